This is an optimization exercise on Yosys and OpenROAD, whose aim is small area, not a production implementation. RTL that was checked went through simulation tests only; none was proved equivalent to the original. Runs are listed by start time; runs that overlapped did not see each other's results, and the first one shown may already differ from the original design. The series may have gaps, and a smaller design here may also do less where the tests do not look. The RTL of runs 1, 6 to 10 and 15 was laid out without a check of its function. No activity file was given, so power comes from the tool's default toggle rates.

**design/flow/run.sh**
```bash
#!/bin/bash
# synth_recipe.tcl (not shown) runs the flow's synth.tcl, then flattens the netlist and writes it again
# the make line also repeats each setting of config.mk as NAME=value (left out here)
make -C /OpenROAD-flow-scripts/flow DESIGN_CONFIG=/design/flow/config.mk WORK_HOME=/design/flow/orfs CLKGATE_MAP_FILE= SYNTH_SCRIPT=/design/flow/synth_recipe.tcl finish
```
**design/flow/config.mk**
```make
export PLATFORM = sky130hd
export DESIGN_NAME = lfsr_memtest
export DESIGN_NICKNAME = lfsr_memtest
export VERILOG_FILES = /design/flow/design.v
export SDC_FILE = /design/flow/constraint.sdc
export NUM_CORES = 4
export LEC_CHECK = 0
export CAP_MARGIN = 20
export CORE_AREA = 5 5 315 315
export DIE_AREA = 0 0 320 320
export SLEW_MARGIN = 20
```
**design/flow/constraint.sdc**
```tcl
create_clock -name core_clock -period 5.0 [get_ports {clk}]
set_input_delay 1.0000 -clock core_clock [delete_from_list [all_inputs] [get_ports {clk}]]
set_output_delay 1.0000 -clock core_clock [all_outputs]
set_load 0.01 [all_outputs]
```
**design/flow/design.v**
```verilog
module lfsr_gen #(
    parameter DW = 256
) (
    input  wire          clk,
    input  wire          rst,     
    input  wire          ce,      
    output wire [DW-1:0] o        
);
    localparam NS   = 31;
    localparam TAP0 = 27;
    localparam TAP1 = 30;
    reg [NS-1:0] state;
    reg [DW-1:0] word;
    reg [NS+DW-1:0] stream;
    integer p;
    always @* begin
        stream = {state, {DW{1'b0}}};
        for (p = DW - 1; p >= 0; p = p - 1)
            stream[p] = ~(stream[p+1+TAP0] ^ stream[p+1+TAP1]);
    end
    always @(posedge clk) begin
        if (rst) begin
            state <= {NS{1'b0}};
            word  <= {DW{1'b0}};
        end else if (ce) begin
            state <= stream[NS-1:0];
            word  <= stream[DW-1:0];
        end
    end
    assign o = word;
endmodule
module lfsr_memtest #(
    parameter DW = 256,
    parameter AW = 24
) (
    input  wire          clk,
    input  wire          rst,
    input  wire [4:0]    host_cmd,
    input  wire [AW-1:0] host_wdata,
    output reg  [AW-1:0] host_rdata,
    output wire          w_stb,
    output wire [DW-1:0] w_data,
    input  wire          w_ack,
    input  wire          r_stb,
    input  wire [DW-1:0] r_data,
    output wire          r_ack
);
    localparam [15:0] MAGIC = 16'h361f;
    localparam [2:0] IDX_MAGIC   = 3'd0;
    localparam [2:0] IDX_W_RESET = 3'd1;
    localparam [2:0] IDX_W_SHOOT = 3'd2;
    localparam [2:0] IDX_LENGTH  = 3'd3;
    localparam [2:0] IDX_R_RESET = 3'd4;
    localparam [2:0] IDX_ERRORS  = 3'd5;
    wire       cmd_en  = host_cmd[4];
    wire       cmd_we  = host_cmd[3];
    wire [2:0] cmd_idx = host_cmd[2:0];
    wire       cmd_wr  = cmd_en & cmd_we;
    wire       cmd_rd  = cmd_en & ~cmd_we;
    reg [AW-1:0] length;
    reg [AW-1:0] err_count;
    reg          p_w_reset;    
    reg          p_w_shoot;
    reg          p_r_reset;
    always @(posedge clk) begin
        if (rst) begin
            length    <= {AW{1'b0}};
            p_w_reset <= 1'b0;
            p_w_shoot <= 1'b0;
            p_r_reset <= 1'b0;
        end else begin
            if (cmd_wr && cmd_idx == IDX_LENGTH)
                length <= host_wdata;
            p_w_reset <= cmd_wr && cmd_idx == IDX_W_RESET;
            p_w_shoot <= cmd_wr && cmd_idx == IDX_W_SHOOT;
            p_r_reset <= cmd_wr && cmd_idx == IDX_R_RESET;
        end
    end
    always @* begin
        host_rdata = {AW{1'b0}};
        if (cmd_rd) begin
            case (cmd_idx)
                IDX_MAGIC:  host_rdata = MAGIC;
                IDX_LENGTH: host_rdata = length;
                IDX_ERRORS: host_rdata = err_count;
                default:    host_rdata = {AW{1'b0}};
            endcase
        end
    end
    reg  [AW-1:0] remaining;
    wire          w_ce = w_stb & w_ack;
    assign w_stb = (remaining != {AW{1'b0}});
    always @(posedge clk) begin
        if (rst)
            remaining <= {AW{1'b0}};
        else if (p_w_shoot)
            remaining <= length;
        else if (w_ce)
            remaining <= remaining - 1'b1;
    end
    lfsr_gen #(.DW(DW)) u_wgen (
        .clk (clk),
        .rst (rst | p_w_reset),
        .ce  (w_ce),
        .o   (w_data)
    );
    wire [DW-1:0] expected;
    wire          mismatch = r_stb & (r_data != expected);
    assign r_ack = 1'b1;
    always @(posedge clk) begin
        if (rst | p_r_reset)
            err_count <= {AW{1'b0}};
        else if (mismatch)
            err_count <= err_count + 1'b1;
    end
    lfsr_gen #(.DW(DW)) u_rgen (
        .clk (clk),
        .rst (rst | p_r_reset),
        .ce  (r_stb),
        .o   (expected)
    );
endmodule
```
==> results of run 1 <==
## cell usage after synthesis (2+ instances only)
| master | count |
|---|---|
| dfxtp_1 | 587 |
| or2_2 | 5 |
| buf_1 | 12 |
| inv_1 | 8 |
| ha_1 | 3 |
| and2_1 | 3 |
| nor2_1 | 436 |
| xor2_1 | 142 |
| a22oi_1 | 15 |
| o31ai_1 | 13 |
| and4_1 | 5 |
| xnor2_2 | 2 |
| o21ai_0 | 9 |
| buf_4 | 32 |
| xnor2_1 | 665 |
| nor2b_1 | 3 |
| nor4_1 | 25 |
| nor4b_1 | 2 |
| inv_2 | 2 |
| mux2i_1 | 215 |
| or4_4 | 3 |
| nand2_1 | 524 |
| nand3_1 | 10 |
| clkbuf_1 | 187 |
| or3_1 | 11 |
| and3_1 | 3 |
| o211ai_1 | 2 |
| xor2_2 | 2 |
| a211oi_1 | 4 |
| nand4_1 | 72 |
| or4_1 | 18 |
| a21oi_1 | 378 |
| o21a_1 | 3 |
| nor3_1 | 6 |
| buf_2 | 41 |
## registers in the layout, summed over array words and instances, names as in the netlist
name	cells
u_rgen.word	256
u_wgen.word	256
err_count	24
length	24
remaining	24
p_r_reset	1
p_w_reset	1
p_w_shoot	1
## final cells by class
class | instances | area [um^2]
Fill cell | 9628 | 56200
Clock buffer | 105 | 2150
Clock inverter | 27 | 402
Multi-Input combinational cell | 2596 | 16500
Inverter | 10 | 38.8
Tap cell | 1265 | 1580
Antenna cell | 4 | 10.0
Sequential cell | 587 | 11800
Timing Repair Buffer | 663 | 6550
## kinds of logic after synthesis
logic type | count (synthesis) | share of synthesized area
AND/OR/NAND/NOR | 1133 | 0.161
XOR/XNOR | 813 | 0.244
flip-flops | 587 | 0.400
AO/OA/AOI/OAI | 431 | 0.0779
buffers and inverters | 283 | 0.0422
multiplexers | 215 | 0.0732
adder cells (fa/ha/maj) | 3 | 0.00128
other | 1 | 0.000128
## cell usage in the layout, fill, tap and decap left out, types with 5 or more instances in the layout
cell	synthesis	layout
nand2_1	524	523
mux2i_1	215	215
and4_1	5	5
xnor2_1	665	663
xor2_1	142	142
nor4_1	25	24
or3_1	11	11
clkdlybuf4s50_1	0	567
buf_4	32	82
nor3_1	6	6
clkbuf_1	187	12
nand3_1	10	10
inv_1	8	8
buf_12	0	12
or4_1	18	18
o21ai_0	9	9
bufinv_16	0	6
dfxtp_1	587	587
clkinv_2	0	11
nand4_1	72	72
a22oi_1	15	15
nor2_1	436	436
o31ai_1	13	13
a21oi_1	378	378
clkbuf_8	0	20
clkbuf_16	0	73
## worst min-delay path by stage
stage	startpoint	endpoint	slack, ps	cells after the start
2_1_floorplan	length[14]$_SDFFE_PP0P_	length[14]$_SDFFE_PP0P_	450	2
3_3_place_gp	u_wgen.word[86]$_SDFFE_PP0P_	u_wgen.word[86]$_SDFFE_PP0P_	440	2
3_5_place_dp	u_wgen.word[202]$_SDFFE_PP0P_	u_wgen.word[202]$_SDFFE_PP0P_	440	2
4_1_cts	u_wgen.word[94]$_SDFFE_PP0P_	u_wgen.word[94]$_SDFFE_PP0P_	450	2
5_1_grt	u_wgen.word[35]$_SDFFE_PP0P_	u_wgen.word[35]$_SDFFE_PP0P_	460	2
6_report	u_wgen.word[61]$_SDFFE_PP0P_	u_wgen.word[61]$_SDFFE_PP0P_	450	2
## routing by layer
metal | global-route usage | vias up
met3 | 0.0501 | 231
li1 | - | 12200
met2 | 0.355 | 1122
met5 | 0 | -
met1 | 0.300 | 12300
met4 | 0.0918 | 4
## repair_timing
action,CTS,global route
setup buffers,0,0
hold buffers,0,0
gates resized for setup,0,1
setup endpoints to repair,0,8
## worst register-to-register path, cell delays in order, from the launching register on
cell and delay, ps:
dfxtp_1 350, or4_4 580, or4_4 590, or2_1 340
o21ai_4 810, buf_12 380, nor2_1 110, a21oi_1 140
nor2_1 50
## stage by stage
stage	area [um^2]	hold WS [ps]	cells	utilization	worst slack, ps
2_1_floorplan	29400	448	3466	-	1270
3_3_place_gp	36400	438	5121	0.382	207
3_5_place_dp	36400	444	5121	0.382	178
4_1_cts	38900	450	5253	0.409	171
5_1_grt	38900	462	5253	0.409	200
6_report	38900	449	5257	0.409	334
==> run summary, run 1 <==
CP delay by family, top=buffers and inverters; Clock Skews=around 35 ps; Initial DRT Pass Iterations=5; All-Layer GR Usage=0.225; initial DRC count=2,695; RSZ-0062 raised after global routing=no; CTS tree=done; CP max stage cell=clkdlybuf4s50_1; Fin. Hold Viols=0; kind of critical path=in2out; Sink Count=approximately 590; # rows=~110; wire length on met2=54,200 um; WL final=roughly 120,000 um; crit path time final=roughly 4700 ps; total negative slack=0 ps; DIE HEIGHT=320 um; number of synthesized register bits=a little under 600; leading area contributor after synthesis=dfxtp_1; Clock Tree Buf Depth=3; R2R cell count=8; Post-synth ARST share=0; Max-slew headroom=0.171; largest net degree at the start of global routing=129; Clock Latency Late Sink=about 650 ps; Boundary Pins=around 570; met3 WL=between 9000 and 10,000 um; r2r endpoint=u_wgen.word[101]$_SDFFE_PP0P_; share of post-route cells with drive strength above 1=0.0604; Setup crit end kind=primary output; Top cell by count, worst path=clkdlybuf4s50_1; Initial Utilization=0.309; Critical Path Source=host_cmd[0]; Final period util=0.933; Syn-to-layout area delta=32.4%; Worst EP arrival=between 3000 and 4000 ps; syn avg cell area=8.48 um^2; CTS Buf Count=just over 70; Synth warnings=2; crit path buf inv count=3; Crit path largest cell delay=roughly 700 ps; NumNets Final=between 4,000 and 5,000; FF-to-FF Start=remaining[2]$_SDFFE_PP0P_; wire per inst=23.2 um; MaxCap Viol Count=0; fmax=~0.21 GHz; register area share after synthesis=0.400; # port buffers=569; Synth Cell Area=between 20,000 and 30,000 um^2; final setup vio count=0; Max Used Layer=met5; HP Class=reg2reg; CP Data Required Time=~4000 ps; Final Max Tran Viols=0; first-pass GRT wire length=172,000 um; Met1 Routed Length=approximately 52,000 um; # H-tree levels=3; Vias=25,900; Netlist cell types=between 50 and 60; Worst Setup EP=host_rdata[23]; # DRC=0; clk root buf=clkbuf_16; die area=roughly 100,000 um^2; CTS clock-pin slew for the worst setup and hold paths=60 ps; status=complete, no violations; synthesized instance count=3,466; antenna violations before repair=6; Worst Tran Pin Value=approximately 1200 ps; post-route ant nets=0; Critical Path Fanout Max=15; top cell type's share of synthesized area=0.400; DIE WIDTH=between 300 and 400 um; Synth Flop Type=dfxtp_1; routability cong.=0.930; Overflow after GRT=0; R2R Setup Slk=~1500 ps; Worst setup SP type=primary input; stages on the worst setup path=8; DR vias/cell=~5; top cells by area, synth=dfxtp_1 (40%), xnor2_1 (20%), mux2i_1 (7.3%); number of global-route vias before repair=24,600; EDFF count, synth=0; Core ar.=around 95,000 um^2; CP Cell Sequence=clkdlybuf4s50_1 > or2_2 > a21oi_1 > o21ai_1 > inv_1 > nand2_2 > nor2_1 > clkdlybuf4s50_1; DPL Wire Length=between 90,000 and 100,000 um
Power of run 1 is not shown: the default activity estimate is doubtful for this run.
==> run 2, diff against run 1 <==
--- a/design/flow/design.v
+++ b/design/flow/design.v
@@ -6,28 +6,532 @@
     input  wire          ce,      
     output wire [DW-1:0] o        
 );
-    localparam NS   = 31;
-    localparam TAP0 = 27;
-    localparam TAP1 = 30;
-    reg [NS-1:0] state;
-    reg [DW-1:0] word;
-    reg [NS+DW-1:0] stream;
-    integer p;
-    always @* begin
-        stream = {state, {DW{1'b0}}};
-        for (p = DW - 1; p >= 0; p = p - 1)
-            stream[p] = ~(stream[p+1+TAP0] ^ stream[p+1+TAP1]);
-    end
+    localparam NS = 31;
+    localparam [NS-1:0] PSTAR = 31'h4dc6e371;
+    reg  [NS-1:0] p;
+    reg           z;
+    wire [255:0]  x;
     always @(posedge clk) begin
         if (rst) begin
-            state <= {NS{1'b0}};
-            word  <= {DW{1'b0}};
+            p <= PSTAR;
+            z <= 1'b1;
         end else if (ce) begin
-            state <= stream[NS-1:0];
-            word  <= stream[DW-1:0];
+            p <= o[NS-1:0];
+            z <= 1'b0;
         end
     end
-    assign o = word;
+    assign x[255] = ~(p[30] ^ p[27]);
+    assign x[254] = ~(p[29] ^ p[26]);
+    assign x[253] = ~(p[28] ^ p[25]);
+    assign x[252] = ~(p[27] ^ p[24]);
+    assign x[251] = ~(p[26] ^ p[23]);
+    assign x[250] = ~(p[25] ^ p[22]);
+    assign x[249] = ~(p[24] ^ p[21]);
+    assign x[248] = ~(p[23] ^ p[20]);
+    assign x[247] = ~(p[22] ^ p[19]);
+    assign x[246] = ~(p[21] ^ p[18]);
+    assign x[245] = ~(p[20] ^ p[17]);
+    assign x[244] = ~(p[19] ^ p[16]);
+    assign x[243] = ~(p[18] ^ p[15]);
+    assign x[242] = ~(p[17] ^ p[14]);
+    assign x[241] = ~(p[16] ^ p[13]);
+    assign x[240] = ~(p[15] ^ p[12]);
+    assign x[239] = ~(p[14] ^ p[11]);
+    assign x[238] = ~(p[13] ^ p[10]);
+    assign x[237] = ~(p[12] ^ p[9]);
+    assign x[236] = ~(p[11] ^ p[8]);
+    assign x[235] = ~(p[10] ^ p[7]);
+    assign x[234] = ~(p[9] ^ p[6]);
+    assign x[233] = ~(p[8] ^ p[5]);
+    assign x[232] = ~(p[7] ^ p[4]);
+    assign x[231] = ~(p[6] ^ p[3]);
+    assign x[230] = ~(p[5] ^ p[2]);
+    assign x[229] = ~(p[4] ^ p[1]);
+    assign x[228] = ~(p[3] ^ p[0]);
+    assign x[227] = ~(p[2] ^ x[255]);
+    assign x[226] = ~(p[1] ^ x[254]);
+    assign x[225] = ~(p[0] ^ x[253]);
+    assign x[224] = ~(p[30] ^ p[24]);
+    assign x[223] = ~(p[29] ^ p[23]);
+    assign x[222] = ~(p[28] ^ p[22]);
+    assign x[221] = ~(p[27] ^ p[21]);
+    assign x[220] = ~(p[26] ^ p[20]);
+    assign x[219] = ~(p[25] ^ p[19]);
+    assign x[218] = ~(p[24] ^ p[18]);
+    assign x[217] = ~(p[23] ^ p[17]);
+    assign x[216] = ~(p[22] ^ p[16]);
+    assign x[215] = ~(p[21] ^ p[15]);
+    assign x[214] = ~(p[20] ^ p[14]);
+    assign x[213] = ~(p[19] ^ p[13]);
+    assign x[212] = ~(p[18] ^ p[12]);
+    assign x[211] = ~(p[17] ^ p[11]);
+    assign x[210] = ~(p[16] ^ p[10]);
+    assign x[209] = ~(p[15] ^ p[9]);
+    assign x[208] = ~(p[14] ^ p[8]);
+    assign x[207] = ~(p[13] ^ p[7]);
+    assign x[206] = ~(p[12] ^ p[6]);
+    assign x[205] = ~(p[11] ^ p[5]);
+    assign x[204] = ~(p[10] ^ p[4]);
+    assign x[203] = ~(p[9] ^ p[3]);
+    assign x[202] = ~(p[8] ^ p[2]);
+    assign x[201] = ~(p[7] ^ p[1]);
+    assign x[200] = ~(p[6] ^ p[0]);
+    assign x[199] = ~(p[5] ^ x[255]);
+    assign x[198] = ~(p[4] ^ x[254]);
+    assign x[197] = ~(p[3] ^ x[253]);
+    assign x[196] = ~(p[2] ^ x[252]);
+    assign x[195] = ~(p[1] ^ x[251]);
+    assign x[194] = ~(p[0] ^ x[250]);
+    assign x[193] = ~(x[224] ^ x[221]);
+    assign x[192] = ~(x[223] ^ x[220]);
+    assign x[191] = ~(x[222] ^ x[219]);
+    assign x[190] = ~(x[221] ^ x[218]);
+    assign x[189] = ~(x[220] ^ x[217]);
+    assign x[188] = ~(x[219] ^ x[216]);
+    assign x[187] = ~(x[218] ^ x[215]);
+    assign x[186] = ~(x[217] ^ x[214]);
+    assign x[185] = ~(x[216] ^ x[213]);
+    assign x[184] = ~(x[215] ^ x[212]);
+    assign x[183] = ~(x[214] ^ x[211]);
+    assign x[182] = ~(x[213] ^ x[210]);
+    assign x[181] = ~(x[212] ^ x[209]);
+    assign x[180] = ~(x[211] ^ x[208]);
+    assign x[179] = ~(x[210] ^ x[207]);
+    assign x[178] = ~(x[209] ^ x[206]);
+    assign x[177] = ~(x[208] ^ x[205]);
+    assign x[176] = ~(x[207] ^ x[204]);
+    assign x[175] = ~(x[206] ^ x[203]);
+    assign x[174] = ~(x[205] ^ x[202]);
+    assign x[173] = ~(x[204] ^ x[201]);
+    assign x[172] = ~(x[203] ^ x[200]);
+    assign x[171] = ~(x[202] ^ x[199]);
+    assign x[170] = ~(x[201] ^ x[198]);
+    assign x[169] = ~(x[200] ^ x[197]);
+    assign x[168] = ~(x[230] ^ x[224]);
+    assign x[167] = ~(x[229] ^ x[223]);
+    assign x[166] = ~(x[228] ^ x[222]);
+    assign x[165] = ~(x[196] ^ x[193]);
+    assign x[164] = ~(x[195] ^ x[192]);
+    assign x[163] = ~(x[194] ^ x[191]);
+    assign x[162] = ~(p[30] ^ p[18]);
+    assign x[161] = ~(p[29] ^ p[17]);
+    assign x[160] = ~(p[28] ^ p[16]);
+    assign x[159] = ~(p[27] ^ p[15]);
+    assign x[158] = ~(p[26] ^ p[14]);
+    assign x[157] = ~(p[25] ^ p[13]);
+    assign x[156] = ~(p[24] ^ p[12]);
+    assign x[155] = ~(p[23] ^ p[11]);
+    assign x[154] = ~(p[22] ^ p[10]);
+    assign x[153] = ~(p[21] ^ p[9]);
+    assign x[152] = ~(p[20] ^ p[8]);
+    assign x[151] = ~(p[19] ^ p[7]);
+    assign x[150] = ~(p[18] ^ p[6]);
+    assign x[149] = ~(p[17] ^ p[5]);
+    assign x[148] = ~(p[16] ^ p[4]);
+    assign x[147] = ~(p[15] ^ p[3]);
+    assign x[146] = ~(p[14] ^ p[2]);
+    assign x[145] = ~(p[13] ^ p[1]);
+    assign x[144] = ~(p[12] ^ p[0]);
+    assign x[143] = ~(p[11] ^ x[255]);
+    assign x[142] = ~(p[10] ^ x[254]);
+    assign x[141] = ~(p[9] ^ x[253]);
+    assign x[140] = ~(p[8] ^ x[252]);
+    assign x[139] = ~(p[7] ^ x[251]);
+    assign x[138] = ~(p[6] ^ x[250]);
+    assign x[137] = ~(p[5] ^ x[249]);
+    assign x[136] = ~(p[4] ^ x[248]);
+    assign x[135] = ~(p[3] ^ x[247]);
+    assign x[134] = ~(p[2] ^ x[246]);
+    assign x[133] = ~(p[1] ^ x[245]);
+    assign x[132] = ~(p[0] ^ x[244]);
+    assign x[131] = ~(x[162] ^ x[159]);
+    assign x[130] = ~(x[161] ^ x[158]);
+    assign x[129] = ~(x[160] ^ x[157]);
+    assign x[128] = ~(x[159] ^ x[156]);
+    assign x[127] = ~(x[158] ^ x[155]);
+    assign x[126] = ~(x[157] ^ x[154]);
+    assign x[125] = ~(x[156] ^ x[153]);
+    assign x[124] = ~(x[155] ^ x[152]);
+    assign x[123] = ~(x[154] ^ x[151]);
+    assign x[122] = ~(x[153] ^ x[150]);
+    assign x[121] = ~(x[152] ^ x[149]);
+    assign x[120] = ~(x[151] ^ x[148]);
+    assign x[119] = ~(x[150] ^ x[147]);
+    assign x[118] = ~(x[149] ^ x[146]);
+    assign x[117] = ~(x[148] ^ x[145]);
+    assign x[116] = ~(x[147] ^ x[144]);
+    assign x[115] = ~(x[146] ^ x[143]);
+    assign x[114] = ~(x[145] ^ x[142]);
+    assign x[113] = ~(x[144] ^ x[141]);
+    assign x[112] = ~(x[236] ^ x[224]);
+    assign x[111] = ~(x[235] ^ x[223]);
+    assign x[110] = ~(x[234] ^ x[222]);
+    assign x[109] = ~(x[233] ^ x[221]);
+    assign x[108] = ~(x[232] ^ x[220]);
+    assign x[107] = ~(x[231] ^ x[219]);
+    assign x[106] = ~(x[230] ^ x[218]);
+    assign x[105] = ~(x[229] ^ x[217]);
+    assign x[104] = ~(x[228] ^ x[216]);
+    assign x[103] = ~(x[134] ^ x[131]);
+    assign x[102] = ~(x[133] ^ x[130]);
+    assign x[101] = ~(x[132] ^ x[129]);
+    assign x[100] = ~(x[162] ^ x[156]);
+    assign x[99] = ~(x[161] ^ x[155]);
+    assign x[98] = ~(x[160] ^ x[154]);
+    assign x[97] = ~(x[159] ^ x[153]);
+    assign x[96] = ~(x[158] ^ x[152]);
+    assign x[95] = ~(x[157] ^ x[151]);
+    assign x[94] = ~(x[156] ^ x[150]);
+    assign x[93] = ~(x[155] ^ x[149]);
+    assign x[92] = ~(x[154] ^ x[148]);
+    assign x[91] = ~(x[153] ^ x[147]);
+    assign x[90] = ~(x[152] ^ x[146]);
+    assign x[89] = ~(x[151] ^ x[145]);
+    assign x[88] = ~(x[150] ^ x[144]);
+    assign x[87] = ~(x[149] ^ x[143]);
+    assign x[86] = ~(x[148] ^ x[142]);
+    assign x[85] = ~(x[147] ^ x[141]);
+    assign x[84] = ~(x[146] ^ x[140]);
+    assign x[83] = ~(x[145] ^ x[139]);
+    assign x[82] = ~(x[144] ^ x[138]);
+    assign x[81] = ~(x[112] ^ x[109]);
+    assign x[80] = ~(x[111] ^ x[108]);
+    assign x[79] = ~(x[110] ^ x[107]);
+    assign x[78] = ~(x[109] ^ x[106]);
+    assign x[77] = ~(x[108] ^ x[105]);
+    assign x[76] = ~(x[107] ^ x[104]);
+    assign x[75] = ~(x[137] ^ x[131]);
+    assign x[74] = ~(x[136] ^ x[130]);
+    assign x[73] = ~(x[135] ^ x[129]);
+    assign x[72] = ~(x[134] ^ x[128]);
+    assign x[71] = ~(x[133] ^ x[127]);
+    assign x[70] = ~(x[132] ^ x[126]);
+    assign x[69] = ~(x[100] ^ x[97]);
+    assign x[68] = ~(x[99] ^ x[96]);
+    assign x[67] = ~(x[98] ^ x[95]);
+    assign x[66] = ~(x[97] ^ x[94]);
+    assign x[65] = ~(x[96] ^ x[93]);
+    assign x[64] = ~(x[95] ^ x[92]);
+    assign x[63] = ~(x[94] ^ x[91]);
+    assign x[62] = ~(x[93] ^ x[90]);
+    assign x[61] = ~(x[92] ^ x[89]);
+    assign x[60] = ~(x[91] ^ x[88]);
+    assign x[59] = ~(x[90] ^ x[87]);
+    assign x[58] = ~(x[89] ^ x[86]);
+    assign x[57] = ~(x[88] ^ x[85]);
+    assign x[56] = ~(x[118] ^ x[112]);
+    assign x[55] = ~(x[117] ^ x[111]);
+    assign x[54] = ~(x[116] ^ x[110]);
+    assign x[53] = ~(x[84] ^ x[81]);
+    assign x[52] = ~(x[83] ^ x[80]);
+    assign x[51] = ~(x[82] ^ x[79]);
+    assign x[50] = ~(x[112] ^ x[106]);
+    assign x[49] = ~(x[111] ^ x[105]);
+    assign x[48] = ~(x[110] ^ x[104]);
+    assign x[47] = ~(x[78] ^ x[75]);
+    assign x[46] = ~(x[77] ^ x[74]);
+    assign x[45] = ~(x[76] ^ x[73]);
+    assign x[44] = ~(x[106] ^ x[100]);
+    assign x[43] = ~(x[105] ^ x[99]);
+    assign x[42] = ~(x[104] ^ x[98]);
+    assign x[41] = ~(x[72] ^ x[69]);
+    assign x[40] = ~(x[71] ^ x[68]);
+    assign x[39] = ~(x[70] ^ x[67]);
+    assign x[38] = ~(p[30] ^ p[6]);
+    assign x[37] = ~(p[29] ^ p[5]);
+    assign x[36] = ~(p[28] ^ p[4]);
+    assign x[35] = ~(p[27] ^ p[3]);
+    assign x[34] = ~(p[26] ^ p[2]);
+    assign x[33] = ~(p[25] ^ p[1]);
+    assign x[32] = ~(p[24] ^ p[0]);
+    assign x[31] = ~(p[23] ^ x[255]);
+    assign x[30] = ~(p[22] ^ x[254]);
+    assign x[29] = ~(p[21] ^ x[253]);
+    assign x[28] = ~(p[20] ^ x[252]);
+    assign x[27] = ~(p[19] ^ x[251]);
+    assign x[26] = ~(p[18] ^ x[250]);
+    assign x[25] = ~(p[17] ^ x[249]);
+    assign x[24] = ~(p[16] ^ x[248]);
+    assign x[23] = ~(p[15] ^ x[247]);
+    assign x[22] = ~(p[14] ^ x[246]);
+    assign x[21] = ~(p[13] ^ x[245]);
+    assign x[20] = ~(p[12] ^ x[244]);
+    assign x[19] = ~(p[11] ^ x[243]);
+    assign x[18] = ~(p[10] ^ x[242]);
+    assign x[17] = ~(p[9] ^ x[241]);
+    assign x[16] = ~(p[8] ^ x[240]);
+    assign x[15] = ~(p[7] ^ x[239]);
+    assign x[14] = ~(p[6] ^ x[238]);
+    assign x[13] = ~(p[5] ^ x[237]);
+    assign x[12] = ~(p[4] ^ x[236]);
+    assign x[11] = ~(p[3] ^ x[235]);
+    assign x[10] = ~(p[2] ^ x[234]);
+    assign x[9] = ~(p[1] ^ x[233]);
+    assign x[8] = ~(p[0] ^ x[232]);
+    assign x[7] = ~(x[38] ^ x[35]);
+    assign x[6] = ~(x[37] ^ x[34]);
+    assign x[5] = ~(x[36] ^ x[33]);
+    assign x[4] = ~(x[35] ^ x[32]);
+    assign x[3] = ~(x[34] ^ x[31]);
+    assign x[2] = ~(x[33] ^ x[30]);
+    assign x[1] = ~(x[32] ^ x[29]);
+    assign x[0] = ~(x[248] ^ x[224]);
+    assign o[255] = x[255] & ~z;
+    assign o[254] = x[254];
+    assign o[253] = x[253] & ~z;
+    assign o[252] = x[252] & ~z;
+    assign o[251] = x[251] & ~z;
+    assign o[250] = x[250];
+    assign o[249] = x[249];
+    assign o[248] = x[248];
+    assign o[247] = x[247];
+    assign o[246] = x[246];
+    assign o[245] = x[245];
+    assign o[244] = x[244] & ~z;
+    assign o[243] = x[243] & ~z;
+    assign o[242] = x[242] & ~z;
+    assign o[241] = x[241];
+    assign o[240] = x[240];
+    assign o[239] = x[239];
+    assign o[238] = x[238];
+    assign o[237] = x[237];
+    assign o[236] = x[236];
+    assign o[235] = x[235] & ~z;
+    assign o[234] = x[234] & ~z;
+    assign o[233] = x[233] & ~z;
+    assign o[232] = x[232];
+    assign o[231] = x[231];
+    assign o[230] = x[230];
+    assign o[229] = x[229];
+    assign o[228] = x[228];
+    assign o[227] = x[227];
+    assign o[226] = x[226] & ~z;
+    assign o[225] = x[225] & ~z;
+    assign o[224] = x[224] & ~z;
+    assign o[223] = x[223];
+    assign o[222] = x[222];
+    assign o[221] = x[221];
+    assign o[220] = x[220];
+    assign o[219] = x[219] & ~z;
+    assign o[218] = x[218] & ~z;
+    assign o[217] = x[217] & ~z;
+    assign o[216] = x[216];
+    assign o[215] = x[215];
+    assign o[214] = x[214];
+    assign o[213] = x[213];
+    assign o[212] = x[212];
+    assign o[211] = x[211];
+    assign o[210] = x[210] & ~z;
+    assign o[209] = x[209] & ~z;
+    assign o[208] = x[208] & ~z;
+    assign o[207] = x[207];
+    assign o[206] = x[206];
+    assign o[205] = x[205];
+    assign o[204] = x[204];
+    assign o[203] = x[203];
+    assign o[202] = x[202];
+    assign o[201] = x[201] & ~z;
+    assign o[200] = x[200] & ~z;
+    assign o[199] = x[199] & ~z;
+    assign o[198] = x[198];
+    assign o[197] = x[197];
+    assign o[196] = x[196];
+    assign o[195] = x[195];
+    assign o[194] = x[194];
+    assign o[193] = x[193];
+    assign o[192] = x[192] & ~z;
+    assign o[191] = x[191];
+    assign o[190] = x[190];
+    assign o[189] = x[189];
+    assign o[188] = x[188];
+    assign o[187] = x[187];
+    assign o[186] = x[186];
+    assign o[185] = x[185] & ~z;
+    assign o[184] = x[184] & ~z;
+    assign o[183] = x[183] & ~z;
+    assign o[182] = x[182];
+    assign o[181] = x[181];
+    assign o[180] = x[180];
+    assign o[179] = x[179];
+    assign o[178] = x[178];
+    assign o[177] = x[177];
+    assign o[176] = x[176] & ~z;
+    assign o[175] = x[175] & ~z;
+    assign o[174] = x[174] & ~z;
+    assign o[173] = x[173];
+    assign o[172] = x[172];
+    assign o[171] = x[171];
+    assign o[170] = x[170];
+    assign o[169] = x[169];
+    assign o[168] = x[168];
+    assign o[167] = x[167] & ~z;
+    assign o[166] = x[166] & ~z;
+    assign o[165] = x[165] & ~z;
+    assign o[164] = x[164];
+    assign o[163] = x[163] & ~z;
+    assign o[162] = x[162] & ~z;
+    assign o[161] = x[161];
+    assign o[160] = x[160] & ~z;
+    assign o[159] = x[159] & ~z;
+    assign o[158] = x[158] & ~z;
+    assign o[157] = x[157];
+    assign o[156] = x[156];
+    assign o[155] = x[155];
+    assign o[154] = x[154];
+    assign o[153] = x[153];
+    assign o[152] = x[152];
+    assign o[151] = x[151] & ~z;
+    assign o[150] = x[150] & ~z;
+    assign o[149] = x[149] & ~z;
+    assign o[148] = x[148];
+    assign o[147] = x[147];
+    assign o[146] = x[146];
+    assign o[145] = x[145];
+    assign o[144] = x[144];
+    assign o[143] = x[143];
+    assign o[142] = x[142] & ~z;
+    assign o[141] = x[141] & ~z;
+    assign o[140] = x[140] & ~z;
+    assign o[139] = x[139];
+    assign o[138] = x[138];
+    assign o[137] = x[137];
+    assign o[136] = x[136];
+    assign o[135] = x[135] & ~z;
+    assign o[134] = x[134] & ~z;
+    assign o[133] = x[133] & ~z;
+    assign o[132] = x[132] & ~z;
+    assign o[131] = x[131] & ~z;
+    assign o[130] = x[130];
+    assign o[129] = x[129];
+    assign o[128] = x[128];
+    assign o[127] = x[127];
+    assign o[126] = x[126] & ~z;
+    assign o[125] = x[125] & ~z;
+    assign o[124] = x[124] & ~z;
+    assign o[123] = x[123];
+    assign o[122] = x[122];
+    assign o[121] = x[121];
+    assign o[120] = x[120];
+    assign o[119] = x[119];
+    assign o[118] = x[118];
+    assign o[117] = x[117] & ~z;
+    assign o[116] = x[116] & ~z;
+    assign o[115] = x[115] & ~z;
+    assign o[114] = x[114];
+    assign o[113] = x[113];
+    assign o[112] = x[112];
+    assign o[111] = x[111];
+    assign o[110] = x[110];
+    assign o[109] = x[109];
+    assign o[108] = x[108] & ~z;
+    assign o[107] = x[107];
+    assign o[106] = x[106];
+    assign o[105] = x[105];
+    assign o[104] = x[104] & ~z;
+    assign o[103] = x[103] & ~z;
+    assign o[102] = x[102];
+    assign o[101] = x[101];
+    assign o[100] = x[100];
+    assign o[99] = x[99] & ~z;
+    assign o[98] = x[98];
+    assign o[97] = x[97];
+    assign o[96] = x[96];
+    assign o[95] = x[95];
+    assign o[94] = x[94];
+    assign o[93] = x[93];
+    assign o[92] = x[92] & ~z;
+    assign o[91] = x[91] & ~z;
+    assign o[90] = x[90] & ~z;
+    assign o[89] = x[89];
+    assign o[88] = x[88];
+    assign o[87] = x[87];
+    assign o[86] = x[86];
+    assign o[85] = x[85];
+    assign o[84] = x[84];
+    assign o[83] = x[83] & ~z;
+    assign o[82] = x[82] & ~z;
+    assign o[81] = x[81] & ~z;
+    assign o[80] = x[80];
+    assign o[79] = x[79] & ~z;
+    assign o[78] = x[78] & ~z;
+    assign o[77] = x[77];
+    assign o[76] = x[76];
+    assign o[75] = x[75];
+    assign o[74] = x[74] & ~z;
+    assign o[73] = x[73];
+    assign o[72] = x[72];
+    assign o[71] = x[71];
+    assign o[70] = x[70] & ~z;
+    assign o[69] = x[69] & ~z;
+    assign o[68] = x[68];
+    assign o[67] = x[67] & ~z;
+    assign o[66] = x[66] & ~z;
+    assign o[65] = x[65] & ~z;
+    assign o[64] = x[64];
+    assign o[63] = x[63];
+    assign o[62] = x[62];
+    assign o[61] = x[61];
+    assign o[60] = x[60];
+    assign o[59] = x[59];
+    assign o[58] = x[58] & ~z;
+    assign o[57] = x[57] & ~z;
+    assign o[56] = x[56] & ~z;
+    assign o[55] = x[55];
+    assign o[54] = x[54];
+    assign o[53] = x[53];
+    assign o[52] = x[52];
+    assign o[51] = x[51] & ~z;
+    assign o[50] = x[50] & ~z;
+    assign o[49] = x[49] & ~z;
+    assign o[48] = x[48];
+    assign o[47] = x[47];
+    assign o[46] = x[46];
+    assign o[45] = x[45] & ~z;
+    assign o[44] = x[44] & ~z;
+    assign o[43] = x[43];
+    assign o[42] = x[42];
+    assign o[41] = x[41];
+    assign o[40] = x[40] & ~z;
+    assign o[39] = x[39] & ~z;
+    assign o[38] = x[38] & ~z;
+    assign o[37] = x[37];
+    assign o[36] = x[36];
+    assign o[35] = x[35];
+    assign o[34] = x[34];
+    assign o[33] = x[33] & ~z;
+    assign o[32] = x[32] & ~z;
+    assign o[31] = x[31] & ~z;
+    assign o[30] = x[30];
+    assign o[29] = x[29];
+    assign o[28] = x[28];
+    assign o[27] = x[27];
+    assign o[26] = x[26];
+    assign o[25] = x[25];
+    assign o[24] = x[24] & ~z;
+    assign o[23] = x[23];
+    assign o[22] = x[22];
+    assign o[21] = x[21];
+    assign o[20] = x[20];
+    assign o[19] = x[19];
+    assign o[18] = x[18];
+    assign o[17] = x[17];
+    assign o[16] = x[16];
+    assign o[15] = x[15] & ~z;
+    assign o[14] = x[14];
+    assign o[13] = x[13];
+    assign o[12] = x[12];
+    assign o[11] = x[11];
+    assign o[10] = x[10];
+    assign o[9] = x[9];
+    assign o[8] = x[8];
+    assign o[7] = x[7];
+    assign o[6] = x[6] & ~z;
+    assign o[5] = x[5];
+    assign o[4] = x[4];
+    assign o[3] = x[3];
+    assign o[2] = x[2];
+    assign o[1] = x[1];
+    assign o[0] = x[0];
 endmodule
 module lfsr_memtest #(
     parameter DW = 256,
==> run 2 against run 1 <==
Net effect:
- still clean
- clock skew decreased by 19 ps
- global-route usage decreased by 2.3 points
- wire length decreased by 8.7%
- via count decreased by 22%
- worst hold slack improved by 38 ps
- register-to-register slack got worse by 1200 ps
- design area decreased by 32%
- critical path type is now reg2out
- highest routed layer unchanged
==> run summary, run 2 <==
post-CTS setup buffers=0; syn avg cell area=between 8 and 9 um^2; # DRC=0; Clock Latency Late Sink=around 440 ps; most frequent cells in the layout=clkdlybuf4s50_1 (567), xnor2_1 (436), nor2_1 (226), nand2_1 (201), xor2_1 (190); top cells by count, synth=xnor2_1 (436), nor2_1 (228), nand2_1 (201); WL final=111,000 um; Hold Startpoint=err_count[23]$_SDFFE_PP0P_; CTS tree=done; initial DRC count=between 2,000 and 3,000; largest registers=u_rgen.p (31), u_wgen.p (31); top cell type's share of synthesized area=0.208; EDFF count, synth=0; CTS Buf Count=17; Syn-to-layout area delta=45.0%; number of synthesized register bits=approximately 140; register area share after synthesis=0.152; Sink Count=~140; Setup crit end kind=primary output; Clock Skews=~16 ps; # port buffers=between 500 and 600; clk root buf=clkbuf_16; leading area contributor after synthesis=xnor2_1; wire per inst=approximately 27 um; fmax=between 0.2 and 0.25 GHz; post-route cell area=26,600 um^2; Critical Path Fanout Max=7; # H-tree levels=4; Synth Cell Area=18,300 um^2; HP Class=reg2reg; top cells by area, synth=xnor2_1 (21%), dfxtp_1 (15%), xor2_1 (9.1%); Worst setup SP type=flop; share of post-route cells with drive strength above 1=0.0815; Synth warnings=2; routability cong.=1.01; CP Data Required Time=about 4000 ps; MaxCap Viol Count=0; Worst Tran Pin Value=1230 ps; FF-to-FF Start=u_rgen.p[1]$_SDFFE_PP0P_; Vias=20,100; NumNets Final=3,137; most common cell after layout, fill and taps aside=clkdlybuf4s50_1; CTS clock-pin slew for the worst setup and hold paths=roughly 70 ps; Netlist cell types=about 80; die area=around 100,000 um^2; Fin. Hold Viols=0; Core ar.=between 90,000 and 100,000 um^2; Overflow after GRT=0; hold path depth=2; DIE HEIGHT=between 300 and 400 um; R2R cell count=11; RSZ-0062 raised after global routing=no; Clock Tree Buf Depth=2; first-pass GRT wire length=149,000 um; largest net degree at the start of global routing=47; Hold-fix buffers, CTS=0; status=complete, no violations; DR vias/cell=a little under 5; post-route ant nets=0; DIE WIDTH=320 um; # rows=about 110; kind of critical path=reg2out; placed instance area=about 26,000 um^2; Final Max Tran Viols=0; Initial DRT Pass Iterations=6; Boundary Pins=approximately 570; CTS resizes=0; Critical Path Source=u_wgen.p[22]$_SDFFE_PP1P_; Worst EP arrival=about 3700 ps; final setup vio count=0; synthesized instance count=~2,300; Final period util=0.937; total negative slack=0 ps; most common cell in the netlist=xnor2_1; Post-synth ARST share=0; DPL Wire Length=between 90,000 and 100,000 um; Max-slew headroom=0.175; number of global-route vias before repair=roughly 19,000; antenna violations before repair=6; crit path time final=between 4000 and 5000 ps; Synth Flop Type=dfxtp_1; All-Layer GR Usage=0.203; Initial Utilization=0.193
==> run 2: cell families after synthesis <==
family | share of synthesized area
adders and majority gates | 0.00137
AOI/OAI and AO/OA | 0.119
xor gates and xnor gates | 0.425
and+or+nand+nor | 0.227
muxes | 0.0264
buffers and inverters | 0.0490
DFF | 0.152
other | 0.000205
==> run 2: final cells by class <==
type	count	area, um^2
diodes	4	10.0
clock buffers	17	425
clock inverters	15	191
fillers	10100	68600
inverters	37	139
multi-input cells	1944	14700
flip-flops and latches	139	2790
well taps	1265	1580
repair buffers	707	6780
==> run 2: worst max-delay path, stage by stage (launching register included) <==
cell and delay, ps:
dfxtp_1 590, xnor2_1 280, xnor2_1 500, xnor2_1 300
or2_2 360, a21oi_1 540, clkdlybuf4s50_1 680
==> run 2: path summary, 6_finish.rpt <==
kind / end / slack, ps
worst max-delay path: w_data[45] / 310
worst min-delay path: err_count[23]$_SDFFE_PP0P_ / 490
worst max register to register: err_count[12]$_SDFFE_PP0P_ / 330
worst min register to register: err_count[23]$_SDFFE_PP0P_ / 490
==> run 2: through the flow <==
step                      instances  worst slack, ps   util  hold slack [ps]
final                          4128              313  0.279              487
after CTS                      4123              425  0.279              486
after floorplan                2283             1140      -              444
after global routing           4125              168  0.279              517
after global placement         4091              118  0.272              464
after detailed placement       4091              125  0.273              470
==> run 2: per-layer routing <==
| layer | track usage | share of wire | wire length [um] |
|---|---|---|---|
| met2 | 0.314 | 0.44 | 48700 |
| met5 | 0 | 0.000072 | 8 |
| met4 | 0.0706 | 0.040 | 4480 |
| met1 | 0.277 | 0.43 | 47600 |
| met3 | 0.0458 | 0.095 | 10600 |
Power of run 2 is not shown: the default activity estimate is doubtful for this run.
==> run 3, diff against run 2 <==
==> design/flow/flow/run.sh (new file) <==
#!/bin/bash
# The standard layout, except that the port buffers are sky130_fd_sc_hd__buf_1
# instead of the buffer buffer_ports picks by default (clkdlybuf4s50_1).
set -euo pipefail
export BUFFER_PORTS_ARGS="-buffer_cell sky130_fd_sc_hd__buf_1"
bash standard.sh > standard_flow.log 2>&1
==> design/flow/standard.sh (new file) <==
#!/bin/bash
# synth_recipe.tcl (not shown) runs the flow's synth.tcl, then flattens the netlist and writes it again
# the make line also repeats each setting of config.mk as NAME=value (left out here)
make -C /OpenROAD-flow-scripts/flow DESIGN_CONFIG=/design/flow/config.mk WORK_HOME=/design/flow/orfs CLKGATE_MAP_FILE= SYNTH_SCRIPT=/design/flow/synth_recipe.tcl "${@:-finish}"
removed: design/flow/run.sh
==> run 3 against run 2 <==
Net effect:
- fmax decreased by 2.2%
- wire length decreased by 2.9%
- sequential share of layout area increased by 1.7 points
- design area decreased by 14%
- clock skew decreased by 2.1 ps
- register-to-register slack got worse by 120 ps
- critical endpoint is now err_count[12]$_SDFFE_PP0P_
- largest cell class unchanged
==> run summary, run 3 <==
WL final=between 100,000 and 150,000 um; Setup crit end kind=flop; final setup vio count=0; NumNets Final=between 3,000 and 4,000; Worst setup SP type=flop; status=complete, no violations; Clock Tree Buf Depth=2; Max-slew headroom=0.142; CP Cell Sequence=xnor2_1 > xnor2_2 > xor2_1 > xnor2_1 > nand3_1 > nor4b_1 > or4bb_1 > nor4_4 > buf_12 > nor4_1 > mux2i_1; Top cell by count, worst path=xnor2_1; share of post-route cells with drive strength above 1=0.0753; most common cell in the netlist=xnor2_1; DIE WIDTH=approximately 320 um; fmax=approximately 0.21 GHz; number of synthesized register bits=about 140; antenna violations before repair=9; wire per inst=26.3 um; Final period util=0.959; Clock Skews=approximately 14 ps; Overflow after GRT=0; routability cong.=around 1.0; CTS Buf Count=17; wire length on met2=between 40,000 and 50,000 um; Sink Count=between 100 and 150; Syn-to-layout area delta=24.7%; HP Class=reg2reg; syn avg cell area=around 8 um^2; All-Layer GR Usage=0.197; Post-synth ARST share=0; Cell Count, Final, Fillers Out=4,112; met3 WL=approximately 11,000 um; crit path time final=4790 ps; most frequent cells in the layout=buf_1 (567), xnor2_1 (436), nor2_1 (226), nand2_1 (201), xor2_1 (190); MaxCap Viol Count=0; largest net degree at the start of global routing=100; post-route ant nets=0; Placed Cells=between 4,000 and 5,000; DIE HEIGHT=between 300 and 400 um; initial DRC count=~2,400; largest registers=u_rgen.p (31), u_wgen.p (31); Synth Flop Type=dfxtp_1; Max Used Layer=met5; first-pass GRT wire length=145,000 um; Synth warnings=2; Initial DRT Pass Iterations=6; Worst EP arrival=~5100 ps; EDFF count, synth=0; post-CTS setup buffers=0; Met1 Routed Length=45,600 um; Initial Utilization=0.193; Worst Tran Pin Value=between 1000 and 1500 ps; # rows=approximately 110; CTS resizes=0; Vias=just over 20,000; # port buffers=between 500 and 600; top cell type's share of synthesized area=0.208; top cells by area, synth=xnor2_1 (21%), dfxtp_1 (15%), xor2_1 (9.1%); Hold-fix buffers, CTS=0; DR vias/cell=between 4 and 5; CTS tree=done; Crit path largest cell delay=around 1000 ps; most common cell after layout, fill and taps aside=buf_1; die area=a little over 100,000 um^2; # DRC=0; Critical Path Fanout Max=29; kind of critical path=reg2reg; Boundary Pins=roughly 570; Core ar.=approximately 95,000 um^2; leading area contributor after synthesis=xnor2_1; number of global-route vias before repair=18,700; total negative slack=0 ps; Netlist cell types=82; Clock Latency Late Sink=between 400 and 500 ps; top cells by count, synth=xnor2_1 (436), nor2_1 (228), nand2_1 (201); DPL Wire Length=90,500 um; RSZ-0062 raised after global routing=no; CTS clock-pin slew for the worst setup and hold paths=60 ps; Final Max Tran Viols=0; CP max stage cell=dfxtp_1; # H-tree levels=4; clk root buf=clkbuf_16; Fin. Hold Viols=0; CP Data Required Time=~5300 ps; Synth Cell Area=18,300 um^2; register area share after synthesis=0.152; synthesized instance count=around 2,300
[run 3: cell counts after synthesis]
No cell type changed its count.
[run 3: final cells by class]
| type | instances | area, um^2 |
|---|---|---|
| Fill cell | 10600 | 72300 |
| Antenna cell | 6 | 15.0 |
| Clock buffer | 18 | 429 |
| Timing Repair Buffer | 689 | 3070 |
| Multi-Input combinational cell | 1944 | 14700 |
| Tap cell | 1265 | 1580 |
| Sequential cell | 139 | 2790 |
| Clock inverter | 14 | 159 |
| Inverter | 37 | 139 |
[run 3: final timing paths]
check	startpoint	to	slack, ps	cells past startpoint
min reg2reg	err_count[12]$_SDFFE_PP0P_	err_count[12]$_SDFFE_PP0P_	480	2
min	err_count[12]$_SDFFE_PP0P_	err_count[12]$_SDFFE_PP0P_	480	2
max	u_rgen.p[3]$_SDFFE_PP0P_	err_count[12]$_SDFFE_PP0P_	210	11
max reg2reg	u_rgen.p[3]$_SDFFE_PP0P_	err_count[12]$_SDFFE_PP0P_	210	11
[run 3: worst max-delay path, delay by kind of cell (launching register included)]
family / cells / cell delay (ps)
xor gates and xnor gates: 4 / 1300
muxes: 1 / 130
buffers and inverters: 1 / 220
and+or+nand+nor: 5 / 1960
DFF: 1 / 1040
[run 3: through the flow]
| step | hold slack [ps] | utilization | setup slack [ps] | cell area, um^2 |
|---|---|---|---|---|
| 6_report | 483 | 0.240 | 205 | 22800 |
| 5_1_grt | 510 | 0.240 | 168 | 22800 |
| 4_1_cts | 485 | 0.240 | 366 | 22800 |
| 3_5_place_dp | 470 | 0.234 | 392 | 22200 |
| 3_3_place_gp | 460 | 0.234 | 427 | 22200 |
| 2_1_floorplan | 444 | - | 1140 | 18300 |
[run 3: cells by family (layout without fill, tap and decap cells)]
logic type / Yosys count / after routing / synth area share
DFF: 139 / 139 / 0.152
adders and majority gates: 2 / 2 / 0.00137
muxes: 48 / 48 / 0.0264
buffers and inverters: 200 / 758 / 0.0490
xor gates and xnor gates: 734 / 734 / 0.425
and+or+nand+nor: 816 / 816 / 0.227
AOI/OAI and AO/OA: 343 / 343 / 0.119
other: 1 / 7 / 0.000205
[run 3: layer usage]
| layer | track usage | vias up |
|---|---|---|
| met5 | 0 | - |
| met4 | 0.0937 | 6 |
| met3 | 0.0452 | 243 |
| met2 | 0.290 | 1264 |
| met1 | 0.272 | 9846 |
| li1 | - | 8973 |
Power of run 3 is not shown: the default activity estimate is doubtful for this run.
==> run 4, diff against run 3 <==
==> design/flow/design.v (replaced) <==
module lfsr_gen #(
    parameter DW = 256
) (
    input  wire          clk,
    input  wire          rst,     
    input  wire          ce,      
    output wire [DW-1:0] o        
);
    localparam NS = 31;
    localparam [NS-1:0] PSTAR = 31'h4dc6e371;
    reg  [NS-1:0] p;
    reg           z;
    always @(posedge clk) begin
        if (rst) begin
            p <= PSTAR;
            z <= 1'b1;
        end else if (ce) begin
            p <= o[NS-1:0];
            z <= 1'b0;
        end
    end
    lfsr_word u_word (.p(p), .z(z), .o(o));
endmodule
module lfsr_word (
    input  wire [30:0]  p,
    input  wire         z,
    output wire [255:0] o
);
    wire [255:0] x;    
    lfsr_xor g255 (.a(p[30]), .b(p[27]), .y(x[255]));
    lfsr_xnor g254 (.a(p[29]), .b(p[26]), .y(o[254]));
    lfsr_xor g253 (.a(p[28]), .b(p[25]), .y(x[253]));
    lfsr_xor g252 (.a(p[27]), .b(p[24]), .y(x[252]));
    lfsr_xor g251 (.a(p[26]), .b(p[23]), .y(x[251]));
    lfsr_xnor g250 (.a(p[25]), .b(p[22]), .y(o[250]));
    lfsr_xnor g249 (.a(p[24]), .b(p[21]), .y(o[249]));
    lfsr_xnor g248 (.a(p[23]), .b(p[20]), .y(o[248]));
    lfsr_xnor g247 (.a(p[22]), .b(p[19]), .y(o[247]));
    lfsr_xnor g246 (.a(p[21]), .b(p[18]), .y(o[246]));
    lfsr_xnor g245 (.a(p[20]), .b(p[17]), .y(o[245]));
    lfsr_xor g244 (.a(p[19]), .b(p[16]), .y(x[244]));
    lfsr_xor g243 (.a(p[18]), .b(p[15]), .y(x[243]));
    lfsr_xor g242 (.a(p[17]), .b(p[14]), .y(x[242]));
    lfsr_xnor g241 (.a(p[16]), .b(p[13]), .y(o[241]));
    lfsr_xnor g240 (.a(p[15]), .b(p[12]), .y(o[240]));
    lfsr_xnor g239 (.a(p[14]), .b(p[11]), .y(o[239]));
    lfsr_xnor g238 (.a(p[13]), .b(p[10]), .y(o[238]));
    lfsr_xnor g237 (.a(p[12]), .b(p[9]), .y(o[237]));
    lfsr_xnor g236 (.a(p[11]), .b(p[8]), .y(o[236]));
    lfsr_xor g235 (.a(p[10]), .b(p[7]), .y(x[235]));
    lfsr_xor g234 (.a(p[9]), .b(p[6]), .y(x[234]));
    lfsr_xor g233 (.a(p[8]), .b(p[5]), .y(x[233]));
    lfsr_xnor g232 (.a(p[7]), .b(p[4]), .y(o[232]));
    lfsr_xnor g231 (.a(p[6]), .b(p[3]), .y(o[231]));
    lfsr_xnor g230 (.a(p[5]), .b(p[2]), .y(o[230]));
    lfsr_xnor g229 (.a(p[4]), .b(p[1]), .y(o[229]));
    lfsr_xnor g228 (.a(p[3]), .b(p[0]), .y(o[228]));
    lfsr_xor g227 (.a(p[2]), .b(x[255]), .y(o[227]));
    lfsr_xor g226 (.a(p[1]), .b(o[254]), .y(x[226]));
    lfsr_xnor g225 (.a(p[0]), .b(x[253]), .y(x[225]));
    lfsr_xor g224 (.a(p[30]), .b(p[24]), .y(x[224]));
    lfsr_xnor g223 (.a(p[29]), .b(p[23]), .y(o[223]));
    lfsr_xnor g222 (.a(p[28]), .b(p[22]), .y(o[222]));
    lfsr_xnor g221 (.a(p[27]), .b(p[21]), .y(o[221]));
    lfsr_xnor g220 (.a(p[26]), .b(p[20]), .y(o[220]));
    lfsr_xor g219 (.a(p[25]), .b(p[19]), .y(x[219]));
    lfsr_xor g218 (.a(p[24]), .b(p[18]), .y(x[218]));
    lfsr_xor g217 (.a(p[23]), .b(p[17]), .y(x[217]));
    lfsr_xnor g216 (.a(p[22]), .b(p[16]), .y(o[216]));
    lfsr_xnor g215 (.a(p[21]), .b(p[15]), .y(o[215]));
    lfsr_xnor g214 (.a(p[20]), .b(p[14]), .y(o[214]));
    lfsr_xnor g213 (.a(p[19]), .b(p[13]), .y(o[213]));
    lfsr_xnor g212 (.a(p[18]), .b(p[12]), .y(o[212]));
    lfsr_xnor g211 (.a(p[17]), .b(p[11]), .y(o[211]));
    lfsr_xor g210 (.a(p[16]), .b(p[10]), .y(x[210]));
    lfsr_xor g209 (.a(p[15]), .b(p[9]), .y(x[209]));
    lfsr_xor g208 (.a(p[14]), .b(p[8]), .y(x[208]));
    lfsr_xnor g207 (.a(p[13]), .b(p[7]), .y(o[207]));
    lfsr_xnor g206 (.a(p[12]), .b(p[6]), .y(o[206]));
    lfsr_xnor g205 (.a(p[11]), .b(p[5]), .y(o[205]));
    lfsr_xnor g204 (.a(p[10]), .b(p[4]), .y(o[204]));
    lfsr_xnor g203 (.a(p[9]), .b(p[3]), .y(o[203]));
    lfsr_xnor g202 (.a(p[8]), .b(p[2]), .y(o[202]));
    lfsr_xor g201 (.a(p[7]), .b(p[1]), .y(x[201]));
    lfsr_xor g200 (.a(p[6]), .b(p[0]), .y(x[200]));
    lfsr_xnor g199 (.a(p[5]), .b(x[255]), .y(x[199]));
    lfsr_xnor g198 (.a(p[4]), .b(o[254]), .y(o[198]));
    lfsr_xor g197 (.a(p[3]), .b(x[253]), .y(o[197]));
    lfsr_xor g196 (.a(p[2]), .b(x[252]), .y(o[196]));
    lfsr_xor g195 (.a(p[1]), .b(x[251]), .y(o[195]));
    lfsr_xnor g194 (.a(p[0]), .b(o[250]), .y(o[194]));
    lfsr_xor g193 (.a(x[224]), .b(o[221]), .y(o[193]));
    lfsr_xor g192 (.a(o[223]), .b(o[220]), .y(x[192]));
    lfsr_xor g191 (.a(o[222]), .b(x[219]), .y(o[191]));
    lfsr_xor g190 (.a(o[221]), .b(x[218]), .y(o[190]));
    lfsr_xor g189 (.a(o[220]), .b(x[217]), .y(o[189]));
    lfsr_xor g188 (.a(x[219]), .b(o[216]), .y(o[188]));
    lfsr_xor g187 (.a(x[218]), .b(o[215]), .y(o[187]));
    lfsr_xor g186 (.a(x[217]), .b(o[214]), .y(o[186]));
    lfsr_xor g185 (.a(o[216]), .b(o[213]), .y(x[185]));
    lfsr_xor g184 (.a(o[215]), .b(o[212]), .y(x[184]));
    lfsr_xor g183 (.a(o[214]), .b(o[211]), .y(x[183]));
    lfsr_xor g182 (.a(o[213]), .b(x[210]), .y(o[182]));
    lfsr_xor g181 (.a(o[212]), .b(x[209]), .y(o[181]));
    lfsr_xor g180 (.a(o[211]), .b(x[208]), .y(o[180]));
    lfsr_xor g179 (.a(x[210]), .b(o[207]), .y(o[179]));
    lfsr_xor g178 (.a(x[209]), .b(o[206]), .y(o[178]));
    lfsr_xor g177 (.a(x[208]), .b(o[205]), .y(o[177]));
    lfsr_xor g176 (.a(o[207]), .b(o[204]), .y(x[176]));
    lfsr_xor g175 (.a(o[206]), .b(o[203]), .y(x[175]));
    lfsr_xor g174 (.a(o[205]), .b(o[202]), .y(x[174]));
    lfsr_xor g173 (.a(o[204]), .b(x[201]), .y(o[173]));
    lfsr_xor g172 (.a(o[203]), .b(x[200]), .y(o[172]));
    lfsr_xor g171 (.a(o[202]), .b(x[199]), .y(o[171]));
    lfsr_xor g170 (.a(x[201]), .b(o[198]), .y(o[170]));
    lfsr_xor g169 (.a(x[200]), .b(o[197]), .y(o[169]));
    lfsr_xor g168 (.a(o[230]), .b(x[224]), .y(o[168]));
    lfsr_xor g167 (.a(o[229]), .b(o[223]), .y(x[167]));
    lfsr_xor g166 (.a(o[228]), .b(o[222]), .y(x[166]));
    lfsr_xor g165 (.a(o[196]), .b(o[193]), .y(x[165]));
    lfsr_xor g164 (.a(o[195]), .b(x[192]), .y(o[164]));
    lfsr_xor g163 (.a(o[194]), .b(o[191]), .y(x[163]));
    lfsr_xor g162 (.a(p[30]), .b(p[18]), .y(x[162]));
    lfsr_xnor g161 (.a(p[29]), .b(p[17]), .y(o[161]));
    lfsr_xor g160 (.a(p[28]), .b(p[16]), .y(x[160]));
    lfsr_xor g159 (.a(p[27]), .b(p[15]), .y(x[159]));
    lfsr_xor g158 (.a(p[26]), .b(p[14]), .y(x[158]));
    lfsr_xnor g157 (.a(p[25]), .b(p[13]), .y(o[157]));
    lfsr_xnor g156 (.a(p[24]), .b(p[12]), .y(o[156]));
    lfsr_xnor g155 (.a(p[23]), .b(p[11]), .y(o[155]));
    lfsr_xnor g154 (.a(p[22]), .b(p[10]), .y(o[154]));
    lfsr_xnor g153 (.a(p[21]), .b(p[9]), .y(o[153]));
    lfsr_xnor g152 (.a(p[20]), .b(p[8]), .y(o[152]));
    lfsr_xor g151 (.a(p[19]), .b(p[7]), .y(x[151]));
    lfsr_xor g150 (.a(p[18]), .b(p[6]), .y(x[150]));
    lfsr_xor g149 (.a(p[17]), .b(p[5]), .y(x[149]));
    lfsr_xnor g148 (.a(p[16]), .b(p[4]), .y(o[148]));
    lfsr_xnor g147 (.a(p[15]), .b(p[3]), .y(o[147]));
    lfsr_xnor g146 (.a(p[14]), .b(p[2]), .y(o[146]));
    lfsr_xnor g145 (.a(p[13]), .b(p[1]), .y(o[145]));
    lfsr_xnor g144 (.a(p[12]), .b(p[0]), .y(o[144]));
    lfsr_xor g143 (.a(p[11]), .b(x[255]), .y(o[143]));
    lfsr_xor g142 (.a(p[10]), .b(o[254]), .y(x[142]));
    lfsr_xnor g141 (.a(p[9]), .b(x[253]), .y(x[141]));
    lfsr_xnor g140 (.a(p[8]), .b(x[252]), .y(x[140]));
    lfsr_xor g139 (.a(p[7]), .b(x[251]), .y(o[139]));
    lfsr_xnor g138 (.a(p[6]), .b(o[250]), .y(o[138]));
    lfsr_xnor g137 (.a(p[5]), .b(o[249]), .y(o[137]));
    lfsr_xnor g136 (.a(p[4]), .b(o[248]), .y(o[136]));
    lfsr_xor g135 (.a(p[3]), .b(o[247]), .y(x[135]));
    lfsr_xor g134 (.a(p[2]), .b(o[246]), .y(x[134]));
    lfsr_xor g133 (.a(p[1]), .b(o[245]), .y(x[133]));
    lfsr_xnor g132 (.a(p[0]), .b(x[244]), .y(x[132]));
    lfsr_xor g131 (.a(x[162]), .b(x[159]), .y(x[131]));
    lfsr_xor g130 (.a(o[161]), .b(x[158]), .y(o[130]));
    lfsr_xor g129 (.a(x[160]), .b(o[157]), .y(o[129]));
    lfsr_xor g128 (.a(x[159]), .b(o[156]), .y(o[128]));
    lfsr_xor g127 (.a(x[158]), .b(o[155]), .y(o[127]));
    lfsr_xor g126 (.a(o[157]), .b(o[154]), .y(x[126]));
    lfsr_xor g125 (.a(o[156]), .b(o[153]), .y(x[125]));
    lfsr_xor g124 (.a(o[155]), .b(o[152]), .y(x[124]));
    lfsr_xor g123 (.a(o[154]), .b(x[151]), .y(o[123]));
    lfsr_xor g122 (.a(o[153]), .b(x[150]), .y(o[122]));
    lfsr_xor g121 (.a(o[152]), .b(x[149]), .y(o[121]));
    lfsr_xor g120 (.a(x[151]), .b(o[148]), .y(o[120]));
    lfsr_xor g119 (.a(x[150]), .b(o[147]), .y(o[119]));
    lfsr_xor g118 (.a(x[149]), .b(o[146]), .y(o[118]));
    lfsr_xor g117 (.a(o[148]), .b(o[145]), .y(x[117]));
    lfsr_xor g116 (.a(o[147]), .b(o[144]), .y(x[116]));
    lfsr_xor g115 (.a(o[146]), .b(o[143]), .y(x[115]));
    lfsr_xor g114 (.a(o[145]), .b(x[142]), .y(o[114]));
    lfsr_xor g113 (.a(o[144]), .b(x[141]), .y(o[113]));
    lfsr_xor g112 (.a(o[236]), .b(x[224]), .y(o[112]));
    lfsr_xor g111 (.a(x[235]), .b(o[223]), .y(o[111]));
    lfsr_xor g110 (.a(x[234]), .b(o[222]), .y(o[110]));
    lfsr_xor g109 (.a(x[233]), .b(o[221]), .y(o[109]));
    lfsr_xor g108 (.a(o[232]), .b(o[220]), .y(x[108]));
    lfsr_xor g107 (.a(o[231]), .b(x[219]), .y(o[107]));
    lfsr_xor g106 (.a(o[230]), .b(x[218]), .y(o[106]));
    lfsr_xor g105 (.a(o[229]), .b(x[217]), .y(o[105]));
    lfsr_xor g104 (.a(o[228]), .b(o[216]), .y(x[104]));
    lfsr_xor g103 (.a(x[134]), .b(x[131]), .y(x[103]));
    lfsr_xor g102 (.a(x[133]), .b(o[130]), .y(o[102]));
    lfsr_xor g101 (.a(x[132]), .b(o[129]), .y(o[101]));
    lfsr_xor g100 (.a(x[162]), .b(o[156]), .y(o[100]));
    lfsr_xor g99 (.a(o[161]), .b(o[155]), .y(x[99]));
    lfsr_xor g98 (.a(x[160]), .b(o[154]), .y(o[98]));
    lfsr_xor g97 (.a(x[159]), .b(o[153]), .y(o[97]));
    lfsr_xor g96 (.a(x[158]), .b(o[152]), .y(o[96]));
    lfsr_xor g95 (.a(o[157]), .b(x[151]), .y(o[95]));
    lfsr_xor g94 (.a(o[156]), .b(x[150]), .y(o[94]));
    lfsr_xor g93 (.a(o[155]), .b(x[149]), .y(o[93]));
    lfsr_xor g92 (.a(o[154]), .b(o[148]), .y(x[92]));
    lfsr_xor g91 (.a(o[153]), .b(o[147]), .y(x[91]));
    lfsr_xor g90 (.a(o[152]), .b(o[146]), .y(x[90]));
    lfsr_xor g89 (.a(x[151]), .b(o[145]), .y(o[89]));
    lfsr_xor g88 (.a(x[150]), .b(o[144]), .y(o[88]));
    lfsr_xor g87 (.a(x[149]), .b(o[143]), .y(o[87]));
    lfsr_xor g86 (.a(o[148]), .b(x[142]), .y(o[86]));
    lfsr_xor g85 (.a(o[147]), .b(x[141]), .y(o[85]));
    lfsr_xor g84 (.a(o[146]), .b(x[140]), .y(o[84]));
    lfsr_xor g83 (.a(o[145]), .b(o[139]), .y(x[83]));
    lfsr_xor g82 (.a(o[144]), .b(o[138]), .y(x[82]));
    lfsr_xor g81 (.a(o[112]), .b(o[109]), .y(x[81]));
    lfsr_xor g80 (.a(o[111]), .b(x[108]), .y(o[80]));
    lfsr_xor g79 (.a(o[110]), .b(o[107]), .y(x[79]));
    lfsr_xor g78 (.a(o[109]), .b(o[106]), .y(x[78]));
    lfsr_xor g77 (.a(x[108]), .b(o[105]), .y(o[77]));
    lfsr_xor g76 (.a(o[107]), .b(x[104]), .y(o[76]));
    lfsr_xor g75 (.a(o[137]), .b(x[131]), .y(o[75]));
    lfsr_xor g74 (.a(o[136]), .b(o[130]), .y(x[74]));
    lfsr_xor g73 (.a(x[135]), .b(o[129]), .y(o[73]));
    lfsr_xor g72 (.a(x[134]), .b(o[128]), .y(o[72]));
    lfsr_xor g71 (.a(x[133]), .b(o[127]), .y(o[71]));
    lfsr_xor g70 (.a(x[132]), .b(x[126]), .y(x[70]));
    lfsr_xor g69 (.a(o[100]), .b(o[97]), .y(x[69]));
    lfsr_xor g68 (.a(x[99]), .b(o[96]), .y(o[68]));
    lfsr_xor g67 (.a(o[98]), .b(o[95]), .y(x[67]));
    lfsr_xor g66 (.a(o[97]), .b(o[94]), .y(x[66]));
    lfsr_xor g65 (.a(o[96]), .b(o[93]), .y(x[65]));
    lfsr_xor g64 (.a(o[95]), .b(x[92]), .y(o[64]));
    lfsr_xor g63 (.a(o[94]), .b(x[91]), .y(o[63]));
    lfsr_xor g62 (.a(o[93]), .b(x[90]), .y(o[62]));
    lfsr_xor g61 (.a(x[92]), .b(o[89]), .y(o[61]));
    lfsr_xor g60 (.a(x[91]), .b(o[88]), .y(o[60]));
    lfsr_xor g59 (.a(x[90]), .b(o[87]), .y(o[59]));
    lfsr_xor g58 (.a(o[89]), .b(o[86]), .y(x[58]));
    lfsr_xor g57 (.a(o[88]), .b(o[85]), .y(x[57]));
    lfsr_xor g56 (.a(o[118]), .b(o[112]), .y(x[56]));
    lfsr_xor g55 (.a(x[117]), .b(o[111]), .y(o[55]));
    lfsr_xor g54 (.a(x[116]), .b(o[110]), .y(o[54]));
    lfsr_xor g53 (.a(o[84]), .b(x[81]), .y(o[53]));
    lfsr_xor g52 (.a(x[83]), .b(o[80]), .y(o[52]));
    lfsr_xor g51 (.a(x[82]), .b(x[79]), .y(x[51]));
    lfsr_xor g50 (.a(o[112]), .b(o[106]), .y(x[50]));
    lfsr_xor g49 (.a(o[111]), .b(o[105]), .y(x[49]));
    lfsr_xor g48 (.a(o[110]), .b(x[104]), .y(o[48]));
    lfsr_xor g47 (.a(x[78]), .b(o[75]), .y(o[47]));
    lfsr_xor g46 (.a(o[77]), .b(x[74]), .y(o[46]));
    lfsr_xor g45 (.a(o[76]), .b(o[73]), .y(x[45]));
    lfsr_xor g44 (.a(o[106]), .b(o[100]), .y(x[44]));
    lfsr_xor g43 (.a(o[105]), .b(x[99]), .y(o[43]));
    lfsr_xor g42 (.a(x[104]), .b(o[98]), .y(o[42]));
    lfsr_xor g41 (.a(o[72]), .b(x[69]), .y(o[41]));
    lfsr_xor g40 (.a(o[71]), .b(o[68]), .y(x[40]));
    lfsr_xor g39 (.a(x[70]), .b(x[67]), .y(x[39]));
    lfsr_xor g38 (.a(p[30]), .b(p[6]), .y(x[38]));
    lfsr_xnor g37 (.a(p[29]), .b(p[5]), .y(o[37]));
    lfsr_xnor g36 (.a(p[28]), .b(p[4]), .y(o[36]));
    lfsr_xnor g35 (.a(p[27]), .b(p[3]), .y(o[35]));
    lfsr_xnor g34 (.a(p[26]), .b(p[2]), .y(o[34]));
    lfsr_xor g33 (.a(p[25]), .b(p[1]), .y(x[33]));
    lfsr_xor g32 (.a(p[24]), .b(p[0]), .y(x[32]));
    lfsr_xnor g31 (.a(p[23]), .b(x[255]), .y(x[31]));
    lfsr_xnor g30 (.a(p[22]), .b(o[254]), .y(o[30]));
    lfsr_xor g29 (.a(p[21]), .b(x[253]), .y(o[29]));
    lfsr_xor g28 (.a(p[20]), .b(x[252]), .y(o[28]));
    lfsr_xor g27 (.a(p[19]), .b(x[251]), .y(o[27]));
    lfsr_xnor g26 (.a(p[18]), .b(o[250]), .y(o[26]));
    lfsr_xnor g25 (.a(p[17]), .b(o[249]), .y(o[25]));
    lfsr_xor g24 (.a(p[16]), .b(o[248]), .y(x[24]));
    lfsr_xnor g23 (.a(p[15]), .b(o[247]), .y(o[23]));
    lfsr_xnor g22 (.a(p[14]), .b(o[246]), .y(o[22]));
    lfsr_xnor g21 (.a(p[13]), .b(o[245]), .y(o[21]));
    lfsr_xor g20 (.a(p[12]), .b(x[244]), .y(o[20]));
    lfsr_xor g19 (.a(p[11]), .b(x[243]), .y(o[19]));
    lfsr_xor g18 (.a(p[10]), .b(x[242]), .y(o[18]));
    lfsr_xnor g17 (.a(p[9]), .b(o[241]), .y(o[17]));
    lfsr_xnor g16 (.a(p[8]), .b(o[240]), .y(o[16]));
    lfsr_xor g15 (.a(p[7]), .b(o[239]), .y(x[15]));
    lfsr_xnor g14 (.a(p[6]), .b(o[238]), .y(o[14]));
    lfsr_xnor g13 (.a(p[5]), .b(o[237]), .y(o[13]));
    lfsr_xnor g12 (.a(p[4]), .b(o[236]), .y(o[12]));
    lfsr_xor g11 (.a(p[3]), .b(x[235]), .y(o[11]));
    lfsr_xor g10 (.a(p[2]), .b(x[234]), .y(o[10]));
    lfsr_xor g9 (.a(p[1]), .b(x[233]), .y(o[9]));
    lfsr_xnor g8 (.a(p[0]), .b(o[232]), .y(o[8]));
    lfsr_xor g7 (.a(x[38]), .b(o[35]), .y(o[7]));
    lfsr_xor g6 (.a(o[37]), .b(o[34]), .y(x[6]));
    lfsr_xor g5 (.a(o[36]), .b(x[33]), .y(o[5]));
    lfsr_xor g4 (.a(o[35]), .b(x[32]), .y(o[4]));
    lfsr_xor g3 (.a(o[34]), .b(x[31]), .y(o[3]));
    lfsr_xor g2 (.a(x[33]), .b(o[30]), .y(o[2]));
    lfsr_xor g1 (.a(x[32]), .b(o[29]), .y(o[1]));
    lfsr_xor g0 (.a(o[248]), .b(x[224]), .y(o[0]));
    lfsr_nor m255 (.a(x[255]), .b(z), .y(o[255]));
    lfsr_nor m253 (.a(x[253]), .b(z), .y(o[253]));
    lfsr_nor m252 (.a(x[252]), .b(z), .y(o[252]));
    lfsr_nor m251 (.a(x[251]), .b(z), .y(o[251]));
    lfsr_nor m244 (.a(x[244]), .b(z), .y(o[244]));
    lfsr_nor m243 (.a(x[243]), .b(z), .y(o[243]));
    lfsr_nor m242 (.a(x[242]), .b(z), .y(o[242]));
    lfsr_nor m235 (.a(x[235]), .b(z), .y(o[235]));
    lfsr_nor m234 (.a(x[234]), .b(z), .y(o[234]));
    lfsr_nor m233 (.a(x[233]), .b(z), .y(o[233]));
    lfsr_nor m226 (.a(x[226]), .b(z), .y(o[226]));
    lfsr_nor m225 (.a(x[225]), .b(z), .y(o[225]));
    lfsr_nor m224 (.a(x[224]), .b(z), .y(o[224]));
    lfsr_nor m219 (.a(x[219]), .b(z), .y(o[219]));
    lfsr_nor m218 (.a(x[218]), .b(z), .y(o[218]));
    lfsr_nor m217 (.a(x[217]), .b(z), .y(o[217]));
    lfsr_nor m210 (.a(x[210]), .b(z), .y(o[210]));
    lfsr_nor m209 (.a(x[209]), .b(z), .y(o[209]));
    lfsr_nor m208 (.a(x[208]), .b(z), .y(o[208]));
    lfsr_nor m201 (.a(x[201]), .b(z), .y(o[201]));
    lfsr_nor m200 (.a(x[200]), .b(z), .y(o[200]));
    lfsr_nor m199 (.a(x[199]), .b(z), .y(o[199]));
    lfsr_nor m192 (.a(x[192]), .b(z), .y(o[192]));
    lfsr_nor m185 (.a(x[185]), .b(z), .y(o[185]));
    lfsr_nor m184 (.a(x[184]), .b(z), .y(o[184]));
    lfsr_nor m183 (.a(x[183]), .b(z), .y(o[183]));
    lfsr_nor m176 (.a(x[176]), .b(z), .y(o[176]));
    lfsr_nor m175 (.a(x[175]), .b(z), .y(o[175]));
    lfsr_nor m174 (.a(x[174]), .b(z), .y(o[174]));
    lfsr_nor m167 (.a(x[167]), .b(z), .y(o[167]));
    lfsr_nor m166 (.a(x[166]), .b(z), .y(o[166]));
    lfsr_nor m165 (.a(x[165]), .b(z), .y(o[165]));
    lfsr_nor m163 (.a(x[163]), .b(z), .y(o[163]));
    lfsr_nor m162 (.a(x[162]), .b(z), .y(o[162]));
    lfsr_nor m160 (.a(x[160]), .b(z), .y(o[160]));
    lfsr_nor m159 (.a(x[159]), .b(z), .y(o[159]));
    lfsr_nor m158 (.a(x[158]), .b(z), .y(o[158]));
    lfsr_nor m151 (.a(x[151]), .b(z), .y(o[151]));
    lfsr_nor m150 (.a(x[150]), .b(z), .y(o[150]));
    lfsr_nor m149 (.a(x[149]), .b(z), .y(o[149]));
    lfsr_nor m142 (.a(x[142]), .b(z), .y(o[142]));
    lfsr_nor m141 (.a(x[141]), .b(z), .y(o[141]));
    lfsr_nor m140 (.a(x[140]), .b(z), .y(o[140]));
    lfsr_nor m135 (.a(x[135]), .b(z), .y(o[135]));
    lfsr_nor m134 (.a(x[134]), .b(z), .y(o[134]));
    lfsr_nor m133 (.a(x[133]), .b(z), .y(o[133]));
    lfsr_nor m132 (.a(x[132]), .b(z), .y(o[132]));
    lfsr_nor m131 (.a(x[131]), .b(z), .y(o[131]));
    lfsr_nor m126 (.a(x[126]), .b(z), .y(o[126]));
    lfsr_nor m125 (.a(x[125]), .b(z), .y(o[125]));
    lfsr_nor m124 (.a(x[124]), .b(z), .y(o[124]));
    lfsr_nor m117 (.a(x[117]), .b(z), .y(o[117]));
    lfsr_nor m116 (.a(x[116]), .b(z), .y(o[116]));
    lfsr_nor m115 (.a(x[115]), .b(z), .y(o[115]));
    lfsr_nor m108 (.a(x[108]), .b(z), .y(o[108]));
    lfsr_nor m104 (.a(x[104]), .b(z), .y(o[104]));
    lfsr_nor m103 (.a(x[103]), .b(z), .y(o[103]));
    lfsr_nor m99 (.a(x[99]), .b(z), .y(o[99]));
    lfsr_nor m92 (.a(x[92]), .b(z), .y(o[92]));
    lfsr_nor m91 (.a(x[91]), .b(z), .y(o[91]));
    lfsr_nor m90 (.a(x[90]), .b(z), .y(o[90]));
    lfsr_nor m83 (.a(x[83]), .b(z), .y(o[83]));
    lfsr_nor m82 (.a(x[82]), .b(z), .y(o[82]));
    lfsr_nor m81 (.a(x[81]), .b(z), .y(o[81]));
    lfsr_nor m79 (.a(x[79]), .b(z), .y(o[79]));
    lfsr_nor m78 (.a(x[78]), .b(z), .y(o[78]));
    lfsr_nor m74 (.a(x[74]), .b(z), .y(o[74]));
    lfsr_nor m70 (.a(x[70]), .b(z), .y(o[70]));
    lfsr_nor m69 (.a(x[69]), .b(z), .y(o[69]));
    lfsr_nor m67 (.a(x[67]), .b(z), .y(o[67]));
    lfsr_nor m66 (.a(x[66]), .b(z), .y(o[66]));
    lfsr_nor m65 (.a(x[65]), .b(z), .y(o[65]));
    lfsr_nor m58 (.a(x[58]), .b(z), .y(o[58]));
    lfsr_nor m57 (.a(x[57]), .b(z), .y(o[57]));
    lfsr_nor m56 (.a(x[56]), .b(z), .y(o[56]));
    lfsr_nor m51 (.a(x[51]), .b(z), .y(o[51]));
    lfsr_nor m50 (.a(x[50]), .b(z), .y(o[50]));
    lfsr_nor m49 (.a(x[49]), .b(z), .y(o[49]));
    lfsr_nor m45 (.a(x[45]), .b(z), .y(o[45]));
    lfsr_nor m44 (.a(x[44]), .b(z), .y(o[44]));
    lfsr_nor m40 (.a(x[40]), .b(z), .y(o[40]));
    lfsr_nor m39 (.a(x[39]), .b(z), .y(o[39]));
    lfsr_nor m38 (.a(x[38]), .b(z), .y(o[38]));
    lfsr_nor m33 (.a(x[33]), .b(z), .y(o[33]));
    lfsr_nor m32 (.a(x[32]), .b(z), .y(o[32]));
    lfsr_nor m31 (.a(x[31]), .b(z), .y(o[31]));
    lfsr_nor m24 (.a(x[24]), .b(z), .y(o[24]));
    lfsr_nor m15 (.a(x[15]), .b(z), .y(o[15]));
    lfsr_nor m6 (.a(x[6]), .b(z), .y(o[6]));
endmodule
module lfsr_xnor (input wire a, input wire b, output wire y);
    assign y = ~(a ^ b);
endmodule
module lfsr_xor (input wire a, input wire b, output wire y);
    assign y = a ^ b;
endmodule
module lfsr_nor (input wire a, input wire b, output wire y);
    assign y = ~(a | b);
endmodule
module lfsr_memtest #(
    parameter DW = 256,
    parameter AW = 24
) (
    input  wire          clk,
    input  wire          rst,
    input  wire [4:0]    host_cmd,
    input  wire [AW-1:0] host_wdata,
    output reg  [AW-1:0] host_rdata,
    output wire          w_stb,
    output wire [DW-1:0] w_data,
    input  wire          w_ack,
    input  wire          r_stb,
    input  wire [DW-1:0] r_data,
    output wire          r_ack
);
    localparam [15:0] MAGIC = 16'h361f;
    localparam [2:0] IDX_MAGIC   = 3'd0;
    localparam [2:0] IDX_W_RESET = 3'd1;
    localparam [2:0] IDX_W_SHOOT = 3'd2;
    localparam [2:0] IDX_LENGTH  = 3'd3;
    localparam [2:0] IDX_R_RESET = 3'd4;
    localparam [2:0] IDX_ERRORS  = 3'd5;
    wire       cmd_en  = host_cmd[4];
    wire       cmd_we  = host_cmd[3];
    wire [2:0] cmd_idx = host_cmd[2:0];
    wire       cmd_wr  = cmd_en & cmd_we;
    wire       cmd_rd  = cmd_en & ~cmd_we;
    reg [AW-1:0] length;
    reg [AW-1:0] err_count;
    reg          p_w_reset;    
    reg          p_w_shoot;
    reg          p_r_reset;
    always @(posedge clk) begin
        if (rst) begin
            length    <= {AW{1'b0}};
            p_w_reset <= 1'b0;
            p_w_shoot <= 1'b0;
            p_r_reset <= 1'b0;
        end else begin
            if (cmd_wr && cmd_idx == IDX_LENGTH)
                length <= host_wdata;
            p_w_reset <= cmd_wr && cmd_idx == IDX_W_RESET;
            p_w_shoot <= cmd_wr && cmd_idx == IDX_W_SHOOT;
            p_r_reset <= cmd_wr && cmd_idx == IDX_R_RESET;
        end
    end
    always @* begin
        host_rdata = {AW{1'b0}};
        if (cmd_rd) begin
            case (cmd_idx)
                IDX_MAGIC:  host_rdata = MAGIC;
                IDX_LENGTH: host_rdata = length;
                IDX_ERRORS: host_rdata = err_count;
                default:    host_rdata = {AW{1'b0}};
            endcase
        end
    end
    reg  [AW-1:0] remaining;
    wire          w_ce = w_stb & w_ack;
    assign w_stb = (remaining != {AW{1'b0}});
    always @(posedge clk) begin
        if (rst)
            remaining <= {AW{1'b0}};
        else if (p_w_shoot)
            remaining <= length;
        else if (w_ce)
            remaining <= remaining - 1'b1;
    end
    lfsr_gen #(.DW(DW)) u_wgen (
        .clk (clk),
        .rst (rst | p_w_reset),
        .ce  (w_ce),
        .o   (w_data)
    );
    wire [DW-1:0] expected;
    wire mm; cmpmod u_cmp(.a(r_data),.b(expected),.y(mm)); wire mismatch = r_stb & mm;
    assign r_ack = 1'b1;
    always @(posedge clk) begin
        if (rst | p_r_reset)
            err_count <= {AW{1'b0}};
        else if (mismatch)
            err_count <= err_count + 1'b1;
    end
    lfsr_gen #(.DW(DW)) u_rgen (
        .clk (clk),
        .rst (rst | p_r_reset),
        .ce  (r_stb),
        .o   (expected)
    );
endmodule
module cmpmod(input [255:0] a, input [255:0] b, output y);
assign y = a != b;
endmodule
--- a/design/flow/config.mk
+++ b/design/flow/config.mk
@@ -8,4 +8,7 @@
 export CAP_MARGIN = 20
 export CORE_AREA = 5 5 315 315
 export DIE_AREA = 0 0 320 320
+export GPL_TIMING_DRIVEN = 0
+export SETUP_SLACK_MARGIN = 0.3
 export SLEW_MARGIN = 20
+export SYNTH_HIERARCHICAL = 1
==> run 4 against run 3 <==
Net effect:
- sequential share of layout area up 2.4 points
- worst setup slack better by 240 ps
- design area down 15%
- critical path depth up 5
- first-iteration DRC count down 25%
- die area unchanged
- worst hold slack better by 20 ps
- global-route usage down 4.9 points
- utilization down 3.7 points
- synthesized cell count down 23%
- still clean
- flip-flop and latch count unchanged
- fmax up 5.3%
==> run summary, run 4 <==
RSZ-0062 raised after global routing=no; top cells by count, synth=xor2_1 (635), nor2_1 (273), xnor2_1 (159); status=complete, no violations; CP Data Required Time=5330 ps; Critical Path Fanout Max=10; CTS tree=done; Syn-to-layout area delta=35.8%; Sink Count=~140; top cell type's share of synthesized area=0.391; DR vias/cell=~4.3; DPL Wire Length=about 68,000 um; number of synthesized register bits=~140; # H-tree levels=4; HP Class=reg2reg; DIE HEIGHT=about 320 um; EDFF count, synth=0; Clock Latency Late Sink=470 ps; final setup vio count=0; Crit path largest cell delay=approximately 570 ps; Clock Tree Buf Depth=2; Worst Tran Pin Value=between 1000 and 1500 ps; Netlist cell types=a little over 60; antenna violations before repair=10; most common cell in the netlist=xor2_1; Max-slew headroom=0.212; register area share after synthesis=0.195; initial DRC count=about 1,800; Worst EP arrival=just under 5000 ps; post-route ant nets=0; MaxCap Viol Count=0; crit path buf inv count=1; FILL cells=between 10,000 and 15,000; Synth warnings=8; Vias=between 15,000 and 20,000; NumNets Final=roughly 2,600; Setup crit end kind=flop; Cell Count, Final, Fillers Out=3,625; most common cell after layout, fill and taps aside=xor2_1; Worst setup SP type=flop; Synth Flop Type=dfxtp_1; Overflow after GRT=0; synthesized instance count=about 1,800; routability cong.=about 1; CTS Buf Count=17; Core ar.=95,200 um^2; leading area contributor after synthesis=xor2_1; syn avg cell area=between 8 and 9 um^2; clk root buf=clkbuf_16; Initial Utilization=0.150; wire per inst=~22 um; Post-synth ARST share=0; largest net degree at the start of global routing=65; Top cell by count, worst path=xor2_1; # DRC=0; Boundary Pins=about 570; die area=a little over 100,000 um^2; CTS clock-pin slew for the worst setup and hold paths=~70 ps; most frequent cells in the layout=xor2_1 (608), buf_1 (568), nor2_1 (273), xnor2_1 (131), dfxtp_1 (107); Final period util=0.911; All-Layer GR Usage=0.148; # rows=113; # port buffers=567; CP delay by family, top=simple AND/OR/NAND/NOR gates; first-pass GRT wire length=110,000 um; number of global-route vias before repair=14,700; Final Max Tran Viols=0; largest registers=u_rgen.p (31), u_wgen.p (31); DIE WIDTH=around 320 um; Placed Cells=3,588; Initial DRT Pass Iterations=5; crit path time final=about 4600 ps; top cells by area, synth=xor2_1 (39%), dfxtp_1 (20%), xnor2_1 (9.8%); CP max stage cell=dfxtp_2; Synth Cell Area=around 14,000 um^2; share of post-route cells with drive strength above 1=0.0709; Clock Skews=between 15 and 20 ps; Fin. Hold Viols=0; fmax=~0.22 GHz; WL final=about 81,000 um; CP Cell Sequence=xor2_4 > xor2_4 > xor2_1 > xor2_1 > nor2_1 > xor2_1 > nor4_2 > nand4_1 > nor4_1 > nand4_1 > buf_4 > and4_1 > nand3_2 > nor3_1 > xnor2_1 > nor2_1; kind of critical path=reg2reg
==> run 4: cell types whose count changed in the layout (fill, tap and decap cells not counted), moves of 49 or more <==
cell	change
xor2_1	+418
buf_4	-114
xnor3_1	-59
nand2_1	-127
a21oi_1	-67
o21ai_0	-49
xnor2_1	-305
==> run 4: per-module statistics from Yosys, one instance, submodules excluded, a selection <==
module | copies in the design | flip-flops and latches
lfsr_xor | 366 | 0
lfsr_nor | 178 | 0
lfsr_xnor | 146 | 0
cmpmod | 1 | 0
lfsr_memtest | 1 | 75
==> run 4: logic make-up after synthesis <==
family          Yosys count  synth area share
compound gates          156            0.0773
xor+xnor                794             0.488
fa+ha+maj                 3           0.00264
buf+inv                  71            0.0256
flops                   139             0.195
mux                      29            0.0205
other cells               1          0.000263
simple gates            561             0.190
==> run 4: layout make-up <==
type / instances / area (um^2) / share of cell area
Buffer: 50 / 280 / 0.0145
Antenna cell: 3 / 7.51 / 0.000388
Clock buffer: 18 / 450 / 0.0233
Timing Repair Buffer: 571 / 2200 / 0.114
Tap cell: 1265 / 1580 / 0.0819
Multi-Input combinational cell: 1544 / 11700 / 0.607
Sequential cell: 139 / 2830 / 0.146
Clock inverter: 14 / 170 / 0.00880
Inverter: 21 / 83.8 / 0.00434
==> run 4: path summary, 6_finish.rpt <==
kind,from,to,slack (ps),cells past startpoint
setup / recovery,u_rgen.p[25]$_SDFFE_PP0P_,err_count[22]$_SDFFE_PP0P_,450,16
hold / removal,length[0]$_SDFFE_PP0P_,length[0]$_SDFFE_PP0P_,500,2
setup reg to reg,u_rgen.p[25]$_SDFFE_PP0P_,err_count[22]$_SDFFE_PP0P_,450,16
hold reg to reg,length[0]$_SDFFE_PP0P_,length[0]$_SDFFE_PP0P_,500,2
==> run 4: repair_timing <==
action	in CTS	in global routing
setup buffers	2	0
resized for setup	69	39
hold buffers	0	0
setup endpoints to repair	24	10
cloned	0	0
pin swaps	2	0
==> run 4: tightest hold or removal path, stage by stage, from the launching register on <==
cell,delay [ps]
dfxtp_1,340
nand2_1,60
a21oi_1,50
==> run 4: per-layer routing <==
metal	GRT usage	routed length, um
met5	0	66
met4	0.0425	2170
met3	0.0414	7910
met2	0.223	35200
met1	0.207	35300
==> run 4: stage by stage <==
stage / setup slack, ps / util / cell area [um^2] / setup TNS, ps / hold slack, ps
5_1_grt: 324 / 0.203 / 19300 / 0 / 539
3_5_place_dp: -949 / 0.189 / 18000 / -14950 / 497
6_report: 447 / 0.203 / 19300 / 0 / 503
2_1_floorplan: 1200 / - / 14200 / 0 / 446
3_3_place_gp: -1710 / 0.189 / 18000 / -32950 / 494
4_1_cts: 302 / 0.201 / 19100 / 0 / 509
Power of run 4 is not shown: the default activity estimate is doubtful for this run.
==> run 5, diff against run 4 <==
--- a/design/flow/config.mk
+++ b/design/flow/config.mk
@@ -8,7 +8,6 @@
 export CAP_MARGIN = 20
 export CORE_AREA = 5 5 315 315
 export DIE_AREA = 0 0 320 320
-export GPL_TIMING_DRIVEN = 0
 export SETUP_SLACK_MARGIN = 0.3
 export SLEW_MARGIN = 20
 export SYNTH_HIERARCHICAL = 1
==> run 5 against run 4 <==
Net effect:
- still clean
- global-route usage up 0.063 points
- cell count increased by 0.69%
- worst hold slack got worse by 12 ps
- wire length is 1.4% higher
- design area fell by 1.4%
- critical path type unchanged
==> run summary, run 5 <==
status=complete, no violations; DPL Wire Length=approximately 69,000 um; hold_ws=about 490 ps; Worst EP arrival=slightly above 5000 ps; CP Data Required Time=roughly 5300 ps; DIE HEIGHT=320 um; Final Max Tran Viols=0; register area share after synthesis=0.195; All-Layer GR Usage=0.149; crit path time final=4700 ps; # DRC=0; wire per inst=around 22 um; # port buffers=about 570; Netlist cell types=62; top cell type's share of synthesized area=0.391; largest net degree at the start of global routing=58; share of post-route cells with drive strength above 1=0.0709; most frequent cells in the layout=xor2_1 (627), buf_1 (567), nor2_1 (273), xnor2_1 (148), dfxtp_1 (131); # H-tree levels=4; Synth Flop Type=dfxtp_1; Post-synth ARST share=0; number of global-route vias before repair=roughly 15,000; most common cell in the netlist=xor2_1; most common cell after layout, fill and taps aside=xor2_1; Fin. Hold Viols=0; initial DRC count=about 1,500; post-route ant nets=0; Hold-fix buffers, CTS=0; fmax=~0.21 GHz; synthesized instance count=1,754; FF-to-FF Start=u_rgen.p[21]$_SDFFE_PP0P_; Vias=15,700; leading area contributor after synthesis=xor2_1; clk root buf=clkbuf_16; Critical Path Source=u_rgen.p[21]$_SDFFE_PP0P_; CTS tree=done; Setup crit end kind=flop; DR vias/cell=about 4.3; CTS Buf Count=17; top cells by count, synth=xor2_1 (635), nor2_1 (273), xnor2_1 (159); kind of critical path=reg2reg; routability cong.=approximately 1.0; MaxCap Viol Count=0; top cells by area, synth=xor2_1 (39%), dfxtp_1 (20%), xnor2_1 (9.8%); DIE WIDTH=~320 um; Clock Latency Late Sink=480 ps; final setup vio count=0; Synth Cell Area=~14,000 um^2; antenna violations before repair=9; Max-slew headroom=0.337; Hold Startpoint=length[7]$_SDFFE_PP0P_; # rows=between 100 and 150; Core ar.=95,200 um^2; NumNets Final=roughly 2,700; Synth warnings=8; WL final=81,800 um; largest registers=u_rgen.p (31), u_wgen.p (31); number of synthesized register bits=~140; HP Class=reg2reg; total negative slack=0 ps; Initial Utilization=0.150; Syn-to-layout area delta=33.9%; Boundary Pins=~570; Critical Path Fanout Max=7; Worst Tran Pin Value=approximately 990 ps; Worst setup SP type=flop; CTS clock-pin slew for the worst setup and hold paths=around 70 ps; first-pass GRT wire length=around 110,000 um; syn avg cell area=between 8 and 9 um^2; Final period util=0.939; EDFF count, synth=0; final core utilization=0.200; Clock Tree Buf Depth=2; RSZ-0062 raised after global routing=yes; die area=a little over 100,000 um^2; Initial DRT Pass Iterations=5; Sink Count=~140; Overflow after GRT=0; Clock Skews=around 12 ps
-- run 5: logic make-up (layout without fill, tap and decap cells) --
logic type,count (synthesis),in the layout,synth area share
buffers and inverters,71,699,0.0256
AOI/OAI and AO/OA,156,156,0.0773
adders and majority gates,3,3,0.00264
other,1,4,0.000263
muxes,29,29,0.0205
DFF,139,139,0.195
and+or+nand+nor,561,561,0.190
xor gates and xnor gates,794,794,0.488
-- run 5: per-module statistics from Yosys (local to each module, per instance), excerpt --
module / flip-flops and latches / cells
lfsr_xnor: 0 / 1
cmpmod: 0 / 341
lfsr_memtest: 75 / 515
lfsr_nor: 0 / 1
lfsr_xor: 0 / 1
-- run 5: critical path, stage by stage (launching register included) --
cell	delay [ps]
dfxtp_1	440
xnor2_1	760
xnor2_1	270
xor2_1	460
xor2_1	340
xor2_1	110
nor4_1	300
nand4_1	270
nor4_1	330
nand4_1	240
buf_4	260
and4_1	210
nand3_1	210
buf_4	170
or3_1	100
a21oi_1	60
-- run 5: worst paths after layout --
kind	endpoint	slack, ps	depth (start not counted)
hold reg to reg	length[7]$_SDFFE_PP0P_	490	2
setup reg to reg	err_count[16]$_SDFFE_PP0P_	300	15
hold / removal	length[7]$_SDFFE_PP0P_	490	2
setup / recovery	err_count[16]$_SDFFE_PP0P_	300	15
-- run 5: area by class of cell --
type                            instances  area [um^2]
Antenna cell                            3         7.51
Clock buffer                           17          425
Clock inverter                         14          136
Fill cell                           10800        76100
Inverter                               21         83.8
Multi-Input combinational cell       1544        11300
Sequential cell                       139         2790
Tap cell                             1265         1580
Timing Repair Buffer                  647         2720
-- run 5: per-stage QoR --
step	setup WS (ps)	cells	area (um^2)
CTS	302	3647	18900
detailed placement	31.2	3616	18300
floorplan	1200	1754	14200
global placement	86.3	3616	18300
finish	304	3650	19100
global route	296	3647	19100
-- run 5: per-layer routing --
metal | GRT usage | routed length, um
met1 | 0.209 | 35800
met2 | 0.222 | 35500
met3 | 0.0333 | 7600
met4 | 0.0560 | 2750
met5 | 0 | 74
-- run 5: timing repair --
| item | 4_1_cts | 5_1_grt |
|---|---|---|
| resized for setup | 9 | 24 |
| setup buffers | 0 | 0 |
| setup endpoints to repair | 20 | 20 |
| gates cloned | 0 | 0 |
Power of run 5 is not shown: the default activity estimate is doubtful for this run.
==> run 6, diff against run 5 <==
==> design/flow/design.v (replaced) <==
module lfsr_gen #(
    parameter DW   = 256,
    parameter READ = 0         
) (
    input  wire          clk,
    input  wire          rst,     
    input  wire          ce,      
    output wire [DW-1:0] o        
);
    localparam NS = 31;
    localparam [NS-1:0] PSTAR = READ ? 31'h44afec36 : 31'h6737e0ab;
    reg  [NS-1:0] p;
    reg           z;
    always @(posedge clk) begin
        if (rst) begin
            p <= PSTAR;
            z <= 1'b1;
        end else if (ce) begin
            p <= o[NS-1:0];
            z <= 1'b0;
        end
    end
    generate
        if (READ) begin : g_r
            lfsr_word_r u_word (.p(p), .z(z), .o(o));
        end else begin : g_w
            lfsr_word_w u_word (.p(p), .z(z), .o(o));
        end
    endgenerate
endmodule
module lfsr_word_w (
    input  wire [30:0]  p,
    input  wire         z,
    output wire [255:0] o
);
    wire [255:0] x;    
    lfsr_xnor g255 (.a(p[30]), .b(p[27]), .y(o[255]));
    lfsr_xor r254 (.a(p[29]), .b(p[26]), .y(x[254]));
    lfsr_nor m254 (.a(x[254]), .b(z), .y(o[254]));
    lfsr_xnor g253 (.a(p[25]), .b(p[28]), .y(o[253]));
    lfsr_xnor g252 (.a(p[24]), .b(p[27]), .y(o[252]));
    lfsr_xnor g251 (.a(p[26]), .b(p[23]), .y(o[251]));
    lfsr_xnor g250 (.a(p[25]), .b(p[22]), .y(o[250]));
    lfsr_xor r249 (.a(p[24]), .b(p[21]), .y(x[249]));
    lfsr_nor m249 (.a(x[249]), .b(z), .y(o[249]));
    lfsr_xnor g248 (.a(p[20]), .b(p[23]), .y(o[248]));
    lfsr_xor r247 (.a(p[22]), .b(p[19]), .y(x[247]));
    lfsr_nor m247 (.a(x[247]), .b(z), .y(o[247]));
    lfsr_xor r246 (.a(p[21]), .b(p[18]), .y(x[246]));
    lfsr_nor m246 (.a(x[246]), .b(z), .y(o[246]));
    lfsr_xor r245 (.a(p[20]), .b(p[17]), .y(x[245]));
    lfsr_nor m245 (.a(x[245]), .b(z), .y(o[245]));
    lfsr_xnor g244 (.a(p[16]), .b(p[19]), .y(o[244]));
    lfsr_xor r243 (.a(p[18]), .b(p[15]), .y(x[243]));
    lfsr_nor m243 (.a(x[243]), .b(z), .y(o[243]));
    lfsr_xor r242 (.a(p[17]), .b(p[14]), .y(x[242]));
    lfsr_nor m242 (.a(x[242]), .b(z), .y(o[242]));
    lfsr_xor r241 (.a(p[16]), .b(p[13]), .y(x[241]));
    lfsr_nor m241 (.a(x[241]), .b(z), .y(o[241]));
    lfsr_xnor g240 (.a(p[15]), .b(p[12]), .y(o[240]));
    lfsr_xnor g239 (.a(p[14]), .b(p[11]), .y(o[239]));
    lfsr_xnor g238 (.a(p[13]), .b(p[10]), .y(o[238]));
    lfsr_xor r237 (.a(p[12]), .b(p[9]), .y(x[237]));
    lfsr_nor m237 (.a(x[237]), .b(z), .y(o[237]));
    lfsr_xor r236 (.a(p[11]), .b(p[8]), .y(x[236]));
    lfsr_nor m236 (.a(x[236]), .b(z), .y(o[236]));
    lfsr_xnor g235 (.a(p[7]), .b(p[10]), .y(o[235]));
    lfsr_xor r234 (.a(p[9]), .b(p[6]), .y(x[234]));
    lfsr_nor m234 (.a(x[234]), .b(z), .y(o[234]));
    lfsr_xnor g233 (.a(p[5]), .b(p[8]), .y(o[233]));
    lfsr_xnor g232 (.a(p[7]), .b(p[4]), .y(o[232]));
    lfsr_xnor g231 (.a(p[3]), .b(p[6]), .y(o[231]));
    lfsr_xnor g230 (.a(p[5]), .b(p[2]), .y(o[230]));
    lfsr_xnor g229 (.a(p[1]), .b(p[4]), .y(o[229]));
    lfsr_xor r228 (.a(p[3]), .b(p[0]), .y(x[228]));
    lfsr_nor m228 (.a(x[228]), .b(z), .y(o[228]));
    lfsr_xor r227 (.a(p[2]), .b(o[255]), .y(x[227]));
    lfsr_nor m227 (.a(x[227]), .b(z), .y(o[227]));
    lfsr_xnor g226 (.a(p[1]), .b(o[254]), .y(o[226]));
    lfsr_xnor g225 (.a(p[0]), .b(o[253]), .y(o[225]));
    lfsr_xor r224 (.a(p[30]), .b(p[24]), .y(x[224]));
    lfsr_nor m224 (.a(x[224]), .b(z), .y(o[224]));
    lfsr_xnor g223 (.a(p[29]), .b(p[23]), .y(o[223]));
    lfsr_xor r222 (.a(p[28]), .b(p[22]), .y(x[222]));
    lfsr_nor m222 (.a(x[222]), .b(z), .y(o[222]));
    lfsr_xnor g221 (.a(p[21]), .b(p[27]), .y(o[221]));
    lfsr_xor r220 (.a(p[26]), .b(p[20]), .y(x[220]));
    lfsr_nor m220 (.a(x[220]), .b(z), .y(o[220]));
    lfsr_xnor g219 (.a(p[25]), .b(p[19]), .y(o[219]));
    lfsr_xor g218 (.a(x[249]), .b(o[246]), .y(o[218]));
    lfsr_xnor g217 (.a(p[17]), .b(p[23]), .y(o[217]));
    lfsr_xnor g216 (.a(p[16]), .b(p[22]), .y(o[216]));
    lfsr_xor g215 (.a(x[246]), .b(o[243]), .y(o[215]));
    lfsr_xor g214 (.a(x[245]), .b(o[242]), .y(o[214]));
    lfsr_xnor g213 (.a(p[13]), .b(p[19]), .y(o[213]));
    lfsr_xnor g212 (.a(p[18]), .b(p[12]), .y(o[212]));
    lfsr_xnor g211 (.a(p[17]), .b(p[11]), .y(o[211]));
    lfsr_xnor g210 (.a(p[16]), .b(p[10]), .y(o[210]));
    lfsr_xnor g209 (.a(p[15]), .b(p[9]), .y(o[209]));
    lfsr_xnor g208 (.a(p[14]), .b(p[8]), .y(o[208]));
    lfsr_xor r207 (.a(p[13]), .b(p[7]), .y(x[207]));
    lfsr_nor m207 (.a(x[207]), .b(z), .y(o[207]));
    lfsr_xor g206 (.a(x[237]), .b(o[234]), .y(o[206]));
    lfsr_xnor g205 (.a(p[5]), .b(p[11]), .y(o[205]));
    lfsr_xor r204 (.a(p[10]), .b(p[4]), .y(x[204]));
    lfsr_nor m204 (.a(x[204]), .b(z), .y(o[204]));
    lfsr_xnor g203 (.a(p[3]), .b(p[9]), .y(o[203]));
    lfsr_xor r202 (.a(p[8]), .b(p[2]), .y(x[202]));
    lfsr_nor m202 (.a(x[202]), .b(z), .y(o[202]));
    lfsr_xor r201 (.a(p[7]), .b(p[1]), .y(x[201]));
    lfsr_nor m201 (.a(x[201]), .b(z), .y(o[201]));
    lfsr_xnor g200 (.a(p[0]), .b(p[6]), .y(o[200]));
    lfsr_xnor g199 (.a(p[5]), .b(o[255]), .y(o[199]));
    lfsr_xor g198 (.a(x[254]), .b(p[4]), .y(o[198]));
    lfsr_xnor g197 (.a(p[3]), .b(o[253]), .y(o[197]));
    lfsr_xor g196 (.a(x[227]), .b(o[224]), .y(o[196]));
    lfsr_xnor g195 (.a(p[1]), .b(o[251]), .y(o[195]));
    lfsr_xnor g194 (.a(p[0]), .b(o[250]), .y(o[194]));
    lfsr_xor g193 (.a(x[224]), .b(o[221]), .y(o[193]));
    lfsr_xor g192 (.a(x[220]), .b(o[223]), .y(o[192]));
    lfsr_xor g191 (.a(x[222]), .b(o[219]), .y(o[191]));
    lfsr_xor g190 (.a(x[246]), .b(o[252]), .y(o[190]));
    lfsr_xor g189 (.a(x[220]), .b(o[217]), .y(o[189]));
    lfsr_xor r188 (.a(o[219]), .b(o[216]), .y(x[188]));
    lfsr_nor m188 (.a(x[188]), .b(z), .y(o[188]));
    lfsr_xor g187 (.a(x[249]), .b(o[243]), .y(o[187]));
    lfsr_xor g186 (.a(x[242]), .b(o[248]), .y(o[186]));
    lfsr_xor g185 (.a(x[247]), .b(o[241]), .y(o[185]));
    lfsr_xor g184 (.a(x[246]), .b(o[240]), .y(o[184]));
    lfsr_xor g183 (.a(x[245]), .b(o[239]), .y(o[183]));
    lfsr_xor r182 (.a(o[213]), .b(o[210]), .y(x[182]));
    lfsr_nor m182 (.a(x[182]), .b(z), .y(o[182]));
    lfsr_xor g181 (.a(x[243]), .b(o[237]), .y(o[181]));
    lfsr_xor g180 (.a(x[242]), .b(o[236]), .y(o[180]));
    lfsr_xor g179 (.a(x[207]), .b(o[210]), .y(o[179]));
    lfsr_xor g178 (.a(x[234]), .b(o[240]), .y(o[178]));
    lfsr_xor r177 (.a(o[208]), .b(o[205]), .y(x[177]));
    lfsr_nor m177 (.a(x[177]), .b(z), .y(o[177]));
    lfsr_xor g176 (.a(x[207]), .b(o[204]), .y(o[176]));
    lfsr_xor g175 (.a(x[237]), .b(o[231]), .y(o[175]));
    lfsr_xor g174 (.a(x[202]), .b(o[205]), .y(o[174]));
    lfsr_xor g173 (.a(x[204]), .b(o[201]), .y(o[173]));
    lfsr_xor g172 (.a(x[234]), .b(o[228]), .y(o[172]));
    lfsr_xor g171 (.a(x[202]), .b(o[199]), .y(o[171]));
    lfsr_xor g170 (.a(x[201]), .b(o[198]), .y(o[170]));
    lfsr_xor r169 (.a(o[200]), .b(o[197]), .y(x[169]));
    lfsr_nor m169 (.a(x[169]), .b(z), .y(o[169]));
    lfsr_xor g168 (.a(x[224]), .b(o[230]), .y(o[168]));
    lfsr_xor r167 (.a(o[229]), .b(o[223]), .y(x[167]));
    lfsr_nor m167 (.a(x[167]), .b(z), .y(o[167]));
    lfsr_xor g166 (.a(x[228]), .b(o[222]), .y(o[166]));
    lfsr_xor g165 (.a(x[227]), .b(o[221]), .y(o[165]));
    lfsr_xor g164 (.a(x[220]), .b(o[226]), .y(o[164]));
    lfsr_xor r163 (.a(o[194]), .b(o[191]), .y(x[163]));
    lfsr_nor m163 (.a(x[163]), .b(z), .y(o[163]));
    lfsr_xor g162 (.a(x[224]), .b(o[218]), .y(o[162]));
    lfsr_xor r161 (.a(p[29]), .b(p[17]), .y(x[161]));
    lfsr_nor m161 (.a(x[161]), .b(z), .y(o[161]));
    lfsr_xnor g160 (.a(p[16]), .b(p[28]), .y(o[160]));
    lfsr_xnor g159 (.a(p[15]), .b(p[27]), .y(o[159]));
    lfsr_xor g158 (.a(x[220]), .b(o[214]), .y(o[158]));
    lfsr_xor g157 (.a(x[188]), .b(o[185]), .y(o[157]));
    lfsr_xnor g156 (.a(p[24]), .b(p[12]), .y(o[156]));
    lfsr_xor r155 (.a(p[23]), .b(p[11]), .y(x[155]));
    lfsr_nor m155 (.a(x[155]), .b(z), .y(o[155]));
    lfsr_xor g154 (.a(x[182]), .b(o[185]), .y(o[154]));
    lfsr_xnor g153 (.a(p[21]), .b(p[9]), .y(o[153]));
    lfsr_xnor g152 (.a(p[20]), .b(p[8]), .y(o[152]));
    lfsr_xnor g151 (.a(p[7]), .b(p[19]), .y(o[151]));
    lfsr_xnor g150 (.a(p[18]), .b(p[6]), .y(o[150]));
    lfsr_xor g149 (.a(x[177]), .b(o[180]), .y(o[149]));
    lfsr_xnor g148 (.a(p[16]), .b(p[4]), .y(o[148]));
    lfsr_xor r147 (.a(p[15]), .b(p[3]), .y(x[147]));
    lfsr_nor m147 (.a(x[147]), .b(z), .y(o[147]));
    lfsr_xnor g146 (.a(p[14]), .b(p[2]), .y(o[146]));
    lfsr_xor g145 (.a(x[207]), .b(o[201]), .y(o[145]));
    lfsr_xnor g144 (.a(p[0]), .b(p[12]), .y(o[144]));
    lfsr_xor r143 (.a(p[11]), .b(o[255]), .y(x[143]));
    lfsr_nor m143 (.a(x[143]), .b(z), .y(o[143]));
    lfsr_xor g142 (.a(x[254]), .b(p[10]), .y(o[142]));
    lfsr_xor g141 (.a(x[169]), .b(o[172]), .y(o[141]));
    lfsr_xor g140 (.a(x[202]), .b(o[196]), .y(o[140]));
    lfsr_xnor g139 (.a(p[7]), .b(o[251]), .y(o[139]));
    lfsr_xor g138 (.a(x[169]), .b(o[166]), .y(o[138]));
    lfsr_xnor g137 (.a(p[5]), .b(o[249]), .y(o[137]));
    lfsr_xor g136 (.a(x[167]), .b(o[164]), .y(o[136]));
    lfsr_xnor g135 (.a(p[3]), .b(o[247]), .y(o[135]));
    lfsr_xor g134 (.a(x[246]), .b(p[2]), .y(o[134]));
    lfsr_xnor g133 (.a(p[1]), .b(o[245]), .y(o[133]));
    lfsr_xnor g132 (.a(p[0]), .b(o[244]), .y(o[132]));
    lfsr_xor g131 (.a(x[243]), .b(o[255]), .y(o[131]));
    lfsr_xor g130 (.a(x[254]), .b(o[242]), .y(o[130]));
    lfsr_xor g129 (.a(x[241]), .b(o[253]), .y(o[129]));
    lfsr_xor r128 (.a(o[159]), .b(o[156]), .y(x[128]));
    lfsr_nor m128 (.a(x[128]), .b(z), .y(o[128]));
    lfsr_xor g127 (.a(x[155]), .b(o[158]), .y(o[127]));
    lfsr_xor g126 (.a(x[188]), .b(o[182]), .y(o[126]));
    lfsr_xor g125 (.a(x[249]), .b(o[237]), .y(o[125]));
    lfsr_xor g124 (.a(x[155]), .b(o[152]), .y(o[124]));
    lfsr_xor g123 (.a(x[247]), .b(o[235]), .y(o[123]));
    lfsr_xor g122 (.a(x[246]), .b(o[234]), .y(o[122]));
    lfsr_xor g121 (.a(x[245]), .b(o[233]), .y(o[121]));
    lfsr_xor g120 (.a(x[182]), .b(o[176]), .y(o[120]));
    lfsr_xor g119 (.a(x[147]), .b(o[150]), .y(o[119]));
    lfsr_xor g118 (.a(x[242]), .b(o[230]), .y(o[118]));
    lfsr_xor g117 (.a(x[241]), .b(o[229]), .y(o[117]));
    lfsr_xor g116 (.a(x[147]), .b(o[144]), .y(o[116]));
    lfsr_xor g115 (.a(x[143]), .b(o[146]), .y(o[115]));
    lfsr_xor r114 (.a(o[145]), .b(o[142]), .y(x[114]));
    lfsr_nor m114 (.a(x[114]), .b(z), .y(o[114]));
    lfsr_xor g113 (.a(x[237]), .b(o[225]), .y(o[113]));
    lfsr_xor g112 (.a(x[236]), .b(o[224]), .y(o[112]));
    lfsr_xor g111 (.a(x[167]), .b(o[173]), .y(o[111]));
    lfsr_xor g110 (.a(x[234]), .b(o[222]), .y(o[110]));
    lfsr_xor r109 (.a(o[233]), .b(o[221]), .y(x[109]));
    lfsr_nor m109 (.a(x[109]), .b(z), .y(o[109]));
    lfsr_xor g108 (.a(x[220]), .b(o[232]), .y(o[108]));
    lfsr_xor g107 (.a(x[169]), .b(o[163]), .y(o[107]));
    lfsr_xor r106 (.a(o[137]), .b(o[134]), .y(x[106]));
    lfsr_nor m106 (.a(x[106]), .b(z), .y(o[106]));
    lfsr_xor g105 (.a(x[167]), .b(o[161]), .y(o[105]));
    lfsr_xor g104 (.a(x[228]), .b(o[216]), .y(o[104]));
    lfsr_xor g103 (.a(x[227]), .b(o[215]), .y(o[103]));
    lfsr_xor r102 (.a(o[133]), .b(o[130]), .y(x[102]));
    lfsr_nor m102 (.a(x[102]), .b(z), .y(o[102]));
    lfsr_xor g101 (.a(x[163]), .b(o[157]), .y(o[101]));
    lfsr_xor g100 (.a(x[224]), .b(o[212]), .y(o[100]));
    lfsr_xor g99 (.a(x[161]), .b(o[155]), .y(o[99]));
    lfsr_xor g98 (.a(x[222]), .b(o[210]), .y(o[98]));
    lfsr_xor g97 (.a(x[128]), .b(o[125]), .y(o[97]));
    lfsr_xor g96 (.a(x[220]), .b(o[208]), .y(o[96]));
    lfsr_xor g95 (.a(x[207]), .b(o[219]), .y(o[95]));
    lfsr_xor r94 (.a(o[156]), .b(o[150]), .y(x[94]));
    lfsr_nor m94 (.a(x[94]), .b(z), .y(o[94]));
    lfsr_xor g93 (.a(x[155]), .b(o[149]), .y(o[93]));
    lfsr_xor g92 (.a(x[204]), .b(o[216]), .y(o[92]));
    lfsr_xor g91 (.a(x[147]), .b(o[153]), .y(o[91]));
    lfsr_xor g90 (.a(x[202]), .b(o[214]), .y(o[90]));
    lfsr_xor g89 (.a(x[201]), .b(o[213]), .y(o[89]));
    lfsr_xor r88 (.a(o[150]), .b(o[144]), .y(x[88]));
    lfsr_nor m88 (.a(x[88]), .b(z), .y(o[88]));
    lfsr_xor g87 (.a(x[143]), .b(o[149]), .y(o[87]));
    lfsr_xor g86 (.a(x[114]), .b(o[117]), .y(o[86]));
    lfsr_xor g85 (.a(x[147]), .b(o[141]), .y(o[85]));
    lfsr_xor r84 (.a(o[115]), .b(o[112]), .y(x[84]));
    lfsr_nor m84 (.a(x[84]), .b(z), .y(o[84]));
    lfsr_xor g83 (.a(x[207]), .b(o[195]), .y(o[83]));
    lfsr_xor r82 (.a(o[113]), .b(o[110]), .y(x[82]));
    lfsr_nor m82 (.a(x[82]), .b(z), .y(o[82]));
    lfsr_xor g81 (.a(x[109]), .b(o[112]), .y(o[81]));
    lfsr_xor g80 (.a(x[204]), .b(o[192]), .y(o[80]));
    lfsr_xor r79 (.a(o[203]), .b(o[191]), .y(x[79]));
    lfsr_nor m79 (.a(x[79]), .b(z), .y(o[79]));
    lfsr_xor g78 (.a(x[202]), .b(o[190]), .y(o[78]));
    lfsr_xor g77 (.a(x[201]), .b(o[189]), .y(o[77]));
    lfsr_xor g76 (.a(x[188]), .b(o[200]), .y(o[76]));
    lfsr_xor g75 (.a(x[106]), .b(o[103]), .y(o[75]));
    lfsr_xor g74 (.a(x[102]), .b(o[105]), .y(o[74]));
    lfsr_xor r73 (.a(o[135]), .b(o[129]), .y(x[73]));
    lfsr_nor m73 (.a(x[73]), .b(z), .y(o[73]));
    lfsr_xor g72 (.a(x[128]), .b(o[134]), .y(o[72]));
    lfsr_xor g71 (.a(x[102]), .b(o[99]), .y(o[71]));
    lfsr_xor g70 (.a(x[182]), .b(o[194]), .y(o[70]));
    lfsr_xor r69 (.a(o[131]), .b(o[125]), .y(x[69]));
    lfsr_nor m69 (.a(x[69]), .b(z), .y(o[69]));
    lfsr_xor r68 (.a(o[99]), .b(o[96]), .y(x[68]));
    lfsr_nor m68 (.a(x[68]), .b(z), .y(o[68]));
    lfsr_xor r67 (.a(o[98]), .b(o[95]), .y(x[67]));
    lfsr_nor m67 (.a(x[67]), .b(z), .y(o[67]));
    lfsr_xor g66 (.a(x[128]), .b(o[122]), .y(o[66]));
    lfsr_xor g65 (.a(x[177]), .b(o[189]), .y(o[65]));
    lfsr_xor g64 (.a(x[188]), .b(o[176]), .y(o[64]));
    lfsr_xor g63 (.a(x[94]), .b(o[91]), .y(o[63]));
    lfsr_xor r62 (.a(o[124]), .b(o[118]), .y(x[62]));
    lfsr_nor m62 (.a(x[62]), .b(z), .y(o[62]));
    lfsr_xor r61 (.a(o[92]), .b(o[89]), .y(x[61]));
    lfsr_nor m61 (.a(x[61]), .b(z), .y(o[61]));
    lfsr_xor g60 (.a(x[88]), .b(o[91]), .y(o[60]));
    lfsr_xor r59 (.a(o[121]), .b(o[115]), .y(x[59]));
    lfsr_nor m59 (.a(x[59]), .b(z), .y(o[59]));
    lfsr_xor g58 (.a(x[182]), .b(o[170]), .y(o[58]));
    lfsr_xor g57 (.a(x[169]), .b(o[181]), .y(o[57]));
    lfsr_xor g56 (.a(x[84]), .b(o[87]), .y(o[56]));
    lfsr_xor g55 (.a(x[167]), .b(o[179]), .y(o[55]));
    lfsr_xor g54 (.a(x[82]), .b(o[85]), .y(o[54]));
    lfsr_xor g53 (.a(x[109]), .b(o[115]), .y(o[53]));
    lfsr_xor g52 (.a(x[114]), .b(o[108]), .y(o[52]));
    lfsr_xor g51 (.a(x[163]), .b(o[175]), .y(o[51]));
    lfsr_xor g50 (.a(x[106]), .b(o[112]), .y(o[50]));
    lfsr_xor g49 (.a(x[161]), .b(o[173]), .y(o[49]));
    lfsr_xor g48 (.a(x[79]), .b(o[76]), .y(o[48]));
    lfsr_xor g47 (.a(x[109]), .b(o[103]), .y(o[47]));
    lfsr_xor g46 (.a(x[102]), .b(o[108]), .y(o[46]));
    lfsr_xor g45 (.a(x[73]), .b(o[76]), .y(o[45]));
    lfsr_xor g44 (.a(x[106]), .b(o[100]), .y(o[44]));
    lfsr_xor g43 (.a(x[167]), .b(o[155]), .y(o[43]));
    lfsr_xor g42 (.a(x[73]), .b(o[70]), .y(o[42]));
    lfsr_xor g41 (.a(x[69]), .b(o[72]), .y(o[41]));
    lfsr_xor g40 (.a(x[102]), .b(o[96]), .y(o[40]));
    lfsr_xor g39 (.a(x[67]), .b(o[70]), .y(o[39]));
    lfsr_xnor g38 (.a(p[30]), .b(p[6]), .y(o[38]));
    lfsr_xor g37 (.a(x[68]), .b(o[65]), .y(o[37]));
    lfsr_xor g36 (.a(x[67]), .b(o[64]), .y(o[36]));
    lfsr_xnor g35 (.a(p[3]), .b(p[27]), .y(o[35]));
    lfsr_xnor g34 (.a(p[26]), .b(p[2]), .y(o[34]));
    lfsr_xor g33 (.a(x[61]), .b(o[64]), .y(o[33]));
    lfsr_xor g32 (.a(x[94]), .b(o[88]), .y(o[32]));
    lfsr_xor g31 (.a(x[143]), .b(o[155]), .y(o[31]));
    lfsr_xor g30 (.a(x[254]), .b(p[22]), .y(o[30]));
    lfsr_xnor g29 (.a(p[21]), .b(o[253]), .y(o[29]));
    lfsr_xnor g28 (.a(p[20]), .b(o[252]), .y(o[28]));
    lfsr_xor r27 (.a(p[19]), .b(o[251]), .y(x[27]));
    lfsr_nor m27 (.a(x[27]), .b(z), .y(o[27]));
    lfsr_xnor g26 (.a(p[18]), .b(o[250]), .y(o[26]));
    lfsr_xnor g25 (.a(p[17]), .b(o[249]), .y(o[25]));
    lfsr_xnor g24 (.a(p[16]), .b(o[248]), .y(o[24]));
    lfsr_xnor g23 (.a(p[15]), .b(o[247]), .y(o[23]));
    lfsr_xnor g22 (.a(p[14]), .b(o[246]), .y(o[22]));
    lfsr_xnor g21 (.a(p[13]), .b(o[245]), .y(o[21]));
    lfsr_xor g20 (.a(x[82]), .b(o[76]), .y(o[20]));
    lfsr_xor g19 (.a(x[243]), .b(p[11]), .y(o[19]));
    lfsr_xor g18 (.a(x[242]), .b(p[10]), .y(o[18]));
    lfsr_xor g17 (.a(x[241]), .b(p[9]), .y(o[17]));
    lfsr_xor g16 (.a(x[128]), .b(o[140]), .y(o[16]));
    lfsr_xnor g15 (.a(p[7]), .b(o[239]), .y(o[15]));
    lfsr_xor r14 (.a(p[6]), .b(o[238]), .y(x[14]));
    lfsr_nor m14 (.a(x[14]), .b(z), .y(o[14]));
    lfsr_xnor g13 (.a(p[5]), .b(o[237]), .y(o[13]));
    lfsr_xor g12 (.a(x[236]), .b(p[4]), .y(o[12]));
    lfsr_xnor g11 (.a(p[3]), .b(o[235]), .y(o[11]));
    lfsr_xor g10 (.a(x[234]), .b(p[2]), .y(o[10]));
    lfsr_xnor g9 (.a(p[1]), .b(o[233]), .y(o[9]));
    lfsr_xnor g8 (.a(p[0]), .b(o[232]), .y(o[8]));
    lfsr_xor g7 (.a(x[69]), .b(o[63]), .y(o[7]));
    lfsr_xor g6 (.a(x[254]), .b(o[230]), .y(o[6]));
    lfsr_xor g5 (.a(x[67]), .b(o[61]), .y(o[5]));
    lfsr_xor g4 (.a(x[228]), .b(o[252]), .y(o[4]));
    lfsr_xor g3 (.a(x[227]), .b(o[251]), .y(o[3]));
    lfsr_xor g2 (.a(x[114]), .b(o[126]), .y(o[2]));
    lfsr_xor g1 (.a(x[249]), .b(o[225]), .y(o[1]));
    lfsr_xor g0 (.a(x[224]), .b(o[248]), .y(o[0]));
endmodule
module lfsr_word_r (
    input  wire [30:0]  p,
    input  wire         z,
    output wire [255:0] o
);
    wire [255:0] x;    
    lfsr_xnor g255 (.a(p[30]), .b(p[27]), .y(o[255]));
    lfsr_xnor g254 (.a(p[26]), .b(p[29]), .y(o[254]));
    lfsr_xor r253 (.a(p[28]), .b(p[25]), .y(x[253]));
    lfsr_nor m253 (.a(x[253]), .b(z), .y(o[253]));
    lfsr_xor r252 (.a(p[27]), .b(p[24]), .y(x[252]));
    lfsr_nor m252 (.a(x[252]), .b(z), .y(o[252]));
    lfsr_xor r251 (.a(p[26]), .b(p[23]), .y(x[251]));
    lfsr_nor m251 (.a(x[251]), .b(z), .y(o[251]));
    lfsr_xor r250 (.a(p[25]), .b(p[22]), .y(x[250]));
    lfsr_nor m250 (.a(x[250]), .b(z), .y(o[250]));
    lfsr_xnor g249 (.a(p[21]), .b(p[24]), .y(o[249]));
    lfsr_xnor g248 (.a(p[23]), .b(p[20]), .y(o[248]));
    lfsr_xnor g247 (.a(p[19]), .b(p[22]), .y(o[247]));
    lfsr_xor r246 (.a(p[21]), .b(p[18]), .y(x[246]));
    lfsr_nor m246 (.a(x[246]), .b(z), .y(o[246]));
    lfsr_xnor g245 (.a(p[17]), .b(p[20]), .y(o[245]));
    lfsr_xor r244 (.a(p[19]), .b(p[16]), .y(x[244]));
    lfsr_nor m244 (.a(x[244]), .b(z), .y(o[244]));
    lfsr_xor r243 (.a(p[18]), .b(p[15]), .y(x[243]));
    lfsr_nor m243 (.a(x[243]), .b(z), .y(o[243]));
    lfsr_xor r242 (.a(p[17]), .b(p[14]), .y(x[242]));
    lfsr_nor m242 (.a(x[242]), .b(z), .y(o[242]));
    lfsr_xor r241 (.a(p[16]), .b(p[13]), .y(x[241]));
    lfsr_nor m241 (.a(x[241]), .b(z), .y(o[241]));
    lfsr_xnor g240 (.a(p[15]), .b(p[12]), .y(o[240]));
    lfsr_xor r239 (.a(p[14]), .b(p[11]), .y(x[239]));
    lfsr_nor m239 (.a(x[239]), .b(z), .y(o[239]));
    lfsr_xor r238 (.a(p[13]), .b(p[10]), .y(x[238]));
    lfsr_nor m238 (.a(x[238]), .b(z), .y(o[238]));
    lfsr_xor r237 (.a(p[12]), .b(p[9]), .y(x[237]));
    lfsr_nor m237 (.a(x[237]), .b(z), .y(o[237]));
    lfsr_xnor g236 (.a(p[11]), .b(p[8]), .y(o[236]));
    lfsr_xnor g235 (.a(p[10]), .b(p[7]), .y(o[235]));
    lfsr_xor r234 (.a(p[9]), .b(p[6]), .y(x[234]));
    lfsr_nor m234 (.a(x[234]), .b(z), .y(o[234]));
    lfsr_xnor g233 (.a(p[5]), .b(p[8]), .y(o[233]));
    lfsr_xnor g232 (.a(p[4]), .b(p[7]), .y(o[232]));
    lfsr_xor r231 (.a(p[6]), .b(p[3]), .y(x[231]));
    lfsr_nor m231 (.a(x[231]), .b(z), .y(o[231]));
    lfsr_xor r230 (.a(p[5]), .b(p[2]), .y(x[230]));
    lfsr_nor m230 (.a(x[230]), .b(z), .y(o[230]));
    lfsr_xor r229 (.a(p[4]), .b(p[1]), .y(x[229]));
    lfsr_nor m229 (.a(x[229]), .b(z), .y(o[229]));
    lfsr_xor r228 (.a(p[3]), .b(p[0]), .y(x[228]));
    lfsr_nor m228 (.a(x[228]), .b(z), .y(o[228]));
    lfsr_xnor g227 (.a(p[2]), .b(o[255]), .y(o[227]));
    lfsr_xnor g226 (.a(p[1]), .b(o[254]), .y(o[226]));
    lfsr_xor g225 (.a(x[253]), .b(p[0]), .y(o[225]));
    lfsr_xnor g224 (.a(p[30]), .b(p[24]), .y(o[224]));
    lfsr_xnor g223 (.a(p[23]), .b(p[29]), .y(o[223]));
    lfsr_xor g222 (.a(x[253]), .b(o[250]), .y(o[222]));
    lfsr_xnor g221 (.a(p[21]), .b(p[27]), .y(o[221]));
    lfsr_xnor g220 (.a(p[26]), .b(p[20]), .y(o[220]));
    lfsr_xnor g219 (.a(p[19]), .b(p[25]), .y(o[219]));
    lfsr_xnor g218 (.a(p[18]), .b(p[24]), .y(o[218]));
    lfsr_xor r217 (.a(p[23]), .b(p[17]), .y(x[217]));
    lfsr_nor m217 (.a(x[217]), .b(z), .y(o[217]));
    lfsr_xnor g216 (.a(p[16]), .b(p[22]), .y(o[216]));
    lfsr_xor g215 (.a(x[246]), .b(o[243]), .y(o[215]));
    lfsr_xnor g214 (.a(p[14]), .b(p[20]), .y(o[214]));
    lfsr_xor g213 (.a(x[244]), .b(o[241]), .y(o[213]));
    lfsr_xnor g212 (.a(p[18]), .b(p[12]), .y(o[212]));
    lfsr_xor g211 (.a(x[242]), .b(o[239]), .y(o[211]));
    lfsr_xor g210 (.a(x[241]), .b(o[238]), .y(o[210]));
    lfsr_xnor g209 (.a(p[15]), .b(p[9]), .y(o[209]));
    lfsr_xnor g208 (.a(p[14]), .b(p[8]), .y(o[208]));
    lfsr_xnor g207 (.a(p[13]), .b(p[7]), .y(o[207]));
    lfsr_xor g206 (.a(x[237]), .b(o[234]), .y(o[206]));
    lfsr_xor r205 (.a(p[11]), .b(p[5]), .y(x[205]));
    lfsr_nor m205 (.a(x[205]), .b(z), .y(o[205]));
    lfsr_xor r204 (.a(p[10]), .b(p[4]), .y(x[204]));
    lfsr_nor m204 (.a(x[204]), .b(z), .y(o[204]));
    lfsr_xor g203 (.a(x[234]), .b(o[231]), .y(o[203]));
    lfsr_xnor g202 (.a(p[2]), .b(p[8]), .y(o[202]));
    lfsr_xnor g201 (.a(p[1]), .b(p[7]), .y(o[201]));
    lfsr_xor g200 (.a(x[231]), .b(o[228]), .y(o[200]));
    lfsr_xnor g199 (.a(p[5]), .b(o[255]), .y(o[199]));
    lfsr_xnor g198 (.a(p[4]), .b(o[254]), .y(o[198]));
    lfsr_xor g197 (.a(x[253]), .b(p[3]), .y(o[197]));
    lfsr_xnor g196 (.a(p[2]), .b(o[252]), .y(o[196]));
    lfsr_xnor g195 (.a(p[1]), .b(o[251]), .y(o[195]));
    lfsr_xor g194 (.a(x[250]), .b(p[0]), .y(o[194]));
    lfsr_xor r193 (.a(o[224]), .b(o[221]), .y(x[193]));
    lfsr_nor m193 (.a(x[193]), .b(z), .y(o[193]));
    lfsr_xor r192 (.a(o[223]), .b(o[220]), .y(x[192]));
    lfsr_nor m192 (.a(x[192]), .b(z), .y(o[192]));
    lfsr_xor g191 (.a(x[253]), .b(o[247]), .y(o[191]));
    lfsr_xor g190 (.a(x[252]), .b(o[246]), .y(o[190]));
    lfsr_xor g189 (.a(x[217]), .b(o[220]), .y(o[189]));
    lfsr_xor g188 (.a(x[250]), .b(o[244]), .y(o[188]));
    lfsr_xor g187 (.a(x[243]), .b(o[249]), .y(o[187]));
    lfsr_xor g186 (.a(x[217]), .b(o[214]), .y(o[186]));
    lfsr_xor g185 (.a(x[241]), .b(o[247]), .y(o[185]));
    lfsr_xor g184 (.a(x[246]), .b(o[240]), .y(o[184]));
    lfsr_xor g183 (.a(x[239]), .b(o[245]), .y(o[183]));
    lfsr_xor g182 (.a(x[244]), .b(o[238]), .y(o[182]));
    lfsr_xor g181 (.a(x[243]), .b(o[237]), .y(o[181]));
    lfsr_xor g180 (.a(x[242]), .b(o[236]), .y(o[180]));
    lfsr_xor g179 (.a(x[241]), .b(o[235]), .y(o[179]));
    lfsr_xor g178 (.a(x[234]), .b(o[240]), .y(o[178]));
    lfsr_xor g177 (.a(x[205]), .b(o[208]), .y(o[177]));
    lfsr_xor g176 (.a(x[204]), .b(o[207]), .y(o[176]));
    lfsr_xor g175 (.a(x[237]), .b(o[231]), .y(o[175]));
    lfsr_xor g174 (.a(x[205]), .b(o[202]), .y(o[174]));
    lfsr_xor g173 (.a(x[204]), .b(o[201]), .y(o[173]));
    lfsr_xor g172 (.a(x[234]), .b(o[228]), .y(o[172]));
    lfsr_xor r171 (.a(o[202]), .b(o[199]), .y(x[171]));
    lfsr_nor m171 (.a(x[171]), .b(z), .y(o[171]));
    lfsr_xor r170 (.a(o[201]), .b(o[198]), .y(x[170]));
    lfsr_nor m170 (.a(x[170]), .b(z), .y(o[170]));
    lfsr_xor g169 (.a(x[231]), .b(o[225]), .y(o[169]));
    lfsr_xor g168 (.a(x[230]), .b(o[224]), .y(o[168]));
    lfsr_xor g167 (.a(x[229]), .b(o[223]), .y(o[167]));
    lfsr_xor g166 (.a(x[228]), .b(o[222]), .y(o[166]));
    lfsr_xor g165 (.a(x[193]), .b(o[196]), .y(o[165]));
    lfsr_xor g164 (.a(x[192]), .b(o[195]), .y(o[164]));
    lfsr_xor r163 (.a(o[194]), .b(o[191]), .y(x[163]));
    lfsr_nor m163 (.a(x[163]), .b(z), .y(o[163]));
    lfsr_xor g162 (.a(x[193]), .b(o[190]), .y(o[162]));
    lfsr_xnor g161 (.a(p[17]), .b(p[29]), .y(o[161]));
    lfsr_xnor g160 (.a(p[16]), .b(p[28]), .y(o[160]));
    lfsr_xnor g159 (.a(p[15]), .b(p[27]), .y(o[159]));
    lfsr_xor r158 (.a(p[26]), .b(p[14]), .y(x[158]));
    lfsr_nor m158 (.a(x[158]), .b(z), .y(o[158]));
    lfsr_xnor g157 (.a(p[13]), .b(p[25]), .y(o[157]));
    lfsr_xor r156 (.a(p[24]), .b(p[12]), .y(x[156]));
    lfsr_nor m156 (.a(x[156]), .b(z), .y(o[156]));
    lfsr_xor g155 (.a(x[217]), .b(o[211]), .y(o[155]));
    lfsr_xnor g154 (.a(p[10]), .b(p[22]), .y(o[154]));
    lfsr_xnor g153 (.a(p[21]), .b(p[9]), .y(o[153]));
    lfsr_xor r152 (.a(p[20]), .b(p[8]), .y(x[152]));
    lfsr_nor m152 (.a(x[152]), .b(z), .y(o[152]));
    lfsr_xnor g151 (.a(p[19]), .b(p[7]), .y(o[151]));
    lfsr_xnor g150 (.a(p[18]), .b(p[6]), .y(o[150]));
    lfsr_xor g149 (.a(x[205]), .b(o[211]), .y(o[149]));
    lfsr_xor g148 (.a(x[204]), .b(o[210]), .y(o[148]));
    lfsr_xnor g147 (.a(p[15]), .b(p[3]), .y(o[147]));
    lfsr_xor r146 (.a(p[14]), .b(p[2]), .y(x[146]));
    lfsr_nor m146 (.a(x[146]), .b(z), .y(o[146]));
    lfsr_xor r145 (.a(p[13]), .b(p[1]), .y(x[145]));
    lfsr_nor m145 (.a(x[145]), .b(z), .y(o[145]));
    lfsr_xor r144 (.a(p[12]), .b(p[0]), .y(x[144]));
    lfsr_nor m144 (.a(x[144]), .b(z), .y(o[144]));
    lfsr_xnor g143 (.a(p[11]), .b(o[255]), .y(o[143]));
    lfsr_xnor g142 (.a(p[10]), .b(o[254]), .y(o[142]));
    lfsr_xor g141 (.a(x[253]), .b(p[9]), .y(o[141]));
    lfsr_xor g140 (.a(x[252]), .b(p[8]), .y(o[140]));
    lfsr_xor g139 (.a(x[251]), .b(p[7]), .y(o[139]));
    lfsr_xor g138 (.a(x[250]), .b(p[6]), .y(o[138]));
    lfsr_xnor g137 (.a(p[5]), .b(o[249]), .y(o[137]));
    lfsr_xnor g136 (.a(p[4]), .b(o[248]), .y(o[136]));
    lfsr_xor r135 (.a(p[3]), .b(o[247]), .y(x[135]));
    lfsr_nor m135 (.a(x[135]), .b(z), .y(o[135]));
    lfsr_xnor g134 (.a(p[2]), .b(o[246]), .y(o[134]));
    lfsr_xnor g133 (.a(p[1]), .b(o[245]), .y(o[133]));
    lfsr_xor g132 (.a(x[244]), .b(p[0]), .y(o[132]));
    lfsr_xor g131 (.a(x[243]), .b(o[255]), .y(o[131]));
    lfsr_xor g130 (.a(x[158]), .b(o[161]), .y(o[130]));
    lfsr_xor g129 (.a(x[253]), .b(o[241]), .y(o[129]));
    lfsr_xor g128 (.a(x[156]), .b(o[159]), .y(o[128]));
    lfsr_xor g127 (.a(x[251]), .b(o[239]), .y(o[127]));
    lfsr_xor g126 (.a(x[250]), .b(o[238]), .y(o[126]));
    lfsr_xor g125 (.a(x[156]), .b(o[153]), .y(o[125]));
    lfsr_xor r124 (.a(o[248]), .b(o[236]), .y(x[124]));
    lfsr_nor m124 (.a(x[124]), .b(z), .y(o[124]));
    lfsr_xor r123 (.a(o[154]), .b(o[151]), .y(x[123]));
    lfsr_nor m123 (.a(x[123]), .b(z), .y(o[123]));
    lfsr_xor g122 (.a(x[246]), .b(o[234]), .y(o[122]));
    lfsr_xor r121 (.a(o[245]), .b(o[233]), .y(x[121]));
    lfsr_nor m121 (.a(x[121]), .b(z), .y(o[121]));
    lfsr_xor g120 (.a(x[244]), .b(o[232]), .y(o[120]));
    lfsr_xor g119 (.a(x[243]), .b(o[231]), .y(o[119]));
    lfsr_xor g118 (.a(x[242]), .b(o[230]), .y(o[118]));
    lfsr_xor g117 (.a(x[241]), .b(o[229]), .y(o[117]));
    lfsr_xor g116 (.a(x[144]), .b(o[147]), .y(o[116]));
    lfsr_xor g115 (.a(x[146]), .b(o[143]), .y(o[115]));
    lfsr_xor g114 (.a(x[145]), .b(o[142]), .y(o[114]));
    lfsr_xor g113 (.a(x[144]), .b(o[141]), .y(o[113]));
    lfsr_xor r112 (.a(o[236]), .b(o[224]), .y(x[112]));
    lfsr_nor m112 (.a(x[112]), .b(z), .y(o[112]));
    lfsr_xor r111 (.a(o[235]), .b(o[223]), .y(x[111]));
    lfsr_nor m111 (.a(x[111]), .b(z), .y(o[111]));
    lfsr_xor g110 (.a(x[234]), .b(o[222]), .y(o[110]));
    lfsr_xor r109 (.a(o[233]), .b(o[221]), .y(x[109]));
    lfsr_nor m109 (.a(x[109]), .b(z), .y(o[109]));
    lfsr_xor r108 (.a(o[232]), .b(o[220]), .y(x[108]));
    lfsr_nor m108 (.a(x[108]), .b(z), .y(o[108]));
    lfsr_xor g107 (.a(x[231]), .b(o[219]), .y(o[107]));
    lfsr_xor g106 (.a(x[230]), .b(o[218]), .y(o[106]));
    lfsr_xor g105 (.a(x[229]), .b(o[217]), .y(o[105]));
    lfsr_xor g104 (.a(x[228]), .b(o[216]), .y(o[104]));
    lfsr_xor r103 (.a(o[134]), .b(o[131]), .y(x[103]));
    lfsr_nor m103 (.a(x[103]), .b(z), .y(o[103]));
    lfsr_xor r102 (.a(o[133]), .b(o[130]), .y(x[102]));
    lfsr_nor m102 (.a(x[102]), .b(z), .y(o[102]));
    lfsr_xor g101 (.a(x[163]), .b(o[157]), .y(o[101]));
    lfsr_xor r100 (.a(o[224]), .b(o[212]), .y(x[100]));
    lfsr_nor m100 (.a(x[100]), .b(z), .y(o[100]));
    lfsr_xor r99 (.a(o[130]), .b(o[127]), .y(x[99]));
    lfsr_nor m99 (.a(x[99]), .b(z), .y(o[99]));
    lfsr_xor r98 (.a(o[160]), .b(o[154]), .y(x[98]));
    lfsr_nor m98 (.a(x[98]), .b(z), .y(o[98]));
    lfsr_xor r97 (.a(o[159]), .b(o[153]), .y(x[97]));
    lfsr_nor m97 (.a(x[97]), .b(z), .y(o[97]));
    lfsr_xor g96 (.a(x[158]), .b(o[152]), .y(o[96]));
    lfsr_xor g95 (.a(x[123]), .b(o[126]), .y(o[95]));
    lfsr_xor g94 (.a(x[156]), .b(o[150]), .y(o[94]));
    lfsr_xor g93 (.a(x[217]), .b(o[205]), .y(o[93]));
    lfsr_xor g92 (.a(x[204]), .b(o[216]), .y(o[92]));
    lfsr_xor r91 (.a(o[153]), .b(o[147]), .y(x[91]));
    lfsr_nor m91 (.a(x[91]), .b(z), .y(o[91]));
    lfsr_xor g90 (.a(x[152]), .b(o[146]), .y(o[90]));
    lfsr_xor g89 (.a(x[145]), .b(o[151]), .y(o[89]));
    lfsr_xor g88 (.a(x[144]), .b(o[150]), .y(o[88]));
    lfsr_xor r87 (.a(o[118]), .b(o[115]), .y(x[87]));
    lfsr_nor m87 (.a(x[87]), .b(z), .y(o[87]));
    lfsr_xor r86 (.a(o[117]), .b(o[114]), .y(x[86]));
    lfsr_nor m86 (.a(x[86]), .b(z), .y(o[86]));
    lfsr_xor r85 (.a(o[147]), .b(o[141]), .y(x[85]));
    lfsr_nor m85 (.a(x[85]), .b(z), .y(o[85]));
    lfsr_xor g84 (.a(x[146]), .b(o[140]), .y(o[84]));
    lfsr_xor g83 (.a(x[145]), .b(o[139]), .y(o[83]));
    lfsr_xor g82 (.a(x[144]), .b(o[138]), .y(o[82]));
    lfsr_xor g81 (.a(x[193]), .b(o[205]), .y(o[81]));
    lfsr_xor g80 (.a(x[192]), .b(o[204]), .y(o[80]));
    lfsr_xor g79 (.a(x[135]), .b(o[141]), .y(o[79]));
    lfsr_xor g78 (.a(x[109]), .b(o[106]), .y(o[78]));
    lfsr_xor g77 (.a(x[108]), .b(o[105]), .y(o[77]));
    lfsr_xor r76 (.a(o[107]), .b(o[104]), .y(x[76]));
    lfsr_nor m76 (.a(x[76]), .b(z), .y(o[76]));
    lfsr_xor r75 (.a(o[137]), .b(o[131]), .y(x[75]));
    lfsr_nor m75 (.a(x[75]), .b(z), .y(o[75]));
    lfsr_xor g74 (.a(x[102]), .b(o[105]), .y(o[74]));
    lfsr_xor g73 (.a(x[135]), .b(o[129]), .y(o[73]));
    lfsr_xor r72 (.a(o[134]), .b(o[128]), .y(x[72]));
    lfsr_nor m72 (.a(x[72]), .b(z), .y(o[72]));
    lfsr_xor r71 (.a(o[133]), .b(o[127]), .y(x[71]));
    lfsr_nor m71 (.a(x[71]), .b(z), .y(o[71]));
    lfsr_xor r70 (.a(o[132]), .b(o[126]), .y(x[70]));
    lfsr_nor m70 (.a(x[70]), .b(z), .y(o[70]));
    lfsr_xor g69 (.a(x[100]), .b(o[97]), .y(o[69]));
    lfsr_xor g68 (.a(x[124]), .b(o[130]), .y(o[68]));
    lfsr_xor g67 (.a(x[123]), .b(o[129]), .y(o[67]));
    lfsr_xor g66 (.a(x[97]), .b(o[94]), .y(o[66]));
    lfsr_xor g65 (.a(x[121]), .b(o[127]), .y(o[65]));
    lfsr_xor r64 (.a(o[126]), .b(o[120]), .y(x[64]));
    lfsr_nor m64 (.a(x[64]), .b(z), .y(o[64]));
    lfsr_xor g63 (.a(x[91]), .b(o[94]), .y(o[63]));
    lfsr_xor g62 (.a(x[124]), .b(o[118]), .y(o[62]));
    lfsr_xor g61 (.a(x[123]), .b(o[117]), .y(o[61]));
    lfsr_xor g60 (.a(x[91]), .b(o[88]), .y(o[60]));
    lfsr_xor g59 (.a(x[121]), .b(o[115]), .y(o[59]));
    lfsr_xor g58 (.a(x[170]), .b(o[182]), .y(o[58]));
    lfsr_xor g57 (.a(x[85]), .b(o[88]), .y(o[57]));
    lfsr_xor g56 (.a(x[112]), .b(o[118]), .y(o[56]));
    lfsr_xor g55 (.a(x[111]), .b(o[117]), .y(o[55]));
    lfsr_xor g54 (.a(x[85]), .b(o[82]), .y(o[54]));
    lfsr_xor g53 (.a(x[109]), .b(o[115]), .y(o[53]));
    lfsr_xor g52 (.a(x[108]), .b(o[114]), .y(o[52]));
    lfsr_xor g51 (.a(x[163]), .b(o[175]), .y(o[51]));
    lfsr_xor g50 (.a(x[112]), .b(o[106]), .y(o[50]));
    lfsr_xor g49 (.a(x[111]), .b(o[105]), .y(o[49]));
    lfsr_xor g48 (.a(x[76]), .b(o[79]), .y(o[48]));
    lfsr_xor g47 (.a(x[75]), .b(o[78]), .y(o[47]));
    lfsr_xor g46 (.a(x[102]), .b(o[108]), .y(o[46]));
    lfsr_xor r45 (.a(o[169]), .b(o[157]), .y(x[45]));
    lfsr_nor m45 (.a(x[45]), .b(z), .y(o[45]));
    lfsr_xor g44 (.a(x[100]), .b(o[106]), .y(o[44]));
    lfsr_xor r43 (.a(o[167]), .b(o[155]), .y(x[43]));
    lfsr_nor m43 (.a(x[43]), .b(z), .y(o[43]));
    lfsr_xor g42 (.a(x[98]), .b(o[104]), .y(o[42]));
    lfsr_xor r41 (.a(x[103]), .b(x[97]), .y(x[41]));
    lfsr_nor m41 (.a(x[41]), .b(z), .y(o[41]));
    lfsr_xor g40 (.a(x[102]), .b(o[96]), .y(o[40]));
    lfsr_xor g39 (.a(x[163]), .b(o[151]), .y(o[39]));
    lfsr_xnor g38 (.a(p[30]), .b(p[6]), .y(o[38]));
    lfsr_xnor g37 (.a(p[5]), .b(p[29]), .y(o[37]));
    lfsr_xnor g36 (.a(p[4]), .b(p[28]), .y(o[36]));
    lfsr_xor g35 (.a(x[97]), .b(o[91]), .y(o[35]));
    lfsr_xor g34 (.a(x[158]), .b(o[146]), .y(o[34]));
    lfsr_xnor g33 (.a(p[1]), .b(p[25]), .y(o[33]));
    lfsr_xor g32 (.a(x[156]), .b(o[144]), .y(o[32]));
    lfsr_xnor g31 (.a(p[23]), .b(o[255]), .y(o[31]));
    lfsr_xor r30 (.a(p[22]), .b(o[254]), .y(x[30]));
    lfsr_nor m30 (.a(x[30]), .b(z), .y(o[30]));
    lfsr_xnor g29 (.a(p[21]), .b(o[253]), .y(o[29]));
    lfsr_xor g28 (.a(x[252]), .b(p[20]), .y(o[28]));
    lfsr_xnor g27 (.a(p[19]), .b(o[251]), .y(o[27]));
    lfsr_xnor g26 (.a(p[18]), .b(o[250]), .y(o[26]));
    lfsr_xnor g25 (.a(p[17]), .b(o[249]), .y(o[25]));
    lfsr_xnor g24 (.a(p[16]), .b(o[248]), .y(o[24]));
    lfsr_xnor g23 (.a(p[15]), .b(o[247]), .y(o[23]));
    lfsr_xnor g22 (.a(p[14]), .b(o[246]), .y(o[22]));
    lfsr_xnor g21 (.a(p[13]), .b(o[245]), .y(o[21]));
    lfsr_xor g20 (.a(x[244]), .b(p[12]), .y(o[20]));
    lfsr_xnor g19 (.a(p[11]), .b(o[243]), .y(o[19]));
    lfsr_xnor g18 (.a(p[10]), .b(o[242]), .y(o[18]));
    lfsr_xor g17 (.a(x[241]), .b(p[9]), .y(o[17]));
    lfsr_xor r16 (.a(p[8]), .b(o[240]), .y(x[16]));
    lfsr_nor m16 (.a(x[16]), .b(z), .y(o[16]));
    lfsr_xor g15 (.a(x[239]), .b(p[7]), .y(o[15]));
    lfsr_xor g14 (.a(x[238]), .b(p[6]), .y(o[14]));
    lfsr_xnor g13 (.a(p[5]), .b(o[237]), .y(o[13]));
    lfsr_xnor g12 (.a(p[4]), .b(o[236]), .y(o[12]));
    lfsr_xor g11 (.a(x[135]), .b(o[123]), .y(o[11]));
    lfsr_xnor g10 (.a(p[2]), .b(o[234]), .y(o[10]));
    lfsr_xnor g9 (.a(p[1]), .b(o[233]), .y(o[9]));
    lfsr_xor r8 (.a(p[0]), .b(o[232]), .y(x[8]));
    lfsr_nor m8 (.a(x[8]), .b(z), .y(o[8]));
    lfsr_xor g7 (.a(x[231]), .b(o[255]), .y(o[7]));
    lfsr_xor g6 (.a(x[230]), .b(o[254]), .y(o[6]));
    lfsr_xor g5 (.a(x[253]), .b(o[229]), .y(o[5]));
    lfsr_xor g4 (.a(x[252]), .b(o[228]), .y(o[4]));
    lfsr_xor g3 (.a(x[251]), .b(o[227]), .y(o[3]));
    lfsr_xor g2 (.a(x[30]), .b(o[33]), .y(o[2]));
    lfsr_xor r1 (.a(o[249]), .b(o[225]), .y(x[1]));
    lfsr_nor m1 (.a(x[1]), .b(z), .y(o[1]));
    lfsr_xor g0 (.a(x[124]), .b(o[112]), .y(o[0]));
endmodule
module lfsr_xnor (input wire a, input wire b, output wire y);
    assign y = ~(a ^ b);
endmodule
module lfsr_xor (input wire a, input wire b, output wire y);
    assign y = a ^ b;
endmodule
module lfsr_nor (input wire a, input wire b, output wire y);
    assign y = ~(a | b);
endmodule
module lfsr_memtest #(
    parameter DW = 256,
    parameter AW = 24
) (
    input  wire          clk,
    input  wire          rst,
    input  wire [4:0]    host_cmd,
    input  wire [AW-1:0] host_wdata,
    output reg  [AW-1:0] host_rdata,
    output wire          w_stb,
    output wire [DW-1:0] w_data,
    input  wire          w_ack,
    input  wire          r_stb,
    input  wire [DW-1:0] r_data,
    output wire          r_ack
);
    localparam [15:0] MAGIC = 16'h361f;
    localparam [2:0] IDX_MAGIC   = 3'd0;
    localparam [2:0] IDX_W_RESET = 3'd1;
    localparam [2:0] IDX_W_SHOOT = 3'd2;
    localparam [2:0] IDX_LENGTH  = 3'd3;
    localparam [2:0] IDX_R_RESET = 3'd4;
    localparam [2:0] IDX_ERRORS  = 3'd5;
    wire       cmd_en  = host_cmd[4];
    wire       cmd_we  = host_cmd[3];
    wire [2:0] cmd_idx = host_cmd[2:0];
    wire       cmd_wr  = cmd_en & cmd_we;
    wire       cmd_rd  = cmd_en & ~cmd_we;
    reg [AW-1:0] length;
    reg [AW-1:0] err_count;
    reg          p_w_reset;    
    reg          p_w_shoot;
    reg          p_r_reset;
    always @(posedge clk) begin
        if (rst) begin
            length    <= {AW{1'b0}};
            p_w_reset <= 1'b0;
            p_w_shoot <= 1'b0;
            p_r_reset <= 1'b0;
        end else begin
            if (cmd_wr && cmd_idx == IDX_LENGTH)
                length <= host_wdata;
            p_w_reset <= cmd_wr && cmd_idx == IDX_W_RESET;
            p_w_shoot <= cmd_wr && cmd_idx == IDX_W_SHOOT;
            p_r_reset <= cmd_wr && cmd_idx == IDX_R_RESET;
        end
    end
    always @* begin
        host_rdata = {AW{1'b0}};
        if (cmd_rd) begin
            case (cmd_idx)
                IDX_MAGIC:  host_rdata = MAGIC;
                IDX_LENGTH: host_rdata = length;
                IDX_ERRORS: host_rdata = err_count;
                default:    host_rdata = {AW{1'b0}};
            endcase
        end
    end
    genvar i;
    reg  [AW-1:0] remaining;
    reg           armed;
    wire [AW-1:0] rem_next;
    wire [AW:0]   rem_low0;    
    wire          w_ce = w_stb & w_ack;
    assign w_stb = armed & (remaining != {AW{1'b0}});
    assign rem_low0[0] = 1'b1;
    for (i = 0; i < AW; i = i + 1) begin : g_rem
        assign rem_low0[i+1] = rem_low0[i] & ~remaining[i];
        memtest_load_dec u_bit (
            .q    (remaining[i]),
            .low0 (rem_low0[i]),
            .dec  (w_ce),
            .load (p_w_shoot),
            .len  (length[i]),
            .d    (rem_next[i])
        );
    end
    always @(posedge clk) begin
        if (rst)
            armed <= 1'b0;
        else if (p_w_shoot)
            armed <= 1'b1;
        remaining <= rem_next;
    end
    lfsr_gen #(.DW(DW), .READ(0)) u_wgen (
        .clk (clk),
        .rst (rst | p_w_reset),
        .ce  (w_ce),
        .o   (w_data)
    );
    wire [DW-1:0] expected;
    wire          differ;
    wire          err_clr = rst | p_r_reset;
    wire          err_inc = r_stb & differ;
    wire [AW-1:0] err_next;
    wire [AW:0]   err_low1;    
    assign r_ack = 1'b1;
    memtest_differ #(.DW(DW)) u_cmp (
        .a (r_data),
        .b (expected),
        .y (differ)
    );
    assign err_low1[0] = 1'b1;
    for (i = 0; i < AW; i = i + 1) begin : g_err
        assign err_low1[i+1] = err_low1[i] & err_count[i];
        memtest_clr_inc u_bit (
            .q    (err_count[i]),
            .low1 (err_low1[i]),
            .inc  (err_inc),
            .clr  (err_clr),
            .d    (err_next[i])
        );
    end
    always @(posedge clk)
        err_count <= err_next;
    lfsr_gen #(.DW(DW), .READ(1)) u_rgen (
        .clk (clk),
        .rst (rst | p_r_reset),
        .ce  (r_stb),
        .o   (expected)
    );
endmodule
module memtest_load_dec (
    input  wire q,
    input  wire low0,    
    input  wire dec,
    input  wire load,
    input  wire len,
    output wire d        
);
    wire flip_n, q_next;
    memtest_nand2 u_f (.a(dec), .b(low0), .y(flip_n));
    memtest_xnor2 u_x (.a(q), .b(flip_n), .y(q_next));
    memtest_mux2  u_m (.s(load), .a1(len), .a0(q_next), .y(d));
endmodule
module memtest_clr_inc (
    input  wire q,
    input  wire low1,    
    input  wire inc,
    input  wire clr,
    output wire d        
);
    wire flip_n, q_next_n;
    memtest_nand2 u_f (.a(inc), .b(low1), .y(flip_n));
    memtest_xor2  u_x (.a(q), .b(flip_n), .y(q_next_n));
    memtest_nor2  u_c (.a(q_next_n), .b(clr), .y(d));
endmodule
module memtest_nand2 (input wire a, input wire b, output wire y);
    assign y = ~(a & b);
endmodule
module memtest_nor2 (input wire a, input wire b, output wire y);
    assign y = ~(a | b);
endmodule
module memtest_xor2 (input wire a, input wire b, output wire y);
    assign y = a ^ b;
endmodule
module memtest_xnor2 (input wire a, input wire b, output wire y);
    assign y = ~(a ^ b);
endmodule
module memtest_mux2 (input wire s, input wire a1, input wire a0, output wire y);
    assign y = s ? a1 : a0;
endmodule
module memtest_differ #(
    parameter DW = 256
) (
    input  wire [DW-1:0] a,
    input  wire [DW-1:0] b,
    output wire          y
);
    assign y = (a != b);
endmodule
==> run 6 against run 5 <==
Net effect:
- still clean on timing, DRC and antenna
- design area shrank 1.5%
- first-iteration DRC count fell by 12%
- global-route usage is 0.28 points lower
- die area unchanged
- area after synthesis fell by 1.3%
==> run summary, run 6 <==
status=complete, no violations; Final Max Tran Viols=0; number of global-route vias before repair=between 10,000 and 15,000; hold path depth=2; Placed Cells=about 3,500; most common cell in the netlist=xor2_1; HP Class=reg2reg; Initial DRT Pass Iterations=5; Pwr Total=approximately 7500 uW; Initial Utilization=0.148; PwrDens=about 400 nW/um^2; die area=roughly 100,000 um^2; post-synthesis simple-gate area fraction=0.165; number of synthesized register bits=140; CTS Buf Count=17; final core utilization=0.197; RSZ-0062 raised after global routing=no; fmax=approximately 0.23 GHz; MaxCap Viol Count=0; post-synthesis adder-cell area fraction=0; Clock Tree Buf Depth=2; most frequent cells in the layout=xor2_1 (660), buf_1 (568), nor2_1 (176), xnor2_1 (155), dfxtp_1 (136); final setup vio count=0; placed instance area=between 15,000 and 20,000 um^2; r2r endpoint=err_count[6]$_DFF_P_; # rows=113; Top cell by count, worst path=xor2_1; top cells by area, synth=xor2_1 (41%), dfxtp_1 (20%), xnor2_1 (9.7%); Vias=around 15,000; kind of critical path=reg2reg; CP Cell Sequence=xnor2_1 > xor2_1 > xor2_1 > xor2_1 > xor2_1 > nor4_1 > nand4_1 > nor4_1 > nand4_1 > and2_1 > buf_12 > nand2_1 > xor2_1 > nor2_1; wire per inst=approximately 22 um; initial DRC count=about 1,400; NumNets Final=approximately 2,600; Syn-to-layout area delta=33.7%; DPL Wire Length=68,300 um; Hold-fix buffers, CTS=0; Clock Latency Late Sink=470 ps; Final period util=0.877; Synth Flop Type=dfxtp_1; stages on the worst setup path=14; top cells by count, synth=xor2_1 (661), nor2_1 (177), xnor2_1 (156); EDFF count, synth=0; synthesized instance count=between 1,500 and 2,000; largest family of logic cells by synthesized area=XOR/XNOR gates; DIE WIDTH=between 300 and 400 um; Max-slew headroom=0.306; Post-synth ARST share=0; Clock Skews=~16 ps; # H-tree levels=4; Worst setup SP type=flop; top cell type's share of synthesized area=0.412; syn avg cell area=8.47 um^2; Worst EP arrival=approximately 4700 ps; Critical Path Fanout Max=24; clk root buf=clkbuf_16; Met1 Routed Length=about 36,000 um; FF-to-FF Start=u_rgen.p[5]$_SDFFE_PP1P_; WL final=80,000 um; most common cell after layout, fill and taps aside=xor2_1; total negative slack=0 ps; post-synthesis compound-gate area fraction=0.0595; crit path buf inv count=1; Synth Cell Area=approximately 14,000 um^2; wire length on met2=roughly 36,000 um; Max VDD drop=261 uV; Leak Pwr=~0.0081 uW; first-pass GRT wire length=109,000 um; R2R Setup Slk=between 600 and 700 ps; mux cell area share after synthesis=0.0449; Overflow after GRT=0; Sink Count=140; CP max stage cell=xnor2_1; CTS tree=done; Synth warnings=9; routability cong.=a little over 1; Netlist cell types=44; # port buffers=between 500 and 600; worst hold endpoint=armed$_SDFFE_PP0P_; Max Used Layer=met5; Worst Tran Pin Value=just over 1000 ps; antenna violations before repair=8; All-Layer GR Usage=0.146; # DRC=0; DIE HEIGHT=about 320 um; crit path time final=~4400 ps; R2R cell count=14; Hold Startpoint=armed$_SDFFE_PP0P_; CP Data Required Time=5330 ps; XOR/XNOR Fraction of Synth Area=0.509; post-route ant nets=0; largest registers=u_rgen.p (31), u_wgen.p (31); CP delay by family, top=XOR/XNOR gates; Boundary Pins=approximately 570; Cell Count, Final, Fillers Out=roughly 3,600; met3 WL=~5600 um; Setup crit end kind=flop; Crit path largest cell delay=770 ps; Core ar.=around 95,000 um^2; post-route cell area=between 15,000 and 20,000 um^2; CTS clock-pin slew for the worst setup and hold paths=around 60 ps; DR vias/cell=4.11; share of post-route cells with drive strength above 1=0.0679; largest net degree at the start of global routing=between 50 and 60; Critical Path Source=u_rgen.p[5]$_SDFFE_PP1P_; register area share after synthesis=0.199; leading area contributor after synthesis=xor2_1; Fin. Hold Viols=0
[run 6: logic make-up (layout without fill, tap and decap cells)]
group / after synthesis / in the layout
AOI/OAI and AO/OA: 121 / 121
muxes: 51 / 51
buffers and inverters: 56 / 693
other: 1 / 8
and+or+nand+nor: 473 / 473
xor gates and xnor gates: 817 / 817
DFF: 140 / 140
[run 6: worst min-delay path, stage by stage (launching register included)]
cell	delay, ps
dfxtp_1	350
nor2_1	50
nor2_1	70
[run 6: worst max path at each step]
stage,end,slack (ps)
6_report,err_count[6]$_DFF_P_,620
5_1_grt,err_count[20]$_DFF_P_,320
4_1_cts,err_count[9]$_DFF_P_,380
3_5_place_dp,err_count[9]$_DFF_P_,240
3_3_place_gp,err_count[11]$_DFF_P_,110
2_1_floorplan,err_count[0]$_DFF_P_,890
[run 6: through the flow]
stage	setup slack [ps]	hold WS, ps
floorplan	887	464
global placement	109	482
detailed placement	242	493
CTS	376	505
global route	324	540
finish	615	504
[run 6: metal layers]
metal  vias to the layer above  global-route usage
met4                         8              0.0452
met2                       626               0.228
li1                       6768                   -
met1                      7131               0.202
met5                         -                   0
met3                       116              0.0309
[run 6: layout make-up]
cell class | instances | area, um^2
Antenna cell | 5 | 12.5
Clock buffer | 20 | 457
Clock inverter | 12 | 126
Fill cell | 10800 | 76400
Inverter | 10 | 37.5
Multi-Input combinational cell | 1465 | 11000
Sequential cell | 140 | 2810
Tap cell | 1265 | 1580
Timing Repair Buffer | 651 | 2780
[run 6: what timing repair did]
item | in CTS | in global routing
hold endpoints to repair | 0 | 0
pin swaps | 0 | 0
setup buffers | 0 | 0
resized for setup | 1 | 4
setup endpoints to repair | 24 | 24
[run 6: per-module statistics from Yosys, one instance, submodules excluded, a selection]
module	copies in the design	flops+latches	area (um^2)
lfsr_memtest	1	76	2980
lfsr_nor	111	0	3.75
lfsr_xnor	132	0	8.76
lfsr_xor	380	0	8.76
memtest_mux2	24	0	15.0
memtest_nand2	48	0	3.75
memtest_nor2	24	0	3.75
memtest_xnor2	24	0	8.76
memtest_xor2	24	0	8.76
[run 6: where the power goes]
part           leakage [uW]  switching (uW)  internal (uW)
Combinational       0.00665            3030           1750
Sequential          0.00114             219           1240
Clock              0.000287             559            722
Total               0.00808            3810           3710
==> run 7, diff against run 6 <==
--- a/design/flow/design.v
+++ b/design/flow/design.v
@@ -11,15 +11,23 @@
     localparam [NS-1:0] PSTAR = READ ? 31'h44afec36 : 31'h6737e0ab;
     reg  [NS-1:0] p;
     reg           z;
-    always @(posedge clk) begin
-        if (rst) begin
-            p <= PSTAR;
-            z <= 1'b1;
-        end else if (ce) begin
-            p <= o[NS-1:0];
-            z <= 1'b0;
+    wire [NS-1:0] p_next;    
+    wire          rst_n;
+    genvar i;
+    lfsr_inv u_rst_n (.a(rst), .y(rst_n));
+    for (i = 0; i < NS; i = i + 1) begin : g_p
+        wire hold_n;       
+        lfsr_mux2i u_m (.s(ce), .a1(o[i]), .a0(p[i]), .y(hold_n));
+        if (PSTAR[i]) begin : g_1
+            lfsr_nand u_r (.a(hold_n), .b(rst_n), .y(p_next[i]));
+        end else begin : g_0
+            lfsr_nor  u_r (.a(hold_n), .b(rst), .y(p_next[i]));
         end
     end
+    always @(posedge clk) begin
+        p <= p_next;
+        z <= rst | (z & ~ce);
+    end
     generate
         if (READ) begin : g_r
             lfsr_word_r u_word (.p(p), .z(z), .o(o));
@@ -674,6 +682,15 @@
 module lfsr_nor (input wire a, input wire b, output wire y);
     assign y = ~(a | b);
 endmodule
+module lfsr_nand (input wire a, input wire b, output wire y);
+    assign y = ~(a & b);
+endmodule
+module lfsr_inv (input wire a, output wire y);
+    assign y = ~a;
+endmodule
+module lfsr_mux2i (input wire s, input wire a1, input wire a0, output wire y);
+    assign y = ~(s ? a1 : a0);
+endmodule
 module lfsr_memtest #(
     parameter DW = 256,
     parameter AW = 24
@@ -733,22 +750,25 @@
         end
     end
     genvar i;
-    reg  [AW-1:0] remaining;
+    reg  [AW-1:0] rem_n;
     reg           armed;
-    wire [AW-1:0] rem_next;
+    wire [AW-1:0] rem_n_next;
     wire [AW:0]   rem_low0;    
     wire          w_ce = w_stb & w_ack;
-    assign w_stb = armed & (remaining != {AW{1'b0}});
+    assign w_stb = armed & ~(&rem_n);
     assign rem_low0[0] = 1'b1;
+    assign rem_low0[1] = rem_n[0];
+    for (i = 1; i < AW; i = i + 1) begin : g_rem_low0
+        memtest_and2 u_a (.a(rem_low0[i]), .b(rem_n[i]), .y(rem_low0[i+1]));
+    end
     for (i = 0; i < AW; i = i + 1) begin : g_rem
-        assign rem_low0[i+1] = rem_low0[i] & ~remaining[i];
         memtest_load_dec u_bit (
-            .q    (remaining[i]),
+            .q_n  (rem_n[i]),
             .low0 (rem_low0[i]),
             .dec  (w_ce),
             .load (p_w_shoot),
             .len  (length[i]),
-            .d    (rem_next[i])
+            .d_n  (rem_n_next[i])
         );
     end
     always @(posedge clk) begin
@@ -756,7 +776,7 @@
             armed <= 1'b0;
         else if (p_w_shoot)
             armed <= 1'b1;
-        remaining <= rem_next;
+        rem_n <= rem_n_next;
     end
     lfsr_gen #(.DW(DW), .READ(0)) u_wgen (
         .clk (clk),
@@ -777,8 +797,11 @@
         .y (differ)
     );
     assign err_low1[0] = 1'b1;
+    assign err_low1[1] = err_count[0];
+    for (i = 1; i < AW; i = i + 1) begin : g_err_low1
+        memtest_and2 u_a (.a(err_low1[i]), .b(err_count[i]), .y(err_low1[i+1]));
+    end
     for (i = 0; i < AW; i = i + 1) begin : g_err
-        assign err_low1[i+1] = err_low1[i] & err_count[i];
         memtest_clr_inc u_bit (
             .q    (err_count[i]),
             .low1 (err_low1[i]),
@@ -797,17 +820,17 @@
     );
 endmodule
 module memtest_load_dec (
-    input  wire q,
+    input  wire q_n,
     input  wire low0,    
     input  wire dec,
     input  wire load,
     input  wire len,
-    output wire d        
+    output wire d_n      
 );
     wire flip_n, q_next;
-    memtest_nand2 u_f (.a(dec), .b(low0), .y(flip_n));
-    memtest_xnor2 u_x (.a(q), .b(flip_n), .y(q_next));
-    memtest_mux2  u_m (.s(load), .a1(len), .a0(q_next), .y(d));
+    memtest_nand2  u_f (.a(dec), .b(low0), .y(flip_n));
+    memtest_xor2   u_x (.a(q_n), .b(flip_n), .y(q_next));
+    memtest_mux2i  u_m (.s(load), .a1(len), .a0(q_next), .y(d_n));
 endmodule
 module memtest_clr_inc (
     input  wire q,
@@ -824,6 +847,9 @@
 module memtest_nand2 (input wire a, input wire b, output wire y);
     assign y = ~(a & b);
 endmodule
+module memtest_and2 (input wire a, input wire b, output wire y);
+    assign y = a & b;
+endmodule
 module memtest_nor2 (input wire a, input wire b, output wire y);
     assign y = ~(a | b);
 endmodule
@@ -833,8 +859,8 @@
 module memtest_xnor2 (input wire a, input wire b, output wire y);
     assign y = ~(a ^ b);
 endmodule
-module memtest_mux2 (input wire s, input wire a1, input wire a0, output wire y);
-    assign y = s ? a1 : a0;
+module memtest_mux2i (input wire s, input wire a1, input wire a0, output wire y);
+    assign y = ~(s ? a1 : a0);
 endmodule
 module memtest_differ #(
     parameter DW = 256
--- a/design/flow/config.mk
+++ b/design/flow/config.mk
@@ -7,6 +7,9 @@
 export LEC_CHECK = 0
 export CAP_MARGIN = 20
 export CORE_AREA = 5 5 315 315
+export CTS_BUF_LIST = sky130_fd_sc_hd__clkbuf_4 sky130_fd_sc_hd__clkbuf_8
+export CTS_CLUSTER_DIAMETER = 150
+export CTS_CLUSTER_SIZE = 40
 export DIE_AREA = 0 0 320 320
 export SETUP_SLACK_MARGIN = 0.3
 export SLEW_MARGIN = 20
==> run 7 against run 6 <==
Net effect:
- global-route usage increased by 0.64 points
- count of clock-buffer cells in the layout decreased by 3
- design area decreased by 1.6%
- worst setup slack got worse by 250 ps
- die area unchanged
- fmax decreased by 5.3%
- register-to-register slack got worse by 250 ps
- flip-flop and latch count unchanged
- still clean
- critical path type unchanged
- first-iteration DRC count decreased by 0.37%
- clock power decreased by 25%
- area after synthesis decreased by 2.1%
- combinational power increased by 52%
==> run summary, run 7 <==
Initial Utilization=0.145; number of global-route vias before repair=14,400; All-Layer GR Usage=0.152; synthesized instance count=around 1,600; final setup vio count=0; largest net degree at the start of global routing=36; Worst EP arrival=between 5000 and 6000 ps; CP Cell Sequence=xor2_1 > xor2_1 > xor2_1 > xor2_1 > nor4_1 > nand4_1 > nor4_1 > nand4_1 > and2_1 > buf_4 > nand2_1 > xor2_1 > nor2_1; number of synthesized register bits=140; Final period util=0.926; top cells by count, synth=xor2_1 (685), nor2_1 (165), dfxtp_1 (140); Placed Cells=approximately 3,500; most common cell in the netlist=xor2_1; Max VDD drop=approximately 290 uV; initial DRC count=around 1,400; Leak Pwr=roughly 0.0080 uW; total negative slack=0 ps; XOR/XNOR Fraction of Synth Area=0.520; status=complete, no violations; FILL cells=about 11,000; CTS tree=done; Core ar.=roughly 95,000 um^2; share of post-route cells with drive strength above 1=0.0660; post-route ant nets=0; Clock Tree Buf Depth=2; Cell Count, Final, Fillers Out=3,556; WL final=82,400 um; # port buffers=about 570; # DRC=0; DPL Wire Length=70,500 um; Vias=between 10,000 and 15,000; top cells by area, synth=xor2_1 (44%), dfxtp_1 (20%), xnor2_1 (8.4%); Worst Tran Pin Value=about 1100 ps; Initial DRT Pass Iterations=5; first-pass GRT wire length=112,000 um; most frequent cells in the layout=xor2_1 (680), buf_1 (568), nor2_1 (164), dfxtp_1 (138), xnor2_1 (131); Final Max Tran Viols=0; kind of critical path=reg2reg; Crit path largest cell delay=approximately 730 ps; routability cong.=between 1 and 1.5; crit path time final=4630 ps; syn avg cell area=approximately 8.5 um^2; Synth Flop Type=dfxtp_1; Clock Skews=roughly 19 ps; DR vias/cell=between 4 and 5; Sink Count=140; # H-tree levels=4; largest family of logic cells by synthesized area=XOR/XNOR gates; register area share after synthesis=0.204; EDFF count, synth=0; Worst setup SP type=flop; Synth Cell Area=roughly 14,000 um^2; Top cell by count, worst path=xor2_1; CTS Buf Count=17; CTS resizes=0; CP Data Required Time=5390 ps; most common cell after layout, fill and taps aside=xor2_1; top cell type's share of synthesized area=0.436; wire per inst=23.2 um; Syn-to-layout area delta=34.4%; post-CTS setup buffers=0; leading area contributor after synthesis=xor2_1; post-synthesis simple-gate area fraction=0.158; die area=102,000 um^2; post-synthesis adder-cell area fraction=0; CTS clock-pin slew for the worst setup and hold paths=roughly 100 ps; Hold-fix buffers, CTS=0; clk root buf=clkbuf_8; fmax=between 0.2 and 0.25 GHz; DIE HEIGHT=approximately 320 um; # rows=between 100 and 150; Clock Latency Late Sink=roughly 530 ps; Boundary Pins=between 500 and 600; antenna violations before repair=10; Fin. Hold Viols=0; PwrDens=about 530 nW/um^2; Max-slew headroom=0.277; Netlist cell types=35; CP max stage cell=dfxtp_1; post-synthesis compound-gate area fraction=0.0418; largest registers=u_rgen.p (31), u_wgen.p (31); NumNets Final=~2,600; Critical Path Fanout Max=24; RSZ-0062 raised after global routing=yes; Post-synth ARST share=0; HP Class=reg2reg; Overflow after GRT=0; Synth warnings=9; MaxCap Viol Count=0; mux cell area share after synthesis=0.0626; Setup crit end kind=flop; DIE WIDTH=between 300 and 400 um
-- run 7: cell types whose count changed after synthesis, moves of 30 or more --
| cell | previous run | this run |
|---|---|---|
| mux2i_1 | 27 | 86 |
| a211o_1 | 35 | 0 |
| and2_1 | 5 | 46 |
| nand2_1 | 64 | 94 |
| nor2b_1 | 35 | 2 |
-- run 7: report_power, final --
part           switching, uW  internal [uW]  total, uW
sequential               256           1250       1510
combinational           4690           2580       7270
clock                    553            411        964
-- run 7: cell families after synthesis --
family / count (synthesis)
flip-flops: 140
AND/OR/NAND/NOR: 458
other: 1
XOR/XNOR: 817
multiplexers: 86
buffers and inverters: 32
AO/OA/AOI/OAI: 86
-- run 7: area by class of cell --
cell class / count / area [um^2] / area share
antenna: 3 / 7.51 / 0.000406
inverter: 4 / 15.0 / 0.000812
timing repair buffer: 663 / 2840 / 0.154
tap: 1265 / 1580 / 0.0856
sequential: 140 / 2810 / 0.152
clock inverter: 14 / 150 / 0.00812
multi-input combinational: 1450 / 10800 / 0.587
clock buffer: 17 / 234 / 0.0127
-- run 7: through the flow --
stage	instance area, um^2	utilization	hold WS [ps]	setup slack [ps]	total power, uW
after floorplan	13800	-	432	880	5890
final	18500	0.194	468	370	9740
after global routing	18500	0.194	502	285	10200
after CTS	18400	0.194	469	352	9610
after global placement	18000	0.190	448	456	8600
after detailed placement	18000	0.190	457	393	8570
-- run 7: worst paths after layout --
| path | startpoint | to | depth (start not counted) | slack [ps] |
|---|---|---|---|---|
| worst max register to register | u_rgen.p[5]$_DFF_P_ | err_count[17]$_DFF_P_ | 13 | 370 |
| worst min-delay path | length[10]$_SDFFE_PP0P_ | rem_n[10]$_DFF_P_ | 1 | 470 |
| worst min register to register | length[10]$_SDFFE_PP0P_ | rem_n[10]$_DFF_P_ | 1 | 470 |
| worst max-delay path | u_rgen.p[5]$_DFF_P_ | err_count[17]$_DFF_P_ | 13 | 370 |
-- run 7: layer usage --
layer	wire (um)	global-route usage	part of all wire	vias up
li1	-	-	-	6636
met1	36200	0.205	0.44	7081
met2	37200	0.241	0.45	750
met3	6070	0.0322	0.074	121
met4	2900	0.0554	0.035	2
met5	13	0	0.00016	-
-- run 7: worst max-delay path, delay by kind of cell (launching register included) --
kind	cells	cell delay, ps
XOR/XNOR	5	1730
buffers and inverters	1	220
flip-flops	1	730
AND/OR/NAND/NOR	7	1780
-- run 7: per-module statistics from Yosys, one instance, submodules excluded, excerpt --
module | times used | flops+latches | cells inside | area [um^2]
lfsr_inv | 2 | 0 | 1 | 3.75
lfsr_nor | 138 | 0 | 1 | 3.75
lfsr_mux2i | 62 | 0 | 1 | 10.0
memtest_nand2 | 48 | 0 | 1 | 3.75
memtest_xor2 | 48 | 0 | 1 | 8.76
memtest_mux2i | 24 | 0 | 1 | 10.0
lfsr_xnor | 132 | 0 | 1 | 8.76
==> run 8, diff against run 7 <==
--- a/design/flow/config.mk
+++ b/design/flow/config.mk
@@ -6,11 +6,11 @@
 export NUM_CORES = 4
 export LEC_CHECK = 0
 export CAP_MARGIN = 20
-export CORE_AREA = 5 5 315 315
+export CORE_AREA = 5 5 225 225
 export CTS_BUF_LIST = sky130_fd_sc_hd__clkbuf_4 sky130_fd_sc_hd__clkbuf_8
 export CTS_CLUSTER_DIAMETER = 150
 export CTS_CLUSTER_SIZE = 40
-export DIE_AREA = 0 0 320 320
+export DIE_AREA = 0 0 230 230
 export SETUP_SLACK_MARGIN = 0.3
 export SLEW_MARGIN = 20
 export SYNTH_HIERARCHICAL = 1
==> run 8 against run 7 <==
Net effect:
- synthesized cell count unchanged
- sequential power about the same
- fmax up 2.3%
- die area down 48%
- wire length down 5.7%
- area after synthesis unchanged
- flip-flop and latch count unchanged
- first-iteration DRC count down 9.8%
- critical path type unchanged
- worst hold slack better by 5.7 ps
==> run summary, run 8 <==
status=complete, no violations; Netlist cell types=35; final worst-path setup slack=approximately 480 ps; register area share after synthesis=0.204; Max VDD drop=roughly 210 uV; syn avg cell area=roughly 8.5 um^2; Clock Tree Buf Depth=2; DIE WIDTH=230 um; most common cell in the netlist=xor2_1; MaxCap Viol Count=0; Final period util=0.905; dpl ws=about 280 ps; final setup vio count=0; # H-tree levels=4; first-pass GRT wire length=~110,000 um; internal cell power=4410 uW; antenna violations before repair=0; Syn-to-layout area delta=28.9%; WL final=77,700 um; Clock Latency Late Sink=between 400 and 500 ps; NumNets Final=about 2,600; final core utilization=0.371; clk root buf=clkbuf_8; sequential share of power=0.151; Worst setup SP type=flop; die area=around 53,000 um^2; Setup crit end kind=flop; Hold-fix buffers, CTS=0; GR Layer Usage met2=0.467; CP delay by family, top=simple AND/OR/NAND/NOR gates; CTS tree=done; Initial DRT Pass Iterations=6; HP Class=reg2reg; switching share of power=0.558; RSZ-0062 raised after global routing=no; Gate power share=0.756; Core ar.=around 48,000 um^2; synthesized instance count=about 1,600; Overflow after GRT=0; crit path buf inv count=2; number of synthesized register bits=140; M3 GR Usage=0.0407; Vias=~15,000; Fin. Hold Viols=0; Synth warnings=9; top cell type's share of synthesized area=0.436; # rows=80; wire per inst=between 20 and 30 um; Clock Skews=roughly 11 ps; largest net degree at the start of global routing=38; Antenna Cells=0; Top cell by count, worst path=xor2_1; initial DRC count=about 1,200; Max-slew headroom=0.271; routability cong.=1.01; CTS Buf Count=17; # DRC=0; Worst Tran Pin Value=1090 ps; All-Layer GR Usage=0.276; Synth Cell Area=~14,000 um^2; Synth Flop Type=dfxtp_1; post-route ant nets=0; EDFF count, synth=0; Critical Path Fanout Max=24; total negative slack=0 ps; Post-synth ARST share=0; Most Used Layer, Global Route=met2; Initial Utilization=0.288; DPL Wire Length=approximately 67,000 um; CP Data Required Time=5310 ps; Final Max Tran Viols=0; kind of critical path=reg2reg; Sw Pwr=5560 uW; Sink Count=between 100 and 150; power share of the clock group=0.093; Worst EP arrival=a little under 5000 ps; Leak Pwr=~0.0081 uW; Boundary Pins=571; post-CTS setup buffers=0; share of post-route cells with drive strength above 1=0.0687; top cells by area, synth=xor2_1 (44%), dfxtp_1 (20%), xnor2_1 (8.4%); largest registers=u_rgen.p (31), u_wgen.p (31); PwrDens=about 560 nW/um^2; leading area contributor after synthesis=xor2_1; most common cell after layout, fill and taps aside=xor2_1; Global Route met1 Usage=0.350; # port buffers=roughly 570; number of global-route vias before repair=14,500; DIE HEIGHT=between 200 and 250 um; Crit path largest cell delay=about 650 ps; top cells by count, synth=xor2_1 (685), nor2_1 (165), dfxtp_1 (140); most frequent cells in the layout=xor2_1 (684), buf_1 (568), nor2_1 (164), dfxtp_1 (138), xnor2_1 (131); crit path time final=4520 ps; CTS clock-pin slew for the worst setup and hold paths=approximately 80 ps; FILL cells=just over 5,000; CP max stage cell=dfxtp_1; DR vias/cell=approximately 5; fmax=about 0.22 GHz; CP Cell Sequence=xor2_1 > buf_4 > xor2_1 > xor2_1 > xor2_1 > nor2_1 > xor2_1 > nor4_1 > nand4_1 > nor4_1 > nand4_1 > and2_1 > buf_12 > nand2_1 > xor2_1 > nor2_1
## run 8: cell counts after synthesis
Identical to the previous run, type by type.
## run 8: per-module statistics from Yosys (local to each module, per instance), excerpt
module / times used / cells inside
lfsr_inv: 2 / 1
memtest_xor2: 48 / 1
lfsr_mux2i: 62 / 1
lfsr_memtest: 1 / 274
memtest_mux2i: 24 / 1
memtest_nor2: 24 / 1
lfsr_xnor: 132 / 1
lfsr_xor: 380 / 1
memtest_and2: 44 / 1
memtest_nand2: 48 / 1
lfsr_nor: 138 / 1
lfsr_nand: 35 / 1
## run 8: path summary, 6_finish.rpt
| kind | startpoint | endpoint | slack, ps | depth (start not counted) |
|---|---|---|---|---|
| setup / recovery | u_rgen.p[18]$_DFF_P_ | err_count[14]$_DFF_P_ | 480 | 16 |
| hold / removal | length[22]$_SDFFE_PP0P_ | rem_n[22]$_DFF_P_ | 470 | 1 |
| setup reg to reg | u_rgen.p[18]$_DFF_P_ | err_count[14]$_DFF_P_ | 480 | 16 |
| hold reg to reg | length[22]$_SDFFE_PP0P_ | rem_n[22]$_DFF_P_ | 470 | 1 |
## run 8: layout make-up
type / count / area, um^2 / area share
timing repair buffer: 675 / 2950 / 0.166
clock inverter: 13 / 143 / 0.00804
clock buffer: 18 / 248 / 0.0140
tap: 615 / 769 / 0.0434
inverter: 4 / 15.0 / 0.000847
sequential: 140 / 2810 / 0.158
multi-input combinational: 1450 / 10800 / 0.609
## run 8: per-stage QoR
step / total power (uW) / hold slack (ps) / instance area (um^2) / instances
after CTS: 9860 / 475 / 17700 / 2915
after floorplan: 5890 / 432 / 13800 / 1622
after global placement: 8960 / 454 / 17300 / 2884
after detailed placement: 8900 / 461 / 17300 / 2884
final: 9970 / 474 / 17700 / 2915
after global routing: 10300 / 500 / 17700 / 2915
## run 8: worst reg2reg max path: cells and delay by family (launching register included)
kind | cells | cell delay, ps
DFF | 1 | 650
and+or+nand+nor | 8 | 1850
buffers and inverters | 2 | 390
xor gates and xnor gates | 6 | 1530
## run 8: timing repair
item,4_1_cts,5_1_grt
gates resized for setup,1,2
cloned,0,0
endpoints found under the setup margin,24,24
## run 8: cells by family after synthesis
family | after synthesis | share of synthesized area
AO/OA/AOI/OAI | 86 | 0.0418
XOR/XNOR | 817 | 0.520
multiplexers | 86 | 0.0626
flip-flops | 140 | 0.204
buffers and inverters | 32 | 0.0132
other | 1 | 0.000273
AND/OR/NAND/NOR | 458 | 0.158
## run 8: power groups by stage
stage               clock network [uW]  logic, uW  registers [uW]
finish                             927       7540            1510
global route                      1010       7810            1520
CTS                                958       7410            1500
detailed placement                   0       7370            1520
global placement                     0       7440            1520
floorplan                            0       4400            1490
## run 8: layer usage
metal / vias to the layer above / share of wire / wire, um
met4: 0 / 0.052 / 4080
met2: 734 / 0.47 / 36300
met5: - / 0 / 0
met1: 7022 / 0.42 / 32200
met3: 135 / 0.065 / 5030
li1: 6660 / - / -
==> run 9, diff against run 8 <==
--- a/design/flow/flow/run.sh
+++ b/design/flow/flow/run.sh
@@ -3,4 +3,5 @@
 # instead of the buffer buffer_ports picks by default (clkdlybuf4s50_1).
 set -euo pipefail
 export BUFFER_PORTS_ARGS="-buffer_cell sky130_fd_sc_hd__buf_1"
+export GPL_KEEP_OVERFLOW=0
 bash standard.sh > standard_flow.log 2>&1
==> design/flow/config.mk (replaced) <==
export PLATFORM = sky130hd
export DESIGN_NAME = lfsr_memtest
export DESIGN_NICKNAME = lfsr_memtest
export VERILOG_FILES = /design/flow/design.v
export SDC_FILE = /design/flow/constraint.sdc
export NUM_CORES = 4
export LEC_CHECK = 0
export CAP_MARGIN = 20
export CORE_AREA = 5 5 315 315
export CTS_BUF_LIST = sky130_fd_sc_hd__clkbuf_8
export CTS_CLUSTER_DIAMETER = 150
export CTS_CLUSTER_SIZE = 40
export DIE_AREA = 0 0 320 320
export SETUP_SLACK_MARGIN = 0.1
export SLEW_MARGIN = 20
export SYNTH_HIERARCHICAL = 1
==> run 9 against run 8 <==
Net effect:
- die area rose by 94%
- critical path type unchanged
- critical endpoint is now err_count[19]$_DFF_P_
- register-to-register slack got worse by 250 ps
- combinational power fell by 11%
- utilization fell by 18 points
- sequential power rose by 6%
==> run summary, run 9 <==
synthesized instance count=roughly 1,600; Hold-fix buffers, CTS=0; Post-synth ARST share=0; Syn-to-layout area delta=31.8%; Fin. Hold Viols=0; Max-slew headroom=0.192; Multi-input gate area=between 10,000 and 15,000 um^2; crit path buf inv count=0; power share of the clock group=0.102; share of post-route cells with drive strength above 1=0.0431; Final Max Tran Viols=0; Synth Cell Area=about 14,000 um^2; # H-tree levels=4; die area=102,000 um^2; top cell type's share of synthesized area=0.436; HP Class=reg2reg; DPL Wire Length=66,300 um; register area share after synthesis=0.204; CP max stage cell=nor4_1; DR vias/cell=between 4 and 5; Clock Tree Buf Depth=2; MaxCap Viol Count=0; CP Data Required Time=5360 ps; RSZ-0062 raised after global routing=no; Synth Flop Type=dfxtp_1; Crit path largest cell delay=between 500 and 600 ps; largest registers=u_rgen.p (31), u_wgen.p (31); CTS clock-pin slew for the worst setup and hold paths=around 110 ps; sequential share of power=0.172; Netlist cell types=35; Sink Count=140; leading area contributor after synthesis=xor2_1; Clock Skews=around 24 ps; internal cell power=roughly 3900 uW; All-Layer GR Usage=0.144; Gate power share=0.726; Top cell by count, worst path=xor2_1; Synth warnings=9; Worst Tran Pin Value=approximately 1200 ps; Initial DRT Pass Iterations=5; Critical Path Fanout Max=24; Initial Utilization=0.145; post-route ant nets=0; number of synthesized register bits=between 100 and 150; dpl ws=-321 ps; CTS Buf Count=17; top cells by count, synth=xor2_1 (685), nor2_1 (165), dfxtp_1 (140); Core ar.=between 90,000 and 100,000 um^2; # DRC=0; NumNets Final=between 2,000 and 2,500; most frequent cells in the layout=xor2_1 (665), buf_1 (567), nor2_1 (164), dfxtp_1 (136), xnor2_1 (125); Leak Pwr=0.00762 uW; wire per inst=between 20 and 25 um; FILL cells=10,900; largest net degree at the start of global routing=62; initial DRC count=about 1,200; status=complete, no violations; Reg area=roughly 2800 um^2; Overflow after GRT=0; final worst-path setup slack=roughly 220 ps; switching share of power=0.578; DIE HEIGHT=320 um; Pwr Total=between 9000 and 10,000 uW; top cells by area, synth=xor2_1 (44%), dfxtp_1 (20%), xnor2_1 (8.4%); routability cong.=slightly below 1; final core utilization=0.190; Clock Latency Late Sink=between 500 and 600 ps; antenna violations before repair=8; R2R Setup Slk=between 200 and 250 ps; fmax=between 0.2 and 0.25 GHz; PwrDens=511 nW/um^2; Setup crit end kind=flop; kind of critical path=reg2reg; CTS tree=done; post-CTS setup buffers=0; Vias=about 14,000; CP Cell Sequence=xor2_1 > nor2_1 > xnor2_1 > xor2_1 > nor2_1 > xor2_1 > nor4_2 > nand4_1 > nor4_1 > nand4_1 > and2_2 > nand2_1 > xor2_1 > nor2_1; syn avg cell area=8.49 um^2; # rows=~110; Boundary Pins=roughly 570; Worst EP arrival=between 5000 and 6000 ps; Final period util=0.955; Sw Pwr=between 5000 and 6000 uW; number of global-route vias before repair=14,100; final setup vio count=0; most common cell after layout, fill and taps aside=xor2_1; clk root buf=clkbuf_8; Worst setup SP type=flop; Max VDD drop=roughly 230 uV; CP delay by family, top=simple AND/OR/NAND/NOR gates; most common cell in the netlist=xor2_1; hold_ws=roughly 460 ps; # port buffers=569; first-pass GRT wire length=107,000 um; EDFF count, synth=0; crit path time final=around 4800 ps; DIE WIDTH=around 320 um; WL final=approximately 78,000 um
run 9: cell counts after synthesis:
No cell type changed its count.
run 9: area by class of cell:
type,instances,area share
Clock inverter,14,0.00718
Antenna cell,3,0.000414
Multi-Input combinational cell,1450,0.610
Timing Repair Buffer,576,0.126
Clock buffer,18,0.0137
Tap cell,1265,0.0873
Sequential cell,140,0.155
Inverter,4,0.000828
run 9: through the flow:
step / setup TNS (ps) / instance area, um^2 / instances
after floorplan: 0 / 13800 / 1622
after global placement: -108200 / 17300 / 3428
after detailed placement: -7180 / 17600 / 3435
after CTS: 0 / 18000 / 3467
after global routing: 0 / 18100 / 3469
final: 0 / 18100 / 3470
run 9: final timing paths:
kind	startpoint	end	cells past startpoint
worst min-delay path	length[9]$_SDFFE_PP0P_	rem_n[9]$_DFF_P_	1
worst min register to register	length[9]$_SDFFE_PP0P_	rem_n[9]$_DFF_P_	1
worst max register to register	u_rgen.p[18]$_DFF_P_	err_count[19]$_DFF_P_	14
worst max-delay path	u_rgen.p[18]$_DFF_P_	err_count[19]$_DFF_P_	14
run 9: timing repair:
item / CTS / global route
resized for setup: 15 / 11
setup endpoints to repair: 25 / 26
pin swaps: 0 / 0
hold endpoints to repair: 0 / 0
run 9: logic make-up (layout without fill, tap and decap cells):
logic type             after synthesis  after routing  share of synthesized area
XOR/XNOR                           817            817                      0.520
AND/OR/NAND/NOR                    458            458                      0.158
flip-flops                         140            140                      0.204
AO/OA/AOI/OAI                       86             86                     0.0418
multiplexers                        86             86                     0.0626
buffers and inverters               32            612                     0.0132
other                                1              6                   0.000273
run 9: layer usage:
| metal | track usage | up-vias | share of wire |
|---|---|---|---|
| met4 | 0.0449 | 2 | 0.030 |
| met3 | 0.0395 | 108 | 0.089 |
| met1 | 0.187 | 6931 | 0.42 |
| met2 | 0.231 | 745 | 0.46 |
| met5 | 0 | - | 0.000090 |
| li1 | - | 6449 | - |
run 9: modules after synthesis (local to each module, per instance), a selection:
| module | flops+latches | cells | cell area (um^2) | copies in the design |
|---|---|---|---|---|
| lfsr_xnor | 0 | 1 | 8.76 | 132 |
| lfsr_mux2i | 0 | 1 | 10.0 | 62 |
| lfsr_inv | 0 | 1 | 3.75 | 2 |
| memtest_and2 | 0 | 1 | 6.26 | 44 |
| lfsr_xor | 0 | 1 | 8.76 | 380 |
| memtest_nand2 | 0 | 1 | 3.75 | 48 |
| memtest_xor2 | 0 | 1 | 8.76 | 48 |
run 9: worst register-to-register path, stage by stage (launching register included):
cell     delay (ps)
dfxtp_1         560
xor2_1          470
nor2_1          280
xnor2_1         500
xor2_1          260
nor2_1          100
xor2_1          180
nor4_2          450
nand4_1         180
nor4_1          580
nand4_1         240
and2_2          420
nand2_1         190
xor2_1          160
nor2_1           50
run 9: power groups by stage:
stage,Sequential (uW),Clock [uW],Combinational [uW]
finish,1600,942,6730
global route,1610,1030,7080
CTS,1580,995,6570
detailed placement,1590,0,6480
global placement,1600,0,6450
floorplan,1490,0,4400
==> run 10, diff against run 9 <==
--- a/design/flow/config.mk
+++ b/design/flow/config.mk
@@ -7,10 +7,10 @@
 export LEC_CHECK = 0
 export CAP_MARGIN = 20
 export CORE_AREA = 5 5 315 315
-export CTS_BUF_LIST = sky130_fd_sc_hd__clkbuf_8
+export CTS_BUF_LIST = sky130_fd_sc_hd__clkbuf_4 sky130_fd_sc_hd__clkbuf_8
 export CTS_CLUSTER_DIAMETER = 150
 export CTS_CLUSTER_SIZE = 40
 export DIE_AREA = 0 0 320 320
-export SETUP_SLACK_MARGIN = 0.1
+export SETUP_SLACK_MARGIN = 0.3
 export SLEW_MARGIN = 20
 export SYNTH_HIERARCHICAL = 1
==> run 10 against run 9 <==
Net effect:
- flip-flop and latch count did not move
- utilization rose by 0.28 points
- first-iteration DRC count rose by 7.4%
- power rose by 2.8%
- cell count barely moved
- design area rose by 1.5%
- synthesized cell count did not move
- critical path depth fell by 1
- largest power group unchanged
==> run summary, run 10 <==
post-CTS setup buffers=0; # H-tree levels=4; Crit path largest cell delay=about 640 ps; CP Cell Sequence=xor2_2 > nor2_1 > xor2_1 > xor2_1 > xor2_1 > nor4_1 > nand4_1 > nor4_1 > nand4_1 > and2_2 > nand2_1 > xor2_1 > nor2_1; NumNets Final=between 2,000 and 2,500; Synth Flop Type=dfxtp_1; Worst Tran Pin Value=around 1100 ps; HP Class=reg2reg; CTS tree=done; Setup crit end kind=flop; post-route ant nets=0; most frequent cells in the layout=xor2_1 (653), buf_1 (567), nor2_1 (162), dfxtp_1 (130), xnor2_1 (113); top cell type's share of synthesized area=0.436; dpl ws=-582 ps; wire per inst=about 23 um; die area=102,000 um^2; top cells by area, synth=xor2_1 (44%), dfxtp_1 (20%), xnor2_1 (8.4%); Critical Path Fanout Max=24; MaxCap Viol Count=0; routability cong.=between 1 and 1.5; clk root buf=clkbuf_8; Placed Cells=approximately 3,400; DIE WIDTH=between 300 and 400 um; WL final=about 80,000 um; Cell Count, Final, Fillers Out=3,472; antenna violations before repair=10; # rows=around 110; Final period util=0.935; Vias=about 14,000; Initial DRT Pass Iterations=5; share of post-route cells with drive strength above 1=0.0590; RSZ-0062 raised after global routing=no; register area share after synthesis=0.204; Fin. Hold Viols=0; CP delay by family, top=simple AND/OR/NAND/NOR gates; # port buffers=569; Initial Utilization=0.145; largest registers=u_rgen.p (31), u_wgen.p (31); leading area contributor after synthesis=xor2_1; most common cell in the netlist=xor2_1; crit path time final=~4700 ps; number of global-route vias before repair=between 10,000 and 15,000; Worst EP arrival=slightly above 5000 ps; Clock Latency Late Sink=520 ps; # DRC=0; first-pass GRT wire length=approximately 110,000 um; Boundary Pins=roughly 570; Overflow after GRT=0; fmax=about 0.21 GHz; All-Layer GR Usage=0.148; Core ar.=about 95,000 um^2; Netlist cell types=35; synthesized instance count=1,620; EDFF count, synth=0; Leak Pwr=0.00775 uW; CTS Buf Count=17; Clock Tree Buf Depth=2; Post-synth ARST share=0; FILL cells=approximately 11,000; initial DRC count=between 1,000 and 1,500; number of synthesized register bits=140; CP max stage cell=xor2_2; Clock Skews=18.3 ps; top cells by count, synth=xor2_1 (685), nor2_1 (165), dfxtp_1 (140); status=complete, no violations; Final Max Tran Viols=0; crit path buf inv count=0; final worst-path setup slack=327 ps; most common cell after layout, fill and taps aside=xor2_1; Sink Count=between 100 and 150; Max VDD drop=between 200 and 300 uV; kind of critical path=reg2reg; PwrDens=between 500 and 600 nW/um^2; Synth warnings=9; Max-slew headroom=0.232; DR vias/cell=a little over 4; final setup vio count=0; CP Data Required Time=5370 ps; DPL Wire Length=68,500 um; Top cell by count, worst path=xor2_1; DIE HEIGHT=~320 um; CTS clock-pin slew for the worst setup and hold paths=~90 ps; Worst setup SP type=flop; Syn-to-layout area delta=33.7%; Synth Cell Area=between 10,000 and 15,000 um^2; syn avg cell area=between 8 and 9 um^2; largest net degree at the start of global routing=61
[run 10: cell count changes in the layout (fill, tap and decap cells not counted), moves of 4 or more]
cell / change
nor4_1: -4
xnor2_1: -12
xor2_2: +11
dfxtp_2: +6
xor2_1: -12
xnor2_2: +11
dfxtp_1: -6
nor4_2: +4
[run 10: worst register-to-register path, cell delays in order, from the launching register on]
cell and delay [ps]:
dfxtp_1 580, xor2_2 640, nor2_1 260, xor2_1 490, xor2_1 150, xor2_1 210, nor4_1 420, nand4_1 270
nor4_1 470, nand4_1 240, and2_2 400, nand2_1 190, xor2_1 160, nor2_1 60
[run 10: worst paths after layout]
check	startpoint	end	slack [ps]	cells past startpoint
worst min register to register	length[21]$_SDFFE_PP0P_	rem_n[21]$_DFF_P_	480	1
worst min-delay path	length[21]$_SDFFE_PP0P_	rem_n[21]$_DFF_P_	480	1
worst max register to register	u_rgen.p[13]$_DFF_P_	err_count[1]$_DFF_P_	330	13
worst max-delay path	u_rgen.p[13]$_DFF_P_	err_count[1]$_DFF_P_	330	13
[run 10: Yosys stat by module (local to each module, per instance), a selection]
module | flops+latches | cell area (um^2) | copies in the design
lfsr_mux2i | 0 | 10.0 | 62
memtest_mux2i | 0 | 10.0 | 24
lfsr_xnor | 0 | 8.76 | 132
memtest_xor2 | 0 | 8.76 | 48
memtest_and2 | 0 | 6.26 | 44
lfsr_nor | 0 | 3.75 | 138
lfsr_nand | 0 | 3.75 | 35
memtest_nor2 | 0 | 3.75 | 24
[run 10: routing by layer]
| layer | global-route usage | part of all wire | vias to the layer above |
|---|---|---|---|
| li1 | - | - | 6444 |
| met1 | 0.196 | 0.42 | 7029 |
| met2 | 0.236 | 0.45 | 782 |
| met3 | 0.0365 | 0.088 | 132 |
| met4 | 0.0512 | 0.035 | 2 |
| met5 | 0 | 0.00021 | - |
[run 10: kinds of logic after synthesis]
group	count (synthesis)	synth area share
compound gates	86	0.0418
xor+xnor	817	0.520
buf+inv	32	0.0132
flops	140	0.204
mux	86	0.0626
other cells	1	0.000273
simple gates	458	0.158
[run 10: cell type report]
cell class / count / area [um^2] / share of cell area
multi-input cells: 1450 / 11300 / 0.613
clock inverters: 13 / 151 / 0.00823
well taps: 1265 / 1580 / 0.0861
inverters: 4 / 15.0 / 0.000816
diodes: 5 / 12.5 / 0.000680
repair buffers: 576 / 2270 / 0.124
clock buffers: 19 / 255 / 0.0139
flip-flops and latches: 140 / 2820 / 0.153
[run 10: through the flow]
step	total power, uW	area, um^2	setup TNS, ps	hold slack (ps)	utilization
after detailed placement	8090	17500	-13200	470	0.184
after global routing	9960	18400	0	514	0.193
after floorplan	5890	13800	0	432	-
final	9530	18400	0	478	0.193
after global placement	8080	17300	-52450	455	0.182
after CTS	9290	18200	0	481	0.191
[run 10: what timing repair did]
action | 4_1_cts | 5_1_grt
setup endpoints to repair | 32 | 29
resized for setup | 33 | 33
hold buffers | 0 | 0
[run 10: where the power goes]
group,leakage [uW],switching (uW),internal [uW]
Sequential,0.00115,376,1260
Clock,0.000208,539,473
Combinational,0.00639,4540,2350
Total,0.00775,5450,4080
--- run 11: outline of the changes from run 10 ---
design/flow/design.v: 873 -> 904 lines; modules unchanged: 14
  lfsr_gen: edited, 38 -> 38 lines
  lfsr_word_w: edited, 312 -> 308 lines, not shown
  lfsr_word_r: edited, 325 -> 310 lines, shown in part
  lfsr_memtest: edited, 128 -> 162 lines
  memtest_clr_inc: edited, 12 -> 13 lines
  memtest_a22o: new, 4 lines
  memtest_a221o: new, 4 lines
  memtest_and3: new, 3 lines
  memtest_and4: new, 4 lines
==> module lfsr_gen, changes in run 11 <==
@@ -8,7 +8,7 @@
     output wire [DW-1:0] o        
 );
     localparam NS = 31;
-    localparam [NS-1:0] PSTAR = READ ? 31'h44afec36 : 31'h6737e0ab;
+    localparam [NS-1:0] PSTAR = READ ? 31'h0ed03ae9 : 31'h08d83af2;
     reg  [NS-1:0] p;
     reg           z;
     wire [NS-1:0] p_next;    
==> module lfsr_word_r, changes in run 11, first 35 of 532 lines <==
@@ -4,322 +4,307 @@
     output wire [255:0] o
 );
     wire [255:0] x;    
-    lfsr_xnor g255 (.a(p[30]), .b(p[27]), .y(o[255]));
+    lfsr_xnor g255 (.a(p[27]), .b(p[30]), .y(o[255]));
     lfsr_xnor g254 (.a(p[26]), .b(p[29]), .y(o[254]));
-    lfsr_xor r253 (.a(p[28]), .b(p[25]), .y(x[253]));
-    lfsr_nor m253 (.a(x[253]), .b(z), .y(o[253]));
-    lfsr_xor r252 (.a(p[27]), .b(p[24]), .y(x[252]));
-    lfsr_nor m252 (.a(x[252]), .b(z), .y(o[252]));
+    lfsr_xnor g253 (.a(p[25]), .b(p[28]), .y(o[253]));
+    lfsr_xnor g252 (.a(p[27]), .b(p[24]), .y(o[252]));
     lfsr_xor r251 (.a(p[26]), .b(p[23]), .y(x[251]));
     lfsr_nor m251 (.a(x[251]), .b(z), .y(o[251]));
     lfsr_xor r250 (.a(p[25]), .b(p[22]), .y(x[250]));
     lfsr_nor m250 (.a(x[250]), .b(z), .y(o[250]));
-    lfsr_xnor g249 (.a(p[21]), .b(p[24]), .y(o[249]));
-    lfsr_xnor g248 (.a(p[23]), .b(p[20]), .y(o[248]));
-    lfsr_xnor g247 (.a(p[19]), .b(p[22]), .y(o[247]));
+    lfsr_xor r249 (.a(p[24]), .b(p[21]), .y(x[249]));
+    lfsr_nor m249 (.a(x[249]), .b(z), .y(o[249]));
+    lfsr_xor r248 (.a(p[23]), .b(p[20]), .y(x[248]));
+    lfsr_nor m248 (.a(x[248]), .b(z), .y(o[248]));
+    lfsr_xnor g247 (.a(p[22]), .b(p[19]), .y(o[247]));
     lfsr_xor r246 (.a(p[21]), .b(p[18]), .y(x[246]));
     lfsr_nor m246 (.a(x[246]), .b(z), .y(o[246]));
-    lfsr_xnor g245 (.a(p[17]), .b(p[20]), .y(o[245]));
+    lfsr_xnor g245 (.a(p[20]), .b(p[17]), .y(o[245]));
     lfsr_xor r244 (.a(p[19]), .b(p[16]), .y(x[244]));
     lfsr_nor m244 (.a(x[244]), .b(z), .y(o[244]));
     lfsr_xor r243 (.a(p[18]), .b(p[15]), .y(x[243]));
     lfsr_nor m243 (.a(x[243]), .b(z), .y(o[243]));
     lfsr_xor r242 (.a(p[17]), .b(p[14]), .y(x[242]));
     lfsr_nor m242 (.a(x[242]), .b(z), .y(o[242]));
==> module lfsr_memtest as of run 11 <==
module lfsr_memtest #(
    parameter DW = 256,
    parameter AW = 24
) (
    input  wire          clk,
    input  wire          rst,
    input  wire [4:0]    host_cmd,
    input  wire [AW-1:0] host_wdata,
    output reg  [AW-1:0] host_rdata,
    output wire          w_stb,
    output wire [DW-1:0] w_data,
    input  wire          w_ack,
    input  wire          r_stb,
    input  wire [DW-1:0] r_data,
    output wire          r_ack
);
    localparam [15:0] MAGIC = 16'h361f;
    localparam [2:0] IDX_MAGIC   = 3'd0;
    localparam [2:0] IDX_W_RESET = 3'd1;
    localparam [2:0] IDX_W_SHOOT = 3'd2;
    localparam [2:0] IDX_LENGTH  = 3'd3;
    localparam [2:0] IDX_R_RESET = 3'd4;
    localparam [2:0] IDX_ERRORS  = 3'd5;
    wire       cmd_en  = host_cmd[4];
    wire       cmd_we  = host_cmd[3];
    wire [2:0] cmd_idx = host_cmd[2:0];
    wire       cmd_wr  = cmd_en & cmd_we;
    wire       cmd_rd  = cmd_en & ~cmd_we;
    reg [AW-1:0] length;
    reg [AW-1:0] err_count;
    reg          p_w_reset;    
    reg          p_w_shoot;
    reg          p_r_reset;
    wire          wr_length = cmd_wr && cmd_idx == IDX_LENGTH;
    wire [AW-1:0] length_next;
    genvar        i;
    for (i = 0; i < AW; i = i + 1) begin : g_length
        wire keep_n;
        memtest_mux2i u_m (.s(wr_length), .a1(host_wdata[i]), .a0(length[i]), .y(keep_n));
        memtest_nor2  u_r (.a(keep_n), .b(rst), .y(length_next[i]));
    end
    always @(posedge clk)
        length <= length_next;
    always @(posedge clk) begin
        if (rst) begin
            p_w_reset <= 1'b0;
            p_w_shoot <= 1'b0;
            p_r_reset <= 1'b0;
        end else begin
            p_w_reset <= cmd_wr && cmd_idx == IDX_W_RESET;
            p_w_shoot <= cmd_wr && cmd_idx == IDX_W_SHOOT;
            p_r_reset <= cmd_wr && cmd_idx == IDX_R_RESET;
        end
    end
    wire sel_magic  = cmd_rd && cmd_idx == IDX_MAGIC;
    wire sel_length = cmd_rd && cmd_idx == IDX_LENGTH;
    wire sel_errors = cmd_rd && cmd_idx == IDX_ERRORS;
    localparam [AW-1:0] MAGIC_W = MAGIC;
    wire [AW-1:0] rdata;
    always @* host_rdata = rdata;
    for (i = 0; i < AW; i = i + 1) begin : g_rdata
        if (MAGIC_W[i]) begin : g_1
            memtest_a221o u_o (.a1(sel_length), .a2(length[i]), .b1(sel_errors),
                               .b2(errors[i]), .c1(sel_magic), .y(rdata[i]));
        end else begin : g_0
            memtest_a22o  u_o (.a1(sel_length), .a2(length[i]), .b1(sel_errors),
                               .b2(errors[i]), .y(rdata[i]));
        end
    end
    reg  [AW-1:0] rem_n;
    reg           armed;
    wire [AW-1:0] rem_n_next;
    wire [AW:0]   rem_low0;    
    wire          w_ce = w_stb & w_ack;
    assign w_stb = armed & ~(&rem_n);
    assign rem_low0[0] = 1'b1;
    assign rem_low0[1] = rem_n[0];
    for (i = 1; i < AW; i = i + 1) begin : g_rem_low0
        memtest_and2 u_a (.a(rem_low0[i]), .b(rem_n[i]), .y(rem_low0[i+1]));
    end
    for (i = 0; i < AW; i = i + 1) begin : g_rem
        memtest_load_dec u_bit (
            .q_n  (rem_n[i]),
            .low0 (rem_low0[i]),
            .dec  (w_ce),
            .load (p_w_shoot),
            .len  (length[i]),
            .d_n  (rem_n_next[i])
        );
    end
    always @(posedge clk) begin
        if (rst)
            armed <= 1'b0;
        else if (p_w_shoot)
            armed <= 1'b1;
        rem_n <= rem_n_next;
    end
    lfsr_gen #(.DW(DW), .READ(0)) u_wgen (
        .clk (clk),
        .rst (rst | p_w_reset),
        .ce  (w_ce),
        .o   (w_data)
    );
    wire [DW-1:0] expected;
    wire          differ;
    wire          err_clr = rst | p_r_reset;
    wire          err_clr_n = ~err_clr;
    wire [AW-1:0] err_next;
    wire [AW-1:0] errors;      
    wire [AW-1:0] err_low1;    
    reg           err_pend;
    assign r_ack = 1'b1;
    memtest_differ #(.DW(DW)) u_cmp (
        .a (r_data),
        .b (expected),
        .y (differ)
    );
    wire [AW/4-1:0] grp1;      
    wire [AW/4-1:0] below1;    
    assign below1[0] = 1'b1;
    assign below1[1] = grp1[0];
    for (i = 0; i < AW / 4; i = i + 1) begin : g_grp
        memtest_and4 u_g (.a(err_count[4*i]), .b(err_count[4*i+1]), .c(err_count[4*i+2]),
                          .d(err_count[4*i+3]), .y(grp1[i]));
        if (i >= 1 && i < AW / 4 - 1) begin : g_below
            memtest_and2 u_b (.a(below1[i]), .b(grp1[i]), .y(below1[i+1]));
        end
        assign err_low1[4*i] = below1[i];
        if (i == 0) begin : g_first
            assign err_low1[1] = err_count[0];
            memtest_and2 u_2 (.a(err_count[0]), .b(err_count[1]), .y(err_low1[2]));
            memtest_and3 u_3 (.a(err_count[0]), .b(err_count[1]), .c(err_count[2]),
                              .y(err_low1[3]));
        end else begin : g_rest
            memtest_and2 u_1 (.a(below1[i]), .b(err_count[4*i]), .y(err_low1[4*i+1]));
            memtest_and3 u_2 (.a(below1[i]), .b(err_count[4*i]), .c(err_count[4*i+1]),
                              .y(err_low1[4*i+2]));
            memtest_and4 u_3 (.a(below1[i]), .b(err_count[4*i]), .c(err_count[4*i+1]),
                              .d(err_count[4*i+2]), .y(err_low1[4*i+3]));
        end
    end
    for (i = 0; i < AW; i = i + 1) begin : g_err
        memtest_clr_inc u_bit (
            .q     (err_count[i]),
            .low1  (err_low1[i]),
            .inc   (err_pend),
            .clr_n (err_clr_n),
            .value (errors[i]),
            .d     (err_next[i])
        );
    end
    always @(posedge clk) begin
        err_count <= err_next;
        err_pend  <= err_clr_n & r_stb & differ;
    end
    lfsr_gen #(.DW(DW), .READ(1)) u_rgen (
        .clk (clk),
        .rst (rst | p_r_reset),
        .ce  (r_stb),
        .o   (expected)
    );
endmodule
==> module memtest_clr_inc as of run 11 <==
module memtest_clr_inc (
    input  wire q,
    input  wire low1,    
    input  wire inc,
    input  wire clr_n,
    output wire value,   
    output wire d        
);
    wire flip_n;
    memtest_nand2 u_f (.a(inc), .b(low1), .y(flip_n));
    memtest_xnor2 u_x (.a(q), .b(flip_n), .y(value));
    memtest_and2  u_c (.a(value), .b(clr_n), .y(d));
endmodule
==> module memtest_a22o as of run 11 <==
module memtest_a22o (input wire a1, input wire a2, input wire b1, input wire b2,
                     output wire y);
    assign y = (a1 & a2) | (b1 & b2);
endmodule
==> module memtest_a221o as of run 11 <==
module memtest_a221o (input wire a1, input wire a2, input wire b1, input wire b2,
                      input wire c1, output wire y);
    assign y = (a1 & a2) | (b1 & b2) | c1;
endmodule
==> module memtest_and3 as of run 11 <==
module memtest_and3 (input wire a, input wire b, input wire c, output wire y);
    assign y = a & b & c;
endmodule
==> module memtest_and4 as of run 11 <==
module memtest_and4 (input wire a, input wire b, input wire c, input wire d,
                     output wire y);
    assign y = a & b & c & d;
endmodule
--- a/design/flow/config.mk
+++ b/design/flow/config.mk
@@ -7,10 +7,10 @@
 export LEC_CHECK = 0
 export CAP_MARGIN = 20
 export CORE_AREA = 5 5 315 315
-export CTS_BUF_LIST = sky130_fd_sc_hd__clkbuf_4 sky130_fd_sc_hd__clkbuf_8
+export CTS_BUF_LIST = sky130_fd_sc_hd__clkbuf_8
 export CTS_CLUSTER_DIAMETER = 150
 export CTS_CLUSTER_SIZE = 40
 export DIE_AREA = 0 0 320 320
-export SETUP_SLACK_MARGIN = 0.3
+export SETUP_SLACK_MARGIN = 0.1
 export SLEW_MARGIN = 20
 export SYNTH_HIERARCHICAL = 1
==> run 11 against run 10 <==
Net effect:
- die area did not move
- first-iteration DRC count decreased by 10%
- worst setup slack got worse by 200 ps
- critical endpoint is now w_data[44]
- still clean on timing, DRC and antenna
- sequential share of layout area grew 0.53 points
- critical path depth is 8 lower
- clock skew is 6.3 ps higher
- clock power barely moved
- fmax decreased by 4.1%
- sequential power about the same
- synthesized cell count fell by 6.7%
==> run summary, run 11 <==
syn avg cell area=~8.8 um^2; FILL cells=between 10,000 and 15,000; Synth Flop Type=dfxtp_1; Post-synth ARST share=0; # port buffers=569; Hold Startpoint=length[9]$_DFF_P_; most frequent cells in the layout=xor2_1 (651), buf_1 (567), xnor2_1 (156), nor2_1 (152), dfxtp_1 (138); crit path time final=about 4900 ps; Clock Skews=~25 ps; Multi-input gate area=10,600 um^2; CTS Buf Count=17; dpl ws=about 74 ps; DR vias/cell=4.07; top cells by area, synth=xor2_1 (43%), dfxtp_1 (21%), xnor2_1 (10%); wire per inst=between 20 and 25 um; final core utilization=0.187; Worst EP arrival=between 3000 and 4000 ps; Worst Tran Pin Value=approximately 1200 ps; largest registers=u_rgen.p (31), u_wgen.p (31); DIE WIDTH=320 um; Critical Path Source=u_wgen.p[21]$_DFF_P_; WL final=77,000 um; Reg area=around 2800 um^2; CTS tree=done; Clock Latency Late Sink=~480 ps; antenna violations before repair=1; Antenna Cells=0; RSZ-0062 raised after global routing=no; share of post-route cells with drive strength above 1=0.0320; Overflow after GRT=0; Netlist cell types=26; Placed Cells=around 3,400; Worst setup SP type=flop; PwrDens=around 670 nW/um^2; kind of critical path=reg2out; Clock Tree Buf Depth=2; # DRC=0; Setup crit end kind=primary output; EDFF count, synth=0; most common cell in the netlist=xor2_1; CP Cell Sequence=xor2_1 > xor2_1 > xor2_1 > xor2_1 > buf_1; register area share after synthesis=0.211; first-pass GRT wire length=approximately 110,000 um; Cell Count, Final, Fillers Out=between 3,000 and 4,000; MaxCap Viol Count=0; Vias=13,800; All-Layer GR Usage=0.142; DIE HEIGHT=320 um; Leak Pwr=between 0.007 and 0.008 uW; largest net degree at the start of global routing=29; HP Class=reg2reg; Synth warnings=9; initial DRC count=1,185; # H-tree levels=4; number of global-route vias before repair=13,700; CTS clock-pin slew for the worst setup and hold paths=roughly 110 ps; Critical Path Fanout Max=7; clk root buf=clkbuf_8; Core ar.=between 90,000 and 100,000 um^2; die area=slightly above 100,000 um^2; top cell type's share of synthesized area=0.431; Max VDD drop=between 300 and 400 uV; status=complete, no violations; Syn-to-layout area delta=33.3%; routability cong.=between 0.9 and 1; Initial Utilization=0.140; Final Max Tran Viols=0; final worst-path setup slack=roughly 130 ps; number of synthesized register bits=between 100 and 150; Fin. Hold Viols=0; Crit path largest cell delay=approximately 900 ps; leading area contributor after synthesis=xor2_1; Initial DRT Pass Iterations=5; CP Data Required Time=4000 ps; Max-slew headroom=0.222; synthesized instance count=1,511; most common cell after layout, fill and taps aside=xor2_1; hold_ws=around 460 ps; Top cell by count, worst path=xor2_1; NumNets Final=2,401; Sink Count=141; FF-to-FF Start=u_rgen.p[6]$_DFF_P_; final setup vio count=0; Boundary Pins=~570; CP max stage cell=xor2_1; Final period util=0.975; Synth Cell Area=roughly 13,000 um^2; top cells by count, synth=xor2_1 (658), xnor2_1 (158), nor2_1 (155); # rows=approximately 110; post-route ant nets=0; DPL Wire Length=around 66,000 um; fmax=between 0.2 and 0.25 GHz
==> run 11: cell families after synthesis <==
logic type,Yosys count,synth area share
flops,141,0.211
buf+inv,6,0.00197
xor+xnor,816,0.535
compound gates,28,0.0186
other cells,1,0.000281
simple gates,409,0.151
mux,110,0.0824
==> run 11: final timing paths <==
| path | end | slack [ps] | cells after the start |
|---|---|---|---|
| min | rem_n[9]$_DFF_P_ | 460 | 1 |
| max reg2reg | err_pend$_DFF_P_ | 230 | 11 |
| max | w_data[44] | 130 | 5 |
| min reg2reg | rem_n[9]$_DFF_P_ | 460 | 1 |
==> run 11: stage by stage <==
step | TNS, ps | power (uW) | area [um^2]
finish | 0 | 11900 | 17800
global placement | -76750 | 10700 | 17100
CTS | 0 | 11700 | 17800
floorplan | 0 | 7280 | 13400
detailed placement | 0 | 10700 | 17400
global route | 0 | 12300 | 17800
==> run 11: worst max-delay path: cells and delay by family (launching register included) <==
| family | cells | cell delay, ps |
|---|---|---|
| xor gates and xnor gates | 4 | 2650 |
| buffers and inverters | 1 | 190 |
| DFF | 1 | 560 |
==> run 11: timing repair <==
| action | in CTS | in global routing |
|---|---|---|
| setup buffers | 0 | 0 |
| endpoints found under the setup margin | 1 | 1 |
| hold buffers | 0 | 0 |
| resized for setup | 1 | 4 |
==> run 11: final cells by class <==
type                       count  share of cell area
multi-input combinational   1366               0.597
tap                         1265              0.0889
sequential                   141               0.159
inverter                       5             0.00105
clock buffer                  17              0.0131
timing repair buffer         581               0.132
clock inverter                15             0.00927
==> run 11: Yosys stat by module, one instance, submodules excluded, excerpt <==
module	copies in the design	flip-flops and latches	cell area (um^2)	cells inside
memtest_a221o	9	0	10.0	1
lfsr_xor	378	0	8.76	1
memtest_xor2	24	0	8.76	1
lfsr_mux2i	62	0	10.0	1
lfsr_memtest	1	77	1730	108
memtest_and2	56	0	6.26	1
memtest_nand2	48	0	3.75	1
==> run 11: routing by layer <==
layer / vias to the layer above / routed length, um / global-route usage
li1: 6164 / - / -
met5: - / 11 / 0
met3: 102 / 5970 / 0.0308
met2: 746 / 35900 / 0.237
met1: 6772 / 32700 / 0.186
met4: 2 / 2410 / 0.0390
==> run 11: power by group <==
group	switching [uW]	internal, uW
clock	561	418
combinational	6340	2920
sequential	368	1270
==> run 12, diff against run 11 <==
--- a/design/flow/config.mk
+++ b/design/flow/config.mk
@@ -6,11 +6,11 @@
 export NUM_CORES = 4
 export LEC_CHECK = 0
 export CAP_MARGIN = 20
-export CORE_AREA = 5 5 315 315
+export CORE_AREA = 5 5 235 235
 export CTS_BUF_LIST = sky130_fd_sc_hd__clkbuf_8
 export CTS_CLUSTER_DIAMETER = 150
 export CTS_CLUSTER_SIZE = 40
-export DIE_AREA = 0 0 320 320
+export DIE_AREA = 0 0 240 240
 export SETUP_SLACK_MARGIN = 0.1
 export SLEW_MARGIN = 20
 export SYNTH_HIERARCHICAL = 1
==> run 12 against run 11 <==
Net effect:
- combinational power fell by 4.0%
- worst setup slack lost 45 ps
- fmax shrank 0.92%
- die area down 44%
- wire length is 7.0% lower
- synthesized cell count unchanged
- count of clock-buffer cells in the layout unchanged
- sequential share of layout area is 0.68 points higher
- clock power grew 0.8%
- critical path depth grew 6
- worst hold slack gained 19 ps
- via count fell by 0.54%
- critical path type is now reg2reg
- critical endpoint is now err_pend$_DFF_P_
- largest power group unchanged
- highest routed layer unchanged
==> run summary, run 12 <==
leading area contributor after synthesis=xor2_1; number of synthesized register bits=between 100 and 150; share of post-route cells with drive strength above 1=0.0325; largest registers=u_rgen.p (31), u_wgen.p (31); routability cong.=approximately 1.0; most common cell after layout, fill and taps aside=xor2_1; top cells by area, synth=xor2_1 (43%), dfxtp_1 (21%), xnor2_1 (10%); DPL Wire Length=a little over 60,000 um; Leak Pwr=about 0.0077 uW; Core ar.=52,400 um^2; Setup crit end kind=flop; Sw Pwr=between 6000 and 7000 uW; placed instance area=~17,000 um^2; kind of critical path=reg2reg; register area share after synthesis=0.211; Vias=around 14,000; CTS tree=done; most common cell in the netlist=xor2_1; wire per inst=25.5 um; NumNets Final=approximately 2,400; DIE WIDTH=about 240 um; Final period util=0.984; post-route cell area=17,100 um^2; syn avg cell area=~9 um^2; Netlist cell types=26; antenna violations before repair=1; PwrDens=about 670 nW/um^2; number of global-route vias before repair=13,300; clk root buf=clkbuf_8; internal cell power=approximately 4700 uW; Sink Count=between 100 and 150; Clock Tree Buf Depth=2; Synth Cell Area=around 13,000 um^2; post-synthesis compound-gate area fraction=0.0186; Critical Path Fanout Max=6; largest family of logic cells by synthesized area=XOR/XNOR gates; XOR/XNOR Fraction of Synth Area=0.535; largest net degree at the start of global routing=35; # H-tree levels=4; Placed Cells=~2,800; EDFF count, synth=0; status=complete, no violations; Post-synth ARST share=0; post-route ant nets=0; Initial Utilization=0.255; initial DRC count=~1,200; DIE HEIGHT=roughly 240 um; # DRC=0; FILL cells=between 5,000 and 6,000; hold_ws=between 400 and 500 ps; crit path time final=~4900 ps; Synth Flop Type=dfxtp_1; CTS clock-pin slew for the worst setup and hold paths=around 90 ps; Gate power share=0.772; Multi-input gate area=roughly 11,000 um^2; final setup vio count=0; Worst Tran Pin Value=around 1200 ps; CP Data Required Time=roughly 5400 ps; Boundary Pins=~570; Final Max Tran Viols=0; die area=~58,000 um^2; first-pass GRT wire length=roughly 98,000 um; Reg area=2830 um^2; fmax=between 0.2 and 0.25 GHz; Max VDD drop=approximately 470 uV; All-Layer GR Usage=0.235; Clock Skews=roughly 14 ps; Overflow after GRT=0; Fin. Hold Viols=0; DR vias/cell=between 4 and 5; Antenna Cells=0; switching share of power=0.596; most frequent cells in the layout=xor2_1 (649), buf_1 (567), xnor2_1 (155), nor2_1 (152), dfxtp_1 (138); HP Class=reg2reg; post-synthesis simple-gate area fraction=0.151; Clock Latency Late Sink=roughly 470 ps; top cells by count, synth=xor2_1 (658), xnor2_1 (158), nor2_1 (155); Cell Count, Final, Fillers Out=between 2,000 and 3,000; Synth warnings=9; Hold-fix buffers, CTS=0; # port buffers=569; WL final=approximately 70,000 um; power share of the clock group=0.086; sequential share of power=0.142; CTS Buf Count=17; Worst setup SP type=flop; Worst EP arrival=approximately 5300 ps; top cell type's share of synthesized area=0.431; Syn-to-layout area delta=27.9%; # rows=84; post-synthesis adder-cell area fraction=0; mux cell area share after synthesis=0.0824; Max-slew headroom=0.182; synthesized instance count=between 1,500 and 2,000; MaxCap Viol Count=0; Initial DRT Pass Iterations=5; RSZ-0062 raised after global routing=yes
run 12: cell counts after synthesis:
Identical to the previous run, type by type.
run 12: critical path, cell delays in order (launching register included):
cell	delay [ps]
dfxtp_1	540
xor2_2	580
nor2_1	370
xnor2_1	440
xor2_1	650
xor2_1	160
xor2_1	210
nor4_2	620
nand4_1	170
nor4_1	560
nand4_1	270
and3_1	240
run 12: metal layers:
metal / share of wire / GRT usage / wire (um)
met1: 0.41 / 0.303 / 29000
met2: 0.45 / 0.373 / 32400
met3: 0.093 / 0.0564 / 6640
met4: 0.049 / 0.105 / 3520
met5: 0.00018 / 0 / 13
run 12: per-stage QoR:
step                power (uW)  setup TNS [ps]   util  worst slack [ps]
global placement         10300          -73120  0.312             -1410
global route             11900               0  0.326              31.7
CTS                      11300               0  0.326               152
finish                   11500               0  0.326              80.9
detailed placement       10200            -294  0.317              -294
floorplan                 7280               0      -               217
run 12: cell type report:
cell class,count,share of cell area
Multi-Input combinational cell,1366,0.624
Inverter,5,0.00110
Tap cell,688,0.0504
Clock inverter,15,0.0105
Timing Repair Buffer,579,0.135
Sequential cell,141,0.165
Clock buffer,17,0.0137
run 12: logic make-up (layout without fill, tap and decap cells):
kind of cell	Yosys count	in the layout
flops	141	141
compound gates	28	28
xor+xnor	816	816
mux	110	110
simple gates	409	409
buf+inv	6	616
other cells	1	3
run 12: power groups by stage:
stage	clock network [uW]	logic (uW)	registers (uW)
floorplan	0	5750	1530
global placement	0	8630	1640
detailed placement	0	8570	1650
CTS	1030	8650	1630
global route	1070	9210	1660
finish	987	8890	1640
run 12: per-module statistics from Yosys, one instance, submodules excluded, excerpt:
module	times used	cells	flops+latches	area, um^2
lfsr_memtest	1	108	77	1730
memtest_xnor2	24	1	0	8.76
memtest_and2	56	1	0	6.26
lfsr_xnor	134	1	0	8.76
memtest_a22o	15	1	0	8.76
memtest_nor2	24	1	0	3.75
run 12: what timing repair did:
item                       4_1_cts  5_1_grt
setup endpoints to repair        1        2
resized for setup                3        2
setup buffers                    0        0
run 12: final timing paths:
check        slack [ps]            startpoint  cells after the start                to
max                  80  u_rgen.p[26]$_DFF_P_                     11  err_pend$_DFF_P_
min                 480     length[3]$_DFF_P_                      1  rem_n[3]$_DFF_P_
max reg2reg          80  u_rgen.p[26]$_DFF_P_                     11  err_pend$_DFF_P_
min reg2reg         480     length[3]$_DFF_P_                      1  rem_n[3]$_DFF_P_
==> run 13, diff against run 12 <==
==> design/flow/flow/run.sh (replaced) <==
#!/bin/bash
# The standard layout (standard.sh, its synthesis unchanged), with three
# settings that ORFS reads from the environment:
#  - the port buffers are sky130_fd_sc_hd__buf_1 instead of the buffer that
#    buffer_ports picks by default (clkdlybuf4s50_1);
#  - timing-driven global placement does not keep the buffers of its trial
#    repair_design (GPL_KEEP_OVERFLOW=0); the later repair steps still run;
#  - clock tree synthesis inserts no dummy loads.
# ORFS writes each step's full log under orfs/logs/; make's own output goes to
# standard_flow.log here.
set -euo pipefail
export BUFFER_PORTS_ARGS="-buffer_cell sky130_fd_sc_hd__buf_1"
export GPL_KEEP_OVERFLOW=0
export CTS_ARGS="-sink_clustering_enable -repair_clock_nets -buf_list sky130_fd_sc_hd__clkbuf_8 -sink_clustering_size 40 -sink_clustering_max_diameter 150 -dont_use_dummy_load"
bash standard.sh > standard_flow.log 2>&1
--- a/design/flow/config.mk
+++ b/design/flow/config.mk
@@ -6,11 +6,11 @@
 export NUM_CORES = 4
 export LEC_CHECK = 0
 export CAP_MARGIN = 20
-export CORE_AREA = 5 5 235 235
+export CORE_AREA = 5 5 315 315
 export CTS_BUF_LIST = sky130_fd_sc_hd__clkbuf_8
 export CTS_CLUSTER_DIAMETER = 150
 export CTS_CLUSTER_SIZE = 40
-export DIE_AREA = 0 0 240 240
+export DIE_AREA = 0 0 320 320
 export SETUP_SLACK_MARGIN = 0.1
 export SLEW_MARGIN = 20
 export SYNTH_HIERARCHICAL = 1
==> run 13 against run 12 <==
Net effect:
- via count is essentially flat
- combinational power grew 3.9%
- largest power group unchanged
- non-clock buffer count is 2 higher
- first-iteration DRC count grew 4.5%
- utilization fell by 14 points
- wire length grew 7.3%
- worst hold slack worse by 45 ps
- clock power down 27%
- flip-flop and latch count unchanged
- still clean
- largest cell class unchanged
- area after synthesis unchanged
- sequential power hardly changed
- register-to-register slack improved by 130 ps
- highest routed layer unchanged
==> run summary, run 13 <==
NumNets Final=2,401; # port buffers=569; hold path depth=1; synthesized instance count=1,511; Worst EP arrival=approximately 3800 ps; FF-to-FF Start=u_rgen.p[23]$_DFF_P_; share of post-route cells with drive strength above 1=0.0251; Top cell by count, worst path=xor2_1; All-Layer GR Usage=0.142; stages on the worst setup path=5; Vias=13,700; Setup crit end kind=primary output; Cell Count, Final, Fillers Out=3,375; # DRC=0; CP delay by family, top=XOR/XNOR gates; Critical Path Fanout Max=7; Synth Cell Area=around 13,000 um^2; most frequent cells in the layout=xor2_1 (651), buf_1 (567), xnor2_1 (156), nor2_1 (152), dfxtp_1 (138); total negative slack=0 ps; most common cell after layout, fill and taps aside=xor2_1; HP Class=reg2reg; most common cell in the netlist=xor2_1; Max VDD drop=387 uV; antenna violations before repair=1; initial DRC count=roughly 1,200; Fin. Hold Viols=0; final setup vio count=0; Clock Tree Buf Depth=2; Crit path largest cell delay=930 ps; Final Max Tran Viols=0; Max Used Layer=met5; Clock Skews=45.3 ps; number of synthesized register bits=about 140; fmax=0.207 GHz; Worst setup SP type=flop; Hold Startpoint=length[9]$_DFF_P_; WL final=a little under 80,000 um; register area share after synthesis=0.211; crit path buf inv count=1; MaxCap Viol Count=0; Overflow after GRT=0; Leak Pwr=around 0.0077 uW; post-CTS setup buffers=0; top cells by area, synth=xor2_1 (43%), dfxtp_1 (21%), xnor2_1 (10%); Placed Cells=roughly 3,400; Boundary Pins=571; Syn-to-layout area delta=32.1%; clk root buf=clkbuf_8; post-route ant nets=0; CTS tree=done; CP max stage cell=xor2_1; CP Data Required Time=approximately 4000 ps; die area=~100,000 um^2; worst hold endpoint=rem_n[9]$_DFF_P_; RSZ-0062 raised after global routing=no; Met1 Routed Length=about 33,000 um; largest net degree at the start of global routing=29; CTS clock-pin slew for the worst setup and hold paths=between 100 and 150 ps; Sw Pwr=~7100 uW; CP Cell Sequence=xor2_1 > xor2_1 > xor2_1 > xor2_1 > buf_1; Sink Count=about 140; first-pass GRT wire length=approximately 110,000 um; crit path time final=between 4000 and 5000 ps; kind of critical path=reg2out; switching share of power=0.612; Synth Flop Type=dfxtp_1; syn avg cell area=8.84 um^2; Synth warnings=9; DPL Wire Length=between 60,000 and 70,000 um; DIE WIDTH=320 um; met3 WL=roughly 6000 um; Gate power share=0.796; Final period util=0.967; DR vias/cell=4.06; top cells by count, synth=xor2_1 (658), xnor2_1 (158), nor2_1 (155); wire per inst=~23 um; Initial DRT Pass Iterations=5; top cell type's share of synthesized area=0.431; R2R cell count=10; internal cell power=roughly 4500 uW; r2r endpoint=err_pend$_DFF_P_; sequential share of power=0.142; status=complete, no violations; DIE HEIGHT=320 um; Max-slew headroom=0.219; EDFF count, synth=0; Clock Latency Late Sink=approximately 480 ps; CTS Buf Count=17; power share of the clock group=0.062; Initial Utilization=0.140; Antenna Cells=0; # H-tree levels=4; largest registers=u_rgen.p (31), u_wgen.p (31); Post-synth ARST share=0; number of global-route vias before repair=~14,000; Worst Tran Pin Value=roughly 1200 ps; wire length on met2=around 36,000 um; leading area contributor after synthesis=xor2_1; Core ar.=95,200 um^2; routability cong.=approximately 0.99; R2R Setup Slk=between 200 and 250 ps; # rows=113; Netlist cell types=26; PwrDens=between 600 and 700 nW/um^2
==> run 13: cell counts after synthesis <==
No cell type changed its count.
==> run 13: cells by family after synthesis <==
group	after synthesis	synth area share
muxes	110	0.0824
buffers and inverters	6	0.00197
DFF	141	0.211
AOI/OAI and AO/OA	28	0.0186
xor gates and xnor gates	816	0.535
other	1	0.000281
and+or+nand+nor	409	0.151
==> run 13: how the worst max path moves through the flow <==
| stage | from | endpoint | slack (ps) |
|---|---|---|---|
| 3_5_place_dp | u_rgen.p[30]$_DFF_P_ | err_pend$_DFF_P_ | 70 |
| 5_1_grt | u_rgen.p[3]$_DFF_P_ | err_pend$_DFF_P_ | 130 |
| 3_3_place_gp | w_ack | rem_n[12]$_DFF_P_ | -1430 |
| 6_report | u_wgen.p[21]$_DFF_P_ | w_data[50] | 160 |
| 2_1_floorplan | w_ack | rem_n[0]$_DFF_P_ | 220 |
| 4_1_cts | u_rgen.p[21]$_DFF_P_ | err_pend$_DFF_P_ | 180 |
==> run 13: per-stage QoR <==
| stage | total power, uW | hold slack [ps] | util | area, um^2 | setup WS [ps] |
|---|---|---|---|---|---|
| finish | 11600 | 434 | 0.185 | 17600 | 163 |
| global route | 12000 | 452 | 0.185 | 17600 | 130 |
| CTS | 11500 | 432 | 0.185 | 17600 | 177 |
| detailed placement | 10700 | 462 | 0.183 | 17400 | 74.4 |
| global placement | 10700 | 450 | 0.180 | 17100 | -1430 |
| floorplan | 7280 | 438 | - | 13400 | 217 |
==> run 13: power by group through the flow <==
stage / sequential, uW / clock (uW) / combinational [uW]
2_1_floorplan: 1530 / 0 / 5750
3_5_place_dp: 1650 / 0 / 9000
3_3_place_gp: 1650 / 0 / 9040
5_1_grt: 1660 / 807 / 9570
6_report: 1640 / 718 / 9240
4_1_cts: 1630 / 762 / 9070
==> run 13: worst reg2reg max path, stage by stage, from the launching register on <==
cell and delay [ps]:
dfxtp_1 580, xor2_1 880, xor2_1 440, xor2_1 630, xor2_1 160, xor2_1 240, nor4_1 790, nand4_1 160
nor4_1 380, nand4_1 190, and3_1 240
==> run 13: Yosys stat by module (local to each module, per instance), excerpt <==
module / copies in the design / cells
lfsr_memtest: 1 / 108
lfsr_mux2i: 62 / 1
memtest_a221o: 9 / 1
memtest_mux2i: 48 / 1
lfsr_xnor: 134 / 1
memtest_and4: 10 / 1
lfsr_xor: 378 / 1
memtest_and2: 56 / 1
memtest_nand2: 48 / 1
lfsr_nor: 125 / 1
lfsr_inv: 2 / 1
==> run 13: area by class of cell <==
type | count | area [um^2]
Sequential cell | 141 | 2830
Clock buffer | 17 | 234
Inverter | 5 | 18.8
Tap cell | 1265 | 1580
Multi-Input combinational cell | 1366 | 10600
Fill cell | 10800 | 77500
Timing Repair Buffer | 581 | 2350
==> run 13: what timing repair did <==
item	in CTS	in global routing
resized for setup	1	4
hold buffers	0	0
hold endpoints to repair	0	0
setup endpoints to repair	1	1
==> run 13: metal layers <==
layer | vias up | global-route usage
met5 | - | 0
met4 | 2 | 0.0393
met3 | 98 | 0.0312
met2 | 739 | 0.237
met1 | 6727 | 0.186
li1 | 6148 | -
==> run 14, diff against run 13 <==
==> design/flow/config.mk (replaced) <==
export PLATFORM = sky130hd
export DESIGN_NAME = lfsr_memtest
export DESIGN_NICKNAME = lfsr_memtest
export VERILOG_FILES = /design/flow/design.v
export SDC_FILE = /design/flow/constraint.sdc
export NUM_CORES = 4
export LEC_CHECK = 0
export CAP_MARGIN = 20
export CORE_AREA = 5 5 315 315
export DIE_AREA = 0 0 320 320
export SETUP_SLACK_MARGIN = 0.03
export SLEW_MARGIN = 20
export SYNTH_HIERARCHICAL = 1
==> run 14 against run 13 <==
Net effect:
- fmax down 1.4%
- still clean on timing, DRC and antenna
- count of clock-buffer cells in the layout stayed put
- largest power group unchanged
- design area decreased by 0.12%
- non-clock buffer count unchanged
- via count grew 0.16%
- sequential share of layout area barely moved
- worst setup slack got worse by 66 ps
- clock skew increased by 1.1 ps
==> run summary, run 14 <==
status=complete, no violations; share of post-route cells with drive strength above 1=0.0237; Worst Tran Pin Value=1180 ps; number of synthesized register bits=141; Max VDD drop=~380 uV; Sink Count=about 140; Vias=around 14,000; Boundary Pins=571; CP max stage cell=xor2_1; Setup crit end kind=flop; largest net degree at the start of global routing=29; CP Cell Sequence=xor2_1 > nor2_1 > xnor2_1 > xor2_1 > xor2_1 > xor2_1 > nor4_1 > nand4_1 > nor4_1 > nand4_1 > and3_1; antenna violations before repair=1; # H-tree levels=4; wire per inst=between 20 and 25 um; FF-to-FF Start=u_rgen.p[21]$_DFF_P_; Overflow after GRT=0; Clock Latency Late Sink=480 ps; Crit path largest cell delay=approximately 960 ps; post-route ant nets=0; Antenna Cells=0; Clock Tree Buf Depth=2; routability cong.=0.990; Fin. Hold Viols=0; die area=102,000 um^2; initial DRC count=between 1,000 and 1,500; Post-synth ARST share=0; # rows=~110; post-CTS setup buffers=0; register area share after synthesis=0.211; Hold Startpoint=length[9]$_DFF_P_; DR vias/cell=4.07; crit path time final=approximately 5000 ps; DIE WIDTH=320 um; leading area contributor after synthesis=xor2_1; syn avg cell area=around 9 um^2; clk root buf=clkbuf_8; RSZ-0062 raised after global routing=no; synthesized instance count=1,511; Synth warnings=9; Synth Cell Area=roughly 13,000 um^2; # port buffers=around 570; CP delay by family, top=XOR/XNOR gates; Synth Flop Type=dfxtp_1; number of global-route vias before repair=between 10,000 and 15,000; Worst setup SP type=flop; FILL cells=roughly 11,000; Critical Path Fanout Max=6; Worst EP arrival=~5300 ps; EDFF count, synth=0; PwrDens=659 nW/um^2; DIE HEIGHT=roughly 320 um; top cells by count, synth=xor2_1 (658), xnor2_1 (158), nor2_1 (155); most common cell in the netlist=xor2_1; most frequent cells in the layout=xor2_1 (653), buf_1 (567), xnor2_1 (156), nor2_1 (152), dfxtp_1 (138); top cells by area, synth=xor2_1 (43%), dfxtp_1 (21%), xnor2_1 (10%); crit path buf inv count=0; NumNets Final=roughly 2,400; Initial DRT Pass Iterations=5; Final period util=0.981; Max-slew headroom=0.208; DPL Wire Length=roughly 66,000 um; r2r endpoint=err_pend$_DFF_P_; Clock Skews=46.4 ps; CTS tree=done; total negative slack=0 ps; Top cell by count, worst path=xor2_1; fmax=approximately 0.2 GHz; kind of critical path=reg2reg; CTS Buf Count=17; Leak Pwr=around 0.0077 uW; # DRC=0; hold path depth=1; WL final=just under 80,000 um; Core ar.=approximately 95,000 um^2; final worst-path setup slack=between 90 and 100 ps; first-pass GRT wire length=106,000 um; Final Max Tran Viols=0; worst hold endpoint=rem_n[9]$_DFF_P_; dpl ws=roughly 74 ps; R2R cell count=11; most common cell after layout, fill and taps aside=xor2_1; All-Layer GR Usage=0.142; MaxCap Viol Count=0; final setup vio count=0; largest registers=u_rgen.p (31), u_wgen.p (31); Netlist cell types=26; Initial Utilization=0.140; Syn-to-layout area delta=31.9%; CP Data Required Time=between 5000 and 6000 ps; HP Class=reg2reg; top cell type's share of synthesized area=0.431; R2R Setup Slk=~97 ps; CTS clock-pin slew for the worst setup and hold paths=around 110 ps
-- run 14: cell count changes in the layout (fill, tap and decap cells not counted) --
cell    delta
xor2_1     +2
nor4_2     -1
xor2_2     -2
nor4_1     +1
-- run 14: worst max path at each step --
| stage | startpoint | to | slack, ps | cells after the start |
|---|---|---|---|---|
| global placement | w_ack | rem_n[12]$_DFF_P_ | -1430 | 6 |
| CTS | u_rgen.p[27]$_DFF_P_ | err_pend$_DFF_P_ | 100 | 11 |
| detailed placement | u_rgen.p[30]$_DFF_P_ | err_pend$_DFF_P_ | 70 | 11 |
| floorplan | w_ack | rem_n[0]$_DFF_P_ | 220 | 5 |
| finish | u_rgen.p[21]$_DFF_P_ | err_pend$_DFF_P_ | 100 | 11 |
| global route | u_rgen.p[23]$_DFF_P_ | err_pend$_DFF_P_ | 30 | 11 |
-- run 14: metal layers --
layer / routed length, um / track usage / up-vias
li1: - / - / 6151
met5: 10 / 0 / -
met1: 32400 / 0.186 / 6709
met3: 6190 / 0.0312 / 102
met4: 2440 / 0.0393 / 2
met2: 35800 / 0.237 / 772
-- run 14: repair_timing --
action,CTS,global route
hold buffers,0,0
resized for setup,0,2
endpoints found under the setup margin,0,1
-- run 14: worst reg2reg max path, cell delays in order (launching register included) --
cell and delay, ps:
dfxtp_1 520, xor2_1 960, nor2_1 200, xnor2_1 340, xor2_1 550, xor2_1 180
xor2_1 270, nor4_1 420, nand4_1 260, nor4_1 630, nand4_1 220, and3_1 240
-- run 14: logic make-up after synthesis --
family,after synthesis,share of synthesized area
xor+xnor,816,0.535
simple gates,409,0.151
flops,141,0.211
mux,110,0.0824
compound gates,28,0.0186
buf+inv,6,0.00197
other cells,1,0.000281
-- run 14: report_power, final --
group / switching, uW / internal (uW)
sequential: 366 / 1280
clock: 420 / 300
combinational: 6330 / 2920
-- run 14: modules after synthesis, one instance, submodules excluded, excerpt --
module | cells inside | cell area [um^2]
lfsr_nor | 1 | 3.75
memtest_nand2 | 1 | 3.75
memtest_xnor2 | 1 | 8.76
lfsr_memtest | 108 | 1730
lfsr_xnor | 1 | 8.76
lfsr_mux2i | 1 | 10.0
lfsr_inv | 1 | 3.75
memtest_xor2 | 1 | 8.76
memtest_a221o | 1 | 10.0
memtest_mux2i | 1 | 10.0
memtest_and2 | 1 | 6.26
-- run 14: cell type report --
class,count,area [um^2],share of cell area
Clock buffer,17,234,0.0133
Inverter,5,18.8,0.00106
Multi-Input combinational cell,1366,10600,0.602
Sequential cell,141,2830,0.160
Tap cell,1265,1580,0.0898
Timing Repair Buffer,581,2350,0.133
-- run 14: stage by stage --
stage | total power (uW) | util | instance area, um^2 | instances | hold slack, ps
floorplan | 7280 | - | 13400 | 1513 | 438
global placement | 10700 | 0.180 | 17100 | 3346 | 450
detailed placement | 10700 | 0.183 | 17400 | 3358 | 462
CTS | 11500 | 0.185 | 17600 | 3375 | 432
global route | 12000 | 0.185 | 17600 | 3375 | 452
finish | 11600 | 0.185 | 17600 | 3375 | 434
==> run 15, diff against run 14 <==
--- a/design/flow/design.v
+++ b/design/flow/design.v
@@ -8,20 +8,19 @@
     output wire [DW-1:0] o        
 );
     localparam NS = 31;
-    localparam [NS-1:0] PSTAR = READ ? 31'h0ed03ae9 : 31'h08d83af2;
+    localparam [NS-1:0] PSTAR = READ ? 31'h0a8b7340 : 31'h08d83af2;
     reg  [NS-1:0] p;
     reg           z;
     wire [NS-1:0] p_next;    
-    wire          rst_n;
+    wire          load = ce & ~rst;
+    wire          keep = ~ce & ~rst;
     genvar i;
-    lfsr_inv u_rst_n (.a(rst), .y(rst_n));
     for (i = 0; i < NS; i = i + 1) begin : g_p
-        wire hold_n;       
-        lfsr_mux2i u_m (.s(ce), .a1(o[i]), .a0(p[i]), .y(hold_n));
         if (PSTAR[i]) begin : g_1
-            lfsr_nand u_r (.a(hold_n), .b(rst_n), .y(p_next[i]));
+            lfsr_a221o u_n (.a1(load), .a2(o[i]), .b1(keep), .b2(p[i]), .c1(rst),
+                            .y(p_next[i]));
         end else begin : g_0
-            lfsr_nor  u_r (.a(hold_n), .b(rst), .y(p_next[i]));
+            lfsr_a22o  u_n (.a1(load), .a2(o[i]), .b1(keep), .b2(p[i]), .y(p_next[i]));
         end
     end
     always @(posedge clk) begin
@@ -351,308 +350,321 @@
 );
     wire [255:0] x;    
     lfsr_xnor g255 (.a(p[27]), .b(p[30]), .y(o[255]));
-    lfsr_xnor g254 (.a(p[26]), .b(p[29]), .y(o[254]));
+    lfsr_xor r254 (.a(p[29]), .b(p[26]), .y(x[254]));
+    lfsr_nor m254 (.a(x[254]), .b(z), .y(o[254]));
     lfsr_xnor g253 (.a(p[25]), .b(p[28]), .y(o[253]));
     lfsr_xnor g252 (.a(p[27]), .b(p[24]), .y(o[252]));
-    lfsr_xor r251 (.a(p[26]), .b(p[23]), .y(x[251]));
-    lfsr_nor m251 (.a(x[251]), .b(z), .y(o[251]));
-    lfsr_xor r250 (.a(p[25]), .b(p[22]), .y(x[250]));
-    lfsr_nor m250 (.a(x[250]), .b(z), .y(o[250]));
+    lfsr_xnor g251 (.a(p[23]), .b(p[26]), .y(o[251]));
+    lfsr_xnor g250 (.a(p[25]), .b(p[22]), .y(o[250]));
     lfsr_xor r249 (.a(p[24]), .b(p[21]), .y(x[249]));
     lfsr_nor m249 (.a(x[249]), .b(z), .y(o[249]));
-    lfsr_xor r248 (.a(p[23]), .b(p[20]), .y(x[248]));
-    lfsr_nor m248 (.a(x[248]), .b(z), .y(o[248]));
-    lfsr_xnor g247 (.a(p[22]), .b(p[19]), .y(o[247]));
+    lfsr_xnor g248 (.a(p[23]), .b(p[20]), .y(o[248]));
+    lfsr_xnor g247 (.a(p[19]), .b(p[22]), .y(o[247]));
     lfsr_xor r246 (.a(p[21]), .b(p[18]), .y(x[246]));
     lfsr_nor m246 (.a(x[246]), .b(z), .y(o[246]));
-    lfsr_xnor g245 (.a(p[20]), .b(p[17]), .y(o[245]));
+    lfsr_xnor g245 (.a(p[17]), .b(p[20]), .y(o[245]));
     lfsr_xor r244 (.a(p[19]), .b(p[16]), .y(x[244]));
     lfsr_nor m244 (.a(x[244]), .b(z), .y(o[244]));
     lfsr_xor r243 (.a(p[18]), .b(p[15]), .y(x[243]));
     lfsr_nor m243 (.a(x[243]), .b(z), .y(o[243]));
     lfsr_xor r242 (.a(p[17]), .b(p[14]), .y(x[242]));
     lfsr_nor m242 (.a(x[242]), .b(z), .y(o[242]));
-    lfsr_xnor g241 (.a(p[13]), .b(p[16]), .y(o[241]));
+    lfsr_xor r241 (.a(p[16]), .b(p[13]), .y(x[241]));
+    lfsr_nor m241 (.a(x[241]), .b(z), .y(o[241]));
     lfsr_xnor g240 (.a(p[12]), .b(p[15]), .y(o[240]));
-    lfsr_xnor g239 (.a(p[11]), .b(p[14]), .y(o[239]));
+    lfsr_xnor g239 (.a(p[14]), .b(p[11]), .y(o[239]));
     lfsr_xnor g238 (.a(p[13]), .b(p[10]), .y(o[238]));
     lfsr_xor r237 (.a(p[12]), .b(p[9]), .y(x[237]));
     lfsr_nor m237 (.a(x[237]), .b(z), .y(o[237]));
-    lfsr_xnor g236 (.a(p[11]), .b(p[8]), .y(o[236]));
-    lfsr_xnor g235 (.a(p[7]), .b(p[10]), .y(o[235]));
+    lfsr_xnor g236 (.a(p[8]), .b(p[11]), .y(o[236]));
+    lfsr_xor r235 (.a(p[10]), .b(p[7]), .y(x[235]));
+    lfsr_nor m235 (.a(x[235]), .b(z), .y(o[235]));
     lfsr_xor r234 (.a(p[9]), .b(p[6]), .y(x[234]));
     lfsr_nor m234 (.a(x[234]), .b(z), .y(o[234]));
-    lfsr_xnor g233 (.a(p[5]), .b(p[8]), .y(o[233]));
-    lfsr_xnor g232 (.a(p[7]), .b(p[4]), .y(o[232]));
-    lfsr_xor r231 (.a(p[6]), .b(p[3]), .y(x[231]));
-    lfsr_nor m231 (.a(x[231]), .b(z), .y(o[231]));
-    lfsr_xnor g230 (.a(p[5]), .b(p[2]), .y(o[230]));
+    lfsr_xnor g233 (.a(p[8]), .b(p[5]), .y(o[233]));
+    lfsr_xor r232 (.a(p[7]), .b(p[4]), .y(x[232]));
+    lfsr_nor m232 (.a(x[232]), .b(z), .y(o[232]));
+    lfsr_xnor g231 (.a(p[6]), .b(p[3]), .y(o[231]));
+    lfsr_xor r230 (.a(p[5]), .b(p[2]), .y(x[230]));
+    lfsr_nor m230 (.a(x[230]), .b(z), .y(o[230]));
     lfsr_xor r229 (.a(p[4]), .b(p[1]), .y(x[229]));
     lfsr_nor m229 (.a(x[229]), .b(z), .y(o[229]));
     lfsr_xor r228 (.a(p[3]), .b(p[0]), .y(x[228]));
     lfsr_nor m228 (.a(x[228]), .b(z), .y(o[228]));
     lfsr_xor r227 (.a(p[2]), .b(o[255]), .y(x[227]));
     lfsr_nor m227 (.a(x[227]), .b(z), .y(o[227]));
-    lfsr_xor r226 (.a(p[1]), .b(o[254]), .y(x[226]));
-    lfsr_nor m226 (.a(x[226]), .b(z), .y(o[226]));
-    lfsr_xnor g225 (.a(p[0]), .b(o[253]), .y(o[225]));
+    lfsr_xor g226 (.a(x[254]), .b(p[1]), .y(o[226]));
+    lfsr_xor r225 (.a(p[0]), .b(o[253]), .y(x[225]));
+    lfsr_nor m225 (.a(x[225]), .b(z), .y(o[225]));
     lfsr_xor r224 (.a(p[30]), .b(p[24]), .y(x[224]));
     lfsr_nor m224 (.a(x[224]), .b(z), .y(o[224]));
     lfsr_xnor g223 (.a(p[23]), .b(p[29]), .y(o[223]));
-    lfsr_xnor g222 (.a(p[22]), .b(p[28]), .y(o[222]));
+    lfsr_xor r222 (.a(p[28]), .b(p[22]), .y(x[222]));
+    lfsr_nor m222 (.a(x[222]), .b(z), .y(o[222]));
     lfsr_xnor g221 (.a(p[27]), .b(p[21]), .y(o[221]));
-    lfsr_xor g220 (.a(x[251]), .b(o[248]), .y(o[220]));
-    lfsr_xnor g219 (.a(p[25]), .b(p[19]), .y(o[219]));
+    lfsr_xor r220 (.a(p[26]), .b(p[20]), .y(x[220]));
+    lfsr_nor m220 (.a(x[220]), .b(z), .y(o[220]));
+    lfsr_xor r219 (.a(p[25]), .b(p[19]), .y(x[219]));
+    lfsr_nor m219 (.a(x[219]), .b(z), .y(o[219]));
     lfsr_xor g218 (.a(x[249]), .b(o[246]), .y(o[218]));
-    lfsr_xnor g217 (.a(p[23]), .b(p[17]), .y(o[217]));
-    lfsr_xnor g216 (.a(p[22]), .b(p[16]), .y(o[216]));
+    lfsr_xor r217 (.a(p[23]), .b(p[17]), .y(x[217]));
+    lfsr_nor m217 (.a(x[217]), .b(z), .y(o[217]));
+    lfsr_xnor g216 (.a(p[16]), .b(p[22]), .y(o[216]));
     lfsr_xor g215 (.a(x[246]), .b(o[243]), .y(o[215]));
-    lfsr_xnor g214 (.a(p[20]), .b(p[14]), .y(o[214]));
-    lfsr_xnor g213 (.a(p[13]), .b(p[19]), .y(o[213]));
+    lfsr_xnor g214 (.a(p[14]), .b(p[20]), .y(o[214]));
+    lfsr_xor g213 (.a(x[244]), .b(o[241]), .y(o[213]));
     lfsr_xnor g212 (.a(p[12]), .b(p[18]), .y(o[212]));
-    lfsr_xnor g211 (.a(p[11]), .b(p[17]), .y(o[211]));
-    lfsr_xor r210 (.a(p[16]), .b(p[10]), .y(x[210]));
-    lfsr_nor m210 (.a(x[210]), .b(z), .y(o[210]));
+    lfsr_xnor g211 (.a(p[17]), .b(p[11]), .y(o[211]));
+    lfsr_xnor g210 (.a(p[16]), .b(p[10]), .y(o[210]));
     lfsr_xnor g209 (.a(p[9]), .b(p[15]), .y(o[209]));
     lfsr_xor r208 (.a(p[14]), .b(p[8]), .y(x[208]));
     lfsr_nor m208 (.a(x[208]), .b(z), .y(o[208]));
-    lfsr_xor r207 (.a(p[13]), .b(p[7]), .y(x[207]));
-    lfsr_nor m207 (.a(x[207]), .b(z), .y(o[207]));
+    lfsr_xnor g207 (.a(p[13]), .b(p[7]), .y(o[207]));
     lfsr_xor g206 (.a(x[237]), .b(o[234]), .y(o[206]));
     lfsr_xor r205 (.a(p[11]), .b(p[5]), .y(x[205]));
     lfsr_nor m205 (.a(x[205]), .b(z), .y(o[205]));
-    lfsr_xor r204 (.a(p[10]), .b(p[4]), .y(x[204]));
-    lfsr_nor m204 (.a(x[204]), .b(z), .y(o[204]));
-    lfsr_xor g203 (.a(x[234]), .b(o[231]), .y(o[203]));
-    lfsr_xor r202 (.a(p[8]), .b(p[2]), .y(x[202]));
-    lfsr_nor m202 (.a(x[202]), .b(z), .y(o[202]));
-    lfsr_xnor g201 (.a(p[7]), .b(p[1]), .y(o[201]));
-    lfsr_xor g200 (.a(x[231]), .b(o[228]), .y(o[200]));
-    lfsr_xnor g199 (.a(p[5]), .b(o[255]), .y(o[199]));
-    lfsr_xor g198 (.a(x[226]), .b(o[229]), .y(o[198]));
-    lfsr_xnor g197 (.a(p[3]), .b(o[253]), .y(o[197]));
+    lfsr_xor g204 (.a(x[235]), .b(o[232]), .y(o[204]));
+    lfsr_xnor g203 (.a(p[9]), .b(p[3]), .y(o[203]));
+    lfsr_xnor g202 (.a(p[8]), .b(p[2]), .y(o[202]));
+    lfsr_xor g201 (.a(x[232]), .b(o[229]), .y(o[201]));
+    lfsr_xnor g200 (.a(p[6]), .b(p[0]), .y(o[200]));
+    lfsr_xor g199 (.a(x[227]), .b(o[230]), .y(o[199]));
+    lfsr_xor g198 (.a(x[254]), .b(p[4]), .y(o[198]));
+    lfsr_xor g197 (.a(x[225]), .b(o[228]), .y(o[197]));
     lfsr_xor g196 (.a(x[227]), .b(o[224]), .y(o[196]));
-    lfsr_xor g195 (.a(x[251]), .b(p[1]), .y(o[195]));
-    lfsr_xnor g194 (.a(p[0]), .b(o[250]), .y(o[194]));
+    lfsr_xor r195 (.a(p[1]), .b(o[251]), .y(x[195]));
+    lfsr_nor m195 (.a(x[195]), .b(z), .y(o[195]));
+    lfsr_xor g194 (.a(x[225]), .b(o[222]), .y(o[194]));
     lfsr_xor g193 (.a(x[224]), .b(o[221]), .y(o[193]));
-    lfsr_xor g192 (.a(x[248]), .b(o[254]), .y(o[192]));
-    lfsr_xor r191 (.a(o[222]), .b(o[219]), .y(x[191]));
-    lfsr_nor m191 (.a(x[191]), .b(z), .y(o[191]));
+    lfsr_xor g192 (.a(x[220]), .b(o[223]), .y(o[192]));
+    lfsr_xor g191 (.a(x[222]), .b(o[219]), .y(o[191]));
     lfsr_xor g190 (.a(x[246]), .b(o[252]), .y(o[190]));
-    lfsr_xor g189 (.a(x[251]), .b(o[245]), .y(o[189]));
-    lfsr_xor g188 (.a(x[250]), .b(o[244]), .y(o[188]));
+    lfsr_xor g189 (.a(x[220]), .b(o[217]), .y(o[189]));
+    lfsr_xor g188 (.a(x[219]), .b(o[216]), .y(o[188]));
     lfsr_xor g187 (.a(x[249]), .b(o[243]), .y(o[187]));
-    lfsr_xor g186 (.a(x[248]), .b(o[242]), .y(o[186]));
-    lfsr_xor r185 (.a(o[216]), .b(o[213]), .y(x[185]));
-    lfsr_nor m185 (.a(x[185]), .b(z), .y(o[185]));
+    lfsr_xor g186 (.a(x[217]), .b(o[214]), .y(o[186]));
+    lfsr_xor g185 (.a(x[241]), .b(o[247]), .y(o[185]));
     lfsr_xor g184 (.a(x[246]), .b(o[240]), .y(o[184]));
     lfsr_xor r183 (.a(o[214]), .b(o[211]), .y(x[183]));
     lfsr_nor m183 (.a(x[183]), .b(z), .y(o[183]));
-    lfsr_xor g182 (.a(x[210]), .b(o[213]), .y(o[182]));
+    lfsr_xor g182 (.a(x[244]), .b(o[238]), .y(o[182]));
     lfsr_xor g181 (.a(x[243]), .b(o[237]), .y(o[181]));
     lfsr_xor g180 (.a(x[208]), .b(o[211]), .y(o[180]));
-    lfsr_xor g179 (.a(x[210]), .b(o[207]), .y(o[179]));
+    lfsr_xor g179 (.a(x[241]), .b(o[235]), .y(o[179]));
     lfsr_xor g178 (.a(x[234]), .b(o[240]), .y(o[178]));
     lfsr_xor g177 (.a(x[208]), .b(o[205]), .y(o[177]));
-    lfsr_xor g176 (.a(x[207]), .b(o[204]), .y(o[176]));
+    lfsr_xor g176 (.a(x[232]), .b(o[238]), .y(o[176]));
     lfsr_xor g175 (.a(x[237]), .b(o[231]), .y(o[175]));
     lfsr_xor g174 (.a(x[205]), .b(o[202]), .y(o[174]));
-    lfsr_xor g173 (.a(x[204]), .b(o[201]), .y(o[173]));
+    lfsr_xor g173 (.a(x[235]), .b(o[229]), .y(o[173]));
     lfsr_xor g172 (.a(x[234]), .b(o[228]), .y(o[172]));
-    lfsr_xor g171 (.a(x[202]), .b(o[199]), .y(o[171]));
-    lfsr_xor g170 (.a(x[226]), .b(o[232]), .y(o[170]));
-    lfsr_xor g169 (.a(x[231]), .b(o[225]), .y(o[169]));
-    lfsr_xor g168 (.a(x[224]), .b(o[230]), .y(o[168]));
+    lfsr_xor g171 (.a(x[227]), .b(o[233]), .y(o[171]));
+    lfsr_xor g170 (.a(x[232]), .b(o[226]), .y(o[170]));
+    lfsr_xor g169 (.a(x[225]), .b(o[231]), .y(o[169]));
+    lfsr_xor g168 (.a(x[230]), .b(o[224]), .y(o[168]));
     lfsr_xor g167 (.a(x[229]), .b(o[223]), .y(o[167]));
     lfsr_xor g166 (.a(x[228]), .b(o[222]), .y(o[166]));
     lfsr_xor g165 (.a(x[227]), .b(o[221]), .y(o[165]));
-    lfsr_xor g164 (.a(x[226]), .b(o[220]), .y(o[164]));
-    lfsr_xor g163 (.a(x[191]), .b(o[194]), .y(o[163]));
+    lfsr_xor g164 (.a(x[195]), .b(o[192]), .y(o[164]));
+    lfsr_xor g163 (.a(x[225]), .b(o[219]), .y(o[163]));
     lfsr_xor g162 (.a(x[224]), .b(o[218]), .y(o[162]));
-    lfsr_xor r161 (.a(p[29]), .b(p[17]), .y(x[161]));
-    lfsr_nor m161 (.a(x[161]), .b(z), .y(o[161]));
-    lfsr_xor g160 (.a(x[191]), .b(o[188]), .y(o[160]));
+    lfsr_xnor g161 (.a(p[17]), .b(p[29]), .y(o[161]));
+    lfsr_xnor g160 (.a(p[16]), .b(p[28]), .y(o[160]));
     lfsr_xnor g159 (.a(p[27]), .b(p[15]), .y(o[159]));
-    lfsr_xnor g158 (.a(p[26]), .b(p[14]), .y(o[158]));
-    lfsr_xor g157 (.a(x[185]), .b(o[188]), .y(o[157]));
+    lfsr_xnor g158 (.a(p[14]), .b(p[26]), .y(o[158]));
+    lfsr_xor g157 (.a(x[219]), .b(o[213]), .y(o[157]));
     lfsr_xnor g156 (.a(p[12]), .b(p[24]), .y(o[156]));
-    lfsr_xor g155 (.a(x[183]), .b(o[186]), .y(o[155]));
-    lfsr_xnor g154 (.a(p[22]), .b(p[10]), .y(o[154]));
+    lfsr_xnor g155 (.a(p[23]), .b(p[11]), .y(o[155]));
+    lfsr_xor r154 (.a(p[22]), .b(p[10]), .y(x[154]));
+    lfsr_nor m154 (.a(x[154]), .b(z), .y(o[154]));
     lfsr_xnor g153 (.a(p[9]), .b(p[21]), .y(o[153]));
-    lfsr_xnor g152 (.a(p[20]), .b(p[8]), .y(o[152]));
-    lfsr_xnor g151 (.a(p[7]), .b(p[19]), .y(o[151]));
+    lfsr_xnor g152 (.a(p[8]), .b(p[20]), .y(o[152]));
+    lfsr_xnor g151 (.a(p[19]), .b(p[7]), .y(o[151]));
     lfsr_xnor g150 (.a(p[6]), .b(p[18]), .y(o[150]));
-    lfsr_xnor g149 (.a(p[5]), .b(p[17]), .y(o[149]));
-    lfsr_xor g148 (.a(x[210]), .b(o[204]), .y(o[148]));
-    lfsr_xnor g147 (.a(p[3]), .b(p[15]), .y(o[147]));
-    lfsr_xor g146 (.a(x[208]), .b(o[202]), .y(o[146]));
+    lfsr_xnor g149 (.a(p[17]), .b(p[5]), .y(o[149]));
+    lfsr_xnor g148 (.a(p[16]), .b(p[4]), .y(o[148]));
+    lfsr_xor r147 (.a(p[15]), .b(p[3]), .y(x[147]));
+    lfsr_nor m147 (.a(x[147]), .b(z), .y(o[147]));
+    lfsr_xnor g146 (.a(p[14]), .b(p[2]), .y(o[146]));
     lfsr_xnor g145 (.a(p[13]), .b(p[1]), .y(o[145]));
-    lfsr_xor r144 (.a(p[12]), .b(p[0]), .y(x[144]));
-    lfsr_nor m144 (.a(x[144]), .b(z), .y(o[144]));
-    lfsr_xnor g143 (.a(p[11]), .b(o[255]), .y(o[143]));
-    lfsr_xor g142 (.a(x[204]), .b(o[198]), .y(o[142]));
+    lfsr_xnor g144 (.a(p[12]), .b(p[0]), .y(o[144]));
+    lfsr_xor g143 (.a(x[205]), .b(o[199]), .y(o[143]));
+    lfsr_xor g142 (.a(x[254]), .b(p[10]), .y(o[142]));
     lfsr_xnor g141 (.a(p[9]), .b(o[253]), .y(o[141]));
-    lfsr_xor g140 (.a(x[202]), .b(o[196]), .y(o[140]));
-    lfsr_xnor g139 (.a(p[7]), .b(o[251]), .y(o[139]));
+    lfsr_xnor g140 (.a(p[8]), .b(o[252]), .y(o[140]));
+    lfsr_xor g139 (.a(x[195]), .b(o[201]), .y(o[139]));
     lfsr_xnor g138 (.a(p[6]), .b(o[250]), .y(o[138]));
-    lfsr_xnor g137 (.a(p[5]), .b(o[249]), .y(o[137]));
-    lfsr_xor g136 (.a(x[248]), .b(p[4]), .y(o[136]));
-    lfsr_xnor g135 (.a(p[3]), .b(o[247]), .y(o[135]));
+    lfsr_xor g137 (.a(x[249]), .b(p[5]), .y(o[137]));
+    lfsr_xor r136 (.a(p[4]), .b(o[248]), .y(x[136]));
+    lfsr_nor m136 (.a(x[136]), .b(z), .y(o[136]));
+    lfsr_xor r135 (.a(p[3]), .b(o[247]), .y(x[135]));
+    lfsr_nor m135 (.a(x[135]), .b(z), .y(o[135]));
     lfsr_xor g134 (.a(x[246]), .b(p[2]), .y(o[134]));
-    lfsr_xor g133 (.a(x[161]), .b(o[164]), .y(o[133]));
-    lfsr_xnor g132 (.a(p[0]), .b(o[244]), .y(o[132]));
+    lfsr_xor g133 (.a(x[195]), .b(o[189]), .y(o[133]));
+    lfsr_xor g132 (.a(x[244]), .b(p[0]), .y(o[132]));
     lfsr_xor g131 (.a(x[243]), .b(o[255]), .y(o[131]));
-    lfsr_xor g130 (.a(x[161]), .b(o[158]), .y(o[130]));
-    lfsr_xor g129 (.a(x[191]), .b(o[185]), .y(o[129]));
+    lfsr_xor g130 (.a(x[254]), .b(o[242]), .y(o[130]));
+    lfsr_xor g129 (.a(x[241]), .b(o[253]), .y(o[129]));
     lfsr_xor r128 (.a(o[159]), .b(o[156]), .y(x[128]));
     lfsr_nor m128 (.a(x[128]), .b(z), .y(o[128]));
-    lfsr_xor g127 (.a(x[251]), .b(o[239]), .y(o[127]));
-    lfsr_xor g126 (.a(x[250]), .b(o[238]), .y(o[126]));
+    lfsr_xor g127 (.a(x[183]), .b(o[189]), .y(o[127]));
+    lfsr_xor r126 (.a(o[250]), .b(o[238]), .y(x[126]));
+    lfsr_nor m126 (.a(x[126]), .b(z), .y(o[126]));
     lfsr_xor g125 (.a(x[249]), .b(o[237]), .y(o[125]));
-    lfsr_xor g124 (.a(x[248]), .b(o[236]), .y(o[124]));
-    lfsr_xor g123 (.a(x[185]), .b(o[179]), .y(o[123]));
+    lfsr_xor r124 (.a(o[155]), .b(o[152]), .y(x[124]));
+    lfsr_nor m124 (.a(x[124]), .b(z), .y(o[124]));
+    lfsr_xor g123 (.a(x[154]), .b(o[151]), .y(o[123]));
     lfsr_xor g122 (.a(x[246]), .b(o[234]), .y(o[122]));
     lfsr_xor g121 (.a(x[183]), .b(o[177]), .y(o[121]));
     lfsr_xor g120 (.a(x[244]), .b(o[232]), .y(o[120]));
-    lfsr_xor g119 (.a(x[243]), .b(o[231]), .y(o[119]));
+    lfsr_xor g119 (.a(x[147]), .b(o[150]), .y(o[119]));
     lfsr_xor g118 (.a(x[242]), .b(o[230]), .y(o[118]));
-    lfsr_xor g117 (.a(x[229]), .b(o[241]), .y(o[117]));
-    lfsr_xor g116 (.a(x[144]), .b(o[147]), .y(o[116]));
+    lfsr_xor g117 (.a(x[241]), .b(o[229]), .y(o[117]));
+    lfsr_xor g116 (.a(x[147]), .b(o[144]), .y(o[116]));
     lfsr_xor g115 (.a(x[227]), .b(o[239]), .y(o[115]));
-    lfsr_xor g114 (.a(x[226]), .b(o[238]), .y(o[114]));
-    lfsr_xor g113 (.a(x[144]), .b(o[141]), .y(o[113]));
+    lfsr_xor r114 (.a(o[145]), .b(o[142]), .y(x[114]));
+    lfsr_nor m114 (.a(x[114]), .b(z), .y(o[114]));
+    lfsr_xor g113 (.a(x[225]), .b(o[237]), .y(o[113]));
     lfsr_xor g112 (.a(x[224]), .b(o[236]), .y(o[112]));
-    lfsr_xor r111 (.a(o[235]), .b(o[223]), .y(x[111]));
-    lfsr_nor m111 (.a(x[111]), .b(z), .y(o[111]));
+    lfsr_xor g111 (.a(x[235]), .b(o[223]), .y(o[111]));
     lfsr_xor g110 (.a(x[234]), .b(o[222]), .y(o[110]));
     lfsr_xor r109 (.a(o[233]), .b(o[221]), .y(x[109]));
     lfsr_nor m109 (.a(x[109]), .b(z), .y(o[109]));
-    lfsr_xor r108 (.a(o[139]), .b(o[136]), .y(x[108]));
-    lfsr_nor m108 (.a(x[108]), .b(z), .y(o[108]));
-    lfsr_xor g107 (.a(x[231]), .b(o[219]), .y(o[107]));
-    lfsr_xor r106 (.a(o[137]), .b(o[134]), .y(x[106]));
-    lfsr_nor m106 (.a(x[106]), .b(z), .y(o[106]));
+    lfsr_xor g108 (.a(x[232]), .b(o[220]), .y(o[108]));
+    lfsr_xor g107 (.a(x[219]), .b(o[231]), .y(o[107]));
+    lfsr_xor g106 (.a(x[230]), .b(o[218]), .y(o[106]));
     lfsr_xor g105 (.a(x[229]), .b(o[217]), .y(o[105]));
     lfsr_xor g104 (.a(x[228]), .b(o[216]), .y(o[104]));
     lfsr_xor g103 (.a(x[227]), .b(o[215]), .y(o[103]));
-    lfsr_xor g102 (.a(x[226]), .b(o[214]), .y(o[102]));
-    lfsr_xor r101 (.a(o[225]), .b(o[213]), .y(x[101]));
-    lfsr_nor m101 (.a(x[101]), .b(z), .y(o[101]));
+    lfsr_xor r102 (.a(o[226]), .b(o[214]), .y(x[102]));
+    lfsr_nor m102 (.a(x[102]), .b(z), .y(o[102]));
+    lfsr_xor g101 (.a(x[225]), .b(o[213]), .y(o[101]));
     lfsr_xor g100 (.a(x[224]), .b(o[212]), .y(o[100]));
-    lfsr_xor g99 (.a(x[161]), .b(o[155]), .y(o[99]));
-    lfsr_xor g98 (.a(x[210]), .b(o[222]), .y(o[98]));
+    lfsr_xor r99 (.a(o[161]), .b(o[155]), .y(x[99]));
+    lfsr_nor m99 (.a(x[99]), .b(z), .y(o[99]));
+    lfsr_xor g98 (.a(x[154]), .b(o[160]), .y(o[98]));
     lfsr_xor g97 (.a(x[128]), .b(o[125]), .y(o[97]));
-    lfsr_xor g96 (.a(x[208]), .b(o[220]), .y(o[96]));
-    lfsr_xor g95 (.a(x[207]), .b(o[219]), .y(o[95]));
+    lfsr_xor g96 (.a(x[220]), .b(o[208]), .y(o[96]));
+    lfsr_xor g95 (.a(x[219]), .b(o[207]), .y(o[95]));
     lfsr_xor r94 (.a(o[156]), .b(o[150]), .y(x[94]));
     lfsr_nor m94 (.a(x[94]), .b(z), .y(o[94]));
-    lfsr_xor g93 (.a(x[205]), .b(o[217]), .y(o[93]));
-    lfsr_xor g92 (.a(x[204]), .b(o[216]), .y(o[92]));
-    lfsr_xor r91 (.a(o[153]), .b(o[147]), .y(x[91]));
-    lfsr_nor m91 (.a(x[91]), .b(z), .y(o[91]));
-    lfsr_xor g90 (.a(x[202]), .b(o[214]), .y(o[90]));
+    lfsr_xor g93 (.a(x[217]), .b(o[205]), .y(o[93]));
+    lfsr_xor g92 (.a(x[154]), .b(o[148]), .y(o[92]));
+    lfsr_xor g91 (.a(x[147]), .b(o[153]), .y(o[91]));
+    lfsr_xor r90 (.a(o[152]), .b(o[146]), .y(x[90]));
+    lfsr_nor m90 (.a(x[90]), .b(z), .y(o[90]));
     lfsr_xor r89 (.a(o[151]), .b(o[145]), .y(x[89]));
     lfsr_nor m89 (.a(x[89]), .b(z), .y(o[89]));
-    lfsr_xor g88 (.a(x[144]), .b(o[150]), .y(o[88]));
-    lfsr_xor r87 (.a(o[149]), .b(o[143]), .y(x[87]));
+    lfsr_xor r88 (.a(o[150]), .b(o[144]), .y(x[88]));
+    lfsr_nor m88 (.a(x[88]), .b(z), .y(o[88]));
+    lfsr_xor r87 (.a(o[118]), .b(o[115]), .y(x[87]));
     lfsr_nor m87 (.a(x[87]), .b(z), .y(o[87]));
-    lfsr_xor g86 (.a(x[210]), .b(o[198]), .y(o[86]));
-    lfsr_xor r85 (.a(o[147]), .b(o[141]), .y(x[85]));
-    lfsr_nor m85 (.a(x[85]), .b(z), .y(o[85]));
+    lfsr_xor g86 (.a(x[114]), .b(o[117]), .y(o[86]));
+    lfsr_xor g85 (.a(x[147]), .b(o[141]), .y(o[85]));
     lfsr_xor g84 (.a(x[208]), .b(o[196]), .y(o[84]));
-    lfsr_xor g83 (.a(x[207]), .b(o[195]), .y(o[83]));
-    lfsr_xor g82 (.a(x[144]), .b(o[138]), .y(o[82]));
+    lfsr_xor g83 (.a(x[195]), .b(o[207]), .y(o[83]));
+    lfsr_xor r82 (.a(o[144]), .b(o[138]), .y(x[82]));
+    lfsr_nor m82 (.a(x[82]), .b(z), .y(o[82]));
     lfsr_xor g81 (.a(x[109]), .b(o[112]), .y(o[81]));
-    lfsr_xor g80 (.a(x[204]), .b(o[192]), .y(o[80]));
-    lfsr_xor g79 (.a(x[191]), .b(o[203]), .y(o[79]));
-    lfsr_xor g78 (.a(x[202]), .b(o[190]), .y(o[78]));
-    lfsr_xor g77 (.a(x[108]), .b(o[105]), .y(o[77]));
+    lfsr_xor g80 (.a(x[136]), .b(o[142]), .y(o[80]));
+    lfsr_xor g79 (.a(x[135]), .b(o[141]), .y(o[79]));
+    lfsr_xor r78 (.a(o[140]), .b(o[134]), .y(x[78]));
+    lfsr_nor m78 (.a(x[78]), .b(z), .y(o[78]));
+    lfsr_xor r77 (.a(o[108]), .b(o[105]), .y(x[77]));
+    lfsr_nor m77 (.a(x[77]), .b(z), .y(o[77]));
     lfsr_xor r76 (.a(o[107]), .b(o[104]), .y(x[76]));
     lfsr_nor m76 (.a(x[76]), .b(z), .y(o[76]));
-    lfsr_xor g75 (.a(x[106]), .b(o[103]), .y(o[75]));
-    lfsr_xor r74 (.a(o[136]), .b(o[130]), .y(x[74]));
-    lfsr_nor m74 (.a(x[74]), .b(z), .y(o[74]));
-    lfsr_xor g73 (.a(x[185]), .b(o[197]), .y(o[73]));
+    lfsr_xor r75 (.a(o[137]), .b(o[131]), .y(x[75]));
+    lfsr_nor m75 (.a(x[75]), .b(z), .y(o[75]));
+    lfsr_xor g74 (.a(x[102]), .b(o[105]), .y(o[74]));
+    lfsr_xor g73 (.a(x[135]), .b(o[129]), .y(o[73]));
     lfsr_xor g72 (.a(x[128]), .b(o[134]), .y(o[72]));
-    lfsr_xor g71 (.a(x[183]), .b(o[195]), .y(o[71]));
-    lfsr_xor g70 (.a(x[101]), .b(o[98]), .y(o[70]));
+    lfsr_xor g71 (.a(x[102]), .b(o[99]), .y(o[71]));
+    lfsr_xor g70 (.a(x[126]), .b(o[132]), .y(o[70]));
     lfsr_xor r69 (.a(o[131]), .b(o[125]), .y(x[69]));
     lfsr_nor m69 (.a(x[69]), .b(z), .y(o[69]));
-    lfsr_xor r68 (.a(o[130]), .b(o[124]), .y(x[68]));
-    lfsr_nor m68 (.a(x[68]), .b(z), .y(o[68]));
-    lfsr_xor g67 (.a(x[191]), .b(o[179]), .y(o[67]));
+    lfsr_xor g68 (.a(x[99]), .b(o[96]), .y(o[68]));
+    lfsr_xor r67 (.a(o[98]), .b(o[95]), .y(x[67]));
+    lfsr_nor m67 (.a(x[67]), .b(z), .y(o[67]));
     lfsr_xor g66 (.a(x[128]), .b(o[122]), .y(o[66]));
-    lfsr_xor r65 (.a(o[189]), .b(o[177]), .y(x[65]));
+    lfsr_xor r65 (.a(o[96]), .b(o[93]), .y(x[65]));
     lfsr_nor m65 (.a(x[65]), .b(z), .y(o[65]));
-    lfsr_xor r64 (.a(o[95]), .b(o[92]), .y(x[64]));
-    lfsr_nor m64 (.a(x[64]), .b(z), .y(o[64]));
+    lfsr_xor g64 (.a(x[126]), .b(o[120]), .y(o[64]));
     lfsr_xor g63 (.a(x[94]), .b(o[91]), .y(o[63]));
-    lfsr_xor r62 (.a(o[93]), .b(o[90]), .y(x[62]));
-    lfsr_nor m62 (.a(x[62]), .b(z), .y(o[62]));
+    lfsr_xor g62 (.a(x[90]), .b(o[93]), .y(o[62]));
     lfsr_xor g61 (.a(x[89]), .b(o[92]), .y(o[61]));
-    lfsr_xor g60 (.a(x[91]), .b(o[88]), .y(o[60]));
-    lfsr_xor g59 (.a(x[87]), .b(o[90]), .y(o[59]));
-    lfsr_xor g58 (.a(x[89]), .b(o[86]), .y(o[58]));
-    lfsr_xor g57 (.a(x[85]), .b(o[88]), .y(o[57]));
-    lfsr_xor g56 (.a(x[87]), .b(o[84]), .y(o[56]));
-    lfsr_xor g55 (.a(x[111]), .b(o[117]), .y(o[55]));
-    lfsr_xor g54 (.a(x[85]), .b(o[82]), .y(o[54]));
+    lfsr_xor g60 (.a(x[88]), .b(o[91]), .y(o[60]));
+    lfsr_xor g59 (.a(x[183]), .b(o[171]), .y(o[59]));
+    lfsr_xor g58 (.a(x[114]), .b(o[120]), .y(o[58]));
+    lfsr_xor g57 (.a(x[88]), .b(o[85]), .y(o[57]));
+    lfsr_xor r56 (.a(o[118]), .b(o[112]), .y(x[56]));
+    lfsr_nor m56 (.a(x[56]), .b(z), .y(o[56]));
+    lfsr_xor r55 (.a(o[117]), .b(o[111]), .y(x[55]));
+    lfsr_nor m55 (.a(x[55]), .b(z), .y(o[55]));
+    lfsr_xor g54 (.a(x[82]), .b(o[85]), .y(o[54]));
     lfsr_xor g53 (.a(x[109]), .b(o[115]), .y(o[53]));
-    lfsr_xor g52 (.a(x[108]), .b(o[114]), .y(o[52]));
-    lfsr_xor r51 (.a(o[113]), .b(o[107]), .y(x[51]));
-    lfsr_nor m51 (.a(x[51]), .b(z), .y(o[51]));
-    lfsr_xor g50 (.a(x[106]), .b(o[112]), .y(o[50]));
-    lfsr_xor g49 (.a(x[111]), .b(o[105]), .y(o[49]));
+    lfsr_xor g52 (.a(x[114]), .b(o[108]), .y(o[52]));
+    lfsr_xor g51 (.a(x[82]), .b(o[79]), .y(o[51]));
+    lfsr_xor g50 (.a(x[78]), .b(o[81]), .y(o[50]));
+    lfsr_xor r49 (.a(o[111]), .b(o[105]), .y(x[49]));
+    lfsr_nor m49 (.a(x[49]), .b(z), .y(o[49]));
     lfsr_xor g48 (.a(x[76]), .b(o[79]), .y(o[48]));
-    lfsr_xor g47 (.a(x[109]), .b(o[103]), .y(o[47]));
-    lfsr_xor g46 (.a(x[108]), .b(o[102]), .y(o[46]));
+    lfsr_xor r47 (.a(x[78]), .b(x[75]), .y(x[47]));
+    lfsr_nor m47 (.a(x[47]), .b(z), .y(o[47]));
+    lfsr_xor g46 (.a(x[102]), .b(o[108]), .y(o[46]));
     lfsr_xor g45 (.a(x[76]), .b(o[73]), .y(o[45]));
-    lfsr_xor g44 (.a(x[106]), .b(o[100]), .y(o[44]));
-    lfsr_xor g43 (.a(x[74]), .b(o[71]), .y(o[43]));
-    lfsr_xor r42 (.a(o[104]), .b(o[98]), .y(x[42]));
-    lfsr_nor m42 (.a(x[42]), .b(z), .y(o[42]));
-    lfsr_xor g41 (.a(x[69]), .b(o[72]), .y(o[41]));
-    lfsr_xor g40 (.a(x[68]), .b(o[71]), .y(o[40]));
-    lfsr_xor g39 (.a(x[101]), .b(o[95]), .y(o[39]));
+    lfsr_xor g44 (.a(x[75]), .b(o[72]), .y(o[44]));
+    lfsr_xor g43 (.a(x[99]), .b(o[105]), .y(o[43]));
+    lfsr_xor g42 (.a(x[154]), .b(o[166]), .y(o[42]));
+    lfsr_xor r41 (.a(o[165]), .b(o[153]), .y(x[41]));
+    lfsr_nor m41 (.a(x[41]), .b(z), .y(o[41]));
+    lfsr_xor g40 (.a(x[102]), .b(o[96]), .y(o[40]));
+    lfsr_xor g39 (.a(x[67]), .b(o[70]), .y(o[39]));
     lfsr_xnor g38 (.a(p[6]), .b(p[30]), .y(o[38]));
-    lfsr_xnor g37 (.a(p[5]), .b(p[29]), .y(o[37]));
-    lfsr_xor g36 (.a(x[64]), .b(o[67]), .y(o[36]));
-    lfsr_xor g35 (.a(x[91]), .b(o[97]), .y(o[35]));
-    lfsr_xnor g34 (.a(p[26]), .b(p[2]), .y(o[34]));
+    lfsr_xor g37 (.a(x[99]), .b(o[93]), .y(o[37]));
+    lfsr_xor r36 (.a(p[28]), .b(p[4]), .y(x[36]));
+    lfsr_nor m36 (.a(x[36]), .b(z), .y(o[36]));
+    lfsr_xnor g35 (.a(p[27]), .b(p[3]), .y(o[35]));
+    lfsr_xor g34 (.a(x[90]), .b(o[96]), .y(o[34]));
     lfsr_xnor g33 (.a(p[25]), .b(p[1]), .y(o[33]));
-    lfsr_xnor g32 (.a(p[0]), .b(p[24]), .y(o[32]));
+    lfsr_xor g32 (.a(x[94]), .b(o[88]), .y(o[32]));
     lfsr_xnor g31 (.a(p[23]), .b(o[255]), .y(o[31]));
-    lfsr_xnor g30 (.a(p[22]), .b(o[254]), .y(o[30]));
-    lfsr_xor g29 (.a(x[85]), .b(o[91]), .y(o[29]));
-    lfsr_xnor g28 (.a(p[20]), .b(o[252]), .y(o[28]));
-    lfsr_xor g27 (.a(x[251]), .b(p[19]), .y(o[27]));
-    lfsr_xor g26 (.a(x[250]), .b(p[18]), .y(o[26]));
-    lfsr_xor g25 (.a(x[249]), .b(p[17]), .y(o[25]));
-    lfsr_xor g24 (.a(x[248]), .b(p[16]), .y(o[24]));
-    lfsr_xor g23 (.a(x[85]), .b(o[79]), .y(o[23]));
-    lfsr_xor g22 (.a(x[246]), .b(p[14]), .y(o[22]));
+    lfsr_xor g30 (.a(x[254]), .b(p[22]), .y(o[30]));
+    lfsr_xor r29 (.a(p[21]), .b(o[253]), .y(x[29]));
+    lfsr_nor m29 (.a(x[29]), .b(z), .y(o[29]));
+    lfsr_xor r28 (.a(p[20]), .b(o[252]), .y(x[28]));
+    lfsr_nor m28 (.a(x[28]), .b(z), .y(o[28]));
+    lfsr_xnor g27 (.a(p[19]), .b(o[251]), .y(o[27]));
+    lfsr_xor g26 (.a(x[82]), .b(o[88]), .y(o[26]));
+    lfsr_xnor g25 (.a(p[17]), .b(o[249]), .y(o[25]));
+    lfsr_xnor g24 (.a(p[16]), .b(o[248]), .y(o[24]));
+    lfsr_xor g23 (.a(x[135]), .b(o[147]), .y(o[23]));
+    lfsr_xnor g22 (.a(p[14]), .b(o[246]), .y(o[22]));
     lfsr_xnor g21 (.a(p[13]), .b(o[245]), .y(o[21]));
     lfsr_xnor g20 (.a(p[12]), .b(o[244]), .y(o[20]));
-    lfsr_xnor g19 (.a(p[11]), .b(o[243]), .y(o[19]));
+    lfsr_xor g19 (.a(x[243]), .b(p[11]), .y(o[19]));
     lfsr_xor g18 (.a(x[242]), .b(p[10]), .y(o[18]));
     lfsr_xnor g17 (.a(p[9]), .b(o[241]), .y(o[17]));
-    lfsr_xor g16 (.a(x[128]), .b(o[140]), .y(o[16]));
-    lfsr_xnor g15 (.a(p[7]), .b(o[239]), .y(o[15]));
+    lfsr_xnor g16 (.a(p[8]), .b(o[240]), .y(o[16]));
+    lfsr_xor r15 (.a(p[7]), .b(o[239]), .y(x[15]));
+    lfsr_nor m15 (.a(x[15]), .b(z), .y(o[15]));
     lfsr_xnor g14 (.a(p[6]), .b(o[238]), .y(o[14]));
-    lfsr_xnor g13 (.a(p[5]), .b(o[237]), .y(o[13]));
-    lfsr_xor g12 (.a(x[74]), .b(o[68]), .y(o[12]));
-    lfsr_xnor g11 (.a(p[3]), .b(o[235]), .y(o[11]));
+    lfsr_xor g13 (.a(x[237]), .b(p[5]), .y(o[13]));
+    lfsr_xor g12 (.a(x[136]), .b(o[124]), .y(o[12]));
+    lfsr_xor g11 (.a(x[235]), .b(p[3]), .y(o[11]));
     lfsr_xor g10 (.a(x[234]), .b(p[2]), .y(o[10]));
-    lfsr_xor g9 (.a(x[65]), .b(o[71]), .y(o[9]));
-    lfsr_xnor g8 (.a(p[0]), .b(o[232]), .y(o[8]));
-    lfsr_xor g7 (.a(x[231]), .b(o[255]), .y(o[7]));
-    lfsr_xor g6 (.a(x[68]), .b(o[62]), .y(o[6]));
-    lfsr_xor g5 (.a(x[229]), .b(o[253]), .y(o[5]));
+    lfsr_xor r9 (.a(p[1]), .b(o[233]), .y(x[9]));
+    lfsr_nor m9 (.a(x[9]), .b(z), .y(o[9]));
+    lfsr_xor g8 (.a(x[232]), .b(p[0]), .y(o[8]));
+    lfsr_xor r7 (.a(o[38]), .b(o[35]), .y(x[7]));
+    lfsr_nor m7 (.a(x[7]), .b(z), .y(o[7]));
+    lfsr_xor g6 (.a(x[254]), .b(o[230]), .y(o[6]));
+    lfsr_xor g5 (.a(x[36]), .b(o[33]), .y(o[5]));
     lfsr_xor g4 (.a(x[228]), .b(o[252]), .y(o[4]));
     lfsr_xor g3 (.a(x[227]), .b(o[251]), .y(o[3]));
-    lfsr_xor g2 (.a(x[226]), .b(o[250]), .y(o[2]));
-    lfsr_xor g1 (.a(x[249]), .b(o[225]), .y(o[1]));
-    lfsr_xor g0 (.a(x[248]), .b(o[224]), .y(o[0]));
+    lfsr_xor g2 (.a(x[114]), .b(o[126]), .y(o[2]));
+    lfsr_xor g1 (.a(x[225]), .b(o[249]), .y(o[1]));
+    lfsr_xor g0 (.a(x[224]), .b(o[248]), .y(o[0]));
 endmodule
 module lfsr_xnor (input wire a, input wire b, output wire y);
     assign y = ~(a ^ b);
@@ -663,14 +675,13 @@
 module lfsr_nor (input wire a, input wire b, output wire y);
     assign y = ~(a | b);
 endmodule
-module lfsr_nand (input wire a, input wire b, output wire y);
-    assign y = ~(a & b);
-endmodule
-module lfsr_inv (input wire a, output wire y);
-    assign y = ~a;
+module lfsr_a22o (input wire a1, input wire a2, input wire b1, input wire b2,
+                  output wire y);
+    assign y = (a1 & a2) | (b1 & b2);
 endmodule
-module lfsr_mux2i (input wire s, input wire a1, input wire a0, output wire y);
-    assign y = ~(s ? a1 : a0);
+module lfsr_a221o (input wire a1, input wire a2, input wire b1, input wire b2,
+                   input wire c1, output wire y);
+    assign y = (a1 & a2) | (b1 & b2) | c1;
 endmodule
 module lfsr_memtest #(
     parameter DW = 256,
@@ -705,16 +716,22 @@
     reg          p_w_reset;    
     reg          p_w_shoot;
     reg          p_r_reset;
-    wire          wr_length = cmd_wr && cmd_idx == IDX_LENGTH;
+    wire          wr_length   = cmd_wr && cmd_idx == IDX_LENGTH;
+    wire          wr_length_n = ~wr_length;
     wire [AW-1:0] length_next;
+    reg           len_valid;
     genvar        i;
     for (i = 0; i < AW; i = i + 1) begin : g_length
-        wire keep_n;
-        memtest_mux2i u_m (.s(wr_length), .a1(host_wdata[i]), .a0(length[i]), .y(keep_n));
-        memtest_nor2  u_r (.a(keep_n), .b(rst), .y(length_next[i]));
+        memtest_a22o u_m (.a1(wr_length), .a2(host_wdata[i]), .b1(wr_length_n),
+                          .b2(length[i]), .y(length_next[i]));
     end
-    always @(posedge clk)
+    always @(posedge clk) begin
         length <= length_next;
+        if (rst)
+            len_valid <= 1'b0;
+        else if (wr_length)
+            len_valid <= 1'b1;
+    end
     always @(posedge clk) begin
         if (rst) begin
             p_w_reset <= 1'b0;
@@ -727,7 +744,7 @@
         end
     end
     wire sel_magic  = cmd_rd && cmd_idx == IDX_MAGIC;
-    wire sel_length = cmd_rd && cmd_idx == IDX_LENGTH;
+    wire sel_length = cmd_rd && cmd_idx == IDX_LENGTH && len_valid;
     wire sel_errors = cmd_rd && cmd_idx == IDX_ERRORS;
     localparam [AW-1:0] MAGIC_W = MAGIC;
     wire [AW-1:0] rdata;
@@ -766,7 +783,7 @@
         if (rst)
             armed <= 1'b0;
         else if (p_w_shoot)
-            armed <= 1'b1;
+            armed <= len_valid;
         rem_n <= rem_n_next;
     end
     lfsr_gen #(.DW(DW), .READ(0)) u_wgen (
@@ -776,19 +793,23 @@
         .o   (w_data)
     );
     wire [DW-1:0] expected;
-    wire          differ;
+    wire [3:0]    differ;      
+    wire          err_inc;
     wire          err_clr = rst | p_r_reset;
     wire          err_clr_n = ~err_clr;
     wire [AW-1:0] err_next;
     wire [AW-1:0] errors;      
     wire [AW-1:0] err_low1;    
-    reg           err_pend;
+    reg  [3:0]    err_pend;
     assign r_ack = 1'b1;
-    memtest_differ #(.DW(DW)) u_cmp (
-        .a (r_data),
-        .b (expected),
-        .y (differ)
-    );
+    for (i = 0; i < 4; i = i + 1) begin : g_cmp
+        memtest_differ #(.DW(DW/4)) u_cmp (
+            .a (r_data[DW/4*i +: DW/4]),
+            .b (expected[DW/4*i +: DW/4]),
+            .y (differ[i])
+        );
+    end
+    assign err_inc = |err_pend;
     wire [AW/4-1:0] grp1;      
     wire [AW/4-1:0] below1;    
     assign below1[0] = 1'b1;
@@ -817,7 +838,7 @@
         memtest_clr_inc u_bit (
             .q     (err_count[i]),
             .low1  (err_low1[i]),
-            .inc   (err_pend),
+            .inc   (err_inc),
             .clr_n (err_clr_n),
             .value (errors[i]),
             .d     (err_next[i])
@@ -825,7 +846,7 @@
     end
     always @(posedge clk) begin
         err_count <= err_next;
-        err_pend  <= err_clr_n & r_stb & differ;
+        err_pend  <= {4{err_clr_n & r_stb}} & differ;
     end
     lfsr_gen #(.DW(DW), .READ(1)) u_rgen (
         .clk (clk),
@@ -881,9 +902,6 @@
 module memtest_and2 (input wire a, input wire b, output wire y);
     assign y = a & b;
 endmodule
-module memtest_nor2 (input wire a, input wire b, output wire y);
-    assign y = ~(a | b);
-endmodule
 module memtest_xor2 (input wire a, input wire b, output wire y);
     assign y = a ^ b;
 endmodule
--- a/design/flow/config.mk
+++ b/design/flow/config.mk
@@ -7,7 +7,10 @@
 export LEC_CHECK = 0
 export CAP_MARGIN = 20
 export CORE_AREA = 5 5 315 315
+export CTS_BUF_LIST = sky130_fd_sc_hd__clkbuf_8
+export CTS_CLUSTER_DIAMETER = 150
+export CTS_CLUSTER_SIZE = 40
 export DIE_AREA = 0 0 320 320
-export SETUP_SLACK_MARGIN = 0.03
+export SETUP_SLACK_MARGIN = 0.1
 export SLEW_MARGIN = 20
 export SYNTH_HIERARCHICAL = 1
==> run 15 against run 14 <==
Net effect:
- global-route usage rose by 2.4 points
- count of clock-buffer cells in the layout did not move
- still clean
- largest power group unchanged
- die area did not move
- design area fell by 0.74%
- flip-flop and latch count rose by 4
- area after synthesis fell by 1.4%
- utilization fell by 0.14 points
- largest cell class unchanged
==> run summary, run 15 <==
Worst EP arrival=between 3000 and 4000 ps; Clock Latency Late Sink=530 ps; # DRC=0; mux cell area share after synthesis=0.0190; DR vias/cell=between 4 and 5; number of global-route vias before repair=13,500; M3 GR Usage=0.0466; Core ar.=around 95,000 um^2; Synth Flop Type=dfxtp_1; largest registers=u_rgen.p (31), u_wgen.p (31); Worst setup SP type=flop; NumNets Final=roughly 2,300; Initial DRT Pass Iterations=7; post-route ant nets=0; Overflow after GRT=0; R2R cell count=9; most frequent cells in the layout=buf_1 (569), xnor2_1 (402), xor2_1 (396), dfxtp_1 (142), nor2_1 (108); Critical Path Fanout Max=7; status=complete, no violations; top cells by area, synth=xor2_1 (27%), xnor2_1 (27%), dfxtp_1 (22%); post-synthesis compound-gate area fraction=0.0792; WL final=around 90,000 um; Post-synth ARST share=0; Syn-to-layout area delta=32.9%; leading area contributor after synthesis=xor2_1; fmax=around 0.21 GHz; PwrDens=453 nW/um^2; Initial Utilization=0.138; CTS Buf Count=17; XOR/XNOR Fraction of Synth Area=0.543; Reg area=between 2000 and 3000 um^2; # H-tree levels=4; MaxCap Viol Count=0; largest net degree at the start of global routing=slightly above 60; Fin. Hold Viols=0; CP max stage cell=xor2_2; Final period util=0.958; CP Data Required Time=4000 ps; DPL Wire Length=78,700 um; Final Max Tran Viols=0; hold path depth=1; post-synthesis simple-gate area fraction=0.136; die area=roughly 100,000 um^2; GR Layer Usage met2=0.285; CTS clock-pin slew for the worst setup and hold paths=roughly 100 ps; # rows=113; Worst Tran Pin Value=~1200 ps; Hold-fix buffers, CTS=0; clk root buf=clkbuf_8; Boundary Pins=between 500 and 600; total negative slack=0 ps; most common cell after layout, fill and taps aside=buf_1; top cell type's share of synthesized area=0.273; Placed Cells=around 3,300; Clock Skews=roughly 52 ps; FILL cells=between 10,000 and 15,000; Global Route met1 Usage=0.199; CP Cell Sequence=xor2_2 > xor2_1 > xor2_1 > xor2_1 > xor2_1 > buf_1; final setup vio count=0; Leak Pwr=0.00629 uW; Synth Cell Area=around 13,000 um^2; EDFF count, synth=0; HP Class=reg2reg; Clock Tree Buf Depth=2; top cells by count, synth=xor2_1 (411), xnor2_1 (405), dfxtp_1 (145); Netlist cell types=31; post-synthesis adder-cell area fraction=0; DIE WIDTH=between 300 and 400 um; kind of critical path=reg2out; register area share after synthesis=0.220; Sink Count=145; Max-slew headroom=0.211; Most Used Layer, Global Route=met2; most common cell in the netlist=xor2_1; first-pass GRT wire length=~120,000 um; antenna violations before repair=between 40 and 50; Crit path largest cell delay=roughly 670 ps; routability cong.=0.968; DIE HEIGHT=between 300 and 400 um; Synth warnings=9; initial DRC count=about 1,200; Cell Count, Final, Fillers Out=3,326; Vias=13,900; crit path time final=4790 ps; # port buffers=roughly 570; syn avg cell area=between 9 and 10 um^2; CTS resizes=2; Setup crit end kind=primary output; post-CTS setup buffers=0; CTS tree=done; Max VDD drop=between 200 and 250 uV; share of post-route cells with drive strength above 1=0.0307; largest family of logic cells by synthesized area=XOR/XNOR gates; hold_ws=463 ps; synthesized instance count=about 1,500; All-Layer GR Usage=0.167; Multi-input gate area=10,400 um^2; Top cell by count, worst path=xor2_1; RSZ-0062 raised after global routing=no; wire per inst=27.0 um; Pwr Total=around 7900 uW; number of synthesized register bits=about 150
-- run 15: where the power goes --
part,switching (uW),internal (uW),total (uW)
Sequential,321,1320,1640
Clock,490,300,790
Combinational,3500,1980,5490
-- run 15: metal layers --
metal  vias to the layer above  routed length [um]
met3                       198                7890
met5                         -                 186
met2                       886               42700
li1                       6109                   -
met4                        28                3850
met1                      6728               35300
-- run 15: modules after synthesis (local to each module, per instance), a selection --
module,flip-flops and latches,cells inside,cell area [um^2],copies in the design
memtest_a22o,0,1,8.76,39
memtest_and4,0,1,8.76,10
lfsr_memtest,81,122,1880,1
lfsr_xor,0,1,8.76,387
memtest_a221o,0,1,10.0,9
memtest_mux2i,0,1,10.0,24
lfsr_a22o,0,1,8.76,36
memtest_and3,0,1,6.26,6
lfsr_nor,0,1,3.75,105
memtest_nand2,0,1,3.75,48
memtest_and2,0,1,6.26,56
memtest_xor2,0,1,8.76,24
memtest_xnor2,0,1,8.76,24
lfsr_a221o,0,1,10.0,26
lfsr_xnor,0,1,8.76,125
-- run 15: cell type report --
cell class | count | area share
Multi-Input combinational cell | 1304 | 0.597
Sequential cell | 145 | 0.166
Timing Repair Buffer | 578 | 0.130
Tap cell | 1265 | 0.0905
Clock buffer | 17 | 0.0134
Antenna cell | 12 | 0.00172
Inverter | 5 | 0.00107
-- run 15: cell families (layout without fill, tap and decap cells) --
kind of cell,count (synthesis),in the layout
xor+xnor,816,816
simple gates,345,345
compound gates,115,115
other cells,1,15
buf+inv,6,600
flops,145,145
mux,25,25
-- run 15: stage by stage --
stage                     setup slack (ps)   util  area [um^2]
after floorplan                        902      -        13200
after global placement                -705  0.177        16900
after detailed placement               262  0.181        17200
after CTS                              230  0.183        17500
after global routing                   160  0.184        17500
final                                  210  0.184        17500
-- run 15: final timing paths --
path | start | slack [ps] | endpoint
setup reg to reg | u_rgen.p[26]$_DFF_P_ | 420 | err_pend[1]$_DFF_P_
setup / recovery | u_wgen.p[25]$_DFF_P_ | 210 | w_data[26]
hold reg to reg | length[4]$_DFF_P_ | 460 | rem_n[4]$_DFF_P_
hold / removal | length[4]$_DFF_P_ | 460 | rem_n[4]$_DFF_P_
-- run 15: critical path: cells and delay by family (launching register included) --
family	cells	cell delay, ps
buffers and inverters	1	220
DFF	1	590
xor gates and xnor gates	5	2450
==> run 16, diff against run 15 <==
--- a/design/flow/design.v
+++ b/design/flow/design.v
@@ -8,7 +8,7 @@
     output wire [DW-1:0] o        
 );
     localparam NS = 31;
-    localparam [NS-1:0] PSTAR = READ ? 31'h0a8b7340 : 31'h08d83af2;
+    localparam [NS-1:0] PSTAR = READ ? 31'h0ed03ae9 : 31'h08d83af2;
     reg  [NS-1:0] p;
     reg           z;
     wire [NS-1:0] p_next;    
@@ -350,321 +350,308 @@
 );
     wire [255:0] x;    
     lfsr_xnor g255 (.a(p[27]), .b(p[30]), .y(o[255]));
-    lfsr_xor r254 (.a(p[29]), .b(p[26]), .y(x[254]));
-    lfsr_nor m254 (.a(x[254]), .b(z), .y(o[254]));
+    lfsr_xnor g254 (.a(p[26]), .b(p[29]), .y(o[254]));
     lfsr_xnor g253 (.a(p[25]), .b(p[28]), .y(o[253]));
     lfsr_xnor g252 (.a(p[27]), .b(p[24]), .y(o[252]));
-    lfsr_xnor g251 (.a(p[23]), .b(p[26]), .y(o[251]));
-    lfsr_xnor g250 (.a(p[25]), .b(p[22]), .y(o[250]));
+    lfsr_xor r251 (.a(p[26]), .b(p[23]), .y(x[251]));
+    lfsr_nor m251 (.a(x[251]), .b(z), .y(o[251]));
+    lfsr_xor r250 (.a(p[25]), .b(p[22]), .y(x[250]));
+    lfsr_nor m250 (.a(x[250]), .b(z), .y(o[250]));
     lfsr_xor r249 (.a(p[24]), .b(p[21]), .y(x[249]));
     lfsr_nor m249 (.a(x[249]), .b(z), .y(o[249]));
-    lfsr_xnor g248 (.a(p[23]), .b(p[20]), .y(o[248]));
-    lfsr_xnor g247 (.a(p[19]), .b(p[22]), .y(o[247]));
+    lfsr_xor r248 (.a(p[23]), .b(p[20]), .y(x[248]));
+    lfsr_nor m248 (.a(x[248]), .b(z), .y(o[248]));
+    lfsr_xnor g247 (.a(p[22]), .b(p[19]), .y(o[247]));
     lfsr_xor r246 (.a(p[21]), .b(p[18]), .y(x[246]));
     lfsr_nor m246 (.a(x[246]), .b(z), .y(o[246]));
-    lfsr_xnor g245 (.a(p[17]), .b(p[20]), .y(o[245]));
+    lfsr_xnor g245 (.a(p[20]), .b(p[17]), .y(o[245]));
     lfsr_xor r244 (.a(p[19]), .b(p[16]), .y(x[244]));
     lfsr_nor m244 (.a(x[244]), .b(z), .y(o[244]));
     lfsr_xor r243 (.a(p[18]), .b(p[15]), .y(x[243]));
     lfsr_nor m243 (.a(x[243]), .b(z), .y(o[243]));
     lfsr_xor r242 (.a(p[17]), .b(p[14]), .y(x[242]));
     lfsr_nor m242 (.a(x[242]), .b(z), .y(o[242]));
-    lfsr_xor r241 (.a(p[16]), .b(p[13]), .y(x[241]));
-    lfsr_nor m241 (.a(x[241]), .b(z), .y(o[241]));
+    lfsr_xnor g241 (.a(p[13]), .b(p[16]), .y(o[241]));
     lfsr_xnor g240 (.a(p[12]), .b(p[15]), .y(o[240]));
-    lfsr_xnor g239 (.a(p[14]), .b(p[11]), .y(o[239]));
+    lfsr_xnor g239 (.a(p[11]), .b(p[14]), .y(o[239]));
     lfsr_xnor g238 (.a(p[13]), .b(p[10]), .y(o[238]));
     lfsr_xor r237 (.a(p[12]), .b(p[9]), .y(x[237]));
     lfsr_nor m237 (.a(x[237]), .b(z), .y(o[237]));
-    lfsr_xnor g236 (.a(p[8]), .b(p[11]), .y(o[236]));
-    lfsr_xor r235 (.a(p[10]), .b(p[7]), .y(x[235]));
-    lfsr_nor m235 (.a(x[235]), .b(z), .y(o[235]));
+    lfsr_xnor g236 (.a(p[11]), .b(p[8]), .y(o[236]));
+    lfsr_xnor g235 (.a(p[7]), .b(p[10]), .y(o[235]));
     lfsr_xor r234 (.a(p[9]), .b(p[6]), .y(x[234]));
     lfsr_nor m234 (.a(x[234]), .b(z), .y(o[234]));
-    lfsr_xnor g233 (.a(p[8]), .b(p[5]), .y(o[233]));
-    lfsr_xor r232 (.a(p[7]), .b(p[4]), .y(x[232]));
-    lfsr_nor m232 (.a(x[232]), .b(z), .y(o[232]));
-    lfsr_xnor g231 (.a(p[6]), .b(p[3]), .y(o[231]));
-    lfsr_xor r230 (.a(p[5]), .b(p[2]), .y(x[230]));
-    lfsr_nor m230 (.a(x[230]), .b(z), .y(o[230]));
+    lfsr_xnor g233 (.a(p[5]), .b(p[8]), .y(o[233]));
+    lfsr_xnor g232 (.a(p[7]), .b(p[4]), .y(o[232]));
+    lfsr_xor r231 (.a(p[6]), .b(p[3]), .y(x[231]));
+    lfsr_nor m231 (.a(x[231]), .b(z), .y(o[231]));
+    lfsr_xnor g230 (.a(p[5]), .b(p[2]), .y(o[230]));
     lfsr_xor r229 (.a(p[4]), .b(p[1]), .y(x[229]));
     lfsr_nor m229 (.a(x[229]), .b(z), .y(o[229]));
     lfsr_xor r228 (.a(p[3]), .b(p[0]), .y(x[228]));
     lfsr_nor m228 (.a(x[228]), .b(z), .y(o[228]));
     lfsr_xor r227 (.a(p[2]), .b(o[255]), .y(x[227]));
     lfsr_nor m227 (.a(x[227]), .b(z), .y(o[227]));
-    lfsr_xor g226 (.a(x[254]), .b(p[1]), .y(o[226]));
-    lfsr_xor r225 (.a(p[0]), .b(o[253]), .y(x[225]));
-    lfsr_nor m225 (.a(x[225]), .b(z), .y(o[225]));
+    lfsr_xor r226 (.a(p[1]), .b(o[254]), .y(x[226]));
+    lfsr_nor m226 (.a(x[226]), .b(z), .y(o[226]));
+    lfsr_xnor g225 (.a(p[0]), .b(o[253]), .y(o[225]));
     lfsr_xor r224 (.a(p[30]), .b(p[24]), .y(x[224]));
     lfsr_nor m224 (.a(x[224]), .b(z), .y(o[224]));
     lfsr_xnor g223 (.a(p[23]), .b(p[29]), .y(o[223]));
-    lfsr_xor r222 (.a(p[28]), .b(p[22]), .y(x[222]));
-    lfsr_nor m222 (.a(x[222]), .b(z), .y(o[222]));
+    lfsr_xnor g222 (.a(p[22]), .b(p[28]), .y(o[222]));
     lfsr_xnor g221 (.a(p[27]), .b(p[21]), .y(o[221]));
-    lfsr_xor r220 (.a(p[26]), .b(p[20]), .y(x[220]));
-    lfsr_nor m220 (.a(x[220]), .b(z), .y(o[220]));
-    lfsr_xor r219 (.a(p[25]), .b(p[19]), .y(x[219]));
-    lfsr_nor m219 (.a(x[219]), .b(z), .y(o[219]));
+    lfsr_xor g220 (.a(x[251]), .b(o[248]), .y(o[220]));
+    lfsr_xnor g219 (.a(p[25]), .b(p[19]), .y(o[219]));
     lfsr_xor g218 (.a(x[249]), .b(o[246]), .y(o[218]));
-    lfsr_xor r217 (.a(p[23]), .b(p[17]), .y(x[217]));
-    lfsr_nor m217 (.a(x[217]), .b(z), .y(o[217]));
-    lfsr_xnor g216 (.a(p[16]), .b(p[22]), .y(o[216]));
+    lfsr_xnor g217 (.a(p[23]), .b(p[17]), .y(o[217]));
+    lfsr_xnor g216 (.a(p[22]), .b(p[16]), .y(o[216]));
     lfsr_xor g215 (.a(x[246]), .b(o[243]), .y(o[215]));
-    lfsr_xnor g214 (.a(p[14]), .b(p[20]), .y(o[214]));
-    lfsr_xor g213 (.a(x[244]), .b(o[241]), .y(o[213]));
+    lfsr_xnor g214 (.a(p[20]), .b(p[14]), .y(o[214]));
+    lfsr_xnor g213 (.a(p[13]), .b(p[19]), .y(o[213]));
     lfsr_xnor g212 (.a(p[12]), .b(p[18]), .y(o[212]));
-    lfsr_xnor g211 (.a(p[17]), .b(p[11]), .y(o[211]));
-    lfsr_xnor g210 (.a(p[16]), .b(p[10]), .y(o[210]));
+    lfsr_xnor g211 (.a(p[11]), .b(p[17]), .y(o[211]));
+    lfsr_xor r210 (.a(p[16]), .b(p[10]), .y(x[210]));
+    lfsr_nor m210 (.a(x[210]), .b(z), .y(o[210]));
     lfsr_xnor g209 (.a(p[9]), .b(p[15]), .y(o[209]));
     lfsr_xor r208 (.a(p[14]), .b(p[8]), .y(x[208]));
     lfsr_nor m208 (.a(x[208]), .b(z), .y(o[208]));
-    lfsr_xnor g207 (.a(p[13]), .b(p[7]), .y(o[207]));
+    lfsr_xor r207 (.a(p[13]), .b(p[7]), .y(x[207]));
+    lfsr_nor m207 (.a(x[207]), .b(z), .y(o[207]));
     lfsr_xor g206 (.a(x[237]), .b(o[234]), .y(o[206]));
     lfsr_xor r205 (.a(p[11]), .b(p[5]), .y(x[205]));
     lfsr_nor m205 (.a(x[205]), .b(z), .y(o[205]));
-    lfsr_xor g204 (.a(x[235]), .b(o[232]), .y(o[204]));
-    lfsr_xnor g203 (.a(p[9]), .b(p[3]), .y(o[203]));
-    lfsr_xnor g202 (.a(p[8]), .b(p[2]), .y(o[202]));
-    lfsr_xor g201 (.a(x[232]), .b(o[229]), .y(o[201]));
-    lfsr_xnor g200 (.a(p[6]), .b(p[0]), .y(o[200]));
-    lfsr_xor g199 (.a(x[227]), .b(o[230]), .y(o[199]));
-    lfsr_xor g198 (.a(x[254]), .b(p[4]), .y(o[198]));
-    lfsr_xor g197 (.a(x[225]), .b(o[228]), .y(o[197]));
+    lfsr_xor r204 (.a(p[10]), .b(p[4]), .y(x[204]));
+    lfsr_nor m204 (.a(x[204]), .b(z), .y(o[204]));
+    lfsr_xor g203 (.a(x[234]), .b(o[231]), .y(o[203]));
+    lfsr_xor r202 (.a(p[8]), .b(p[2]), .y(x[202]));
+    lfsr_nor m202 (.a(x[202]), .b(z), .y(o[202]));
+    lfsr_xnor g201 (.a(p[7]), .b(p[1]), .y(o[201]));
+    lfsr_xor g200 (.a(x[231]), .b(o[228]), .y(o[200]));
+    lfsr_xnor g199 (.a(p[5]), .b(o[255]), .y(o[199]));
+    lfsr_xor g198 (.a(x[226]), .b(o[229]), .y(o[198]));
+    lfsr_xnor g197 (.a(p[3]), .b(o[253]), .y(o[197]));
     lfsr_xor g196 (.a(x[227]), .b(o[224]), .y(o[196]));
-    lfsr_xor r195 (.a(p[1]), .b(o[251]), .y(x[195]));
-    lfsr_nor m195 (.a(x[195]), .b(z), .y(o[195]));
-    lfsr_xor g194 (.a(x[225]), .b(o[222]), .y(o[194]));
+    lfsr_xor g195 (.a(x[251]), .b(p[1]), .y(o[195]));
+    lfsr_xnor g194 (.a(p[0]), .b(o[250]), .y(o[194]));
     lfsr_xor g193 (.a(x[224]), .b(o[221]), .y(o[193]));
-    lfsr_xor g192 (.a(x[220]), .b(o[223]), .y(o[192]));
-    lfsr_xor g191 (.a(x[222]), .b(o[219]), .y(o[191]));
+    lfsr_xor g192 (.a(x[248]), .b(o[254]), .y(o[192]));
+    lfsr_xor r191 (.a(o[222]), .b(o[219]), .y(x[191]));
+    lfsr_nor m191 (.a(x[191]), .b(z), .y(o[191]));
     lfsr_xor g190 (.a(x[246]), .b(o[252]), .y(o[190]));
-    lfsr_xor g189 (.a(x[220]), .b(o[217]), .y(o[189]));
-    lfsr_xor g188 (.a(x[219]), .b(o[216]), .y(o[188]));
+    lfsr_xor g189 (.a(x[251]), .b(o[245]), .y(o[189]));
+    lfsr_xor g188 (.a(x[250]), .b(o[244]), .y(o[188]));
     lfsr_xor g187 (.a(x[249]), .b(o[243]), .y(o[187]));
-    lfsr_xor g186 (.a(x[217]), .b(o[214]), .y(o[186]));
-    lfsr_xor g185 (.a(x[241]), .b(o[247]), .y(o[185]));
+    lfsr_xor g186 (.a(x[248]), .b(o[242]), .y(o[186]));
+    lfsr_xor r185 (.a(o[216]), .b(o[213]), .y(x[185]));
+    lfsr_nor m185 (.a(x[185]), .b(z), .y(o[185]));
     lfsr_xor g184 (.a(x[246]), .b(o[240]), .y(o[184]));
     lfsr_xor r183 (.a(o[214]), .b(o[211]), .y(x[183]));
     lfsr_nor m183 (.a(x[183]), .b(z), .y(o[183]));
-    lfsr_xor g182 (.a(x[244]), .b(o[238]), .y(o[182]));
+    lfsr_xor g182 (.a(x[210]), .b(o[213]), .y(o[182]));
     lfsr_xor g181 (.a(x[243]), .b(o[237]), .y(o[181]));
     lfsr_xor g180 (.a(x[208]), .b(o[211]), .y(o[180]));
-    lfsr_xor g179 (.a(x[241]), .b(o[235]), .y(o[179]));
+    lfsr_xor g179 (.a(x[210]), .b(o[207]), .y(o[179]));
     lfsr_xor g178 (.a(x[234]), .b(o[240]), .y(o[178]));
     lfsr_xor g177 (.a(x[208]), .b(o[205]), .y(o[177]));
-    lfsr_xor g176 (.a(x[232]), .b(o[238]), .y(o[176]));
+    lfsr_xor g176 (.a(x[207]), .b(o[204]), .y(o[176]));
     lfsr_xor g175 (.a(x[237]), .b(o[231]), .y(o[175]));
     lfsr_xor g174 (.a(x[205]), .b(o[202]), .y(o[174]));
-    lfsr_xor g173 (.a(x[235]), .b(o[229]), .y(o[173]));
+    lfsr_xor g173 (.a(x[204]), .b(o[201]), .y(o[173]));
     lfsr_xor g172 (.a(x[234]), .b(o[228]), .y(o[172]));
-    lfsr_xor g171 (.a(x[227]), .b(o[233]), .y(o[171]));
-    lfsr_xor g170 (.a(x[232]), .b(o[226]), .y(o[170]));
-    lfsr_xor g169 (.a(x[225]), .b(o[231]), .y(o[169]));
-    lfsr_xor g168 (.a(x[230]), .b(o[224]), .y(o[168]));
+    lfsr_xor g171 (.a(x[202]), .b(o[199]), .y(o[171]));
+    lfsr_xor g170 (.a(x[226]), .b(o[232]), .y(o[170]));
+    lfsr_xor g169 (.a(x[231]), .b(o[225]), .y(o[169]));
+    lfsr_xor g168 (.a(x[224]), .b(o[230]), .y(o[168]));
     lfsr_xor g167 (.a(x[229]), .b(o[223]), .y(o[167]));
     lfsr_xor g166 (.a(x[228]), .b(o[222]), .y(o[166]));
     lfsr_xor g165 (.a(x[227]), .b(o[221]), .y(o[165]));
-    lfsr_xor g164 (.a(x[195]), .b(o[192]), .y(o[164]));
-    lfsr_xor g163 (.a(x[225]), .b(o[219]), .y(o[163]));
+    lfsr_xor g164 (.a(x[226]), .b(o[220]), .y(o[164]));
+    lfsr_xor g163 (.a(x[191]), .b(o[194]), .y(o[163]));
     lfsr_xor g162 (.a(x[224]), .b(o[218]), .y(o[162]));
-    lfsr_xnor g161 (.a(p[17]), .b(p[29]), .y(o[161]));
-    lfsr_xnor g160 (.a(p[16]), .b(p[28]), .y(o[160]));
+    lfsr_xor r161 (.a(p[29]), .b(p[17]), .y(x[161]));
+    lfsr_nor m161 (.a(x[161]), .b(z), .y(o[161]));
+    lfsr_xor g160 (.a(x[191]), .b(o[188]), .y(o[160]));
     lfsr_xnor g159 (.a(p[27]), .b(p[15]), .y(o[159]));
-    lfsr_xnor g158 (.a(p[14]), .b(p[26]), .y(o[158]));
-    lfsr_xor g157 (.a(x[219]), .b(o[213]), .y(o[157]));
+    lfsr_xnor g158 (.a(p[26]), .b(p[14]), .y(o[158]));
+    lfsr_xor g157 (.a(x[185]), .b(o[188]), .y(o[157]));
     lfsr_xnor g156 (.a(p[12]), .b(p[24]), .y(o[156]));
-    lfsr_xnor g155 (.a(p[23]), .b(p[11]), .y(o[155]));
-    lfsr_xor r154 (.a(p[22]), .b(p[10]), .y(x[154]));
-    lfsr_nor m154 (.a(x[154]), .b(z), .y(o[154]));
+    lfsr_xor g155 (.a(x[183]), .b(o[186]), .y(o[155]));
+    lfsr_xnor g154 (.a(p[22]), .b(p[10]), .y(o[154]));
     lfsr_xnor g153 (.a(p[9]), .b(p[21]), .y(o[153]));
-    lfsr_xnor g152 (.a(p[8]), .b(p[20]), .y(o[152]));
-    lfsr_xnor g151 (.a(p[19]), .b(p[7]), .y(o[151]));
+    lfsr_xnor g152 (.a(p[20]), .b(p[8]), .y(o[152]));
+    lfsr_xnor g151 (.a(p[7]), .b(p[19]), .y(o[151]));
     lfsr_xnor g150 (.a(p[6]), .b(p[18]), .y(o[150]));
-    lfsr_xnor g149 (.a(p[17]), .b(p[5]), .y(o[149]));
-    lfsr_xnor g148 (.a(p[16]), .b(p[4]), .y(o[148]));
-    lfsr_xor r147 (.a(p[15]), .b(p[3]), .y(x[147]));
-    lfsr_nor m147 (.a(x[147]), .b(z), .y(o[147]));
-    lfsr_xnor g146 (.a(p[14]), .b(p[2]), .y(o[146]));
+    lfsr_xnor g149 (.a(p[5]), .b(p[17]), .y(o[149]));
+    lfsr_xor g148 (.a(x[210]), .b(o[204]), .y(o[148]));
+    lfsr_xnor g147 (.a(p[3]), .b(p[15]), .y(o[147]));
+    lfsr_xor g146 (.a(x[208]), .b(o[202]), .y(o[146]));
     lfsr_xnor g145 (.a(p[13]), .b(p[1]), .y(o[145]));
-    lfsr_xnor g144 (.a(p[12]), .b(p[0]), .y(o[144]));
-    lfsr_xor g143 (.a(x[205]), .b(o[199]), .y(o[143]));
-    lfsr_xor g142 (.a(x[254]), .b(p[10]), .y(o[142]));
+    lfsr_xor r144 (.a(p[12]), .b(p[0]), .y(x[144]));
+    lfsr_nor m144 (.a(x[144]), .b(z), .y(o[144]));
+    lfsr_xnor g143 (.a(p[11]), .b(o[255]), .y(o[143]));
+    lfsr_xor g142 (.a(x[204]), .b(o[198]), .y(o[142]));
     lfsr_xnor g141 (.a(p[9]), .b(o[253]), .y(o[141]));
-    lfsr_xnor g140 (.a(p[8]), .b(o[252]), .y(o[140]));
-    lfsr_xor g139 (.a(x[195]), .b(o[201]), .y(o[139]));
+    lfsr_xor g140 (.a(x[202]), .b(o[196]), .y(o[140]));
+    lfsr_xnor g139 (.a(p[7]), .b(o[251]), .y(o[139]));
     lfsr_xnor g138 (.a(p[6]), .b(o[250]), .y(o[138]));
-    lfsr_xor g137 (.a(x[249]), .b(p[5]), .y(o[137]));
-    lfsr_xor r136 (.a(p[4]), .b(o[248]), .y(x[136]));
-    lfsr_nor m136 (.a(x[136]), .b(z), .y(o[136]));
-    lfsr_xor r135 (.a(p[3]), .b(o[247]), .y(x[135]));
-    lfsr_nor m135 (.a(x[135]), .b(z), .y(o[135]));
+    lfsr_xnor g137 (.a(p[5]), .b(o[249]), .y(o[137]));
+    lfsr_xor g136 (.a(x[248]), .b(p[4]), .y(o[136]));
+    lfsr_xnor g135 (.a(p[3]), .b(o[247]), .y(o[135]));
     lfsr_xor g134 (.a(x[246]), .b(p[2]), .y(o[134]));
-    lfsr_xor g133 (.a(x[195]), .b(o[189]), .y(o[133]));
-    lfsr_xor g132 (.a(x[244]), .b(p[0]), .y(o[132]));
+    lfsr_xor g133 (.a(x[161]), .b(o[164]), .y(o[133]));
+    lfsr_xnor g132 (.a(p[0]), .b(o[244]), .y(o[132]));
     lfsr_xor g131 (.a(x[243]), .b(o[255]), .y(o[131]));
-    lfsr_xor g130 (.a(x[254]), .b(o[242]), .y(o[130]));
-    lfsr_xor g129 (.a(x[241]), .b(o[253]), .y(o[129]));
+    lfsr_xor g130 (.a(x[161]), .b(o[158]), .y(o[130]));
+    lfsr_xor g129 (.a(x[191]), .b(o[185]), .y(o[129]));
     lfsr_xor r128 (.a(o[159]), .b(o[156]), .y(x[128]));
     lfsr_nor m128 (.a(x[128]), .b(z), .y(o[128]));
-    lfsr_xor g127 (.a(x[183]), .b(o[189]), .y(o[127]));
-    lfsr_xor r126 (.a(o[250]), .b(o[238]), .y(x[126]));
-    lfsr_nor m126 (.a(x[126]), .b(z), .y(o[126]));
+    lfsr_xor g127 (.a(x[251]), .b(o[239]), .y(o[127]));
+    lfsr_xor g126 (.a(x[250]), .b(o[238]), .y(o[126]));
     lfsr_xor g125 (.a(x[249]), .b(o[237]), .y(o[125]));
-    lfsr_xor r124 (.a(o[155]), .b(o[152]), .y(x[124]));
-    lfsr_nor m124 (.a(x[124]), .b(z), .y(o[124]));
-    lfsr_xor g123 (.a(x[154]), .b(o[151]), .y(o[123]));
+    lfsr_xor g124 (.a(x[248]), .b(o[236]), .y(o[124]));
+    lfsr_xor g123 (.a(x[185]), .b(o[179]), .y(o[123]));
     lfsr_xor g122 (.a(x[246]), .b(o[234]), .y(o[122]));
     lfsr_xor g121 (.a(x[183]), .b(o[177]), .y(o[121]));
     lfsr_xor g120 (.a(x[244]), .b(o[232]), .y(o[120]));
-    lfsr_xor g119 (.a(x[147]), .b(o[150]), .y(o[119]));
+    lfsr_xor g119 (.a(x[243]), .b(o[231]), .y(o[119]));
     lfsr_xor g118 (.a(x[242]), .b(o[230]), .y(o[118]));
-    lfsr_xor g117 (.a(x[241]), .b(o[229]), .y(o[117]));
-    lfsr_xor g116 (.a(x[147]), .b(o[144]), .y(o[116]));
+    lfsr_xor g117 (.a(x[229]), .b(o[241]), .y(o[117]));
+    lfsr_xor g116 (.a(x[144]), .b(o[147]), .y(o[116]));
     lfsr_xor g115 (.a(x[227]), .b(o[239]), .y(o[115]));
-    lfsr_xor r114 (.a(o[145]), .b(o[142]), .y(x[114]));
-    lfsr_nor m114 (.a(x[114]), .b(z), .y(o[114]));
-    lfsr_xor g113 (.a(x[225]), .b(o[237]), .y(o[113]));
+    lfsr_xor g114 (.a(x[226]), .b(o[238]), .y(o[114]));
+    lfsr_xor g113 (.a(x[144]), .b(o[141]), .y(o[113]));
     lfsr_xor g112 (.a(x[224]), .b(o[236]), .y(o[112]));
-    lfsr_xor g111 (.a(x[235]), .b(o[223]), .y(o[111]));
+    lfsr_xor r111 (.a(o[235]), .b(o[223]), .y(x[111]));
+    lfsr_nor m111 (.a(x[111]), .b(z), .y(o[111]));
     lfsr_xor g110 (.a(x[234]), .b(o[222]), .y(o[110]));
     lfsr_xor r109 (.a(o[233]), .b(o[221]), .y(x[109]));
     lfsr_nor m109 (.a(x[109]), .b(z), .y(o[109]));
-    lfsr_xor g108 (.a(x[232]), .b(o[220]), .y(o[108]));
-    lfsr_xor g107 (.a(x[219]), .b(o[231]), .y(o[107]));
-    lfsr_xor g106 (.a(x[230]), .b(o[218]), .y(o[106]));
+    lfsr_xor r108 (.a(o[139]), .b(o[136]), .y(x[108]));
+    lfsr_nor m108 (.a(x[108]), .b(z), .y(o[108]));
+    lfsr_xor g107 (.a(x[231]), .b(o[219]), .y(o[107]));
+    lfsr_xor r106 (.a(o[137]), .b(o[134]), .y(x[106]));
+    lfsr_nor m106 (.a(x[106]), .b(z), .y(o[106]));
     lfsr_xor g105 (.a(x[229]), .b(o[217]), .y(o[105]));
     lfsr_xor g104 (.a(x[228]), .b(o[216]), .y(o[104]));
     lfsr_xor g103 (.a(x[227]), .b(o[215]), .y(o[103]));
-    lfsr_xor r102 (.a(o[226]), .b(o[214]), .y(x[102]));
-    lfsr_nor m102 (.a(x[102]), .b(z), .y(o[102]));
-    lfsr_xor g101 (.a(x[225]), .b(o[213]), .y(o[101]));
+    lfsr_xor g102 (.a(x[226]), .b(o[214]), .y(o[102]));
+    lfsr_xor r101 (.a(o[225]), .b(o[213]), .y(x[101]));
+    lfsr_nor m101 (.a(x[101]), .b(z), .y(o[101]));
     lfsr_xor g100 (.a(x[224]), .b(o[212]), .y(o[100]));
-    lfsr_xor r99 (.a(o[161]), .b(o[155]), .y(x[99]));
-    lfsr_nor m99 (.a(x[99]), .b(z), .y(o[99]));
-    lfsr_xor g98 (.a(x[154]), .b(o[160]), .y(o[98]));
+    lfsr_xor g99 (.a(x[161]), .b(o[155]), .y(o[99]));
+    lfsr_xor g98 (.a(x[210]), .b(o[222]), .y(o[98]));
     lfsr_xor g97 (.a(x[128]), .b(o[125]), .y(o[97]));
-    lfsr_xor g96 (.a(x[220]), .b(o[208]), .y(o[96]));
-    lfsr_xor g95 (.a(x[219]), .b(o[207]), .y(o[95]));
+    lfsr_xor g96 (.a(x[208]), .b(o[220]), .y(o[96]));
+    lfsr_xor g95 (.a(x[207]), .b(o[219]), .y(o[95]));
     lfsr_xor r94 (.a(o[156]), .b(o[150]), .y(x[94]));
     lfsr_nor m94 (.a(x[94]), .b(z), .y(o[94]));
-    lfsr_xor g93 (.a(x[217]), .b(o[205]), .y(o[93]));
-    lfsr_xor g92 (.a(x[154]), .b(o[148]), .y(o[92]));
-    lfsr_xor g91 (.a(x[147]), .b(o[153]), .y(o[91]));
-    lfsr_xor r90 (.a(o[152]), .b(o[146]), .y(x[90]));
-    lfsr_nor m90 (.a(x[90]), .b(z), .y(o[90]));
+    lfsr_xor g93 (.a(x[205]), .b(o[217]), .y(o[93]));
+    lfsr_xor g92 (.a(x[204]), .b(o[216]), .y(o[92]));
+    lfsr_xor r91 (.a(o[153]), .b(o[147]), .y(x[91]));
+    lfsr_nor m91 (.a(x[91]), .b(z), .y(o[91]));
+    lfsr_xor g90 (.a(x[202]), .b(o[214]), .y(o[90]));
     lfsr_xor r89 (.a(o[151]), .b(o[145]), .y(x[89]));
     lfsr_nor m89 (.a(x[89]), .b(z), .y(o[89]));
-    lfsr_xor r88 (.a(o[150]), .b(o[144]), .y(x[88]));
-    lfsr_nor m88 (.a(x[88]), .b(z), .y(o[88]));
-    lfsr_xor r87 (.a(o[118]), .b(o[115]), .y(x[87]));
+    lfsr_xor g88 (.a(x[144]), .b(o[150]), .y(o[88]));
+    lfsr_xor r87 (.a(o[149]), .b(o[143]), .y(x[87]));
     lfsr_nor m87 (.a(x[87]), .b(z), .y(o[87]));
-    lfsr_xor g86 (.a(x[114]), .b(o[117]), .y(o[86]));
-    lfsr_xor g85 (.a(x[147]), .b(o[141]), .y(o[85]));
+    lfsr_xor g86 (.a(x[210]), .b(o[198]), .y(o[86]));
+    lfsr_xor r85 (.a(o[147]), .b(o[141]), .y(x[85]));
+    lfsr_nor m85 (.a(x[85]), .b(z), .y(o[85]));
     lfsr_xor g84 (.a(x[208]), .b(o[196]), .y(o[84]));
-    lfsr_xor g83 (.a(x[195]), .b(o[207]), .y(o[83]));
-    lfsr_xor r82 (.a(o[144]), .b(o[138]), .y(x[82]));
-    lfsr_nor m82 (.a(x[82]), .b(z), .y(o[82]));
+    lfsr_xor g83 (.a(x[207]), .b(o[195]), .y(o[83]));
+    lfsr_xor g82 (.a(x[144]), .b(o[138]), .y(o[82]));
     lfsr_xor g81 (.a(x[109]), .b(o[112]), .y(o[81]));
-    lfsr_xor g80 (.a(x[136]), .b(o[142]), .y(o[80]));
-    lfsr_xor g79 (.a(x[135]), .b(o[141]), .y(o[79]));
-    lfsr_xor r78 (.a(o[140]), .b(o[134]), .y(x[78]));
-    lfsr_nor m78 (.a(x[78]), .b(z), .y(o[78]));
-    lfsr_xor r77 (.a(o[108]), .b(o[105]), .y(x[77]));
-    lfsr_nor m77 (.a(x[77]), .b(z), .y(o[77]));
+    lfsr_xor g80 (.a(x[204]), .b(o[192]), .y(o[80]));
+    lfsr_xor g79 (.a(x[191]), .b(o[203]), .y(o[79]));
+    lfsr_xor g78 (.a(x[202]), .b(o[190]), .y(o[78]));
+    lfsr_xor g77 (.a(x[108]), .b(o[105]), .y(o[77]));
     lfsr_xor r76 (.a(o[107]), .b(o[104]), .y(x[76]));
     lfsr_nor m76 (.a(x[76]), .b(z), .y(o[76]));
-    lfsr_xor r75 (.a(o[137]), .b(o[131]), .y(x[75]));
-    lfsr_nor m75 (.a(x[75]), .b(z), .y(o[75]));
-    lfsr_xor g74 (.a(x[102]), .b(o[105]), .y(o[74]));
-    lfsr_xor g73 (.a(x[135]), .b(o[129]), .y(o[73]));
+    lfsr_xor g75 (.a(x[106]), .b(o[103]), .y(o[75]));
+    lfsr_xor r74 (.a(o[136]), .b(o[130]), .y(x[74]));
+    lfsr_nor m74 (.a(x[74]), .b(z), .y(o[74]));
+    lfsr_xor g73 (.a(x[185]), .b(o[197]), .y(o[73]));
     lfsr_xor g72 (.a(x[128]), .b(o[134]), .y(o[72]));
-    lfsr_xor g71 (.a(x[102]), .b(o[99]), .y(o[71]));
-    lfsr_xor g70 (.a(x[126]), .b(o[132]), .y(o[70]));
+    lfsr_xor g71 (.a(x[183]), .b(o[195]), .y(o[71]));
+    lfsr_xor g70 (.a(x[101]), .b(o[98]), .y(o[70]));
     lfsr_xor r69 (.a(o[131]), .b(o[125]), .y(x[69]));
     lfsr_nor m69 (.a(x[69]), .b(z), .y(o[69]));
-    lfsr_xor g68 (.a(x[99]), .b(o[96]), .y(o[68]));
-    lfsr_xor r67 (.a(o[98]), .b(o[95]), .y(x[67]));
-    lfsr_nor m67 (.a(x[67]), .b(z), .y(o[67]));
+    lfsr_xor r68 (.a(o[130]), .b(o[124]), .y(x[68]));
+    lfsr_nor m68 (.a(x[68]), .b(z), .y(o[68]));
+    lfsr_xor g67 (.a(x[191]), .b(o[179]), .y(o[67]));
     lfsr_xor g66 (.a(x[128]), .b(o[122]), .y(o[66]));
-    lfsr_xor r65 (.a(o[96]), .b(o[93]), .y(x[65]));
+    lfsr_xor r65 (.a(o[189]), .b(o[177]), .y(x[65]));
     lfsr_nor m65 (.a(x[65]), .b(z), .y(o[65]));
-    lfsr_xor g64 (.a(x[126]), .b(o[120]), .y(o[64]));
+    lfsr_xor r64 (.a(o[95]), .b(o[92]), .y(x[64]));
+    lfsr_nor m64 (.a(x[64]), .b(z), .y(o[64]));
     lfsr_xor g63 (.a(x[94]), .b(o[91]), .y(o[63]));
-    lfsr_xor g62 (.a(x[90]), .b(o[93]), .y(o[62]));
+    lfsr_xor r62 (.a(o[93]), .b(o[90]), .y(x[62]));
+    lfsr_nor m62 (.a(x[62]), .b(z), .y(o[62]));
     lfsr_xor g61 (.a(x[89]), .b(o[92]), .y(o[61]));
-    lfsr_xor g60 (.a(x[88]), .b(o[91]), .y(o[60]));
-    lfsr_xor g59 (.a(x[183]), .b(o[171]), .y(o[59]));
-    lfsr_xor g58 (.a(x[114]), .b(o[120]), .y(o[58]));
-    lfsr_xor g57 (.a(x[88]), .b(o[85]), .y(o[57]));
-    lfsr_xor r56 (.a(o[118]), .b(o[112]), .y(x[56]));
-    lfsr_nor m56 (.a(x[56]), .b(z), .y(o[56]));
-    lfsr_xor r55 (.a(o[117]), .b(o[111]), .y(x[55]));
-    lfsr_nor m55 (.a(x[55]), .b(z), .y(o[55]));
-    lfsr_xor g54 (.a(x[82]), .b(o[85]), .y(o[54]));
+    lfsr_xor g60 (.a(x[91]), .b(o[88]), .y(o[60]));
+    lfsr_xor g59 (.a(x[87]), .b(o[90]), .y(o[59]));
+    lfsr_xor g58 (.a(x[89]), .b(o[86]), .y(o[58]));
+    lfsr_xor g57 (.a(x[85]), .b(o[88]), .y(o[57]));
+    lfsr_xor g56 (.a(x[87]), .b(o[84]), .y(o[56]));
+    lfsr_xor g55 (.a(x[111]), .b(o[117]), .y(o[55]));
+    lfsr_xor g54 (.a(x[85]), .b(o[82]), .y(o[54]));
     lfsr_xor g53 (.a(x[109]), .b(o[115]), .y(o[53]));
-    lfsr_xor g52 (.a(x[114]), .b(o[108]), .y(o[52]));
-    lfsr_xor g51 (.a(x[82]), .b(o[79]), .y(o[51]));
-    lfsr_xor g50 (.a(x[78]), .b(o[81]), .y(o[50]));
-    lfsr_xor r49 (.a(o[111]), .b(o[105]), .y(x[49]));
-    lfsr_nor m49 (.a(x[49]), .b(z), .y(o[49]));
+    lfsr_xor g52 (.a(x[108]), .b(o[114]), .y(o[52]));
+    lfsr_xor r51 (.a(o[113]), .b(o[107]), .y(x[51]));
+    lfsr_nor m51 (.a(x[51]), .b(z), .y(o[51]));
+    lfsr_xor g50 (.a(x[106]), .b(o[112]), .y(o[50]));
+    lfsr_xor g49 (.a(x[111]), .b(o[105]), .y(o[49]));
     lfsr_xor g48 (.a(x[76]), .b(o[79]), .y(o[48]));
-    lfsr_xor r47 (.a(x[78]), .b(x[75]), .y(x[47]));
-    lfsr_nor m47 (.a(x[47]), .b(z), .y(o[47]));
-    lfsr_xor g46 (.a(x[102]), .b(o[108]), .y(o[46]));
+    lfsr_xor g47 (.a(x[109]), .b(o[103]), .y(o[47]));
+    lfsr_xor g46 (.a(x[108]), .b(o[102]), .y(o[46]));
     lfsr_xor g45 (.a(x[76]), .b(o[73]), .y(o[45]));
-    lfsr_xor g44 (.a(x[75]), .b(o[72]), .y(o[44]));
-    lfsr_xor g43 (.a(x[99]), .b(o[105]), .y(o[43]));
-    lfsr_xor g42 (.a(x[154]), .b(o[166]), .y(o[42]));
-    lfsr_xor r41 (.a(o[165]), .b(o[153]), .y(x[41]));
-    lfsr_nor m41 (.a(x[41]), .b(z), .y(o[41]));
-    lfsr_xor g40 (.a(x[102]), .b(o[96]), .y(o[40]));
-    lfsr_xor g39 (.a(x[67]), .b(o[70]), .y(o[39]));
+    lfsr_xor g44 (.a(x[106]), .b(o[100]), .y(o[44]));
+    lfsr_xor g43 (.a(x[74]), .b(o[71]), .y(o[43]));
+    lfsr_xor r42 (.a(o[104]), .b(o[98]), .y(x[42]));
+    lfsr_nor m42 (.a(x[42]), .b(z), .y(o[42]));
+    lfsr_xor g41 (.a(x[69]), .b(o[72]), .y(o[41]));
+    lfsr_xor g40 (.a(x[68]), .b(o[71]), .y(o[40]));
+    lfsr_xor g39 (.a(x[101]), .b(o[95]), .y(o[39]));
     lfsr_xnor g38 (.a(p[6]), .b(p[30]), .y(o[38]));
-    lfsr_xor g37 (.a(x[99]), .b(o[93]), .y(o[37]));
-    lfsr_xor r36 (.a(p[28]), .b(p[4]), .y(x[36]));
-    lfsr_nor m36 (.a(x[36]), .b(z), .y(o[36]));
-    lfsr_xnor g35 (.a(p[27]), .b(p[3]), .y(o[35]));
-    lfsr_xor g34 (.a(x[90]), .b(o[96]), .y(o[34]));
+    lfsr_xnor g37 (.a(p[5]), .b(p[29]), .y(o[37]));
+    lfsr_xor g36 (.a(x[64]), .b(o[67]), .y(o[36]));
+    lfsr_xor g35 (.a(x[91]), .b(o[97]), .y(o[35]));
+    lfsr_xnor g34 (.a(p[26]), .b(p[2]), .y(o[34]));
     lfsr_xnor g33 (.a(p[25]), .b(p[1]), .y(o[33]));
-    lfsr_xor g32 (.a(x[94]), .b(o[88]), .y(o[32]));
+    lfsr_xnor g32 (.a(p[0]), .b(p[24]), .y(o[32]));
     lfsr_xnor g31 (.a(p[23]), .b(o[255]), .y(o[31]));
-    lfsr_xor g30 (.a(x[254]), .b(p[22]), .y(o[30]));
-    lfsr_xor r29 (.a(p[21]), .b(o[253]), .y(x[29]));
-    lfsr_nor m29 (.a(x[29]), .b(z), .y(o[29]));
-    lfsr_xor r28 (.a(p[20]), .b(o[252]), .y(x[28]));
-    lfsr_nor m28 (.a(x[28]), .b(z), .y(o[28]));
-    lfsr_xnor g27 (.a(p[19]), .b(o[251]), .y(o[27]));
-    lfsr_xor g26 (.a(x[82]), .b(o[88]), .y(o[26]));
-    lfsr_xnor g25 (.a(p[17]), .b(o[249]), .y(o[25]));
-    lfsr_xnor g24 (.a(p[16]), .b(o[248]), .y(o[24]));
-    lfsr_xor g23 (.a(x[135]), .b(o[147]), .y(o[23]));
-    lfsr_xnor g22 (.a(p[14]), .b(o[246]), .y(o[22]));
+    lfsr_xnor g30 (.a(p[22]), .b(o[254]), .y(o[30]));
+    lfsr_xor g29 (.a(x[85]), .b(o[91]), .y(o[29]));
+    lfsr_xnor g28 (.a(p[20]), .b(o[252]), .y(o[28]));
+    lfsr_xor g27 (.a(x[251]), .b(p[19]), .y(o[27]));
+    lfsr_xor g26 (.a(x[250]), .b(p[18]), .y(o[26]));
+    lfsr_xor g25 (.a(x[249]), .b(p[17]), .y(o[25]));
+    lfsr_xor g24 (.a(x[248]), .b(p[16]), .y(o[24]));
+    lfsr_xor g23 (.a(x[85]), .b(o[79]), .y(o[23]));
+    lfsr_xor g22 (.a(x[246]), .b(p[14]), .y(o[22]));
     lfsr_xnor g21 (.a(p[13]), .b(o[245]), .y(o[21]));
     lfsr_xnor g20 (.a(p[12]), .b(o[244]), .y(o[20]));
-    lfsr_xor g19 (.a(x[243]), .b(p[11]), .y(o[19]));
+    lfsr_xnor g19 (.a(p[11]), .b(o[243]), .y(o[19]));
     lfsr_xor g18 (.a(x[242]), .b(p[10]), .y(o[18]));
     lfsr_xnor g17 (.a(p[9]), .b(o[241]), .y(o[17]));
-    lfsr_xnor g16 (.a(p[8]), .b(o[240]), .y(o[16]));
-    lfsr_xor r15 (.a(p[7]), .b(o[239]), .y(x[15]));
-    lfsr_nor m15 (.a(x[15]), .b(z), .y(o[15]));
+    lfsr_xor g16 (.a(x[128]), .b(o[140]), .y(o[16]));
+    lfsr_xnor g15 (.a(p[7]), .b(o[239]), .y(o[15]));
     lfsr_xnor g14 (.a(p[6]), .b(o[238]), .y(o[14]));
-    lfsr_xor g13 (.a(x[237]), .b(p[5]), .y(o[13]));
-    lfsr_xor g12 (.a(x[136]), .b(o[124]), .y(o[12]));
-    lfsr_xor g11 (.a(x[235]), .b(p[3]), .y(o[11]));
+    lfsr_xnor g13 (.a(p[5]), .b(o[237]), .y(o[13]));
+    lfsr_xor g12 (.a(x[74]), .b(o[68]), .y(o[12]));
+    lfsr_xnor g11 (.a(p[3]), .b(o[235]), .y(o[11]));
     lfsr_xor g10 (.a(x[234]), .b(p[2]), .y(o[10]));
-    lfsr_xor r9 (.a(p[1]), .b(o[233]), .y(x[9]));
-    lfsr_nor m9 (.a(x[9]), .b(z), .y(o[9]));
-    lfsr_xor g8 (.a(x[232]), .b(p[0]), .y(o[8]));
-    lfsr_xor r7 (.a(o[38]), .b(o[35]), .y(x[7]));
-    lfsr_nor m7 (.a(x[7]), .b(z), .y(o[7]));
-    lfsr_xor g6 (.a(x[254]), .b(o[230]), .y(o[6]));
-    lfsr_xor g5 (.a(x[36]), .b(o[33]), .y(o[5]));
+    lfsr_xor g9 (.a(x[65]), .b(o[71]), .y(o[9]));
+    lfsr_xnor g8 (.a(p[0]), .b(o[232]), .y(o[8]));
+    lfsr_xor g7 (.a(x[231]), .b(o[255]), .y(o[7]));
+    lfsr_xor g6 (.a(x[68]), .b(o[62]), .y(o[6]));
+    lfsr_xor g5 (.a(x[229]), .b(o[253]), .y(o[5]));
     lfsr_xor g4 (.a(x[228]), .b(o[252]), .y(o[4]));
     lfsr_xor g3 (.a(x[227]), .b(o[251]), .y(o[3]));
-    lfsr_xor g2 (.a(x[114]), .b(o[126]), .y(o[2]));
-    lfsr_xor g1 (.a(x[225]), .b(o[249]), .y(o[1]));
-    lfsr_xor g0 (.a(x[224]), .b(o[248]), .y(o[0]));
+    lfsr_xor g2 (.a(x[226]), .b(o[250]), .y(o[2]));
+    lfsr_xor g1 (.a(x[249]), .b(o[225]), .y(o[1]));
+    lfsr_xor g0 (.a(x[248]), .b(o[224]), .y(o[0]));
 endmodule
 module lfsr_xnor (input wire a, input wire b, output wire y);
     assign y = ~(a ^ b);
==> run 16 against run 15 <==
Net effect:
- design area down 0.46%
- wire length down 2.6%
- worst hold slack better by 14 ps
- sequential power rose by 4%
- cell count is 0.42% lower
- sequential share of layout area grew 0.063 points
- critical path type unchanged
- largest cell class unchanged
==> run summary, run 16 <==
status=complete, no violations; FILL cells=10,800; Gate power share=0.762; hold_ws=roughly 480 ps; Global Route met1 Usage=0.191; largest net degree at the start of global routing=33; die area=between 100,000 and 150,000 um^2; CTS clock-pin slew for the worst setup and hold paths=between 100 and 150 ps; internal cell power=4560 uW; CP delay by family, top=XOR/XNOR gates; # DRC=0; dpl ws=between 600 and 700 ps; Worst setup SP type=flop; stages on the worst setup path=6; r2r endpoint=err_pend[0]$_DFF_P_; Critical Path Fanout Max=7; kind of critical path=reg2out; register area share after synthesis=0.221; synthesized instance count=1,440; Synth Cell Area=13,100 um^2; Netlist cell types=31; most common cell after layout, fill and taps aside=buf_1; CP Data Required Time=approximately 4000 ps; top cells by area, synth=xnor2_1 (28%), xor2_1 (27%), dfxtp_1 (22%); most frequent cells in the layout=buf_1 (569), xnor2_1 (411), xor2_1 (394), dfxtp_1 (142), nor2_1 (95); MaxCap Viol Count=0; # rows=113; R2R Setup Slk=~520 ps; Final Max Tran Viols=0; wire per inst=26.4 um; post-route ant nets=0; # port buffers=about 570; fmax=about 0.21 GHz; antenna violations before repair=38; Max-slew headroom=0.144; Critical Path Source=u_wgen.p[25]$_DFF_P_; Leak Pwr=approximately 0.0062 uW; hold path depth=1; All-Layer GR Usage=0.163; Sink Count=roughly 150; Boundary Pins=about 570; Final period util=0.956; Crit path largest cell delay=660 ps; DIE WIDTH=320 um; leading area contributor after synthesis=xnor2_1; Core ar.=roughly 95,000 um^2; final core utilization=0.183; Clock Tree Buf Depth=2; HP Class=reg2reg; Synth warnings=9; PwrDens=~600 nW/um^2; final setup vio count=0; M3 GR Usage=0.0547; WL final=between 80,000 and 90,000 um; Vias=around 14,000; NumNets Final=roughly 2,300; Clock Skews=around 47 ps; GR Layer Usage met2=0.276; FF-to-FF Start=u_rgen.p[27]$_DFF_P_; final worst-path setup slack=~220 ps; Post-synth ARST share=0; DR vias/cell=about 4.1; CTS Buf Count=17; largest registers=u_rgen.p (31), u_wgen.p (31); Most Used Layer, Global Route=met2; sequential share of power=0.164; top cell type's share of synthesized area=0.276; top cells by count, synth=xnor2_1 (414), xor2_1 (402), dfxtp_1 (145); syn avg cell area=slightly above 9 um^2; CTS tree=done; Worst Tran Pin Value=approximately 1300 ps; Overflow after GRT=0; clk root buf=clkbuf_8; EDFF count, synth=0; crit path time final=approximately 4800 ps; Initial Utilization=0.138; number of synthesized register bits=145; Worst Setup EP=w_data[26]; Syn-to-layout area delta=32.7%; power share of the clock group=0.074; CP max stage cell=xor2_2; first-pass GRT wire length=116,000 um; RSZ-0062 raised after global routing=no; DIE HEIGHT=approximately 320 um; Hold Startpoint=length[7]$_DFF_P_; # H-tree levels=4; Sw Pwr=approximately 5900 uW; most common cell in the netlist=xnor2_1; Clock Latency Late Sink=about 530 ps; switching share of power=0.564; DPL Wire Length=a little under 80,000 um; R2R cell count=10; Initial DRT Pass Iterations=5; Max VDD drop=around 300 uV; share of post-route cells with drive strength above 1=0.0270; number of global-route vias before repair=~14,000; crit path buf inv count=1; routability cong.=0.975; Fin. Hold Viols=0; Synth Flop Type=dfxtp_1; Worst EP arrival=3780 ps; Top cell by count, worst path=xor2_1; Setup crit end kind=primary output; CP Cell Sequence=xor2_2 > xor2_1 > xor2_1 > xor2_1 > xor2_1 > buf_1; initial DRC count=1,291
==> run 16: cell types whose count changed in the layout (fill, tap and decap cells not counted), moves of 2 or more <==
cell	delta
a221o_1	+3
nor2_1	-13
buf_12	+2
xor2_1	-2
diode_2	-2
a22o_1	-3
xor2_2	-8
nor4_1	+2
nor4_2	-2
xnor2_1	+9
==> run 16: how the worst min path moves through the flow <==
| stage | endpoint | slack, ps |
|---|---|---|
| after floorplan | len_valid$_SDFFE_PP0P_ | 440 |
| after global placement | len_valid$_SDFFE_PP0P_ | 460 |
| after detailed placement | len_valid$_SDFFE_PP0P_ | 470 |
| after CTS | len_valid$_SDFFE_PP0P_ | 480 |
| after global routing | rem_n[7]$_DFF_P_ | 500 |
| final | rem_n[7]$_DFF_P_ | 480 |
==> run 16: kinds of logic after synthesis <==
kind of cell,share of synthesized area
compound gates,0.0798
xor+xnor,0.545
buf+inv,0.00200
mux,0.0191
flops,0.221
simple gates,0.133
other cells,0.000286
==> run 16: through the flow <==
step / setup TNS, ps / cell area [um^2] / power, uW / std cells
floorplan: 0 / 13100 / 6850 / 1442
global placement: -15310 / 16800 / 9490 / 3275
detailed placement: 0 / 17100 / 9530 / 3285
CTS: 0 / 17400 / 10400 / 3302
global route: 0 / 17400 / 10900 / 3304
finish: 0 / 17400 / 10400 / 3312
==> run 16: modules after synthesis (local to each module, per instance), a selection <==
module | times used | cells | flip-flops and latches | area, um^2
lfsr_a22o | 33 | 1 | 0 | 8.76
memtest_xnor2 | 24 | 1 | 0 | 8.76
memtest_a221o | 9 | 1 | 0 | 10.0
memtest_and3 | 6 | 1 | 0 | 6.26
lfsr_a221o | 29 | 1 | 0 | 10.0
lfsr_memtest | 1 | 122 | 81 | 1880
==> run 16: power by group through the flow <==
stage               Sequential [uW]  Combinational (uW)  Clock [uW]
finish                         1710                7960         775
CTS                            1690                7850         822
floorplan                      1600                5250           0
global placement               1720                7770           0
detailed placement             1720                7810           0
global route                   1730                8360         861
==> run 16: what timing repair did <==
action	CTS	global route
endpoints found under the hold margin	0	0
setup endpoints to repair	1	0
setup buffers	0	0
hold buffers	0	0
gates resized for setup	1	0
==> run 16: area by class of cell <==
type | count | area [um^2] | share of cell area
multi-input combinational | 1291 | 10300 | 0.594
sequential | 145 | 2910 | 0.167
timing repair buffer | 579 | 2300 | 0.132
tap | 1265 | 1580 | 0.0909
clock buffer | 17 | 234 | 0.0134
antenna | 10 | 25.0 | 0.00144
inverter | 5 | 18.8 | 0.00108
==> run 16: metal layers <==
layer | wire length (um) | share of wire
met3 | 8170 | 0.093
met1 | 34400 | 0.39
met4 | 3670 | 0.042
met2 | 41200 | 0.47
met5 | 138 | 0.0016
==> run 17, diff against run 16 <==
==> design/flow/config.mk (replaced) <==
export PLATFORM = sky130hd
export DESIGN_NAME = lfsr_memtest
export DESIGN_NICKNAME = lfsr_memtest
export VERILOG_FILES = /design/flow/design.v
export SDC_FILE = /design/flow/constraint.sdc
export NUM_CORES = 4
export LEC_CHECK = 0
export CAP_MARGIN = 0
export CORE_AREA = 5 5 315 315
export DIE_AREA = 0 0 320 320
export SETUP_SLACK_MARGIN = 0.1
export SLEW_MARGIN = 0
export SYNTH_HIERARCHICAL = 1
==> run 17 against run 16 <==
Net effect:
- register-to-register slack better by 40 ps
- worst hold slack lost 4.1 ps
- critical endpoint unchanged
- critical path depth stayed put
- non-clock buffer count is 1 higher
- design area down 0.33%
==> run summary, run 17 <==
Worst EP arrival=roughly 3800 ps; Synth warnings=9; most frequent cells in the layout=buf_1 (569), xnor2_1 (412), xor2_1 (398), dfxtp_1 (142), nor2_1 (95); number of global-route vias before repair=13,500; largest family of logic cells by synthesized area=XOR/XNOR gates; final setup vio count=0; largest registers=u_rgen.p (31), u_wgen.p (31); Hold-fix buffers, CTS=0; Cell Count, Final, Fillers Out=approximately 3,300; FF-to-FF Start=u_rgen.p[27]$_DFF_P_; antenna violations before repair=40; DIE WIDTH=~320 um; wire per inst=26.4 um; crit path time final=between 4000 and 5000 ps; CTS clock-pin slew for the worst setup and hold paths=110 ps; post-CTS setup buffers=0; Overflow after GRT=0; first-pass GRT wire length=between 100,000 and 150,000 um; final core utilization=0.182; Vias=around 14,000; mux cell area share after synthesis=0.0191; Initial Utilization=0.138; DIE HEIGHT=between 300 and 400 um; post-synthesis simple-gate area fraction=0.133; routability cong.=just under 1; CP Data Required Time=4000 ps; top cell type's share of synthesized area=0.276; initial DRC count=between 1,000 and 1,500; Max-slew headroom=0.0687; FILL cells=between 10,000 and 15,000; # rows=113; XOR/XNOR Fraction of Synth Area=0.545; DPL Wire Length=roughly 77,000 um; EDFF count, synth=0; Final Max Tran Viols=0; Max VDD drop=slightly below 400 uV; fmax=about 0.21 GHz; PwrDens=slightly above 600 nW/um^2; # port buffers=between 500 and 600; top cells by count, synth=xnor2_1 (414), xor2_1 (402), dfxtp_1 (145); post-synthesis compound-gate area fraction=0.0798; All-Layer GR Usage=0.163; Hold Startpoint=len_valid$_SDFFE_PP0P_; MaxCap Viol Count=0; Leak Pwr=~0.0062 uW; Placed Cells=around 3,300; number of synthesized register bits=145; Clock Skews=around 46 ps; Synth Cell Area=around 13,000 um^2; Syn-to-layout area delta=32.2%; Worst setup SP type=flop; Critical Path Source=u_wgen.p[25]$_DFF_P_; Final period util=0.952; Reg area=between 2000 and 3000 um^2; Pwr Total=between 10,000 and 15,000 uW; WL final=slightly below 90,000 um; register area share after synthesis=0.221; clk root buf=clkbuf_8; Clock Latency Late Sink=520 ps; Worst Tran Pin Value=around 1400 ps; Clock Tree Buf Depth=2; Core ar.=around 95,000 um^2; Setup crit end kind=primary output; largest net degree at the start of global routing=38; Fin. Hold Viols=0; status=complete, no violations; leading area contributor after synthesis=xnor2_1; Netlist cell types=31; Initial DRT Pass Iterations=5; NumNets Final=around 2,300; most common cell in the netlist=xnor2_1; Critical Path Fanout Max=7; post-route ant nets=0; HP Class=reg2reg; Sink Count=145; Boundary Pins=approximately 570; # DRC=0; top cells by area, synth=xnor2_1 (28%), xor2_1 (27%), dfxtp_1 (22%); Synth Flop Type=dfxtp_1; most common cell after layout, fill and taps aside=buf_1; kind of critical path=reg2out; CTS Buf Count=17; synthesized instance count=approximately 1,400; share of post-route cells with drive strength above 1=0.0250; DR vias/cell=a little over 4; Post-synth ARST share=0; # H-tree levels=4; syn avg cell area=around 9.1 um^2; RSZ-0062 raised after global routing=no; CTS tree=done; die area=102,000 um^2; Multi-input gate area=just over 10,000 um^2; post-synthesis adder-cell area fraction=0
==> run 17: cell counts after synthesis <==
No cell type changed its count.
==> run 17: Yosys stat by module (local to each module, per instance), excerpt <==
| module | copies in the design | cells inside | area (um^2) |
|---|---|---|---|
| lfsr_memtest | 1 | 122 | 1880 |
| memtest_a221o | 9 | 1 | 10.0 |
| lfsr_a221o | 29 | 1 | 10.0 |
| memtest_mux2i | 24 | 1 | 10.0 |
| lfsr_xor | 378 | 1 | 8.76 |
| memtest_xor2 | 24 | 1 | 8.76 |
| memtest_a22o | 39 | 1 | 8.76 |
| lfsr_xnor | 134 | 1 | 8.76 |
| memtest_xnor2 | 24 | 1 | 8.76 |
| memtest_nand2 | 48 | 1 | 3.75 |
| lfsr_nor | 92 | 1 | 3.75 |
==> run 17: cells by family after synthesis <==
kind of cell,Yosys count
xor gates and xnor gates,816
and+or+nand+nor,332
DFF,145
AOI/OAI and AO/OA,115
muxes,25
buffers and inverters,6
other,1
==> run 17: layout make-up <==
| cell class | instances | area share |
|---|---|---|
| inverters | 5 | 0.00108 |
| diodes | 11 | 0.00159 |
| flip-flops and latches | 145 | 0.167 |
| clock buffers | 17 | 0.0135 |
| multi-input cells | 1291 | 0.592 |
| well taps | 1265 | 0.0912 |
| repair buffers | 580 | 0.133 |
==> run 17: power by group <==
group | internal, uW | leakage (uW) | total [uW] | switching (uW)
Sequential | 1340 | 0.00120 | 1710 | 366
Clock | 300 | 0.000122 | 782 | 483
Combinational | 2910 | 0.00486 | 7980 | 5070
==> run 17: worst paths after layout <==
kind / cells after the start / endpoint / slack, ps
setup / recovery: 6 / w_data[26] / 240
hold reg to reg: 2 / len_valid$_SDFFE_PP0P_ / 470
setup reg to reg: 10 / err_pend[0]$_DFF_P_ / 560
hold / removal: 2 / len_valid$_SDFFE_PP0P_ / 470
==> run 17: metrics by stage <==
stage | worst slack, ps | setup TNS (ps) | hold WS [ps] | cell area (um^2)
final | 242 | 0 | 474 | 17400
after global routing | 129 | 0 | 499 | 17300
after CTS | 156 | 0 | 477 | 17300
after detailed placement | 217 | 0 | 466 | 17100
after global placement | -284 | -15310 | 457 | 16800
after floorplan | 902 | 0 | 439 | 13100
==> run 17: repair_timing <==
item | 4_1_cts | 5_1_grt
setup endpoints to repair | 5 | 1
gates resized for setup | 2 | 1
gates cloned | 0 | 0
==> run 17: routing by layer <==
layer | vias up | track usage | wire length, um
met5 | - | 0 | 133
met4 | 20 | 0.0513 | 2710
met3 | 119 | 0.0505 | 8180
met2 | 806 | 0.282 | 42200
met1 | 6693 | 0.194 | 34400
li1 | 6092 | - | -
==> run 17: critical path, cell delays in order (launching register included) <==
cell     delay, ps
dfxtp_1        560
xor2_2         680
xor2_1         270
xor2_1         590
xor2_1         310
xor2_1         570
buf_1          230
==> run 18, diff against run 17 <==
--- a/design/flow/design.v
+++ b/design/flow/design.v
@@ -1,6 +1,5 @@
 module lfsr_gen #(
-    parameter DW   = 256,
-    parameter READ = 0         
+    parameter DW = 256
 ) (
     input  wire          clk,
     input  wire          rst,     
@@ -8,7 +7,7 @@
     output wire [DW-1:0] o        
 );
     localparam NS = 31;
-    localparam [NS-1:0] PSTAR = READ ? 31'h0ed03ae9 : 31'h08d83af2;
+    localparam [NS-1:0] PSTAR = 31'h08d83af2;
     reg  [NS-1:0] p;
     reg           z;
     wire [NS-1:0] p_next;    
@@ -27,13 +26,39 @@
         p <= p_next;
         z <= rst | (z & ~ce);
     end
-    generate
-        if (READ) begin : g_r
-            lfsr_word_r u_word (.p(p), .z(z), .o(o));
-        end else begin : g_w
-            lfsr_word_w u_word (.p(p), .z(z), .o(o));
+    lfsr_word_w u_word (.p(p), .z(z), .o(o));
+endmodule
+module lfsr_chk #(
+    parameter DW = 256
+) (
+    input  wire          clk,
+    input  wire          rst,     
+    input  wire          ce,      
+    input  wire [DW-1:0] r,       
+    output wire [DW-1:0] d        
+);
+    localparam NS = 31;
+    localparam [NS-1:0] PSTAR = 31'h0ed03ae9;
+    reg  [NS-1:0] p;
+    reg           z;
+    wire [NS-1:0] s;         
+    wire [NS-1:0] p_next;    
+    wire          load = ce & ~rst;
+    wire          keep = ~ce & ~rst;
+    genvar i;
+    for (i = 0; i < NS; i = i + 1) begin : g_p
+        if (PSTAR[i]) begin : g_1
+            lfsr_a221o u_n (.a1(load), .a2(s[i]), .b1(keep), .b2(p[i]), .c1(rst),
+                            .y(p_next[i]));
+        end else begin : g_0
+            lfsr_a22o  u_n (.a1(load), .a2(s[i]), .b1(keep), .b2(p[i]), .y(p_next[i]));
         end
-    endgenerate
+    end
+    always @(posedge clk) begin
+        p <= p_next;
+        z <= rst | (z & ~ce);
+    end
+    lfsr_check_r u_word (.p(p), .z(z), .r(r), .d(d), .s(s));
 endmodule
 module lfsr_word_w (
     input  wire [30:0]  p,
@@ -343,12 +368,16 @@
     lfsr_xor g1 (.a(x[249]), .b(o[225]), .y(o[1]));
     lfsr_xor g0 (.a(x[248]), .b(o[224]), .y(o[0]));
 endmodule
-module lfsr_word_r (
+module lfsr_check_r (
     input  wire [30:0]  p,
     input  wire         z,
-    output wire [255:0] o
+    input  wire [255:0] r,
+    output wire [255:0] d,
+    output wire [30:0]  s
 );
+    wire [255:0] o;    
     wire [255:0] x;    
+    wire [255:0] rr;   
     lfsr_xnor g255 (.a(p[27]), .b(p[30]), .y(o[255]));
     lfsr_xnor g254 (.a(p[26]), .b(p[29]), .y(o[254]));
     lfsr_xnor g253 (.a(p[25]), .b(p[28]), .y(o[253]));
@@ -417,7 +446,6 @@
     lfsr_nor m208 (.a(x[208]), .b(z), .y(o[208]));
     lfsr_xor r207 (.a(p[13]), .b(p[7]), .y(x[207]));
     lfsr_nor m207 (.a(x[207]), .b(z), .y(o[207]));
-    lfsr_xor g206 (.a(x[237]), .b(o[234]), .y(o[206]));
     lfsr_xor r205 (.a(p[11]), .b(p[5]), .y(x[205]));
     lfsr_nor m205 (.a(x[205]), .b(z), .y(o[205]));
     lfsr_xor r204 (.a(p[10]), .b(p[4]), .y(x[204]));
@@ -426,54 +454,30 @@
     lfsr_xor r202 (.a(p[8]), .b(p[2]), .y(x[202]));
     lfsr_nor m202 (.a(x[202]), .b(z), .y(o[202]));
     lfsr_xnor g201 (.a(p[7]), .b(p[1]), .y(o[201]));
-    lfsr_xor g200 (.a(x[231]), .b(o[228]), .y(o[200]));
     lfsr_xnor g199 (.a(p[5]), .b(o[255]), .y(o[199]));
     lfsr_xor g198 (.a(x[226]), .b(o[229]), .y(o[198]));
     lfsr_xnor g197 (.a(p[3]), .b(o[253]), .y(o[197]));
     lfsr_xor g196 (.a(x[227]), .b(o[224]), .y(o[196]));
     lfsr_xor g195 (.a(x[251]), .b(p[1]), .y(o[195]));
     lfsr_xnor g194 (.a(p[0]), .b(o[250]), .y(o[194]));
-    lfsr_xor g193 (.a(x[224]), .b(o[221]), .y(o[193]));
     lfsr_xor g192 (.a(x[248]), .b(o[254]), .y(o[192]));
     lfsr_xor r191 (.a(o[222]), .b(o[219]), .y(x[191]));
     lfsr_nor m191 (.a(x[191]), .b(z), .y(o[191]));
     lfsr_xor g190 (.a(x[246]), .b(o[252]), .y(o[190]));
     lfsr_xor g189 (.a(x[251]), .b(o[245]), .y(o[189]));
     lfsr_xor g188 (.a(x[250]), .b(o[244]), .y(o[188]));
-    lfsr_xor g187 (.a(x[249]), .b(o[243]), .y(o[187]));
     lfsr_xor g186 (.a(x[248]), .b(o[242]), .y(o[186]));
     lfsr_xor r185 (.a(o[216]), .b(o[213]), .y(x[185]));
     lfsr_nor m185 (.a(x[185]), .b(z), .y(o[185]));
-    lfsr_xor g184 (.a(x[246]), .b(o[240]), .y(o[184]));
     lfsr_xor r183 (.a(o[214]), .b(o[211]), .y(x[183]));
     lfsr_nor m183 (.a(x[183]), .b(z), .y(o[183]));
-    lfsr_xor g182 (.a(x[210]), .b(o[213]), .y(o[182]));
-    lfsr_xor g181 (.a(x[243]), .b(o[237]), .y(o[181]));
-    lfsr_xor g180 (.a(x[208]), .b(o[211]), .y(o[180]));
     lfsr_xor g179 (.a(x[210]), .b(o[207]), .y(o[179]));
-    lfsr_xor g178 (.a(x[234]), .b(o[240]), .y(o[178]));
     lfsr_xor g177 (.a(x[208]), .b(o[205]), .y(o[177]));
-    lfsr_xor g176 (.a(x[207]), .b(o[204]), .y(o[176]));
-    lfsr_xor g175 (.a(x[237]), .b(o[231]), .y(o[175]));
-    lfsr_xor g174 (.a(x[205]), .b(o[202]), .y(o[174]));
-    lfsr_xor g173 (.a(x[204]), .b(o[201]), .y(o[173]));
-    lfsr_xor g172 (.a(x[234]), .b(o[228]), .y(o[172]));
-    lfsr_xor g171 (.a(x[202]), .b(o[199]), .y(o[171]));
-    lfsr_xor g170 (.a(x[226]), .b(o[232]), .y(o[170]));
-    lfsr_xor g169 (.a(x[231]), .b(o[225]), .y(o[169]));
-    lfsr_xor g168 (.a(x[224]), .b(o[230]), .y(o[168]));
-    lfsr_xor g167 (.a(x[229]), .b(o[223]), .y(o[167]));
-    lfsr_xor g166 (.a(x[228]), .b(o[222]), .y(o[166]));
-    lfsr_xor g165 (.a(x[227]), .b(o[221]), .y(o[165]));
     lfsr_xor g164 (.a(x[226]), .b(o[220]), .y(o[164]));
-    lfsr_xor g163 (.a(x[191]), .b(o[194]), .y(o[163]));
-    lfsr_xor g162 (.a(x[224]), .b(o[218]), .y(o[162]));
     lfsr_xor r161 (.a(p[29]), .b(p[17]), .y(x[161]));
     lfsr_nor m161 (.a(x[161]), .b(z), .y(o[161]));
-    lfsr_xor g160 (.a(x[191]), .b(o[188]), .y(o[160]));
     lfsr_xnor g159 (.a(p[27]), .b(p[15]), .y(o[159]));
     lfsr_xnor g158 (.a(p[26]), .b(p[14]), .y(o[158]));
-    lfsr_xor g157 (.a(x[185]), .b(o[188]), .y(o[157]));
     lfsr_xnor g156 (.a(p[12]), .b(p[24]), .y(o[156]));
     lfsr_xor g155 (.a(x[183]), .b(o[186]), .y(o[155]));
     lfsr_xnor g154 (.a(p[22]), .b(p[10]), .y(o[154]));
@@ -482,48 +486,32 @@
     lfsr_xnor g151 (.a(p[7]), .b(p[19]), .y(o[151]));
     lfsr_xnor g150 (.a(p[6]), .b(p[18]), .y(o[150]));
     lfsr_xnor g149 (.a(p[5]), .b(p[17]), .y(o[149]));
-    lfsr_xor g148 (.a(x[210]), .b(o[204]), .y(o[148]));
     lfsr_xnor g147 (.a(p[3]), .b(p[15]), .y(o[147]));
-    lfsr_xor g146 (.a(x[208]), .b(o[202]), .y(o[146]));
     lfsr_xnor g145 (.a(p[13]), .b(p[1]), .y(o[145]));
     lfsr_xor r144 (.a(p[12]), .b(p[0]), .y(x[144]));
     lfsr_nor m144 (.a(x[144]), .b(z), .y(o[144]));
     lfsr_xnor g143 (.a(p[11]), .b(o[255]), .y(o[143]));
-    lfsr_xor g142 (.a(x[204]), .b(o[198]), .y(o[142]));
     lfsr_xnor g141 (.a(p[9]), .b(o[253]), .y(o[141]));
     lfsr_xor g140 (.a(x[202]), .b(o[196]), .y(o[140]));
     lfsr_xnor g139 (.a(p[7]), .b(o[251]), .y(o[139]));
     lfsr_xnor g138 (.a(p[6]), .b(o[250]), .y(o[138]));
     lfsr_xnor g137 (.a(p[5]), .b(o[249]), .y(o[137]));
     lfsr_xor g136 (.a(x[248]), .b(p[4]), .y(o[136]));
-    lfsr_xnor g135 (.a(p[3]), .b(o[247]), .y(o[135]));
     lfsr_xor g134 (.a(x[246]), .b(p[2]), .y(o[134]));
-    lfsr_xor g133 (.a(x[161]), .b(o[164]), .y(o[133]));
-    lfsr_xnor g132 (.a(p[0]), .b(o[244]), .y(o[132]));
     lfsr_xor g131 (.a(x[243]), .b(o[255]), .y(o[131]));
     lfsr_xor g130 (.a(x[161]), .b(o[158]), .y(o[130]));
-    lfsr_xor g129 (.a(x[191]), .b(o[185]), .y(o[129]));
     lfsr_xor r128 (.a(o[159]), .b(o[156]), .y(x[128]));
     lfsr_nor m128 (.a(x[128]), .b(z), .y(o[128]));
-    lfsr_xor g127 (.a(x[251]), .b(o[239]), .y(o[127]));
-    lfsr_xor g126 (.a(x[250]), .b(o[238]), .y(o[126]));
     lfsr_xor g125 (.a(x[249]), .b(o[237]), .y(o[125]));
     lfsr_xor g124 (.a(x[248]), .b(o[236]), .y(o[124]));
-    lfsr_xor g123 (.a(x[185]), .b(o[179]), .y(o[123]));
     lfsr_xor g122 (.a(x[246]), .b(o[234]), .y(o[122]));
-    lfsr_xor g121 (.a(x[183]), .b(o[177]), .y(o[121]));
-    lfsr_xor g120 (.a(x[244]), .b(o[232]), .y(o[120]));
-    lfsr_xor g119 (.a(x[243]), .b(o[231]), .y(o[119]));
-    lfsr_xor g118 (.a(x[242]), .b(o[230]), .y(o[118]));
     lfsr_xor g117 (.a(x[229]), .b(o[241]), .y(o[117]));
-    lfsr_xor g116 (.a(x[144]), .b(o[147]), .y(o[116]));
     lfsr_xor g115 (.a(x[227]), .b(o[239]), .y(o[115]));
     lfsr_xor g114 (.a(x[226]), .b(o[238]), .y(o[114]));
     lfsr_xor g113 (.a(x[144]), .b(o[141]), .y(o[113]));
     lfsr_xor g112 (.a(x[224]), .b(o[236]), .y(o[112]));
     lfsr_xor r111 (.a(o[235]), .b(o[223]), .y(x[111]));
     lfsr_nor m111 (.a(x[111]), .b(z), .y(o[111]));
-    lfsr_xor g110 (.a(x[234]), .b(o[222]), .y(o[110]));
     lfsr_xor r109 (.a(o[233]), .b(o[221]), .y(x[109]));
     lfsr_nor m109 (.a(x[109]), .b(z), .y(o[109]));
     lfsr_xor r108 (.a(o[139]), .b(o[136]), .y(x[108]));
@@ -538,10 +526,8 @@
     lfsr_xor r101 (.a(o[225]), .b(o[213]), .y(x[101]));
     lfsr_nor m101 (.a(x[101]), .b(z), .y(o[101]));
     lfsr_xor g100 (.a(x[224]), .b(o[212]), .y(o[100]));
-    lfsr_xor g99 (.a(x[161]), .b(o[155]), .y(o[99]));
     lfsr_xor g98 (.a(x[210]), .b(o[222]), .y(o[98]));
     lfsr_xor g97 (.a(x[128]), .b(o[125]), .y(o[97]));
-    lfsr_xor g96 (.a(x[208]), .b(o[220]), .y(o[96]));
     lfsr_xor g95 (.a(x[207]), .b(o[219]), .y(o[95]));
     lfsr_xor r94 (.a(o[156]), .b(o[150]), .y(x[94]));
     lfsr_nor m94 (.a(x[94]), .b(z), .y(o[94]));
@@ -559,99 +545,398 @@
     lfsr_xor r85 (.a(o[147]), .b(o[141]), .y(x[85]));
     lfsr_nor m85 (.a(x[85]), .b(z), .y(o[85]));
     lfsr_xor g84 (.a(x[208]), .b(o[196]), .y(o[84]));
-    lfsr_xor g83 (.a(x[207]), .b(o[195]), .y(o[83]));
     lfsr_xor g82 (.a(x[144]), .b(o[138]), .y(o[82]));
-    lfsr_xor g81 (.a(x[109]), .b(o[112]), .y(o[81]));
-    lfsr_xor g80 (.a(x[204]), .b(o[192]), .y(o[80]));
     lfsr_xor g79 (.a(x[191]), .b(o[203]), .y(o[79]));
-    lfsr_xor g78 (.a(x[202]), .b(o[190]), .y(o[78]));
-    lfsr_xor g77 (.a(x[108]), .b(o[105]), .y(o[77]));
     lfsr_xor r76 (.a(o[107]), .b(o[104]), .y(x[76]));
     lfsr_nor m76 (.a(x[76]), .b(z), .y(o[76]));
-    lfsr_xor g75 (.a(x[106]), .b(o[103]), .y(o[75]));
     lfsr_xor r74 (.a(o[136]), .b(o[130]), .y(x[74]));
     lfsr_nor m74 (.a(x[74]), .b(z), .y(o[74]));
     lfsr_xor g73 (.a(x[185]), .b(o[197]), .y(o[73]));
     lfsr_xor g72 (.a(x[128]), .b(o[134]), .y(o[72]));
     lfsr_xor g71 (.a(x[183]), .b(o[195]), .y(o[71]));
-    lfsr_xor g70 (.a(x[101]), .b(o[98]), .y(o[70]));
     lfsr_xor r69 (.a(o[131]), .b(o[125]), .y(x[69]));
     lfsr_nor m69 (.a(x[69]), .b(z), .y(o[69]));
     lfsr_xor r68 (.a(o[130]), .b(o[124]), .y(x[68]));
     lfsr_nor m68 (.a(x[68]), .b(z), .y(o[68]));
     lfsr_xor g67 (.a(x[191]), .b(o[179]), .y(o[67]));
-    lfsr_xor g66 (.a(x[128]), .b(o[122]), .y(o[66]));
     lfsr_xor r65 (.a(o[189]), .b(o[177]), .y(x[65]));
     lfsr_nor m65 (.a(x[65]), .b(z), .y(o[65]));
     lfsr_xor r64 (.a(o[95]), .b(o[92]), .y(x[64]));
     lfsr_nor m64 (.a(x[64]), .b(z), .y(o[64]));
-    lfsr_xor g63 (.a(x[94]), .b(o[91]), .y(o[63]));
     lfsr_xor r62 (.a(o[93]), .b(o[90]), .y(x[62]));
     lfsr_nor m62 (.a(x[62]), .b(z), .y(o[62]));
-    lfsr_xor g61 (.a(x[89]), .b(o[92]), .y(o[61]));
-    lfsr_xor g60 (.a(x[91]), .b(o[88]), .y(o[60]));
-    lfsr_xor g59 (.a(x[87]), .b(o[90]), .y(o[59]));
-    lfsr_xor g58 (.a(x[89]), .b(o[86]), .y(o[58]));
-    lfsr_xor g57 (.a(x[85]), .b(o[88]), .y(o[57]));
-    lfsr_xor g56 (.a(x[87]), .b(o[84]), .y(o[56]));
-    lfsr_xor g55 (.a(x[111]), .b(o[117]), .y(o[55]));
-    lfsr_xor g54 (.a(x[85]), .b(o[82]), .y(o[54]));
-    lfsr_xor g53 (.a(x[109]), .b(o[115]), .y(o[53]));
-    lfsr_xor g52 (.a(x[108]), .b(o[114]), .y(o[52]));
     lfsr_xor r51 (.a(o[113]), .b(o[107]), .y(x[51]));
     lfsr_nor m51 (.a(x[51]), .b(z), .y(o[51]));
-    lfsr_xor g50 (.a(x[106]), .b(o[112]), .y(o[50]));
-    lfsr_xor g49 (.a(x[111]), .b(o[105]), .y(o[49]));
-    lfsr_xor g48 (.a(x[76]), .b(o[79]), .y(o[48]));
-    lfsr_xor g47 (.a(x[109]), .b(o[103]), .y(o[47]));
-    lfsr_xor g46 (.a(x[108]), .b(o[102]), .y(o[46]));
-    lfsr_xor g45 (.a(x[76]), .b(o[73]), .y(o[45]));
-    lfsr_xor g44 (.a(x[106]), .b(o[100]), .y(o[44]));
-    lfsr_xor g43 (.a(x[74]), .b(o[71]), .y(o[43]));
     lfsr_xor r42 (.a(o[104]), .b(o[98]), .y(x[42]));
     lfsr_nor m42 (.a(x[42]), .b(z), .y(o[42]));
-    lfsr_xor g41 (.a(x[69]), .b(o[72]), .y(o[41]));
-    lfsr_xor g40 (.a(x[68]), .b(o[71]), .y(o[40]));
-    lfsr_xor g39 (.a(x[101]), .b(o[95]), .y(o[39]));
     lfsr_xnor g38 (.a(p[6]), .b(p[30]), .y(o[38]));
     lfsr_xnor g37 (.a(p[5]), .b(p[29]), .y(o[37]));
-    lfsr_xor g36 (.a(x[64]), .b(o[67]), .y(o[36]));
-    lfsr_xor g35 (.a(x[91]), .b(o[97]), .y(o[35]));
     lfsr_xnor g34 (.a(p[26]), .b(p[2]), .y(o[34]));
     lfsr_xnor g33 (.a(p[25]), .b(p[1]), .y(o[33]));
     lfsr_xnor g32 (.a(p[0]), .b(p[24]), .y(o[32]));
-    lfsr_xnor g31 (.a(p[23]), .b(o[255]), .y(o[31]));
-    lfsr_xnor g30 (.a(p[22]), .b(o[254]), .y(o[30]));
-    lfsr_xor g29 (.a(x[85]), .b(o[91]), .y(o[29]));
-    lfsr_xnor g28 (.a(p[20]), .b(o[252]), .y(o[28]));
-    lfsr_xor g27 (.a(x[251]), .b(p[19]), .y(o[27]));
-    lfsr_xor g26 (.a(x[250]), .b(p[18]), .y(o[26]));
-    lfsr_xor g25 (.a(x[249]), .b(p[17]), .y(o[25]));
-    lfsr_xor g24 (.a(x[248]), .b(p[16]), .y(o[24]));
-    lfsr_xor g23 (.a(x[85]), .b(o[79]), .y(o[23]));
-    lfsr_xor g22 (.a(x[246]), .b(p[14]), .y(o[22]));
-    lfsr_xnor g21 (.a(p[13]), .b(o[245]), .y(o[21]));
-    lfsr_xnor g20 (.a(p[12]), .b(o[244]), .y(o[20]));
-    lfsr_xnor g19 (.a(p[11]), .b(o[243]), .y(o[19]));
-    lfsr_xor g18 (.a(x[242]), .b(p[10]), .y(o[18]));
-    lfsr_xnor g17 (.a(p[9]), .b(o[241]), .y(o[17]));
-    lfsr_xor g16 (.a(x[128]), .b(o[140]), .y(o[16]));
-    lfsr_xnor g15 (.a(p[7]), .b(o[239]), .y(o[15]));
-    lfsr_xnor g14 (.a(p[6]), .b(o[238]), .y(o[14]));
-    lfsr_xnor g13 (.a(p[5]), .b(o[237]), .y(o[13]));
-    lfsr_xor g12 (.a(x[74]), .b(o[68]), .y(o[12]));
-    lfsr_xnor g11 (.a(p[3]), .b(o[235]), .y(o[11]));
-    lfsr_xor g10 (.a(x[234]), .b(p[2]), .y(o[10]));
-    lfsr_xor g9 (.a(x[65]), .b(o[71]), .y(o[9]));
-    lfsr_xnor g8 (.a(p[0]), .b(o[232]), .y(o[8]));
-    lfsr_xor g7 (.a(x[231]), .b(o[255]), .y(o[7]));
-    lfsr_xor g6 (.a(x[68]), .b(o[62]), .y(o[6]));
-    lfsr_xor g5 (.a(x[229]), .b(o[253]), .y(o[5]));
-    lfsr_xor g4 (.a(x[228]), .b(o[252]), .y(o[4]));
-    lfsr_xor g3 (.a(x[227]), .b(o[251]), .y(o[3]));
-    lfsr_xor g2 (.a(x[226]), .b(o[250]), .y(o[2]));
-    lfsr_xor g1 (.a(x[249]), .b(o[225]), .y(o[1]));
-    lfsr_xor g0 (.a(x[248]), .b(o[224]), .y(o[0]));
+    lfsr_xnor g30 (.a(p[22]), .b(o[254]), .y(s[30]));
+    lfsr_xor g29 (.a(x[85]), .b(o[91]), .y(s[29]));
+    lfsr_xnor g28 (.a(p[20]), .b(o[252]), .y(s[28]));
+    lfsr_xor g27 (.a(x[251]), .b(p[19]), .y(s[27]));
+    lfsr_xor g26 (.a(x[250]), .b(p[18]), .y(s[26]));
+    lfsr_xor g25 (.a(x[249]), .b(p[17]), .y(s[25]));
+    lfsr_xor g24 (.a(x[248]), .b(p[16]), .y(s[24]));
+    lfsr_xor g23 (.a(x[85]), .b(o[79]), .y(s[23]));
+    lfsr_xor g22 (.a(x[246]), .b(p[14]), .y(s[22]));
+    lfsr_xnor g21 (.a(p[13]), .b(o[245]), .y(s[21]));
+    lfsr_xnor g20 (.a(p[12]), .b(o[244]), .y(s[20]));
+    lfsr_xnor g19 (.a(p[11]), .b(o[243]), .y(s[19]));
+    lfsr_xor g18 (.a(x[242]), .b(p[10]), .y(s[18]));
+    lfsr_xnor g17 (.a(p[9]), .b(o[241]), .y(s[17]));
+    lfsr_xor g16 (.a(x[128]), .b(o[140]), .y(s[16]));
+    lfsr_xnor g15 (.a(p[7]), .b(o[239]), .y(s[15]));
+    lfsr_xnor g14 (.a(p[6]), .b(o[238]), .y(s[14]));
+    lfsr_xnor g13 (.a(p[5]), .b(o[237]), .y(s[13]));
+    lfsr_xor g12 (.a(x[74]), .b(o[68]), .y(s[12]));
+    lfsr_xnor g11 (.a(p[3]), .b(o[235]), .y(s[11]));
+    lfsr_xor g10 (.a(x[234]), .b(p[2]), .y(s[10]));
+    lfsr_xor g9 (.a(x[65]), .b(o[71]), .y(s[9]));
+    lfsr_xnor g8 (.a(p[0]), .b(o[232]), .y(s[8]));
+    lfsr_xor g7 (.a(x[231]), .b(o[255]), .y(s[7]));
+    lfsr_xor g6 (.a(x[68]), .b(o[62]), .y(s[6]));
+    lfsr_xor g5 (.a(x[229]), .b(o[253]), .y(s[5]));
+    lfsr_xor g4 (.a(x[228]), .b(o[252]), .y(s[4]));
+    lfsr_xor g3 (.a(x[227]), .b(o[251]), .y(s[3]));
+    lfsr_xor g2 (.a(x[226]), .b(o[250]), .y(s[2]));
+    lfsr_xor g1 (.a(x[249]), .b(o[225]), .y(s[1]));
+    lfsr_xor g0 (.a(x[248]), .b(o[224]), .y(s[0]));
+    lfsr_xor  d255 (.a(r[255]), .b(o[255]), .y(d[255]));
+    lfsr_xor  d254 (.a(r[254]), .b(o[254]), .y(d[254]));
+    lfsr_xor  d253 (.a(r[253]), .b(o[253]), .y(d[253]));
+    lfsr_xor  d252 (.a(r[252]), .b(o[252]), .y(d[252]));
+    lfsr_xor  d251 (.a(r[251]), .b(o[251]), .y(d[251]));
+    lfsr_xor  d250 (.a(r[250]), .b(o[250]), .y(d[250]));
+    lfsr_xor  d249 (.a(r[249]), .b(o[249]), .y(d[249]));
+    lfsr_xor  d248 (.a(r[248]), .b(o[248]), .y(d[248]));
+    lfsr_xor  d247 (.a(r[247]), .b(o[247]), .y(d[247]));
+    lfsr_xor  d246 (.a(r[246]), .b(o[246]), .y(d[246]));
+    lfsr_xor  d245 (.a(r[245]), .b(o[245]), .y(d[245]));
+    lfsr_xor  d244 (.a(r[244]), .b(o[244]), .y(d[244]));
+    lfsr_xor  d243 (.a(r[243]), .b(o[243]), .y(d[243]));
+    lfsr_xor  d242 (.a(r[242]), .b(o[242]), .y(d[242]));
+    lfsr_xor  d241 (.a(r[241]), .b(o[241]), .y(d[241]));
+    lfsr_xor  d240 (.a(r[240]), .b(o[240]), .y(d[240]));
+    lfsr_xor  d239 (.a(r[239]), .b(o[239]), .y(d[239]));
+    lfsr_xor  d238 (.a(r[238]), .b(o[238]), .y(d[238]));
+    lfsr_xor  d237 (.a(r[237]), .b(o[237]), .y(d[237]));
+    lfsr_xor  d236 (.a(r[236]), .b(o[236]), .y(d[236]));
+    lfsr_xor  d235 (.a(r[235]), .b(o[235]), .y(d[235]));
+    lfsr_xor  d234 (.a(r[234]), .b(o[234]), .y(d[234]));
+    lfsr_xor  d233 (.a(r[233]), .b(o[233]), .y(d[233]));
+    lfsr_xor  d232 (.a(r[232]), .b(o[232]), .y(d[232]));
+    lfsr_xor  d231 (.a(r[231]), .b(o[231]), .y(d[231]));
+    lfsr_xor  d230 (.a(r[230]), .b(o[230]), .y(d[230]));
+    lfsr_xor  d229 (.a(r[229]), .b(o[229]), .y(d[229]));
+    lfsr_xor  d228 (.a(r[228]), .b(o[228]), .y(d[228]));
+    lfsr_xor  d227 (.a(r[227]), .b(o[227]), .y(d[227]));
+    lfsr_xor  d226 (.a(r[226]), .b(o[226]), .y(d[226]));
+    lfsr_xor  d225 (.a(r[225]), .b(o[225]), .y(d[225]));
+    lfsr_xor  d224 (.a(r[224]), .b(o[224]), .y(d[224]));
+    lfsr_xor  d223 (.a(r[223]), .b(o[223]), .y(d[223]));
+    lfsr_xor  d222 (.a(r[222]), .b(o[222]), .y(d[222]));
+    lfsr_xor  d221 (.a(r[221]), .b(o[221]), .y(d[221]));
+    lfsr_xor  d220 (.a(r[220]), .b(o[220]), .y(d[220]));
+    lfsr_xor  d219 (.a(r[219]), .b(o[219]), .y(d[219]));
+    lfsr_xor  d218 (.a(r[218]), .b(o[218]), .y(d[218]));
+    lfsr_xor  d217 (.a(r[217]), .b(o[217]), .y(d[217]));
+    lfsr_xor  d216 (.a(r[216]), .b(o[216]), .y(d[216]));
+    lfsr_xor  d215 (.a(r[215]), .b(o[215]), .y(d[215]));
+    lfsr_xor  d214 (.a(r[214]), .b(o[214]), .y(d[214]));
+    lfsr_xor  d213 (.a(r[213]), .b(o[213]), .y(d[213]));
+    lfsr_xor  d212 (.a(r[212]), .b(o[212]), .y(d[212]));
+    lfsr_xor  d211 (.a(r[211]), .b(o[211]), .y(d[211]));
+    lfsr_xor  d210 (.a(r[210]), .b(o[210]), .y(d[210]));
+    lfsr_xor  d209 (.a(r[209]), .b(o[209]), .y(d[209]));
+    lfsr_xor  d208 (.a(r[208]), .b(o[208]), .y(d[208]));
+    lfsr_xor  d207 (.a(r[207]), .b(o[207]), .y(d[207]));
+    lfsr_xor  c206 (.a(r[206]), .b(r[237]), .y(rr[206]));
+    lfsr_xor d206 (.a(rr[206]), .b(x[234]), .y(d[206]));
+    lfsr_xor  d205 (.a(r[205]), .b(o[205]), .y(d[205]));
+    lfsr_xor  d204 (.a(r[204]), .b(o[204]), .y(d[204]));
+    lfsr_xor  d203 (.a(r[203]), .b(o[203]), .y(d[203]));
+    lfsr_xor  d202 (.a(r[202]), .b(o[202]), .y(d[202]));
+    lfsr_xor  d201 (.a(r[201]), .b(o[201]), .y(d[201]));
+    lfsr_xor  c200 (.a(r[200]), .b(r[231]), .y(rr[200]));
+    lfsr_xor d200 (.a(rr[200]), .b(x[228]), .y(d[200]));
+    lfsr_xor  d199 (.a(r[199]), .b(o[199]), .y(d[199]));
+    lfsr_xor  d198 (.a(r[198]), .b(o[198]), .y(d[198]));
+    lfsr_xor  d197 (.a(r[197]), .b(o[197]), .y(d[197]));
+    lfsr_xor  d196 (.a(r[196]), .b(o[196]), .y(d[196]));
+    lfsr_xor  d195 (.a(r[195]), .b(o[195]), .y(d[195]));
+    lfsr_xor  d194 (.a(r[194]), .b(o[194]), .y(d[194]));
+    lfsr_xor  c193 (.a(r[193]), .b(r[221]), .y(rr[193]));
+    lfsr_xor d193 (.a(rr[193]), .b(x[224]), .y(d[193]));
+    lfsr_xor  d192 (.a(r[192]), .b(o[192]), .y(d[192]));
+    lfsr_xor  d191 (.a(r[191]), .b(o[191]), .y(d[191]));
+    lfsr_xor  d190 (.a(r[190]), .b(o[190]), .y(d[190]));
+    lfsr_xor  d189 (.a(r[189]), .b(o[189]), .y(d[189]));
+    lfsr_xor  d188 (.a(r[188]), .b(o[188]), .y(d[188]));
+    lfsr_xor  c187 (.a(r[187]), .b(r[249]), .y(rr[187]));
+    lfsr_xor d187 (.a(rr[187]), .b(x[243]), .y(d[187]));
+    lfsr_xor  d186 (.a(r[186]), .b(o[186]), .y(d[186]));
+    lfsr_xor  d185 (.a(r[185]), .b(o[185]), .y(d[185]));
+    lfsr_xor  c184 (.a(r[184]), .b(r[240]), .y(rr[184]));
+    lfsr_xor d184 (.a(rr[184]), .b(x[246]), .y(d[184]));
+    lfsr_xor  d183 (.a(r[183]), .b(o[183]), .y(d[183]));
+    lfsr_xor  c182 (.a(r[182]), .b(r[213]), .y(rr[182]));
+    lfsr_xor d182 (.a(rr[182]), .b(x[210]), .y(d[182]));
+    lfsr_xor  c181 (.a(r[181]), .b(r[243]), .y(rr[181]));
+    lfsr_xor d181 (.a(rr[181]), .b(x[237]), .y(d[181]));
+    lfsr_xor  c180 (.a(r[180]), .b(r[211]), .y(rr[180]));
+    lfsr_xor d180 (.a(rr[180]), .b(x[208]), .y(d[180]));
+    lfsr_xor  d179 (.a(r[179]), .b(o[179]), .y(d[179]));
+    lfsr_xor  c178 (.a(r[178]), .b(r[240]), .y(rr[178]));
+    lfsr_xor d178 (.a(rr[178]), .b(x[234]), .y(d[178]));
+    lfsr_xor  d177 (.a(r[177]), .b(o[177]), .y(d[177]));
+    lfsr_xor  c176 (.a(r[176]), .b(r[207]), .y(rr[176]));
+    lfsr_xor d176 (.a(rr[176]), .b(x[204]), .y(d[176]));
+    lfsr_xor  c175 (.a(r[175]), .b(r[237]), .y(rr[175]));
+    lfsr_xor d175 (.a(rr[175]), .b(x[231]), .y(d[175]));
+    lfsr_xor  c174 (.a(r[174]), .b(r[205]), .y(rr[174]));
+    lfsr_xor d174 (.a(rr[174]), .b(x[202]), .y(d[174]));
+    lfsr_xor  c173 (.a(r[173]), .b(r[201]), .y(rr[173]));
+    lfsr_xor d173 (.a(rr[173]), .b(x[204]), .y(d[173]));
+    lfsr_xor  c172 (.a(r[172]), .b(r[234]), .y(rr[172]));
+    lfsr_xor d172 (.a(rr[172]), .b(x[228]), .y(d[172]));
+    lfsr_xor  c171 (.a(r[171]), .b(r[199]), .y(rr[171]));
+    lfsr_xor d171 (.a(rr[171]), .b(x[202]), .y(d[171]));
+    lfsr_xor  c170 (.a(r[170]), .b(r[232]), .y(rr[170]));
+    lfsr_xor d170 (.a(rr[170]), .b(x[226]), .y(d[170]));
+    lfsr_xor  c169 (.a(r[169]), .b(r[225]), .y(rr[169]));
+    lfsr_xor d169 (.a(rr[169]), .b(x[231]), .y(d[169]));
+    lfsr_xor  c168 (.a(r[168]), .b(r[230]), .y(rr[168]));
+    lfsr_xor d168 (.a(rr[168]), .b(x[224]), .y(d[168]));
+    lfsr_xor  c167 (.a(r[167]), .b(r[223]), .y(rr[167]));
+    lfsr_xor d167 (.a(rr[167]), .b(x[229]), .y(d[167]));
+    lfsr_xor  c166 (.a(r[166]), .b(r[222]), .y(rr[166]));
+    lfsr_xor d166 (.a(rr[166]), .b(x[228]), .y(d[166]));
+    lfsr_xor  c165 (.a(r[165]), .b(r[221]), .y(rr[165]));
+    lfsr_xor d165 (.a(rr[165]), .b(x[227]), .y(d[165]));
+    lfsr_xor  d164 (.a(r[164]), .b(o[164]), .y(d[164]));
+    lfsr_xor  c163 (.a(r[163]), .b(r[194]), .y(rr[163]));
+    lfsr_xor d163 (.a(rr[163]), .b(x[191]), .y(d[163]));
+    lfsr_xor  c162 (.a(r[162]), .b(r[218]), .y(rr[162]));
+    lfsr_xor d162 (.a(rr[162]), .b(x[224]), .y(d[162]));
+    lfsr_xor  d161 (.a(r[161]), .b(o[161]), .y(d[161]));
+    lfsr_xor  c160 (.a(r[160]), .b(r[188]), .y(rr[160]));
+    lfsr_xor d160 (.a(rr[160]), .b(x[191]), .y(d[160]));
+    lfsr_xor  d159 (.a(r[159]), .b(o[159]), .y(d[159]));
+    lfsr_xor  d158 (.a(r[158]), .b(o[158]), .y(d[158]));
+    lfsr_xor  c157 (.a(r[157]), .b(r[188]), .y(rr[157]));
+    lfsr_xor d157 (.a(rr[157]), .b(x[185]), .y(d[157]));
+    lfsr_xor  d156 (.a(r[156]), .b(o[156]), .y(d[156]));
+    lfsr_xor  d155 (.a(r[155]), .b(o[155]), .y(d[155]));
+    lfsr_xor  d154 (.a(r[154]), .b(o[154]), .y(d[154]));
+    lfsr_xor  d153 (.a(r[153]), .b(o[153]), .y(d[153]));
+    lfsr_xor  d152 (.a(r[152]), .b(o[152]), .y(d[152]));
+    lfsr_xor  d151 (.a(r[151]), .b(o[151]), .y(d[151]));
+    lfsr_xor  d150 (.a(r[150]), .b(o[150]), .y(d[150]));
+    lfsr_xor  d149 (.a(r[149]), .b(o[149]), .y(d[149]));
+    lfsr_xor  c148 (.a(r[148]), .b(r[210]), .y(rr[148]));
+    lfsr_xor d148 (.a(rr[148]), .b(x[204]), .y(d[148]));
+    lfsr_xor  d147 (.a(r[147]), .b(o[147]), .y(d[147]));
+    lfsr_xor  c146 (.a(r[146]), .b(r[208]), .y(rr[146]));
+    lfsr_xor d146 (.a(rr[146]), .b(x[202]), .y(d[146]));
+    lfsr_xor  d145 (.a(r[145]), .b(o[145]), .y(d[145]));
+    lfsr_xor  d144 (.a(r[144]), .b(o[144]), .y(d[144]));
+    lfsr_xor  d143 (.a(r[143]), .b(o[143]), .y(d[143]));
+    lfsr_xor  c142 (.a(r[142]), .b(r[198]), .y(rr[142]));
+    lfsr_xor d142 (.a(rr[142]), .b(x[204]), .y(d[142]));
+    lfsr_xor  d141 (.a(r[141]), .b(o[141]), .y(d[141]));
+    lfsr_xor  d140 (.a(r[140]), .b(o[140]), .y(d[140]));
+    lfsr_xor  d139 (.a(r[139]), .b(o[139]), .y(d[139]));
+    lfsr_xor  d138 (.a(r[138]), .b(o[138]), .y(d[138]));
+    lfsr_xor  d137 (.a(r[137]), .b(o[137]), .y(d[137]));
+    lfsr_xor  d136 (.a(r[136]), .b(o[136]), .y(d[136]));
+    lfsr_xor  c135 (.a(r[135]), .b(r[247]), .y(rr[135]));
+    lfsr_xnor d135 (.a(rr[135]), .b(p[3]), .y(d[135]));
+    lfsr_xor  d134 (.a(r[134]), .b(o[134]), .y(d[134]));
+    lfsr_xor  c133 (.a(r[133]), .b(r[164]), .y(rr[133]));
+    lfsr_xor d133 (.a(rr[133]), .b(x[161]), .y(d[133]));
+    lfsr_xor  c132 (.a(r[132]), .b(r[244]), .y(rr[132]));
+    lfsr_xnor d132 (.a(rr[132]), .b(p[0]), .y(d[132]));
+    lfsr_xor  d131 (.a(r[131]), .b(o[131]), .y(d[131]));
+    lfsr_xor  d130 (.a(r[130]), .b(o[130]), .y(d[130]));
+    lfsr_xor  c129 (.a(r[129]), .b(r[191]), .y(rr[129]));
+    lfsr_xor d129 (.a(rr[129]), .b(x[185]), .y(d[129]));
+    lfsr_xor  d128 (.a(r[128]), .b(o[128]), .y(d[128]));
+    lfsr_xor  c127 (.a(r[127]), .b(r[239]), .y(rr[127]));
+    lfsr_xor d127 (.a(rr[127]), .b(x[251]), .y(d[127]));
+    lfsr_xor  c126 (.a(r[126]), .b(r[238]), .y(rr[126]));
+    lfsr_xor d126 (.a(rr[126]), .b(x[250]), .y(d[126]));
+    lfsr_xor  d125 (.a(r[125]), .b(o[125]), .y(d[125]));
+    lfsr_xor  d124 (.a(r[124]), .b(o[124]), .y(d[124]));
+    lfsr_xor  c123 (.a(r[123]), .b(r[179]), .y(rr[123]));
+    lfsr_xor d123 (.a(rr[123]), .b(x[185]), .y(d[123]));
+    lfsr_xor  d122 (.a(r[122]), .b(o[122]), .y(d[122]));
+    lfsr_xor  c121 (.a(r[121]), .b(r[177]), .y(rr[121]));
+    lfsr_xor d121 (.a(rr[121]), .b(x[183]), .y(d[121]));
+    lfsr_xor  c120 (.a(r[120]), .b(r[232]), .y(rr[120]));
+    lfsr_xor d120 (.a(rr[120]), .b(x[244]), .y(d[120]));
+    lfsr_xor  c119 (.a(r[119]), .b(r[243]), .y(rr[119]));
+    lfsr_xor d119 (.a(rr[119]), .b(x[231]), .y(d[119]));
+    lfsr_xor  c118 (.a(r[118]), .b(r[230]), .y(rr[118]));
+    lfsr_xor d118 (.a(rr[118]), .b(x[242]), .y(d[118]));
+    lfsr_xor  d117 (.a(r[117]), .b(o[117]), .y(d[117]));
+    lfsr_xor  c116 (.a(r[116]), .b(r[147]), .y(rr[116]));
+    lfsr_xor d116 (.a(rr[116]), .b(x[144]), .y(d[116]));
+    lfsr_xor  d115 (.a(r[115]), .b(o[115]), .y(d[115]));
+    lfsr_xor  d114 (.a(r[114]), .b(o[114]), .y(d[114]));
+    lfsr_xor  d113 (.a(r[113]), .b(o[113]), .y(d[113]));
+    lfsr_xor  d112 (.a(r[112]), .b(o[112]), .y(d[112]));
+    lfsr_xor  d111 (.a(r[111]), .b(o[111]), .y(d[111]));
+    lfsr_xor  c110 (.a(r[110]), .b(r[222]), .y(rr[110]));
+    lfsr_xor d110 (.a(rr[110]), .b(x[234]), .y(d[110]));
+    lfsr_xor  d109 (.a(r[109]), .b(o[109]), .y(d[109]));
+    lfsr_xor  d108 (.a(r[108]), .b(o[108]), .y(d[108]));
+    lfsr_xor  d107 (.a(r[107]), .b(o[107]), .y(d[107]));
+    lfsr_xor  d106 (.a(r[106]), .b(o[106]), .y(d[106]));
+    lfsr_xor  d105 (.a(r[105]), .b(o[105]), .y(d[105]));
+    lfsr_xor  d104 (.a(r[104]), .b(o[104]), .y(d[104]));
+    lfsr_xor  d103 (.a(r[103]), .b(o[103]), .y(d[103]));
+    lfsr_xor  d102 (.a(r[102]), .b(o[102]), .y(d[102]));
+    lfsr_xor  d101 (.a(r[101]), .b(o[101]), .y(d[101]));
+    lfsr_xor  d100 (.a(r[100]), .b(o[100]), .y(d[100]));
+    lfsr_xor  c99 (.a(r[99]), .b(r[155]), .y(rr[99]));
+    lfsr_xor d99 (.a(rr[99]), .b(x[161]), .y(d[99]));
+    lfsr_xor  d98 (.a(r[98]), .b(o[98]), .y(d[98]));
+    lfsr_xor  d97 (.a(r[97]), .b(o[97]), .y(d[97]));
+    lfsr_xor  c96 (.a(r[96]), .b(r[220]), .y(rr[96]));
+    lfsr_xor d96 (.a(rr[96]), .b(x[208]), .y(d[96]));
+    lfsr_xor  d95 (.a(r[95]), .b(o[95]), .y(d[95]));
+    lfsr_xor  d94 (.a(r[94]), .b(o[94]), .y(d[94]));
+    lfsr_xor  d93 (.a(r[93]), .b(o[93]), .y(d[93]));
+    lfsr_xor  d92 (.a(r[92]), .b(o[92]), .y(d[92]));
+    lfsr_xor  d91 (.a(r[91]), .b(o[91]), .y(d[91]));
+    lfsr_xor  d90 (.a(r[90]), .b(o[90]), .y(d[90]));
+    lfsr_xor  d89 (.a(r[89]), .b(o[89]), .y(d[89]));
+    lfsr_xor  d88 (.a(r[88]), .b(o[88]), .y(d[88]));
+    lfsr_xor  d87 (.a(r[87]), .b(o[87]), .y(d[87]));
+    lfsr_xor  d86 (.a(r[86]), .b(o[86]), .y(d[86]));
+    lfsr_xor  d85 (.a(r[85]), .b(o[85]), .y(d[85]));
+    lfsr_xor  d84 (.a(r[84]), .b(o[84]), .y(d[84]));
+    lfsr_xor  c83 (.a(r[83]), .b(r[195]), .y(rr[83]));
+    lfsr_xor d83 (.a(rr[83]), .b(x[207]), .y(d[83]));
+    lfsr_xor  d82 (.a(r[82]), .b(o[82]), .y(d[82]));
+    lfsr_xor  c81 (.a(r[81]), .b(r[193]), .y(rr[81]));
+    lfsr_xor d81 (.a(rr[81]), .b(x[205]), .y(d[81]));
+    lfsr_xor  c80 (.a(r[80]), .b(r[192]), .y(rr[80]));
+    lfsr_xor d80 (.a(rr[80]), .b(x[204]), .y(d[80]));
+    lfsr_xor  d79 (.a(r[79]), .b(o[79]), .y(d[79]));
+    lfsr_xor  c78 (.a(r[78]), .b(r[190]), .y(rr[78]));
+    lfsr_xor d78 (.a(rr[78]), .b(x[202]), .y(d[78]));
+    lfsr_xor  c77 (.a(r[77]), .b(r[105]), .y(rr[77]));
+    lfsr_xor d77 (.a(rr[77]), .b(x[108]), .y(d[77]));
+    lfsr_xor  d76 (.a(r[76]), .b(o[76]), .y(d[76]));
+    lfsr_xor  c75 (.a(r[75]), .b(r[103]), .y(rr[75]));
+    lfsr_xor d75 (.a(rr[75]), .b(x[106]), .y(d[75]));
+    lfsr_xor  d74 (.a(r[74]), .b(o[74]), .y(d[74]));
+    lfsr_xor  d73 (.a(r[73]), .b(o[73]), .y(d[73]));
+    lfsr_xor  d72 (.a(r[72]), .b(o[72]), .y(d[72]));
+    lfsr_xor  d71 (.a(r[71]), .b(o[71]), .y(d[71]));
+    lfsr_xor  c70 (.a(r[70]), .b(r[98]), .y(rr[70]));
+    lfsr_xor d70 (.a(rr[70]), .b(x[101]), .y(d[70]));
+    lfsr_xor  d69 (.a(r[69]), .b(o[69]), .y(d[69]));
+    lfsr_xor  d68 (.a(r[68]), .b(o[68]), .y(d[68]));
+    lfsr_xor  d67 (.a(r[67]), .b(o[67]), .y(d[67]));
+    lfsr_xor  c66 (.a(r[66]), .b(r[97]), .y(rr[66]));
+    lfsr_xor d66 (.a(rr[66]), .b(x[94]), .y(d[66]));
+    lfsr_xor  d65 (.a(r[65]), .b(o[65]), .y(d[65]));
+    lfsr_xor  d64 (.a(r[64]), .b(o[64]), .y(d[64]));
+    lfsr_xor  c63 (.a(r[63]), .b(r[94]), .y(rr[63]));
+    lfsr_xor d63 (.a(rr[63]), .b(x[91]), .y(d[63]));
+    lfsr_xor  d62 (.a(r[62]), .b(o[62]), .y(d[62]));
+    lfsr_xor  c61 (.a(r[61]), .b(r[92]), .y(rr[61]));
+    lfsr_xor d61 (.a(rr[61]), .b(x[89]), .y(d[61]));
+    lfsr_xor  c60 (.a(r[60]), .b(r[88]), .y(rr[60]));
+    lfsr_xor d60 (.a(rr[60]), .b(x[91]), .y(d[60]));
+    lfsr_xor  c59 (.a(r[59]), .b(r[171]), .y(rr[59]));
+    lfsr_xor d59 (.a(rr[59]), .b(x[183]), .y(d[59]));
+    lfsr_xor  c58 (.a(r[58]), .b(r[86]), .y(rr[58]));
+    lfsr_xor d58 (.a(rr[58]), .b(x[89]), .y(d[58]));
+    lfsr_xor  c57 (.a(r[57]), .b(r[88]), .y(rr[57]));
+    lfsr_xor d57 (.a(rr[57]), .b(x[85]), .y(d[57]));
+    lfsr_xor  c56 (.a(r[56]), .b(r[84]), .y(rr[56]));
+    lfsr_xor d56 (.a(rr[56]), .b(x[87]), .y(d[56]));
+    lfsr_xor  c55 (.a(r[55]), .b(r[117]), .y(rr[55]));
+    lfsr_xor d55 (.a(rr[55]), .b(x[111]), .y(d[55]));
+    lfsr_xor  c54 (.a(r[54]), .b(r[82]), .y(rr[54]));
+    lfsr_xor d54 (.a(rr[54]), .b(x[85]), .y(d[54]));
+    lfsr_xor  c53 (.a(r[53]), .b(r[115]), .y(rr[53]));
+    lfsr_xor d53 (.a(rr[53]), .b(x[109]), .y(d[53]));
+    lfsr_xor  c52 (.a(r[52]), .b(r[114]), .y(rr[52]));
+    lfsr_xor d52 (.a(rr[52]), .b(x[108]), .y(d[52]));
+    lfsr_xor  d51 (.a(r[51]), .b(o[51]), .y(d[51]));
+    lfsr_xor  c50 (.a(r[50]), .b(r[112]), .y(rr[50]));
+    lfsr_xor d50 (.a(rr[50]), .b(x[106]), .y(d[50]));
+    lfsr_xor  c49 (.a(r[49]), .b(r[173]), .y(rr[49]));
+    lfsr_xor d49 (.a(rr[49]), .b(x[161]), .y(d[49]));
+    lfsr_xor  c48 (.a(r[48]), .b(r[79]), .y(rr[48]));
+    lfsr_xor d48 (.a(rr[48]), .b(x[76]), .y(d[48]));
+    lfsr_xor  c47 (.a(r[47]), .b(r[103]), .y(rr[47]));
+    lfsr_xor d47 (.a(rr[47]), .b(x[109]), .y(d[47]));
+    lfsr_xor  c46 (.a(r[46]), .b(r[77]), .y(rr[46]));
+    lfsr_xor d46 (.a(rr[46]), .b(x[74]), .y(d[46]));
+    lfsr_xor  c45 (.a(r[45]), .b(r[73]), .y(rr[45]));
+    lfsr_xor d45 (.a(rr[45]), .b(x[76]), .y(d[45]));
+    lfsr_xor  c44 (.a(r[44]), .b(r[100]), .y(rr[44]));
+    lfsr_xor d44 (.a(rr[44]), .b(x[106]), .y(d[44]));
+    lfsr_xor  c43 (.a(r[43]), .b(r[71]), .y(rr[43]));
+    lfsr_xor d43 (.a(rr[43]), .b(x[74]), .y(d[43]));
+    lfsr_xor  d42 (.a(r[42]), .b(o[42]), .y(d[42]));
+    lfsr_xor  c41 (.a(r[41]), .b(r[72]), .y(rr[41]));
+    lfsr_xor d41 (.a(rr[41]), .b(x[69]), .y(d[41]));
+    lfsr_xor  c40 (.a(r[40]), .b(r[71]), .y(rr[40]));
+    lfsr_xor d40 (.a(rr[40]), .b(x[68]), .y(d[40]));
+    lfsr_xor  c39 (.a(r[39]), .b(r[95]), .y(rr[39]));
+    lfsr_xor d39 (.a(rr[39]), .b(x[101]), .y(d[39]));
+    lfsr_xor  d38 (.a(r[38]), .b(o[38]), .y(d[38]));
+    lfsr_xor  d37 (.a(r[37]), .b(o[37]), .y(d[37]));
+    lfsr_xor  c36 (.a(r[36]), .b(r[67]), .y(rr[36]));
+    lfsr_xor d36 (.a(rr[36]), .b(x[64]), .y(d[36]));
+    lfsr_xor  c35 (.a(r[35]), .b(r[97]), .y(rr[35]));
+    lfsr_xor d35 (.a(rr[35]), .b(x[91]), .y(d[35]));
+    lfsr_xor  d34 (.a(r[34]), .b(o[34]), .y(d[34]));
+    lfsr_xor  d33 (.a(r[33]), .b(o[33]), .y(d[33]));
+    lfsr_xor  d32 (.a(r[32]), .b(o[32]), .y(d[32]));
+    lfsr_xor  c31 (.a(r[31]), .b(r[255]), .y(rr[31]));
+    lfsr_xnor d31 (.a(rr[31]), .b(p[23]), .y(d[31]));
+    lfsr_xor  d30 (.a(r[30]), .b(s[30]), .y(d[30]));
+    lfsr_xor  d29 (.a(r[29]), .b(s[29]), .y(d[29]));
+    lfsr_xor  d28 (.a(r[28]), .b(s[28]), .y(d[28]));
+    lfsr_xor  d27 (.a(r[27]), .b(s[27]), .y(d[27]));
+    lfsr_xor  d26 (.a(r[26]), .b(s[26]), .y(d[26]));
+    lfsr_xor  d25 (.a(r[25]), .b(s[25]), .y(d[25]));
+    lfsr_xor  d24 (.a(r[24]), .b(s[24]), .y(d[24]));
+    lfsr_xor  d23 (.a(r[23]), .b(s[23]), .y(d[23]));
+    lfsr_xor  d22 (.a(r[22]), .b(s[22]), .y(d[22]));
+    lfsr_xor  d21 (.a(r[21]), .b(s[21]), .y(d[21]));
+    lfsr_xor  d20 (.a(r[20]), .b(s[20]), .y(d[20]));
+    lfsr_xor  d19 (.a(r[19]), .b(s[19]), .y(d[19]));
+    lfsr_xor  d18 (.a(r[18]), .b(s[18]), .y(d[18]));
+    lfsr_xor  d17 (.a(r[17]), .b(s[17]), .y(d[17]));
+    lfsr_xor  d16 (.a(r[16]), .b(s[16]), .y(d[16]));
+    lfsr_xor  d15 (.a(r[15]), .b(s[15]), .y(d[15]));
+    lfsr_xor  d14 (.a(r[14]), .b(s[14]), .y(d[14]));
+    lfsr_xor  d13 (.a(r[13]), .b(s[13]), .y(d[13]));
+    lfsr_xor  d12 (.a(r[12]), .b(s[12]), .y(d[12]));
+    lfsr_xor  d11 (.a(r[11]), .b(s[11]), .y(d[11]));
+    lfsr_xor  d10 (.a(r[10]), .b(s[10]), .y(d[10]));
+    lfsr_xor  d9 (.a(r[9]), .b(s[9]), .y(d[9]));
+    lfsr_xor  d8 (.a(r[8]), .b(s[8]), .y(d[8]));
+    lfsr_xor  d7 (.a(r[7]), .b(s[7]), .y(d[7]));
+    lfsr_xor  d6 (.a(r[6]), .b(s[6]), .y(d[6]));
+    lfsr_xor  d5 (.a(r[5]), .b(s[5]), .y(d[5]));
+    lfsr_xor  d4 (.a(r[4]), .b(s[4]), .y(d[4]));
+    lfsr_xor  d3 (.a(r[3]), .b(s[3]), .y(d[3]));
+    lfsr_xor  d2 (.a(r[2]), .b(s[2]), .y(d[2]));
+    lfsr_xor  d1 (.a(r[1]), .b(s[1]), .y(d[1]));
+    lfsr_xor  d0 (.a(r[0]), .b(s[0]), .y(d[0]));
 endmodule
 module lfsr_xnor (input wire a, input wire b, output wire y);
     assign y = ~(a ^ b);
@@ -773,13 +1058,13 @@
             armed <= len_valid;
         rem_n <= rem_n_next;
     end
-    lfsr_gen #(.DW(DW), .READ(0)) u_wgen (
+    lfsr_gen #(.DW(DW)) u_wgen (
         .clk (clk),
         .rst (rst | p_w_reset),
         .ce  (w_ce),
         .o   (w_data)
     );
-    wire [DW-1:0] expected;
+    wire [DW-1:0] mismatch;    
     wire [3:0]    differ;      
     wire          err_inc;
     wire          err_clr = rst | p_r_reset;
@@ -790,9 +1075,8 @@
     reg  [3:0]    err_pend;
     assign r_ack = 1'b1;
     for (i = 0; i < 4; i = i + 1) begin : g_cmp
-        memtest_differ #(.DW(DW/4)) u_cmp (
-            .a (r_data[DW/4*i +: DW/4]),
-            .b (expected[DW/4*i +: DW/4]),
+        memtest_any #(.W(DW/4)) u_any (
+            .a (mismatch[DW/4*i +: DW/4]),
             .y (differ[i])
         );
     end
@@ -835,11 +1119,12 @@
         err_count <= err_next;
         err_pend  <= {4{err_clr_n & r_stb}} & differ;
     end
-    lfsr_gen #(.DW(DW), .READ(1)) u_rgen (
+    lfsr_chk #(.DW(DW)) u_rgen (
         .clk (clk),
         .rst (rst | p_r_reset),
         .ce  (r_stb),
-        .o   (expected)
+        .r   (r_data),
+        .d   (mismatch)
     );
 endmodule
 module memtest_load_dec (
@@ -898,12 +1183,11 @@
 module memtest_mux2i (input wire s, input wire a1, input wire a0, output wire y);
     assign y = ~(s ? a1 : a0);
 endmodule
-module memtest_differ #(
-    parameter DW = 256
+module memtest_any #(
+    parameter W = 64
 ) (
-    input  wire [DW-1:0] a,
-    input  wire [DW-1:0] b,
-    output wire          y
+    input  wire [W-1:0] a,
+    output wire         y
 );
-    assign y = (a != b);
+    assign y = |a;
 endmodule
--- a/design/flow/config.mk
+++ b/design/flow/config.mk
@@ -6,8 +6,8 @@
 export NUM_CORES = 4
 export LEC_CHECK = 0
 export CAP_MARGIN = 0
-export CORE_AREA = 5 5 315 315
-export DIE_AREA = 0 0 320 320
+export CORE_AREA = 5 5 215 215
+export DIE_AREA = 0 0 220 220
 export SETUP_SLACK_MARGIN = 0.1
 export SLEW_MARGIN = 0
 export SYNTH_HIERARCHICAL = 1
==> run 18 against run 17 <==
Net effect:
- sequential share of layout area rose by 0.97 points
- power fell by 23%
- combinational power fell by about 30%
- still clean on timing, DRC and antenna
- largest cell class unchanged
- cell count fell by 21%
- wire length fell by 21%
- die area fell by 53%
- utilization rose by 19 points
- worst hold slack got worse by 26 ps
==> run summary, run 18 <==
DR vias/cell=5.16; dpl ws=about 170 ps; kind of critical path=reg2reg; largest registers=u_rgen.p (31), u_wgen.p (31); Max VDD drop=around 240 uV; Worst Setup EP=err_pend[1]$_DFF_P_; fmax=between 0.2 and 0.25 GHz; CP Data Required Time=~5400 ps; first-pass GRT wire length=95,600 um; routability cong.=1.00; status=complete, no violations; Fin. Hold Viols=0; # DRC=0; # port buffers=~570; Synth warnings=9; final core utilization=0.373; Pwr Total=8030 uW; Crit path largest cell delay=1000 ps; Synth Cell Area=between 10,000 and 15,000 um^2; Synth Flop Type=dfxtp_1; HP Class=reg2reg; final worst-path setup slack=between 100 and 150 ps; Critical Path Fanout Max=7; RSZ-0062 raised after global routing=no; crit path buf inv count=0; All-Layer GR Usage=0.272; post-route ant nets=0; Clock Latency Late Sink=460 ps; leading area contributor after synthesis=xor2_1; Initial Utilization=0.299; CP delay by family, top=XOR/XNOR gates; Initial DRT Pass Iterations=5; Setup crit end kind=flop; Worst setup SP type=flop; most common cell in the netlist=xor2_1; Netlist cell types=28; Boundary Pins=between 500 and 600; Worst EP arrival=5240 ps; synthesized instance count=approximately 1,400; Syn-to-layout area delta=25.0%; FF-to-FF Start=u_rgen.p[23]$_DFF_P_; Vias=~14,000; total negative slack=0 ps; Sink Count=~150; PwrDens=between 400 and 500 nW/um^2; CTS Buf Count=17; CTS clock-pin slew for the worst setup and hold paths=100 ps; initial DRC count=~1,100; EDFF count, synth=0; DPL Wire Length=58,600 um; hold_ws=roughly 450 ps; Top cell by count, worst path=xor2_1; # H-tree levels=4; syn avg cell area=about 9.1 um^2; crit path time final=between 4000 and 5000 ps; R2R cell count=9; register area share after synthesis=0.221; Final Max Tran Viols=0; FILL cells=about 4,600; top cells by area, synth=xor2_1 (44%), dfxtp_1 (22%), xnor2_1 (11%); Final period util=0.980; # rows=77; share of post-route cells with drive strength above 1=0.0202; r2r endpoint=err_pend[1]$_DFF_P_; Critical Path Source=u_rgen.p[23]$_DFF_P_; Worst Tran Pin Value=~1300 ps; CTS tree=done; top cells by count, synth=xor2_1 (658), xnor2_1 (158), dfxtp_1 (145); Overflow after GRT=0; top cell type's share of synthesized area=0.439; Post-synth ARST share=0; CP Cell Sequence=xor2_1 > xor2_1 > xor2_1 > nor2_1 > xor2_1 > nor4_1 > nand4_1 > or4_1 > and3_1; most common cell after layout, fill and taps aside=xor2_1; Core ar.=43,900 um^2; die area=approximately 48,000 um^2; number of global-route vias before repair=roughly 14,000; wire per inst=~26 um; CP max stage cell=nor4_1; most frequent cells in the layout=xor2_1 (657), buf_1 (569), xnor2_1 (158), dfxtp_1 (142), nor2_1 (94); NumNets Final=between 2,000 and 2,500; Clock Skews=between 40 and 50 ps; antenna violations before repair=2; clk root buf=clkbuf_8; R2R Setup Slk=100 ps; number of synthesized register bits=about 150; Hold Startpoint=length[23]$_DFF_P_; Leak Pwr=~0.007 uW; MaxCap Viol Count=0; DIE HEIGHT=~220 um; hold path depth=1; DIE WIDTH=220 um; largest net degree at the start of global routing=47; stages on the worst setup path=9; WL final=approximately 69,000 um; Max-slew headroom=0.152; final setup vio count=0; Clock Tree Buf Depth=2
[run 18: cell count changes after synthesis, sizes merged, moves of 3 or more]
cell,previous run,this run
xor2,402,658
nor4,18,65
xnor2,414,158
nor4b,1,4
nand4,75,22
or4,1,5
nand2,53,49
nor2,102,99
[run 18: metrics by stage]
step | instances | area, um^2
floorplan | 1437 | 13100
global placement | 2597 | 16000
detailed placement | 2604 | 16200
CTS | 2621 | 16400
global route | 2621 | 16400
finish | 2622 | 16400
[run 18: where the power goes]
group / leakage (uW) / switching [uW] / internal, uW
Sequential: 0.00120 / 370 / 1340
Clock: 0.000122 / 424 / 300
Combinational: 0.00548 / 3730 / 1860
Total: 0.00680 / 4520 / 3500
[run 18: per-module statistics from Yosys, one instance, submodules excluded, excerpt]
module | area, um^2 | copies in the design | cells | flip-flops and latches
lfsr_memtest | 1850 | 1 | 117 | 81
lfsr_a221o | 10.0 | 29 | 1 | 0
memtest_mux2i | 10.0 | 24 | 1 | 0
memtest_a221o | 10.0 | 9 | 1 | 0
memtest_xor2 | 8.76 | 24 | 1 | 0
lfsr_a22o | 8.76 | 33 | 1 | 0
lfsr_xnor | 8.76 | 134 | 1 | 0
memtest_a22o | 8.76 | 39 | 1 | 0
lfsr_xor | 8.76 | 634 | 1 | 0
memtest_xnor2 | 8.76 | 24 | 1 | 0
memtest_and3 | 6.26 | 6 | 1 | 0
memtest_and2 | 6.26 | 56 | 1 | 0
lfsr_nor | 3.75 | 92 | 1 | 0
memtest_nand2 | 3.75 | 48 | 1 | 0
[run 18: worst min path at each step]
stage	slack, ps	endpoint
global placement	450	len_valid$_SDFFE_PP0P_
CTS	460	rem_n[23]$_DFF_P_
floorplan	430	len_valid$_SDFFE_PP0P_
detailed placement	470	len_valid$_SDFFE_PP0P_
finish	450	rem_n[23]$_DFF_P_
global route	470	rem_n[23]$_DFF_P_
[run 18: final cells by class]
cell class	count	area, um^2	area share
repair buffers	576	2270	0.138
diodes	1	2.50	0.000153
well taps	592	741	0.0451
multi-input cells	1286	10200	0.624
inverters	5	18.8	0.00114
flip-flops and latches	145	2910	0.177
clock buffers	17	234	0.0143
[run 18: cells by family after synthesis]
logic type | after synthesis | synth area share
AOI/OAI and AO/OA | 115 | 0.0795
other | 1 | 0.000286
and+or+nand+nor | 327 | 0.134
buffers and inverters | 6 | 0.00200
DFF | 145 | 0.221
xor gates and xnor gates | 816 | 0.544
muxes | 25 | 0.0191
[run 18: metal layers]
metal | vias to the layer above | global-route usage | share of wire
li1 | 6042 | - | -
met1 | 6549 | 0.303 | 0.38
met2 | 757 | 0.480 | 0.49
met3 | 178 | 0.0448 | 0.061
met4 | 2 | 0.173 | 0.072
met5 | - | 0 | 0.00029
[run 18: what timing repair did]
action,CTS,global route
hold buffers,0,0
setup buffers,0,0
endpoints found under the setup margin,0,1
gates resized for setup,0,1
--- run 19: outline of the changes from run 18 ---
design/flow/design.v: 1193 -> 1262 lines; modules unchanged: 18
  lfsr_chk: edited, 32 -> 32 lines
  lfsr_check_r: edited, 570 -> 641 lines, shown in part
  lfsr_mux2i: new, 3 lines
  lfsr_differ: new, 4 lines
  lfsr_any: new, 3 lines
  lfsr_nall: new, 3 lines
  lfsr_memtest: edited, 172 -> 165 lines
  removed: memtest_any
==> module lfsr_chk, changes in run 19 <==
@@ -5,10 +5,10 @@
     input  wire          rst,     
     input  wire          ce,      
     input  wire [DW-1:0] r,       
-    output wire [DW-1:0] d        
+    output wire [3:0]    differ   
 );
     localparam NS = 31;
-    localparam [NS-1:0] PSTAR = 31'h0ed03ae9;
+    localparam [NS-1:0] PSTAR = 31'h6d514e80;
     reg  [NS-1:0] p;
     reg           z;
     wire [NS-1:0] s;         
@@ -28,5 +28,5 @@
         p <= p_next;
         z <= rst | (z & ~ce);
     end
-    lfsr_check_r u_word (.p(p), .z(z), .r(r), .d(d), .s(s));
+    lfsr_check_r u_check (.p(p), .z(z), .r(r), .s(s), .differ(differ));
 endmodule
==> module lfsr_check_r as of run 19, first 38 of 641 lines <==
module lfsr_check_r (
    input  wire [30:0]  p,
    input  wire         z,
    input  wire [255:0] r,
    output wire [30:0]  s,
    output wire [3:0]   differ
);
    wire [255:0] g;    
    wire [255:0] m;    
    wire [255:0] a;    
    lfsr_xor  g255 (.a(p[30]), .b(p[27]), .y(g[255]));
    lfsr_xor  g254 (.a(p[29]), .b(p[26]), .y(g[254]));
    lfsr_xor  g253 (.a(p[28]), .b(p[25]), .y(g[253]));
    lfsr_xor  g252 (.a(p[27]), .b(p[24]), .y(g[252]));
    lfsr_xnor g251 (.a(p[26]), .b(p[23]), .y(g[251]));
    lfsr_xnor g250 (.a(p[25]), .b(p[22]), .y(g[250]));
    lfsr_xnor g249 (.a(p[24]), .b(p[21]), .y(g[249]));
    lfsr_xnor g248 (.a(p[23]), .b(p[20]), .y(g[248]));
    lfsr_xnor g247 (.a(p[22]), .b(p[19]), .y(g[247]));
    lfsr_xor  g246 (.a(p[21]), .b(p[18]), .y(g[246]));
    lfsr_xnor g245 (.a(p[20]), .b(p[17]), .y(g[245]));
    lfsr_xnor g244 (.a(p[19]), .b(p[16]), .y(g[244]));
    lfsr_xor  g243 (.a(p[18]), .b(p[15]), .y(g[243]));
    lfsr_xnor g242 (.a(p[17]), .b(p[14]), .y(g[242]));
    lfsr_xnor g241 (.a(p[16]), .b(p[13]), .y(g[241]));
    lfsr_xor  g240 (.a(p[15]), .b(p[12]), .y(g[240]));
    lfsr_xor  g239 (.a(p[14]), .b(p[11]), .y(g[239]));
    lfsr_xnor g238 (.a(p[13]), .b(p[10]), .y(g[238]));
    lfsr_xnor g237 (.a(p[12]), .b(p[9]), .y(g[237]));
    lfsr_xnor g236 (.a(p[11]), .b(p[8]), .y(g[236]));
    lfsr_xor  g235 (.a(p[10]), .b(p[7]), .y(g[235]));
    lfsr_xnor g234 (.a(p[9]), .b(p[6]), .y(g[234]));
    lfsr_xor  g233 (.a(p[8]), .b(p[5]), .y(g[233]));
    lfsr_xnor g232 (.a(p[7]), .b(p[4]), .y(g[232]));
    lfsr_xor  g231 (.a(p[6]), .b(p[3]), .y(g[231]));
    lfsr_xor  g230 (.a(p[5]), .b(p[2]), .y(g[230]));
    lfsr_xor  g229 (.a(p[4]), .b(p[1]), .y(g[229]));
    lfsr_xor  g228 (.a(p[3]), .b(p[0]), .y(g[228]));
==> module lfsr_mux2i as of run 19 <==
module lfsr_mux2i (input wire s, input wire a1, input wire a0, output wire y);
    assign y = ~(s ? a1 : a0);
endmodule
==> module lfsr_differ as of run 19 <==
module lfsr_differ #(parameter WP = 2, parameter WN = 2) (
    input wire [WP-1:0] p, input wire [WN-1:0] n, output wire y);
    assign y = (|p) | ~(&n);
endmodule
==> module lfsr_any as of run 19 <==
module lfsr_any #(parameter W = 2) (input wire [W-1:0] a, output wire y);
    assign y = |a;
endmodule
==> module lfsr_nall as of run 19 <==
module lfsr_nall #(parameter W = 2) (input wire [W-1:0] a, output wire y);
    assign y = ~&a;
endmodule
==> module lfsr_memtest, changes in run 19 <==
@@ -107,7 +107,6 @@
         .ce  (w_ce),
         .o   (w_data)
     );
-    wire [DW-1:0] mismatch;    
     wire [3:0]    differ;      
     wire          err_inc;
     wire          err_clr = rst | p_r_reset;
@@ -117,12 +116,6 @@
     wire [AW-1:0] err_low1;    
     reg  [3:0]    err_pend;
     assign r_ack = 1'b1;
-    for (i = 0; i < 4; i = i + 1) begin : g_cmp
-        memtest_any #(.W(DW/4)) u_any (
-            .a (mismatch[DW/4*i +: DW/4]),
-            .y (differ[i])
-        );
-    end
     assign err_inc = |err_pend;
     wire [AW/4-1:0] grp1;      
     wire [AW/4-1:0] below1;    
@@ -166,7 +159,7 @@
         .clk (clk),
         .rst (rst | p_r_reset),
         .ce  (r_stb),
-        .r   (r_data),
-        .d   (mismatch)
+        .r      (r_data),
+        .differ (differ)
     );
 endmodule
--- a/design/flow/config.mk
+++ b/design/flow/config.mk
@@ -6,8 +6,8 @@
 export NUM_CORES = 4
 export LEC_CHECK = 0
 export CAP_MARGIN = 0
-export CORE_AREA = 5 5 215 215
-export DIE_AREA = 0 0 220 220
+export CORE_AREA = 5 5 315 315
+export DIE_AREA = 0 0 320 320
 export SETUP_SLACK_MARGIN = 0.1
 export SLEW_MARGIN = 0
 export SYNTH_HIERARCHICAL = 1
==> run 19 against run 18 <==
Net effect:
- still clean
- synthesized cell count is 2.1% lower
- fmax up 4.1%
- utilization decreased by 20 points
- via count down 2.6%
- highest routed layer unchanged
==> run summary, run 19 <==
Top cell by count, worst path=xor2_1; sequential share of power=0.360; RSZ-0062 raised after global routing=no; post-route ant nets=0; Final Max Tran Viols=0; Worst EP arrival=about 3700 ps; syn avg cell area=around 9.0 um^2; status=complete, no violations; top cells by area, synth=xor2_1 (36%), dfxtp_1 (23%), xnor2_1 (8.7%); R2R Setup Slk=500 ps; Synth warnings=9; switching share of power=0.454; Synth Flop Type=dfxtp_1; internal cell power=2250 uW; most common cell in the netlist=xor2_1; Max-slew headroom=0.0402; Sink Count=around 150; All-Layer GR Usage=0.132; WL final=71,700 um; Critical Path Fanout Max=6; # H-tree levels=4; Synth Cell Area=between 10,000 and 15,000 um^2; Boundary Pins=around 570; initial DRC count=952; number of synthesized register bits=~150; Setup crit end kind=primary output; Clock Tree Buf Depth=2; Crit path largest cell delay=between 900 and 1000 ps; r2r endpoint=err_pend[1]$_DFF_P_; fmax=0.213 GHz; first-pass GRT wire length=just under 100,000 um; FILL cells=about 11,000; Worst Setup EP=w_data[16]; share of post-route cells with drive strength above 1=0.0250; CP Cell Sequence=xnor2_2 > xor2_1 > xor2_1 > xor2_1 > xor2_1 > buf_1; Worst Tran Pin Value=between 1000 and 1500 ps; Cell Count, Final, Fillers Out=3,268; top cell type's share of synthesized area=0.361; power share of the clock group=0.181; Netlist cell types=37; most frequent cells in the layout=buf_1 (569), xor2_1 (522), dfxtp_1 (143), xnor2_1 (124), nor2_1 (86); NumNets Final=2,291; clk root buf=clkbuf_8; R2R cell count=11; Initial DRT Pass Iterations=5; crit path time final=4700 ps; Fin. Hold Viols=0; Final period util=0.941; kind of critical path=reg2out; FF-to-FF Start=u_rgen.p[26]$_DFF_P_; EDFF count, synth=0; post-route cell area=roughly 17,000 um^2; CTS clock-pin slew for the worst setup and hold paths=70 ps; PwrDens=around 250 nW/um^2; DPL Wire Length=around 63,000 um; leading area contributor after synthesis=xor2_1; Syn-to-layout area delta=32.5%; CTS tree=done; Max VDD drop=roughly 100 uV; CTS Buf Count=17; largest registers=u_rgen.p (31), u_wgen.p (31); routability cong.=between 0.9 and 1; Placed Cells=3,248; DR vias/cell=roughly 4; Reg area=between 2000 and 3000 um^2; Sw Pwr=about 1900 uW; # port buffers=569; Clock Skews=around 39 ps; Critical Path Source=u_wgen.p[27]$_DFF_P_; Gate power share=0.459; MaxCap Viol Count=0; top cells by count, synth=xor2_1 (522), dfxtp_1 (145), xnor2_1 (126); Leak Pwr=roughly 0.0065 uW; Post-synth ARST share=0; HP Class=reg2reg; wire per inst=21.9 um; Clock Latency Late Sink=approximately 520 ps; Initial Utilization=0.133; final setup vio count=0; # DRC=0; synthesized instance count=roughly 1,400; Core ar.=between 90,000 and 100,000 um^2; DIE WIDTH=around 320 um; register area share after synthesis=0.229; total negative slack=0 ps; antenna violations before repair=11; DIE HEIGHT=~320 um; Vias=about 13,000; # rows=113; post-CTS setup buffers=0; die area=102,000 um^2; Multi-input gate area=roughly 9800 um^2; Overflow after GRT=0; largest net degree at the start of global routing=30; CP Data Required Time=roughly 4000 ps; Worst setup SP type=flop; number of global-route vias before repair=13,200; CP max stage cell=xor2_1; most common cell after layout, fill and taps aside=buf_1; placed instance area=16,600 um^2
## run 19: worst min path at each step
stage,from,to,slack [ps],depth (start not counted)
6_report,len_valid$_SDFFE_PP0P_,len_valid$_SDFFE_PP0P_,480,2
5_1_grt,length[13]$_DFF_P_,rem_n[13]$_DFF_P_,510,1
4_1_cts,len_valid$_SDFFE_PP0P_,len_valid$_SDFFE_PP0P_,490,2
3_5_place_dp,len_valid$_SDFFE_PP0P_,len_valid$_SDFFE_PP0P_,470,2
3_3_place_gp,len_valid$_SDFFE_PP0P_,len_valid$_SDFFE_PP0P_,460,2
2_1_floorplan,len_valid$_SDFFE_PP0P_,len_valid$_SDFFE_PP0P_,440,2
## run 19: cell type report
type | count | area share
antenna | 3 | 0.000447
multi-input combinational | 1256 | 0.583
inverter | 5 | 0.00112
sequential | 145 | 0.173
timing repair buffer | 577 | 0.135
tap | 1265 | 0.0942
clock buffer | 17 | 0.0139
## run 19: cell families (layout without fill, tap and decap cells)
kind of cell,after synthesis,in the layout,synth area share
DFF,145,145,0.229
xor gates and xnor gates,648,648,0.448
and+or+nand+nor,414,414,0.179
muxes,76,76,0.0600
buffers and inverters,6,599,0.00207
AOI/OAI and AO/OA,115,115,0.0824
other,1,6,0.000296
## run 19: Yosys stat by module (local to each module, per instance), a selection
module | times used | cells | area [um^2]
lfsr_nor | 68 | 1 | 3.75
lfsr_mux2i | 51 | 1 | 10.0
memtest_nand2 | 48 | 1 | 3.75
memtest_xnor2 | 24 | 1 | 8.76
memtest_and3 | 6 | 1 | 6.26
memtest_and2 | 56 | 1 | 6.26
lfsr_a221o | 27 | 1 | 10.0
memtest_mux2i | 24 | 1 | 10.0
memtest_and4 | 10 | 1 | 8.76
lfsr_a22o | 35 | 1 | 8.76
memtest_a221o | 9 | 1 | 10.0
lfsr_xnor | 102 | 1 | 8.76
lfsr_xor | 498 | 1 | 8.76
memtest_xor2 | 24 | 1 | 8.76
memtest_a22o | 39 | 1 | 8.76
## run 19: metrics by stage
stage,setup slack [ps],hold slack (ps),utilization,power (uW)
2_1_floorplan,902,439,-,2550
3_3_place_gp,-283,462,0.172,3390
3_5_place_dp,501,474,0.174,3390
4_1_cts,242,486,0.177,4170
5_1_grt,148,511,0.177,4350
6_report,296,480,0.177,4120
## run 19: power groups by stage
stage	Sequential [uW]	Combinational, uW	Clock, uW
floorplan	1440	1110	0
global placement	1510	1880	0
detailed placement	1510	1880	0
CTS	1480	1890	794
global route	1500	2020	831
finish	1480	1890	745
## run 19: per-layer routing
| layer | up-vias | GRT usage | wire [um] |
|---|---|---|---|
| met1 | 6257 | 0.138 | 26300 |
| met5 | - | 0 | 66 |
| met4 | 10 | 0.0655 | 3640 |
| li1 | 6062 | - | - |
| met2 | 688 | 0.246 | 36500 |
| met3 | 155 | 0.0338 | 5210 |
## run 19: critical path: cells and delay by family (launching register included)
family    cells  cell delay [ps]
flops         1              430
buf+inv       1              230
xor+xnor      5             2540
## run 19: repair_timing
action,in CTS,in global routing
endpoints found under the setup margin,4,0
hold buffers,0,0
gates resized for setup,1,0
==> run 20, diff against run 19 <==
--- a/design/flow/config.mk
+++ b/design/flow/config.mk
@@ -6,8 +6,8 @@
 export NUM_CORES = 4
 export LEC_CHECK = 0
 export CAP_MARGIN = 0
-export CORE_AREA = 5 5 315 315
-export DIE_AREA = 0 0 320 320
+export CORE_AREA = 5 5 215 215
+export DIE_AREA = 0 0 220 220
 export SETUP_SLACK_MARGIN = 0.1
 export SLEW_MARGIN = 0
 export SYNTH_HIERARCHICAL = 1
==> run 20 against run 19 <==
Net effect:
- largest cell class unchanged
- design area fell by 5.2%
- non-clock buffer count is the same
- global-route usage grew 11 points
- flip-flop and latch count stayed put
- utilization rose by 19 points
- wire length down 14%
- sequential power is essentially flat
==> run summary, run 20 <==
Reg area=between 2000 and 3000 um^2; largest net degree at the start of global routing=between 40 and 50; Initial DRT Pass Iterations=5; DPL Wire Length=about 53,000 um; crit path time final=4530 ps; synthesized instance count=about 1,400; DIE WIDTH=~220 um; die area=just under 50,000 um^2; CTS clock-pin slew for the worst setup and hold paths=70 ps; kind of critical path=reg2out; post-synthesis compound-gate area fraction=0.0824; Clock Skews=39.0 ps; post-route cell area=between 15,000 and 20,000 um^2; Clock Tree Buf Depth=2; post-synthesis adder-cell area fraction=0; CP max stage cell=xor2_1; R2R cell count=25; Core ar.=between 40,000 and 50,000 um^2; Clock Latency Late Sink=450 ps; Critical Path Source=u_wgen.p[27]$_DFF_P_; Netlist cell types=37; Overflow after GRT=0; R2R Setup Slk=approximately 730 ps; final setup vio count=0; Final period util=0.905; crit path buf inv count=1; HP Class=reg2reg; placed instance area=~16,000 um^2; initial DRC count=roughly 960; Vias=between 10,000 and 15,000; status=complete, no violations; clk root buf=clkbuf_8; top cell type's share of synthesized area=0.361; post-CTS setup buffers=0; fmax=roughly 0.22 GHz; post-route ant nets=0; Sink Count=around 150; mux cell area share after synthesis=0.0600; EDFF count, synth=0; final core utilization=0.363; Hold-fix buffers, CTS=0; r2r endpoint=rem_n[23]$_DFF_P_; XOR/XNOR Fraction of Synth Area=0.448; most frequent cells in the layout=buf_1 (569), xor2_1 (522), dfxtp_1 (143), xnor2_1 (126), nor2_1 (86); WL final=~62,000 um; FILL cells=roughly 4,700; Worst Tran Pin Value=~1300 ps; PwrDens=between 200 and 300 nW/um^2; Fin. Hold Viols=0; CTS tree=done; CP Cell Sequence=xnor2_1 > xor2_1 > xor2_1 > xor2_1 > xor2_1 > buf_1; RSZ-0062 raised after global routing=no; # H-tree levels=4; Initial Utilization=0.289; Leak Pwr=approximately 0.0065 uW; # DRC=0; total negative slack=0 ps; Synth Cell Area=around 13,000 um^2; Worst EP arrival=3530 ps; Max-slew headroom=0.142; number of global-route vias before repair=between 10,000 and 15,000; most common cell after layout, fill and taps aside=buf_1; share of post-route cells with drive strength above 1=0.0240; Final Max Tran Viols=0; Synth warnings=9; Hold Startpoint=length[16]$_DFF_P_; antenna violations before repair=2; Synth Flop Type=dfxtp_1; leading area contributor after synthesis=xor2_1; top cells by area, synth=xor2_1 (36%), dfxtp_1 (23%), xnor2_1 (8.7%); # rows=77; CTS resizes=0; Critical Path Fanout Max=6; Worst setup SP type=flop; CP Data Required Time=~4000 ps; Crit path largest cell delay=880 ps; largest family of logic cells by synthesized area=XOR/XNOR gates; register area share after synthesis=0.229; hold path depth=1; NumNets Final=approximately 2,300; Max VDD drop=about 130 uV; most common cell in the netlist=xor2_1; wire per inst=between 20 and 25 um; number of synthesized register bits=between 100 and 150; # port buffers=569; Top cell by count, worst path=xor2_1; top cells by count, synth=xor2_1 (522), dfxtp_1 (145), xnor2_1 (126); first-pass GRT wire length=~86,000 um; DR vias/cell=between 5 and 6; CP delay by family, top=XOR/XNOR gates; CTS Buf Count=17; syn avg cell area=9.03 um^2; routability cong.=roughly 0.92; FF-to-FF Start=rem_n[0]$_DFF_P_; post-synthesis simple-gate area fraction=0.179; Syn-to-layout area delta=25.7%; Setup crit end kind=primary output; MaxCap Viol Count=0; Post-synth ARST share=0; stages on the worst setup path=6; All-Layer GR Usage=0.240; Boundary Pins=571; worst hold endpoint=rem_n[16]$_DFF_P_; Multi-input gate area=roughly 10000 um^2; DIE HEIGHT=220 um; largest registers=u_rgen.p (31), u_wgen.p (31)
[run 20: cell counts after synthesis]
No cell type changed its count.
[run 20: final cells by class]
type                       instances  area share
multi-input combinational       1256       0.613
sequential                       145       0.182
timing repair buffer             577       0.142
tap                              592      0.0465
clock buffer                      17      0.0147
inverter                           5     0.00118
antenna                            1    0.000157
[run 20: power breakdown]
part           internal (uW)  switching, uW
registers               1290            193
logic                    660           1170
clock network            301            421
[run 20: per-module statistics from Yosys (local to each module, per instance), a selection]
module,flops+latches,cells inside
lfsr_xor,0,1
memtest_and2,0,1
memtest_xor2,0,1
lfsr_a22o,0,1
lfsr_mux2i,0,1
memtest_and3,0,1
memtest_a22o,0,1
lfsr_nor,0,1
[run 20: logic make-up after synthesis]
family / after synthesis
compound gates: 115
xor+xnor: 648
buf+inv: 6
flops: 145
mux: 76
other cells: 1
simple gates: 414
[run 20: worst register-to-register path, delay by kind of cell, from the launching register on]
| family | cells | cell delay (ps) |
|---|---|---|
| multiplexers | 1 | 80 |
| XOR/XNOR | 1 | 130 |
| AND/OR/NAND/NOR | 23 | 3590 |
| flip-flops | 1 | 350 |
[run 20: routing by layer]
| metal | routed length (um) | up-vias | global-route usage |
|---|---|---|---|
| met5 | 11 | - | 0 |
| met4 | 3940 | 2 | 0.133 |
| met3 | 4120 | 133 | 0.0423 |
| met2 | 31000 | 702 | 0.440 |
| met1 | 22900 | 6204 | 0.260 |
| li1 | - | 6064 | - |
[run 20: how the worst max path moves through the flow]
stage / slack (ps) / endpoint
after floorplan: 900 / rem_n[23]$_DFF_P_
after global placement: 110 / u_wgen.p[11]$_DFF_P_
after detailed placement: 760 / rem_n[23]$_DFF_P_
after CTS: 420 / w_data[16]
after global routing: 280 / w_data[16]
final: 470 / w_data[16]
[run 20: stage by stage]
stage | hold WS, ps | setup slack (ps) | total power, uW | instances
finish | 480 | 473 | 4040 | 2593
global route | 502 | 275 | 4260 | 2592
CTS | 481 | 422 | 4060 | 2592
detailed placement | 471 | 760 | 3320 | 2575
global placement | 466 | 113 | 3300 | 2567
floorplan | 439 | 902 | 2550 | 1407
==> run 21, diff against run 20 <==
--- a/design/flow/design.v
+++ b/design/flow/design.v
@@ -35,7 +35,7 @@
     input  wire          rst,     
     input  wire          ce,      
     input  wire [DW-1:0] r,       
-    output wire [3:0]    differ   
+    output wire [0:0]    differ   
 );
     localparam NS = 31;
     localparam [NS-1:0] PSTAR = 31'h6d514e80;
@@ -373,7 +373,7 @@
     input  wire         z,
     input  wire [255:0] r,
     output wire [30:0]  s,
-    output wire [3:0]   differ
+    output wire [0:0]   differ
 );
     wire [255:0] g;    
     wire [255:0] m;    
@@ -1004,10 +1004,7 @@
     lfsr_xnor a37 (.a(r[37]), .b(p[5]), .y(a[37]));
     wire t_h57;
     lfsr_xor  h57 (.a(a[37]), .b(p[29]), .y(t_h57));
-    lfsr_differ #(.WP(14), .WN(13)) u_differ0 (.p({t_d251, t_d247, t_d241, t_d234, t_d225, t_d27, t_d23, t_d19, t_d15, t_d11, t_d7, t_d3, t_h35, t_h55}), .n({t_h0, t_h4, t_h8, t_h12, t_h16, t_h20, t_h24, t_h28, t_h32, t_h37, t_h42, t_h46, t_h50}), .y(differ[0]));
-    lfsr_differ #(.WP(14), .WN(13)) u_differ1 (.p({t_d250, t_d245, t_d238, t_d232, t_d30, t_d26, t_d22, t_d18, t_d14, t_d10, t_d6, t_d2, t_h38, t_h56}), .n({t_h1, t_h5, t_h9, t_h13, t_h17, t_h21, t_h25, t_h29, t_h33, t_h39, t_h43, t_h47, t_h51}), .y(differ[1]));
-    lfsr_differ #(.WP(14), .WN(13)) u_differ2 (.p({t_d249, t_d244, t_d237, t_d227, t_d29, t_d25, t_d21, t_d17, t_d13, t_d9, t_d5, t_d1, t_h53, t_h57}), .n({t_h2, t_h6, t_h10, t_h14, t_h18, t_h22, t_h26, t_h30, t_h34, t_h40, t_h44, t_h48, t_h52}), .y(differ[2]));
-    lfsr_differ #(.WP(13), .WN(12)) u_differ3 (.p({t_d248, t_d242, t_d236, t_d226, t_d28, t_d24, t_d20, t_d16, t_d12, t_d8, t_d4, t_d0, t_h54}), .n({t_h3, t_h7, t_h11, t_h15, t_h19, t_h23, t_h27, t_h31, t_h36, t_h41, t_h45, t_h49}), .y(differ[3]));
+    lfsr_differ #(.WP(55), .WN(51)) u_differ0 (.p({t_d251, t_d250, t_d249, t_d248, t_d247, t_d245, t_d244, t_d242, t_d241, t_d238, t_d237, t_d236, t_d234, t_d232, t_d227, t_d226, t_d225, t_d30, t_d29, t_d28, t_d27, t_d26, t_d25, t_d24, t_d23, t_d22, t_d21, t_d20, t_d19, t_d18, t_d17, t_d16, t_d15, t_d14, t_d13, t_d12, t_d11, t_d10, t_d9, t_d8, t_d7, t_d6, t_d5, t_d4, t_d3, t_d2, t_d1, t_d0, t_h35, t_h38, t_h53, t_h54, t_h55, t_h56, t_h57}), .n({t_h0, t_h1, t_h2, t_h3, t_h4, t_h5, t_h6, t_h7, t_h8, t_h9, t_h10, t_h11, t_h12, t_h13, t_h14, t_h15, t_h16, t_h17, t_h18, t_h19, t_h20, t_h21, t_h22, t_h23, t_h24, t_h25, t_h26, t_h27, t_h28, t_h29, t_h30, t_h31, t_h32, t_h33, t_h34, t_h36, t_h37, t_h39, t_h40, t_h41, t_h42, t_h43, t_h44, t_h45, t_h46, t_h47, t_h48, t_h49, t_h50, t_h51, t_h52}), .y(differ[0]));
 endmodule
 module lfsr_xnor (input wire a, input wire b, output wire y);
     assign y = ~(a ^ b);
@@ -1148,16 +1145,14 @@
         .ce  (w_ce),
         .o   (w_data)
     );
-    wire [3:0]    differ;      
-    wire          err_inc;
+    wire          differ;      
     wire          err_clr = rst | p_r_reset;
     wire          err_clr_n = ~err_clr;
     wire [AW-1:0] err_next;
     wire [AW-1:0] errors;      
     wire [AW-1:0] err_low1;    
-    reg  [3:0]    err_pend;
+    reg           err_pend;
     assign r_ack = 1'b1;
-    assign err_inc = |err_pend;
     wire [AW/4-1:0] grp1;      
     wire [AW/4-1:0] below1;    
     assign below1[0] = 1'b1;
@@ -1186,7 +1181,7 @@
         memtest_clr_inc u_bit (
             .q     (err_count[i]),
             .low1  (err_low1[i]),
-            .inc   (err_inc),
+            .inc   (err_pend),
             .clr_n (err_clr_n),
             .value (errors[i]),
             .d     (err_next[i])
@@ -1194,7 +1189,7 @@
     end
     always @(posedge clk) begin
         err_count <= err_next;
-        err_pend  <= {4{err_clr_n & r_stb}} & differ;
+        err_pend  <= err_clr_n & r_stb & differ;
     end
     lfsr_chk #(.DW(DW)) u_rgen (
         .clk (clk),
==> run 21 against run 20 <==
Net effect:
- critical path type unchanged
- largest power group unchanged
- count of clock-buffer cells in the layout unchanged
- clock power shrank 2%
- utilization is 0.11 points lower
- still clean on timing, DRC and antenna
- area after synthesis is 0.94% lower
- combinational power about the same
- clock skew rose by 5.8 ps
- wire length up 3.5%
- non-clock buffer count increased by 2
==> run summary, run 21 <==
NumNets Final=around 2,300; crit path time final=4700 ps; most frequent cells in the layout=buf_1 (569), xor2_1 (520), dfxtp_1 (140), xnor2_1 (125), nor2_1 (87); DIE WIDTH=220 um; Sink Count=142; fmax=0.213 GHz; # DRC=0; leading area contributor after synthesis=xor2_1; CP Data Required Time=4000 ps; syn avg cell area=about 9 um^2; Worst Tran Pin Value=1380 ps; Vias=roughly 13,000; Cell Count, Final, Fillers Out=between 2,000 and 3,000; Synth warnings=9; All-Layer GR Usage=0.250; top cells by area, synth=xor2_1 (36%), dfxtp_1 (23%), xnor2_1 (8.8%); Synth Flop Type=dfxtp_1; placed instance area=about 16,000 um^2; total negative slack=0 ps; Boundary Pins=around 570; Final period util=0.940; DR vias/cell=between 5 and 6; Leak Pwr=about 0.0065 uW; first-pass GRT wire length=approximately 89,000 um; post-synthesis compound-gate area fraction=0.0829; mux cell area share after synthesis=0.0606; final core utilization=0.362; Hold Startpoint=length[8]$_DFF_P_; Clock Latency Late Sink=480 ps; largest net degree at the start of global routing=between 40 and 50; top cell type's share of synthesized area=0.364; Clock Tree Buf Depth=2; post-route ant nets=0; CP Cell Sequence=xnor2_2 > xor2_1 > xor2_1 > xor2_1 > xor2_1 > buf_1; XOR/XNOR Fraction of Synth Area=0.452; Core ar.=43,900 um^2; Crit path largest cell delay=830 ps; Pwr Total=4020 uW; Setup crit end kind=primary output; number of global-route vias before repair=13,100; wire per inst=24.8 um; initial DRC count=roughly 960; hold path depth=1; antenna violations before repair=8; R2R cell count=11; PwrDens=253 nW/um^2; FF-to-FF Start=u_rgen.p[26]$_DFF_P_; final setup vio count=0; share of post-route cells with drive strength above 1=0.0236; # rows=slightly below 80; kind of critical path=reg2out; # H-tree levels=4; post-synthesis simple-gate area fraction=0.176; status=complete, no violations; largest registers=u_rgen.p (31), u_wgen.p (31); Final Max Tran Viols=0; largest family of logic cells by synthesized area=XOR/XNOR gates; register area share after synthesis=0.226; Worst EP arrival=about 3700 ps; Initial Utilization=0.286; Synth Cell Area=roughly 13,000 um^2; DIE HEIGHT=around 220 um; HP Class=reg2reg; most common cell in the netlist=xor2_1; Post-synth ARST share=0; RSZ-0062 raised after global routing=no; Max VDD drop=between 100 and 150 uV; Top cell by count, worst path=xor2_1; most common cell after layout, fill and taps aside=buf_1; Overflow after GRT=0; CP max stage cell=xor2_1; Syn-to-layout area delta=26.5%; Max-slew headroom=0.0737; post-route cell area=approximately 16,000 um^2; MaxCap Viol Count=0; worst hold endpoint=rem_n[8]$_DFF_P_; Initial DRT Pass Iterations=6; R2R Setup Slk=~630 ps; Clock Skews=about 45 ps; die area=just under 50,000 um^2; CTS tree=done; Hold-fix buffers, CTS=0; Netlist cell types=38; Placed Cells=between 2,000 and 3,000; Critical Path Fanout Max=6; routability cong.=approximately 0.96; CTS Buf Count=17; post-CTS setup buffers=0; number of synthesized register bits=about 140; post-synthesis adder-cell area fraction=0; top cells by count, synth=xor2_1 (522), dfxtp_1 (142), xnor2_1 (126); synthesized instance count=between 1,000 and 1,500; WL final=64,200 um; CTS clock-pin slew for the worst setup and hold paths=~90 ps; r2r endpoint=err_pend$_DFF_P_; clk root buf=clkbuf_8; Worst setup SP type=flop; EDFF count, synth=0; # port buffers=about 570; Fin. Hold Viols=0; DPL Wire Length=54,600 um
## run 21: worst max path at each step
stage,startpoint,end,cells after the start
after floorplan,rem_n[0]$_DFF_P_,rem_n[23]$_DFF_P_,25
after global placement,rst,u_rgen.p[14]$_DFF_P_,5
after detailed placement,u_wgen.p[27]$_DFF_P_,w_data[16],6
after CTS,u_wgen.p[21]$_DFF_P_,w_data[50],6
after global routing,u_wgen.p[27]$_DFF_P_,w_data[16],6
final,u_wgen.p[27]$_DFF_P_,w_data[16],6
## run 21: power breakdown
part,switching (uW),internal (uW)
combinational,1190,658
sequential,200,1270
clock,407,299
## run 21: per-module statistics from Yosys (local to each module, per instance), a selection
module,copies in the design,cells,area (um^2),flip-flops and latches
lfsr_a22o,35,1,8.76,0
memtest_a22o,39,1,8.76,0
lfsr_mux2i,51,1,10.0,0
memtest_and4,10,1,8.76,0
memtest_mux2i,24,1,10.0,0
memtest_xnor2,24,1,8.76,0
memtest_a221o,9,1,10.0,0
lfsr_a221o,27,1,10.0,0
memtest_and3,6,1,6.26,0
memtest_xor2,24,1,8.76,0
lfsr_xnor,102,1,8.76,0
memtest_and2,56,1,6.26,0
lfsr_nor,68,1,3.75,0
## run 21: kinds of logic after synthesis
logic type | after synthesis
XOR/XNOR | 648
AO/OA/AOI/OAI | 115
other | 1
flip-flops | 142
buffers and inverters | 6
multiplexers | 76
AND/OR/NAND/NOR | 409
## run 21: per-stage QoR
| step | worst slack, ps | hold WS [ps] |
|---|---|---|
| floorplan | 902 | 440 |
| global placement | -670 | 463 |
| detailed placement | 469 | 469 |
| CTS | 273 | 490 |
| global route | 191 | 522 |
| finish | 298 | 499 |
## run 21: what timing repair did
| action | CTS | global route |
|---|---|---|
| gates resized for setup | 1 | 2 |
| cloned | 0 | 0 |
| endpoints found under the setup margin | 3 | 1 |
## run 21: worst max-delay path: cells and delay by family (launching register included)
kind      cells  cell delay [ps]
flops         1              420
xor+xnor      5             2630
buf+inv       1              180
## run 21: layout make-up
cell class                 count  area, um^2
antenna                        2        5.00
clock buffer                  17         234
tap                          592         741
sequential                   142        2850
multi-input combinational   1251        9760
timing repair buffer         579        2290
fill                        4713       28000
inverter                       5        18.8
## run 21: layer usage
layer	routed length (um)	part of all wire	up-vias	track usage
li1	-	-	6035	-
met1	24000	0.37	6254	0.275
met2	32400	0.51	705	0.463
met3	4490	0.070	144	0.0496
met4	3200	0.050	0	0.112
met5	0	0	-	0
==> run 22, diff against run 21 <==
==> design/flow/config.mk (replaced) <==
export PLATFORM = sky130hd
export DESIGN_NAME = lfsr_memtest
export DESIGN_NICKNAME = lfsr_memtest
export VERILOG_FILES = /design/flow/design.v
export SDC_FILE = /design/flow/constraint.sdc
export NUM_CORES = 4
export LEC_CHECK = 0
export CAP_MARGIN = 10
export CORE_AREA = 5 5 195 195
export DIE_AREA = 0 0 200 200
export SETUP_SLACK_MARGIN = 0.1
export SLEW_MARGIN = 10
export SYNTH_HIERARCHICAL = 1
==> run 22 against run 21 <==
Net effect:
- clock power fell by 2%
- clock skew down 8.8 ps
- register-to-register slack got worse by 230 ps
- highest routed layer unchanged
==> run summary, run 22 <==
Initial DRT Pass Iterations=5; RSZ-0062 raised after global routing=no; Synth Flop Type=dfxtp_1; crit path time final=4600 ps; final core utilization=0.441; initial DRC count=between 700 and 800; EDFF count, synth=0; clk root buf=clkbuf_8; Sink Count=142; register area share after synthesis=0.226; CTS Buf Count=17; Max-slew headroom=0.0877; synthesized instance count=roughly 1,400; Final Max Tran Viols=0; CP Cell Sequence=xor2_2 > xnor2_1 > nor2_1 > xor2_1 > or4_1 > mux2i_1 > nand4_1 > or4_1 > nor4_1 > nand4_1 > and3_1; largest registers=u_rgen.p (31), u_wgen.p (31); Clock Latency Late Sink=450 ps; Critical Path Fanout Max=5; DIE WIDTH=roughly 200 um; Crit path largest cell delay=roughly 700 ps; CP Data Required Time=about 5300 ps; final worst-path setup slack=around 400 ps; Worst setup SP type=flop; GR Layer Usage met2=0.488; HP Class=reg2reg; CTS clock-pin slew for the worst setup and hold paths=80 ps; Syn-to-layout area delta=25.0%; # DRC=0; Most Used Layer, Global Route=met2; CP max stage cell=nor2_1; Worst Tran Pin Value=1360 ps; number of global-route vias before repair=~13,000; Synth Cell Area=12,600 um^2; DIE HEIGHT=approximately 200 um; Final period util=0.920; Max VDD drop=146 uV; Vias=13,000; die area=40,000 um^2; top cells by area, synth=xor2_1 (36%), dfxtp_1 (23%), xnor2_1 (8.8%); antenna violations before repair=7; Netlist cell types=38; Leak Pwr=0.00647 uW; most frequent cells in the layout=buf_1 (569), xor2_1 (521), dfxtp_1 (140), xnor2_1 (125), nor2_1 (87); fmax=0.217 GHz; final setup vio count=0; dpl ws=about 170 ps; Clock Tree Buf Depth=2; NumNets Final=2,283; # rows=a little under 70; first-pass GRT wire length=~83,000 um; DPL Wire Length=roughly 50,000 um; Overflow after GRT=0; # port buffers=569; post-route ant nets=0; total negative slack=0 ps; Initial Utilization=0.353; Core ar.=~36,000 um^2; Global Route met1 Usage=0.319; number of synthesized register bits=142; top cells by count, synth=xor2_1 (522), dfxtp_1 (142), xnor2_1 (126); # H-tree levels=4; Worst EP arrival=4930 ps; syn avg cell area=roughly 9.0 um^2; MaxCap Viol Count=0; most common cell after layout, fill and taps aside=buf_1; Setup crit end kind=flop; wire per inst=roughly 24 um; WL final=between 50,000 and 60,000 um; Synth warnings=9; status=complete, no violations; leading area contributor after synthesis=xor2_1; Fin. Hold Viols=0; share of post-route cells with drive strength above 1=0.0221; Hold-fix buffers, CTS=0; M3 GR Usage=0.0569; CTS tree=done; kind of critical path=reg2reg; largest net degree at the start of global routing=37; Post-synth ARST share=0; PwrDens=approximately 250 nW/um^2; Clock Skews=36.0 ps; top cell type's share of synthesized area=0.364; DR vias/cell=around 5.3; most common cell in the netlist=xor2_1; All-Layer GR Usage=0.279; Boundary Pins=roughly 570; routability cong.=between 0.9 and 1
## run 22: cell counts after synthesis
Identical to the previous run, type by type.
## run 22: per-module statistics from Yosys (local to each module, per instance), a selection
module         area, um^2  copies in the design  cells  flops+latches
lfsr_a22o            8.76                    35      1              0
memtest_a221o        10.0                     9      1              0
lfsr_a221o           10.0                    27      1              0
lfsr_xnor            8.76                   102      1              0
memtest_nand2        3.75                    48      1              0
lfsr_xor             8.76                   498      1              0
lfsr_nor             3.75                    68      1              0
memtest_xor2         8.76                    24      1              0
memtest_mux2i        10.0                    24      1              0
## run 22: layout make-up
type	count	area, um^2
Fill cell	3712	19900
Timing Repair Buffer	577	2240
Tap cell	461	577
Antenna cell	7	17.5
Inverter	5	18.8
Sequential cell	142	2850
Clock buffer	17	234
Multi-Input combinational cell	1251	9770
## run 22: metal layers
metal / wire (um) / part of all wire
met1: 22700 / 0.38
met2: 29000 / 0.49
met3: 4240 / 0.072
met4: 3220 / 0.054
met5: 0 / 0
## run 22: through the flow
stage                     hold WS (ps)  instance area [um^2]  power, uW  cells
after global routing               512                 15700       4180   2460
after global placement             470                 15300       3240   2428
final                              485                 15700       3950   2460
after CTS                          484                 15700       3960   2453
after detailed placement           475                 15400       3260   2436
after floorplan                    440                 12600       2510   1399
## run 22: repair_timing
item,CTS,global route
setup buffers,0,0
resized for setup,0,2
endpoints found under the setup margin,0,4
## run 22: cell families (layout without fill, tap and decap cells)
| group | after synthesis | count (layout) | share of synthesized area |
|---|---|---|---|
| muxes | 76 | 76 | 0.0606 |
| other | 1 | 10 | 0.000299 |
| AOI/OAI and AO/OA | 115 | 115 | 0.0829 |
| xor gates and xnor gates | 648 | 648 | 0.452 |
| and+or+nand+nor | 409 | 409 | 0.176 |
| buffers and inverters | 6 | 599 | 0.00209 |
| DFF | 142 | 142 | 0.226 |
## run 22: worst max-delay path, delay by kind of cell, from the launching register on
| family | cells | cell delay [ps] |
|---|---|---|
| simple gates | 7 | 2610 |
| mux | 1 | 430 |
| xor+xnor | 3 | 970 |
| flops | 1 | 480 |
## run 22: power breakdown
| part | switching [uW] | internal (uW) | total [uW] |
|---|---|---|---|
| Sequential | 193 | 1270 | 1460 |
| Clock | 392 | 300 | 692 |
| Combinational | 1140 | 656 | 1800 |
| Total | 1730 | 2220 | 3950 |
## run 22: final timing paths
| check | slack [ps] | startpoint | depth (start not counted) | endpoint |
|---|---|---|---|---|
| worst max register to register | 400 | u_rgen.p[26]$_DFF_P_ | 11 | err_pend$_DFF_P_ |
| worst max-delay path | 400 | u_rgen.p[26]$_DFF_P_ | 11 | err_pend$_DFF_P_ |
| worst min register to register | 480 | length[16]$_DFF_P_ | 1 | rem_n[16]$_DFF_P_ |
| worst min-delay path | 480 | length[16]$_DFF_P_ | 1 | rem_n[16]$_DFF_P_ |

[port drivers added, routing unchanged]
The results above use ideal ports. As a check the final layouts listed here were re-extracted and re-timed, cells and wires unchanged. Step 1 assumes that a clkbuf_16 drives the clock port and a buf_2 every other input. Step 2 moves the port delays by t, midway between the first and last clock arrival at a register: inputs arrive t later, outputs are due t later. That takes back most of the time a late clock gives input paths. a / b / c = ideal / step 1 / step 2; a / b = the first two.
| run | shift t [ns] | slack for setup (ns) | worst setup path after step 2 |
|---|---|---|---|
| run 1 | 0.687 | 0.334 / 0.299 / 0.305 | input to output |
| run 2 | 0.474 | 0.313 / 0.252 / 0.020 | input to register |
| run 3 | 0.477 | 0.205 / 0.205 / 0.205 | register to register |
| run 4 | 0.516 | 0.447 / 0.447 / 0.447 | register to register |
| run 5 | 0.526 | 0.304 / 0.304 / 0.304 | register to register |
| run 6 | 0.505 | 0.615 / 0.579 / 0.615 | register to register |
| run 7 | 0.575 | 0.370 / 0.370 / 0.370 | register to register |
| run 8 | 0.478 | 0.475 / 0.475 / 0.475 | register to register |
| run 9 | 0.565 | 0.223 / 0.223 / 0.223 | register to register |
| run 10 | 0.570 | 0.327 / 0.327 / 0.327 | register to register |
| run 11 | 0.520 | 0.126 / 0.077 / 0.229 | register to register |
| run 12 | 0.518 | 0.081 / 0.081 / 0.081 | register to register |
| run 13 | 0.510 | 0.163 / 0.114 / 0.210 | register to register |
| run 14 | 0.509 | 0.097 / 0.097 / 0.097 | register to register |
| run 15 | 0.551 | 0.210 / 0.162 / 0.417 | register to register |
| run 16 | 0.556 | 0.221 / 0.171 / 0.522 | register to register |
| run 17 | 0.552 | 0.242 / 0.192 / 0.561 | register to register |
| run 18 | 0.490 | 0.102 / 0.102 / 0.102 | register to register |
| run 19 | 0.554 | 0.296 / 0.246 / 0.504 | register to register |
| run 20 | 0.476 | 0.473 / 0.431 / 0.732 | register to register |
| run 21 | 0.502 | 0.298 / 0.256 / 0.631 | register to register |
| run 22 | 0.466 | 0.399 / 0.399 / 0.399 | register to register |
After both steps setup and hold are still met in every run listed. For run 2, which loses most, drivers alone change the setup slack by -0.061 ns; drivers and shift together by -0.293 ns.
